This design comes from an exercise in tuning for small area, a short achievable clock period and few clock cycles per item on the open sky130 flow, not from production work.
RTL that was checked went through simulation tests only; none was proved equivalent to the original.
The runs stand in the order in which they began. Some may have run side by side, so a run need not build on the results above it, and the first need not be the original design.
The series may have gaps, and a smaller design here may also do less where the tests do not look.
For runs 2, 4 to 11, 17 to 19 and 23, only the layout was checked, not whether the RTL still works.

<file path="design/flow/config.mk">
export PLATFORM = sky130hd
export DESIGN_NAME = lsc_mapper
export DESIGN_NICKNAME = lsc_mapper
export VERILOG_FILES = /design/flow/design.v
export SDC_FILE = /design/flow/constraint.sdc
export NUM_CORES = 4
export LEC_CHECK = 0
export CAP_MARGIN = 20
export CORE_MARGIN = 2
export CORE_UTILIZATION = 40
export SLEW_MARGIN = 20
</file>
<file path="design/flow/constraint.sdc">
create_clock -name core_clock -period 22.0 [get_ports {clk}]
set_input_delay 4.4000 -clock core_clock [delete_from_list [all_inputs] [get_ports {clk}]]
set_output_delay 4.4000 -clock core_clock [all_outputs]
set_load 0.01 [all_outputs]
</file>
<file path="design/flow/design.v">
module lsc_mapper (
    input  wire        clk,
    input  wire        rst,
    input  wire        in_valid,
    output wire        in_ready,
    input  wire        in_imm,
    input  wire        in_mtrunc,
    input  wire [15:0] in_value,
    input  wire [15:0] in_rmin,
    input  wire [15:0] in_rmax,
    output wire        out_valid,
    input  wire        out_ready,
    output reg  [7:0]  out_angle,
    output reg  [31:0] out_lux
);
    localparam [2:0] S_IDLE  = 3'd0,
                     S_PREP1 = 3'd1,
                     S_PREP2 = 3'd2,
                     S_DIV   = 3'd3,
                     S_DONE  = 3'd4;
    localparam NUM_W = 27;    
    localparam DEN_W = 19;    
    reg [2:0]  state;
    reg        imm_q;
    reg        mtrunc_q;
    reg [15:0] value_q;
    reg [15:0] rmin_q;
    reg [15:0] rmax_q;
    reg [18:0] p_q;
    reg [18:0] lo_q;
    reg [18:0] hi_q;
    reg [NUM_W-1:0] quo_q;      
    reg [DEN_W-1:0] rem_q;
    reg [DEN_W-1:0] den_q;
    reg [4:0]       count_q;
    assign in_ready  = (state == S_IDLE);
    assign out_valid = (state == S_DONE);
    wire [33:0] lux_full  = ({18'd0, value_q} * 34'd163840) / 34'd3;
    wire [18:0] five_raw  = {3'd0, value_q} * 19'd5;
    wire [18:0] trunc_lux = five_raw / 19'd6;
    reg [18:0] p_d, lo_d, hi_d;
    always @(*) begin
        if (imm_q) begin
            p_d  = {3'd0, value_q};
            lo_d = {3'd0, rmin_q};
            hi_d = {3'd0, rmax_q};
        end else if (mtrunc_q) begin
            p_d  = trunc_lux;
            lo_d = {3'd0, rmin_q};
            hi_d = {3'd0, rmax_q};
        end else begin
            p_d  = five_raw;
            lo_d = {3'd0, rmin_q} * 19'd6;
            hi_d = {3'd0, rmax_q} * 19'd6;
        end
    end
    wire [NUM_W-1:0] num_d = {8'd0, p_q - lo_q} * 27'd180;
    wire [DEN_W-1:0] den_d = hi_q - lo_q;
    wire [DEN_W:0]   rem_sh  = {rem_q, quo_q[NUM_W-1]};
    wire             q_bit   = (rem_sh >= {1'b0, den_q});
    wire [DEN_W:0]   rem_sub = rem_sh - {1'b0, den_q};
    wire [DEN_W-1:0] rem_nx  = q_bit ? rem_sub[DEN_W-1:0] : rem_sh[DEN_W-1:0];
    always @(posedge clk) begin
        if (rst) begin
            state <= S_IDLE;
        end else begin
            case (state)
                S_IDLE: begin
                    if (in_valid) begin
                        imm_q    <= in_imm;
                        mtrunc_q <= in_mtrunc;
                        value_q  <= in_value;
                        rmin_q   <= in_rmin;
                        rmax_q   <= in_rmax;
                        state    <= S_PREP1;
                    end
                end
                S_PREP1: begin
                    p_q     <= p_d;
                    lo_q    <= lo_d;
                    hi_q    <= hi_d;
                    out_lux <= lux_full[31:0];
                    state   <= S_PREP2;
                end
                S_PREP2: begin
                    if (p_q < lo_q) begin
                        out_angle <= 8'd0;
                        state     <= S_DONE;
                    end else if (p_q > hi_q) begin
                        out_angle <= 8'd180;
                        state     <= S_DONE;
                    end else begin
                        quo_q   <= num_d;
                        rem_q   <= {DEN_W{1'b0}};
                        den_q   <= den_d;
                        count_q <= 5'd0;
                        state   <= S_DIV;
                    end
                end
                S_DIV: begin
                    rem_q   <= rem_nx;
                    quo_q   <= {quo_q[NUM_W-2:0], q_bit};
                    count_q <= count_q + 5'd1;
                    if (count_q == NUM_W - 1) begin
                        out_angle <= {quo_q[6:0], q_bit};
                        state     <= S_DONE;
                    end
                end
                S_DONE: begin
                    if (out_ready)
                        state <= S_IDLE;
                end
                default: state <= S_IDLE;
            endcase
        end
    end
endmodule
</file>
<file path="design/flow/run.sh">
#!/bin/bash
# synth_recipe.tcl (not shown) runs the flow's synth.tcl, then flattens the netlist and writes it again
# the make line also repeats each setting of config.mk as NAME=value (left out here)
make -C /OpenROAD-flow-scripts/flow DESIGN_CONFIG=/design/flow/config.mk WORK_HOME=/design/flow/orfs CLKGATE_MAP_FILE= SYNTH_SCRIPT=/design/flow/synth_recipe.tcl finish
</file>
==> out/summary.md, run 1 <==
Outcome
- run status: complete, no violations

Critical path
- crit path kind: reg2reg
- startpoint class of the critical path: flip-flop
- Most Frequent Cell on Critical Path: sky130_fd_sc_hd__ha_4
- signal arrival time at the worst endpoint: 21,340 ps
- CP max stage delay: 540 ps
- element type at the critical path end: flip-flop
- top fanout value on the critical path: 12
- endpoint required time on the critical path: 22,310 ps
- Critical-path top delay cell: sky130_fd_sc_hd__or4_4

Logic synthesis
- leading cell types by count after synthesis: sky130_fd_sc_hd__edfxtp_1 (217), sky130_fd_sc_hd__ha_1 (201), sky130_fd_sc_hd__inv_1 (192)
- Yosys warning total: 1
- area leader, netlist: sky130_fd_sc_hd__edfxtp_1
- dominant synthesized flop cell: sky130_fd_sc_hd__edfxtp_1
- number of enable flip-flop cells after synthesis: 217
- Mean Syn Cell Area: 9.07 um^2
- share of the yosys chip area belonging to registers: 30.7%
- total nets after synthesis: 2,657
- Unique masters post-synth: 119
- share of the synthesized area in the top cell type: 30.4%
- most numerous cell in the Yosys netlist: sky130_fd_sc_hd__edfxtp_1
- Area contributors post-synth: sky130_fd_sc_hd__edfxtp_1 (30%), sky130_fd_sc_hd__ha_1 (12%), sky130_fd_sc_hd__a21oi_1 (4.0%)
- Async SR Flop Fraction: 0%
- post-synth design cell area: 21,500 um^2
- synthesis-stage register bit count: 220
- Post-Syn Instances: 2,364

Routing
- DRT Pass-1 Iters: 6
- routed via count divided by cell count: 5.72
- routed wire length per instance: 17.9 um
- count of antenna-violating nets left after detailed routing: 0
- number of vias after detailed routing: 18,700
- DRC marker count from the first detailed-route iteration: 1,354
- final routed DRC violation total: 0
- Total Wirelength: 58,300 um

Global route
- global-route usage over all layers: 20.4%
- maximum number of pins on one net before global-route repair: 79
- initial antenna violation count: 0
- number of global-route vias before repair: 18,300
- Congestion Overflow GR: 0
- first-pass GRT wire length: 94,100 um

Floorplanning
- area of the die: 55,500 um^2
- overall die width: 236 um
- row cnt: 84
- placeable core area: 52,800 um^2
- Initial Utilization: 40.7%
- number of I/O pins: 96
- vertical die dimension: 236 um

Flow run
- number of max-cap violations: 0

STA
- peak clock frequency supported by timing: 47.6 MHz
- worst-case clock skew: 23.7 ps
- share of the cycle needed by the critical path after routing: 95.6%
- transition time at the pin with the least slew margin: 1050 ps
- hold slack final: 524 ps
- total of endpoints with negative setup slack in the final report: 0
- worst path setup slack after routing: 974 ps
- number of hold violations in the final report: 0
- min Tclk post-route: 21,030 ps
- relative max-transition margin: 29.2%
- final slew viol count: 0

Placement
- worst setup slack before clock tree synthesis: -585 ps
- placed cell count: 3,149
- placer's final routability congestion estimate: 0.912
- final HPWL from detailed placement: 45,000 um
- Port Buf Inserts: 95

Clock network
- TritonCTS clock tree: built
- Inserted Clock Buffers: 28
- clk root buf: sky130_fd_sc_hd__clkbuf_16
- CTS max path bufs: 3
- TritonCTS sink count: 220
- post-CTS clock slew at the launch and capture registers of the worst setup and hold paths: 60 ps
- clock latency of the later-clocked register in the worst-skew pair: 570 ps
- number of H-tree branching levels: 1

Layout
- non-filler cells in the finished layout: 3,260
- Layout Nets: 2,844
- utilization after layout: 48.9%
- area growth from synthesis to layout: 20.3%
- Antenna diodes: 0
- fraction of layout cells with a size suffix above 1: 14.6%

Worst hold path
- Hold Path Class: reg2reg

## critical path, delay by kind of cell, from the launching register on
family	cells	cell delay, ps
adder cells (fa/ha/maj)	16	3410
AND/OR/NAND/NOR	32	6070
multiplexers	3	820
buffers and inverters	15	1680
flip-flops	1	420
XOR/XNOR	9	1500
AO/OA/AOI/OAI	33	6790
## flip-flops by register name (all words and copies together), names as in the netlist
name / count
count_q: 5
lo_q: 19
out_lux: 32
rmin_q: 16
imm_q: 1
out_angle: 8
p_q: 19
rmax_q: 16
state: 3
value_q: 16
rem_q: 19
mtrunc_q: 1
den_q: 19
hi_q: 19
quo_q: 27
## stage by stage
step	TNS, ps	instance area [um^2]
after floorplan	0	22000
after global placement	0	24100
after detailed placement	-1110	24100
after CTS	0	25100
after global routing	-495	25800
final	0	25800
## per-layer routing
layer | routed length, um | up-vias | share of wire (%) | GRT usage, %
li1 | - | 9162 | - | -
met1 | 27100 | 8947 | 46 | 27.9
met2 | 27500 | 455 | 47 | 34.3
met3 | 2360 | 91 | 4.0 | 2.15
met4 | 1400 | 0 | 2.4 | 5.17
met5 | 0 | - | 0 | 0
## cells by family after synthesis
family,after synthesis,synth area share (%)
AND/OR/NAND/NOR,698,16.6
adder cells (fa/ha/maj),240,15.3
multiplexers,54,2.62
flip-flops,220,30.7
XOR/XNOR,147,6.04
buffers and inverters,278,5.15
AO/OA/AOI/OAI,727,23.7
## cells in the final DEF, fill, tap and decap left out, types with 44 or more instances in the layout
cell and n:
sky130_fd_sc_hd__edfxtp_1 217, sky130_fd_sc_hd__inv_1 187, sky130_fd_sc_hd__nor2_1 186, sky130_fd_sc_hd__ha_1 184, sky130_fd_sc_hd__a21oi_1 167, sky130_fd_sc_hd__nand2_1 164
sky130_fd_sc_hd__o21ai_0 146, sky130_fd_sc_hd__buf_4 135, sky130_fd_sc_hd__clkdlybuf4s50_1 95, sky130_fd_sc_hd__a21o_1 83, sky130_fd_sc_hd__xnor2_1 76, sky130_fd_sc_hd__xor2_1 60
sky130_fd_sc_hd__nand3_1 44
## cell type report
cell class | instances | area (um^2)
Clock inverter | 19 | 188
Clock buffer | 32 | 737
Sequential cell | 220 | 6580
Timing Repair Buffer | 234 | 2030
Inverter | 200 | 788
Multi-Input combinational cell | 1867 | 14600
Fill cell | 4964 | 26900
Tap cell | 688 | 861
## final timing paths
path | start | end | slack [ps] | cells past startpoint
worst max-delay path | value_q[3] | out_lux[0] | 970 | 108
worst min-delay path | quo_q[25] | quo_q[26] | 520 | 2
worst max register to register | value_q[3] | out_lux[0] | 970 | 108
worst min register to register | quo_q[25] | quo_q[26] | 520 | 2
## repair_timing
item,CTS,global route
pin swaps,5,42
endpoints found under the setup margin,2,3
setup buffers,6,52
resized for setup,10,52
cloned,0,1
hold buffers,0,0
Testbench counts, summed over its fixed seeds: cycles 56,144, items 2,048.
Power of run 1 is left out: the tool's default activity adds up to more than one toggle a clock period on the data nets, which glitch-free logic cannot reach.
==> run 2, diff against run 1 <==
==> design/flow/design.v (replaced) <==
module lsc_mapper (
    input  wire        clk,
    input  wire        rst,
    input  wire        in_valid,
    output wire        in_ready,
    input  wire        in_imm,
    input  wire        in_mtrunc,
    input  wire [15:0] in_value,
    input  wire [15:0] in_rmin,
    input  wire [15:0] in_rmax,
    output wire        out_valid,
    input  wire        out_ready,
    output wire [7:0]  out_angle,
    output wire [31:0] out_lux
);
    function [16:0] dstep;       
        input [16:0] top;
        input [15:0] den;
        reg   [17:0] t;
        begin
            t = {1'b0, top} - {2'b0, den};
            dstep = t[17] ? {1'b0, top[15:0]} : {1'b1, t[15:0]};
        end
    endfunction
    reg        k_valid;              
    wire       adv = ~k_valid;       
    assign in_ready = adv;
    reg        v0;
    reg        imm0, trunc0;
    reg [15:0] val0, rmin0, rmax0;
    function [1:0] add3;
        input [1:0] a, b;
        reg   [2:0] s;
        begin
            s = a + b;
            add3 = (s >= 3'd3) ? s - 3'd3 : s[1:0];
        end
    endfunction
    function [1:0] dig3;
        input [1:0] d;
        dig3 = (d == 2'd3) ? 2'd0 : d;
    endfunction
    wire [1:0] m3a = add3(dig3(val0[1:0]),   dig3(val0[3:2]));
    wire [1:0] m3b = add3(dig3(val0[5:4]),   dig3(val0[7:6]));
    wire [1:0] m3c = add3(dig3(val0[9:8]),   dig3(val0[11:10]));
    wire [1:0] m3d = add3(dig3(val0[13:12]), dig3(val0[15:14]));
    wire [1:0] vm3 = add3(add3(m3a, m3b), add3(m3c, m3d));
    reg  [2:0] m;
    always @(*) begin
        case ({val0[0], vm3})
            3'b000: m = 3'd0; 3'b001: m = 3'd2; 3'b010: m = 3'd4;
            3'b100: m = 3'd3; 3'b101: m = 3'd5; 3'b110: m = 3'd1;
            default: m = 3'd0;
        endcase
    end
    wire [25:0] vv = {10'd0, val0};
    wire [25:0] n_full = (vv << 7) + (vv << 4) + (vv << 2) + (imm0 ? (vv << 5) : (vv << 1))
                       - {10'd0, rmin0} * 26'd180 - (trunc0 ? {23'd0, m} * 26'd30 : 26'd0);
    wire [15:0] d_s1 = rmax0 - rmin0;
    reg        v1, neg1;
    reg [23:0] n1;
    reg [15:0] d1, val1;
    wire [16:0] s7 = dstep(n1[23:7], d1);
    wire [16:0] s6 = dstep({s7[15:0], n1[6]}, d1);
    wire        ovf_s2 = (n1[23:8] >= d1);
    reg        v2, neg2, ovf2;
    reg [21:0] r2;               
    reg [1:0]  q2;
    reg [15:0] d2, val2;
    wire [16:0] s5 = dstep(r2[21:5], d2);
    wire [16:0] s4 = dstep({s5[15:0], r2[4]}, d2);
    reg        v3, neg3, ovf3;
    reg [19:0] r3;
    reg [3:0]  q3;
    reg [15:0] d3, val3;
    wire [16:0] s3 = dstep(r3[19:3], d3);
    wire [16:0] s2 = dstep({s3[15:0], r3[2]}, d3);
    wire [5:0]  qh = {q3, s3[16], s2[16]};           
    wire        sat_s4 = ovf3 | (qh >= 6'd45);        
    wire [18:0] x5_s4 = {3'd0, val3} + {1'b0, val3, 2'b00};
    reg        v4, neg4, sat4;
    reg [17:0] r4;
    reg [5:0]  q4;
    reg [15:0] d4;
    reg [18:0] x5_4;
    wire [16:0] s1 = dstep(r4[17:1], d4);
    wire [16:0] s0 = dstep({s1[15:0], r4[0]}, d4);
    wire [7:0]  ang_s5 = neg4 ? 8'd0 : sat4 ? 8'd180 : {q4, s1[16], s0[16]};
    wire [18:0] lq = x5_4 / 19'd3;
    wire [18:0] lr = x5_4 % 19'd3;
    reg        o_valid;
    reg [7:0]  o_angle;
    reg [16:0] o_lux;
    reg [1:0]  o_r;
    reg [7:0]  k_angle;
    reg [16:0] k_lux;
    reg [1:0]  k_r;
    wire o_free = ~o_valid | out_ready;
    always @(posedge clk) begin
        if (rst) begin
            v0 <= 1'b0; v1 <= 1'b0; v2 <= 1'b0; v3 <= 1'b0; v4 <= 1'b0;
            o_valid <= 1'b0;
            k_valid <= 1'b0;
        end else begin
            if (adv) begin
                v0 <= in_valid;
                v1 <= v0;
                v2 <= v1;
                v3 <= v2;
                v4 <= v3;
            end
            if (k_valid) begin
                if (out_ready) begin
                    o_valid <= 1'b1;
                    k_valid <= 1'b0;
                end
            end else if (o_free) begin
                o_valid <= v4;
            end else if (v4) begin
                k_valid <= 1'b1;
            end
        end
        if (adv) begin
            imm0   <= in_imm;
            trunc0 <= ~in_imm & in_mtrunc;
            val0   <= in_value;
            rmin0  <= in_rmin;
            rmax0  <= in_rmax;
            n1   <= n_full[23:0];
            neg1 <= n_full[25];
            d1   <= d_s1;
            val1 <= val0;
            r2   <= {s6[15:0], n1[5:0]};
            q2   <= {s7[16], s6[16]};
            neg2 <= neg1;
            ovf2 <= ovf_s2;
            d2   <= d1;
            val2 <= val1;
            r3   <= {s4[15:0], r2[3:0]};
            q3   <= {q2, s5[16], s4[16]};
            neg3 <= neg2;
            ovf3 <= ovf2;
            d3   <= d2;
            val3 <= val2;
            r4   <= {s2[15:0], r3[1:0]};
            q4   <= qh;
            neg4 <= neg3;
            sat4 <= sat_s4;
            d4   <= d3;
            x5_4 <= x5_s4;
        end
        if (k_valid) begin
            if (out_ready) begin
                o_angle <= k_angle;
                o_lux   <= k_lux;
                o_r     <= k_r;
            end
        end else if (o_free) begin
            o_angle <= ang_s5;
            o_lux   <= lq[16:0];
            o_r     <= lr[1:0];
        end else begin
            k_angle <= ang_s5;
            k_lux   <= lq[16:0];
            k_r     <= lr[1:0];
        end
    end
    assign out_valid = o_valid;
    assign out_angle = o_angle;
    assign out_lux = {o_lux,
                      o_r[1], o_r[0], o_r[1], o_r[0], o_r[1], o_r[0], o_r[1], o_r[0],
                      o_r[1], o_r[0], o_r[1], o_r[0], o_r[1], o_r[0], o_r[1]};
endmodule
==> out/summary.md, run 2 <==
Outcome
- run status: complete, no violations

Logic synthesis
- synthesis-stage register bit count: 341, +55%
- share of the yosys chip area belonging to registers: 40.0%, +9.4 points
- dominant synthesized flop cell: sky130_fd_sc_hd__edfxtp_1
- area leader, netlist: sky130_fd_sc_hd__edfxtp_1
- Mean Syn Cell Area: 10.4 um^2, +15%
- Area contributors post-synth: sky130_fd_sc_hd__edfxtp_1 (39%), sky130_fd_sc_hd__ha_1 (14%), sky130_fd_sc_hd__fa_1 (7.6%)
- Yosys warning total: 1, unchanged
- number of enable flip-flop cells after synthesis: 334, +54%
- post-synth design cell area: 25,400 um^2, +18%
- Unique masters post-synth: 90, -24%
- Async SR Flop Fraction: 0%, unchanged
- share of the synthesized area in the top cell type: 39.5%, +9.1 points
- Post-Syn Instances: 2,434, +3.0%
- leading cell types by count after synthesis: sky130_fd_sc_hd__inv_1 (365), sky130_fd_sc_hd__edfxtp_1 (334), sky130_fd_sc_hd__ha_1 (289)
- most numerous cell in the Yosys netlist: sky130_fd_sc_hd__inv_1
- total nets after synthesis: 2,874, +8.2%

Routing
- number of vias after detailed routing: 17,200, -7.7%
- count of antenna-violating nets left after detailed routing: 0, unchanged
- Total Wirelength: 51,200 um, -12%
- DRT Pass-1 Iters: 5, -1
- DRC marker count from the first detailed-route iteration: 831, -39%
- final routed DRC violation total: 0, unchanged
- routed via count divided by cell count: 5.07, -11%
- routed wire length per instance: 15.1 um, -16%

Layout
- filler cell count in the final layout: 5,793, +17%
- Layout Nets: 2,963, +4.2%
- most common cell after layout, fill and taps aside: sky130_fd_sc_hd__inv_1
- area of the multi-input gates: 13,600 um^2, -7.3%
- largest registers in the final layout: n1 (23), r2 (21)
- Antenna diodes: 0, unchanged
- Largest register FFs: 23, -28%
- largest register by flop count: n1
- area growth from synthesis to layout: 12.7%
- fraction of layout cells with a size suffix above 1: 6.58%, -8.0 points
- leading cell types in the layout, fill and taps excluded: sky130_fd_sc_hd__inv_1 (364), sky130_fd_sc_hd__edfxtp_1 (334), sky130_fd_sc_hd__ha_1 (289)
- total area of sequential cells: 10,200 um^2, +55%

Critical path
- Critical-path top delay cell: sky130_fd_sc_hd__edfxtp_1
- top fanout value on the critical path: 9, -3
- startpoint class of the critical path: flip-flop
- signal arrival time at the worst endpoint: 12,240 ps, -9100 ps
- CP max stage delay: 520 ps, -20 ps
- startpoint of the most critical setup path: val0[0]
- crit path kind: reg2reg
- endpoint required time on the critical path: 22,320 ps, about the same
- element type at the critical path end: flip-flop
- Most Frequent Cell on Critical Path: sky130_fd_sc_hd__inv_1
- Reg-to-Reg Start: val0[0]

STA
- worst-case clock skew: 37.4 ps, +13.7 ps
- final slew viol count: 0, unchanged
- min Tclk post-route: 11,920 ps, -9110 ps
- peak clock frequency supported by timing: 83.9 MHz, +76%
- number of hold violations in the final report: 0, unchanged
- setup total negative slack: 0 ps, unchanged
- relative max-transition margin: 34.1%, +4.9 points
- setup repair after global routing missed its margin: false
- total of endpoints with negative setup slack in the final report: 0, unchanged
- share of the cycle needed by the critical path after routing: 54.2%, -41 points
- transition time at the pin with the least slew margin: 988 ps, -65.8 ps

Clock network
- TritonCTS sink count: 341, +55%
- number of H-tree branching levels: 2, +1
- Inserted Clock Buffers: 41, +46%
- setup fix buffers added after clock tree synthesis: 0, -6
- post-CTS clock slew at the launch and capture registers of the worst setup and hold paths: 60 ps, about the same
- TritonCTS clock tree: built
- # resized after CTS: 0, -10
- clock latency of the later-clocked register in the worst-skew pair: 590 ps, +20 ps
- clk root buf: sky130_fd_sc_hd__clkbuf_16
- CTS max path bufs: 3, unchanged
- hold-fix buffers at CTS: 0, unchanged

Floorplanning
- overall die width: 256 um, +8.7%
- row cnt: 92, +9.5%
- placeable core area: 63,000 um^2, +19%
- Initial Utilization: 40.3%, -0.32 points
- area of the die: 65,500 um^2, +18%
- vertical die dimension: 256 um, +8.7%
- number of I/O pins: 96, unchanged

Placement
- placer's final routability congestion estimate: 0.840, -7.9%
- final HPWL from detailed placement: 40,500 um, -10%
- Port Buf Inserts: 95, unchanged

Global route
- global-route usage over all layers: 15.9%, -4.4 points
- Congestion Overflow GR: 0, unchanged
- maximum number of pins on one net before global-route repair: 77, -2.5%
- initial antenna violation count: 1, +1
- number of global-route vias before repair: 17,900, -2.0%
- first-pass GRT wire length: 86,900 um, -7.7%

Flow run
- number of max-cap violations: 0, unchanged

Worst hold path
- Worst Hold Launch: val2[6]
- Hold Path Class: reg2reg

## run 2: final cells by class
type | count | area share [%]
clock buffers | 46 | 3.65
clock inverters | 28 | 1.20
inverters | 368 | 4.85
multi-input cells | 1662 | 47.4
flip-flops and latches | 341 | 35.5
well taps | 846 | 3.70
repair buffers | 109 | 3.69
## run 2: layer usage
| layer | track usage (%) | wire length (um) | vias to the layer above |
|---|---|---|---|
| met5 | 0 | 0 | - |
| met1 | 20.1 | 23100 | 8201 |
| met3 | 1.90 | 1560 | 70 |
| met4 | 4.92 | 1220 | 0 |
| li1 | - | - | 8704 |
| met2 | 28.5 | 25400 | 250 |
## run 2: critical path, delay by kind of cell, from the launching register on
kind            cells  cell delay (ps)
buf+inv            10              790
flops               1              520
simple gates        7             1110
compound gates     19             3740
xor+xnor            1              120
fa+ha+maj          16             5330
## run 2: cells by family (layout without fill, tap and decap cells)
| group | after synthesis | count (layout) | synth area share (%) |
|---|---|---|---|
| AO/OA/AOI/OAI | 564 | 564 | 14.0 |
| AND/OR/NAND/NOR | 517 | 517 | 9.94 |
| buffers and inverters | 431 | 551 | 6.67 |
| adder cells (fa/ha/maj) | 386 | 386 | 21.9 |
| flip-flops | 341 | 341 | 40.0 |
| XOR/XNOR | 114 | 114 | 3.93 |
| multiplexers | 81 | 81 | 3.51 |
## run 2: final timing paths
kind | end | depth (start not counted) | slack [ps]
max | neg1 | 53 | 10080
min | val3[6] | 0 | 390
max reg2reg | neg1 | 53 | 10080
min reg2reg | val3[6] | 0 | 390
## run 2: per-stage QoR
step / setup WS (ps) / util (%) / hold slack [ps] / cell area, um^2 / instances
2_1_floorplan: 9150 / - / 400 / 25400 / 2434
3_3_place_gp: 10320 / 43.3 / 402 / 27200 / 3326
3_5_place_dp: 10100 / 43.3 / 405 / 27200 / 3326
4_1_cts: 10030 / 45.5 / 376 / 28600 / 3400
5_1_grt: 9100 / 45.5 / 389 / 28600 / 3400
6_report: 10080 / 45.5 / 390 / 28600 / 3400
Power of run 2 is left out for the same reason.
==> run 3, diff against run 2 <==
==> design/flow/design.v (replaced) <==
module lsc_mapper (
    input  wire        clk,
    input  wire        rst,
    input  wire        in_valid,
    output wire        in_ready,
    input  wire        in_imm,
    input  wire        in_mtrunc,
    input  wire [15:0] in_value,
    input  wire [15:0] in_rmin,
    input  wire [15:0] in_rmax,
    output wire        out_valid,
    input  wire        out_ready,
    output wire [7:0]  out_angle,
    output wire [31:0] out_lux
);
    function [16:0] dstep;       
        input [16:0] top;
        input [15:0] den;
        reg   [17:0] t;
        begin
            t = {1'b0, top} - {2'b0, den};
            dstep = t[17] ? {1'b0, top[15:0]} : {1'b1, t[15:0]};
        end
    endfunction
    function [41:0] csa21;
        input [20:0] a, b, c;
        csa21 = {((a & b) | (a & c) | (b & c)) << 1, a ^ b ^ c};
    endfunction
    reg        k_valid;              
    reg        rdy;                  
    wire       adv = ~k_valid;       
    assign in_ready = rdy;
    reg        v0;
    reg        imm0, trunc0;
    reg [15:0] val0, rmin0, rmax0;
    function [1:0] add3;         
        input [1:0] a, b;
        case ({a, b})
            4'b0000: add3 = 2'd0; 4'b0001: add3 = 2'd1; 4'b0010: add3 = 2'd2;
            4'b0100: add3 = 2'd1; 4'b0101: add3 = 2'd2; 4'b0110: add3 = 2'd0;
            4'b1000: add3 = 2'd2; 4'b1001: add3 = 2'd0; 4'b1010: add3 = 2'd1;
            default: add3 = 2'd0;
        endcase
    endfunction
    function [1:0] dig3;         
        input [1:0] d;
        dig3 = {d[1] & ~d[0], d[0] & ~d[1]};
    endfunction
    function [1:0] pair3;        
        input [3:0] x;
        pair3 = add3(dig3(x[1:0]), dig3(x[3:2]));
    endfunction
    wire [1:0] vm3 = add3(add3(pair3(val0[3:0]),  pair3(val0[7:4])),
                          add3(pair3(val0[11:8]), pair3(val0[15:12])));
    reg  [2:0] m;
    always @(*) begin
        case ({val0[0], vm3})
            3'b000: m = 3'd0; 3'b001: m = 3'd2; 3'b010: m = 3'd4;
            3'b100: m = 3'd3; 3'b101: m = 3'd5; 3'b110: m = 3'd1;
            default: m = 3'd0;
        endcase
    end
    wire [20:0] vv  = {5'd0, val0};
    wire [20:0] rr  = {5'd0, rmin0};
    wire [20:0] vi  = imm0 ? vv : 21'd0;
    wire [20:0] mt  = trunc0 ? {18'h3FFFF, ~m} : 21'd0;           
    wire [20:0] kc  = {19'd0, 1'b1, trunc0};                        
    wire [41:0] ya  = csa21(vv, vv << 2, vi);
    wire [41:0] yb  = csa21(~(rr << 1), ~(rr << 2), kc);
    wire [41:0] yc  = csa21(ya[20:0], ya[41:21], yb[20:0]);
    wire [41:0] yd  = csa21(yc[20:0], yc[41:21], yb[41:21]);
    wire [41:0] ye  = csa21(yd[20:0], yd[41:21], mt);
    wire [20:0] y_s1 = ye[20:0] + ye[41:21];
    wire [15:0] d_s1 = rmax0 - rmin0;
    reg        v1;
    reg [20:0] y1;
    reg [15:0] d1, val1;
    wire [23:0] n_s2 = {y1[18:0], 5'd0} - {4'd0, y1[18:0], 1'b0};    
    wire        ovf_s2 = (n_s2[23:8] >= d1);                         
    wire [16:0] s7   = dstep(n_s2[23:7], d1);
    reg        v2, neg2, ovf2;
    reg [22:0] r2;               
    reg        q2;
    reg [15:0] d2, val2;
    wire [16:0] s6 = dstep(r2[22:6], d2);
    wire [16:0] s5 = dstep({s6[15:0], r2[5]}, d2);
    reg        v3, neg3, ovf3;
    reg [20:0] r3;
    reg [2:0]  q3;
    reg [15:0] d3, val3;
    wire [16:0] s4 = dstep(r3[20:4], d3);
    wire [16:0] s3 = dstep({s4[15:0], r3[3]}, d3);
    reg        v4, neg4, ovf4;
    reg [18:0] r4;
    reg [4:0]  q4;
    reg [15:0] d4, val4;
    wire [16:0] s2 = dstep(r4[18:2], d4);
    wire [16:0] s1 = dstep({s2[15:0], r4[1]}, d4);
    wire        sat_s5 = ovf4 | ({q4, s2[16]} >= 6'd45);      
    wire [18:0] x5_s5  = {3'd0, val4} + {1'b0, val4, 2'b00};
    reg        v5, neg5, sat5;
    reg [16:0] r5;
    reg [6:0]  q5;
    reg [15:0] d5;
    reg [18:0] x5_5;
    wire [16:0] s0 = dstep(r5[16:0], d5);
    wire [7:0]  ang_s6 = neg5 ? 8'd0 : sat5 ? 8'd180 : {q5, s0[16]};
    wire [18:0] lq = x5_5 / 19'd3;
    wire [18:0] lr = x5_5 % 19'd3;
    reg        o_valid;
    reg [7:0]  o_angle;
    reg [16:0] o_lux;
    reg [1:0]  o_r;
    reg [7:0]  k_angle;
    reg [16:0] k_lux;
    reg [1:0]  k_r;
    wire o_free = ~o_valid | out_ready;
    always @(posedge clk) begin
        if (rst) begin
            v0 <= 1'b0; v1 <= 1'b0; v2 <= 1'b0; v3 <= 1'b0; v4 <= 1'b0; v5 <= 1'b0;
            o_valid <= 1'b0;
            k_valid <= 1'b0;
            rdy     <= 1'b1;
        end else begin
            if (adv) begin
                v0 <= in_valid;
                v1 <= v0;
                v2 <= v1;
                v3 <= v2;
                v4 <= v3;
                v5 <= v4;
            end
            if (k_valid) begin
                if (out_ready) begin
                    o_valid <= 1'b1;
                    k_valid <= 1'b0;
                    rdy     <= 1'b1;
                end
            end else if (o_free) begin
                o_valid <= v5;
            end else if (v5) begin
                k_valid <= 1'b1;
                rdy     <= 1'b0;
            end
        end
        if (adv) begin
            imm0   <= in_imm;
            trunc0 <= ~in_imm & in_mtrunc;
            val0   <= in_value;
            rmin0  <= in_rmin;
            rmax0  <= in_rmax;
            y1   <= y_s1;
            d1   <= d_s1;
            val1 <= val0;
            r2   <= {s7[15:0], n_s2[6:0]};
            q2   <= s7[16];
            neg2 <= y1[20];
            ovf2 <= ovf_s2;
            d2   <= d1;
            val2 <= val1;
            r3   <= {s5[15:0], r2[4:0]};
            q3   <= {q2, s6[16], s5[16]};
            neg3 <= neg2;
            ovf3 <= ovf2;
            d3   <= d2;
            val3 <= val2;
            r4   <= {s3[15:0], r3[2:0]};
            q4   <= {q3, s4[16], s3[16]};
            neg4 <= neg3;
            ovf4 <= ovf3;
            d4   <= d3;
            val4 <= val3;
            r5   <= {s1[15:0], r4[0]};
            q5   <= {q4, s2[16], s1[16]};
            neg5 <= neg4;
            sat5 <= sat_s5;
            d5   <= d4;
            x5_5 <= x5_s5;
        end
        if (k_valid) begin
            if (out_ready) begin
                o_angle <= k_angle;
                o_lux   <= k_lux;
                o_r     <= k_r;
            end
        end else if (o_free) begin
            o_angle <= ang_s6;
            o_lux   <= lq[16:0];
            o_r     <= lr[1:0];
        end else begin
            k_angle <= ang_s6;
            k_lux   <= lq[16:0];
            k_r     <= lr[1:0];
        end
    end
    assign out_valid = o_valid;
    assign out_angle = o_angle;
    assign out_lux = {o_lux,
                      o_r[1], o_r[0], o_r[1], o_r[0], o_r[1], o_r[0], o_r[1], o_r[0],
                      o_r[1], o_r[0], o_r[1], o_r[0], o_r[1], o_r[0], o_r[1]};
endmodule
--- a/design/flow/config.mk
+++ b/design/flow/config.mk
@@ -7,2 +7,3 @@
 export LEC_CHECK = 0
+export ABC_AREA = 1
 export CAP_MARGIN = 20
==> out/summary.md, run 3 <==
Clock network
- Inserted Clock Buffers: 44, +7.3%
- # resized after CTS: 0, unchanged
- clk root buf: sky130_fd_sc_hd__clkbuf_16
- post-CTS clock slew at the launch and capture registers of the worst setup and hold paths: 60 ps, about the same
- TritonCTS sink count: 396, +16%
- TritonCTS clock tree: built
- hold-fix buffers at CTS: 0, unchanged
- clock latency of the later-clocked register in the worst-skew pair: 570 ps, -20 ps
- CTS max path bufs: 3, unchanged
- number of H-tree branching levels: 2, unchanged
- setup fix buffers added after clock tree synthesis: 0, unchanged

Floorplanning
- vertical die dimension: 252 um, -1.6%
- number of I/O pins: 96, unchanged
- row cnt: 90, -2.2%
- placeable core area: 60,600 um^2, -3.8%
- overall die width: 252 um, -1.6%
- area of the die: 63,400 um^2, -3.2%
- Initial Utilization: 40.6%, +0.23 points

Critical path
- r2r endpoint: r4[7]
- crit path kind: reg2reg
- Critical-path top delay cell: sky130_fd_sc_hd__inv_1
- crit path buf inv count: 6, -4
- startpoint of the most critical setup path: d3[1]
- element type at the critical path end: flip-flop
- Reg2Reg Depth: 44, -17%
- startpoint class of the critical path: flip-flop
- top fanout value on the critical path: 32, +23
- family of cells with the greatest summed delay on the critical path: compound AO/OA/AOI/OAI gates
- CP max stage delay: 550 ps, +30 ps
- Reg-to-Reg Start: d3[1]
- endpoint required time on the critical path: 22,280 ps, -40 ps
- signal arrival time at the worst endpoint: 7810 ps, -4430 ps
- Most Frequent Cell on Critical Path: sky130_fd_sc_hd__a21oi_1
- R2R Setup Slk: 14,470 ps, +4390 ps

Worst hold path
- Hold Path Stages: 0, unchanged
- Worst Hold Launch: ovf3
- worst-case hold path end point: ovf4
- Hold Path Class: reg2reg

Global route
- number of global-route vias before repair: 16,100, -10%
- maximum number of pins on one net before global-route repair: 153, +99%
- initial antenna violation count: 1, unchanged
- global-route usage over all layers: 14.1%, -1.9 points
- first-pass GRT wire length: 73,500 um, -15%
- Congestion Overflow GR: 0, unchanged

STA
- peak clock frequency supported by timing: 133 MHz, +58%
- transition time at the pin with the least slew margin: 1080 ps, +87.3 ps
- setup total negative slack: 0 ps, unchanged
- relative max-transition margin: 28.3%, -5.8 points
- min Tclk post-route: 7530 ps, -4390 ps
- total of endpoints with negative setup slack in the final report: 0, unchanged
- worst-case clock skew: 12.8 ps, -24.6 ps
- share of the cycle needed by the critical path after routing: 34.2%, -20 points
- final slew viol count: 0, unchanged
- setup repair after global routing missed its margin: false
- number of hold violations in the final report: 0, unchanged

Logic synthesis
- multiplexer area fraction after synthesis: 0.219%, -3.3 points
- Yosys warning total: 1, unchanged
- post-synth design cell area: 24,600 um^2, -3.2%
- share of the yosys chip area belonging to registers: 48.0%, +8.0 points
- Area contributors post-synth: sky130_fd_sc_hd__edfxtp_1 (47%), sky130_fd_sc_hd__ha_1 (13%), sky130_fd_sc_hd__inv_1 (6.0%)
- post-synthesis compound-gate area fraction: 10.8%, -3.2 points
- number of enable flip-flop cells after synthesis: 387, +16%
- Async SR Flop Fraction: 0%, unchanged
- most numerous cell in the Yosys netlist: sky130_fd_sc_hd__inv_1
- area share of fa/ha/maj cells after synthesis: 17.6%, -4.3 points
- Unique masters post-synth: 49, -46%
- Post-Syn Instances: 2,378, -2.3%
- dominant synthesized flop cell: sky130_fd_sc_hd__edfxtp_1
- synthesis-stage register bit count: 396, +16%
- main combinational cell family by area after synthesis: adder cells
- total nets after synthesis: 2,743, -4.6%
- area leader, netlist: sky130_fd_sc_hd__edfxtp_1
- xor/xnor cell area share of the yosys netlist: 6.09%, +2.2 points
- leading cell types by count after synthesis: sky130_fd_sc_hd__inv_1 (390), sky130_fd_sc_hd__edfxtp_1 (387), sky130_fd_sc_hd__nand2_1 (293)
- share of the synthesized area in the top cell type: 47.3%, +7.8 points
- Mean Syn Cell Area: 10.3 um^2, -0.96%
- synthesized-area fraction occupied by and/or/nand/nor cells: 10.3%, +0.38 points

Layout
- Largest register FFs: 22, -4.3%
- most common cell after layout, fill and taps aside: sky130_fd_sc_hd__inv_1
- area growth from synthesis to layout: 13.4%
- Layout Nets: 2,850, -3.8%
- largest register by flop count: r2
- utilization after layout: 46.0%, +0.54 points
- fraction of layout cells with a size suffix above 1: 6.32%, -0.26 points
- post-layout instance area: 27,900 um^2, -2.6%
- largest registers in the final layout: r2 (22), r3 (20), y1 (20)
- leading cell types in the layout, fill and taps excluded: sky130_fd_sc_hd__inv_1 (390), sky130_fd_sc_hd__edfxtp_1 (387), sky130_fd_sc_hd__nand2_1 (293)

Routing
- number of vias after detailed routing: 15,700, -9.0%
- routed via count divided by cell count: 4.75, -6.2%
- Total Wirelength: 43,600 um, -15%
- routed wire length per instance: 13.2 um, -12%
- final routed DRC violation total: 0, unchanged
- count of antenna-violating nets left after detailed routing: 0, unchanged
- DRT Pass-1 Iters: 5, unchanged
- DRC marker count from the first detailed-route iteration: 610, -27%

Placement
- Port Buf Inserts: 95, unchanged
- placer's final routability congestion estimate: 0.820, -2.4%
- Placed Area: 26,400 um^2, -3.2%
- final HPWL from detailed placement: 34,000 um, -16%

Outcome
- run status: complete, no violations

Flow run
- number of max-cap violations: 0, unchanged

==> run 3: worst max path at each step <==
| stage | to | slack (ps) | cells after the start |
|---|---|---|---|
| 2_1_floorplan | d1[0] | 11590 | 2 |
| 3_3_place_gp | r4[3] | 14560 | 44 |
| 3_5_place_dp | r3[19] | 14410 | 45 |
| 4_1_cts | r4[7] | 14370 | 44 |
| 5_1_grt | r4[13] | 13440 | 44 |
| 6_report | r4[7] | 14470 | 44 |
==> run 3: per-stage QoR <==
stage	hold slack [ps]	instances	setup slack (ps)
after global placement	402	3221	14560
after floorplan	400	2378	11590
after detailed placement	405	3221	14410
after global routing	417	3298	13440
after CTS	411	3298	14370
final	415	3299	14470
==> run 3: metal layers <==
metal / vias to the layer above / wire [um] / global-route usage [%]
met5: - / 0 / 0
met4: 0 / 1270 / 4.62
met3: 75 / 1350 / 2.56
met2: 156 / 21600 / 25.7
met1: 7211 / 19300 / 16.6
li1: 8240 / - / -
==> run 3: cell families (layout without fill, tap and decap cells) <==
family / Yosys count / count (layout)
XOR/XNOR: 171 / 171
multiplexers: 5 / 5
flip-flops: 396 / 396
adder cells (fa/ha/maj): 311 / 311
AND/OR/NAND/NOR: 586 / 586
other: 0 / 1
buffers and inverters: 443 / 581
AO/OA/AOI/OAI: 466 / 466
==> run 3: final cells by class <==
type                       count  area, um^2
fill                        5528       32700
sequential                   396       11800
multi-input combinational   1539       11100
inverter                     399        1510
clock buffer                  50        1120
timing repair buffer         105        1030
tap                          782         978
clock inverter                27         367
antenna                        1        2.50
==> run 3: worst register-to-register path: cells and delay by family, from the launching register on <==
kind,cells,cell delay (ps)
compound gates,22,3460
simple gates,13,1220
buf+inv,6,1120
fa+ha+maj,2,610
flops,1,440
mux,1,410
Testbench counts for the RTL of run 3, summed over its fixed seeds: cycles 2,104, items 2,048.
Power of run 3 is not shown: the default activity estimate is doubtful for this run.
==> run 4, diff against run 3 <==
--- a/design/flow/design.v
+++ b/design/flow/design.v
@@ -24,5 +24,5 @@
     endfunction
-    function [41:0] csa21;
-        input [20:0] a, b, c;
-        csa21 = {((a & b) | (a & c) | (b & c)) << 1, a ^ b ^ c};
+    function [51:0] csa;
+        input [25:0] a, b, c;
+        csa = {((a & b) | (a & c) | (b & c)) << 1, a ^ b ^ c};
     endfunction
@@ -62,49 +62,49 @@
     end
-    wire [20:0] vv  = {5'd0, val0};
-    wire [20:0] rr  = {5'd0, rmin0};
-    wire [20:0] vi  = imm0 ? vv : 21'd0;
-    wire [20:0] mt  = trunc0 ? {18'h3FFFF, ~m} : 21'd0;           
-    wire [20:0] kc  = {19'd0, 1'b1, trunc0};                        
-    wire [41:0] ya  = csa21(vv, vv << 2, vi);
-    wire [41:0] yb  = csa21(~(rr << 1), ~(rr << 2), kc);
-    wire [41:0] yc  = csa21(ya[20:0], ya[41:21], yb[20:0]);
-    wire [41:0] yd  = csa21(yc[20:0], yc[41:21], yb[41:21]);
-    wire [41:0] ye  = csa21(yd[20:0], yd[41:21], mt);
-    wire [20:0] y_s1 = ye[20:0] + ye[41:21];
+    wire [25:0] vv  = {10'd0, val0};
+    wire [25:0] rr  = {10'd0, rmin0};
+    wire [25:0] vi  = imm0 ? vv : 26'd0;
+    wire [25:0] mt  = trunc0 ? {23'h7FFFFF, ~m} : 26'd0;           
+    wire [25:0] kc  = {24'd0, 1'b1, trunc0};                        
+    wire [51:0] ya  = csa(vv, vv << 2, vi);
+    wire [51:0] yb  = csa(~(rr << 1), ~(rr << 2), kc);
+    wire [51:0] yc  = csa(ya[25:0], ya[51:26], yb[25:0]);
+    wire [51:0] yd  = csa(yc[25:0], yc[51:26], yb[51:26]);
+    wire [51:0] ye  = csa(yd[25:0], yd[51:26], mt);
+    wire [25:0] y_s = ye[25:0], y_c = ye[51:26];
+    wire [51:0] na  = csa(y_s << 5, y_c << 5, ~(y_s << 1));
+    wire [51:0] nb  = csa(na[25:0], na[51:26], ~(y_c << 1));
+    wire [51:0] nc  = csa(nb[25:0], nb[51:26], 26'd2);
+    wire [25:0] n_s1 = nc[25:0] + nc[51:26];
     wire [15:0] d_s1 = rmax0 - rmin0;
-    reg        v1;
-    reg [20:0] y1;
+    reg        v1, neg1;
+    reg [23:0] n1;
     reg [15:0] d1, val1;
-    wire [23:0] n_s2 = {y1[18:0], 5'd0} - {4'd0, y1[18:0], 1'b0};    
-    wire        ovf_s2 = (n_s2[23:8] >= d1);                         
-    wire [16:0] s7   = dstep(n_s2[23:7], d1);
+    wire [16:0] s7 = dstep(n1[23:7], d1);
+    wire [16:0] s6 = dstep({s7[15:0], n1[6]}, d1);
+    wire        ovf_s2 = (n1[23:8] >= d1);                   
     reg        v2, neg2, ovf2;
-    reg [22:0] r2;               
-    reg        q2;
+    reg [21:0] r2;               
+    reg [1:0]  q2;
     reg [15:0] d2, val2;
-    wire [16:0] s6 = dstep(r2[22:6], d2);
-    wire [16:0] s5 = dstep({s6[15:0], r2[5]}, d2);
+    wire [16:0] s5 = dstep(r2[21:5], d2);
+    wire [16:0] s4 = dstep({s5[15:0], r2[4]}, d2);
     reg        v3, neg3, ovf3;
-    reg [20:0] r3;
-    reg [2:0]  q3;
+    reg [19:0] r3;
+    reg [3:0]  q3;
     reg [15:0] d3, val3;
-    wire [16:0] s4 = dstep(r3[20:4], d3);
-    wire [16:0] s3 = dstep({s4[15:0], r3[3]}, d3);
-    reg        v4, neg4, ovf4;
-    reg [18:0] r4;
-    reg [4:0]  q4;
-    reg [15:0] d4, val4;
-    wire [16:0] s2 = dstep(r4[18:2], d4);
-    wire [16:0] s1 = dstep({s2[15:0], r4[1]}, d4);
-    wire        sat_s5 = ovf4 | ({q4, s2[16]} >= 6'd45);      
-    wire [18:0] x5_s5  = {3'd0, val4} + {1'b0, val4, 2'b00};
-    reg        v5, neg5, sat5;
-    reg [16:0] r5;
-    reg [6:0]  q5;
-    reg [15:0] d5;
-    reg [18:0] x5_5;
-    wire [16:0] s0 = dstep(r5[16:0], d5);
-    wire [7:0]  ang_s6 = neg5 ? 8'd0 : sat5 ? 8'd180 : {q5, s0[16]};
-    wire [18:0] lq = x5_5 / 19'd3;
-    wire [18:0] lr = x5_5 % 19'd3;
+    wire [16:0] s3 = dstep(r3[19:3], d3);
+    wire [16:0] s2 = dstep({s3[15:0], r3[2]}, d3);
+    wire [5:0]  qh = {q3, s3[16], s2[16]};                   
+    wire        sat_s4 = ovf3 | (qh >= 6'd45);               
+    wire [18:0] x5_s4 = {3'd0, val3} + {1'b0, val3, 2'b00};
+    reg        v4, neg4, sat4;
+    reg [17:0] r4;
+    reg [5:0]  q4;
+    reg [15:0] d4;
+    reg [18:0] x5_4;
+    wire [16:0] s1 = dstep(r4[17:1], d4);
+    wire [16:0] s0 = dstep({s1[15:0], r4[0]}, d4);           
+    wire [7:0]  ang_s5 = neg4 ? 8'd0 : sat4 ? 8'd180 : {q4, s1[16], s0[16]};
+    wire [18:0] lq = x5_4 / 19'd3;
+    wire [18:0] lr = x5_4 % 19'd3;
     reg        o_valid;
@@ -119,3 +119,3 @@
         if (rst) begin
-            v0 <= 1'b0; v1 <= 1'b0; v2 <= 1'b0; v3 <= 1'b0; v4 <= 1'b0; v5 <= 1'b0;
+            v0 <= 1'b0; v1 <= 1'b0; v2 <= 1'b0; v3 <= 1'b0; v4 <= 1'b0;
             o_valid <= 1'b0;
@@ -130,3 +130,2 @@
                 v4 <= v3;
-                v5 <= v4;
             end
@@ -139,4 +138,4 @@
             end else if (o_free) begin
-                o_valid <= v5;
-            end else if (v5) begin
+                o_valid <= v4;
+            end else if (v4) begin
                 k_valid <= 1'b1;
@@ -151,8 +150,9 @@
             rmax0  <= in_rmax;
-            y1   <= y_s1;
+            n1   <= n_s1[23:0];
+            neg1 <= n_s1[25];
             d1   <= d_s1;
             val1 <= val0;
-            r2   <= {s7[15:0], n_s2[6:0]};
-            q2   <= s7[16];
-            neg2 <= y1[20];
+            r2   <= {s6[15:0], n1[5:0]};
+            q2   <= {s7[16], s6[16]};
+            neg2 <= neg1;
             ovf2 <= ovf_s2;
@@ -160,4 +160,4 @@
             val2 <= val1;
-            r3   <= {s5[15:0], r2[4:0]};
-            q3   <= {q2, s6[16], s5[16]};
+            r3   <= {s4[15:0], r2[3:0]};
+            q3   <= {q2, s5[16], s4[16]};
             neg3 <= neg2;
@@ -166,14 +166,8 @@
             val3 <= val2;
-            r4   <= {s3[15:0], r3[2:0]};
-            q4   <= {q3, s4[16], s3[16]};
+            r4   <= {s2[15:0], r3[1:0]};
+            q4   <= qh;
             neg4 <= neg3;
-            ovf4 <= ovf3;
+            sat4 <= sat_s4;
             d4   <= d3;
-            val4 <= val3;
-            r5   <= {s1[15:0], r4[0]};
-            q5   <= {q4, s2[16], s1[16]};
-            neg5 <= neg4;
-            sat5 <= sat_s5;
-            d5   <= d4;
-            x5_5 <= x5_s5;
+            x5_4 <= x5_s4;
         end
@@ -186,3 +180,3 @@
         end else if (o_free) begin
-            o_angle <= ang_s6;
+            o_angle <= ang_s5;
             o_lux   <= lq[16:0];
@@ -190,3 +184,3 @@
         end else begin
-            k_angle <= ang_s6;
+            k_angle <= ang_s5;
             k_lux   <= lq[16:0];
==> out/summary.md, run 4 <==
STA
- worst-case clock skew: 17.1 ps, +4.37 ps
- peak clock frequency supported by timing: 132 MHz, -0.53%
- hold slack final: 411 ps, -4.17 ps
- final slew viol count: 0, unchanged
- share of the cycle needed by the critical path after routing: 34.4%, +0.18 points
- transition time at the pin with the least slew margin: 950 ps, -125 ps
- relative max-transition margin: 36.6%, +8.3 points
- setup repair after global routing missed its margin: false
- number of hold violations in the final report: 0, unchanged
- min Tclk post-route: 7570 ps, +40.3 ps
- total of endpoints with negative setup slack in the final report: 0, unchanged
- setup total negative slack: 0 ps, unchanged

Outcome
- run status: complete, no violations

Worst hold path
- Hold Path Class: reg2reg

Global route
- global-route usage over all layers: 14.6%, +0.50 points
- first-pass GRT wire length: 72,600 um, -1.2%
- Congestion Overflow GR: 0, unchanged
- initial antenna violation count: 1, unchanged
- maximum number of pins on one net before global-route repair: 188, +23%
- number of global-route vias before repair: 15,400, -4.0%

Clock network
- TritonCTS sink count: 342, -14%
- Inserted Clock Buffers: 38, -14%
- TritonCTS clock tree: built
- setup fix buffers added after clock tree synthesis: 0, unchanged
- number of H-tree branching levels: 2, unchanged
- CTS max path bufs: 3, unchanged
- # resized after CTS: 0, unchanged
- post-CTS clock slew at the launch and capture registers of the worst setup and hold paths: 60 ps, about the same
- clk root buf: sky130_fd_sc_hd__clkbuf_16
- hold-fix buffers at CTS: 0, unchanged
- clock latency of the later-clocked register in the worst-skew pair: 560 ps, about the same

Logic synthesis
- post-synth design cell area: 23,600 um^2, -4.0%
- area leader, netlist: sky130_fd_sc_hd__edfxtp_1
- Unique masters post-synth: 46, -6.1%
- Mean Syn Cell Area: 10.1 um^2, -2.3%
- share of the yosys chip area belonging to registers: 43.2%, -4.9 points
- most numerous cell in the Yosys netlist: sky130_fd_sc_hd__inv_1
- Post-Syn Instances: 2,337, -1.7%
- total nets after synthesis: 2,754, +0.40%
- dominant synthesized flop cell: sky130_fd_sc_hd__edfxtp_1
- share of the synthesized area in the top cell type: 42.5%, -4.8 points
- leading cell types by count after synthesis: sky130_fd_sc_hd__inv_1 (401), sky130_fd_sc_hd__edfxtp_1 (334), sky130_fd_sc_hd__nand2_1 (279)
- number of enable flip-flop cells after synthesis: 334, -14%
- Area contributors post-synth: sky130_fd_sc_hd__edfxtp_1 (42%), sky130_fd_sc_hd__ha_1 (15%), sky130_fd_sc_hd__fa_1 (7.5%)
- Async SR Flop Fraction: 0%, unchanged
- synthesis-stage register bit count: 342, -14%
- Yosys warning total: 1, unchanged

Critical path
- Critical-path top delay cell: sky130_fd_sc_hd__fa_1
- endpoint required time on the critical path: 22,300 ps, +20 ps
- crit path kind: reg2reg
- CP max stage delay: 530 ps, -20 ps
- top fanout value on the critical path: 7, -78%
- startpoint class of the critical path: flip-flop
- family of cells with the greatest summed delay on the critical path: compound AO/OA/AOI/OAI gates
- element type at the critical path end: flip-flop
- signal arrival time at the worst endpoint: 7870 ps, +60 ps
- crit path buf inv count: 8, +2

Floorplanning
- number of I/O pins: 96, unchanged
- Initial Utilization: 40.2%, -0.34 points
- overall die width: 247 um, -2.0%
- row cnt: 89, -1.1%
- vertical die dimension: 247 um, -2.0%
- placeable core area: 58,700 um^2, -3.1%
- area of the die: 61,000 um^2, -3.9%

Routing
- Total Wirelength: 43,100 um, -1.1%
- number of vias after detailed routing: 15,300, -2.4%
- final routed DRC violation total: 0, unchanged
- routed via count divided by cell count: 4.72, -0.61%
- routed wire length per instance: 13.3 um, +0.68%
- DRT Pass-1 Iters: 5, unchanged
- count of antenna-violating nets left after detailed routing: 0, unchanged
- DRC marker count from the first detailed-route iteration: 634, +3.9%

Layout
- leading cell types in the layout, fill and taps excluded: sky130_fd_sc_hd__inv_1 (400), sky130_fd_sc_hd__edfxtp_1 (334), sky130_fd_sc_hd__nand2_1 (279)
- fraction of layout cells with a size suffix above 1: 5.96%, -0.36 points
- largest register by flop count: n1
- area growth from synthesis to layout: 13.5%, about the same
- largest registers in the final layout: n1 (23), r2 (21)
- most common cell after layout, fill and taps aside: sky130_fd_sc_hd__inv_1
- Largest register FFs: 23, +4.5%
- Layout Nets: 2,854, +0.14%

Placement
- final HPWL from detailed placement: 34,500 um, +1.4%
- Port Buf Inserts: 95, unchanged
- placer's final routability congestion estimate: 0.796, -2.9%

Flow run
- number of max-cap violations: 0, unchanged

[run 4: area by class of cell]
class	instances	area, um^2
inverter	411	1550
clock inverter	21	290
fill	5336	31900
sequential	342	10200
antenna	1	2.50
tap	773	967
timing repair buffer	104	1030
clock buffer	48	1080
multi-input combinational	1540	11700
[run 4: worst register-to-register path: cells and delay by family (launching register included)]
kind            cells  cell delay [ps]
compound gates     18             2980
xor+xnor            1              140
fa+ha+maj           6             2270
buf+inv             8              600
flops               1              500
simple gates        7              830
[run 4: metal layers]
layer	up-vias	part of all wire, %	track usage (%)
met5	-	0	0
met4	0	2.0	4.13
met3	46	2.5	2.19
met2	122	50	26.2
met1	7123	45	18.0
li1	8017	-	-
[run 4: logic make-up (layout without fill, tap and decap cells)]
kind of cell    after synthesis  count (layout)  share of synthesized area (%)
compound gates              463             463                           11.2
flops                       342             342                           43.2
fa+ha+maj                   363             363                           22.0
mux                           4               4                          0.180
other cells                   0               1                              0
simple gates                546             546                           9.86
buf+inv                     455             584                           7.44
xor+xnor                    164             164                           6.09
[run 4: path summary, 6_finish.rpt]
| kind | start | slack (ps) | endpoint | cells after the start |
|---|---|---|---|---|
| max | val0[6] | 14430 | neg1 | 40 |
| min | val1[11] | 410 | val2[11] | 0 |
| min reg2reg | val1[11] | 410 | val2[11] | 0 |
| max reg2reg | val0[6] | 14430 | neg1 | 40 |
[run 4: stage by stage]
step | utilization (%) | area (um^2) | worst slack [ps] | std cells
final | 45.6 | 26800 | 14430 | 3240
after global routing | 45.6 | 26800 | 13510 | 3240
after CTS | 45.6 | 26800 | 14420 | 3239
after detailed placement | 43.3 | 25400 | 14440 | 3170
after global placement | 43.3 | 25400 | 14570 | 3170
after floorplan | - | 23600 | 12690 | 2337
Power of run 4 is not shown: default switching activity piles up to over one toggle a cycle in this logic, so the estimate is an artifact.
==> run 5, diff against run 4 <==
==> design/flow/flow/run.sh (new file) <==
#!/bin/bash
# Layout: the standard flow (standard synthesis, same constraints), with ORFS's
# repair_timing asked for a larger setup margin so that it also works on paths that
# already meet the 22 ns clock.  Each tool's output goes to a log file here.
set -euo pipefail
bash standard.sh SETUP_SLACK_MARGIN=14.5 finish > flow_make.log 2>&1
==> design/flow/standard.sh (new file) <==
#!/bin/bash
# synth_recipe.tcl (not shown) runs the flow's synth.tcl, then flattens the netlist and writes it again
# the make line also repeats each setting of config.mk as NAME=value (left out here)
make -C /OpenROAD-flow-scripts/flow DESIGN_CONFIG=/design/flow/config.mk WORK_HOME=/design/flow/orfs CLKGATE_MAP_FILE= SYNTH_SCRIPT=/design/flow/synth_recipe.tcl "${@:-finish}"
removed: design/flow/run.sh
==> out/summary.md, run 5 <==
Clock network
- number of H-tree branching levels: 2, unchanged
- clock latency of the later-clocked register in the worst-skew pair: 560 ps, about the same
- TritonCTS clock tree: built
- CTS max path bufs: 3, unchanged
- TritonCTS sink count: 342, unchanged
- Inserted Clock Buffers: 39, +2.6%
- hold-fix buffers at CTS: 0, unchanged
- clk root buf: sky130_fd_sc_hd__clkbuf_16
- post-CTS clock slew at the launch and capture registers of the worst setup and hold paths: 60 ps, about the same

Critical path
- endpoint required time on the critical path: 22,290 ps, about the same
- crit path buf inv count: 4, -4
- signal arrival time at the worst endpoint: 7190 ps, -680 ps
- element type at the critical path end: flip-flop
- startpoint class of the critical path: flip-flop
- CP max stage delay: 490 ps, -40 ps
- family of cells with the greatest summed delay on the critical path: compound AO/OA/AOI/OAI gates
- top fanout value on the critical path: 7, unchanged
- Reg-to-Reg Start: val0[10]
- Most Frequent Cell on Critical Path: sky130_fd_sc_hd__nand2_1
- Critical-path top delay cell: sky130_fd_sc_hd__edfxtp_1
- startpoint of the most critical setup path: val0[10]
- crit path kind: reg2reg

Layout
- fraction of layout cells with a size suffix above 1: 8.15%, +2.2 points
- area of the multi-input gates: 11,800 um^2, +1.0%
- Layout Nets: 2,889, +1.2%
- largest registers in the final layout: n1 (23), r2 (21)
- filler cell count in the final layout: 5,378, +0.79%
- area growth from synthesis to layout: 14.6%
- total area of sequential cells: 10,200 um^2, unchanged
- leading cell types in the layout, fill and taps excluded: sky130_fd_sc_hd__inv_1 (397), sky130_fd_sc_hd__edfxtp_1 (334), sky130_fd_sc_hd__nand2_1 (277)
- Antenna diodes: 0, -1
- largest register by flop count: n1
- Largest register FFs: 23, unchanged
- utilization after layout: 46.1%, +0.48 points
- most common cell after layout, fill and taps aside: sky130_fd_sc_hd__inv_1

Global route
- Congestion Overflow GR: 0, unchanged
- first-pass GRT wire length: 74,400 um, +2.4%
- maximum number of pins on one net before global-route repair: 176, -6.4%
- initial antenna violation count: 0, -1
- global-route usage over all layers: 14.9%, +0.36 points
- number of global-route vias before repair: 15,700, +1.5%

Logic synthesis
- most numerous cell in the Yosys netlist: sky130_fd_sc_hd__inv_1
- share of the synthesized area in the top cell type: 42.5%, unchanged
- total nets after synthesis: 2,754, unchanged
- number of enable flip-flop cells after synthesis: 334, unchanged
- synthesis-stage register bit count: 342, unchanged
- Mean Syn Cell Area: 10.1 um^2, unchanged
- Post-Syn Instances: 2,337, unchanged
- dominant synthesized flop cell: sky130_fd_sc_hd__edfxtp_1
- share of the yosys chip area belonging to registers: 43.2%, unchanged
- Unique masters post-synth: 46, unchanged
- Yosys warning total: 1, unchanged
- area leader, netlist: sky130_fd_sc_hd__edfxtp_1
- leading cell types by count after synthesis: sky130_fd_sc_hd__inv_1 (401), sky130_fd_sc_hd__edfxtp_1 (334), sky130_fd_sc_hd__nand2_1 (279)
- post-synth design cell area: 23,600 um^2, unchanged
- Area contributors post-synth: sky130_fd_sc_hd__edfxtp_1 (42%), sky130_fd_sc_hd__ha_1 (15%), sky130_fd_sc_hd__fa_1 (7.5%)
- Async SR Flop Fraction: 0%, unchanged

Flow run
- number of max-cap violations: 0, unchanged

Routing
- count of antenna-violating nets left after detailed routing: 0, unchanged
- number of vias after detailed routing: 15,600, +2.1%
- routed via count divided by cell count: 4.77, +1.0%
- DRT Pass-1 Iters: 4, -1
- routed wire length per instance: 13.7 um, +3.1%
- DRC marker count from the first detailed-route iteration: 664, +4.7%
- Total Wirelength: 44,900 um, +4.3%
- final routed DRC violation total: 0, unchanged

STA
- peak clock frequency supported by timing: 145 MHz, +9.7%
- transition time at the pin with the least slew margin: 892 ps, -58.6 ps
- hold slack final: 417 ps, +5.97 ps
- relative max-transition margin: 40.5%, +3.9 points
- share of the cycle needed by the critical path after routing: 31.4%, -3.1 points
- final slew viol count: 0, unchanged
- worst-case clock skew: 19.7 ps, +2.56 ps
- setup repair after global routing missed its margin: true
- total of endpoints with negative setup slack in the final report: 0, unchanged
- number of hold violations in the final report: 0, unchanged
- setup total negative slack: 0 ps, unchanged
- min Tclk post-route: 6900 ps, -672 ps

Floorplanning
- area of the die: 61,000 um^2, unchanged
- vertical die dimension: 247 um, unchanged
- overall die width: 247 um, unchanged
- number of I/O pins: 96, unchanged
- Initial Utilization: 40.2%, unchanged
- row cnt: 89, unchanged
- placeable core area: 58,700 um^2, unchanged

Outcome
- run status: complete, no violations

Placement
- placer's final routability congestion estimate: 0.808, +1.5%
- Port Buf Inserts: 95, unchanged
- final HPWL from detailed placement: 35,000 um, +1.5%

Worst hold path
- Worst Hold Launch: n1[4]
- Hold Path Class: reg2reg

## run 5: cell types whose count changed in the layout (fill, tap and decap cells not counted), sizes merged
cell      before  now
buf            9   39
clkinv        12   19
inv          411  405
clkinvlp       4    9
bufinv         5    2
clkbuf        48   51
diode          1    0
## run 5: cell type report
cell class,instances,share of cell area [%]
Sequential cell,342,37.7
Timing Repair Buffer,135,4.68
Clock inverter,21,0.675
Inverter,411,5.79
Timing Repair inverter,3,0.0832
Clock buffer,50,3.99
Tap cell,773,3.57
Multi-Input combinational cell,1540,43.6
## run 5: worst reg2reg max path: cells and delay by family, from the launching register on
kind | cells | cell delay (ps)
flops | 1 | 490
compound gates | 17 | 2380
fa+ha+maj | 6 | 2250
buf+inv | 4 | 370
simple gates | 10 | 990
xor+xnor | 1 | 140
## run 5: stage by stage
step	instance area, um^2	setup WS, ps	std cells
after floorplan	23600	15350	2337
after global routing	27100	14320	3275
after detailed placement	25400	14400	3171
after global placement	25400	14560	3171
after CTS	26700	14510	3244
final	27100	15100	3275
## run 5: timing repair
action | in CTS | in global routing
endpoints found under the setup margin | 16 | 55
gates resized for setup | 3 | 48
setup buffers | 1 | 28
endpoints found under the hold margin | 0 | 0
cloned | 1 | 3
pin swaps | 0 | 5
## run 5: worst paths after layout
path	cells past startpoint	slack [ps]	end
worst max-delay path	38	15100	neg1
worst max register to register	38	15100	neg1
worst min-delay path	0	420	r2[4]
worst min register to register	0	420	r2[4]
## run 5: routing by layer
layer,GRT usage [%],up-vias,part of all wire (%)
li1,-,8082,-
met1,18.3,7344,44
met5,0,-,0
met3,1.98,65,2.5
met4,5.60,0,3.0
met2,26.6,139,50
## run 5: logic make-up after synthesis
family | count (synthesis) | share of synthesized area, %
and+or+nand+nor | 546 | 9.86
AOI/OAI and AO/OA | 463 | 11.2
buffers and inverters | 455 | 7.44
adders and majority gates | 363 | 22.0
DFF | 342 | 43.2
xor gates and xnor gates | 164 | 6.09
muxes | 4 | 0.180
Power of run 5 is left out for the same reason.
==> run 6, diff against run 5 <==
--- a/design/flow/flow/run.sh
+++ b/design/flow/flow/run.sh
@@ -5,2 +5,2 @@
 set -euo pipefail
-bash standard.sh SETUP_SLACK_MARGIN=14.5 finish > flow_make.log 2>&1
+bash standard.sh SETUP_SLACK_MARGIN=16 finish > flow_make.log 2>&1
==> out/summary.md, run 6 <==
Routing
- final routed DRC violation total: 0, unchanged
- DRT Pass-1 Iters: 5, +1
- routed wire length per instance: 15.3 um, +12%
- DRC marker count from the first detailed-route iteration: 826, +24%
- Total Wirelength: 55,300 um, +23%
- number of vias after detailed routing: 17,700, +13%
- routed via count divided by cell count: 4.89, +2.5%
- count of antenna-violating nets left after detailed routing: 0, unchanged

Placement
- final HPWL from detailed placement: 34,800 um, -0.53%
- Port Buf Inserts: 95, unchanged
- Placed Area: 25,500 um^2, +0.47%
- placer's final routability congestion estimate: 0.790, -2.2%

Critical path
- Critical-path top delay cell: sky130_fd_sc_hd__fa_1
- element type at the critical path end: flip-flop
- signal arrival time at the worst endpoint: 7010 ps, -180 ps
- top fanout value on the critical path: 5, -2
- CP max stage delay: 570 ps, +80 ps
- crit path kind: reg2reg
- startpoint class of the critical path: flip-flop
- endpoint required time on the critical path: 22,320 ps, +30 ps

Floorplanning
- number of I/O pins: 96, unchanged
- overall die width: 247 um, unchanged
- row cnt: 89, unchanged
- Initial Utilization: 40.2%, unchanged
- vertical die dimension: 247 um, unchanged
- placeable core area: 58,700 um^2, unchanged
- area of the die: 61,000 um^2, unchanged

STA
- setup total negative slack: 0 ps, unchanged
- final slew viol count: 0, unchanged
- share of the cycle needed by the critical path after routing: 30.4%, -0.95 points
- setup repair after global routing missed its margin: true
- total of endpoints with negative setup slack in the final report: 0, unchanged
- relative max-transition margin: 36.1%, -4.5 points
- worst-case clock skew: 24.5 ps, +4.77 ps
- number of hold violations in the final report: 0, unchanged
- peak clock frequency supported by timing: 149 MHz, +3.1%
- min Tclk post-route: 6690 ps, -210 ps
- transition time at the pin with the least slew margin: 959 ps, +67.0 ps

Logic synthesis
- Mean Syn Cell Area: 10.1 um^2, unchanged
- share of the synthesized area in the top cell type: 42.5%, unchanged
- share of the yosys chip area belonging to registers: 43.2%, unchanged
- post-synth design cell area: 23,600 um^2, unchanged
- Area contributors post-synth: sky130_fd_sc_hd__edfxtp_1 (42%), sky130_fd_sc_hd__ha_1 (15%), sky130_fd_sc_hd__fa_1 (7.5%)
- Post-Syn Instances: 2,337, unchanged
- synthesis-stage register bit count: 342, unchanged
- dominant synthesized flop cell: sky130_fd_sc_hd__edfxtp_1
- leading cell types by count after synthesis: sky130_fd_sc_hd__inv_1 (401), sky130_fd_sc_hd__edfxtp_1 (334), sky130_fd_sc_hd__nand2_1 (279)
- Yosys warning total: 1, unchanged
- Unique masters post-synth: 46, unchanged
- area leader, netlist: sky130_fd_sc_hd__edfxtp_1
- total nets after synthesis: 2,754, unchanged
- most numerous cell in the Yosys netlist: sky130_fd_sc_hd__inv_1
- Async SR Flop Fraction: 0%, unchanged
- number of enable flip-flop cells after synthesis: 334, unchanged

Clock network
- Inserted Clock Buffers: 41, +5.1%
- CTS max path bufs: 3, unchanged
- clk root buf: sky130_fd_sc_hd__clkbuf_16
- post-CTS clock slew at the launch and capture registers of the worst setup and hold paths: 60 ps, about the same
- number of H-tree branching levels: 2, unchanged
- TritonCTS sink count: 342, unchanged
- TritonCTS clock tree: built
- clock latency of the later-clocked register in the worst-skew pair: 570 ps, about the same

Worst hold path
- Hold Path Class: reg2reg

Layout
- area growth from synthesis to layout: 35.0%
- filler cell count in the final layout: 4,819, -10%
- Largest register FFs: 23, unchanged
- largest registers in the final layout: n1 (23), r2 (21)
- leading cell types in the layout, fill and taps excluded: sky130_fd_sc_hd__inv_1 (355), sky130_fd_sc_hd__edfxtp_1 (334), sky130_fd_sc_hd__buf_4 (251)
- largest register by flop count: n1
- most common cell after layout, fill and taps aside: sky130_fd_sc_hd__inv_1
- post-layout instance area: 31,900 um^2, +18%
- total area of sequential cells: 10,200 um^2, unchanged
- area of the multi-input gates: 13,500 um^2, +14%
- Antenna diodes: 0, unchanged
- Layout Nets: 3,222, +12%
- fraction of layout cells with a size suffix above 1: 30.1%, +22 points

Flow run
- number of max-cap violations: 0, unchanged

Global route
- global-route usage over all layers: 17.4%, +2.5 points
- first-pass GRT wire length: 86,400 um, +16%
- Congestion Overflow GR: 0, unchanged
- maximum number of pins on one net before global-route repair: 118, -33%
- initial antenna violation count: 0, unchanged
- number of global-route vias before repair: 17,900, +15%

Outcome
- run status: complete, no violations

[run 6: cell counts after synthesis]
Identical to the previous run, type by type.
[run 6: area by class of cell]
class | count | area share, %
sequential | 342 | 32.0
tap | 773 | 3.04
timing repair inverter | 5 | 0.118
clock buffer | 50 | 3.42
multi-input combinational | 1540 | 42.2
inverter | 411 | 4.92
timing repair buffer | 464 | 13.6
clock inverter | 25 | 0.711
[run 6: routing by layer]
metal | routed length, um | part of all wire (%) | vias to the layer above | track usage, %
met4 | 1700 | 3.1 | 0 | 5.81
met3 | 1460 | 2.6 | 124 | 2.11
li1 | - | - | 8763 | -
met5 | 0 | 0 | - | 0
met2 | 29600 | 53 | 282 | 33.1
met1 | 22600 | 41 | 8494 | 20.0
[run 6: kinds of logic (layout without fill, tap and decap cells)]
| family | Yosys count | in the layout | share of synthesized area [%] |
|---|---|---|---|
| AO/OA/AOI/OAI | 463 | 463 | 11.2 |
| XOR/XNOR | 164 | 164 | 6.09 |
| adder cells (fa/ha/maj) | 363 | 363 | 22.0 |
| buffers and inverters | 455 | 955 | 7.44 |
| flip-flops | 342 | 342 | 43.2 |
| multiplexers | 4 | 4 | 0.180 |
| AND/OR/NAND/NOR | 546 | 546 | 9.86 |
[run 6: worst paths after layout]
check	cells after the start	from	endpoint	slack, ps
min	0	val2[13]	val3[13]	410
max reg2reg	30	val0[1]	n1[23]	15310
max	30	val0[1]	n1[23]	15310
min reg2reg	0	val2[13]	val3[13]	410
[run 6: metrics by stage]
stage	setup slack, ps	utilization [%]	std cells	hold WS [ps]
after global routing	14940	54.3	3610	420
after detailed placement	14470	43.5	3172	405
after CTS	15440	50.4	3510	408
after floorplan	15600	-	2337	400
after global placement	14680	43.5	3172	401
final	15310	54.3	3610	411
[run 6: timing repair]
action | in CTS | in global routing
pin swaps | 133 | 250
endpoints found under the setup margin | 79 | 74
cloned | 11 | 1
setup buffers | 252 | 99
hold buffers | 0 | 0
resized for setup | 248 | 365
[run 6: critical path: cells and delay by family (launching register included)]
kind	cells	cell delay, ps
fa+ha+maj	8	3390
simple gates	2	160
compound gates	11	1510
xor+xnor	2	310
flops	1	470
buf+inv	7	600
Power of run 6 is left out for the same reason.
==> run 7, diff against run 6 <==
--- a/design/flow/flow/run.sh
+++ b/design/flow/flow/run.sh
@@ -5,2 +5,2 @@
 set -euo pipefail
-bash standard.sh SETUP_SLACK_MARGIN=16 finish > flow_make.log 2>&1
+bash standard.sh SETUP_SLACK_MARGIN=15 finish > flow_make.log 2>&1
==> out/summary.md, run 7 <==
Global route
- first-pass GRT wire length: 75,800 um, -12%
- number of global-route vias before repair: 15,900, -12%
- Congestion Overflow GR: 0, unchanged
- global-route usage over all layers: 15.2%, -2.2 points
- maximum number of pins on one net before global-route repair: 176, +49%
- initial antenna violation count: 0, unchanged

STA
- hold slack final: 417 ps, +5.76 ps
- min Tclk post-route: 6710 ps, +16.8 ps
- relative max-transition margin: 41.3%, +5.2 points
- peak clock frequency supported by timing: 149 MHz, -0.25%
- transition time at the pin with the least slew margin: 881 ps, -78.3 ps
- worst path setup slack after routing: 15,290 ps, -16.8 ps
- final slew viol count: 0, unchanged
- total of endpoints with negative setup slack in the final report: 0, unchanged
- setup repair after global routing missed its margin: true
- number of hold violations in the final report: 0, unchanged
- setup total negative slack: 0 ps, unchanged
- share of the cycle needed by the critical path after routing: 30.5%, +0.076 points
- worst-case clock skew: 18.2 ps, -6.23 ps

Routing
- DRT Pass-1 Iters: 5, unchanged
- Total Wirelength: 46,000 um, -17%
- DRC marker count from the first detailed-route iteration: 686, -17%
- routed wire length per instance: 13.9 um, -9.4%
- count of antenna-violating nets left after detailed routing: 0, unchanged
- routed via count divided by cell count: 4.80, -2.0%
- number of vias after detailed routing: 15,900, -10%
- final routed DRC violation total: 0, unchanged

Critical path
- Critical-path top delay cell: sky130_fd_sc_hd__fa_2
- family of cells with the greatest summed delay on the critical path: adder cells
- instance count on the critical path: 31, +3.3%
- top fanout value on the critical path: 4, -1
- R2R Setup Slk: 15,290 ps, -20 ps
- element type at the critical path end: flip-flop
- Most Frequent Cell on Critical Path: sky130_fd_sc_hd__a21oi_2
- startpoint class of the critical path: flip-flop
- signal arrival time at the worst endpoint: 7000 ps, about the same
- r2r endpoint: neg1
- Reg-to-Reg Start: val0[6]
- Reg2Reg Depth: 31, +3.3%
- CP max stage delay: 560 ps, about the same
- crit path buf inv count: 5, -2
- endpoint required time on the critical path: 22,300 ps, -20 ps
- crit path kind: reg2reg

Layout
- Largest register FFs: 23, unchanged
- Layout Nets: 2,929, -9.1%
- post-layout instance area: 27,700 um^2, -13%
- leading cell types in the layout, fill and taps excluded: sky130_fd_sc_hd__inv_1 (382), sky130_fd_sc_hd__edfxtp_1 (334), sky130_fd_sc_hd__nand2_1 (273)
- area growth from synthesis to layout: 17.4%
- largest registers in the final layout: n1 (23), r2 (21)
- most common cell after layout, fill and taps aside: sky130_fd_sc_hd__inv_1
- largest register by flop count: n1
- filler cell count in the final layout: 5,326, +11%
- fraction of layout cells with a size suffix above 1: 12.3%, -18 points
- Antenna diodes: 0, unchanged

Worst hold path
- Hold Path Stages: 0, unchanged
- worst-case hold path end point: r2[4]
- Hold Path Class: reg2reg
- Worst Hold Launch: n1[4]

Logic synthesis
- post-synth design cell area: 23,600 um^2, unchanged
- number of enable flip-flop cells after synthesis: 334, unchanged
- most numerous cell in the Yosys netlist: sky130_fd_sc_hd__inv_1
- Mean Syn Cell Area: 10.1 um^2, unchanged
- synthesis-stage register bit count: 342, unchanged
- area leader, netlist: sky130_fd_sc_hd__edfxtp_1
- share of the yosys chip area belonging to registers: 43.2%, unchanged
- leading cell types by count after synthesis: sky130_fd_sc_hd__inv_1 (401), sky130_fd_sc_hd__edfxtp_1 (334), sky130_fd_sc_hd__nand2_1 (279)
- share of the synthesized area in the top cell type: 42.5%, unchanged
- dominant synthesized flop cell: sky130_fd_sc_hd__edfxtp_1
- total nets after synthesis: 2,754, unchanged
- Area contributors post-synth: sky130_fd_sc_hd__edfxtp_1 (42%), sky130_fd_sc_hd__ha_1 (15%), sky130_fd_sc_hd__fa_1 (7.5%)
- Unique masters post-synth: 46, unchanged
- Yosys warning total: 1, unchanged
- Async SR Flop Fraction: 0%, unchanged
- Post-Syn Instances: 2,337, unchanged

Clock network
- number of H-tree branching levels: 2, unchanged
- post-CTS clock slew at the launch and capture registers of the worst setup and hold paths: 60 ps, about the same
- clk root buf: sky130_fd_sc_hd__clkbuf_16
- TritonCTS clock tree: built
- hold-fix buffers at CTS: 0, unchanged
- TritonCTS sink count: 342, unchanged
- Inserted Clock Buffers: 39, -4.9%
- clock latency of the later-clocked register in the worst-skew pair: 550 ps, -20 ps
- CTS max path bufs: 3, unchanged

Floorplanning
- Initial Utilization: 40.2%, unchanged
- number of I/O pins: 96, unchanged
- overall die width: 247 um, unchanged
- row cnt: 89, unchanged
- area of the die: 61,000 um^2, unchanged
- vertical die dimension: 247 um, unchanged
- placeable core area: 58,700 um^2, unchanged

Outcome
- run status: complete, no violations

Placement
- Port Buf Inserts: 95, unchanged
- placer's final routability congestion estimate: 0.808, +2.3%
- Placed Area: 25,400 um^2, -0.47%
- worst setup slack before clock tree synthesis: 14,400 ps, -75.4 ps
- final HPWL from detailed placement: 35,000 um, +0.53%

Flow run
- number of max-cap violations: 0, unchanged

[run 7: worst register-to-register path: cells and delay by family, from the launching register on]
kind	cells	cell delay, ps
buffers and inverters	5	470
adder cells (fa/ha/maj)	8	3360
flip-flops	1	430
XOR/XNOR	2	320
AND/OR/NAND/NOR	4	290
AO/OA/AOI/OAI	12	1580
[run 7: how the worst max path moves through the flow]
stage / slack, ps / from / to
6_report: 15290 / val0[6] / neg1
5_1_grt: 14880 / d3[1] / sat4
4_1_cts: 15000 / d3[1] / sat4
3_5_place_dp: 14400 / d2[1] / r3[4]
3_3_place_gp: 14560 / val0[2] / neg1
2_1_floorplan: 15350 / val0[14] / neg1
[run 7: metal layers]
metal | share of wire (%) | vias up | wire [um] | track usage (%)
met4 | 2.2 | 0 | 1010 | 4.22
met5 | 0 | - | 0 | 0
li1 | - | 8167 | - | -
met3 | 2.2 | 59 | 1030 | 1.82
met2 | 51 | 144 | 23700 | 28.0
met1 | 44 | 7529 | 20300 | 18.6
[run 7: kinds of logic after synthesis]
family / share of synthesized area, %
AO/OA/AOI/OAI: 11.2
flip-flops: 43.2
adder cells (fa/ha/maj): 22.0
multiplexers: 0.180
XOR/XNOR: 6.09
buffers and inverters: 7.44
AND/OR/NAND/NOR: 9.86
[run 7: repair_timing]
action,4_1_cts,5_1_grt
endpoints found under the hold margin,0,0
setup buffers,32,35
pin swaps,16,60
gates cloned,4,2
gates resized for setup,37,102
endpoints found under the setup margin,52,58
[run 7: area by class of cell]
type	count	area (um^2)	area share (%)
Multi-Input combinational cell	1540	12100	43.7
Sequential cell	342	10200	36.8
Timing Repair Buffer	174	1590	5.72
Inverter	411	1570	5.65
Clock buffer	50	1080	3.89
Tap cell	773	967	3.49
Clock inverter	21	183	0.659
Timing Repair inverter	4	30.0	0.108
[run 7: stage by stage]
step           instances  util (%)
2_1_floorplan       2337         -
6_report            3315      47.2
5_1_grt             3315      47.2
4_1_cts             3278      46.1
3_3_place_gp        3171      43.3
3_5_place_dp        3171      43.3
Power of run 7 is left out for the same reason.
==> run 8, diff against run 7 <==
==> design/flow/flow/run.sh (replaced) <==
#!/bin/bash
# Layout: the standard flow (standard synthesis, same constraints), with ORFS's
# repair_timing asked for a larger setup margin so that it also works on paths that
# already meet the 22 ns clock, and plain buffers on the ports.  Each tool's output
# goes to a log file here.
set -euo pipefail
bash standard.sh SETUP_SLACK_MARGIN=14.5 "BUFFER_PORTS_ARGS=-buffer_cell sky130_fd_sc_hd__buf_2" finish > flow_make.log 2>&1
--- a/design/flow/config.mk
+++ b/design/flow/config.mk
@@ -10,3 +10,4 @@
 export CORE_MARGIN = 2
-export CORE_UTILIZATION = 40
+export CORE_UTILIZATION = 55
+export CTS_BUF_LIST = sky130_fd_sc_hd__clkbuf_4
 export SLEW_MARGIN = 20
==> out/summary.md, run 8 <==
STA
- transition time at the pin with the least slew margin: 954 ps, +73.0 ps
- final slew viol count: 0, unchanged
- relative max-transition margin: 36.4%, -4.9 points
- min Tclk post-route: 7000 ps, +291 ps
- number of hold violations in the final report: 0, unchanged
- worst-case clock skew: 74.6 ps, +56.4 ps
- hold slack final: 390 ps, -26.4 ps
- share of the cycle needed by the critical path after routing: 31.8%, +1.3 points
- setup repair after global routing missed its margin: false
- setup total negative slack: 0 ps, unchanged
- peak clock frequency supported by timing: 143 MHz, -4.2%
- total of endpoints with negative setup slack in the final report: 0, unchanged

Placement
- Placed Area: 24,600 um^2, -3.0%
- final HPWL from detailed placement: 33,200 um, -5.1%
- Port Buf Inserts: 95, unchanged
- placed cell count: 2,938, -7.3%
- placer's final routability congestion estimate: 0.816, +1.0%

Critical path
- startpoint class of the critical path: flip-flop
- crit path kind: reg2reg
- CP max stage delay: 590 ps, +30 ps
- signal arrival time at the worst endpoint: 7570 ps, +570 ps
- Most Frequent Cell on Critical Path: sky130_fd_sc_hd__fa_1
- element type at the critical path end: flip-flop
- startpoint of the most critical setup path: val0[3]
- top fanout value on the critical path: 4, unchanged
- Critical-path top delay cell: sky130_fd_sc_hd__fa_1
- Reg-to-Reg Start: val0[3]
- endpoint required time on the critical path: 22,580 ps, +280 ps

Logic synthesis
- Post-Syn Instances: 2,337, unchanged
- total nets after synthesis: 2,754, unchanged
- leading cell types by count after synthesis: sky130_fd_sc_hd__inv_1 (401), sky130_fd_sc_hd__edfxtp_1 (334), sky130_fd_sc_hd__nand2_1 (279)
- Area contributors post-synth: sky130_fd_sc_hd__edfxtp_1 (42%), sky130_fd_sc_hd__ha_1 (15%), sky130_fd_sc_hd__fa_1 (7.5%)
- most numerous cell in the Yosys netlist: sky130_fd_sc_hd__inv_1
- Async SR Flop Fraction: 0%, unchanged
- Unique masters post-synth: 46, unchanged
- Mean Syn Cell Area: 10.1 um^2, unchanged
- Yosys warning total: 1, unchanged
- synthesized-area fraction occupied by and/or/nand/nor cells: 9.86%, unchanged
- post-synthesis compound-gate area fraction: 11.2%, unchanged
- share of the synthesized area in the top cell type: 42.5%, unchanged
- post-synth design cell area: 23,600 um^2, unchanged
- area share of fa/ha/maj cells after synthesis: 22.0%, unchanged
- main combinational cell family by area after synthesis: adder cells
- xor/xnor cell area share of the yosys netlist: 6.09%, unchanged
- area leader, netlist: sky130_fd_sc_hd__edfxtp_1
- multiplexer area fraction after synthesis: 0.180%, unchanged
- share of the yosys chip area belonging to registers: 43.2%, unchanged
- synthesis-stage register bit count: 342, unchanged
- number of enable flip-flop cells after synthesis: 334, unchanged
- dominant synthesized flop cell: sky130_fd_sc_hd__edfxtp_1

Floorplanning
- vertical die dimension: 211 um, -14%
- area of the die: 44,600 um^2, -27%
- row cnt: 75, -16%
- overall die width: 211 um, -14%
- Initial Utilization: 56.0%, +16 points
- number of I/O pins: 96, unchanged
- placeable core area: 42,100 um^2, -28%

Clock network
- post-CTS clock slew at the launch and capture registers of the worst setup and hold paths: 60 ps, about the same
- hold-fix buffers at CTS: 0, unchanged
- clock latency of the later-clocked register in the worst-skew pair: 850 ps, +300 ps
- TritonCTS clock tree: built
- number of H-tree branching levels: 3, +1
- clk root buf: sky130_fd_sc_hd__clkbuf_4
- CTS max path bufs: 3, unchanged
- TritonCTS sink count: 342, unchanged
- Inserted Clock Buffers: 92, +140%

Routing
- final routed DRC violation total: 0, unchanged
- DRT Pass-1 Iters: 5, unchanged
- DRC marker count from the first detailed-route iteration: 595, -13%
- number of vias after detailed routing: 15,800, -0.40%
- Total Wirelength: 42,900 um, -6.8%
- count of antenna-violating nets left after detailed routing: 0, unchanged
- routed wire length per instance: 13.6 um, -2.1%
- routed via count divided by cell count: 5.02, +4.7%

Worst hold path
- Hold Path Class: reg2reg
- Worst Hold Launch: val1[1]

Layout
- leading cell types in the layout, fill and taps excluded: sky130_fd_sc_hd__inv_1 (397), sky130_fd_sc_hd__edfxtp_1 (334), sky130_fd_sc_hd__nand2_1 (277)
- post-layout instance area: 26,300 um^2, -5.1%
- filler cell count in the final layout: 3,524, -34%
- most common cell after layout, fill and taps aside: sky130_fd_sc_hd__inv_1
- Largest register FFs: 23, unchanged
- non-filler cells in the finished layout: 3,153, -4.9%
- fraction of layout cells with a size suffix above 1: 15.3%, +3.0 points
- area growth from synthesis to layout: 11.5%
- Layout Nets: 2,957, +0.96%
- largest register by flop count: n1
- largest registers in the final layout: n1 (23), r2 (21)

Global route
- number of global-route vias before repair: 15,800, -0.57%
- initial antenna violation count: 3, +3
- first-pass GRT wire length: 72,200 um, -4.8%
- Congestion Overflow GR: 0, unchanged
- maximum number of pins on one net before global-route repair: 117, -34%
- global-route usage over all layers: 20.1%, +4.9 points

Flow run
- number of max-cap violations: 0, unchanged

Outcome
- run status: complete, no violations

[run 8: cell counts after synthesis]
Identical to the previous run, type by type.
[run 8: cell families after synthesis]
family,Yosys count
simple gates,546
compound gates,463
buf+inv,455
fa+ha+maj,363
flops,342
xor+xnor,164
mux,4
[run 8: final timing paths]
kind,to,slack [ps],cells after the start
worst max-delay path,neg1,15000,32
worst min-delay path,val2[1],390,0
worst max register to register,neg1,15000,32
worst min register to register,val2[1],390,0
[run 8: per-layer routing]
metal	global-route usage [%]	share of wire (%)	up-vias
met4	6.24	1.8	0
met2	35.1	49	191
met1	25.1	46	7294
met5	0	0	-
met3	4.13	3.4	53
li1	-	-	8297
[run 8: final cells by class]
| type | count | area, um^2 | share of cell area (%) |
|---|---|---|---|
| multi-input combinational | 1540 | 11800 | 44.8 |
| sequential | 342 | 10200 | 38.7 |
| inverter | 411 | 1560 | 5.93 |
| clock buffer | 133 | 998 | 3.79 |
| timing repair buffer | 149 | 908 | 3.45 |
| tap | 539 | 674 | 2.56 |
| clock inverter | 32 | 171 | 0.651 |
| timing repair inverter | 4 | 30.0 | 0.114 |
| antenna | 3 | 7.51 | 0.0285 |
[run 8: timing repair]
| item | 4_1_cts | 5_1_grt |
|---|---|---|
| gates resized for setup | 2 | 51 |
| gates cloned | 1 | 3 |
| setup buffers | 1 | 42 |
| setup endpoints to repair | 12 | 55 |
| pin swaps | 0 | 14 |
[run 8: critical path, delay by kind of cell (launching register included)]
kind / cells / cell delay [ps]
xor gates and xnor gates: 2 / 320
DFF: 1 / 450
buffers and inverters: 5 / 430
and+or+nand+nor: 4 / 300
AOI/OAI and AO/OA: 13 / 1730
adders and majority gates: 8 / 3490
[run 8: stage by stage]
step,setup slack [ps],utilization [%]
floorplan,15350,-
global placement,14600,58.5
detailed placement,14540,58.5
CTS,14500,61.3
global route,14460,62.5
finish,15000,62.5
Power of run 8 is left out for the same reason.
==> run 9, diff against run 8 <==
--- a/design/flow/design.v
+++ b/design/flow/design.v
@@ -17,6 +17,6 @@
         input [16:0] top;
-        input [15:0] den;
+        input [15:0] dn;
         reg   [17:0] t;
         begin
-            t = {1'b0, top} - {2'b0, den};
+            t = {1'b0, top} + {2'b11, dn} + 18'd1;       
             dstep = t[17] ? {1'b0, top[15:0]} : {1'b1, t[15:0]};
@@ -77,9 +77,10 @@
     wire [25:0] n_s1 = nc[25:0] + nc[51:26];
-    wire [15:0] d_s1 = rmax0 - rmin0;
+    wire [15:0] d_s1 = ~(rmax0 - rmin0);                   
     reg        v1, neg1;
     reg [23:0] n1;
-    reg [15:0] d1, val1;
+    reg [15:0] d1, val1;         
     wire [16:0] s7 = dstep(n1[23:7], d1);
     wire [16:0] s6 = dstep({s7[15:0], n1[6]}, d1);
-    wire        ovf_s2 = (n1[23:8] >= d1);                   
+    wire [16:0] ov_t   = {1'b0, n1[23:8]} + {1'b1, d1} + 17'd1;
+    wire        ovf_s2 = ~ov_t[16];                          
     reg        v2, neg2, ovf2;
--- a/design/flow/flow/run.sh
+++ b/design/flow/flow/run.sh
@@ -6,2 +6,2 @@
 set -euo pipefail
-bash standard.sh SETUP_SLACK_MARGIN=14.5 "BUFFER_PORTS_ARGS=-buffer_cell sky130_fd_sc_hd__buf_2" finish > flow_make.log 2>&1
+bash standard.sh SETUP_SLACK_MARGIN=15 "BUFFER_PORTS_ARGS=-buffer_cell sky130_fd_sc_hd__buf_2" finish > flow_make.log 2>&1
==> out/summary.md, run 9 <==
Outcome
- run status: complete, no violations

Worst hold path
- Hold Path Class: reg2reg

Logic synthesis
- Async SR Flop Fraction: 0%, unchanged
- Unique masters post-synth: 45, -2.2%
- total nets after synthesis: 2,726, -1.0%
- Area contributors post-synth: sky130_fd_sc_hd__edfxtp_1 (43%), sky130_fd_sc_hd__ha_1 (15%), sky130_fd_sc_hd__fa_1 (7.5%)
- synthesis-stage register bit count: 342, unchanged
- share of the yosys chip area belonging to registers: 43.6%, +0.43 points
- Yosys warning total: 1, unchanged
- most numerous cell in the Yosys netlist: sky130_fd_sc_hd__inv_1
- Mean Syn Cell Area: 10.1 um^2, +0.16%
- post-synth design cell area: 23,400 um^2, -1.0%
- leading cell types by count after synthesis: sky130_fd_sc_hd__inv_1 (367), sky130_fd_sc_hd__edfxtp_1 (334), sky130_fd_sc_hd__nand2_1 (306)
- number of enable flip-flop cells after synthesis: 334, unchanged
- dominant synthesized flop cell: sky130_fd_sc_hd__edfxtp_1
- Post-Syn Instances: 2,310, -1.2%
- area leader, netlist: sky130_fd_sc_hd__edfxtp_1
- share of the synthesized area in the top cell type: 42.9%, +0.43 points

Global route
- Congestion Overflow GR: 0, unchanged
- global-route usage over all layers: 20.9%, +0.80 points
- initial antenna violation count: 2, -1
- maximum number of pins on one net before global-route repair: 194, +66%
- number of global-route vias before repair: 16,000, +1.3%
- first-pass GRT wire length: 74,400 um, +3.1%

Routing
- count of antenna-violating nets left after detailed routing: 0, unchanged
- routed via count divided by cell count: 5.10, +1.5%
- Total Wirelength: 45,200 um, +5.4%
- number of vias after detailed routing: 16,000, +1.3%
- final routed DRC violation total: 0, unchanged
- routed wire length per instance: 14.4 um, +5.7%
- DRC marker count from the first detailed-route iteration: 535, -10%
- DRT Pass-1 Iters: 5, unchanged

STA
- peak clock frequency supported by timing: 148 MHz, +3.4%
- min Tclk post-route: 6770 ps, -227 ps
- worst-case clock skew: 47.6 ps, -27.0 ps
- share of the cycle needed by the critical path after routing: 30.8%, -1.0 points
- relative max-transition margin: 27.9%, -8.5 points
- number of hold violations in the final report: 0, unchanged
- final slew viol count: 0, unchanged
- setup total negative slack: 0 ps, unchanged
- transition time at the pin with the least slew margin: 1080 ps, +127 ps
- total of endpoints with negative setup slack in the final report: 0, unchanged
- setup repair after global routing missed its margin: true

Critical path
- Critical-path top delay cell: sky130_fd_sc_hd__fa_2
- top fanout value on the critical path: 4, unchanged
- Most Frequent Cell on Critical Path: sky130_fd_sc_hd__a21oi_2
- CP max stage delay: 480 ps, -110 ps
- signal arrival time at the worst endpoint: 7320 ps, -250 ps
- R2R Setup Slk: 15,230 ps, +230 ps
- element type at the critical path end: flip-flop
- crit path kind: reg2reg
- endpoint required time on the critical path: 22,550 ps, -30 ps
- startpoint class of the critical path: flip-flop

Placement
- final HPWL from detailed placement: 33,300 um, +0.32%
- Port Buf Inserts: 95, unchanged
- placer's final routability congestion estimate: 0.813, -0.38%

Floorplanning
- vertical die dimension: 210 um, -0.49%
- row cnt: 75, unchanged
- placeable core area: 41,900 um^2, -0.45%
- area of the die: 44,200 um^2, -0.98%
- overall die width: 210 um, -0.49%
- number of I/O pins: 96, unchanged
- Initial Utilization: 55.7%, -0.31 points

Clock network
- TritonCTS sink count: 342, unchanged
- CTS max path bufs: 3, unchanged
- TritonCTS clock tree: built
- clk root buf: sky130_fd_sc_hd__clkbuf_4
- number of H-tree branching levels: 3, unchanged
- clock latency of the later-clocked register in the worst-skew pair: 830 ps, -20 ps
- hold-fix buffers at CTS: 0, unchanged
- Inserted Clock Buffers: 90, -2.2%
- post-CTS clock slew at the launch and capture registers of the worst setup and hold paths: 70 ps, about the same

Layout
- filler cell count in the final layout: 3,442, -2.3%
- Largest register FFs: 23, unchanged
- most common cell after layout, fill and taps aside: sky130_fd_sc_hd__inv_1
- Layout Nets: 2,958, +0.034%
- largest registers in the final layout: n1 (23), r2 (21)
- largest register by flop count: n1
- leading cell types in the layout, fill and taps excluded: sky130_fd_sc_hd__inv_1 (358), sky130_fd_sc_hd__edfxtp_1 (334), sky130_fd_sc_hd__nand2_1 (296)
- fraction of layout cells with a size suffix above 1: 18.5%, +3.2 points
- area growth from synthesis to layout: 14.2%

Flow run
- number of max-cap violations: 0, unchanged

run 9: cell count changes after synthesis, sizes merged, moves of 6 or more:
cell,before,now
inv,408,372
nand2,304,325
o21a,14,4
a21oi,208,200
xor2,132,122
xnor2,32,38
o21ai,149,160
nor2,157,163
run 9: path summary, 6_finish.rpt:
path         depth (start not counted)      end  startpoint
max                                 43     neg1    val0[15]
min                                  0  val2[2]     val1[2]
max reg2reg                         43     neg1    val0[15]
min reg2reg                          0  val2[2]     val1[2]
run 9: cells by family (layout without fill, tap and decap cells):
family,Yosys count,in the layout,synth area share [%]
buffers and inverters,418,713,6.93
other,0,1,0
muxes,3,3,0.134
DFF,342,342,43.6
AOI/OAI and AO/OA,453,453,10.9
xor gates and xnor gates,160,160,6.00
and+or+nand+nor,572,572,10.2
adders and majority gates,362,362,22.2
run 9: per-layer routing:
metal  GRT usage [%]  vias up  part of all wire (%)
li1                -     8284                     -
met1            26.7     7436                    46
met2            35.2      234                    48
met3            3.83       79                   3.5
met4            8.76        0                   3.1
met5               0        -                     0
run 9: through the flow:
| step | hold slack [ps] | std cells | area (um^2) | utilization, % | worst slack (ps) |
|---|---|---|---|---|---|
| after floorplan | 400 | 2310 | 23400 | - | 15180 |
| after global placement | 400 | 2908 | 24400 | 58.2 | 14500 |
| after detailed placement | 405 | 2908 | 24400 | 58.2 | 14310 |
| after CTS | 359 | 3092 | 25800 | 61.6 | 14970 |
| after global routing | 361 | 3145 | 26700 | 63.6 | 14770 |
| final | 391 | 3145 | 26700 | 63.6 | 15230 |
run 9: cell type report:
cell class | instances | area [um^2] | share of cell area [%]
well taps | 539 | 674 | 2.53
inverters | 374 | 1430 | 5.34
repair buffers | 178 | 1200 | 4.49
flip-flops and latches | 342 | 10200 | 38.2
multi-input cells | 1550 | 12000 | 45.1
clock inverters | 29 | 176 | 0.661
repair inverters | 6 | 45.0 | 0.169
clock buffers | 126 | 946 | 3.54
diodes | 1 | 2.50 | 0.00938
run 9: timing repair:
item / in CTS / in global routing
gates cloned: 3 / 4
setup endpoints to repair: 52 / 59
pin swaps: 6 / 71
gates resized for setup: 32 / 118
setup buffers: 26 / 48
run 9: worst max-delay path, delay by kind of cell, from the launching register on:
family / cells / cell delay [ps]
DFF: 1 / 400
adders and majority gates: 6 / 2060
AOI/OAI and AO/OA: 16 / 2070
and+or+nand+nor: 12 / 1080
buffers and inverters: 7 / 540
muxes: 1 / 270
xor gates and xnor gates: 1 / 80
Power of run 9 is left out for the same reason.
==> run 10, diff against run 9 <==
--- a/design/flow/flow/run.sh
+++ b/design/flow/flow/run.sh
@@ -6,2 +6,2 @@
 set -euo pipefail
-bash standard.sh SETUP_SLACK_MARGIN=15 "BUFFER_PORTS_ARGS=-buffer_cell sky130_fd_sc_hd__buf_2" finish > flow_make.log 2>&1
+bash standard.sh SETUP_SLACK_MARGIN=14.5 "BUFFER_PORTS_ARGS=-buffer_cell sky130_fd_sc_hd__buf_2" finish > flow_make.log 2>&1
==> out/summary.md, run 10 <==
Outcome
- run status: complete, no violations

STA
- total of endpoints with negative setup slack in the final report: 0, unchanged
- number of hold violations in the final report: 0, unchanged
- final slew viol count: 0, unchanged
- setup total negative slack: 0 ps, unchanged
- peak clock frequency supported by timing: 141 MHz, -4.3%
- min Tclk post-route: 7070 ps, +303 ps
- share of the cycle needed by the critical path after routing: 32.2%, +1.4 points
- transition time at the pin with the least slew margin: 1100 ps, +22.7 ps
- worst-case clock skew: 51.8 ps, +4.22 ps
- relative max-transition margin: 26.4%, -1.5 points
- setup repair after global routing missed its margin: false

Routing
- final routed DRC violation total: 0, unchanged
- number of vias after detailed routing: 15,800, -1.6%
- DRC marker count from the first detailed-route iteration: 525, -1.9%
- count of antenna-violating nets left after detailed routing: 0, unchanged
- Total Wirelength: 44,100 um, -2.5%
- routed via count divided by cell count: 5.08, -0.27%
- DRT Pass-1 Iters: 5, unchanged
- routed wire length per instance: 14.2 um, -1.2%

Clock network
- CTS max path bufs: 3, unchanged
- clk root buf: sky130_fd_sc_hd__clkbuf_4
- Inserted Clock Buffers: 90, unchanged
- post-CTS clock slew at the launch and capture registers of the worst setup and hold paths: 70 ps, about the same
- TritonCTS clock tree: built
- number of H-tree branching levels: 3, unchanged
- TritonCTS sink count: 342, unchanged
- hold-fix buffers at CTS: 0, unchanged
- clock latency of the later-clocked register in the worst-skew pair: 830 ps, about the same

Logic synthesis
- synthesized-area fraction occupied by and/or/nand/nor cells: 10.2%, unchanged
- Async SR Flop Fraction: 0%, unchanged
- area leader, netlist: sky130_fd_sc_hd__edfxtp_1
- post-synthesis compound-gate area fraction: 10.9%, unchanged
- dominant synthesized flop cell: sky130_fd_sc_hd__edfxtp_1
- post-synth design cell area: 23,400 um^2, unchanged
- multiplexer area fraction after synthesis: 0.134%, unchanged
- share of the synthesized area in the top cell type: 42.9%, unchanged
- share of the yosys chip area belonging to registers: 43.6%, unchanged
- total nets after synthesis: 2,726, unchanged
- Yosys warning total: 1, unchanged
- number of enable flip-flop cells after synthesis: 334, unchanged
- xor/xnor cell area share of the yosys netlist: 6.00%, unchanged
- Post-Syn Instances: 2,310, unchanged
- main combinational cell family by area after synthesis: adder cells
- Area contributors post-synth: sky130_fd_sc_hd__edfxtp_1 (43%), sky130_fd_sc_hd__ha_1 (15%), sky130_fd_sc_hd__fa_1 (7.5%)
- most numerous cell in the Yosys netlist: sky130_fd_sc_hd__inv_1
- Unique masters post-synth: 45, unchanged
- synthesis-stage register bit count: 342, unchanged
- Mean Syn Cell Area: 10.1 um^2, unchanged
- leading cell types by count after synthesis: sky130_fd_sc_hd__inv_1 (367), sky130_fd_sc_hd__edfxtp_1 (334), sky130_fd_sc_hd__nand2_1 (306)
- area share of fa/ha/maj cells after synthesis: 22.2%, unchanged

Placement
- placer's final routability congestion estimate: 0.813, unchanged
- final HPWL from detailed placement: 33,300 um, unchanged
- Port Buf Inserts: 95, unchanged

Layout
- leading cell types in the layout, fill and taps excluded: sky130_fd_sc_hd__inv_1 (363), sky130_fd_sc_hd__edfxtp_1 (334), sky130_fd_sc_hd__nand2_1 (304)
- most common cell after layout, fill and taps aside: sky130_fd_sc_hd__inv_1
- Layout Nets: 2,915, -1.5%
- largest register by flop count: n1
- area growth from synthesis to layout: 11.2%
- fraction of layout cells with a size suffix above 1: 14.4%, -4.1 points
- largest registers in the final layout: n1 (23), r2 (21)
- Largest register FFs: 23, unchanged

Global route
- first-pass GRT wire length: 73,100 um, -1.8%
- maximum number of pins on one net before global-route repair: 194, unchanged
- Congestion Overflow GR: 0, unchanged
- global-route usage over all layers: 20.5%, -0.36 points
- number of global-route vias before repair: 15,700, -1.8%
- initial antenna violation count: 2, unchanged

Floorplanning
- row cnt: 75, unchanged
- vertical die dimension: 210 um, unchanged
- placeable core area: 41,900 um^2, unchanged
- Initial Utilization: 55.7%, unchanged
- overall die width: 210 um, unchanged
- number of I/O pins: 96, unchanged
- area of the die: 44,200 um^2, unchanged

Critical path
- top fanout value on the critical path: 7, +3
- endpoint required time on the critical path: 22,550 ps, about the same
- crit path kind: reg2reg
- signal arrival time at the worst endpoint: 7630 ps, +310 ps
- Critical-path top delay cell: sky130_fd_sc_hd__fa_1
- startpoint class of the critical path: flip-flop
- element type at the critical path end: flip-flop
- CP max stage delay: 590 ps, +110 ps

Flow run
- number of max-cap violations: 0, unchanged

Worst hold path
- Hold Path Class: reg2reg

-- run 10: cell counts after synthesis --
No cell type changed its count.
-- run 10: metal layers --
layer	part of all wire (%)	track usage [%]
met1	46	26.5
met2	47	34.3
met3	3.6	3.80
met4	3.0	8.54
met5	0	0
-- run 10: what timing repair did --
item,CTS,global route
gates cloned,0,7
gates resized for setup,1,58
setup buffers,4,27
endpoints found under the setup margin,3,56
pin swaps,0,19
-- run 10: path summary, 6_finish.rpt --
| check | cells past startpoint | startpoint | slack (ps) | endpoint |
|---|---|---|---|---|
| setup / recovery | 32 | val0[5] | 14930 | neg1 |
| setup reg to reg | 32 | val0[5] | 14930 | neg1 |
| hold reg to reg | 0 | val1[1] | 390 | val2[1] |
| hold / removal | 0 | val1[1] | 390 | val2[1] |
-- run 10: final cells by class --
cell class | instances | area, um^2
fill | 3505 | 16000
multi-input combinational | 1550 | 11700
sequential | 342 | 10200
inverter | 374 | 1420
clock buffer | 126 | 946
timing repair buffer | 134 | 817
tap | 539 | 674
clock inverter | 29 | 176
timing repair inverter | 7 | 52.6
antenna | 2 | 5.00
-- run 10: worst max-delay path: cells and delay by family, from the launching register on --
kind | cells | cell delay (ps)
AOI/OAI and AO/OA | 12 | 1740
xor gates and xnor gates | 2 | 260
adders and majority gates | 8 | 3600
buffers and inverters | 5 | 290
DFF | 1 | 510
and+or+nand+nor | 5 | 410
-- run 10: logic make-up (layout without fill, tap and decap cells) --
logic type / after synthesis / count (layout)
AO/OA/AOI/OAI: 453 / 453
AND/OR/NAND/NOR: 572 / 572
XOR/XNOR: 160 / 160
buffers and inverters: 418 / 670
other: 0 / 2
flip-flops: 342 / 342
adder cells (fa/ha/maj): 362 / 362
multiplexers: 3 / 3
-- run 10: through the flow --
stage | hold WS, ps | utilization, % | instances | instance area (um^2) | setup slack, ps
floorplan | 400 | - | 2310 | 23400 | 15180
global placement | 400 | 58.2 | 2908 | 24400 | 14500
detailed placement | 405 | 58.2 | 2908 | 24400 | 14310
CTS | 359 | 60.9 | 3067 | 25600 | 14370
global route | 356 | 62.0 | 3102 | 26000 | 14440
finish | 386 | 62.0 | 3103 | 26000 | 14930
Power of run 10 is left out for the same reason.
==> run 11, diff against run 10 <==
==> design/flow/design.v (replaced) <==
module lsc_mapper_front (
    input  wire [15:0] val,
    input  wire [15:0] rmin,
    input  wire [15:0] rmax,
    input  wire        imm,
    input  wire        trunc,
    output wire [25:0] n,        
    output wire [15:0] dn        
);
    function [51:0] csa;
        input [25:0] a, b, c;
        csa = {((a & b) | (a & c) | (b & c)) << 1, a ^ b ^ c};
    endfunction
    function [1:0] add3;         
        input [1:0] a, b;
        case ({a, b})
            4'b0000: add3 = 2'd0; 4'b0001: add3 = 2'd1; 4'b0010: add3 = 2'd2;
            4'b0100: add3 = 2'd1; 4'b0101: add3 = 2'd2; 4'b0110: add3 = 2'd0;
            4'b1000: add3 = 2'd2; 4'b1001: add3 = 2'd0; 4'b1010: add3 = 2'd1;
            default: add3 = 2'd0;
        endcase
    endfunction
    function [1:0] dig3;         
        input [1:0] d;
        dig3 = {d[1] & ~d[0], d[0] & ~d[1]};
    endfunction
    function [1:0] pair3;        
        input [3:0] x;
        pair3 = add3(dig3(x[1:0]), dig3(x[3:2]));
    endfunction
    wire [1:0] vm3 = add3(add3(pair3(val[3:0]),  pair3(val[7:4])),
                          add3(pair3(val[11:8]), pair3(val[15:12])));
    reg  [2:0] m;
    always @(*) begin
        case ({val[0], vm3})
            3'b000: m = 3'd0; 3'b001: m = 3'd2; 3'b010: m = 3'd4;
            3'b100: m = 3'd3; 3'b101: m = 3'd5; 3'b110: m = 3'd1;
            default: m = 3'd0;
        endcase
    end
    wire [25:0] vv  = {10'd0, val};
    wire [25:0] rr  = {10'd0, rmin};
    wire [25:0] vi  = imm ? vv : 26'd0;
    wire [25:0] mt  = trunc ? {23'h7FFFFF, ~m} : 26'd0;            
    wire [25:0] kc  = {24'd0, 1'b1, trunc};                         
    wire [51:0] ya  = csa(vv, vv << 2, vi);
    wire [51:0] yb  = csa(~(rr << 1), ~(rr << 2), kc);
    wire [51:0] yc  = csa(ya[25:0], ya[51:26], yb[25:0]);
    wire [51:0] yd  = csa(yc[25:0], yc[51:26], yb[51:26]);
    wire [51:0] ye  = csa(yd[25:0], yd[51:26], mt);
    wire [25:0] y_s = ye[25:0], y_c = ye[51:26];
    wire [51:0] na  = csa(y_s << 5, y_c << 5, ~(y_s << 1));
    wire [51:0] nb  = csa(na[25:0], na[51:26], ~(y_c << 1));
    wire [51:0] nc  = csa(nb[25:0], nb[51:26], 26'd2);
    assign n  = nc[25:0] + nc[51:26];
    assign dn = ~(rmax - rmin);
endmodule
module lsc_mapper_div2 (
    input  wire [17:0] win,
    input  wire [15:0] dn,
    output wire [1:0]  q,
    output wire [15:0] rem
);
    function [16:0] dstep;       
        input [16:0] top;
        input [15:0] dn;
        reg   [17:0] t;
        begin
            t = {1'b0, top} + {2'b11, dn} + 18'd1;       
            dstep = t[17] ? {1'b0, top[15:0]} : {1'b1, t[15:0]};
        end
    endfunction
    wire [16:0] a = dstep(win[17:1], dn);
    wire [16:0] b = dstep({a[15:0], win[0]}, dn);
    assign q   = {a[16], b[16]};
    assign rem = b[15:0];
endmodule
module lsc_mapper_div4 (
    input  wire [19:0] win,
    input  wire [15:0] dn,
    output wire [3:0]  q,
    output wire [15:0] rem
);
    wire [1:0]  qa;
    wire [15:0] ra;
    lsc_mapper_div2 ua (.win(win[19:2]), .dn(dn), .q(qa), .rem(ra));
    lsc_mapper_div2 ub (.win({ra, win[1:0]}), .dn(dn), .q(q[1:0]), .rem(rem));
    assign q[3:2] = qa;
endmodule
module lsc_mapper_div2q (
    input  wire [17:0] win,
    input  wire [15:0] dn,
    output wire [1:0]  q
);
    wire [15:0] unused_rem;
    lsc_mapper_div2 u (.win(win), .dn(dn), .q(q), .rem(unused_rem));
endmodule
module lsc_mapper_lux (
    input  wire [18:0] x5,
    output wire [16:0] l,
    output wire [1:0]  r
);
    wire [18:0] lq = x5 / 19'd3;
    wire [18:0] lr = x5 % 19'd3;
    assign l = lq[16:0];
    assign r = lr[1:0];
endmodule
module lsc_mapper (
    input  wire        clk,
    input  wire        rst,
    input  wire        in_valid,
    output wire        in_ready,
    input  wire        in_imm,
    input  wire        in_mtrunc,
    input  wire [15:0] in_value,
    input  wire [15:0] in_rmin,
    input  wire [15:0] in_rmax,
    output wire        out_valid,
    input  wire        out_ready,
    output wire [7:0]  out_angle,
    output wire [31:0] out_lux
);
    reg        k_valid;              
    reg        rdy;                  
    wire       adv = ~k_valid;       
    assign in_ready = rdy;
    reg        v0;
    reg        imm0, trunc0;
    reg [15:0] val0, rmin0, rmax0;
    wire [25:0] n_s1;
    wire [15:0] d_s1;
    lsc_mapper_front u_front (
        .val(val0), .rmin(rmin0), .rmax(rmax0), .imm(imm0), .trunc(trunc0),
        .n(n_s1), .dn(d_s1)
    );
    reg        v1, neg1;
    reg [23:0] n1;
    reg [15:0] d1, val1;         
    wire [3:0]  q74;
    wire [15:0] rem74;
    lsc_mapper_div4 u_div74 (.win(n1[23:4]), .dn(d1), .q(q74), .rem(rem74));
    wire [16:0] ov_t   = {1'b0, n1[23:8]} + {1'b1, d1} + 17'd1;
    wire        ovf_s2 = ~ov_t[16];                          
    wire [18:0] x5_s2  = {3'd0, val1} + {1'b0, val1, 2'b00};
    reg        v2, neg2, ovf2;
    reg [19:0] r2;               
    reg [3:0]  q2;
    reg [15:0] d2;
    reg [18:0] x5_2;
    wire [1:0]  q32;
    wire [15:0] rem32;
    lsc_mapper_div2 u_div32 (.win(r2[19:2]), .dn(d2), .q(q32), .rem(rem32));
    wire [1:0]  q10;
    lsc_mapper_div2q u_div10 (.win({rem32, r2[1:0]}), .dn(d2), .q(q10));
    wire        sat = ovf2 | ({q2, q32} >= 6'd45);           
    wire [7:0]  ang_s3 = neg2 ? 8'd0 : sat ? 8'd180 : {q2, q32, q10};
    wire [16:0] lq;
    wire [1:0]  lr;
    lsc_mapper_lux u_lux (.x5(x5_2), .l(lq), .r(lr));
    reg        o_valid;
    reg [7:0]  o_angle;
    reg [16:0] o_lux;
    reg [1:0]  o_r;
    reg [7:0]  k_angle;
    reg [16:0] k_lux;
    reg [1:0]  k_r;
    wire o_free = ~o_valid | out_ready;
    always @(posedge clk) begin
        if (rst) begin
            v0 <= 1'b0; v1 <= 1'b0; v2 <= 1'b0;
            o_valid <= 1'b0;
            k_valid <= 1'b0;
            rdy     <= 1'b1;
        end else begin
            if (adv) begin
                v0 <= in_valid;
                v1 <= v0;
                v2 <= v1;
            end
            if (k_valid) begin
                if (out_ready) begin
                    o_valid <= 1'b1;
                    k_valid <= 1'b0;
                    rdy     <= 1'b1;
                end
            end else if (o_free) begin
                o_valid <= v2;
            end else if (v2) begin
                k_valid <= 1'b1;
                rdy     <= 1'b0;
            end
        end
        if (adv) begin
            imm0   <= in_imm;
            trunc0 <= ~in_imm & in_mtrunc;
            val0   <= in_value;
            rmin0  <= in_rmin;
            rmax0  <= in_rmax;
            n1   <= n_s1[23:0];
            neg1 <= n_s1[25];
            d1   <= d_s1;
            val1 <= val0;
            r2   <= {rem74, n1[3:0]};
            q2   <= q74;
            neg2 <= neg1;
            ovf2 <= ovf_s2;
            d2   <= d1;
            x5_2 <= x5_s2;
        end
        if (k_valid) begin
            if (out_ready) begin
                o_angle <= k_angle;
                o_lux   <= k_lux;
                o_r     <= k_r;
            end
        end else if (o_free) begin
            o_angle <= ang_s3;
            o_lux   <= lq;
            o_r     <= lr;
        end else begin
            k_angle <= ang_s3;
            k_lux   <= lq;
            k_r     <= lr;
        end
    end
    assign out_valid = o_valid;
    assign out_angle = o_angle;
    assign out_lux = {o_lux,
                      o_r[1], o_r[0], o_r[1], o_r[0], o_r[1], o_r[0], o_r[1], o_r[0],
                      o_r[1], o_r[0], o_r[1], o_r[0], o_r[1], o_r[0], o_r[1]};
endmodule
--- a/design/flow/flow/run.sh
+++ b/design/flow/flow/run.sh
@@ -6,2 +6,2 @@
 set -euo pipefail
-bash standard.sh SETUP_SLACK_MARGIN=14.5 "BUFFER_PORTS_ARGS=-buffer_cell sky130_fd_sc_hd__buf_2" finish > flow_make.log 2>&1
+bash standard.sh SETUP_SLACK_MARGIN=15 "BUFFER_PORTS_ARGS=-buffer_cell sky130_fd_sc_hd__buf_2" finish > flow_make.log 2>&1
--- a/design/flow/config.mk
+++ b/design/flow/config.mk
@@ -13 +13,2 @@
 export SLEW_MARGIN = 20
+export SYNTH_HIERARCHICAL = 1
==> out/summary.md, run 11 <==
Logic synthesis
- post-synth design cell area: 23,900 um^2, +2.1%
- total nets after synthesis: 3,566, +31%
- Yosys warning total: 9, +8
- Mean Syn Cell Area: 7.58 um^2, -25%
- Post-Syn Instances: 3,149, +36%

Layout
- most common cell after layout, fill and taps aside: sky130_fd_sc_hd__nand2_1
- Largest register FFs: 24, +4.3%
- fraction of layout cells with a size suffix above 1: 15.6%, +1.2 points
- leading cell types in the layout, fill and taps excluded: sky130_fd_sc_hd__nand2_1 (999), sky130_fd_sc_hd__inv_1 (468), sky130_fd_sc_hd__ha_1 (243)
- utilization after layout: 62.8%, +0.85 points
- area growth from synthesis to layout: 13.1%
- largest register by flop count: n1
- largest registers in the final layout: n1 (24), r2 (20), x5_2 (19)
- Layout Nets: 3,786, +30%
- post-layout instance area: 27,000 um^2, +3.9%
- filler cell count in the final layout: 3,807, +8.6%

Routing
- routed length on met2: 30,300 um, +45%
- DRT Pass-1 Iters: 6, +1
- met1 layer wirelength in the final routing: 27,500 um, +36%
- highest signal layer in the routed design: met4
- final routed DRC violation total: 0, unchanged
- routed wire length per instance: 16.0 um, +13%
- total met3 wirelength after detailed routing: 3700 um, +130%
- number of vias after detailed routing: 21,500, +36%
- Total Wirelength: 64,200 um, +46%
- DRC marker count from the first detailed-route iteration: 1,390, +160%
- routed via count divided by cell count: 5.37, +5.5%
- count of antenna-violating nets left after detailed routing: 0, unchanged

STA
- final slew viol count: 0, unchanged
- min Tclk post-route: 6590 ps, -480 ps
- worst-case clock skew: 45.7 ps, -6.10 ps
- number of hold violations in the final report: 0, unchanged
- relative max-transition margin: 36.4%, +10 points
- setup repair after global routing missed its margin: false
- setup total negative slack: 0 ps, unchanged
- peak clock frequency supported by timing: 152 MHz, +7.3%
- total of endpoints with negative setup slack in the final report: 0, unchanged
- share of the cycle needed by the critical path after routing: 30.0%, -2.2 points
- transition time at the pin with the least slew margin: 954 ps, -150 ps

Floorplanning
- overall die width: 212 um, +1.0%
- number of I/O pins: 96, unchanged
- row cnt: 76, +1.3%
- Initial Utilization: 55.5%, -0.18 points
- area of the die: 45,100 um^2, +2.1%
- vertical die dimension: 212 um, +1.0%
- placeable core area: 43,000 um^2, +2.5%

Placement
- placer's final routability congestion estimate: 0.918, +13%
- final HPWL from detailed placement: 49,400 um, +48%
- Placed Area: 24,800 um^2, +1.6%
- Port Buf Inserts: 95, unchanged

Critical path
- endpoint required time on the critical path: 22,470 ps, -80 ps
- CP max stage delay: 460 ps, -130 ps
- element type at the critical path end: flip-flop
- crit path kind: reg2reg
- startpoint class of the critical path: flip-flop
- Most Frequent Cell on Critical Path: sky130_fd_sc_hd__nand2_1
- Critical-path top delay cell: sky130_fd_sc_hd__edfxtp_1
- signal arrival time at the worst endpoint: 7070 ps, -560 ps
- top fanout value on the critical path: 12, +5

Global route
- Congestion Overflow GR: 0, unchanged
- global-route usage over all layers: 28.9%, +8.4 points
- number of global-route vias before repair: 21,000, +34%
- maximum number of pins on one net before global-route repair: 140, -28%
- first-pass GRT wire length: 103,000 um, +41%
- initial antenna violation count: 3, +1

Clock network
- Inserted Clock Buffers: 67, -26%
- TritonCTS sink count: 228, -33%
- TritonCTS clock tree: built
- clk root buf: sky130_fd_sc_hd__clkbuf_4
- post-CTS clock slew at the launch and capture registers of the worst setup and hold paths: 60 ps, about the same
- CTS max path bufs: 3, unchanged
- clock latency of the later-clocked register in the worst-skew pair: 770 ps, -60 ps
- number of H-tree branching levels: 3, unchanged

Outcome
- run status: complete, no violations

Flow run
- number of max-cap violations: 0, unchanged

Worst hold path
- Hold Path Class: reg2reg

[run 11: timing repair]
action / 4_1_cts / 5_1_grt
cloned: 1 / 4
hold buffers: 0 / 0
resized for setup: 24 / 79
setup buffers: 35 / 61
pin swaps: 7 / 14
setup endpoints to repair: 20 / 21
hold endpoints to repair: 0 / 0
[run 11: layout make-up]
| cell class | count | area [um^2] | area share [%] |
|---|---|---|---|
| multi-input combinational | 2366 | 15400 | 57.2 |
| sequential | 228 | 6790 | 25.1 |
| inverter | 508 | 1910 | 7.09 |
| timing repair buffer | 198 | 1280 | 4.75 |
| tap | 585 | 732 | 2.71 |
| clock buffer | 94 | 706 | 2.61 |
| clock inverter | 19 | 126 | 0.468 |
| antenna | 2 | 5.00 | 0.0185 |
[run 11: per-layer routing]
| metal | up-vias | global-route usage [%] |
|---|---|---|
| met5 | - | 0 |
| met4 | 0 | 13.2 |
| met3 | 169 | 4.22 |
| met2 | 674 | 49.5 |
| met1 | 9902 | 36.1 |
| li1 | 10700 | - |
[run 11: path summary, 6_finish.rpt]
path	from	slack, ps	cells past startpoint	to
setup / recovery	d1[3]	15410	43	r2[9]
hold / removal	n1[2]	420	0	r2[2]
setup reg to reg	d1[3]	15410	43	r2[9]
hold reg to reg	n1[2]	420	0	r2[2]
[run 11: metrics by stage]
step           setup WS (ps)  instances  hold WS (ps)
2_1_floorplan          15250       3149           400
3_3_place_gp           12900       3784           402
6_report               15410       4000           417
4_1_cts                15030       3933           419
3_5_place_dp           12630       3784           405
5_1_grt                14920       3999           437
[run 11: worst max-delay path, delay by kind of cell (launching register included)]
kind / cells / cell delay [ps]
buffers and inverters: 7 / 940
flip-flops: 1 / 460
AND/OR/NAND/NOR: 30 / 3130
AO/OA/AOI/OAI: 2 / 410
adder cells (fa/ha/maj): 4 / 1320
Power of run 11 is left out for the same reason.
==> run 12, diff against run 11 <==
--- a/design/flow/design.v
+++ b/design/flow/design.v
@@ -1 +1,25 @@
+module lsc_mapper_mod3 (
+    input  wire [15:0] val,
+    output wire [1:0]  vm3
+);
+    function [1:0] add3;         
+        input [1:0] a, b;
+        case ({a, b})
+            4'b0000: add3 = 2'd0; 4'b0001: add3 = 2'd1; 4'b0010: add3 = 2'd2;
+            4'b0100: add3 = 2'd1; 4'b0101: add3 = 2'd2; 4'b0110: add3 = 2'd0;
+            4'b1000: add3 = 2'd2; 4'b1001: add3 = 2'd0; 4'b1010: add3 = 2'd1;
+            default: add3 = 2'd0;
+        endcase
+    endfunction
+    function [1:0] dig3;         
+        input [1:0] d;
+        dig3 = {d[1] & ~d[0], d[0] & ~d[1]};
+    endfunction
+    function [1:0] pair3;        
+        input [3:0] x;
+        pair3 = add3(dig3(x[1:0]), dig3(x[3:2]));
+    endfunction
+    assign vm3 = add3(add3(pair3(val[3:0]),  pair3(val[7:4])),
+                      add3(pair3(val[11:8]), pair3(val[15:12])));
+endmodule
 module lsc_mapper_front (
@@ -13,44 +37,32 @@
     endfunction
-    function [1:0] add3;         
-        input [1:0] a, b;
-        case ({a, b})
-            4'b0000: add3 = 2'd0; 4'b0001: add3 = 2'd1; 4'b0010: add3 = 2'd2;
-            4'b0100: add3 = 2'd1; 4'b0101: add3 = 2'd2; 4'b0110: add3 = 2'd0;
-            4'b1000: add3 = 2'd2; 4'b1001: add3 = 2'd0; 4'b1010: add3 = 2'd1;
-            default: add3 = 2'd0;
-        endcase
-    endfunction
-    function [1:0] dig3;         
-        input [1:0] d;
-        dig3 = {d[1] & ~d[0], d[0] & ~d[1]};
-    endfunction
-    function [1:0] pair3;        
-        input [3:0] x;
-        pair3 = add3(dig3(x[1:0]), dig3(x[3:2]));
-    endfunction
-    wire [1:0] vm3 = add3(add3(pair3(val[3:0]),  pair3(val[7:4])),
-                          add3(pair3(val[11:8]), pair3(val[15:12])));
-    reg  [2:0] m;
+    wire [1:0] vm3;
+    lsc_mapper_mod3 u_mod3 (.val(val), .vm3(vm3));
+    reg  [7:0] m30;
     always @(*) begin
         case ({val[0], vm3})
-            3'b000: m = 3'd0; 3'b001: m = 3'd2; 3'b010: m = 3'd4;
-            3'b100: m = 3'd3; 3'b101: m = 3'd5; 3'b110: m = 3'd1;
-            default: m = 3'd0;
+            3'b000: m30 = 8'd0;   3'b001: m30 = 8'd60;  3'b010: m30 = 8'd120;
+            3'b100: m30 = 8'd90;  3'b101: m30 = 8'd150; 3'b110: m30 = 8'd30;
+            default: m30 = 8'd0;
         endcase
     end
-    wire [25:0] vv  = {10'd0, val};
-    wire [25:0] rr  = {10'd0, rmin};
-    wire [25:0] vi  = imm ? vv : 26'd0;
-    wire [25:0] mt  = trunc ? {23'h7FFFFF, ~m} : 26'd0;            
-    wire [25:0] kc  = {24'd0, 1'b1, trunc};                         
-    wire [51:0] ya  = csa(vv, vv << 2, vi);
-    wire [51:0] yb  = csa(~(rr << 1), ~(rr << 2), kc);
-    wire [51:0] yc  = csa(ya[25:0], ya[51:26], yb[25:0]);
-    wire [51:0] yd  = csa(yc[25:0], yc[51:26], yb[51:26]);
-    wire [51:0] ye  = csa(yd[25:0], yd[51:26], mt);
-    wire [25:0] y_s = ye[25:0], y_c = ye[51:26];
-    wire [51:0] na  = csa(y_s << 5, y_c << 5, ~(y_s << 1));
-    wire [51:0] nb  = csa(na[25:0], na[51:26], ~(y_c << 1));
-    wire [51:0] nc  = csa(nb[25:0], nb[51:26], 26'd2);
-    assign n  = nc[25:0] + nc[51:26];
+    wire [25:0] vv = {10'd0, val};
+    wire [25:0] rr = {10'd0, rmin};
+    wire [25:0] o1 = (vv << 7) | 26'd5;                   
+    wire [25:0] o2 = vv << 4;
+    wire [25:0] o3 = vv << 2;
+    wire [25:0] o4 = imm ? (vv << 5) : (vv << 1);
+    wire [25:0] o5 = ~(rr << 7);
+    wire [25:0] o6 = ~(rr << 5);
+    wire [25:0] o7 = ~(rr << 4);
+    wire [25:0] o8 = ~(rr << 2);
+    wire [25:0] o9 = ~(trunc ? {18'd0, m30} : 26'd0);     
+    wire [51:0] a1 = csa(o1, o2, o3);
+    wire [51:0] a2 = csa(o4, o5, o6);
+    wire [51:0] b1 = csa(a1[25:0], a1[51:26], a2[25:0]);
+    wire [51:0] b2 = csa(a2[51:26], o7, o8);
+    wire [51:0] c1 = csa(b1[25:0], b1[51:26], b2[25:0]);
+    wire [51:0] c2 = csa(b2[51:26], o9, 26'd0);
+    wire [51:0] d1 = csa(c1[25:0], c1[51:26], c2[25:0]);
+    wire [51:0] e1 = csa(d1[25:0], d1[51:26], c2[51:26]);
+    assign n  = e1[25:0] + e1[51:26];
     assign dn = ~(rmax - rmin);
@@ -77,6 +89,6 @@
 endmodule
-module lsc_mapper_div4 (
-    input  wire [19:0] win,
+module lsc_mapper_div3 (
+    input  wire [18:0] win,
     input  wire [15:0] dn,
-    output wire [3:0]  q,
+    output wire [2:0]  q,
     output wire [15:0] rem
@@ -85,5 +97,6 @@
     wire [15:0] ra;
-    lsc_mapper_div2 ua (.win(win[19:2]), .dn(dn), .q(qa), .rem(ra));
-    lsc_mapper_div2 ub (.win({ra, win[1:0]}), .dn(dn), .q(q[1:0]), .rem(rem));
-    assign q[3:2] = qa;
+    lsc_mapper_div2 u2 (.win(win[18:1]), .dn(dn), .q(qa), .rem(ra));
+    wire [17:0] t = {1'b0, ra, win[0]} + {2'b11, dn} + 18'd1;   
+    assign q   = {qa, ~t[17]};
+    assign rem = t[17] ? {ra[14:0], win[0]} : t[15:0];
 endmodule
@@ -138,23 +151,28 @@
     reg [15:0] d1, val1;         
-    wire [3:0]  q74;
-    wire [15:0] rem74;
-    lsc_mapper_div4 u_div74 (.win(n1[23:4]), .dn(d1), .q(q74), .rem(rem74));
+    wire [2:0]  q765;
+    wire [15:0] rem765;
+    lsc_mapper_div3 u_div765 (.win(n1[23:5]), .dn(d1), .q(q765), .rem(rem765));
     wire [16:0] ov_t   = {1'b0, n1[23:8]} + {1'b1, d1} + 17'd1;
     wire        ovf_s2 = ~ov_t[16];                          
-    wire [18:0] x5_s2  = {3'd0, val1} + {1'b0, val1, 2'b00};
     reg        v2, neg2, ovf2;
-    reg [19:0] r2;               
-    reg [3:0]  q2;
-    reg [15:0] d2;
-    reg [18:0] x5_2;
-    wire [1:0]  q32;
-    wire [15:0] rem32;
-    lsc_mapper_div2 u_div32 (.win(r2[19:2]), .dn(d2), .q(q32), .rem(rem32));
+    reg [20:0] r2;               
+    reg [2:0]  q2;
+    reg [15:0] d2, val2;
+    wire [2:0]  q432;
+    wire [15:0] rem432;
+    lsc_mapper_div3 u_div432 (.win(r2[20:2]), .dn(d2), .q(q432), .rem(rem432));
+    wire [5:0]  qh = {q2, q432};                             
+    wire        sat_s3 = ovf2 | (qh >= 6'd45);               
+    wire [18:0] x5_s3 = {3'd0, val2} + {1'b0, val2, 2'b00};
+    reg        v3, neg3, sat3;
+    reg [17:0] r3;
+    reg [5:0]  q3;
+    reg [15:0] d3;
+    reg [18:0] x5_3;
     wire [1:0]  q10;
-    lsc_mapper_div2q u_div10 (.win({rem32, r2[1:0]}), .dn(d2), .q(q10));
-    wire        sat = ovf2 | ({q2, q32} >= 6'd45);           
-    wire [7:0]  ang_s3 = neg2 ? 8'd0 : sat ? 8'd180 : {q2, q32, q10};
+    lsc_mapper_div2q u_div10 (.win(r3), .dn(d3), .q(q10));
+    wire [7:0]  ang_s4 = neg3 ? 8'd0 : sat3 ? 8'd180 : {q3, q10};
     wire [16:0] lq;
     wire [1:0]  lr;
-    lsc_mapper_lux u_lux (.x5(x5_2), .l(lq), .r(lr));
+    lsc_mapper_lux u_lux (.x5(x5_3), .l(lq), .r(lr));
     reg        o_valid;
@@ -169,3 +187,3 @@
         if (rst) begin
-            v0 <= 1'b0; v1 <= 1'b0; v2 <= 1'b0;
+            v0 <= 1'b0; v1 <= 1'b0; v2 <= 1'b0; v3 <= 1'b0;
             o_valid <= 1'b0;
@@ -178,2 +196,3 @@
                 v2 <= v1;
+                v3 <= v2;
             end
@@ -186,4 +205,4 @@
             end else if (o_free) begin
-                o_valid <= v2;
-            end else if (v2) begin
+                o_valid <= v3;
+            end else if (v3) begin
                 k_valid <= 1'b1;
@@ -202,4 +221,4 @@
             val1 <= val0;
-            r2   <= {rem74, n1[3:0]};
-            q2   <= q74;
+            r2   <= {rem765, n1[4:0]};
+            q2   <= q765;
             neg2 <= neg1;
@@ -207,3 +226,9 @@
             d2   <= d1;
-            x5_2 <= x5_s2;
+            val2 <= val1;
+            r3   <= {rem432, r2[1:0]};
+            q3   <= qh;
+            neg3 <= neg2;
+            sat3 <= sat_s3;
+            d3   <= d2;
+            x5_3 <= x5_s3;
         end
@@ -216,3 +241,3 @@
         end else if (o_free) begin
-            o_angle <= ang_s3;
+            o_angle <= ang_s4;
             o_lux   <= lq;
@@ -220,3 +245,3 @@
         end else begin
-            k_angle <= ang_s3;
+            k_angle <= ang_s4;
             k_lux   <= lq;
==> design/flow/run.sh (new file) <==
#!/bin/bash
# synth_recipe.tcl (not shown) runs the flow's synth.tcl, then flattens the netlist and writes it again
# the make line also repeats each setting of config.mk as NAME=value (left out here)
make -C /OpenROAD-flow-scripts/flow DESIGN_CONFIG=/design/flow/config.mk WORK_HOME=/design/flow/orfs CLKGATE_MAP_FILE= SYNTH_SCRIPT=/design/flow/synth_recipe.tcl finish
removed: design/flow/flow/run.sh
removed: design/flow/standard.sh
==> out/summary.md, run 12 <==
Global route
- first-pass GRT wire length: 112,000 um, +8.4%
- initial antenna violation count: 2, -1
- maximum number of pins on one net before global-route repair: 127, -9.3%
- global-route usage over all layers: 27.6%, -1.3 points
- number of global-route vias before repair: 22,700, +7.9%
- Congestion Overflow GR: 0, unchanged

Critical path
- crit path buf inv count: 0, -7
- crit path kind: reg2reg
- endpoint required time on the critical path: 22,550 ps, +80 ps
- top fanout value on the critical path: 20, +8
- startpoint class of the critical path: flip-flop
- instance count on the critical path: 27, -37%
- CP max stage delay: 560 ps, +100 ps
- element type at the critical path end: flip-flop
- signal arrival time at the worst endpoint: 7590 ps, +520 ps
- Most Frequent Cell on Critical Path: sky130_fd_sc_hd__nand2_1
- family of cells with the greatest summed delay on the critical path: simple AND/OR/NAND/NOR gates
- Reg2Reg Depth: 27, -37%
- Critical-path top delay cell: sky130_fd_sc_hd__edfxtp_1

Floorplanning
- area of the die: 50,800 um^2, +13%
- vertical die dimension: 225 um, +6.1%
- number of I/O pins: 96, unchanged
- placeable core area: 48,600 um^2, +13%
- overall die width: 225 um, +6.1%
- row cnt: 81, +6.6%
- Initial Utilization: 55.4%, -0.14 points

Clock network
- hold-fix buffers at CTS: 0, unchanged
- # resized after CTS: 0, -100%
- TritonCTS clock tree: built
- setup fix buffers added after clock tree synthesis: 0, -100%
- post-CTS clock slew at the launch and capture registers of the worst setup and hold paths: 80 ps, +20 ps
- number of H-tree branching levels: 3, unchanged
- clock latency of the later-clocked register in the worst-skew pair: 840 ps, +70 ps
- CTS max path bufs: 3, unchanged
- TritonCTS sink count: 287, +26%
- Inserted Clock Buffers: 80, +19%
- clk root buf: sky130_fd_sc_hd__clkbuf_4

Layout
- Largest register FFs: 24, unchanged
- leading cell types in the layout, fill and taps excluded: sky130_fd_sc_hd__nand2_1 (1,202), sky130_fd_sc_hd__inv_1 (620), sky130_fd_sc_hd__edfxtp_1 (280)
- largest register by flop count: n1
- total area of sequential cells: 8550 um^2, +26%
- fraction of layout cells with a size suffix above 1: 8.15%, -7.5 points
- Layout Nets: 4,077, +7.7%
- area of the multi-input gates: 15,600 um^2, +0.73%
- area growth from synthesis to layout: 8.94%
- most common cell after layout, fill and taps aside: sky130_fd_sc_hd__nand2_1
- utilization after layout: 60.3%, -2.5 points
- post-layout instance area: 29,400 um^2, +8.7%
- largest registers in the final layout: n1 (24), r2 (21), x5_3 (19)
- filler cell count in the final layout: 4,444, +17%

Routing
- routed wire length per instance: 15.4 um, -3.8%
- DRT Pass-1 Iters: 7, +1
- Total Wirelength: 67,100 um, +4.6%
- DRC marker count from the first detailed-route iteration: 1,423, +2.4%
- final routed DRC violation total: 0, unchanged
- routed via count divided by cell count: 5.24, -2.3%
- number of vias after detailed routing: 22,800, +6.2%
- count of antenna-violating nets left after detailed routing: 0, unchanged

Worst hold path
- Hold Path Class: reg2reg
- Hold Path Stages: 0, unchanged

STA
- transition time at the pin with the least slew margin: 969 ps, +15.0 ps
- setup total negative slack: 0 ps, unchanged
- relative max-transition margin: 35.4%, -1.0 points
- peak clock frequency supported by timing: 142 MHz, -6.4%
- total of endpoints with negative setup slack in the final report: 0, unchanged
- setup repair after global routing missed its margin: false
- min Tclk post-route: 7040 ps, +449 ps
- share of the cycle needed by the critical path after routing: 32.0%, +2.0 points
- worst-case clock skew: 73.9 ps, +28.2 ps
- final slew viol count: 0, unchanged
- hold slack final: 403 ps, -14.0 ps
- number of hold violations in the final report: 0, unchanged

Logic synthesis
- post-synth design cell area: 26,900 um^2, +13%
- total nets after synthesis: 3,945, +11%
- Post-Syn Instances: 3,533, +12%
- Mean Syn Cell Area: 7.63 um^2, +0.62%
- Yosys warning total: 10, +1

Outcome
- run status: complete, no violations

Placement
- Placed Area: 28,400 um^2, +14%
- final HPWL from detailed placement: 54,700 um, +11%
- Port Buf Inserts: 95, unchanged
- placer's final routability congestion estimate: 0.979, +6.7%

Flow run
- number of max-cap violations: 0, unchanged

==> run 12: cell count changes in the layout (fill, tap and decap cells not counted), moves of 14 or more <==
cell / change
sky130_fd_sc_hd__a21oi_1: -31
sky130_fd_sc_hd__buf_2: -95
sky130_fd_sc_hd__buf_4: -92
sky130_fd_sc_hd__clkbuf_4: +15
sky130_fd_sc_hd__clkdlybuf4s50_1: +95
sky130_fd_sc_hd__edfxtp_1: +58
sky130_fd_sc_hd__fa_1: +37
sky130_fd_sc_hd__ha_4: -25
sky130_fd_sc_hd__inv_1: +152
sky130_fd_sc_hd__nand2_1: +203
sky130_fd_sc_hd__nand3_1: +46
sky130_fd_sc_hd__nor2_1: +38
sky130_fd_sc_hd__xnor2_1: -14
sky130_fd_sc_hd__xor2_1: -27
==> run 12: final cells by class <==
class,instances,area share [%]
Multi-Input combinational cell,2537,53.0
Sequential cell,287,29.1
Tap cell,622,2.65
Clock inverter,27,0.529
Inverter,657,8.43
Antenna cell,7,0.0597
Timing Repair Buffer,102,3.42
Clock buffer,109,2.79
==> run 12: per-stage QoR <==
step           cells  setup WS, ps
2_1_floorplan   3533         14640
3_3_place_gp    4205         14890
3_5_place_dp    4205         14970
4_1_cts         4341         14940
5_1_grt         4346         14370
6_report        4348         14960
==> run 12: routing by layer <==
layer	vias to the layer above	part of all wire, %	track usage (%)
li1	11500	-	-
met1	10600	44	35.1
met2	528	48	48.1
met3	144	4.6	4.37
met4	0	2.8	8.82
met5	-	0	0
==> run 12: worst reg2reg max path, stage by stage, from the launching register on <==
cell and delay [ps]:
sky130_fd_sc_hd__edfxtp_1 560, sky130_fd_sc_hd__ha_1 450, sky130_fd_sc_hd__nand2_1 130, sky130_fd_sc_hd__nor2_1 280
sky130_fd_sc_hd__nand2_1 110, sky130_fd_sc_hd__nor2_1 110, sky130_fd_sc_hd__nand2_1 290, sky130_fd_sc_hd__nand3_2 450
sky130_fd_sc_hd__nand2_1 100, sky130_fd_sc_hd__nand2_1 130, sky130_fd_sc_hd__ha_1 290, sky130_fd_sc_hd__a21oi_1 230
sky130_fd_sc_hd__a21boi_0 220, sky130_fd_sc_hd__nand2_1 170, sky130_fd_sc_hd__nand3_1 110, sky130_fd_sc_hd__nand2_1 90
sky130_fd_sc_hd__nand2_1 530, sky130_fd_sc_hd__nand3_4 320, sky130_fd_sc_hd__nand2_1 130, sky130_fd_sc_hd__nand2_1 100
sky130_fd_sc_hd__ha_1 330, sky130_fd_sc_hd__a21oi_1 240, sky130_fd_sc_hd__o21ai_0 170, sky130_fd_sc_hd__nor2_4 470
sky130_fd_sc_hd__nand2_8 210, sky130_fd_sc_hd__or2_2 320, sky130_fd_sc_hd__a31oi_1 130, sky130_fd_sc_hd__o21bai_1 90
==> run 12: final timing paths <==
path | start | to | slack [ps]
hold reg to reg | val1[9] | val2[9] | 400
setup reg to reg | d2[13] | sat3 | 14960
hold / removal | val1[9] | val2[9] | 400
setup / recovery | d2[13] | sat3 | 14960
Testbench counts for the RTL of run 12, summed over its fixed seeds: cycles 2,088, items 2,048.
Power of run 12 is left out for the same reason.
==> run 13, diff against run 12 <==
==> design/flow/flow/run.sh (new file) <==
#!/bin/bash
# Layout: the standard flow (standard synthesis, same constraints), with ORFS's
# repair_timing asked for a larger setup margin so that it also works on paths that
# already meet the 22 ns clock, and plain buffers on the ports.  Each tool's output
# goes to a log file here.
set -euo pipefail
bash standard.sh SETUP_SLACK_MARGIN=15.5 "BUFFER_PORTS_ARGS=-buffer_cell sky130_fd_sc_hd__buf_2" finish > flow_make.log 2>&1
==> design/flow/standard.sh (new file) <==
#!/bin/bash
# synth_recipe.tcl (not shown) runs the flow's synth.tcl, then flattens the netlist and writes it again
# the make line also repeats each setting of config.mk as NAME=value (left out here)
make -C /OpenROAD-flow-scripts/flow DESIGN_CONFIG=/design/flow/config.mk WORK_HOME=/design/flow/orfs CLKGATE_MAP_FILE= SYNTH_SCRIPT=/design/flow/synth_recipe.tcl "${@:-finish}"
removed: design/flow/run.sh
==> out/summary.md, run 13 <==
Layout
- area of the multi-input gates: 15,600 um^2, +0.25%
- leading cell types in the layout, fill and taps excluded: sky130_fd_sc_hd__nand2_1 (1,200), sky130_fd_sc_hd__inv_1 (620), sky130_fd_sc_hd__edfxtp_1 (280)
- fraction of layout cells with a size suffix above 1: 11.2%, +3.0 points
- largest registers in the final layout: n1 (24), r2 (21), x5_3 (19)
- total area of sequential cells: 8550 um^2, unchanged
- Largest register FFs: 24, unchanged
- most common cell after layout, fill and taps aside: sky130_fd_sc_hd__nand2_1
- filler cell count in the final layout: 4,496, +1.2%
- non-filler cells in the finished layout: 4,357, +0.21%
- area growth from synthesis to layout: 7.58%
- Layout Nets: 4,080, +0.074%
- largest register by flop count: n1

STA
- final slew viol count: 0, unchanged
- worst-case clock skew: 95.6 ps, +21.7 ps
- hold slack final: 350 ps, -53.1 ps
- setup repair after global routing missed its margin: true
- min Tclk post-route: 6050 ps, -992 ps
- share of the cycle needed by the critical path after routing: 27.5%, -4.5 points
- setup total negative slack: 0 ps, unchanged
- worst path setup slack after routing: 15,950 ps, +992 ps
- total of endpoints with negative setup slack in the final report: 0, unchanged
- number of hold violations in the final report: 0, unchanged
- relative max-transition margin: 27.1%, -8.3 points
- peak clock frequency supported by timing: 165 MHz, +16%
- transition time at the pin with the least slew margin: 1090 ps, +124 ps

Global route
- Congestion Overflow GR: 0, unchanged
- number of global-route vias before repair: 22,600, -0.20%
- first-pass GRT wire length: 112,000 um, about the same
- initial antenna violation count: 2, unchanged
- maximum number of pins on one net before global-route repair: 109, -14%
- global-route usage over all layers: 27.6%, about the same

Flow run
- number of max-cap violations: 0, unchanged

Critical path
- crit path kind: reg2reg
- top fanout value on the critical path: 20, unchanged
- CP max stage delay: 550 ps, about the same
- Critical-path top delay cell: sky130_fd_sc_hd__edfxtp_1
- family of cells with the greatest summed delay on the critical path: simple AND/OR/NAND/NOR gates
- Most Frequent Cell on Critical Path: sky130_fd_sc_hd__nand2_1
- signal arrival time at the worst endpoint: 6660 ps, -930 ps
- crit path buf inv count: 1, +1
- element type at the critical path end: flip-flop
- endpoint required time on the critical path: 22,610 ps, +60 ps
- startpoint class of the critical path: flip-flop

Routing
- Total Wirelength: 66,800 um, -0.46%
- routed wire length per instance: 15.3 um, -0.67%
- number of vias after detailed routing: 22,800, +0.053%
- total met3 wirelength after detailed routing: 3030 um, -2.6%
- DRC marker count from the first detailed-route iteration: 1,466, +3.0%
- final routed DRC violation total: 0, unchanged
- DRT Pass-1 Iters: 5, -2
- count of antenna-violating nets left after detailed routing: 0, unchanged
- highest signal layer in the routed design: met4
- met1 layer wirelength in the final routing: 29,800 um, -0.34%
- routed via count divided by cell count: 5.23, -0.15%
- routed length on met2: 32,200 um, -0.39%

Clock network
- number of H-tree branching levels: 3, unchanged
- clk root buf: sky130_fd_sc_hd__clkbuf_4
- hold-fix buffers at CTS: 0, unchanged
- post-CTS clock slew at the launch and capture registers of the worst setup and hold paths: 60 ps, -20 ps
- TritonCTS clock tree: built
- CTS max path bufs: 3, unchanged
- clock latency of the later-clocked register in the worst-skew pair: 860 ps, +20 ps
- Inserted Clock Buffers: 80, unchanged
- TritonCTS sink count: 287, unchanged

Floorplanning
- Initial Utilization: 55.4%, unchanged
- row cnt: 81, unchanged
- vertical die dimension: 225 um, unchanged
- area of the die: 50,800 um^2, unchanged
- placeable core area: 48,600 um^2, unchanged
- overall die width: 225 um, unchanged
- number of I/O pins: 96, unchanged

Placement
- Port Buf Inserts: 95, unchanged
- placed cell count: 4,204, -0.024%
- placer's final routability congestion estimate: 0.939, -4.1%
- final HPWL from detailed placement: 54,600 um, about the same
- worst setup slack before clock tree synthesis: 15,080 ps, +108 ps

Logic synthesis
- Mean Syn Cell Area: 7.63 um^2, unchanged
- post-synth design cell area: 26,900 um^2, unchanged
- Yosys warning total: 10, unchanged
- Post-Syn Instances: 3,533, unchanged
- total nets after synthesis: 3,945, unchanged

Outcome
- run status: complete, no violations

Worst hold path
- Hold Path Class: reg2reg

==> run 13: changes by cell type in the layout (fill, tap and decap cells not counted), moves of 2 or more <==
cell and change:
sky130_fd_sc_hd__clkinv_1 -5, sky130_fd_sc_hd__clkdlybuf4s50_1 -95, sky130_fd_sc_hd__buf_2 +95, sky130_fd_sc_hd__nand2_1 -2
sky130_fd_sc_hd__clkinv_4 -3, sky130_fd_sc_hd__clkinv_2 +4, sky130_fd_sc_hd__buf_4 +2, sky130_fd_sc_hd__clkbuf_4 +6
sky130_fd_sc_hd__inv_6 +3, sky130_fd_sc_hd__a21oi_1 -2
==> run 13: final cells by class <==
cell class,instances,share of cell area (%)
timing repair buffer,105,1.93
inverter,657,8.53
tap,622,2.68
antenna,7,0.0604
sequential,287,29.5
clock buffer,115,2.98
clock inverter,27,0.518
multi-input combinational,2537,53.8
==> run 13: final timing paths <==
path	slack, ps	cells past startpoint	endpoint	from
worst min register to register	350	0	r2[4]	n1[4]
worst max register to register	15950	27	sat3	d2[13]
worst max-delay path	15950	27	sat3	d2[13]
worst min-delay path	350	0	r2[4]	n1[4]
==> run 13: metal layers <==
layer	vias up	track usage [%]
li1	11500	-
met1	10500	35.4
met2	612	48.0
met3	149	4.15
met4	0	8.55
met5	-	0
==> run 13: per-stage QoR <==
step                      cell area, um^2  utilization (%)
after detailed placement            27900             57.3
after CTS                           28900             59.4
after floorplan                     27000                -
final                               29000             59.6
after global placement              27900             57.3
after global routing                29000             59.6
==> run 13: what timing repair did <==
item,in CTS,in global routing
pin swaps,0,1
hold endpoints to repair,0,0
setup endpoints to repair,14,35
setup buffers,0,4
resized for setup,2,5
gates cloned,0,0
==> run 13: worst register-to-register path: stages, from the launching register on <==
cell and delay (ps):
sky130_fd_sc_hd__edfxtp_1 550, sky130_fd_sc_hd__ha_1 430, sky130_fd_sc_hd__nand2_1 140, sky130_fd_sc_hd__nor2_1 260, sky130_fd_sc_hd__nand2_1 140, sky130_fd_sc_hd__nor2_1 100
sky130_fd_sc_hd__nand2_1 250, sky130_fd_sc_hd__nand3_4 280, sky130_fd_sc_hd__inv_2 100, sky130_fd_sc_hd__nand2_1 70, sky130_fd_sc_hd__nand2_1 90, sky130_fd_sc_hd__ha_1 340
sky130_fd_sc_hd__a21oi_1 200, sky130_fd_sc_hd__o21ai_0 140, sky130_fd_sc_hd__a21oi_1 140, sky130_fd_sc_hd__nand2_1 120, sky130_fd_sc_hd__nand2_4 210, sky130_fd_sc_hd__nand3_4 220
sky130_fd_sc_hd__nand2_1 120, sky130_fd_sc_hd__nand2_1 90, sky130_fd_sc_hd__ha_1 330, sky130_fd_sc_hd__a21oi_1 200, sky130_fd_sc_hd__o21ai_0 180, sky130_fd_sc_hd__nor2_4 410
sky130_fd_sc_hd__nand2_8 190, sky130_fd_sc_hd__or2_2 320, sky130_fd_sc_hd__a31oi_1 150, sky130_fd_sc_hd__o21bai_1 80
Power of run 13 is left out for the same reason.
==> run 14, diff against run 13 <==
--- a/design/flow/flow/run.sh
+++ b/design/flow/flow/run.sh
@@ -6,2 +6,2 @@
 set -euo pipefail
-bash standard.sh SETUP_SLACK_MARGIN=15.5 "BUFFER_PORTS_ARGS=-buffer_cell sky130_fd_sc_hd__buf_2" finish > flow_make.log 2>&1
+bash standard.sh SETUP_SLACK_MARGIN=16 "BUFFER_PORTS_ARGS=-buffer_cell sky130_fd_sc_hd__buf_2" finish > flow_make.log 2>&1
==> out/summary.md, run 14 <==
STA
- worst-case clock skew: 92.3 ps, -3.33 ps
- share of the cycle needed by the critical path after routing: 26.8%, -0.70 points
- transition time at the pin with the least slew margin: 1100 ps, +4.19 ps
- total of endpoints with negative setup slack in the final report: 0, unchanged
- number of hold violations in the final report: 0, unchanged
- peak clock frequency supported by timing: 170 MHz, +2.6%
- relative max-transition margin: 26.8%, -0.28 points
- final slew viol count: 0, unchanged
- setup repair after global routing missed its margin: true
- setup total negative slack: 0 ps, unchanged
- min Tclk post-route: 5900 ps, -153 ps

Critical path
- sequence of cells on the critical path: buf_2
- signal arrival time at the worst endpoint: 1500 ps, -5160 ps
- family of cells with the greatest summed delay on the critical path: flip-flops
- element type at the critical path end: output port
- Reg-to-Reg Start: r2[17]
- R2R Setup Slk: 16,300 ps, +350 ps
- r2r endpoint: sat3
- crit path kind: reg2out
- endpoint required time on the critical path: 17,600 ps, -5010 ps
- crit path buf inv count: 1, unchanged
- Critical-path top delay cell: sky130_fd_sc_hd__edfxtp_1
- startpoint of the most critical setup path: o_r[0]
- Reg2Reg Depth: 31, +15%
- top fanout value on the critical path: 7, -65%
- CP max stage delay: 470 ps, -80 ps
- startpoint class of the critical path: flip-flop

Layout
- Largest register FFs: 24, unchanged
- largest register by flop count: n1
- fraction of layout cells with a size suffix above 1: 12.7%, +1.5 points
- filler cell count in the final layout: 4,481, -0.33%
- leading cell types in the layout, fill and taps excluded: sky130_fd_sc_hd__nand2_1 (1,184), sky130_fd_sc_hd__inv_1 (619), sky130_fd_sc_hd__edfxtp_1 (280)
- largest registers in the final layout: n1 (24), r2 (21), x5_3 (19)
- most common cell after layout, fill and taps aside: sky130_fd_sc_hd__nand2_1
- Layout Nets: 4,110, +0.74%
- area growth from synthesis to layout: 8.97%

Global route
- number of global-route vias before repair: 22,600, +0.0088%
- initial antenna violation count: 2, unchanged
- Congestion Overflow GR: 0, unchanged
- global-route usage over all layers: 27.6%, +0.031 points
- maximum number of pins on one net before global-route repair: 109, unchanged
- first-pass GRT wire length: 112,000 um, about the same

Clock network
- TritonCTS sink count: 287, unchanged
- number of H-tree branching levels: 3, unchanged
- clk root buf: sky130_fd_sc_hd__clkbuf_4
- post-CTS clock slew at the launch and capture registers of the worst setup and hold paths: 60 ps, about the same
- CTS max path bufs: 3, unchanged
- TritonCTS clock tree: built
- Inserted Clock Buffers: 80, unchanged
- clock latency of the later-clocked register in the worst-skew pair: 860 ps, about the same

Logic synthesis
- Mean Syn Cell Area: 7.63 um^2, unchanged
- Post-Syn Instances: 3,533, unchanged
- Yosys warning total: 10, unchanged
- total nets after synthesis: 3,945, unchanged
- post-synth design cell area: 26,900 um^2, unchanged

Flow run
- number of max-cap violations: 0, unchanged

Outcome
- run status: complete, no violations

Routing
- routed via count divided by cell count: 5.24, about the same
- DRC marker count from the first detailed-route iteration: 1,452, -0.95%
- Total Wirelength: 68,000 um, +1.8%
- number of vias after detailed routing: 23,000, +0.75%
- final routed DRC violation total: 0, unchanged
- routed wire length per instance: 15.5 um, +1.1%
- count of antenna-violating nets left after detailed routing: 0, unchanged
- DRT Pass-1 Iters: 8, +3

Floorplanning
- row cnt: 81, unchanged
- area of the die: 50,800 um^2, unchanged
- vertical die dimension: 225 um, unchanged
- placeable core area: 48,600 um^2, unchanged
- Initial Utilization: 55.4%, unchanged
- overall die width: 225 um, unchanged
- number of I/O pins: 96, unchanged

Placement
- placer's final routability congestion estimate: 0.939, unchanged
- Port Buf Inserts: 95, unchanged
- final HPWL from detailed placement: 54,600 um, unchanged

Worst hold path
- Hold Path Stages: 0, unchanged
- Worst Hold Launch: n1[4]
- worst-case hold path end point: r2[4]
- Hold Path Class: reg2reg

==> run 14: how the worst max path moves through the flow <==
stage / to / cells after the start / slack, ps
finish: out_lux[7] / 1 / 16100
global route: sat3 / 31 / 15840
CTS: sat3 / 31 / 15890
detailed placement: sat3 / 27 / 15080
global placement: sat3 / 27 / 15250
floorplan: k_angle[0] / 1 / 16100
==> run 14: area by class of cell <==
class	count	area [um^2]	area share (%)
antenna	6	15.0	0.0511
multi-input combinational	2538	15800	53.7
clock buffer	115	863	2.94
sequential	287	8550	29.1
timing repair buffer	134	779	2.65
clock inverter	27	150	0.511
inverter	657	2470	8.42
tap	622	778	2.65
==> run 14: repair_timing <==
item	CTS	global route
endpoints found under the setup margin	39	56
setup buffers	1	32
hold buffers	0	0
gates resized for setup	6	41
cloned	0	1
pin swaps	1	24
==> run 14: metal layers <==
metal | track usage [%] | part of all wire, % | vias up
li1 | - | - | 11600
met4 | 8.55 | 2.7 | 0
met5 | 0 | 0 | -
met3 | 4.15 | 4.7 | 139
met1 | 35.4 | 44 | 10600
met2 | 48.1 | 49 | 603
==> run 14: through the flow <==
stage                     utilization [%]  std cells  area (um^2)  hold slack, ps  setup slack (ps)
final                                60.4       4386        29400             349             16100
after global routing                 60.3       4384        29400             357             15840
after CTS                            59.5       4347        28900             320             15890
after detailed placement             57.3       4204        27900             405             15080
after global placement               57.3       4203        27900             401             15250
after floorplan                         -       3533        27000             400             16100
Power of run 14 is left out for the same reason.
==> run 15, diff against run 14 <==
--- a/design/flow/config.mk
+++ b/design/flow/config.mk
@@ -7,3 +7,3 @@
 export LEC_CHECK = 0
-export ABC_AREA = 1
+export ABC_AREA = 0
 export CAP_MARGIN = 20
==> out/summary.md, run 15 <==
Floorplanning
- row cnt: 79, -2.5%
- overall die width: 220 um, -2.2%
- vertical die dimension: 220 um, -2.2%
- area of the die: 48,500 um^2, -4.4%
- placeable core area: 46,400 um^2, -4.7%
- number of I/O pins: 96, unchanged
- Initial Utilization: 55.5%, +0.10 points

Layout
- most common cell after layout, fill and taps aside: sky130_fd_sc_hd__edfxtp_1
- filler cell count in the final layout: 3,673, -18%
- fraction of layout cells with a size suffix above 1: 27.7%, +15 points
- utilization after layout: 65.6%, +5.2 points
- area growth from synthesis to layout: 18.2%
- Layout Nets: 3,145, -23%
- largest registers in the final layout: n1 (24), r2 (21), x5_3 (19)
- largest register by flop count: n1
- leading cell types in the layout, fill and taps excluded: sky130_fd_sc_hd__edfxtp_1 (280), sky130_fd_sc_hd__inv_1 (242), sky130_fd_sc_hd__ha_1 (196)
- Largest register FFs: 24, unchanged

Critical path
- r2r endpoint: r3[14]
- top fanout value on the critical path: 8, +1
- last element of the critical path: r3[14]
- startpoint of the most critical setup path: d2[1]
- crit path kind: reg2reg
- signal arrival time at the worst endpoint: 6800 ps, +5300 ps
- Reg2Reg Depth: 25, -19%
- Reg-to-Reg Start: d2[1]
- CP max stage delay: 430 ps, -40 ps
- endpoint required time on the critical path: 22,540 ps, +4940 ps
- startpoint class of the critical path: flip-flop
- element type at the critical path end: flip-flop
- Critical-path top delay cell: sky130_fd_sc_hd__edfxtp_1
- R2R Setup Slk: 15,740 ps, -560 ps

STA
- relative max-transition margin: 44.8%, +18 points
- final slew viol count: 0, unchanged
- transition time at the pin with the least slew margin: 828 ps, -270 ps
- share of the cycle needed by the critical path after routing: 28.5%, +1.6 points
- setup repair after global routing missed its margin: true
- setup total negative slack: 0 ps, unchanged
- number of hold violations in the final report: 0, unchanged
- total of endpoints with negative setup slack in the final report: 0, unchanged
- hold slack final: 388 ps, +38.5 ps
- peak clock frequency supported by timing: 160 MHz, -5.8%
- worst-case clock skew: 66.9 ps, -25.4 ps
- min Tclk post-route: 6260 ps, +362 ps

Clock network
- hold-fix buffers at CTS: 0, unchanged
- TritonCTS sink count: 287, unchanged
- clk root buf: sky130_fd_sc_hd__clkbuf_4
- post-CTS clock slew at the launch and capture registers of the worst setup and hold paths: 60 ps, about the same
- Inserted Clock Buffers: 80, unchanged
- CTS max path bufs: 3, unchanged
- clock latency of the later-clocked register in the worst-skew pair: 820 ps, -40 ps
- number of H-tree branching levels: 3, unchanged
- TritonCTS clock tree: built

Placement
- Port Buf Inserts: 95, unchanged
- final HPWL from detailed placement: 43,500 um, -20%
- placer's final routability congestion estimate: 0.886, -5.6%

Global route
- global-route usage over all layers: 24.8%, -2.8 points
- first-pass GRT wire length: 96,400 um, -14%
- initial antenna violation count: 3, +1
- maximum number of pins on one net before global-route repair: 122, +12%
- number of global-route vias before repair: 19,600, -14%
- Congestion Overflow GR: 0, unchanged

Worst hold path
- Hold Path Class: reg2reg
- Hold Path Stages: 0, unchanged

Logic synthesis
- total nets after synthesis: 2,852, -28%
- post-synth design cell area: 25,700 um^2, -4.5%
- Mean Syn Cell Area: 10.5 um^2, +38%
- Post-Syn Instances: 2,440, -31%
- Yosys warning total: 10, unchanged

Routing
- DRC marker count from the first detailed-route iteration: 1,229, -15%
- number of vias after detailed routing: 19,400, -15%
- final routed DRC violation total: 0, unchanged
- routed via count divided by cell count: 5.70, +8.8%
- count of antenna-violating nets left after detailed routing: 0, unchanged
- Total Wirelength: 59,300 um, -13%
- routed wire length per instance: 17.4 um, +12%
- DRT Pass-1 Iters: 6, -2

Outcome
- run status: complete, no violations

Flow run
- number of max-cap violations: 0, unchanged

run 15: per-layer routing:
metal	vias to the layer above	part of all wire (%)	track usage [%]
met5	-	0	0
met4	0	2.9	9.13
met2	411	50	43.0
li1	9597	-	-
met3	103	3.7	4.07
met1	9303	44	31.3
run 15: per-stage QoR:
stage	cell area [um^2]	instances	setup WS, ps
3_3_place_gp	26900	3078	14010
3_5_place_dp	26900	3078	13980
6_report	30400	3406	15740
2_1_floorplan	26100	2440	15820
4_1_cts	29600	3349	15720
5_1_grt	30400	3406	15530
run 15: what timing repair did:
| action | in CTS | in global routing |
|---|---|---|
| setup buffers | 121 | 51 |
| resized for setup | 110 | 99 |
| endpoints found under the setup margin | 58 | 54 |
| pin swaps | 58 | 76 |
| cloned | 8 | 0 |
run 15: how the worst min path moves through the flow:
stage / endpoint / start / slack (ps)
global route: val2[1] / val1[1] / 370
detailed placement: r3[1] / r2[1] / 400
floorplan: neg2 / neg1 / 400
global placement: r2[0] / n1[0] / 400
finish: val2[1] / val1[1] / 390
CTS: val2[1] / val1[1] / 360
run 15: final cells by class:
cell class,count,area (um^2),area share (%)
antenna,6,15.0,0.0494
clock buffer,112,841,2.77
clock inverter,30,226,0.745
inverter,252,953,3.14
multi-input combinational,1836,17000,56.0
sequential,287,8550,28.1
tap,607,759,2.50
timing repair buffer,276,2030,6.68
run 15: critical path: cells and delay by family, from the launching register on:
family | cells | cell delay [ps]
buffers and inverters | 3 | 480
multiplexers | 3 | 840
flip-flops | 1 | 430
AO/OA/AOI/OAI | 10 | 2380
AND/OR/NAND/NOR | 6 | 1020
adder cells (fa/ha/maj) | 3 | 840
Power of run 15 is left out for the same reason.
==> run 16, diff against run 15 <==
--- a/design/flow/config.mk
+++ b/design/flow/config.mk
@@ -7,7 +7,7 @@
 export LEC_CHECK = 0
-export ABC_AREA = 0
+export ABC_AREA = 1
 export CAP_MARGIN = 20
 export CORE_MARGIN = 2
-export CORE_UTILIZATION = 55
-export CTS_BUF_LIST = sky130_fd_sc_hd__clkbuf_4
+export CORE_UTILIZATION = 65
+export CTS_BUF_LIST = sky130_fd_sc_hd__clkbuf_8
 export SLEW_MARGIN = 20
==> out/summary.md, run 16 <==
Outcome
- run status: complete, no violations

Global route
- first-pass GRT wire length: 110,000 um, +15%
- Congestion Overflow GR: 0, unchanged
- initial antenna violation count: 0, -3
- global-route usage over all layers: 31.3%, +6.4 points
- number of global-route vias before repair: 23,000, +18%
- maximum number of pins on one net before global-route repair: 107, -12%

Critical path
- crit path kind: reg2reg
- crit path buf inv count: 5, +2
- signal arrival time at the worst endpoint: 6590 ps, -210 ps
- endpoint required time on the critical path: 22,520 ps, -20 ps
- Critical-path top delay cell: sky130_fd_sc_hd__edfxtp_1
- element type at the critical path end: flip-flop
- Reg2Reg Depth: 46, +84%
- family of cells with the greatest summed delay on the critical path: simple AND/OR/NAND/NOR gates
- Reg-to-Reg Start: x5_3[18]
- R2R Setup Slk: 15,930 ps, +190 ps
- startpoint class of the critical path: flip-flop
- r2r endpoint: o_r[1]
- Most Frequent Cell on Critical Path: sky130_fd_sc_hd__nand2_2
- top fanout value on the critical path: 7, -1
- CP max stage delay: 470 ps, +40 ps
- startpoint of the most critical setup path: x5_3[18]

Layout
- post-layout instance area: 30,000 um^2, -1.5%
- Layout Nets: 4,125, +31%
- non-filler cells in the finished layout: 4,287, +26%
- area of the multi-input gates: 16,100 um^2, -5.5%
- most common cell after layout, fill and taps aside: sky130_fd_sc_hd__nand2_1
- largest register by flop count: n1
- total area of sequential cells: 8550 um^2, about the same
- Antenna diodes: 0, -6
- largest registers in the final layout: n1 (24), r2 (21), x5_3 (19)
- Largest register FFs: 24, unchanged
- filler cell count in the final layout: 3,067, -16%
- area growth from synthesis to layout: 11.2%
- leading cell types in the layout, fill and taps excluded: sky130_fd_sc_hd__nand2_1 (1,172), sky130_fd_sc_hd__inv_1 (628), sky130_fd_sc_hd__edfxtp_1 (280)
- fraction of layout cells with a size suffix above 1: 13.4%, -14 points

Routing
- Total Wirelength: 70,000 um, +18%
- count of antenna-violating nets left after detailed routing: 0, unchanged
- number of vias after detailed routing: 23,900, +23%
- final routed DRC violation total: 0, unchanged
- routed via count divided by cell count: 5.57, -2.3%
- routed wire length per instance: 16.3 um, -6.2%
- DRT Pass-1 Iters: 6, unchanged
- DRC marker count from the first detailed-route iteration: 2,169, +76%

Placement
- final HPWL from detailed placement: 52,800 um, +21%
- placed cell count: 4,115, +34%
- Port Buf Inserts: 95, unchanged
- Placed Area: 27,800 um^2, +3.4%
- placer's final routability congestion estimate: 0.923, +4.2%

STA
- setup repair after global routing missed its margin: true
- final slew viol count: 0, unchanged
- worst-case clock skew: 22.3 ps, -44.5 ps
- setup total negative slack: 0 ps, unchanged
- min Tclk post-route: 6070 ps, -187 ps
- peak clock frequency supported by timing: 165 MHz, +3.1%
- transition time at the pin with the least slew margin: 1020 ps, +190 ps
- share of the cycle needed by the critical path after routing: 27.6%, -0.85 points
- hold slack final: 415 ps, +27.3 ps
- number of hold violations in the final report: 0, unchanged
- total of endpoints with negative setup slack in the final report: 0, unchanged
- relative max-transition margin: 32.2%, -13 points

Clock network
- clock latency of the later-clocked register in the worst-skew pair: 650 ps, -170 ps
- post-CTS clock slew at the launch and capture registers of the worst setup and hold paths: 60 ps, about the same
- CTS max path bufs: 3, unchanged
- clk root buf: sky130_fd_sc_hd__clkbuf_8
- TritonCTS sink count: 287, unchanged
- number of H-tree branching levels: 2, -1
- Inserted Clock Buffers: 50, -38%
- TritonCTS clock tree: built

Worst hold path
- Hold Path Class: reg2reg
- Worst Hold Launch: n1[2]
- Hold Path Stages: 0, unchanged
- worst-case hold path end point: r2[2]

Logic synthesis
- Mean Syn Cell Area: 7.63 um^2, -28%
- total nets after synthesis: 3,945, +38%
- Post-Syn Instances: 3,533, +45%
- Yosys warning total: 10, unchanged
- post-synth design cell area: 26,900 um^2, +4.7%

Floorplanning
- placeable core area: 40,800 um^2, -12%
- row cnt: 74, -6.3%
- area of the die: 43,100 um^2, -11%
- vertical die dimension: 208 um, -5.7%
- Initial Utilization: 66.0%, +11 points
- number of I/O pins: 96, unchanged
- overall die width: 208 um, -5.7%

Flow run
- number of max-cap violations: 0, unchanged

[run 16: final cells by class]
class | count | area share [%]
multi-input combinational | 2538 | 53.7
clock inverter | 40 | 1.03
timing repair buffer | 179 | 3.75
sequential | 287 | 28.5
clock buffer | 54 | 2.48
tap | 532 | 2.22
inverter | 657 | 8.26
[run 16: metal layers]
layer	track usage [%]	share of wire (%)
met1	39.1	40
met5	0	0
met2	55.2	50
met4	11.8	3.6
met3	4.15	6.4
[run 16: timing repair]
action                     4_1_cts  5_1_grt
pin swaps                        1       70
resized for setup                8      112
setup endpoints to repair       35       42
cloned                           0        1
setup buffers                    1       76
hold buffers                     0        0
[run 16: stage by stage]
stage / utilization, % / setup slack [ps]
after floorplan: - / 16100
after global placement: 68.0 / 15410
after detailed placement: 68.1 / 15190
after CTS: 70.8 / 15950
after global routing: 73.4 / 15620
final: 73.4 / 15930
[run 16: how the worst max path moves through the flow]
stage,end,slack [ps],cells after the start
3_5_place_dp,sat3,15190,27
6_report,o_r[1],15930,46
2_1_floorplan,k_angle[0],16100,1
4_1_cts,sat3,15950,31
5_1_grt,o_r[1],15620,48
3_3_place_gp,sat3,15410,27
[run 16: worst reg2reg max path: cells and delay by family, from the launching register on]
| family | cells | cell delay [ps] |
|---|---|---|
| buf+inv | 5 | 610 |
| simple gates | 26 | 2560 |
| fa+ha+maj | 1 | 170 |
| flops | 1 | 470 |
| compound gates | 14 | 2100 |
Power of run 16 is left out for the same reason.
==> run 17, diff against run 16 <==
--- a/design/flow/design.v
+++ b/design/flow/design.v
@@ -1,27 +1,4 @@
-module lsc_mapper_mod3 (
-    input  wire [15:0] val,
-    output wire [1:0]  vm3
-);
-    function [1:0] add3;         
-        input [1:0] a, b;
-        case ({a, b})
-            4'b0000: add3 = 2'd0; 4'b0001: add3 = 2'd1; 4'b0010: add3 = 2'd2;
-            4'b0100: add3 = 2'd1; 4'b0101: add3 = 2'd2; 4'b0110: add3 = 2'd0;
-            4'b1000: add3 = 2'd2; 4'b1001: add3 = 2'd0; 4'b1010: add3 = 2'd1;
-            default: add3 = 2'd0;
-        endcase
-    endfunction
-    function [1:0] dig3;         
-        input [1:0] d;
-        dig3 = {d[1] & ~d[0], d[0] & ~d[1]};
-    endfunction
-    function [1:0] pair3;        
-        input [3:0] x;
-        pair3 = add3(dig3(x[1:0]), dig3(x[3:2]));
-    endfunction
-    assign vm3 = add3(add3(pair3(val[3:0]),  pair3(val[7:4])),
-                      add3(pair3(val[11:8]), pair3(val[15:12])));
-endmodule
 module lsc_mapper_front (
     input  wire [15:0] val,
+    input  wire [1:0]  vm3,      
     input  wire [15:0] rmin,
@@ -37,4 +14,2 @@
     endfunction
-    wire [1:0] vm3;
-    lsc_mapper_mod3 u_mod3 (.val(val), .vm3(vm3));
     reg  [7:0] m30;
@@ -63,5 +38,4 @@
     wire [51:0] c1 = csa(b1[25:0], b1[51:26], b2[25:0]);
-    wire [51:0] c2 = csa(b2[51:26], o9, 26'd0);
-    wire [51:0] d1 = csa(c1[25:0], c1[51:26], c2[25:0]);
-    wire [51:0] e1 = csa(d1[25:0], d1[51:26], c2[51:26]);
+    wire [51:0] d1 = csa(c1[25:0], c1[51:26], b2[51:26]);
+    wire [51:0] e1 = csa(d1[25:0], d1[51:26], o9);
     assign n  = e1[25:0] + e1[51:26];
@@ -107,4 +81,6 @@
 );
-    wire [15:0] unused_rem;
-    lsc_mapper_div2 u (.win(win), .dn(dn), .q(q), .rem(unused_rem));
+    wire [17:0] t = {1'b0, win[17:1]} + {2'b11, dn} + 18'd1;        
+    wire [15:0] r = t[17] ? win[16:1] : t[15:0];
+    wire [17:0] u = {1'b0, r, win[0]} + {2'b11, dn} + 18'd1;         
+    assign q = {~t[17], ~u[17]};
 endmodule
@@ -142,2 +118,21 @@
     reg [15:0] val0, rmin0, rmax0;
+    function [1:0] add3;         
+        input [1:0] a, b;
+        case ({a, b})
+            4'b0000: add3 = 2'd0; 4'b0001: add3 = 2'd1; 4'b0010: add3 = 2'd2;
+            4'b0100: add3 = 2'd1; 4'b0101: add3 = 2'd2; 4'b0110: add3 = 2'd0;
+            4'b1000: add3 = 2'd2; 4'b1001: add3 = 2'd0; 4'b1010: add3 = 2'd1;
+            default: add3 = 2'd0;
+        endcase
+    endfunction
+    function [1:0] dig3;         
+        input [1:0] d;
+        dig3 = {d[1] & ~d[0], d[0] & ~d[1]};
+    endfunction
+    function [1:0] pair3;        
+        input [3:0] x;
+        pair3 = add3(dig3(x[1:0]), dig3(x[3:2]));
+    endfunction
+    wire [1:0] vm3 = add3(add3(pair3(val0[3:0]),  pair3(val0[7:4])),
+                          add3(pair3(val0[11:8]), pair3(val0[15:12])));
     wire [25:0] n_s1;
@@ -145,3 +140,3 @@
     lsc_mapper_front u_front (
-        .val(val0), .rmin(rmin0), .rmax(rmax0), .imm(imm0), .trunc(trunc0),
+        .val(val0), .vm3(vm3), .rmin(rmin0), .rmax(rmax0), .imm(imm0), .trunc(trunc0),
         .n(n_s1), .dn(d_s1)
--- a/design/flow/config.mk
+++ b/design/flow/config.mk
@@ -10,4 +10,4 @@
 export CORE_MARGIN = 2
-export CORE_UTILIZATION = 65
-export CTS_BUF_LIST = sky130_fd_sc_hd__clkbuf_8
+export CORE_UTILIZATION = 55
+export CTS_BUF_LIST = sky130_fd_sc_hd__clkbuf_4
 export SLEW_MARGIN = 20
==> out/summary.md, run 17 <==
Critical path
- Critical-path top delay cell: sky130_fd_sc_hd__edfxtp_1
- sequence of cells on the critical path: buf_2
- Reg2Reg Depth: 32, -30%
- signal arrival time at the worst endpoint: 1450 ps, -5140 ps
- CP max stage delay: 460 ps, about the same
- startpoint class of the critical path: flip-flop
- element type at the critical path end: output port
- crit path buf inv count: 1, -4
- instance count on the critical path: 1, -98%
- crit path kind: reg2out
- top fanout value on the critical path: 8, +1
- family of cells with the greatest summed delay on the critical path: flip-flops
- endpoint required time on the critical path: 17,600 ps, -4920 ps

Placement
- placer's final routability congestion estimate: 0.991, +7.4%
- Port Buf Inserts: 95, unchanged
- final HPWL from detailed placement: 53,500 um, +1.3%

Logic synthesis
- Yosys warning total: 9, -1
- total nets after synthesis: 3,871, -1.9%
- post-synth design cell area: 26,700 um^2, -0.89%
- Mean Syn Cell Area: 7.71 um^2, +1.1%
- Post-Syn Instances: 3,464, -2.0%

Floorplanning
- Initial Utilization: 55.8%, -10 points
- row cnt: 80, +8.1%
- overall die width: 224 um, +8.1%
- vertical die dimension: 224 um, +8.1%
- placeable core area: 47,800 um^2, +17%
- number of I/O pins: 96, unchanged
- area of the die: 50,300 um^2, +17%

Layout
- largest registers in the final layout: n1 (24), r2 (21), x5_3 (19)
- most common cell after layout, fill and taps aside: sky130_fd_sc_hd__nand2_1
- Largest register FFs: 24, unchanged
- fraction of layout cells with a size suffix above 1: 13.9%, +0.54 points
- largest register by flop count: n1
- Layout Nets: 4,037, -2.1%
- leading cell types in the layout, fill and taps excluded: sky130_fd_sc_hd__nand2_1 (1,094), sky130_fd_sc_hd__inv_1 (601), sky130_fd_sc_hd__edfxtp_1 (280)
- area growth from synthesis to layout: 9.26%

Routing
- DRT Pass-1 Iters: 6, unchanged
- total met3 wirelength after detailed routing: 3470 um, -22%
- routed length on met2: 31,300 um, -9.8%
- routed wire length per instance: 15.7 um, -3.8%
- met1 layer wirelength in the final routing: 30,700 um, +8.5%
- highest signal layer in the routed design: met4
- final routed DRC violation total: 0, unchanged
- DRC marker count from the first detailed-route iteration: 1,550, -29%
- Total Wirelength: 67,600 um, -3.4%
- number of vias after detailed routing: 22,700, -4.9%
- count of antenna-violating nets left after detailed routing: 0, unchanged
- routed via count divided by cell count: 5.27, -5.3%

STA
- final slew viol count: 0, unchanged
- share of the cycle needed by the critical path after routing: 26.6%, -1.0 points
- peak clock frequency supported by timing: 171 MHz, +3.8%
- transition time at the pin with the least slew margin: 902 ps, -115 ps
- relative max-transition margin: 39.8%, +7.7 points
- number of hold violations in the final report: 0, unchanged
- total of endpoints with negative setup slack in the final report: 0, unchanged
- setup repair after global routing missed its margin: true
- min Tclk post-route: 5850 ps, -221 ps
- worst-case clock skew: 77.6 ps, +55.3 ps
- setup total negative slack: 0 ps, unchanged

Worst hold path
- Hold Path Stages: 0, unchanged
- Hold Path Class: reg2reg

Global route
- first-pass GRT wire length: 111,000 um, +0.13%
- maximum number of pins on one net before global-route repair: 128, +20%
- global-route usage over all layers: 27.4%, -3.9 points
- Congestion Overflow GR: 0, unchanged
- initial antenna violation count: 1, +1
- number of global-route vias before repair: 22,400, -2.6%

Clock network
- clock latency of the later-clocked register in the worst-skew pair: 820 ps, +170 ps
- post-CTS clock slew at the launch and capture registers of the worst setup and hold paths: 60 ps, about the same
- TritonCTS clock tree: built
- clk root buf: sky130_fd_sc_hd__clkbuf_4
- TritonCTS sink count: 287, unchanged
- Inserted Clock Buffers: 81, +62%
- number of H-tree branching levels: 3, +1
- CTS max path bufs: 3, unchanged
- hold-fix buffers at CTS: 0, unchanged

Outcome
- run status: complete, no violations

Flow run
- number of max-cap violations: 0, unchanged

[run 17: cell count changes in the layout (fill, tap and decap cells not counted), sizes merged, moves of 8 or more]
cell / before / now
a21oi: 143 / 153
buf: 179 / 131
clkbuf: 54 / 103
clkinv: 21 / 33
fa: 123 / 105
ha: 235 / 248
inv: 669 / 641
nand2: 1251 / 1178
nand3: 254 / 238
nand4: 73 / 64
nor2: 211 / 219
o21ai: 69 / 89
xnor2: 28 / 36
[run 17: worst register-to-register path: cells and delay by family (launching register included)]
| family | cells | cell delay [ps] |
|---|---|---|
| compound gates | 6 | 810 |
| fa+ha+maj | 3 | 1110 |
| buf+inv | 4 | 550 |
| flops | 1 | 470 |
| simple gates | 19 | 2560 |
[run 17: routing by layer]
| layer | track usage, % | vias up |
|---|---|---|
| li1 | - | 11400 |
| met4 | 9.72 | 0 |
| met5 | 0 | - |
| met1 | 36.3 | 10500 |
| met2 | 46.0 | 616 |
| met3 | 3.79 | 146 |
[run 17: layout make-up]
| class | count | area [um^2] |
|---|---|---|
| tap | 615 | 769 |
| multi-input combinational | 2490 | 15700 |
| inverter | 639 | 2410 |
| antenna | 1 | 2.50 |
| fill | 4304 | 18700 |
| clock inverter | 39 | 267 |
| sequential | 287 | 8550 |
| clock buffer | 103 | 773 |
| timing repair buffer | 131 | 749 |
[run 17: repair_timing]
item                                    CTS  global route
gates resized for setup                   2            63
setup buffers                             6            23
pin swaps                                 2            30
endpoints found under the setup margin   17            56
cloned                                    0             1
[run 17: final timing paths]
kind	from	end	slack, ps
worst min register to register	neg1	neg2	380
worst min-delay path	neg1	neg2	380
worst max-delay path	o_r[1]	out_lux[2]	16150
worst max register to register	d2[12]	sat3	16250
[run 17: stage by stage]
stage	worst slack, ps	utilization, %	hold slack (ps)	instances	instance area (um^2)
after global routing	15770	61.0	404	4305	29200
after global placement	15640	57.8	402	4132	27700
after floorplan	16050	-	400	3464	26700
final	16150	61.0	382	4305	29200
after CTS	16000	60.1	375	4280	28800
after detailed placement	15600	57.8	405	4132	27700
Power of run 17 is left out for the same reason.
==> run 18, diff against run 17 <==
--- a/design/flow/config.mk
+++ b/design/flow/config.mk
@@ -11,3 +11,5 @@
 export CORE_UTILIZATION = 55
-export CTS_BUF_LIST = sky130_fd_sc_hd__clkbuf_4
+export CTS_BUF_LIST = sky130_fd_sc_hd__clkbuf_8
+export CTS_CLUSTER_DIAMETER = 60
+export CTS_CLUSTER_SIZE = 12
 export SLEW_MARGIN = 20
==> out/summary.md, run 18 <==
Outcome
- run status: complete, no violations

Critical path
- signal arrival time at the worst endpoint: 6060 ps, +4610 ps
- r2r endpoint: o_lux[0]
- crit path buf inv count: 6, +5
- family of cells with the greatest summed delay on the critical path: simple AND/OR/NAND/NOR gates
- Critical-path top delay cell: sky130_fd_sc_hd__edfxtp_1
- instance count on the critical path: 47, +46
- startpoint of the most critical setup path: x5_3[16]
- Reg-to-Reg Start: x5_3[16]
- Reg2Reg Depth: 47, +47%
- last element of the critical path: o_lux[0]
- CP max stage delay: 450 ps, about the same
- Most Frequent Cell on Critical Path: sky130_fd_sc_hd__nand2_2
- startpoint class of the critical path: flip-flop
- R2R Setup Slk: 16,320 ps, +70 ps
- top fanout value on the critical path: 4, -4
- endpoint required time on the critical path: 22,370 ps, +4770 ps
- element type at the critical path end: flip-flop
- crit path kind: reg2reg

Global route
- first-pass GRT wire length: 109,000 um, -1.1%
- initial antenna violation count: 1, unchanged
- global-route usage over all layers: 27.0%, -0.38 points
- number of global-route vias before repair: 22,000, -1.8%
- Congestion Overflow GR: 0, unchanged
- maximum number of pins on one net before global-route repair: 128, unchanged

Routing
- number of vias after detailed routing: 22,400, -1.2%
- routed via count divided by cell count: 5.29, +0.26%
- DRT Pass-1 Iters: 6, unchanged
- count of antenna-violating nets left after detailed routing: 0, unchanged
- Total Wirelength: 67,300 um, -0.43%
- final routed DRC violation total: 0, unchanged
- DRC marker count from the first detailed-route iteration: 1,485, -4.2%
- routed wire length per instance: 15.9 um, +1.0%

Layout
- filler cell count in the final layout: 4,304, unchanged
- leading cell types in the layout, fill and taps excluded: sky130_fd_sc_hd__nand2_1 (1,092), sky130_fd_sc_hd__inv_1 (611), sky130_fd_sc_hd__edfxtp_1 (280)
- Largest register FFs: 24, unchanged
- largest registers in the final layout: n1 (24), r2 (21), x5_3 (19)
- fraction of layout cells with a size suffix above 1: 12.7%, -1.2 points
- largest register by flop count: n1
- Layout Nets: 4,006, -0.77%
- total area of sequential cells: 8550 um^2, unchanged
- non-filler cells in the finished layout: 4,243, -1.4%
- area growth from synthesis to layout: 8.67%
- area of the multi-input gates: 15,700 um^2, +0.14%
- post-layout instance area: 29,000 um^2, -0.54%
- most common cell after layout, fill and taps aside: sky130_fd_sc_hd__nand2_1

Floorplanning
- placeable core area: 47,800 um^2, unchanged
- overall die width: 224 um, unchanged
- number of I/O pins: 96, unchanged
- area of the die: 50,300 um^2, unchanged
- Initial Utilization: 55.8%, unchanged
- row cnt: 80, unchanged
- vertical die dimension: 224 um, unchanged

STA
- transition time at the pin with the least slew margin: 913 ps, +11.0 ps
- final slew viol count: 0, unchanged
- min Tclk post-route: 5680 ps, -170 ps
- relative max-transition margin: 39.1%, -0.73 points
- setup repair after global routing missed its margin: false
- setup total negative slack: 0 ps, unchanged
- number of hold violations in the final report: 0, unchanged
- share of the cycle needed by the critical path after routing: 25.8%, -0.77 points
- total of endpoints with negative setup slack in the final report: 0, unchanged
- peak clock frequency supported by timing: 176 MHz, +3.0%
- worst-case clock skew: 36.8 ps, -40.8 ps
- hold slack final: 418 ps, +36.4 ps

Clock network
- number of H-tree branching levels: 2, -1
- Inserted Clock Buffers: 39, -52%
- CTS max path bufs: 3, unchanged
- hold-fix buffers at CTS: 0, unchanged
- TritonCTS clock tree: built
- TritonCTS sink count: 287, unchanged
- post-CTS clock slew at the launch and capture registers of the worst setup and hold paths: 90 ps, +30 ps
- clk root buf: sky130_fd_sc_hd__clkbuf_8
- clock latency of the later-clocked register in the worst-skew pair: 630 ps, -190 ps

Logic synthesis
- Post-Syn Instances: 3,464, unchanged
- Yosys warning total: 9, unchanged
- post-synth design cell area: 26,700 um^2, unchanged
- Mean Syn Cell Area: 7.71 um^2, unchanged
- total nets after synthesis: 3,871, unchanged

Flow run
- number of max-cap violations: 0, unchanged

Placement
- final HPWL from detailed placement: 53,500 um, unchanged
- placed cell count: 4,132, unchanged
- Port Buf Inserts: 95, unchanged
- Placed Area: 27,700 um^2, unchanged
- placer's final routability congestion estimate: 0.991, unchanged

Worst hold path
- Hold Path Class: reg2reg

==> run 18: cell types whose count changed in the layout (fill, tap and decap cells not counted), moves of 10 or more <==
| cell | change |
|---|---|
| sky130_fd_sc_hd__clkinv_2 | -11 |
| sky130_fd_sc_hd__inv_1 | +10 |
| sky130_fd_sc_hd__clkbuf_4 | -103 |
| sky130_fd_sc_hd__clkbuf_8 | +41 |
| sky130_fd_sc_hd__buf_4 | +11 |
| sky130_fd_sc_hd__clkinv_1 | -17 |
==> run 18: worst min path at each step <==
stage	endpoint	slack, ps	from	depth (start not counted)
after detailed placement	r2[1]	410	n1[1]	0
after global placement	val2[2]	400	val1[2]	0
after CTS	val2[1]	420	val1[1]	0
final	val2[15]	420	val1[15]	0
after floorplan	neg2	400	neg1	0
after global routing	val2[1]	430	val1[1]	0
==> run 18: area by class of cell <==
class / count / share of cell area [%]
multi-input cells: 2490 / 54.0
flip-flops and latches: 287 / 29.5
inverters: 639 / 8.30
repair buffers: 142 / 2.87
well taps: 615 / 2.65
clock buffers: 41 / 1.94
clock inverters: 28 / 0.737
diodes: 1 / 0.00862
==> run 18: stage by stage <==
stage | setup slack (ps) | utilization [%]
after CTS | 16030 | 59.6
after global routing | 15870 | 60.7
after global placement | 15640 | 57.8
final | 16320 | 60.7
after floorplan | 16050 | -
after detailed placement | 15600 | 57.8
==> run 18: per-layer routing <==
| metal | wire length (um) | track usage (%) |
|---|---|---|
| met1 | 31100 | 36.1 |
| met2 | 31400 | 45.8 |
| met3 | 2970 | 3.27 |
| met4 | 1870 | 8.37 |
| met5 | 0 | 0 |
==> run 18: timing repair <==
item	in CTS	in global routing
setup endpoints to repair	16	54
setup buffers	6	34
cloned	0	1
pin swaps	2	37
resized for setup	2	68
Power of run 18 is left out for the same reason.
==> run 19, diff against run 18 <==
--- a/design/flow/config.mk
+++ b/design/flow/config.mk
@@ -11,5 +11,5 @@
 export CORE_UTILIZATION = 55
-export CTS_BUF_LIST = sky130_fd_sc_hd__clkbuf_8
-export CTS_CLUSTER_DIAMETER = 60
-export CTS_CLUSTER_SIZE = 12
+export CTS_BUF_LIST = sky130_fd_sc_hd__clkbuf_16
+export CTS_CLUSTER_DIAMETER = 80
+export CTS_CLUSTER_SIZE = 20
 export SLEW_MARGIN = 20
==> out/summary.md, run 19 <==
Global route
- first-pass GRT wire length: 109,000 um, -0.29%
- initial antenna violation count: 0, -1
- global-route usage over all layers: 26.8%, -0.18 points
- Congestion Overflow GR: 0, unchanged
- number of global-route vias before repair: 21,900, -0.49%
- maximum number of pins on one net before global-route repair: 128, unchanged

STA
- worst-case clock skew: 43.3 ps, +6.51 ps
- final slew viol count: 0, unchanged
- total of endpoints with negative setup slack in the final report: 0, unchanged
- min Tclk post-route: 5700 ps, +17.3 ps
- worst path setup slack after routing: 16,300 ps, -17.3 ps
- setup total negative slack: 0 ps, unchanged
- relative max-transition margin: 39.6%, +0.48 points
- peak clock frequency supported by timing: 175 MHz, -0.30%
- number of hold violations in the final report: 0, unchanged
- share of the cycle needed by the critical path after routing: 25.9%, +0.079 points
- setup repair after global routing missed its margin: true
- transition time at the pin with the least slew margin: 906 ps, -7.21 ps

Critical path
- element type at the critical path end: flip-flop
- crit path kind: reg2reg
- crit path buf inv count: 5, -1
- startpoint class of the critical path: flip-flop
- family of cells with the greatest summed delay on the critical path: simple AND/OR/NAND/NOR gates
- CP max stage delay: 450 ps, about the same
- endpoint required time on the critical path: 22,330 ps, -40 ps
- signal arrival time at the worst endpoint: 6030 ps, -30 ps
- top fanout value on the critical path: 4, unchanged
- Most Frequent Cell on Critical Path: sky130_fd_sc_hd__nand2_2
- Critical-path top delay cell: sky130_fd_sc_hd__edfxtp_1

Flow run
- number of max-cap violations: 0, unchanged

Outcome
- run status: complete, no violations

Placement
- worst setup slack before clock tree synthesis: 15,600 ps, unchanged
- placer's final routability congestion estimate: 0.991, unchanged
- placed cell count: 4,132, unchanged
- Placed Area: 27,700 um^2, unchanged
- Port Buf Inserts: 95, unchanged
- final HPWL from detailed placement: 53,500 um, unchanged

Worst hold path
- Hold Path Class: reg2reg

Layout
- leading cell types in the layout, fill and taps excluded: sky130_fd_sc_hd__nand2_1 (1,092), sky130_fd_sc_hd__inv_1 (603), sky130_fd_sc_hd__edfxtp_1 (280)
- fraction of layout cells with a size suffix above 1: 11.9%, -0.82 points
- filler cell count in the final layout: 4,280, -0.56%
- Layout Nets: 3,982, -0.60%
- non-filler cells in the finished layout: 4,208, -0.82%
- Largest register FFs: 24, unchanged
- largest registers in the final layout: n1 (24), r2 (21), x5_3 (19)
- largest register by flop count: n1
- area growth from synthesis to layout: 8.35%
- most common cell after layout, fill and taps aside: sky130_fd_sc_hd__nand2_1
- post-layout instance area: 28,900 um^2, -0.29%

Clock network
- post-CTS clock slew at the launch and capture registers of the worst setup and hold paths: 80 ps, about the same
- number of H-tree branching levels: 1, -1
- clock latency of the later-clocked register in the worst-skew pair: 580 ps, -50 ps
- clk root buf: sky130_fd_sc_hd__clkbuf_16
- TritonCTS clock tree: built
- Inserted Clock Buffers: 23, -41%
- CTS max path bufs: 3, unchanged
- hold-fix buffers at CTS: 0, unchanged
- TritonCTS sink count: 287, unchanged

Floorplanning
- overall die width: 224 um, unchanged
- vertical die dimension: 224 um, unchanged
- number of I/O pins: 96, unchanged
- Initial Utilization: 55.8%, unchanged
- row cnt: 80, unchanged
- placeable core area: 47,800 um^2, unchanged
- area of the die: 50,300 um^2, unchanged

Routing
- number of vias after detailed routing: 22,300, -0.54%
- count of antenna-violating nets left after detailed routing: 0, unchanged
- routed via count divided by cell count: 5.30, +0.28%
- DRC marker count from the first detailed-route iteration: 1,535, +3.4%
- Total Wirelength: 66,700 um, -0.94%
- routed wire length per instance: 15.8 um, -0.12%
- DRT Pass-1 Iters: 6, unchanged
- final routed DRC violation total: 0, unchanged

Logic synthesis
- post-synth design cell area: 26,700 um^2, unchanged
- Yosys warning total: 9, unchanged
- total nets after synthesis: 3,871, unchanged
- Mean Syn Cell Area: 7.71 um^2, unchanged
- Post-Syn Instances: 3,464, unchanged

==> run 19: worst register-to-register path: cells and delay by family, from the launching register on <==
| kind | cells | cell delay (ps) |
|---|---|---|
| adder cells (fa/ha/maj) | 1 | 310 |
| flip-flops | 1 | 450 |
| AND/OR/NAND/NOR | 26 | 2570 |
| AO/OA/AOI/OAI | 12 | 1640 |
| buffers and inverters | 5 | 490 |
==> run 19: path summary, 6_finish.rpt <==
check / startpoint / to / slack, ps / cells after the start
max reg2reg: x5_3[16] / o_lux[0] / 16300 / 44
min reg2reg: n1[3] / r2[3] / 400 / 0
max: x5_3[16] / o_lux[0] / 16300 / 44
min: n1[3] / r2[3] / 400 / 0
==> run 19: layer usage <==
layer,global-route usage [%],share of wire (%),vias to the layer above
li1,-,-,11300
met4,7.95,2.9,0
met2,45.8,47,509
met5,0,0,-
met1,36.3,46,10400
met3,2.36,4.2,118
==> run 19: layout make-up <==
type | instances | area (um^2) | area share [%]
clock inverter | 19 | 209 | 0.722
sequential | 287 | 8550 | 29.5
timing repair buffer | 134 | 772 | 2.67
clock buffer | 23 | 576 | 1.99
inverter | 639 | 2410 | 8.32
antenna | 1 | 2.50 | 0.00865
multi-input combinational | 2490 | 15700 | 54.1
tap | 615 | 769 | 2.66
==> run 19: stage by stage <==
step	hold WS, ps	utilization, %
after global routing	407	60.5
final	399	60.5
after global placement	402	57.8
after detailed placement	405	57.8
after CTS	390	59.6
after floorplan	400	-
==> run 19: repair_timing <==
item | CTS | global route
setup buffers | 6 | 26
pin swaps | 2 | 35
setup endpoints to repair | 17 | 54
gates cloned | 1 | 0
resized for setup | 2 | 61
Power of run 19 is left out for the same reason.
==> run 20, diff against run 19 <==
--- a/design/flow/design.v
+++ b/design/flow/design.v
@@ -23,4 +23,6 @@
     wire [25:0] vv = {10'd0, val};
-    wire [25:0] rr = {10'd0, rmin};
-    wire [25:0] o1 = (vv << 7) | 26'd5;                   
+    wire [25:0] rn = {10'd0, ~rmin};
+    wire [7:0]  mn = ~(trunc ? m30 : 8'd0);              
+    localparam [25:0] K = 26'h34BFFB5;   
+    wire [25:0] o1 = vv << 7;
     wire [25:0] o2 = vv << 4;
@@ -28,11 +30,12 @@
     wire [25:0] o4 = imm ? (vv << 5) : (vv << 1);
-    wire [25:0] o5 = ~(rr << 7);
-    wire [25:0] o6 = ~(rr << 5);
-    wire [25:0] o7 = ~(rr << 4);
-    wire [25:0] o8 = ~(rr << 2);
-    wire [25:0] o9 = ~(trunc ? {18'd0, m30} : 26'd0);     
+    wire [25:0] o5 = rn << 7;
+    wire [25:0] o6 = rn << 5;
+    wire [25:0] o7 = rn << 4;
+    wire [25:0] o8 = rn << 2;
+    wire [25:0] o9 = {18'd0, mn};
     wire [51:0] a1 = csa(o1, o2, o3);
     wire [51:0] a2 = csa(o4, o5, o6);
+    wire [51:0] a3 = csa(o7, o8, K);
     wire [51:0] b1 = csa(a1[25:0], a1[51:26], a2[25:0]);
-    wire [51:0] b2 = csa(a2[51:26], o7, o8);
+    wire [51:0] b2 = csa(a2[51:26], a3[25:0], a3[51:26]);
     wire [51:0] c1 = csa(b1[25:0], b1[51:26], b2[25:0]);
@@ -76,21 +79,14 @@
 endmodule
-module lsc_mapper_div2q (
-    input  wire [17:0] win,
-    input  wire [15:0] dn,
-    output wire [1:0]  q
-);
-    wire [17:0] t = {1'b0, win[17:1]} + {2'b11, dn} + 18'd1;        
-    wire [15:0] r = t[17] ? win[16:1] : t[15:0];
-    wire [17:0] u = {1'b0, r, win[0]} + {2'b11, dn} + 18'd1;         
-    assign q = {~t[17], ~u[17]};
-endmodule
-module lsc_mapper_lux (
-    input  wire [18:0] x5,
-    output wire [16:0] l,
-    output wire [1:0]  r
-);
-    wire [18:0] lq = x5 / 19'd3;
-    wire [18:0] lr = x5 % 19'd3;
-    assign l = lq[16:0];
-    assign r = lr[1:0];
+module lsc_mapper_lux_hi (
+    input  wire [15:0] val,
+    output wire [7:0]  q,        
+    output wire [1:0]  r,        
+    output wire [8:0]  lo9       
+);
+    wire [18:0] x5 = {3'd0, val} + {1'b0, val, 2'b00};
+    wire [9:0]  qq = x5[18:9] / 10'd3;
+    wire [9:0]  rr = x5[18:9] % 10'd3;
+    assign q   = qq[7:0];
+    assign r   = rr[1:0];
+    assign lo9 = x5[8:0];
 endmodule
@@ -159,5 +155,7 @@
     wire [5:0]  qh = {q2, q432};                             
-    wire        sat_s3 = ovf2 | (qh >= 6'd45);               
-    wire [18:0] x5_s3 = {3'd0, val2} + {1'b0, val2, 2'b00};
-    reg        v3, neg3, sat3;
+    wire [7:0]  lqh_s3;
+    wire [1:0]  lrh_s3;
+    wire [8:0]  llo_s3;
+    lsc_mapper_lux_hi u_luxh (.val(val2), .q(lqh_s3), .r(lrh_s3), .lo9(llo_s3));
+    reg        v3, neg3, ovf3;
     reg [17:0] r3;
@@ -165,9 +163,15 @@
     reg [15:0] d3;
-    reg [18:0] x5_3;
-    wire [1:0]  q10;
-    lsc_mapper_div2q u_div10 (.win(r3), .dn(d3), .q(q10));
-    wire [7:0]  ang_s4 = neg3 ? 8'd0 : sat3 ? 8'd180 : {q3, q10};
-    wire [16:0] lq;
-    wire [1:0]  lr;
-    lsc_mapper_lux u_lux (.x5(x5_3), .l(lq), .r(lr));
+    reg [7:0]  lqh3;             
+    reg [10:0] llo3;             
+    wire [17:0] t1  = {1'b0, r3[17:1]} + {2'b11, d3} + 18'd1;       
+    wire [15:0] rr1 = t1[17] ? r3[16:1] : t1[15:0];
+    wire [17:0] t0  = {1'b0, rr1, r3[0]} + {2'b11, d3} + 18'd1;     
+    wire [1:0]  q10 = {~t1[17], ~t0[17]};
+    wire        sat = ovf3 | (q3 >= 6'd45);                  
+    wire [7:0]  ang_s4 = neg3 ? 8'd0 : sat ? 8'd180 : {q3, q10};
+    wire [10:0] lqq = llo3 / 11'd3;
+    wire [10:0] lrr = llo3 % 11'd3;
+    wire [8:0]  lql = lqq[8:0];
+    wire [1:0]  lr  = lrr[1:0];
+    wire [16:0] lq = {lqh3[7:0], lql};
     reg        o_valid;
@@ -225,5 +229,6 @@
             neg3 <= neg2;
-            sat3 <= sat_s3;
+            ovf3 <= ovf2;
             d3   <= d2;
-            x5_3 <= x5_s3;
+            lqh3 <= lqh_s3;
+            llo3 <= {lrh_s3, llo_s3};
         end
--- a/design/flow/flow/run.sh
+++ b/design/flow/flow/run.sh
@@ -6,2 +6,2 @@
 set -euo pipefail
-bash standard.sh SETUP_SLACK_MARGIN=16 "BUFFER_PORTS_ARGS=-buffer_cell sky130_fd_sc_hd__buf_2" finish > flow_make.log 2>&1
+bash standard.sh SETUP_SLACK_MARGIN=16.3 "BUFFER_PORTS_ARGS=-buffer_cell sky130_fd_sc_hd__buf_2" finish > flow_make.log 2>&1
==> out/summary.md, run 20 <==
Floorplanning
- placeable core area: 46,800 um^2, -2.3%
- overall die width: 222 um, -0.99%
- area of the die: 49,300 um^2, -2.0%
- row cnt: 79, -1.3%
- vertical die dimension: 222 um, -0.99%
- number of I/O pins: 96, unchanged
- Initial Utilization: 56.0%, +0.16 points

Flow run
- number of max-cap violations: 0, unchanged

Worst hold path
- Hold Path Class: reg2reg
- worst-case hold path end point: r2[4]
- Hold Path Stages: 0, unchanged
- Worst Hold Launch: n1[4]

Critical path
- element type at the critical path end: output port
- CP max stage delay: 460 ps, about the same
- family of cells with the greatest summed delay on the critical path: flip-flops
- Reg-to-Reg Start: n1[17]
- endpoint required time on the critical path: 17,600 ps, -4730 ps
- crit path buf inv count: 1, -4
- crit path kind: reg2out
- R2R Setup Slk: 16,630 ps, +330 ps
- Reg2Reg Depth: 32, -27%
- Critical-path top delay cell: sky130_fd_sc_hd__edfxtp_1
- signal arrival time at the worst endpoint: 1220 ps, -4810 ps
- sequence of cells on the critical path: buf_2
- r2r endpoint: r2[15]
- top fanout value on the critical path: 8, +4
- startpoint class of the critical path: flip-flop

Global route
- number of global-route vias before repair: 21,100, -3.5%
- maximum number of pins on one net before global-route repair: 123, -3.9%
- Congestion Overflow GR: 0, unchanged
- initial antenna violation count: 0, unchanged
- first-pass GRT wire length: 106,000 um, -2.4%
- global-route usage over all layers: 26.6%, -0.21 points

Logic synthesis
- total nets after synthesis: 3,685, -4.8%
- Post-Syn Instances: 3,252, -6.1%
- post-synth design cell area: 26,200 um^2, -2.0%
- Mean Syn Cell Area: 8.05 um^2, +4.4%
- Yosys warning total: 9, unchanged

Routing
- routed wire length per instance: 16.4 um, +3.3%
- final routed DRC violation total: 0, unchanged
- DRT Pass-1 Iters: 8, +2
- number of vias after detailed routing: 21,400, -4.0%
- count of antenna-violating nets left after detailed routing: 0, unchanged
- routed via count divided by cell count: 5.32, +0.41%
- DRC marker count from the first detailed-route iteration: 1,312, -15%
- Total Wirelength: 65,800 um, -1.2%

Layout
- largest registers in the final layout: n1 (24), r2 (21), r3 (18)
- Antenna diodes: 0, -1
- area growth from synthesis to layout: 9.36%
- Layout Nets: 3,838, -3.6%
- largest register by flop count: n1
- most common cell after layout, fill and taps aside: sky130_fd_sc_hd__nand2_1
- leading cell types in the layout, fill and taps excluded: sky130_fd_sc_hd__nand2_1 (1,005), sky130_fd_sc_hd__inv_1 (521), sky130_fd_sc_hd__edfxtp_1 (280)
- fraction of layout cells with a size suffix above 1: 11.8%, -0.13 points
- Largest register FFs: 24, unchanged

Placement
- final HPWL from detailed placement: 52,300 um, -2.2%
- Port Buf Inserts: 95, unchanged
- placer's final routability congestion estimate: 0.928, -6.4%
- worst setup slack before clock tree synthesis: 15,160 ps, -442 ps

Outcome
- run status: complete, no violations

Clock network
- post-CTS clock slew at the launch and capture registers of the worst setup and hold paths: 90 ps, about the same
- CTS max path bufs: 3, unchanged
- TritonCTS sink count: 287, unchanged
- hold-fix buffers at CTS: 0, unchanged
- Inserted Clock Buffers: 22, -4.3%
- number of H-tree branching levels: 1, unchanged
- clock latency of the later-clocked register in the worst-skew pair: 580 ps, about the same
- clk root buf: sky130_fd_sc_hd__clkbuf_16
- TritonCTS clock tree: built

STA
- number of hold violations in the final report: 0, unchanged
- min Tclk post-route: 5620 ps, -81.2 ps
- total of endpoints with negative setup slack in the final report: 0, unchanged
- worst-case clock skew: 42.8 ps, -0.502 ps
- setup total negative slack: 0 ps, unchanged
- peak clock frequency supported by timing: 178 MHz, +1.4%
- transition time at the pin with the least slew margin: 1070 ps, +161 ps
- setup repair after global routing missed its margin: true
- worst path setup slack after routing: 16,380 ps, +81.2 ps
- relative max-transition margin: 28.9%, -11 points
- final slew viol count: 0, unchanged
- share of the cycle needed by the critical path after routing: 25.5%, -0.37 points

-- run 20: layer usage --
layer	track usage, %	part of all wire [%]
met5	0	0
met4	7.13	2.7
met3	2.31	4.1
met2	47.7	49
met1	34.5	44
-- run 20: worst max-delay path by stage --
stage                   start         end  slack [ps]  cells after the start
global route           r2[13]       r3[2]       16230                     31
detailed placement     d1[11]      r2[15]       15160                     27
CTS                    n1[21]      r2[15]       16300                     30
finish                 o_r[1]  out_lux[4]       16380                      1
global placement       d1[11]      r2[15]       15350                     27
floorplan           out_ready         rdy       16480                      5
-- run 20: per-stage QoR --
step           utilization, %  instances  hold slack, ps  cell area [um^2]
6_report                 61.2       4025             409             28600
5_1_grt                  61.2       4025             395             28600
4_1_cts                  59.9       3962             392             28000
3_5_place_dp             58.0       3908             405             27100
3_3_place_gp             58.0       3908             401             27100
2_1_floorplan               -       3252             400             26200
-- run 20: cell type report --
type | count | area, um^2
flip-flops and latches | 287 | 8550
clock buffers | 22 | 551
fillers | 4120 | 18100
clock inverters | 15 | 178
repair buffers | 179 | 1130
inverters | 545 | 2060
well taps | 607 | 759
multi-input cells | 2369 | 15400
repair inverters | 1 | 5.00
-- run 20: repair_timing --
action | CTS | global route
setup buffers | 17 | 62
gates resized for setup | 12 | 21
cloned | 0 | 1
hold endpoints to repair | 0 | 0
pin swaps | 4 | 7
endpoints found under the setup margin | 34 | 35
Testbench counts for the RTL of run 20, summed over its fixed seeds: cycles 2,088, items 2,048.
Power of run 20 is left out for the same reason.
==> run 21, diff against run 20 <==
--- a/design/flow/flow/run.sh
+++ b/design/flow/flow/run.sh
@@ -6,2 +6,2 @@
 set -euo pipefail
-bash standard.sh SETUP_SLACK_MARGIN=16.3 "BUFFER_PORTS_ARGS=-buffer_cell sky130_fd_sc_hd__buf_2" finish > flow_make.log 2>&1
+bash standard.sh SETUP_SLACK_MARGIN=16 "BUFFER_PORTS_ARGS=-buffer_cell sky130_fd_sc_hd__buf_2" finish > flow_make.log 2>&1
==> out/summary.md, run 21 <==
Placement
- Port Buf Inserts: 95, unchanged
- worst setup slack before clock tree synthesis: 15,700 ps, +542 ps
- placer's final routability congestion estimate: 0.960, +3.5%
- final HPWL from detailed placement: 52,500 um, +0.31%

Layout
- Antenna diodes: 0, unchanged
- Largest register FFs: 24, unchanged
- area growth from synthesis to layout: 7.02%
- most common cell after layout, fill and taps aside: sky130_fd_sc_hd__nand2_1
- leading cell types in the layout, fill and taps excluded: sky130_fd_sc_hd__nand2_1 (1,006), sky130_fd_sc_hd__inv_1 (526), sky130_fd_sc_hd__edfxtp_1 (280)
- Layout Nets: 3,771, -1.7%
- utilization after layout: 59.9%, -1.3 points
- largest registers in the final layout: n1 (24), r2 (21), r3 (18)
- fraction of layout cells with a size suffix above 1: 9.57%, -2.2 points
- largest register by flop count: n1
- filler cell count in the final layout: 4,198, +1.9%

Flow run
- number of max-cap violations: 0, unchanged

Global route
- Congestion Overflow GR: 0, unchanged
- maximum number of pins on one net before global-route repair: 104, -15%
- first-pass GRT wire length: 104,000 um, -2.5%
- initial antenna violation count: 2, +2
- number of global-route vias before repair: 20,600, -2.6%
- global-route usage over all layers: 26.1%, -0.53 points

Critical path
- top fanout value on the critical path: 17, +9
- endpoint required time on the critical path: 22,310 ps, +4710 ps
- CP max stage delay: 530 ps, +70 ps
- r2r endpoint: r2[17]
- crit path buf inv count: 2, +1
- crit path kind: reg2reg
- R2R Setup Slk: 16,390 ps, -240 ps
- Most Frequent Cell on Critical Path: sky130_fd_sc_hd__nand2_1
- instance count on the critical path: 26, +25
- Critical-path top delay cell: sky130_fd_sc_hd__a21oi_2
- Reg2Reg Depth: 26, -19%
- family of cells with the greatest summed delay on the critical path: simple AND/OR/NAND/NOR gates
- Reg-to-Reg Start: d1[12]
- startpoint of the most critical setup path: d1[12]
- last element of the critical path: r2[17]
- startpoint class of the critical path: flip-flop
- signal arrival time at the worst endpoint: 5920 ps, +4700 ps
- element type at the critical path end: flip-flop

STA
- worst-case clock skew: 36.8 ps, -6.04 ps
- total of endpoints with negative setup slack in the final report: 0, unchanged
- hold slack final: 420 ps, +11.3 ps
- number of hold violations in the final report: 0, unchanged
- setup repair after global routing missed its margin: false
- setup total negative slack: 0 ps, unchanged
- final slew viol count: 0, unchanged
- relative max-transition margin: 27.6%, -1.2 points
- share of the cycle needed by the critical path after routing: 25.5%, -0.046 points
- worst path setup slack after routing: 16,390 ps, +10.2 ps
- min Tclk post-route: 5610 ps, -10.2 ps
- transition time at the pin with the least slew margin: 1090 ps, +18.4 ps
- peak clock frequency supported by timing: 178 MHz, +0.18%

Routing
- routed via count divided by cell count: 5.32, about the same
- DRT Pass-1 Iters: 5, -3
- final routed DRC violation total: 0, unchanged
- DRC marker count from the first detailed-route iteration: 1,323, +0.84%
- routed wire length per instance: 16.2 um, -0.97%
- number of vias after detailed routing: 21,100, -1.6%
- count of antenna-violating nets left after detailed routing: 0, unchanged
- Total Wirelength: 64,200 um, -2.5%

Clock network
- number of H-tree branching levels: 1, unchanged
- CTS max path bufs: 3, unchanged
- clock latency of the later-clocked register in the worst-skew pair: 570 ps, about the same
- hold-fix buffers at CTS: 0, unchanged
- clk root buf: sky130_fd_sc_hd__clkbuf_16
- TritonCTS sink count: 287, unchanged
- Inserted Clock Buffers: 22, unchanged
- TritonCTS clock tree: built
- post-CTS clock slew at the launch and capture registers of the worst setup and hold paths: 90 ps, about the same

Floorplanning
- row cnt: 79, unchanged
- vertical die dimension: 222 um, unchanged
- Initial Utilization: 56.0%, unchanged
- number of I/O pins: 96, unchanged
- overall die width: 222 um, unchanged
- placeable core area: 46,800 um^2, unchanged
- area of the die: 49,300 um^2, unchanged

Logic synthesis
- Yosys warning total: 9, unchanged
- total nets after synthesis: 3,685, unchanged
- Mean Syn Cell Area: 8.05 um^2, unchanged
- post-synth design cell area: 26,200 um^2, unchanged
- Post-Syn Instances: 3,252, unchanged

Worst hold path
- Hold Path Class: reg2reg
- Worst Hold Launch: val1[6]

Outcome
- run status: complete, no violations

## run 21: cell types whose count changed in the layout (fill, tap and decap cells not counted), moves of 3 or more
cell,delta
sky130_fd_sc_hd__buf_4,-64
sky130_fd_sc_hd__clkinv_8,+3
sky130_fd_sc_hd__clkinvlp_4,-3
sky130_fd_sc_hd__ha_1,+4
sky130_fd_sc_hd__ha_4,-3
sky130_fd_sc_hd__inv_1,+5
sky130_fd_sc_hd__nor2_1,+4
## run 21: layout make-up
class / count / area (um^2) / area share (%)
Clock buffer: 24 / 601 / 2.14
Clock inverter: 16 / 138 / 0.491
Inverter: 545 / 2050 / 7.34
Multi-Input combinational cell: 2370 / 15300 / 54.6
Sequential cell: 287 / 8550 / 30.5
Tap cell: 607 / 759 / 2.71
Timing Repair Buffer: 112 / 616 / 2.20
## run 21: metrics by stage
step                      cells  instance area, um^2
after floorplan            3252                26200
after global placement     3908                27100
after detailed placement   3908                27100
after CTS                  3948                27900
after global routing       3961                28000
final                      3961                28000
## run 21: worst min path at each step
| stage | cells past startpoint | endpoint | slack (ps) |
|---|---|---|---|
| global placement | 0 | r2[1] | 400 |
| global route | 0 | val2[6] | 420 |
| detailed placement | 0 | val2[6] | 400 |
| CTS | 0 | val2[6] | 420 |
| finish | 0 | val2[6] | 420 |
| floorplan | 0 | neg2 | 400 |
## run 21: routing by layer
layer / global-route usage [%] / part of all wire [%]
met5: 0 / 0
met4: 8.28 / 3.7
met3: 2.23 / 4.0
met2: 45.1 / 47
met1: 34.7 / 45
## run 21: timing repair
item,in CTS,in global routing
gates cloned,0,1
setup endpoints to repair,34,34
setup buffers,0,12
endpoints found under the hold margin,0,0
pin swaps,0,4
gates resized for setup,4,10
## run 21: worst register-to-register path: cells and delay by family (launching register included)
kind	cells	cell delay, ps
simple gates	17	2300
fa+ha+maj	3	1260
compound gates	4	1130
flops	1	520
buf+inv	2	150
Power of run 21 is left out for the same reason.
==> run 22, diff against run 21 <==
--- a/design/flow/config.mk
+++ b/design/flow/config.mk
@@ -10,3 +10,3 @@
 export CORE_MARGIN = 2
-export CORE_UTILIZATION = 55
+export CORE_UTILIZATION = 62
 export CTS_BUF_LIST = sky130_fd_sc_hd__clkbuf_16
==> out/summary.md, run 22 <==
Global route
- number of global-route vias before repair: 21,100, +2.5%
- Global Route met2 Usage: 54.7%, +9.7 points
- global-route usage over all layers: 30.2%, +4.2 points
- Congestion Overflow GR: 0, unchanged
- met3 usage: 2.72%, +0.50 points
- first-pass GRT wire length: 106,000 um, +1.7%
- maximum number of pins on one net before global-route repair: 113, +8.7%
- initial antenna violation count: 1, -1
- layer with the highest usage: met2
- M1 GR Usage: 38.4%, +3.7 points

Clock network
- hold-fix buffers at CTS: 0, unchanged
- post-CTS clock slew at the launch and capture registers of the worst setup and hold paths: 90 ps, about the same
- Inserted Clock Buffers: 21, -4.5%
- TritonCTS clock tree: built
- number of H-tree branching levels: 1, unchanged
- clk root buf: sky130_fd_sc_hd__clkbuf_16
- TritonCTS sink count: 287, unchanged
- clock latency of the later-clocked register in the worst-skew pair: 550 ps, -20 ps
- CTS max path bufs: 3, unchanged

Routing
- routed via count divided by cell count: 5.51, +3.5%
- Total Wirelength: 65,500 um, +2.0%
- DRC marker count from the first detailed-route iteration: 1,410, +6.6%
- routed wire length per instance: 16.8 um, +3.5%
- count of antenna-violating nets left after detailed routing: 0, unchanged
- number of vias after detailed routing: 21,500, +2.0%
- final routed DRC violation total: 0, unchanged
- DRT Pass-1 Iters: 6, +1

STA
- share of the cycle needed by the critical path after routing: 25.3%, -0.16 points
- min Tclk post-route: 5570 ps, -35.2 ps
- hold slack final: 407 ps, -13.3 ps
- final slew viol count: 0, unchanged
- setup repair after global routing missed its margin: true
- number of hold violations in the final report: 0, unchanged
- setup total negative slack: 0 ps, unchanged
- transition time at the pin with the least slew margin: 1110 ps, +22.1 ps
- worst-case clock skew: 23.5 ps, -13.3 ps
- total of endpoints with negative setup slack in the final report: 0, unchanged
- relative max-transition margin: 26.2%, -1.5 points
- peak clock frequency supported by timing: 179 MHz, +0.63%

Logic synthesis
- Mean Syn Cell Area: 8.05 um^2, unchanged
- post-synth design cell area: 26,200 um^2, unchanged
- total nets after synthesis: 3,685, unchanged
- Yosys warning total: 9, unchanged
- Post-Syn Instances: 3,252, unchanged

Floorplanning
- overall die width: 209 um, -5.7%
- number of I/O pins: 96, unchanged
- placeable core area: 41,800 um^2, -11%
- area of the die: 43,900 um^2, -11%
- row cnt: 75, -5.1%
- Initial Utilization: 62.7%, +6.7 points
- vertical die dimension: 209 um, -5.7%

Critical path
- Reg-to-Reg Start: n1[20]
- crit path kind: reg2out
- startpoint class of the critical path: flip-flop
- crit path buf inv count: 1, -1
- family of cells with the greatest summed delay on the critical path: flip-flops
- startpoint of the most critical setup path: o_r[1]
- CP max stage delay: 460 ps, -70 ps
- element type at the critical path end: output port
- top fanout value on the critical path: 8, -9
- signal arrival time at the worst endpoint: 1170 ps, -4750 ps
- sequence of cells on the critical path: buf_2
- endpoint required time on the critical path: 17,600 ps, -4710 ps
- Critical-path top delay cell: sky130_fd_sc_hd__edfxtp_1

Worst hold path
- Hold Path Class: reg2reg
- Worst Hold Launch: val1[1]

Placement
- Port Buf Inserts: 95, unchanged
- placer's final routability congestion estimate: 0.961, +0.11%
- final HPWL from detailed placement: 53,200 um, +1.4%

Layout
- area of the multi-input gates: 15,300 um^2, about the same
- Largest register FFs: 24, unchanged
- fraction of layout cells with a size suffix above 1: 9.96%, +0.38 points
- largest register by flop count: n1
- utilization after layout: 66.9%, +7.0 points
- total area of sequential cells: 8550 um^2, about the same
- area growth from synthesis to layout: 6.79%
- most common cell after layout, fill and taps aside: sky130_fd_sc_hd__nand2_1
- leading cell types in the layout, fill and taps excluded: sky130_fd_sc_hd__nand2_1 (1,006), sky130_fd_sc_hd__inv_1 (527), sky130_fd_sc_hd__edfxtp_1 (280)
- largest registers in the final layout: n1 (24), r2 (21), r3 (18)
- filler cell count in the final layout: 3,461, -18%
- Layout Nets: 3,785, +0.37%

Flow run
- number of max-cap violations: 0, unchanged

Outcome
- run status: complete, no violations

## run 22: what timing repair did
item                                    4_1_cts  5_1_grt
gates resized for setup                       5       12
endpoints found under the setup margin       34       34
pin swaps                                     0        4
cloned                                        0        0
setup buffers                                 0       29
## run 22: layout make-up
class                      count  area share [%]
multi-input combinational   2369            54.7
sequential                   287            30.6
inverter                     545            7.35
timing repair buffer         128            2.59
tap                          539            2.41
clock buffer                  21            1.88
clock inverter                15           0.448
antenna                        1         0.00895
## run 22: through the flow
stage	area (um^2)	instances	worst slack, ps
after floorplan	26200	3252	16050
after global placement	27000	3839	15720
after detailed placement	27000	3839	15580
after CTS	27700	3875	16030
after global routing	27900	3905	15970
final	27900	3905	16430
## run 22: routing by layer
layer / share of wire (%) / vias to the layer above
li1: - / 10700
met1: 42 / 10100
met2: 50 / 608
met3: 5.2 / 116
met4: 3.1 / 0
met5: 0 / -
## run 22: path summary, 6_finish.rpt
check | end | slack, ps | cells after the start
min reg2reg | val2[1] | 410 | 0
max reg2reg | r2[5] | 16450 | 26
max | out_lux[0] | 16430 | 1
min | val2[1] | 410 | 0
Power of run 22 is left out for the same reason.
==> run 23, diff against run 22 <==
--- a/design/flow/design.v
+++ b/design/flow/design.v
@@ -46,6 +46,6 @@
 endmodule
-module lsc_mapper_div2 (
-    input  wire [17:0] win,
+module lsc_mapper_div3 (
+    input  wire [18:0] win,
     input  wire [15:0] dn,
-    output wire [1:0]  q,
+    output wire [2:0]  q,
     output wire [15:0] rem
@@ -61,19 +61,7 @@
     endfunction
-    wire [16:0] a = dstep(win[17:1], dn);
-    wire [16:0] b = dstep({a[15:0], win[0]}, dn);
-    assign q   = {a[16], b[16]};
-    assign rem = b[15:0];
-endmodule
-module lsc_mapper_div3 (
-    input  wire [18:0] win,
-    input  wire [15:0] dn,
-    output wire [2:0]  q,
-    output wire [15:0] rem
-);
-    wire [1:0]  qa;
-    wire [15:0] ra;
-    lsc_mapper_div2 u2 (.win(win[18:1]), .dn(dn), .q(qa), .rem(ra));
-    wire [17:0] t = {1'b0, ra, win[0]} + {2'b11, dn} + 18'd1;   
-    assign q   = {qa, ~t[17]};
-    assign rem = t[17] ? {ra[14:0], win[0]} : t[15:0];
+    wire [16:0] a = dstep(win[18:2], dn);
+    wire [16:0] b = dstep({a[15:0], win[1]}, dn);
+    wire [16:0] c = dstep({b[15:0], win[0]}, dn);
+    assign q   = {a[16], b[16], c[16]};
+    assign rem = c[15:0];
 endmodule
--- a/design/flow/config.mk
+++ b/design/flow/config.mk
@@ -10,3 +10,3 @@
 export CORE_MARGIN = 2
-export CORE_UTILIZATION = 62
+export CORE_UTILIZATION = 55
 export CTS_BUF_LIST = sky130_fd_sc_hd__clkbuf_16
==> out/summary.md, run 23 <==
Placement
- final HPWL from detailed placement: 48,600 um, -8.6%
- placer's final routability congestion estimate: 0.935, -2.8%
- Port Buf Inserts: 95, unchanged

Layout
- Largest register FFs: 24, unchanged
- largest registers in the final layout: n1 (24), r2 (21), r3 (18)
- area growth from synthesis to layout: 10.4%
- largest register by flop count: n1
- Antenna diodes: 0, -1
- fraction of layout cells with a size suffix above 1: 12.0%, +2.1 points
- filler cell count in the final layout: 4,053, +17%
- area of the multi-input gates: 14,900 um^2, -2.7%
- utilization after layout: 61.5%, -5.5 points
- Layout Nets: 3,590, -5.2%
- leading cell types in the layout, fill and taps excluded: sky130_fd_sc_hd__nand2_1 (885), sky130_fd_sc_hd__inv_1 (469), sky130_fd_sc_hd__edfxtp_1 (280)
- total area of sequential cells: 8550 um^2, about the same
- most common cell after layout, fill and taps aside: sky130_fd_sc_hd__nand2_1

Critical path
- Reg2Reg Depth: 32, +23%
- element type at the critical path end: flip-flop
- R2R Setup Slk: 16,280 ps, -170 ps
- crit path kind: reg2reg
- endpoint required time on the critical path: 22,430 ps, +4830 ps
- CP max stage delay: 570 ps, +110 ps
- Most Frequent Cell on Critical Path: sky130_fd_sc_hd__nand2_1
- top fanout value on the critical path: 8, unchanged
- Critical-path top delay cell: sky130_fd_sc_hd__edfxtp_1
- Reg-to-Reg Start: d1[15]
- r2r endpoint: r2[9]
- startpoint class of the critical path: flip-flop
- signal arrival time at the worst endpoint: 6150 ps, +4980 ps
- startpoint of the most critical setup path: d1[15]

Global route
- global-route usage over all layers: 25.9%, -4.3 points
- first-pass GRT wire length: 98,500 um, -6.6%
- number of global-route vias before repair: 19,500, -7.6%
- initial antenna violation count: 0, -1
- maximum number of pins on one net before global-route repair: 150, +33%
- Congestion Overflow GR: 0, unchanged

STA
- hold slack final: 413 ps, +6.84 ps
- relative max-transition margin: 33.2%, +7.0 points
- number of hold violations in the final report: 0, unchanged
- total of endpoints with negative setup slack in the final report: 0, unchanged
- transition time at the pin with the least slew margin: 1000 ps, -106 ps
- worst-case clock skew: 46.6 ps, +23.2 ps
- min Tclk post-route: 5720 ps, +149 ps
- setup total negative slack: 0 ps, unchanged
- setup repair after global routing missed its margin: false
- final slew viol count: 0, unchanged
- share of the cycle needed by the critical path after routing: 26.0%, +0.68 points
- peak clock frequency supported by timing: 175 MHz, -2.6%

Outcome
- run status: complete, no violations

Clock network
- number of H-tree branching levels: 1, unchanged
- CTS max path bufs: 3, unchanged
- clock latency of the later-clocked register in the worst-skew pair: 600 ps, +50 ps
- TritonCTS clock tree: built
- TritonCTS sink count: 287, unchanged
- clk root buf: sky130_fd_sc_hd__clkbuf_16
- hold-fix buffers at CTS: 0, unchanged
- post-CTS clock slew at the launch and capture registers of the worst setup and hold paths: 80 ps, about the same
- Inserted Clock Buffers: 25, +19%

Worst hold path
- Hold Path Class: reg2reg
- Hold Path Stages: 0, unchanged
- worst-case hold path end point: q3[3]
- Worst Hold Launch: q2[0]

Routing
- count of antenna-violating nets left after detailed routing: 0, unchanged
- routed via count divided by cell count: 5.30, -3.8%
- DRC marker count from the first detailed-route iteration: 1,119, -21%
- routed wire length per instance: 16.2 um, -3.5%
- Total Wirelength: 61,000 um, -6.7%
- number of vias after detailed routing: 20,000, -7.1%
- final routed DRC violation total: 0, unchanged
- DRT Pass-1 Iters: 5, -1

Floorplanning
- overall die width: 218 um, +4.1%
- number of I/O pins: 96, unchanged
- Initial Utilization: 55.7%, -7.0 points
- row cnt: 78, +4.0%
- area of the die: 47,600 um^2, +8.4%
- placeable core area: 45,300 um^2, +8.4%
- vertical die dimension: 218 um, +4.1%

Flow run
- number of max-cap violations: 0, unchanged

Logic synthesis
- post-synth design cell area: 25,200 um^2, -3.7%
- Yosys warning total: 9, unchanged
- Mean Syn Cell Area: 8.37 um^2, +4.0%
- total nets after synthesis: 3,443, -6.6%
- Post-Syn Instances: 3,010, -7.4%

-- run 23: per-stage QoR --
| step | std cells | worst slack (ps) | area, um^2 |
|---|---|---|---|
| 2_1_floorplan | 3010 | 16050 | 25200 |
| 3_3_place_gp | 3667 | 15050 | 26200 |
| 4_1_cts | 3717 | 16010 | 27200 |
| 5_1_grt | 3773 | 15970 | 27800 |
| 6_report | 3773 | 16280 | 27800 |
| 3_5_place_dp | 3667 | 15000 | 26200 |
-- run 23: timing repair --
item,CTS,global route
setup buffers,6,50
cloned,1,5
setup endpoints to repair,34,34
resized for setup,16,39
pin swaps,3,12
-- run 23: worst max-delay path, delay by kind of cell, from the launching register on --
kind / cells / cell delay (ps)
flops: 1 / 570
compound gates: 8 / 1250
simple gates: 18 / 2150
fa+ha+maj: 3 / 1050
buf+inv: 3 / 510
-- run 23: worst max-delay path by stage --
stage | endpoint | slack, ps | cells past startpoint
after floorplan | o_valid | 16050 | 4
after global placement | r2[6] | 15050 | 30
after detailed placement | r2[12] | 15000 | 30
after CTS | r3[8] | 16010 | 32
after global routing | r2[12] | 15970 | 34
final | r2[9] | 16280 | 32
-- run 23: final cells by class --
cell class	instances	share of cell area, %
clock inverter	18	0.859
clock buffer	25	2.25
tap	600	2.70
inverter	485	6.62
multi-input combinational	2201	53.5
timing repair buffer	157	3.41
sequential	287	30.7
-- run 23: metal layers --
metal	track usage [%]	routed length (um)	share of wire (%)	vias up
met5	0	0	0	-
met4	6.37	1660	2.7	0
met3	2.38	2360	3.9	113
met2	46.1	30000	49	429
met1	34.0	27000	44	9375
li1	-	-	-	10100
Power of run 23 is left out for the same reason.
==> run 24, diff against run 23 <==
--- a/design/flow/design.v
+++ b/design/flow/design.v
@@ -46,6 +46,6 @@
 endmodule
-module lsc_mapper_div3 (
-    input  wire [18:0] win,
+module lsc_mapper_div2 (
+    input  wire [17:0] win,
     input  wire [15:0] dn,
-    output wire [2:0]  q,
+    output wire [1:0]  q,
     output wire [15:0] rem
@@ -61,7 +61,19 @@
     endfunction
-    wire [16:0] a = dstep(win[18:2], dn);
-    wire [16:0] b = dstep({a[15:0], win[1]}, dn);
-    wire [16:0] c = dstep({b[15:0], win[0]}, dn);
-    assign q   = {a[16], b[16], c[16]};
-    assign rem = c[15:0];
+    wire [16:0] a = dstep(win[17:1], dn);
+    wire [16:0] b = dstep({a[15:0], win[0]}, dn);
+    assign q   = {a[16], b[16]};
+    assign rem = b[15:0];
+endmodule
+module lsc_mapper_div3 (
+    input  wire [18:0] win,
+    input  wire [15:0] dn,
+    output wire [2:0]  q,
+    output wire [15:0] rem
+);
+    wire [1:0]  qa;
+    wire [15:0] ra;
+    lsc_mapper_div2 u2 (.win(win[18:1]), .dn(dn), .q(qa), .rem(ra));
+    wire [17:0] t = {1'b0, ra, win[0]} + {2'b11, dn} + 18'd1;   
+    assign q   = {qa, ~t[17]};
+    assign rem = t[17] ? {ra[14:0], win[0]} : t[15:0];
 endmodule
--- a/design/flow/config.mk
+++ b/design/flow/config.mk
@@ -10,3 +10,3 @@
 export CORE_MARGIN = 2
-export CORE_UTILIZATION = 55
+export CORE_UTILIZATION = 45
 export CTS_BUF_LIST = sky130_fd_sc_hd__clkbuf_16
==> out/summary.md, run 24 <==
Critical path
- top fanout value on the critical path: 8, unchanged
- crit path buf inv count: 1, -2
- crit path kind: reg2out
- sequence of cells on the critical path: buf_2
- startpoint class of the critical path: flip-flop
- signal arrival time at the worst endpoint: 1200 ps, -4950 ps
- Critical-path top delay cell: sky130_fd_sc_hd__edfxtp_1
- element type at the critical path end: output port
- CP max stage delay: 460 ps, -110 ps
- endpoint required time on the critical path: 17,600 ps, -4830 ps
- family of cells with the greatest summed delay on the critical path: flip-flops

Routing
- routed length on met2: 32,200 um, +7.5%
- Total Wirelength: 69,900 um, +15%
- total met3 wirelength after detailed routing: 2690 um, +14%
- DRT Pass-1 Iters: 5, unchanged
- routed via count divided by cell count: 5.13, -3.3%
- count of antenna-violating nets left after detailed routing: 0, unchanged
- final routed DRC violation total: 0, unchanged
- number of vias after detailed routing: 21,300, +6.7%
- met1 layer wirelength in the final routing: 33,500 um, +24%
- routed wire length per instance: 16.8 um, +3.8%
- DRC marker count from the first detailed-route iteration: 1,348, +20%
- highest signal layer in the routed design: met4

Floorplanning
- vertical die dimension: 245 um, +12%
- row cnt: 88, +13%
- area of the die: 60,100 um^2, +26%
- Initial Utilization: 45.4%, -10 points
- number of I/O pins: 96, unchanged
- overall die width: 245 um, +12%
- placeable core area: 57,600 um^2, +27%

Layout
- Antenna diodes: 0, unchanged
- Layout Nets: 3,813, +6.2%
- most common cell after layout, fill and taps aside: sky130_fd_sc_hd__nand2_1
- leading cell types in the layout, fill and taps excluded: sky130_fd_sc_hd__nand2_1 (1,006), sky130_fd_sc_hd__inv_1 (521), sky130_fd_sc_hd__edfxtp_1 (280)
- largest registers in the final layout: n1 (24), r2 (21), r3 (18)
- filler cell count in the final layout: 5,712, +41%
- Largest register FFs: 24, unchanged
- area growth from synthesis to layout: 9.36%
- largest register by flop count: n1
- fraction of layout cells with a size suffix above 1: 11.0%, -1.1 points

Clock network
- post-CTS clock slew at the launch and capture registers of the worst setup and hold paths: 80 ps, about the same
- Inserted Clock Buffers: 24, -4.0%
- TritonCTS clock tree: built
- TritonCTS sink count: 287, unchanged
- clock latency of the later-clocked register in the worst-skew pair: 570 ps, -30 ps
- clk root buf: sky130_fd_sc_hd__clkbuf_16
- number of H-tree branching levels: 1, unchanged
- CTS max path bufs: 3, unchanged

Global route
- initial antenna violation count: 0, unchanged
- number of global-route vias before repair: 20,800, +6.7%
- Congestion Overflow GR: 0, unchanged
- first-pass GRT wire length: 112,000 um, +13%
- maximum number of pins on one net before global-route repair: 120, -20%
- global-route usage over all layers: 23.4%, -2.5 points

Placement
- Port Buf Inserts: 95, unchanged
- final HPWL from detailed placement: 56,800 um, +17%
- placer's final routability congestion estimate: 0.963, +3.0%

Logic synthesis
- Yosys warning total: 9, unchanged
- post-synth design cell area: 26,200 um^2, +3.8%
- total nets after synthesis: 3,685, +7.0%
- Post-Syn Instances: 3,252, +8.0%
- Mean Syn Cell Area: 8.05 um^2, -3.9%

STA
- setup total negative slack: 0 ps, unchanged
- peak clock frequency supported by timing: 179 MHz, +2.3%
- transition time at the pin with the least slew margin: 977 ps, -25.2 ps
- total of endpoints with negative setup slack in the final report: 0, unchanged
- setup repair after global routing missed its margin: false
- min Tclk post-route: 5600 ps, -128 ps
- final slew viol count: 0, unchanged
- worst-case clock skew: 16.4 ps, -30.3 ps
- number of hold violations in the final report: 0, unchanged
- share of the cycle needed by the critical path after routing: 25.4%, -0.58 points
- relative max-transition margin: 34.9%, +1.7 points

Outcome
- run status: complete, no violations

Flow run
- number of max-cap violations: 0, unchanged

Worst hold path
- Hold Path Class: reg2reg

## run 24: cell type report
cell class	instances	area, um^2	area share [%]
timing repair inverter	1	5.00	0.0175
timing repair buffer	151	921	3.22
inverter	545	2060	7.19
clock buffer	24	601	2.10
clock inverter	18	210	0.734
sequential	287	8550	29.9
multi-input combinational	2370	15300	53.5
tap	765	957	3.34
## run 24: stage by stage
stage | area (um^2) | util (%) | worst slack [ps] | cells | hold WS (ps)
global placement | 27300 | 47.4 | 15460 | 4067 | 400
finish | 28600 | 49.7 | 16400 | 4161 | 422
detailed placement | 27300 | 47.4 | 15430 | 4067 | 405
global route | 28600 | 49.7 | 15990 | 4161 | 430
CTS | 28200 | 48.9 | 16020 | 4110 | 423
floorplan | 26200 | - | 16050 | 3252 | 400
## run 24: timing repair
action                                  in CTS  in global routing
pin swaps                                    1                  7
hold endpoints to repair                     0                  0
cloned                                       0                  2
resized for setup                            6                 15
setup buffers                                1                 49
endpoints found under the setup margin      34                 36
hold buffers                                 0                  0
## run 24: path summary, 6_finish.rpt
kind / cells after the start / startpoint / slack (ps) / endpoint
setup / recovery: 1 / o_r[1] / 16400 / out_lux[4]
hold / removal: 0 / val1[8] / 420 / val2[8]
setup reg to reg: 29 / d2[5] / 16430 / r3[11]
hold reg to reg: 0 / val1[8] / 420 / val2[8]
## run 24: layer usage
| layer | GRT usage, % | vias up |
|---|---|---|
| li1 | - | 10800 |
| met1 | 33.0 | 10000 |
| met2 | 39.1 | 438 |
| met3 | 2.03 | 77 |
| met4 | 5.11 | 0 |
| met5 | 0 | - |
Testbench counts for the RTL of run 24, summed over its fixed seeds: cycles 2,088, items 2,048.
Power of run 24 is left out for the same reason.
==> run 25, diff against run 24 <==
--- a/design/flow/flow/run.sh
+++ b/design/flow/flow/run.sh
@@ -6,2 +6,2 @@
 set -euo pipefail
-bash standard.sh SETUP_SLACK_MARGIN=16 "BUFFER_PORTS_ARGS=-buffer_cell sky130_fd_sc_hd__buf_2" finish > flow_make.log 2>&1
+bash standard.sh SETUP_SLACK_MARGIN=16 "BUFFER_PORTS_ARGS=-buffer_cell sky130_fd_sc_hd__buf_1" finish > flow_make.log 2>&1
--- a/design/flow/config.mk
+++ b/design/flow/config.mk
@@ -10,3 +10,3 @@
 export CORE_MARGIN = 2
-export CORE_UTILIZATION = 45
+export CORE_UTILIZATION = 55
 export CTS_BUF_LIST = sky130_fd_sc_hd__clkbuf_16
==> out/summary.md, run 25 <==
STA
- setup total negative slack: 0 ps, unchanged
- worst-case clock skew: 40.7 ps, +24.3 ps
- total of endpoints with negative setup slack in the final report: 0, unchanged
- final slew viol count: 0, unchanged
- relative max-transition margin: 29.6%, -5.3 points
- min Tclk post-route: 5620 ps, +22.4 ps
- number of hold violations in the final report: 0, unchanged
- setup repair after global routing missed its margin: true
- share of the cycle needed by the critical path after routing: 25.5%, +0.10 points
- transition time at the pin with the least slew margin: 1060 ps, +79.8 ps
- hold slack final: 386 ps, -35.7 ps
- peak clock frequency supported by timing: 178 MHz, -0.40%

Floorplanning
- overall die width: 222 um, -9.4%
- row cnt: 79, -10%
- number of I/O pins: 96, unchanged
- placeable core area: 46,800 um^2, -19%
- area of the die: 49,300 um^2, -18%
- Initial Utilization: 56.0%, +11 points
- vertical die dimension: 222 um, -9.4%

Critical path
- CP max stage delay: 480 ps, +20 ps
- sequence of cells on the critical path: buf_1
- startpoint class of the critical path: flip-flop
- family of cells with the greatest summed delay on the critical path: flip-flops
- r2r endpoint: r3[2]
- signal arrival time at the worst endpoint: 1220 ps, +20 ps
- Critical-path top delay cell: sky130_fd_sc_hd__edfxtp_1
- endpoint required time on the critical path: 17,600 ps, about the same
- top fanout value on the critical path: 8, unchanged
- crit path buf inv count: 1, unchanged
- Reg2Reg Depth: 28, -3.4%
- Reg-to-Reg Start: d2[2]
- R2R Setup Slk: 16,430 ps, about the same
- crit path kind: reg2out
- element type at the critical path end: output port

Global route
- Congestion Overflow GR: 0, unchanged
- first-pass GRT wire length: 106,000 um, -4.7%
- global-route usage over all layers: 26.8%, +3.4 points
- number of global-route vias before repair: 21,100, +1.4%
- initial antenna violation count: 2, +2
- maximum number of pins on one net before global-route repair: 113, -5.8%

Routing
- final routed DRC violation total: 0, unchanged
- count of antenna-violating nets left after detailed routing: 0, unchanged
- number of vias after detailed routing: 21,100, -0.92%
- DRC marker count from the first detailed-route iteration: 1,202, -11%
- routed via count divided by cell count: 5.32, +3.7%
- routed wire length per instance: 16.4 um, -2.5%
- DRT Pass-1 Iters: 5, unchanged
- Total Wirelength: 65,100 um, -6.8%

Placement
- final HPWL from detailed placement: 53,500 um, -5.7%
- placer's final routability congestion estimate: 0.931, -3.3%
- Port Buf Inserts: 95, unchanged

Worst hold path
- Worst Hold Launch: n1[4]
- Hold Path Class: reg2reg
- Hold Path Stages: 0, unchanged
- worst-case hold path end point: r2[4]

Clock network
- Inserted Clock Buffers: 22, -8.3%
- post-CTS clock slew at the launch and capture registers of the worst setup and hold paths: 90 ps, about the same
- clock latency of the later-clocked register in the worst-skew pair: 560 ps, about the same
- TritonCTS sink count: 287, unchanged
- clk root buf: sky130_fd_sc_hd__clkbuf_16
- number of H-tree branching levels: 1, unchanged
- hold-fix buffers at CTS: 0, unchanged
- CTS max path bufs: 3, unchanged
- TritonCTS clock tree: built

Layout
- largest registers in the final layout: n1 (24), r2 (21), r3 (18)
- leading cell types in the layout, fill and taps excluded: sky130_fd_sc_hd__nand2_1 (1,006), sky130_fd_sc_hd__inv_1 (525), sky130_fd_sc_hd__edfxtp_1 (280)
- filler cell count in the final layout: 4,221, -26%
- fraction of layout cells with a size suffix above 1: 7.19%, -3.8 points
- largest register by flop count: n1
- most common cell after layout, fill and taps aside: sky130_fd_sc_hd__nand2_1
- area growth from synthesis to layout: 7.01%
- Largest register FFs: 24, unchanged
- Layout Nets: 3,784, -0.76%

Logic synthesis
- Mean Syn Cell Area: 8.05 um^2, unchanged
- Yosys warning total: 9, unchanged
- Post-Syn Instances: 3,252, unchanged
- post-synth design cell area: 26,200 um^2, unchanged
- total nets after synthesis: 3,685, unchanged

Outcome
- run status: complete, no violations

Flow run
- number of max-cap violations: 0, unchanged

==> run 25: cell types whose count changed in the layout (fill, tap and decap cells not counted), moves of 3 or more <==
cell                         previous run  this run
sky130_fd_sc_hd__inv_1                521       525
sky130_fd_sc_hd__buf_4                 54        30
sky130_fd_sc_hd__buf_1                  0        95
sky130_fd_sc_hd__buf_2                 95         0
sky130_fd_sc_hd__clkinvlp_4             3         0
==> run 25: metrics by stage <==
| step | util [%] | std cells | worst slack [ps] | area [um^2] |
|---|---|---|---|---|
| after floorplan | - | 3252 | 16050 | 26200 |
| after global placement | 57.7 | 3908 | 15610 | 27000 |
| after detailed placement | 57.7 | 3908 | 15530 | 27000 |
| after CTS | 59.4 | 3949 | 16040 | 27800 |
| after global routing | 59.9 | 3976 | 15990 | 28000 |
| final | 59.9 | 3976 | 16380 | 28000 |
==> run 25: timing repair <==
action,CTS,global route
setup buffers,1,24
pin swaps,0,4
gates resized for setup,5,12
endpoints found under the hold margin,0,0
cloned,0,1
endpoints found under the setup margin,34,34
==> run 25: how the worst max path moves through the flow <==
| stage | startpoint | end | depth (start not counted) |
|---|---|---|---|
| global placement | d2[10] | r3[2] | 26 |
| global route | d2[14] | r3[3] | 30 |
| finish | o_r[1] | out_lux[14] | 1 |
| CTS | d2[10] | r3[2] | 26 |
| floorplan | out_ready | o_valid | 4 |
| detailed placement | d2[10] | r3[2] | 26 |
==> run 25: final cells by class <==
class,count,area [um^2],share of cell area [%]
well taps,607,759,2.71
repair buffers,125,582,2.08
multi-input cells,2370,15300,54.7
clock inverters,17,173,0.617
flip-flops and latches,287,8550,30.5
clock buffers,23,576,2.06
inverters,545,2050,7.34
diodes,2,5.00,0.0179
==> run 25: layer usage <==
layer / share of wire (%) / GRT usage (%) / vias up
met3: 4.0 / 2.15 / 118
met4: 3.4 / 9.59 / 0
met1: 44 / 35.1 / 9830
li1: - / - / 10700
met2: 49 / 46.5 / 460
met5: 0 / 0 / -
Power of run 25 is left out for the same reason.
==> run 26, diff against run 25 <==
--- a/design/flow/flow/run.sh
+++ b/design/flow/flow/run.sh
@@ -6,2 +6,2 @@
 set -euo pipefail
-bash standard.sh SETUP_SLACK_MARGIN=16 "BUFFER_PORTS_ARGS=-buffer_cell sky130_fd_sc_hd__buf_1" finish > flow_make.log 2>&1
+bash standard.sh SETUP_SLACK_MARGIN=16 "BUFFER_PORTS_ARGS=-buffer_cell sky130_fd_sc_hd__buf_2" finish > flow_make.log 2>&1
--- a/design/flow/config.mk
+++ b/design/flow/config.mk
@@ -10,3 +10,3 @@
 export CORE_MARGIN = 2
-export CORE_UTILIZATION = 55
+export CORE_UTILIZATION = 60
 export CTS_BUF_LIST = sky130_fd_sc_hd__clkbuf_16
==> out/summary.md, run 26 <==
Flow run
- number of max-cap violations: 0, unchanged

Floorplanning
- placeable core area: 43,100 um^2, -7.9%
- area of the die: 45,300 um^2, -8.2%
- Initial Utilization: 60.8%, +4.8 points
- number of I/O pins: 96, unchanged
- overall die width: 213 um, -4.2%
- row cnt: 76, -3.8%
- vertical die dimension: 213 um, -4.2%

Clock network
- Inserted Clock Buffers: 22, unchanged
- number of H-tree branching levels: 1, unchanged
- clk root buf: sky130_fd_sc_hd__clkbuf_16
- CTS max path bufs: 3, unchanged
- TritonCTS clock tree: built
- post-CTS clock slew at the launch and capture registers of the worst setup and hold paths: 90 ps, about the same
- hold-fix buffers at CTS: 0, unchanged
- TritonCTS sink count: 287, unchanged
- clock latency of the later-clocked register in the worst-skew pair: 550 ps, about the same

Critical path
- CP max stage delay: 520 ps, +40 ps
- Critical-path top delay cell: sky130_fd_sc_hd__edfxtp_1
- family of cells with the greatest summed delay on the critical path: simple AND/OR/NAND/NOR gates
- crit path kind: reg2reg
- startpoint of the most critical setup path: d1[14]
- Reg-to-Reg Start: d1[14]
- crit path buf inv count: 1, unchanged
- Most Frequent Cell on Critical Path: sky130_fd_sc_hd__nand2_1
- endpoint required time on the critical path: 22,290 ps, +4690 ps
- top fanout value on the critical path: 19, +11
- startpoint class of the critical path: flip-flop
- element type at the critical path end: flip-flop
- signal arrival time at the worst endpoint: 5960 ps, +4740 ps

Routing
- routed via count divided by cell count: 5.43, +2.1%
- DRC marker count from the first detailed-route iteration: 1,702, +42%
- Total Wirelength: 66,200 um, +1.7%
- DRT Pass-1 Iters: 6, +1
- count of antenna-violating nets left after detailed routing: 0, unchanged
- routed wire length per instance: 16.7 um, +2.1%
- final routed DRC violation total: 0, unchanged
- number of vias after detailed routing: 21,500, +1.6%

Layout
- largest registers in the final layout: n1 (24), r2 (21), r3 (18)
- Largest register FFs: 24, unchanged
- post-layout instance area: 28,100 um^2, +0.36%
- area growth from synthesis to layout: 7.40%
- Layout Nets: 3,788, +0.11%
- fraction of layout cells with a size suffix above 1: 10.0%, +2.8 points
- most common cell after layout, fill and taps aside: sky130_fd_sc_hd__nand2_1
- largest register by flop count: n1
- filler cell count in the final layout: 3,652, -13%
- total area of sequential cells: 8550 um^2, unchanged
- leading cell types in the layout, fill and taps excluded: sky130_fd_sc_hd__nand2_1 (1,006), sky130_fd_sc_hd__inv_1 (527), sky130_fd_sc_hd__edfxtp_1 (280)
- area of the multi-input gates: 15,300 um^2, about the same

Placement
- worst setup slack before clock tree synthesis: 15,500 ps, -31.6 ps
- Port Buf Inserts: 95, unchanged
- placer's final routability congestion estimate: 0.983, +5.6%
- Placed Area: 27,100 um^2, +0.34%
- final HPWL from detailed placement: 53,500 um, about the same

Logic synthesis
- Post-Syn Instances: 3,252, unchanged
- total nets after synthesis: 3,685, unchanged
- Yosys warning total: 9, unchanged
- post-synth design cell area: 26,200 um^2, unchanged
- Mean Syn Cell Area: 8.05 um^2, unchanged

Global route
- first-pass GRT wire length: 106,000 um, -0.67%
- maximum number of pins on one net before global-route repair: 116, +2.7%
- global-route usage over all layers: 29.6%, +2.8 points
- initial antenna violation count: 3, +1
- number of global-route vias before repair: 20,900, -0.61%
- Congestion Overflow GR: 0, unchanged

Outcome
- run status: complete, no violations

STA
- number of hold violations in the final report: 0, unchanged
- worst-case clock skew: 20.9 ps, -19.9 ps
- setup repair after global routing missed its margin: true
- relative max-transition margin: 27.6%, -2.0 points
- peak clock frequency supported by timing: 177 MHz, -0.80%
- final slew viol count: 0, unchanged
- total of endpoints with negative setup slack in the final report: 0, unchanged
- min Tclk post-route: 5660 ps, +45.1 ps
- hold slack final: 406 ps, +19.4 ps
- transition time at the pin with the least slew margin: 1090 ps, +29.3 ps
- worst path setup slack after routing: 16,340 ps, -45.1 ps
- setup total negative slack: 0 ps, unchanged
- share of the cycle needed by the critical path after routing: 25.7%, +0.21 points

Worst hold path
- Hold Path Class: reg2reg
- Worst Hold Launch: n1[4]

-- run 26: final cells by class --
| type | instances | area share, % |
|---|---|---|
| inverters | 545 | 7.31 |
| diodes | 3 | 0.0267 |
| flip-flops and latches | 287 | 30.4 |
| clock inverters | 17 | 0.503 |
| clock buffers | 23 | 2.05 |
| repair buffers | 130 | 2.67 |
| multi-input cells | 2369 | 54.4 |
| well taps | 585 | 2.60 |
-- run 26: final timing paths --
path,endpoint,slack [ps],cells after the start
max,r2[16],16340,30
min,r2[4],410,0
max reg2reg,r2[16],16340,30
min reg2reg,r2[4],410,0
-- run 26: metal layers --
metal | vias up | GRT usage, % | routed length (um)
li1 | 10700 | - | -
met1 | 10100 | 38.5 | 28500
met2 | 587 | 51.5 | 31900
met3 | 108 | 3.37 | 3540
met4 | 0 | 9.40 | 2270
met5 | - | 0 | 0
-- run 26: worst register-to-register path, delay by kind of cell, from the launching register on --
kind	cells	cell delay (ps)
AO/OA/AOI/OAI	2	380
AND/OR/NAND/NOR	24	3330
flip-flops	1	520
adder cells (fa/ha/maj)	3	1110
buffers and inverters	1	80
-- run 26: metrics by stage --
step / cells / util (%)
after global routing: 3958 / 65.2
after floorplan: 3252 / -
final: 3959 / 65.2
after global placement: 3886 / 62.9
after detailed placement: 3886 / 62.9
after CTS: 3927 / 64.6
-- run 26: timing repair --
action | in CTS | in global routing
gates resized for setup | 5 | 11
setup buffers | 1 | 29
pin swaps | 0 | 4
endpoints found under the setup margin | 34 | 34
Power of run 26 is left out for the same reason.
==> run 27, diff against run 26 <==
--- a/design/flow/design.v
+++ b/design/flow/design.v
@@ -183,3 +183,6 @@
     reg [1:0]  k_r;
-    wire o_free = ~o_valid | out_ready;
+    wire o_free  = ~o_valid | out_ready;
+    wire o_sel_k = k_valid & out_ready;          
+    wire o_sel_n = ~k_valid & o_free;            
+    wire o_hold  = ~(o_sel_k | o_sel_n);
     always @(posedge clk) begin
@@ -234,13 +237,6 @@
         end
-        if (k_valid) begin
-            if (out_ready) begin
-                o_angle <= k_angle;
-                o_lux   <= k_lux;
-                o_r     <= k_r;
-            end
-        end else if (o_free) begin
-            o_angle <= ang_s4;
-            o_lux   <= lq;
-            o_r     <= lr;
-        end else begin
+        o_angle <= ({8{o_sel_k}}  & k_angle) | ({8{o_sel_n}}  & ang_s4) | ({8{o_hold}}  & o_angle);
+        o_lux   <= ({17{o_sel_k}} & k_lux)   | ({17{o_sel_n}} & lq)     | ({17{o_hold}} & o_lux);
+        o_r     <= ({2{o_sel_k}}  & k_r)     | ({2{o_sel_n}}  & lr)     | ({2{o_hold}}  & o_r);
+        if (~k_valid & ~o_free) begin
             k_angle <= ang_s4;
--- a/design/flow/config.mk
+++ b/design/flow/config.mk
@@ -10,3 +10,3 @@
 export CORE_MARGIN = 2
-export CORE_UTILIZATION = 60
+export CORE_UTILIZATION = 55
 export CTS_BUF_LIST = sky130_fd_sc_hd__clkbuf_16
==> out/summary.md, run 27 <==
Worst hold path
- Hold Path Stages: 0, unchanged
- Hold Path Class: reg2reg
- Worst Hold Launch: val1[9]

Layout
- Layout Nets: 3,842, +1.4%
- most common cell after layout, fill and taps aside: sky130_fd_sc_hd__nand2_1
- area growth from synthesis to layout: 7.30%, about the same
- filler cell count in the final layout: 4,217, +15%
- post-layout instance area: 28,100 um^2, -0.12%
- Antenna diodes: 0, -3
- largest register by flop count: n1
- fraction of layout cells with a size suffix above 1: 9.52%, -0.51 points
- largest registers in the final layout: n1 (24), r2 (21), r3 (18)
- leading cell types in the layout, fill and taps excluded: sky130_fd_sc_hd__nand2_1 (1,020), sky130_fd_sc_hd__inv_1 (566), sky130_fd_sc_hd__ha_1 (274)
- Largest register FFs: 24, unchanged

STA
- worst-case clock skew: 31.9 ps, +11.0 ps
- hold slack final: 411 ps, +5.69 ps
- transition time at the pin with the least slew margin: 1000 ps, -85.0 ps
- setup repair after global routing missed its margin: false
- share of the cycle needed by the critical path after routing: 25.6%, -0.18 points
- setup total negative slack: 0 ps, unchanged
- relative max-transition margin: 33.3%, +5.7 points
- min Tclk post-route: 5620 ps, -40.6 ps
- final slew viol count: 0, unchanged
- total of endpoints with negative setup slack in the final report: 0, unchanged
- peak clock frequency supported by timing: 178 MHz, +0.72%
- worst path setup slack after routing: 16,380 ps, +40.6 ps
- number of hold violations in the final report: 0, unchanged

Floorplanning
- Initial Utilization: 56.0%, -4.8 points
- row cnt: 79, +3.9%
- number of I/O pins: 96, unchanged
- vertical die dimension: 222 um, +4.3%
- overall die width: 222 um, +4.3%
- area of the die: 49,300 um^2, +8.9%
- placeable core area: 46,800 um^2, +8.5%

Routing
- Total Wirelength: 62,000 um, -6.3%
- final routed DRC violation total: 0, unchanged
- DRT Pass-1 Iters: 7, +1
- count of antenna-violating nets left after detailed routing: 0, unchanged
- routed via count divided by cell count: 5.28, -2.7%
- routed wire length per instance: 15.4 um, -8.1%
- number of vias after detailed routing: 21,300, -0.87%
- DRC marker count from the first detailed-route iteration: 1,193, -30%

Global route
- Congestion Overflow GR: 0, unchanged
- number of global-route vias before repair: 21,200, +1.3%
- initial antenna violation count: 1, -2
- global-route usage over all layers: 25.7%, -3.8 points
- first-pass GRT wire length: 104,000 um, -1.4%
- maximum number of pins on one net before global-route repair: 98, -16%

Logic synthesis
- Mean Syn Cell Area: 7.88 um^2, -2.1%
- Yosys warning total: 9, unchanged
- Post-Syn Instances: 3,321, +2.1%
- total nets after synthesis: 3,754, +1.9%
- post-synth design cell area: 26,200 um^2, about the same

Critical path
- family of cells with the greatest summed delay on the critical path: flip-flops
- crit path buf inv count: 1, unchanged
- top fanout value on the critical path: 9, -10
- startpoint of the most critical setup path: o_r[1]
- endpoint required time on the critical path: 17,600 ps, -4690 ps
- crit path kind: reg2out
- CP max stage delay: 480 ps, -40 ps
- startpoint class of the critical path: flip-flop
- signal arrival time at the worst endpoint: 1220 ps, -4740 ps
- element type at the critical path end: output port
- Critical-path top delay cell: sky130_fd_sc_hd__dfxtp_1
- sequence of cells on the critical path: buf_2
- Reg2Reg Depth: 27, -10%
- instance count on the critical path: 1, -97%
- Reg-to-Reg Start: d1[13]

Placement
- Placed Area: 27,100 um^2, about the same
- Port Buf Inserts: 95, unchanged
- final HPWL from detailed placement: 50,400 um, -5.8%
- placer's final routability congestion estimate: 0.952, -3.2%
- worst setup slack before clock tree synthesis: 15,920 ps, +422 ps

Clock network
- CTS max path bufs: 3, unchanged
- post-CTS clock slew at the launch and capture registers of the worst setup and hold paths: 80 ps, about the same
- TritonCTS clock tree: built
- TritonCTS sink count: 287, unchanged
- clk root buf: sky130_fd_sc_hd__clkbuf_16
- hold-fix buffers at CTS: 0, unchanged
- clock latency of the later-clocked register in the worst-skew pair: 570 ps, +20 ps
- number of H-tree branching levels: 1, unchanged
- Inserted Clock Buffers: 23, +4.5%

Flow run
- number of max-cap violations: 0, unchanged

Outcome
- run status: complete, no violations

[run 27: stage by stage]
stage          instances  util (%)
2_1_floorplan       3321         -
3_3_place_gp        3975      58.0
3_5_place_dp        3975      58.0
4_1_cts             4019      59.6
5_1_grt             4033      60.0
6_report            4033      60.0
[run 27: timing repair]
action / 4_1_cts / 5_1_grt
endpoints found under the setup margin: 16 / 34
setup buffers: 2 / 12
pin swaps: 1 / 4
gates resized for setup: 0 / 7
gates cloned: 0 / 1
[run 27: worst paths after layout]
check,end,slack (ps)
max,out_lux[14],16380
min,val2[9],410
max reg2reg,r2[5],16380
min reg2reg,val2[9],410
[run 27: layout make-up]
class	count	area, um^2	share of cell area, %
Clock inverter	18	174	0.619
Sequential cell	287	8280	29.5
Inverter	583	2200	7.83
Clock buffer	24	601	2.14
Timing Repair Buffer	115	671	2.39
Tap cell	607	759	2.71
Multi-Input combinational cell	2399	15400	54.8
[run 27: routing by layer]
layer | up-vias | GRT usage, % | wire length, um
met1 | 9873 | 34.8 | 28900
met4 | 2 | 7.15 | 1720
met3 | 107 | 2.39 | 2310
met2 | 447 | 44.2 | 29100
li1 | 10900 | - | -
met5 | - | 0 | 13
Testbench counts for the RTL of run 27, summed over its fixed seeds: cycles 2,088, items 2,048.
Power of run 27 is left out for the same reason.
==> run 28, diff against run 27 <==
--- a/design/flow/flow/run.sh
+++ b/design/flow/flow/run.sh
@@ -6,2 +6,2 @@
 set -euo pipefail
-bash standard.sh SETUP_SLACK_MARGIN=16 "BUFFER_PORTS_ARGS=-buffer_cell sky130_fd_sc_hd__buf_2" finish > flow_make.log 2>&1
+bash standard.sh SETUP_SLACK_MARGIN=16.3 "BUFFER_PORTS_ARGS=-buffer_cell sky130_fd_sc_hd__buf_2" finish > flow_make.log 2>&1
==> out/summary.md, run 28 <==
Layout
- fraction of layout cells with a size suffix above 1: 11.2%, +1.7 points
- leading cell types in the layout, fill and taps excluded: sky130_fd_sc_hd__nand2_1 (1,019), sky130_fd_sc_hd__inv_1 (566), sky130_fd_sc_hd__ha_1 (267)
- area growth from synthesis to layout: 9.11%
- largest registers in the final layout: n1 (24), r2 (21), r3 (18)
- Layout Nets: 3,894, +1.4%
- post-layout instance area: 28,500 um^2, +1.7%
- most common cell after layout, fill and taps aside: sky130_fd_sc_hd__nand2_1
- Largest register FFs: 24, unchanged
- largest register by flop count: n1
- Antenna diodes: 0, unchanged

Logic synthesis
- total nets after synthesis: 3,754, unchanged
- Post-Syn Instances: 3,321, unchanged
- post-synth design cell area: 26,200 um^2, unchanged
- Mean Syn Cell Area: 7.88 um^2, unchanged
- Yosys warning total: 9, unchanged

Routing
- count of antenna-violating nets left after detailed routing: 0, unchanged
- DRC marker count from the first detailed-route iteration: 1,112, -6.8%
- DRT Pass-1 Iters: 9, +2
- number of vias after detailed routing: 21,500, +1.0%
- routed wire length per instance: 15.4 um, about the same
- routed via count divided by cell count: 5.26, -0.29%
- Total Wirelength: 62,800 um, +1.3%
- final routed DRC violation total: 0, unchanged

Clock network
- number of H-tree branching levels: 1, unchanged
- Inserted Clock Buffers: 23, unchanged
- TritonCTS clock tree: built
- clock latency of the later-clocked register in the worst-skew pair: 570 ps, about the same
- TritonCTS sink count: 287, unchanged
- clk root buf: sky130_fd_sc_hd__clkbuf_16
- post-CTS clock slew at the launch and capture registers of the worst setup and hold paths: 80 ps, about the same
- CTS max path bufs: 3, unchanged
- hold-fix buffers at CTS: 0, unchanged

Floorplanning
- number of I/O pins: 96, unchanged
- overall die width: 222 um, unchanged
- vertical die dimension: 222 um, unchanged
- placeable core area: 46,800 um^2, unchanged
- row cnt: 79, unchanged
- Initial Utilization: 56.0%, unchanged
- area of the die: 49,300 um^2, unchanged

Critical path
- instance count on the critical path: 1, unchanged
- sequence of cells on the critical path: buf_2
- Reg2Reg Depth: 32, +19%
- crit path buf inv count: 1, unchanged
- signal arrival time at the worst endpoint: 1220 ps, about the same
- startpoint class of the critical path: flip-flop
- crit path kind: reg2out
- r2r endpoint: r3[13]
- element type at the critical path end: output port
- CP max stage delay: 480 ps, about the same
- endpoint required time on the critical path: 17,600 ps, about the same
- R2R Setup Slk: 16,610 ps, +230 ps
- Reg-to-Reg Start: d2[11]
- Critical-path top delay cell: sky130_fd_sc_hd__dfxtp_1
- top fanout value on the critical path: 9, unchanged
- family of cells with the greatest summed delay on the critical path: flip-flops

STA
- min Tclk post-route: 5620 ps, +0.500 ps
- total of endpoints with negative setup slack in the final report: 0, unchanged
- worst-case clock skew: 32.6 ps, +0.746 ps
- setup repair after global routing missed its margin: false
- share of the cycle needed by the critical path after routing: 25.6%, about the same
- transition time at the pin with the least slew margin: 920 ps, -80.3 ps
- relative max-transition margin: 38.5%, +5.2 points
- number of hold violations in the final report: 0, unchanged
- peak clock frequency supported by timing: 178 MHz, about the same
- setup total negative slack: 0 ps, unchanged
- final slew viol count: 0, unchanged

Placement
- Port Buf Inserts: 95, unchanged
- placer's final routability congestion estimate: 0.952, unchanged
- Placed Area: 27,100 um^2, unchanged
- final HPWL from detailed placement: 50,400 um, unchanged

Worst hold path
- Hold Path Stages: 0, unchanged
- Hold Path Class: reg2reg
- Worst Hold Launch: val1[9]
- worst-case hold path end point: val2[9]

Global route
- maximum number of pins on one net before global-route repair: 98, unchanged
- initial antenna violation count: 1, unchanged
- global-route usage over all layers: 25.8%, +0.049 points
- Congestion Overflow GR: 0, unchanged
- number of global-route vias before repair: 21,300, +0.25%
- first-pass GRT wire length: 104,000 um, +0.13%

Flow run
- number of max-cap violations: 0, unchanged

Outcome
- run status: complete, no violations

-- run 28: cell count changes in the layout (fill, tap and decap cells not counted), sizes merged --
| cell | previous run | this run |
|---|---|---|
| buf | 115 | 166 |
| nand2 | 1079 | 1080 |
-- run 28: repair_timing --
action	4_1_cts	5_1_grt
pin swaps	4	6
gates cloned	0	2
gates resized for setup	4	17
setup buffers	6	59
endpoints found under the setup margin	34	44
-- run 28: final cells by class --
type | instances | area [um^2]
fillers | 4181 | 18200
multi-input cells | 2400 | 15500
flip-flops and latches | 287 | 8280
inverters | 583 | 2200
repair buffers | 166 | 1050
well taps | 607 | 759
clock buffers | 24 | 601
clock inverters | 18 | 174
-- run 28: worst max path at each step --
stage / startpoint / endpoint / slack [ps]
4_1_cts: d2[13] / r3[13] / 16310
2_1_floorplan: out_ready / k_angle[0] / 16350
5_1_grt: n1[20] / r2[5] / 16290
3_5_place_dp: d2[13] / r3[2] / 15920
6_report: o_r[1] / out_lux[14] / 16380
3_3_place_gp: d2[13] / r3[13] / 16060
-- run 28: through the flow --
step / hold WS [ps] / std cells / worst slack, ps / utilization [%]
after CTS: 412 / 4023 / 16310 / 59.7
final: 412 / 4085 / 16380 / 61.1
after detailed placement: 405 / 3975 / 15920 / 58.0
after global routing: 410 / 4085 / 16290 / 61.1
after global placement: 401 / 3975 / 16060 / 58.0
after floorplan: 400 / 3321 / 16350 / -
-- run 28: worst reg2reg max path, delay by kind of cell (launching register included) --
kind | cells | cell delay [ps]
AOI/OAI and AO/OA | 3 | 510
adders and majority gates | 3 | 1110
and+or+nand+nor | 21 | 2220
buffers and inverters | 5 | 790
DFF | 1 | 470
-- run 28: routing by layer --
metal	vias to the layer above	routed length [um]	GRT usage, %	share of wire (%)
li1	11000	-	-	-
met1	9980	29100	34.8	46
met2	448	29700	44.2	47
met3	111	2310	2.40	3.7
met4	2	1770	7.48	2.8
met5	-	13	0	0.021
Power of run 28 is left out for the same reason.
==> run 29, diff against run 28 <==
--- a/design/flow/design.v
+++ b/design/flow/design.v
@@ -183,6 +183,3 @@
     reg [1:0]  k_r;
-    wire o_free  = ~o_valid | out_ready;
-    wire o_sel_k = k_valid & out_ready;          
-    wire o_sel_n = ~k_valid & o_free;            
-    wire o_hold  = ~(o_sel_k | o_sel_n);
+    wire o_free = ~o_valid | out_ready;
     always @(posedge clk) begin
@@ -237,6 +234,13 @@
         end
-        o_angle <= ({8{o_sel_k}}  & k_angle) | ({8{o_sel_n}}  & ang_s4) | ({8{o_hold}}  & o_angle);
-        o_lux   <= ({17{o_sel_k}} & k_lux)   | ({17{o_sel_n}} & lq)     | ({17{o_hold}} & o_lux);
-        o_r     <= ({2{o_sel_k}}  & k_r)     | ({2{o_sel_n}}  & lr)     | ({2{o_hold}}  & o_r);
-        if (~k_valid & ~o_free) begin
+        if (k_valid) begin
+            if (out_ready) begin
+                o_angle <= k_angle;
+                o_lux   <= k_lux;
+                o_r     <= k_r;
+            end
+        end else if (o_free) begin
+            o_angle <= ang_s4;
+            o_lux   <= lq;
+            o_r     <= lr;
+        end else begin
             k_angle <= ang_s4;
--- a/design/flow/flow/run.sh
+++ b/design/flow/flow/run.sh
@@ -6,2 +6,2 @@
 set -euo pipefail
-bash standard.sh SETUP_SLACK_MARGIN=16.3 "BUFFER_PORTS_ARGS=-buffer_cell sky130_fd_sc_hd__buf_2" finish > flow_make.log 2>&1
+bash standard.sh SETUP_SLACK_MARGIN=16.5 "BUFFER_PORTS_ARGS=-buffer_cell sky130_fd_sc_hd__buf_2" finish > flow_make.log 2>&1
==> out/summary.md, run 29 <==
Global route
- first-pass GRT wire length: 107,000 um, +2.2%
- global-route usage over all layers: 26.6%, +0.83 points
- Congestion Overflow GR: 0, unchanged
- number of global-route vias before repair: 21,200, -0.51%
- maximum number of pins on one net before global-route repair: 123, +26%
- initial antenna violation count: 0, -1

Critical path
- crit path kind: reg2out
- Critical-path top delay cell: sky130_fd_sc_hd__edfxtp_1
- endpoint required time on the critical path: 17,600 ps, about the same
- CP max stage delay: 460 ps, -20 ps
- family of cells with the greatest summed delay on the critical path: flip-flops
- element type at the critical path end: output port
- signal arrival time at the worst endpoint: 1220 ps, about the same
- sequence of cells on the critical path: buf_2
- top fanout value on the critical path: 8, -1
- crit path buf inv count: 1, unchanged
- startpoint class of the critical path: flip-flop

STA
- transition time at the pin with the least slew margin: 1060 ps, +143 ps
- share of the cycle needed by the critical path after routing: 25.5%, about the same
- total of endpoints with negative setup slack in the final report: 0, unchanged
- worst-case clock skew: 41.6 ps, +9.00 ps
- final slew viol count: 0, unchanged
- setup total negative slack: 0 ps, unchanged
- min Tclk post-route: 5620 ps, -3.60 ps
- peak clock frequency supported by timing: 178 MHz, about the same
- relative max-transition margin: 29.1%, -9.4 points
- number of hold violations in the final report: 0, unchanged
- setup repair after global routing missed its margin: true

Routing
- final routed DRC violation total: 0, unchanged
- DRC marker count from the first detailed-route iteration: 1,327, +19%
- number of vias after detailed routing: 21,600, +0.24%
- Total Wirelength: 66,200 um, +5.3%
- routed wire length per instance: 16.4 um, +6.5%
- count of antenna-violating nets left after detailed routing: 0, unchanged
- routed via count divided by cell count: 5.34, +1.4%
- DRT Pass-1 Iters: 5, -4

Layout
- largest register by flop count: n1
- area growth from synthesis to layout: 10.5%
- fraction of layout cells with a size suffix above 1: 12.7%, +1.6 points
- filler cell count in the final layout: 4,086, -2.3%
- Antenna diodes: 0, unchanged
- leading cell types in the layout, fill and taps excluded: sky130_fd_sc_hd__nand2_1 (1,001), sky130_fd_sc_hd__inv_1 (521), sky130_fd_sc_hd__edfxtp_1 (280)
- utilization after layout: 61.8%, +0.78 points
- area of the multi-input gates: 15,600 um^2, +0.78%
- largest registers in the final layout: n1 (24), r2 (21), r3 (18)
- Layout Nets: 3,851, -1.1%
- total area of sequential cells: 8550 um^2, +3.3%
- Largest register FFs: 24, unchanged
- most common cell after layout, fill and taps aside: sky130_fd_sc_hd__nand2_1

Logic synthesis
- Post-Syn Instances: 3,252, -2.1%
- post-synth design cell area: 26,200 um^2, about the same
- total nets after synthesis: 3,685, -1.8%
- Yosys warning total: 9, unchanged
- Mean Syn Cell Area: 8.05 um^2, +2.2%

Floorplanning
- Initial Utilization: 56.0%, about the same
- vertical die dimension: 222 um, about the same
- area of the die: 49,300 um^2, about the same
- placeable core area: 46,800 um^2, unchanged
- overall die width: 222 um, about the same
- row cnt: 79, unchanged
- number of I/O pins: 96, unchanged

Flow run
- number of max-cap violations: 0, unchanged

Clock network
- TritonCTS sink count: 287, unchanged
- TritonCTS clock tree: built
- clock latency of the later-clocked register in the worst-skew pair: 580 ps, about the same
- post-CTS clock slew at the launch and capture registers of the worst setup and hold paths: 90 ps, about the same
- clk root buf: sky130_fd_sc_hd__clkbuf_16
- CTS max path bufs: 3, unchanged
- number of H-tree branching levels: 1, unchanged
- Inserted Clock Buffers: 22, -4.3%
- hold-fix buffers at CTS: 0, unchanged

Worst hold path
- Hold Path Class: reg2reg

Placement
- placer's final routability congestion estimate: 0.928, -2.5%
- final HPWL from detailed placement: 52,300 um, +3.8%
- Port Buf Inserts: 95, unchanged

Outcome
- run status: complete, no violations

## run 29: cell types whose count changed in the layout (fill, tap and decap cells not counted), moves of 5 or more
| cell | before | now |
|---|---|---|
| sky130_fd_sc_hd__a22oi_1 | 9 | 0 |
| sky130_fd_sc_hd__a31oi_1 | 10 | 18 |
| sky130_fd_sc_hd__buf_4 | 68 | 90 |
| sky130_fd_sc_hd__clkinvlp_4 | 0 | 5 |
| sky130_fd_sc_hd__dfxtp_1 | 34 | 6 |
| sky130_fd_sc_hd__edfxtp_1 | 253 | 280 |
| sky130_fd_sc_hd__ha_1 | 267 | 256 |
| sky130_fd_sc_hd__ha_4 | 4 | 12 |
| sky130_fd_sc_hd__inv_1 | 566 | 521 |
| sky130_fd_sc_hd__nand2_1 | 1019 | 1001 |
| sky130_fd_sc_hd__nand3_1 | 193 | 175 |
| sky130_fd_sc_hd__nand3_4 | 4 | 10 |
| sky130_fd_sc_hd__nand4_1 | 71 | 66 |
## run 29: per-stage QoR
stage	area [um^2]	setup slack [ps]	instances	hold WS (ps)
6_report	28900	16380	4038	410
2_1_floorplan	26200	16480	3252	400
5_1_grt	28900	16320	4038	395
3_5_place_dp	27100	15160	3908	405
3_3_place_gp	27100	15350	3908	401
4_1_cts	28100	16350	3968	392
## run 29: routing by layer
metal  vias up  wire length (um)  GRT usage [%]
li1      10900                 -              -
met1     10100             28900           34.4
met2       526             32300           47.6
met3       107              3010           2.40
met4         0              1970           7.39
met5         -                 0              0
## run 29: area by class of cell
cell class              count  share of cell area [%]
repair inverters            2                  0.0519
multi-input cells        2373                    54.0
repair buffers            187                    4.12
well taps                 607                    2.63
clock inverters            15                   0.614
clock buffers              22                    1.90
inverters                 545                    7.12
flip-flops and latches    287                    29.6
## run 29: final timing paths
kind          start          to  slack (ps)  cells past startpoint
max reg2reg  n1[21]      r2[15]       16770                     30
max          o_r[1]  out_lux[4]       16380                      1
min           n1[4]       r2[4]         410                      0
min reg2reg   n1[4]       r2[4]         410                      0
## run 29: what timing repair did
item / CTS / global route
setup endpoints to repair: 72 / 75
pin swaps: 5 / 9
gates cloned: 0 / 6
gates resized for setup: 15 / 49
setup buffers: 23 / 64
Testbench counts for the RTL of run 29, summed over its fixed seeds: cycles 2,088, items 2,048.
Power of run 29 is left out for the same reason.
==> run 30, diff against run 29 <==
--- a/design/flow/design.v
+++ b/design/flow/design.v
@@ -183,3 +183,6 @@
     reg [1:0]  k_r;
-    wire o_free = ~o_valid | out_ready;
+    wire o_free  = ~o_valid | out_ready;
+    wire o_sel_k = k_valid & out_ready;          
+    wire o_sel_n = ~k_valid & o_free;            
+    wire o_hold  = ~(o_sel_k | o_sel_n);
     always @(posedge clk) begin
@@ -234,13 +237,6 @@
         end
-        if (k_valid) begin
-            if (out_ready) begin
-                o_angle <= k_angle;
-                o_lux   <= k_lux;
-                o_r     <= k_r;
-            end
-        end else if (o_free) begin
-            o_angle <= ang_s4;
-            o_lux   <= lq;
-            o_r     <= lr;
-        end else begin
+        o_angle <= ({8{o_sel_k}}  & k_angle) | ({8{o_sel_n}}  & ang_s4) | ({8{o_hold}}  & o_angle);
+        o_lux   <= ({17{o_sel_k}} & k_lux)   | ({17{o_sel_n}} & lq)     | ({17{o_hold}} & o_lux);
+        o_r     <= ({2{o_sel_k}}  & k_r)     | ({2{o_sel_n}}  & lr)     | ({2{o_hold}}  & o_r);
+        if (~k_valid & ~o_free) begin
             k_angle <= ang_s4;
==> out/summary.md, run 30 <==
Global route
- first-pass GRT wire length: 104,000 um, -2.8%
- initial antenna violation count: 0, unchanged
- met3 usage: 2.27%, -0.13 points
- M1 GR Usage: 34.7%, +0.27 points
- number of global-route vias before repair: 21,100, -0.44%
- Congestion Overflow GR: 0, unchanged
- maximum number of pins on one net before global-route repair: 111, -9.8%
- Global Route met2 Usage: 44.0%, -3.6 points
- global-route usage over all layers: 25.6%, -0.99 points
- layer with the highest usage: met2

Logic synthesis
- Yosys warning total: 9, unchanged
- post-synth design cell area: 26,200 um^2, about the same
- Mean Syn Cell Area: 7.88 um^2, -2.1%
- total nets after synthesis: 3,754, +1.9%
- Post-Syn Instances: 3,321, +2.1%

Routing
- Total Wirelength: 63,900 um, -3.4%
- count of antenna-violating nets left after detailed routing: 0, unchanged
- DRT Pass-1 Iters: 5, unchanged
- routed via count divided by cell count: 5.29, -0.87%
- number of vias after detailed routing: 21,700, +0.88%
- final routed DRC violation total: 0, unchanged
- DRC marker count from the first detailed-route iteration: 1,363, +2.7%
- routed wire length per instance: 15.6 um, -5.0%

Critical path
- crit path kind: reg2out
- top fanout value on the critical path: 8, unchanged
- family of cells with the greatest summed delay on the critical path: flip-flops
- Critical-path top delay cell: sky130_fd_sc_hd__dfxtp_4
- crit path buf inv count: 1, unchanged
- CP max stage delay: 390 ps, -70 ps
- signal arrival time at the worst endpoint: 1110 ps, -110 ps
- sequence of cells on the critical path: buf_2
- endpoint required time on the critical path: 17,600 ps, about the same
- startpoint class of the critical path: flip-flop
- element type at the critical path end: output port

Clock network
- clock latency of the later-clocked register in the worst-skew pair: 580 ps, about the same
- clk root buf: sky130_fd_sc_hd__clkbuf_16
- post-CTS clock slew at the launch and capture registers of the worst setup and hold paths: 80 ps, about the same
- number of H-tree branching levels: 1, unchanged
- TritonCTS sink count: 287, unchanged
- Inserted Clock Buffers: 24, +9.1%
- CTS max path bufs: 3, unchanged
- TritonCTS clock tree: built

Layout
- non-filler cells in the finished layout: 4,109, +1.8%
- total area of sequential cells: 8300 um^2, -2.9%
- area of the multi-input gates: 15,700 um^2, +0.70%
- filler cell count in the final layout: 4,152, +1.6%
- Antenna diodes: 0, unchanged
- largest register by flop count: n1
- area growth from synthesis to layout: 10.9%
- largest registers in the final layout: n1 (24), r2 (21), r3 (18)
- fraction of layout cells with a size suffix above 1: 12.8%, +0.056 points
- most common cell after layout, fill and taps aside: sky130_fd_sc_hd__nand2_1
- post-layout instance area: 29,000 um^2, +0.39%
- Layout Nets: 3,918, +1.7%
- Largest register FFs: 24, unchanged
- leading cell types in the layout, fill and taps excluded: sky130_fd_sc_hd__nand2_1 (1,019), sky130_fd_sc_hd__inv_1 (562), sky130_fd_sc_hd__ha_1 (255)

Flow run
- number of max-cap violations: 0, unchanged

STA
- min Tclk post-route: 5510 ps, -113 ps
- final slew viol count: 0, unchanged
- setup total negative slack: 0 ps, unchanged
- share of the cycle needed by the critical path after routing: 25.0%, -0.51 points
- total of endpoints with negative setup slack in the final report: 0, unchanged
- relative max-transition margin: 38.1%, +9.0 points
- number of hold violations in the final report: 0, unchanged
- setup repair after global routing missed its margin: true
- hold slack final: 402 ps, -8.44 ps
- worst-case clock skew: 26.6 ps, -15.0 ps
- peak clock frequency supported by timing: 182 MHz, +2.1%
- transition time at the pin with the least slew margin: 926 ps, -137 ps

Placement
- placed cell count: 3,974, +1.7%
- Port Buf Inserts: 95, unchanged
- final HPWL from detailed placement: 50,400 um, -3.7%
- placer's final routability congestion estimate: 0.954, +2.8%
- Placed Area: 27,100 um^2, about the same

Floorplanning
- row cnt: 79, unchanged
- overall die width: 222 um, about the same
- number of I/O pins: 96, unchanged
- vertical die dimension: 222 um, about the same
- placeable core area: 46,800 um^2, unchanged
- area of the die: 49,300 um^2, about the same
- Initial Utilization: 56.0%, about the same

Outcome
- run status: complete, no violations

Worst hold path
- Hold Path Class: reg2reg

[run 30: changes by cell type in the layout (fill, tap and decap cells not counted), sizes merged, moves of 9 or more]
cell | before | now
inv | 550 | 593
nand3 | 208 | 225
edfxtp | 280 | 253
dfxtp | 7 | 34
a22oi | 0 | 9
nand2 | 1068 | 1080
[run 30: final cells by class]
| class | instances | share of cell area, % |
|---|---|---|
| inverters | 583 | 7.57 |
| multi-input cells | 2403 | 54.2 |
| repair buffers | 186 | 4.21 |
| clock buffers | 25 | 2.16 |
| well taps | 607 | 2.62 |
| flip-flops and latches | 287 | 28.6 |
| clock inverters | 18 | 0.690 |
[run 30: per-stage QoR]
stage,util [%],setup slack [ps]
3_5_place_dp,57.9,15970
5_1_grt,62.1,16450
3_3_place_gp,57.9,16050
4_1_cts,60.2,16460
2_1_floorplan,-,16490
6_report,62.1,16490
[run 30: final timing paths]
kind | start | to | slack (ps) | depth (start not counted)
worst max register to register | d1[4] | r2[13] | 16800 | 33
worst min register to register | n1[3] | r2[3] | 400 | 0
worst max-delay path | o_r[0] | out_lux[11] | 16490 | 1
worst min-delay path | n1[3] | r2[3] | 400 | 0
[run 30: timing repair]
action                                  4_1_cts  5_1_grt
gates resized for setup                      17       53
pin swaps                                     4        8
endpoints found under the hold margin         0        0
setup buffers                                19       68
cloned                                        0        5
endpoints found under the setup margin       59       66
hold buffers                                  0        0
[run 30: layer usage]
layer	wire length (um)	up-vias
li1	-	11000
met4	1840	0
met3	2740	121
met5	0	-
met1	29300	10100
met2	30000	534
Testbench counts for the RTL of run 30, summed over its fixed seeds: cycles 2,088, items 2,048.
Power of run 30 is left out for the same reason.
==> run 31, diff against run 30 <==
--- a/design/flow/design.v
+++ b/design/flow/design.v
@@ -180,2 +180,3 @@
     reg [1:0]  o_r;
+    reg [1:0]  o_rb;             
     reg [7:0]  k_angle;
@@ -240,2 +241,3 @@
         o_r     <= ({2{o_sel_k}}  & k_r)     | ({2{o_sel_n}}  & lr)     | ({2{o_hold}}  & o_r);
+        o_rb    <= ({2{o_sel_k}}  & k_r)     | ({2{o_sel_n}}  & lr)     | ({2{o_hold}}  & o_rb);
         if (~k_valid & ~o_free) begin
@@ -249,3 +251,3 @@
     assign out_lux = {o_lux,
-                      o_r[1], o_r[0], o_r[1], o_r[0], o_r[1], o_r[0], o_r[1], o_r[0],
+                      o_rb[1], o_rb[0], o_rb[1], o_rb[0], o_rb[1], o_rb[0], o_rb[1], o_rb[0],
                       o_r[1], o_r[0], o_r[1], o_r[0], o_r[1], o_r[0], o_r[1]};
==> out/summary.md, run 31 <==
Clock network
- clk root buf: sky130_fd_sc_hd__clkbuf_16
- Inserted Clock Buffers: 21, -13%
- TritonCTS clock tree: built
- number of H-tree branching levels: 1, unchanged
- post-CTS clock slew at the launch and capture registers of the worst setup and hold paths: 80 ps, about the same
- CTS max path bufs: 3, unchanged
- TritonCTS sink count: 289, +0.70%
- clock latency of the later-clocked register in the worst-skew pair: 560 ps, -20 ps

Routing
- DRC marker count from the first detailed-route iteration: 1,320, -3.2%
- routed wire length per instance: 15.7 um, +0.72%
- final routed DRC violation total: 0, unchanged
- DRT Pass-1 Iters: 6, +1
- number of vias after detailed routing: 21,800, +0.051%
- count of antenna-violating nets left after detailed routing: 0, unchanged
- routed via count divided by cell count: 5.30, about the same
- Total Wirelength: 64,400 um, +0.67%

Floorplanning
- overall die width: 223 um, +0.23%
- area of the die: 49,600 um^2, +0.46%
- Initial Utilization: 55.4%, -0.56 points
- vertical die dimension: 223 um, +0.23%
- row cnt: 80, +1.3%
- number of I/O pins: 96, unchanged
- placeable core area: 47,400 um^2, +1.5%

Layout
- Layout Nets: 3,909, -0.23%
- largest registers in the final layout: n1 (24), r2 (21), r3 (18)
- most common cell after layout, fill and taps aside: sky130_fd_sc_hd__nand2_1
- Largest register FFs: 24, unchanged
- area growth from synthesis to layout: 9.86%
- fraction of layout cells with a size suffix above 1: 12.3%, -0.53 points
- largest register by flop count: n1
- leading cell types in the layout, fill and taps excluded: sky130_fd_sc_hd__nand2_1 (1,025), sky130_fd_sc_hd__inv_1 (564), sky130_fd_sc_hd__ha_1 (254)

STA
- setup repair after global routing missed its margin: true
- setup total negative slack: 0 ps, unchanged
- transition time at the pin with the least slew margin: 1080 ps, +153 ps
- total of endpoints with negative setup slack in the final report: 0, unchanged
- final slew viol count: 0, unchanged
- peak clock frequency supported by timing: 184 MHz, +1.2%
- share of the cycle needed by the critical path after routing: 24.7%, -0.30 points
- worst-case clock skew: 37.7 ps, +11.1 ps
- relative max-transition margin: 28.1%, -10 points
- number of hold violations in the final report: 0, unchanged
- min Tclk post-route: 5440 ps, -64.9 ps

Placement
- placer's final routability congestion estimate: 0.948, -0.59%
- Port Buf Inserts: 95, unchanged
- final HPWL from detailed placement: 51,200 um, +1.7%

Flow run
- number of max-cap violations: 0, unchanged

Global route
- number of global-route vias before repair: 21,400, +1.5%
- layer with the highest usage: met2
- M1 GR Usage: 34.1%, -0.57 points
- maximum number of pins on one net before global-route repair: 152, +37%
- met3 usage: 2.78%, +0.51 points
- Congestion Overflow GR: 0, unchanged
- global-route usage over all layers: 26.0%, +0.41 points
- initial antenna violation count: 1, +1
- Global Route met2 Usage: 45.6%, +1.6 points
- first-pass GRT wire length: 105,000 um, +1.8%

Worst hold path
- Hold Path Class: reg2reg

Logic synthesis
- Yosys warning total: 9, unchanged
- post-synth design cell area: 26,300 um^2, +0.46%
- Mean Syn Cell Area: 7.91 um^2, +0.37%
- total nets after synthesis: 3,757, +0.080%
- Post-Syn Instances: 3,324, +0.090%

Critical path
- Critical-path top delay cell: sky130_fd_sc_hd__dfxtp_1
- crit path buf inv count: 1, unchanged
- crit path kind: reg2out
- CP max stage delay: 370 ps, -20 ps
- element type at the critical path end: output port
- endpoint required time on the critical path: 17,600 ps, about the same
- signal arrival time at the worst endpoint: 1040 ps, -70 ps
- family of cells with the greatest summed delay on the critical path: flip-flops
- startpoint class of the critical path: flip-flop
- top fanout value on the critical path: 2, -6
- sequence of cells on the critical path: buf_2

Outcome
- run status: complete, no violations

-- run 31: area by class of cell --
cell class	count	area [um^2]
Fill cell	4260	18600
Timing Repair Buffer	173	1080
Sequential cell	289	8320
Multi-Input combinational cell	2414	15900
Inverter	577	2170
Clock buffer	21	526
Tap cell	615	769
Clock inverter	16	111
Antenna cell	2	5.00
-- run 31: what timing repair did --
item	4_1_cts	5_1_grt
endpoints found under the hold margin	0	0
setup buffers	21	54
setup endpoints to repair	37	49
cloned	0	6
pin swaps	6	11
hold buffers	0	0
resized for setup	4	54
-- run 31: path summary, 6_finish.rpt --
path                                endpoint  slack, ps  cells past startpoint  startpoint
worst max register to register        n1[19]      16780                     23        imm0
worst max-delay path            out_angle[7]      16560                      1  o_angle[7]
worst min register to register       val2[9]        410                      0     val1[9]
worst min-delay path                 val2[9]        410                      0     val1[9]
-- run 31: per-layer routing --
metal	vias up	wire length, um
met5	-	0
met2	514	31000
met1	10100	28800
li1	11000	-
met4	0	1770
met3	109	2760
-- run 31: stage by stage --
stage                     worst slack (ps)  instance area [um^2]  instances  hold slack, ps  util [%]
after floorplan                      16490                 26300       3324             400         -
after global placement               15990                 27200       3986             401      57.4
after detailed placement             15970                 27200       3987             405      57.4
after CTS                            16500                 28100       4045             416      59.1
after global routing                 16430                 28900       4105             417      60.9
final                                16560                 28900       4107             413      60.9
Testbench counts for the RTL of run 31, summed over its fixed seeds: cycles 2,088, items 2,048.
Power of run 31 is left out for the same reason.
==> run 32, diff against run 31 <==
--- a/design/flow/flow/run.sh
+++ b/design/flow/flow/run.sh
@@ -6,2 +6,2 @@
 set -euo pipefail
-bash standard.sh SETUP_SLACK_MARGIN=16.5 "BUFFER_PORTS_ARGS=-buffer_cell sky130_fd_sc_hd__buf_2" finish > flow_make.log 2>&1
+bash standard.sh SETUP_SLACK_MARGIN=16.3 "BUFFER_PORTS_ARGS=-buffer_cell sky130_fd_sc_hd__buf_2" finish > flow_make.log 2>&1
==> out/summary.md, run 32 <==
Placement
- placer's final routability congestion estimate: 0.939, -1.0%
- final HPWL from detailed placement: 50,700 um, -1.1%
- placed cell count: 3,988, +0.025%
- Port Buf Inserts: 95, unchanged
- Placed Area: 27,200 um^2, unchanged

Worst hold path
- Hold Path Class: reg2reg

Critical path
- crit path buf inv count: 1, unchanged
- element type at the critical path end: output port
- CP max stage delay: 380 ps, about the same
- signal arrival time at the worst endpoint: 1080 ps, +40 ps
- startpoint class of the critical path: flip-flop
- family of cells with the greatest summed delay on the critical path: flip-flops
- top fanout value on the critical path: 5, +3
- Critical-path top delay cell: sky130_fd_sc_hd__dfxtp_1
- crit path kind: reg2out
- endpoint required time on the critical path: 17,600 ps, about the same
- sequence of cells on the critical path: buf_2

STA
- min Tclk post-route: 5480 ps, +38.4 ps
- number of hold violations in the final report: 0, unchanged
- share of the cycle needed by the critical path after routing: 24.9%, +0.17 points
- setup repair after global routing missed its margin: true
- worst-case clock skew: 25.1 ps, -12.6 ps
- setup total negative slack: 0 ps, unchanged
- transition time at the pin with the least slew margin: 994 ps, -84.8 ps
- total of endpoints with negative setup slack in the final report: 0, unchanged
- relative max-transition margin: 33.7%, +5.7 points
- final slew viol count: 0, unchanged
- peak clock frequency supported by timing: 183 MHz, -0.70%

Global route
- initial antenna violation count: 3, +2
- Congestion Overflow GR: 0, unchanged
- global-route usage over all layers: 25.7%, -0.29 points
- first-pass GRT wire length: 105,000 um, -0.86%
- maximum number of pins on one net before global-route repair: 91, -40%
- number of global-route vias before repair: 21,300, -0.56%

Layout
- largest registers in the final layout: n1 (24), r2 (21), r3 (18)
- area growth from synthesis to layout: 8.71%
- fraction of layout cells with a size suffix above 1: 11.3%, -0.95 points
- total area of sequential cells: 8320 um^2, about the same
- filler cell count in the final layout: 4,300, +0.94%
- area of the multi-input gates: 15,600 um^2, -1.9%
- leading cell types in the layout, fill and taps excluded: sky130_fd_sc_hd__nand2_1 (1,027), sky130_fd_sc_hd__inv_1 (563), sky130_fd_sc_hd__ha_1 (271)
- Layout Nets: 3,902, -0.18%
- utilization after layout: 60.2%, -0.64 points
- post-layout instance area: 28,600 um^2, -1.0%
- largest register by flop count: n1
- non-filler cells in the finished layout: 4,100, -0.17%
- Largest register FFs: 24, unchanged
- most common cell after layout, fill and taps aside: sky130_fd_sc_hd__nand2_1

Outcome
- run status: complete, no violations

Floorplanning
- area of the die: 49,600 um^2, unchanged
- placeable core area: 47,400 um^2, unchanged
- number of I/O pins: 96, unchanged
- row cnt: 80, unchanged
- Initial Utilization: 55.4%, unchanged
- vertical die dimension: 223 um, unchanged
- overall die width: 223 um, unchanged

Routing
- routed via count divided by cell count: 5.23, -1.3%
- final routed DRC violation total: 0, unchanged
- Total Wirelength: 63,200 um, -1.8%
- routed wire length per instance: 15.4 um, -1.6%
- DRT Pass-1 Iters: 7, +1
- number of vias after detailed routing: 21,400, -1.5%
- DRC marker count from the first detailed-route iteration: 1,146, -13%
- count of antenna-violating nets left after detailed routing: 0, unchanged

Logic synthesis
- Yosys warning total: 9, unchanged
- post-synth design cell area: 26,300 um^2, unchanged
- total nets after synthesis: 3,757, unchanged
- Mean Syn Cell Area: 7.91 um^2, unchanged
- Post-Syn Instances: 3,324, unchanged

Clock network
- clk root buf: sky130_fd_sc_hd__clkbuf_16
- TritonCTS sink count: 289, unchanged
- clock latency of the later-clocked register in the worst-skew pair: 560 ps, about the same
- CTS max path bufs: 3, unchanged
- Inserted Clock Buffers: 21, unchanged
- TritonCTS clock tree: built
- number of H-tree branching levels: 1, unchanged
- hold-fix buffers at CTS: 0, unchanged
- post-CTS clock slew at the launch and capture registers of the worst setup and hold paths: 90 ps, about the same

Flow run
- number of max-cap violations: 0, unchanged

run 32: final timing paths:
check	startpoint	to	slack [ps]	cells after the start
setup / recovery	o_rb[0]	out_lux[11]	16520	1
hold / removal	val1[0]	val2[0]	410	0
setup reg to reg	d2[12]	r3[3]	16620	31
hold reg to reg	val1[0]	val2[0]	410	0
run 32: what timing repair did:
action	4_1_cts	5_1_grt
cloned	0	2
setup buffers	7	64
resized for setup	3	17
pin swaps	2	10
endpoints found under the setup margin	33	39
hold endpoints to repair	0	0
run 32: per-stage QoR:
| step | worst slack [ps] | hold WS, ps |
|---|---|---|
| after floorplan | 16350 | 400 |
| after detailed placement | 15940 | 405 |
| after global routing | 16260 | 421 |
| after CTS | 16300 | 417 |
| after global placement | 16030 | 401 |
| final | 16520 | 413 |
run 32: final cells by class:
class	instances	share of cell area, %
multi-input combinational	2410	54.6
sequential	289	29.1
inverter	577	7.61
timing repair buffer	170	3.75
tap	615	2.69
clock buffer	21	1.84
clock inverter	17	0.434
antenna	1	0.00876
run 32: layer usage:
| metal | routed length, um | track usage (%) | vias to the layer above |
|---|---|---|---|
| met5 | 18 | 0 | - |
| met4 | 1590 | 6.43 | 2 |
| met3 | 2430 | 2.46 | 104 |
| met2 | 30400 | 45.2 | 437 |
| met1 | 28800 | 34.2 | 9915 |
| li1 | - | - | 11000 |
Power of run 32 is left out for the same reason.
==> run 33, diff against run 32 <==
--- a/design/flow/flow/run.sh
+++ b/design/flow/flow/run.sh
@@ -6,2 +6,2 @@
 set -euo pipefail
-bash standard.sh SETUP_SLACK_MARGIN=16.3 "BUFFER_PORTS_ARGS=-buffer_cell sky130_fd_sc_hd__buf_2" finish > flow_make.log 2>&1
+bash standard.sh SETUP_SLACK_MARGIN=16.5 "BUFFER_PORTS_ARGS=-buffer_cell sky130_fd_sc_hd__buf_2" finish > flow_make.log 2>&1
--- a/design/flow/config.mk
+++ b/design/flow/config.mk
@@ -12,4 +12,4 @@
 export CTS_BUF_LIST = sky130_fd_sc_hd__clkbuf_16
-export CTS_CLUSTER_DIAMETER = 80
-export CTS_CLUSTER_SIZE = 20
+export CTS_CLUSTER_DIAMETER = 120
+export CTS_CLUSTER_SIZE = 30
 export SLEW_MARGIN = 20
==> out/summary.md, run 33 <==
Floorplanning
- placeable core area: 47,400 um^2, unchanged
- row cnt: 80, unchanged
- number of I/O pins: 96, unchanged
- vertical die dimension: 223 um, unchanged
- overall die width: 223 um, unchanged
- area of the die: 49,600 um^2, unchanged
- Initial Utilization: 55.4%, unchanged

Layout
- total area of sequential cells: 8320 um^2, about the same
- area of the multi-input gates: 15,900 um^2, +1.9%
- Largest register FFs: 24, unchanged
- leading cell types in the layout, fill and taps excluded: sky130_fd_sc_hd__nand2_1 (1,026), sky130_fd_sc_hd__inv_1 (561), sky130_fd_sc_hd__ha_1 (253), sky130_fd_sc_hd__edfxtp_1 (253), sky130_fd_sc_hd__nand3_1 (203)
- filler cell count in the final layout: 4,273, -0.63%
- fraction of layout cells with a size suffix above 1: 12.3%, +0.94 points
- Layout Nets: 3,910, +0.21%
- non-filler cells in the finished layout: 4,102, +0.049%
- largest registers in the final layout: n1 (24), r2 (21), r3 (18)
- area growth from synthesis to layout: 9.55%
- largest register by flop count: n1
- most common cell after layout, fill and taps aside: sky130_fd_sc_hd__nand2_1

Critical path
- family of cells with the greatest summed delay on the critical path: flip-flops
- CP max stage delay: 380 ps, about the same
- sequence of cells on the critical path: buf_2
- startpoint class of the critical path: flip-flop
- signal arrival time at the worst endpoint: 1050 ps, -30 ps
- endpoint required time on the critical path: 17,600 ps, about the same
- Critical-path top delay cell: sky130_fd_sc_hd__dfxtp_1
- crit path buf inv count: 1, unchanged
- top fanout value on the critical path: 2, -3
- crit path kind: reg2out
- element type at the critical path end: output port

Global route
- global-route usage over all layers: 26.0%, +0.27 points
- initial antenna violation count: 1, -2
- number of global-route vias before repair: 21,300, +0.36%
- first-pass GRT wire length: 105,000 um, +0.84%
- Congestion Overflow GR: 0, unchanged
- maximum number of pins on one net before global-route repair: 152, +67%

Outcome
- run status: complete, no violations

Routing
- routed via count divided by cell count: 5.30, +1.3%
- final routed DRC violation total: 0, unchanged
- total met3 wirelength after detailed routing: 2720 um, +12%
- Total Wirelength: 64,500 um, +2.0%
- routed wire length per instance: 15.7 um, +2.0%
- number of vias after detailed routing: 21,700, +1.3%
- DRT Pass-1 Iters: 6, -1
- DRC marker count from the first detailed-route iteration: 1,294, +13%
- count of antenna-violating nets left after detailed routing: 0, unchanged
- highest signal layer in the routed design: met4
- routed length on met2: 31,000 um, +2.0%
- met1 layer wirelength in the final routing: 29,000 um, +0.74%

STA
- setup repair after global routing missed its margin: true
- worst-case clock skew: 31.0 ps, +5.89 ps
- share of the cycle needed by the critical path after routing: 24.8%, -0.13 points
- total of endpoints with negative setup slack in the final report: 0, unchanged
- peak clock frequency supported by timing: 183 MHz, +0.51%
- number of hold violations in the final report: 0, unchanged
- transition time at the pin with the least slew margin: 1070 ps, +75.4 ps
- setup total negative slack: 0 ps, unchanged
- relative max-transition margin: 28.7%, -5.0 points
- min Tclk post-route: 5450 ps, -27.9 ps
- final slew viol count: 0, unchanged

Placement
- placer's final routability congestion estimate: 0.948, +1.0%
- placed cell count: 3,987, -0.025%
- Port Buf Inserts: 95, unchanged
- final HPWL from detailed placement: 51,200 um, +1.1%

Clock network
- Inserted Clock Buffers: 15, -29%
- TritonCTS sink count: 289, unchanged
- clk root buf: sky130_fd_sc_hd__clkbuf_16
- clock latency of the later-clocked register in the worst-skew pair: 540 ps, -20 ps
- TritonCTS clock tree: built
- post-CTS clock slew at the launch and capture registers of the worst setup and hold paths: 110 ps, +20 ps
- hold-fix buffers at CTS: 0, unchanged
- CTS max path bufs: 3, unchanged
- number of H-tree branching levels: 1, unchanged

Logic synthesis
- total nets after synthesis: 3,757, unchanged
- Mean Syn Cell Area: 7.91 um^2, unchanged
- Yosys warning total: 9, unchanged
- Post-Syn Instances: 3,324, unchanged
- post-synth design cell area: 26,300 um^2, unchanged

Flow run
- number of max-cap violations: 0, unchanged

Worst hold path
- Hold Path Class: reg2reg

run 33: cell types whose count changed in the layout (fill, tap and decap cells not counted), moves of 5 or more:
cell and change:
sky130_fd_sc_hd__dfxtp_2 +5, sky130_fd_sc_hd__ha_1 -18, sky130_fd_sc_hd__ha_4 +16, sky130_fd_sc_hd__clkbuf_16 -5, sky130_fd_sc_hd__dfxtp_1 -5, sky130_fd_sc_hd__buf_4 +10
run 33: metrics by stage:
step | hold slack (ps) | setup slack [ps] | area, um^2 | utilization [%]
after floorplan | 400 | 16490 | 26300 | -
after global placement | 401 | 15990 | 27200 | 57.4
after detailed placement | 405 | 15970 | 27200 | 57.4
after CTS | 425 | 16500 | 27900 | 58.9
after global routing | 434 | 16430 | 28800 | 60.7
final | 425 | 16550 | 28800 | 60.7
run 33: worst paths after layout:
kind | cells past startpoint | to | from | slack [ps]
hold reg to reg | 0 | val2[1] | val1[1] | 420
setup / recovery | 1 | out_angle[7] | o_angle[7] | 16550
hold / removal | 0 | val2[1] | val1[1] | 420
setup reg to reg | 29 | r3[6] | d2[11] | 16740
run 33: what timing repair did:
item | CTS | global route
pin swaps | 5 | 10
setup buffers | 23 | 59
gates cloned | 0 | 6
setup endpoints to repair | 45 | 45
gates resized for setup | 6 | 49
run 33: area by class of cell:
type	instances	area share [%]
diodes	2	0.0174
clock buffers	16	1.39
clock inverters	9	0.343
inverters	577	7.55
multi-input cells	2414	55.1
flip-flops and latches	289	28.9
well taps	615	2.67
repair buffers	180	3.98
run 33: layer usage:
| metal | global-route usage, % | vias to the layer above |
|---|---|---|
| li1 | - | 11000 |
| met1 | 34.2 | 10100 |
| met2 | 45.9 | 492 |
| met3 | 2.64 | 115 |
| met4 | 6.65 | 0 |
| met5 | 0 | - |
Power of run 33 is left out for the same reason.
==> run 34, diff against run 33 <==
--- a/design/flow/config.mk
+++ b/design/flow/config.mk
@@ -12,4 +12,4 @@
 export CTS_BUF_LIST = sky130_fd_sc_hd__clkbuf_16
-export CTS_CLUSTER_DIAMETER = 120
-export CTS_CLUSTER_SIZE = 30
+export CTS_CLUSTER_DIAMETER = 60
+export CTS_CLUSTER_SIZE = 24
 export SLEW_MARGIN = 20
==> out/summary.md, run 34 <==
Global route
- global-route usage over all layers: 26.3%, +0.30 points
- number of global-route vias before repair: 21,600, +1.4%
- maximum number of pins on one net before global-route repair: 152, unchanged
- first-pass GRT wire length: 107,000 um, +1.2%
- Congestion Overflow GR: 0, unchanged
- initial antenna violation count: 1, unchanged

STA
- peak clock frequency supported by timing: 181 MHz, -1.2%
- worst-case clock skew: 30.8 ps, -0.270 ps
- total of endpoints with negative setup slack in the final report: 0, unchanged
- number of hold violations in the final report: 0, unchanged
- setup total negative slack: 0 ps, unchanged
- transition time at the pin with the least slew margin: 1070 ps, +3.61 ps
- final slew viol count: 0, unchanged
- setup repair after global routing missed its margin: true
- min Tclk post-route: 5520 ps, +64.9 ps
- relative max-transition margin: 28.4%, -0.24 points
- share of the cycle needed by the critical path after routing: 25.1%, +0.30 points

Logic synthesis
- Post-Syn Instances: 3,324, unchanged
- Mean Syn Cell Area: 7.91 um^2, unchanged
- Yosys warning total: 9, unchanged
- post-synth design cell area: 26,300 um^2, unchanged
- total nets after synthesis: 3,757, unchanged

Floorplanning
- number of I/O pins: 96, unchanged
- area of the die: 49,600 um^2, unchanged
- placeable core area: 47,400 um^2, unchanged
- vertical die dimension: 223 um, unchanged
- Initial Utilization: 55.4%, unchanged
- overall die width: 223 um, unchanged
- row cnt: 80, unchanged

Layout
- Largest register FFs: 24, unchanged
- Layout Nets: 3,934, +0.61%
- fraction of layout cells with a size suffix above 1: 14.0%, +1.7 points
- largest register by flop count: n1
- most common cell after layout, fill and taps aside: sky130_fd_sc_hd__nand2_1
- area growth from synthesis to layout: 13.0%
- leading cell types in the layout, fill and taps excluded: sky130_fd_sc_hd__nand2_1 (1,026), sky130_fd_sc_hd__inv_1 (558), sky130_fd_sc_hd__ha_1 (256)
- largest registers in the final layout: n1 (24), r2 (21), r3 (18)
- post-layout instance area: 29,700 um^2, +3.2%

Placement
- final HPWL from detailed placement: 51,200 um, unchanged
- Placed Area: 27,200 um^2, unchanged
- Port Buf Inserts: 95, unchanged
- placer's final routability congestion estimate: 0.948, unchanged

Clock network
- number of H-tree branching levels: 1, unchanged
- clock latency of the later-clocked register in the worst-skew pair: 610 ps, +70 ps
- TritonCTS clock tree: built
- CTS max path bufs: 3, unchanged
- hold-fix buffers at CTS: 0, unchanged
- post-CTS clock slew at the launch and capture registers of the worst setup and hold paths: 90 ps, -20 ps
- TritonCTS sink count: 289, unchanged
- clk root buf: sky130_fd_sc_hd__clkbuf_16
- Inserted Clock Buffers: 29, +14

Critical path
- R2R Setup Slk: 16,770 ps, +30 ps
- Critical-path top delay cell: sky130_fd_sc_hd__dfxtp_4
- CP max stage delay: 390 ps, about the same
- Reg2Reg Depth: 29, unchanged
- top fanout value on the critical path: 5, +3
- sequence of cells on the critical path: buf_6
- endpoint required time on the critical path: 17,600 ps, about the same
- r2r endpoint: r3[5]
- Reg-to-Reg Start: d2[11]
- family of cells with the greatest summed delay on the critical path: flip-flops
- crit path kind: reg2out
- startpoint class of the critical path: flip-flop
- element type at the critical path end: output port
- crit path buf inv count: 1, unchanged
- signal arrival time at the worst endpoint: 1120 ps, +70 ps

Routing
- DRC marker count from the first detailed-route iteration: 1,325, +2.4%
- count of antenna-violating nets left after detailed routing: 0, unchanged
- number of vias after detailed routing: 21,900, +0.84%
- Total Wirelength: 65,200 um, +1.1%
- DRT Pass-1 Iters: 5, -1
- routed wire length per instance: 15.7 um, +0.17%
- final routed DRC violation total: 0, unchanged
- routed via count divided by cell count: 5.29, -0.11%

Outcome
- run status: complete, no violations

Worst hold path
- Worst Hold Launch: n1[4]
- worst-case hold path end point: r2[4]
- Hold Path Stages: 0, unchanged
- Hold Path Class: reg2reg

Flow run
- number of max-cap violations: 0, unchanged

-- run 34: worst max path at each step --
stage	startpoint	end	cells past startpoint
5_1_grt	n1[19]	r2[5]	29
3_5_place_dp	d2[11]	r3[11]	26
2_1_floorplan	k_valid	d1[0]	2
3_3_place_gp	d2[11]	r3[13]	26
6_report	o_rb[1]	out_lux[14]	1
4_1_cts	o_r[1]	out_lux[4]	1
-- run 34: per-stage QoR --
stage | utilization [%] | instances | setup slack, ps | hold WS (ps)
floorplan | - | 3324 | 16490 | 400
global placement | 57.4 | 3986 | 15990 | 401
detailed placement | 57.4 | 3987 | 15970 | 405
CTS | 60.7 | 4066 | 16440 | 389
global route | 62.6 | 4139 | 16380 | 400
finish | 62.6 | 4141 | 16480 | 410
-- run 34: repair_timing --
item / 4_1_cts / 5_1_grt
pin swaps: 5 / 10
gates cloned: 0 / 5
endpoints found under the setup margin: 78 / 72
setup buffers: 25 / 68
resized for setup: 74 / 50
-- run 34: final cells by class --
cell class / instances / area [um^2]
flip-flops and latches: 289 / 8370
diodes: 2 / 5.00
inverters: 577 / 2170
well taps: 615 / 769
fillers: 4176 / 17700
multi-input cells: 2413 / 15800
clock buffers: 29 / 726
clock inverters: 25 / 358
repair buffers: 191 / 1480
-- run 34: routing by layer --
metal / wire [um] / vias to the layer above / global-route usage [%]
li1: - / 11100 / -
met1: 29300 / 10200 / 34.3
met3: 2590 / 102 / 2.66
met4: 1610 / 0 / 7.56
met2: 31800 / 498 / 46.4
met5: 0 / - / 0
Power of run 34 is left out for the same reason.
==> run 35, diff against run 34 <==
--- a/design/flow/flow/run.sh
+++ b/design/flow/flow/run.sh
@@ -6,2 +6,2 @@
 set -euo pipefail
-bash standard.sh SETUP_SLACK_MARGIN=16.5 "BUFFER_PORTS_ARGS=-buffer_cell sky130_fd_sc_hd__buf_2" finish > flow_make.log 2>&1
+bash standard.sh SETUP_SLACK_MARGIN=16.7 "BUFFER_PORTS_ARGS=-buffer_cell sky130_fd_sc_hd__buf_2" finish > flow_make.log 2>&1
--- a/design/flow/config.mk
+++ b/design/flow/config.mk
@@ -12,4 +12,4 @@
 export CTS_BUF_LIST = sky130_fd_sc_hd__clkbuf_16
-export CTS_CLUSTER_DIAMETER = 60
-export CTS_CLUSTER_SIZE = 24
+export CTS_CLUSTER_DIAMETER = 80
+export CTS_CLUSTER_SIZE = 20
 export SLEW_MARGIN = 20
==> out/summary.md, run 35 <==
STA
- setup total negative slack: 0 ps, unchanged
- worst-case clock skew: 21.1 ps, -9.71 ps
- setup repair after global routing missed its margin: true
- min Tclk post-route: 5470 ps, -48.0 ps
- transition time at the pin with the least slew margin: 1090 ps, +20.2 ps
- share of the cycle needed by the critical path after routing: 24.9%, -0.22 points
- final slew viol count: 0, unchanged
- total of endpoints with negative setup slack in the final report: 0, unchanged
- number of hold violations in the final report: 0, unchanged
- peak clock frequency supported by timing: 183 MHz, +0.88%
- relative max-transition margin: 27.1%, -1.3 points

Critical path
- crit path kind: reg2out
- startpoint class of the critical path: flip-flop
- sequence of cells on the critical path: buf_6
- top fanout value on the critical path: 5, unchanged
- element type at the critical path end: output port
- Critical-path top delay cell: sky130_fd_sc_hd__dfxtp_4
- endpoint required time on the critical path: 17,600 ps, about the same
- crit path buf inv count: 1, unchanged
- CP max stage delay: 390 ps, about the same
- signal arrival time at the worst endpoint: 1070 ps, -50 ps
- family of cells with the greatest summed delay on the critical path: flip-flops

Flow run
- number of max-cap violations: 0, unchanged

Floorplanning
- overall die width: 223 um, unchanged
- vertical die dimension: 223 um, unchanged
- Initial Utilization: 55.4%, unchanged
- number of I/O pins: 96, unchanged
- area of the die: 49,600 um^2, unchanged
- row cnt: 80, unchanged
- placeable core area: 47,400 um^2, unchanged

Layout
- largest registers in the final layout: n1 (24), r2 (21), r3 (18)
- Largest register FFs: 24, unchanged
- Antenna diodes: 0, -2
- fraction of layout cells with a size suffix above 1: 15.1%, +1.1 points
- largest register by flop count: n1
- Layout Nets: 3,950, +0.41%
- area growth from synthesis to layout: 13.6%
- most common cell after layout, fill and taps aside: sky130_fd_sc_hd__nand2_1
- leading cell types in the layout, fill and taps excluded: sky130_fd_sc_hd__nand2_1 (1,021), sky130_fd_sc_hd__inv_1 (562), sky130_fd_sc_hd__edfxtp_1 (253)

Clock network
- TritonCTS clock tree: built
- CTS max path bufs: 3, unchanged
- hold-fix buffers at CTS: 0, unchanged
- TritonCTS sink count: 289, unchanged
- Inserted Clock Buffers: 22, -24%
- clk root buf: sky130_fd_sc_hd__clkbuf_16
- clock latency of the later-clocked register in the worst-skew pair: 560 ps, -50 ps
- number of H-tree branching levels: 1, unchanged
- post-CTS clock slew at the launch and capture registers of the worst setup and hold paths: 90 ps, about the same

Routing
- DRC marker count from the first detailed-route iteration: 1,323, -0.15%
- number of vias after detailed routing: 22,100, +0.79%
- Total Wirelength: 67,000 um, +2.8%
- final routed DRC violation total: 0, unchanged
- routed wire length per instance: 16.2 um, +2.7%
- count of antenna-violating nets left after detailed routing: 0, unchanged
- DRT Pass-1 Iters: 5, unchanged
- routed via count divided by cell count: 5.32, +0.62%

Global route
- first-pass GRT wire length: 107,000 um, +0.67%
- global-route usage over all layers: 26.5%, +0.17 points
- initial antenna violation count: 0, -1
- Congestion Overflow GR: 0, unchanged
- number of global-route vias before repair: 21,700, +0.36%
- maximum number of pins on one net before global-route repair: 194, +28%

Worst hold path
- Hold Path Class: reg2reg

Logic synthesis
- total nets after synthesis: 3,757, unchanged
- Post-Syn Instances: 3,324, unchanged
- post-synth design cell area: 26,300 um^2, unchanged
- Mean Syn Cell Area: 7.91 um^2, unchanged
- Yosys warning total: 9, unchanged

Placement
- placer's final routability congestion estimate: 0.947, -0.13%
- Port Buf Inserts: 95, unchanged
- final HPWL from detailed placement: 51,400 um, +0.34%

Outcome
- run status: complete, no violations

==> run 35: cell type report <==
class,count,area (um^2)
multi-input cells,2417,16200
fillers,4156,17600
repair buffers,210,1660
flip-flops and latches,289,8370
clock inverters,18,153
well taps,615,769
clock buffers,22,551
inverters,577,2180
==> run 35: path summary, 6_finish.rpt <==
path | start | end | slack, ps | cells past startpoint
setup / recovery | o_r[1] | out_lux[4] | 16530 | 1
hold / removal | val1[2] | val2[2] | 420 | 0
setup reg to reg | n1[15] | r2[18] | 16910 | 32
hold reg to reg | val1[2] | val2[2] | 420 | 0
==> run 35: what timing repair did <==
action / 4_1_cts / 5_1_grt
pin swaps: 9 / 20
gates resized for setup: 70 / 104
setup endpoints to repair: 92 / 85
gates cloned: 2 / 8
setup buffers: 47 / 65
==> run 35: routing by layer <==
layer  vias up  routed length [um]  part of all wire, %  GRT usage [%]
met1     10300               29500                   44           34.4
met4         0                1810                  2.7           7.34
met5         -                   0                    0              0
met2       538               32900                   49           47.1
li1      11100                   -                    -              -
met3       114                2880                  4.3           2.61
==> run 35: per-stage QoR <==
step	std cells	setup WS (ps)	util [%]	hold slack (ps)	cell area, um^2
global placement	3986	16000	57.4	400	27200
finish	4148	16530	63.0	421	29900
global route	4148	16490	63.0	427	29900
floorplan	3324	16690	-	400	26300
detailed placement	3986	15870	57.4	405	27200
CTS	4075	16490	60.4	422	28600
Power of run 35 is left out for the same reason.

## static timing again, ports no longer ideal
No port has a modelled driver above. Below, the same layouts with a new extraction and two added sets of constraints.
Step 1 assumes that a clkbuf_16 drives the clock port and a buf_2 every other input.
Step 2 adds t to the input delays and takes it off the output delays; t is the mean of the earliest and latest rising clock arrival at the registers after step 1. Input paths then give back, and output paths get back, about the clock's delay inside the block.
Three values: no drivers, after step 1, after step 2; two values: the first two.
run | t, ns | slack for setup (ns) | worst register clock-pin slew, ns
run 1 | 0.622 | 0.974 / 0.974 / 0.974 | 0.07 / 0.07
run 2 | 0.631 | 10.083 / 10.083 / 10.083 | 0.06 / 0.06
run 3 | 0.615 | 14.469 / 14.469 / 14.469 | 0.06 / 0.06
run 4 | 0.605 | 14.428 / 14.428 / 14.428 | 0.06 / 0.06
run 5 | 0.598 | 15.100 / 15.100 / 15.100 | 0.06 / 0.06
run 6 | 0.613 | 15.310 / 15.310 / 15.310 | 0.07 / 0.07
run 7 | 0.601 | 15.293 / 15.293 / 15.293 | 0.06 / 0.06
run 8 | 0.870 | 15.002 / 15.002 / 15.002 | 0.08 / 0.08
run 9 | 0.857 | 15.229 / 15.229 / 15.229 | 0.08 / 0.08
run 10 | 0.856 | 14.926 / 14.926 / 14.926 | 0.08 / 0.08
run 11 | 0.801 | 15.405 / 15.405 / 15.405 | 0.07 / 0.07
run 12 | 0.856 | 14.956 / 14.956 / 14.956 | 0.08 / 0.08
run 13 | 0.871 | 15.948 / 15.948 / 15.948 | 0.07 / 0.07
run 14 | 0.868 | 16.101 / 16.045 / 16.304 | 0.07 / 0.07
run 15 | 0.844 | 15.739 / 15.739 / 15.739 | 0.07 / 0.07
run 16 | 0.706 | 15.926 / 15.926 / 15.926 | 0.07 / 0.07
run 17 | 0.841 | 16.147 / 16.093 / 16.250 | 0.08 / 0.08
run 18 | 0.664 | 16.317 / 16.277 / 16.317 | 0.09 / 0.09
run 19 | 0.617 | 16.299 / 16.299 / 16.299 | 0.09 / 0.09
run 20 | 0.615 | 16.381 / 16.325 / 16.101 | 0.09 / 0.09
run 21 | 0.607 | 16.391 / 16.359 / 16.378 | 0.09 / 0.09
run 22 | 0.596 | 16.426 / 16.367 / 16.382 | 0.09 / 0.09
run 23 | 0.636 | 16.277 / 16.277 / 16.059 | 0.08 / 0.08
run 24 | 0.627 | 16.405 / 16.342 / 16.368 | 0.08 / 0.08
run 25 | 0.596 | 16.382 / 16.329 / 16.360 | 0.09 / 0.09
run 26 | 0.597 | 16.337 / 16.337 / 16.337 | 0.09 / 0.09
run 27 | 0.615 | 16.378 / 16.314 / 16.186 | 0.08 / 0.08
run 28 | 0.615 | 16.377 / 16.314 / 16.194 | 0.08 / 0.08
run 29 | 0.615 | 16.381 / 16.325 / 16.098 | 0.09 / 0.09
run 30 | 0.623 | 16.494 / 16.434 / 16.174 | 0.09 / 0.09
run 31 | 0.601 | 16.559 / 16.499 / 16.213 | 0.09 / 0.09
run 32 | 0.605 | 16.521 / 16.463 / 16.212 | 0.09 / 0.09
run 33 | 0.583 | 16.548 / 16.488 / 16.244 | 0.11 / 0.11
run 34 | 0.659 | 16.484 / 16.424 / 16.231 | 0.09 / 0.09
run 35 | 0.609 | 16.532 / 16.475 / 16.298 | 0.09 / 0.09
After both steps setup and hold are still met in every run listed. The setup slack of run 31, which loses most, moves by -0.060 ns with the drivers and by -0.346 ns with both steps.
